This is an optimization exercise on Yosys and OpenROAD, whose aim is small area, a short achievable clock period and few clock cycles per item, not a production implementation. At most, simulation tests tie the RTL to the original design; equivalence was not proved. Order is by start time. A run may have started before the one above it ended, and the first run may already hold edits. Some runs may be left out. An edit can pass the tests and still lose a function that they never use. Function not checked in runs 5, 6, 10, 11 and 19: the RTL went through the layout flow alone.

$ cat design/flow/design.v
module ioc_audio_enc (
    input  wire        clk,
    input  wire        rst,           
    input  wire [1:0]  cfg_coding,    
    input  wire        cfg_word_sel,  
    input  wire [63:0] now_us,        
    input  wire        in_valid,
    output wire        in_ready,
    input  wire [63:0] in_frame,      
    output wire        out_valid,
    input  wire        out_ready,
    output reg  [7:0]  out_data,
    output wire        out_last,      
    output reg  [31:0] bad_cnt        
);
    localparam [2:0] S_COLLECT = 3'd0,
                     S_HDR     = 3'd1,
                     S_BEND    = 3'd2,
                     S_EMIT    = 3'd3;
    localparam [1:0] C_PCM = 2'd0, C_U8 = 2'd1, C_U10 = 2'd2;
    reg  [2:0]  state;
    reg  [3:0]  grp;         
    reg  [4:0]  idx;         
    reg  [3:0]  hcnt;        
    reg  [5:0]  ecnt;        
    reg  [3:0]  u10_a;       
    reg  [3:0]  u10_o;       
    reg  [31:0] pbuf [0:31];
    reg  [31:0] max0, max1;  
    reg  [3:0]  shift;       
    reg  [5:0]  umin;        
    reg  [15:0] seq;
    reg  [63:0] ts;
    wire        in_fire = in_valid && in_ready;
    wire [31:0] word    = cfg_word_sel ? in_frame[63:32] : in_frame[31:0];
    wire [23:0] raw24   = {word[15:8], word[7:0], word[31:24]};
    wire [31:0] raw     = {{8{raw24[23]}}, raw24};
    wire        bad     = (word[23:16] != 8'hFF);
    wire [31:0] rawmag  = raw[31] ? (~raw + 32'd1) : raw;
    reg  [5:0]  u;           
    integer k;
    always @* begin
        u = 6'd31;
        for (k = 0; k < 31; k = k + 1)
            if (rawmag[k]) u = 6'd30 - k[5:0];
        if (rawmag[31] || rawmag[30]) u = 6'd0;
    end
    wire [31:0] p    = raw << shift;
    wire [31:0] pmag = p[31] ? (~p + 32'd1) : p;
    wire [5:0]  umin_next = (u < umin) ? u : umin;
    wire [4:0] nb = (cfg_coding == C_U10) ? 5'd10 : 5'd8;
    function [3:0] coded_shift(input [31:0] m, input [4:0] nbits);
        reg [5:0] ub;
        reg [5:0] used;
        reg [5:0] diff;
        integer j;
        begin
            ub = 6'd31;
            for (j = 0; j < 31; j = j + 1)
                if (m[j]) ub = 6'd30 - j[5:0];
            if (m[31] || m[30]) ub = 6'd0;
            used = 6'd32 - ub;
            diff = used - {1'b0, nbits} - 6'd16;
            if (used > {1'b0, nbits} + 6'd16)
                coded_shift = diff[3:0];
            else
                coded_shift = 4'd0;
        end
    endfunction
    wire [3:0] cs0 = coded_shift(max0, nb);
    wire [3:0] cs1 = coded_shift(max1, nb);
    wire [15:0] body_len = (cfg_coding == C_U8)  ? 16'd330 :
                           (cfg_coding == C_U10) ? 16'd410 : 16'd640;
    wire [5:0]  grp_lastb = (cfg_coding == C_U8)  ? 6'd32 :     
                            (cfg_coding == C_U10) ? 6'd40 : 6'd63;
    reg [7:0] hdr_byte;
    always @* begin
        case (hcnt)
            4'd0:  hdr_byte = 8'h5A;
            4'd1:  hdr_byte = {6'd0, cfg_coding};
            4'd2:  hdr_byte = seq[15:8];
            4'd3:  hdr_byte = seq[7:0];
            4'd4:  hdr_byte = ts[63:56];
            4'd5:  hdr_byte = ts[55:48];
            4'd6:  hdr_byte = ts[47:40];
            4'd7:  hdr_byte = ts[39:32];
            4'd8:  hdr_byte = ts[31:24];
            4'd9:  hdr_byte = ts[23:16];
            4'd10: hdr_byte = ts[15:8];
            4'd11: hdr_byte = ts[7:0];
            4'd12: hdr_byte = body_len[15:8];
            default: hdr_byte = body_len[7:0];
        endcase
    end
    wire [5:0]  u8_pos  = ecnt - 6'd1;
    wire        u8_half = u8_pos[4];
    wire [31:0] u8_smp  = pbuf[u8_pos[4:0]];
    wire [4:0]  u8_sh   = 5'd16 + {1'b0, u8_half ? cs1 : cs0};
    wire [31:0] u8_v    = $signed(u8_smp) >>> u8_sh;
    wire        u10_half = (ecnt > 6'd20);
    wire [4:0]  u10_i0   = {u10_half, u10_a};
    wire [4:0]  u10_i1   = {u10_half, u10_a + 4'd1};
    wire [4:0]  u10_sh   = 5'd16 + {1'b0, u10_half ? cs1 : cs0};
    wire [31:0] u10_v0   = $signed(pbuf[u10_i0]) >>> u10_sh;
    wire [31:0] u10_v1   = $signed(pbuf[u10_i1]) >>> u10_sh;
    wire [19:0] u10_pair = {u10_v0[9:0], u10_v1[9:0]};
    wire [7:0]  u10_byte = u10_pair[5'd19 - u10_o -: 8];
    wire [31:0] pcm_smp  = pbuf[ecnt[5:1]];
    wire [7:0]  pcm_byte = ecnt[0] ? pcm_smp[23:16] : pcm_smp[31:24];
    always @* begin
        if (state == S_HDR)
            out_data = hdr_byte;
        else if (cfg_coding == C_PCM)
            out_data = pcm_byte;
        else if (ecnt == 6'd0)
            out_data = {cs0, cs1};
        else if (cfg_coding == C_U8)
            out_data = u8_v[7:0];
        else
            out_data = u10_byte;
    end
    assign in_ready  = (state == S_COLLECT);
    assign out_valid = (state == S_HDR) || (state == S_EMIT);
    assign out_last  = (state == S_EMIT) && (grp == 4'd9) && (ecnt == grp_lastb);
    wire out_fire = out_valid && out_ready;
    wire [5:0] sh_clamp = ({2'b00, shift} < umin) ? {2'b00, shift} : umin;
    wire [5:0] sh_diff  = umin - sh_clamp;
    reg  [5:0] sh_new;
    always @* begin
        if (sh_diff > 6'd4 && sh_clamp < 6'd12)
            sh_new = sh_clamp + 6'd1;
        else if (sh_diff < 6'd4 && sh_clamp > 6'd0)
            sh_new = sh_clamp - 6'd1;
        else
            sh_new = sh_clamp;
    end
    always @(posedge clk) begin
        if (rst) begin
            state   <= S_COLLECT;
            grp     <= 4'd0;
            idx     <= 5'd0;
            hcnt    <= 4'd0;
            ecnt    <= 6'd0;
            u10_a   <= 4'd0;
            u10_o   <= 4'd0;
            max0    <= 32'd0;
            max1    <= 32'd0;
            shift   <= 4'd0;
            umin    <= 6'd31;
            seq     <= 16'd0;
            ts      <= 64'd0;
            bad_cnt <= 32'd0;
        end else begin
            case (state)
                S_COLLECT: if (in_fire) begin
                    pbuf[idx] <= p;
                    if (idx[4]) begin
                        if (pmag > max1) max1 <= pmag;
                    end else begin
                        if (pmag > max0) max0 <= pmag;
                    end
                    umin <= umin_next;
                    if (bad) bad_cnt <= bad_cnt + 32'd1;
                    if (grp == 4'd0 && idx == 5'd0) ts <= now_us;
                    idx <= idx + 5'd1;
                    if (idx == 5'd31) begin
                        ecnt  <= 6'd0;
                        u10_a <= 4'd0;
                        u10_o <= 4'd0;
                        hcnt  <= 4'd0;
                        if (grp == 4'd0)      state <= S_HDR;
                        else if (grp == 4'd9) state <= S_BEND;
                        else                  state <= S_EMIT;
                    end
                end
                S_HDR: if (out_fire) begin
                    hcnt <= hcnt + 4'd1;
                    if (hcnt == 4'd13) state <= S_EMIT;
                end
                S_BEND: begin
                    shift <= sh_new[3:0];
                    umin  <= umin + 6'd1;
                    state <= S_EMIT;
                end
                S_EMIT: if (out_fire) begin
                    ecnt <= ecnt + 6'd1;
                    if (cfg_coding == C_U10 && ecnt != 6'd0) begin
                        if (ecnt == 6'd20) begin
                            u10_a <= 4'd0;
                            u10_o <= 4'd0;
                        end else if (u10_o >= 4'd2) begin
                            u10_a <= u10_a + 4'd1;
                            u10_o <= u10_o - 4'd2;
                        end else begin
                            u10_o <= u10_o + 4'd8;
                        end
                    end
                    if (ecnt == grp_lastb) begin
                        max0  <= 32'd0;
                        max1  <= 32'd0;
                        state <= S_COLLECT;
                        if (grp == 4'd9) begin
                            grp <= 4'd0;
                            seq <= seq + 16'd1;
                        end else begin
                            grp <= grp + 4'd1;
                        end
                    end
                end
                default: state <= S_COLLECT;
            endcase
        end
    end
endmodule
$ cat design/flow/run.sh
#!/bin/bash
# synth_recipe.tcl (not shown) runs the flow's synth.tcl, then flattens the netlist and writes it again
# the make line also repeats each setting of config.mk as NAME=value (left out here)
make -C /OpenROAD-flow-scripts/flow DESIGN_CONFIG=/design/flow/config.mk WORK_HOME=/design/flow/orfs CLKGATE_MAP_FILE= SYNTH_SCRIPT=/design/flow/synth_recipe.tcl finish
$ cat design/flow/config.mk
export PLATFORM = sky130hd
export DESIGN_NAME = ioc_audio_enc
export DESIGN_NICKNAME = ioc_audio_enc
export VERILOG_FILES = /design/flow/design.v
export SDC_FILE = /design/flow/constraint.sdc
export NUM_CORES = 4
export LEC_CHECK = 0
export CAP_MARGIN = 20
export CORE_MARGIN = 2
export CORE_UTILIZATION = 40
export PLACE_DENSITY = 0.6
export SLEW_MARGIN = 20
$ cat design/flow/constraint.sdc
create_clock -name core_clock -period 9.0 [get_ports {clk}]
set_input_delay 1.8000 -clock core_clock [delete_from_list [all_inputs] [get_ports {clk}]]
set_output_delay 1.8000 -clock core_clock [all_outputs]
set_load 0.01 [all_outputs]
==> results_tabular.tex, run 1 <==
\begin{tabular}{lr}
\hline
Metric & Value \\
\hline
\multicolumn{2}{l}{\textbf{STA}} \\
\quad Minimum setup slack in the final design & approximately 310 ps \\
\quad Max\_slew headroom & 0.204 \\
\quad Number of failing hold endpoints at the final stage & 0 \\
\quad Worst-margin pin slew & about 1200 ps \\
\quad Final worst clock skew & between 60 and 70 ps \\
\quad Final critical-path required period & just under 9000 ps \\
\quad Peak clock frequency supported by timing & approximately 0.12 GHz \\
\quad Max-slew violation count & 0 \\
\quad Final cycle utilization of the critical path & 0.965 \\
\quad Hold slack final & 451 ps \\
\quad Endpoints failing setup & 0 \\
\multicolumn{2}{l}{\textbf{Place}} \\
\quad Dpl cell area & roughly 56000 µm² \\
\quad Instance count after placement with tap cells included & slightly below 6000 \\
\quad RePlAce Congestion & 0.924 \\
\quad Worst slack at placement & 180 ps \\
\quad HPWL after detailed placement & $\sim$120000 µm \\
\quad Number of buffer cells added on primary ports & roughly 180 \\
\multicolumn{2}{l}{\textbf{Synthesis}} \\
\quad Number of synthesized flops with an enable pin & between 500 and 600 \\
\quad Number of standard cells after synthesis & between 4000 and 5000 \\
\quad Total of flip-flops plus latches after synthesis & approximately 730 \\
\quad Top FF cell, synth & edfxtp\_1 \\
\quad Number of library cell types mapped by synthesis & roughly 110 \\
\quad Mapped cell area & approximately 51000 µm² \\
\quad Async S/R FF share, synth & 0 \\
\quad Post-Syn Area per Cell & between 10 and 15 µm² \\
\quad Count of yosys warnings during synthesis & 1 \\
\quad Sequential-to-total area share from yosys stat & 0.384 \\
\multicolumn{2}{l}{\textbf{Critical path}} \\
\quad Setup slack, reg-to-reg & between 2000 and 3000 ps \\
\quad Type of origin of the critical path & register \\
\quad Max Fanout on Critical Path & 16 \\
\quad Logic depth of the worst register-to-register path & 27 \\
\quad Critical path data required time & between 7000 and 8000 ps \\
\quad Critical setup path kind & register to output port \\
\quad CP Data Arrival Time & between 6000 and 7000 ps \\
\quad Worst R2R Start & shift[2] \\
\quad Capture point of the worst reg-to-reg path & max1[24] \\
\quad Endpoint kind of the worst setup timing path & output port \\
\multicolumn{2}{l}{\textbf{Route}} \\
\quad Remaining antenna violation count & 0 \\
\quad Vias after detailed routing & 39794 \\
\quad Routed Wire Length & approximately 180000 µm \\
\quad Final routed wire length divided by cell count & roughly 29 µm \\
\quad Number of detailed-routing iterations run before antenna repair & 6 \\
\quad Violation count after the first detailed-route iteration & a little under 5000 \\
\quad Routed vias/inst & 6.63 \\
\quad DRC violations left & 0 \\
\multicolumn{2}{l}{\textbf{Cells and area}} \\
\quad Fin nets & between 4000 and 5000 \\
\quad Layout filler cell count & around 11000 \\
\quad Cell area after layout & approximately 59000 µm² \\
\quad Fraction of layout instances using a drive strength above 1 & 0.251 \\
\quad Area taken by flip-flops and latches & a little under 20000 µm² \\
\quad Most common cell after layout, fill and taps aside & mux4\_2 \\
\quad Area growth, synth to finish & 13.8\% \\
\quad Commonest cells after routing, fill and taps aside & mux4\_2 (613), edfxtp\_1 (512), mux2i\_1 (321), nand2\_1 (318), nor2\_1 (283) \\
\quad Final standard cell count with taps included and fillers excluded & 6005 \\
\quad Combined area of the multi-input logic cells & approximately 30000 µm² \\
\multicolumn{2}{l}{\textbf{Floorplan}} \\
\quad Initial core utilization & 0.403 \\
\quad Horizontal extent of the die & between 300 and 400 µm \\
\quad FP Rows & 131 \\
\quad Die Height & 363 µm \\
\quad Placeable core region & 128000 µm² \\
\quad Die area & about 130000 µm² \\
\quad Number of I/O pins & 178 \\
\multicolumn{2}{l}{\textbf{Clock tree}} \\
\quad Hold Buf Count CTS & 0 \\
\quad Cts bufs inserted & slightly above 80 \\
\quad Maximum buffer depth of the clock tree & 3 \\
\quad H-Tree Depth & 3 \\
\quad CTS sink cnt & $\sim$730 \\
\quad Clock tree from TritonCTS & built \\
\quad Worst-skew pair later-pin latency & approximately 700 ps \\
\quad CTS Root Buffer Type & clkbuf\_16 \\
\quad Clock transition at path regs & $\sim$60 ps \\
\multicolumn{2}{l}{\textbf{Global routing}} \\
\quad Via count of the first global-routing pass & about 38000 \\
\quad All-layer global routing usage & 0.265 \\
\quad Maximum number of pins on one net before global-route repair & 76 \\
\quad Total global routing overflow & 0 \\
\quad Antenna violations before repair & 8 \\
\quad Global-route wire length before repair & around 260000 µm \\
\multicolumn{2}{l}{\textbf{Min path}} \\
\quad Hold Path Depth & 2 \\
\quad Startpoint of the most critical hold path & ts[46] \\
\quad Hold EP & ts[46] \\
\quad Path class of the lowest-slack min-delay path & register to register \\
\multicolumn{2}{l}{\textbf{Status}} \\
\quad Result of the run & timing/DRC/antenna clean \\
\multicolumn{2}{l}{\textbf{Flow run}} \\
\quad Number of maximum-capacitance violations & 0 \\
\hline
\end{tabular}
Yosys cell counts (all sizes together) (52+ instances only):
| library cell | n | area (µm²) |
|---|---|---|
| dfxtp | 219 | 4380 |
| mux2i | 326 | 3280 |
| xnor2 | 55 | 482 |
| ha | 113 | 1410 |
| buf | 121 | 621 |
| nor3 | 70 | 387 |
| o21ai | 156 | 785 |
| mux4 | 613 | 13800 |
| nand3 | 70 | 350 |
| xor2 | 54 | 473 |
| nor2 | 317 | 1190 |
| edfxtp | 512 | 15400 |
| nand2 | 318 | 1190 |
| inv | 137 | 514 |
| a21oi | 191 | 975 |
| clkbuf | 186 | 698 |
| and2 | 52 | 327 |
flip-flops by register name (all words and copies together), names as in the netlist, 4 cells and up, named ones only:
signal	flops
u10_a	4
seq	16
bad_cnt	32
ts	64
hcnt	4
max0	32
pbuf	512
shift	4
ecnt	6
max1	32
umin	6
grp	4
idx	5
cell type report:
cell class	instances	area share
tap	1662	0.0355
multi-input combinational	2974	0.515
clock buffer	99	0.0375
inverter	138	0.00885
antenna	2	0.0000855
clock inverter	52	0.00985
sequential	731	0.338
timing repair buffer	347	0.0554
how the worst max path moves through the flow:
stage,to,startpoint
after floorplan,max1[11],cfg_word_sel
after global placement,out_data[2],cfg_coding[0]
after detailed placement,out_data[2],cfg_coding[0]
after CTS,out_data[5],max1[11]
after global routing,out_data[2],max1[17]
final,out_data[7],max0[17]
routing by layer:
metal / vias up / routed length, µm / GRT usage
li1: 16859 / - / -
met1: 20058 / 67800 / 0.344
met2: 2419 / 81100 / 0.421
met3: 444 / 19200 / 0.0717
met4: 14 / 8050 / 0.108
met5: - / 102 / 0
critical path, stage by stage, from the launching register on:
cell and delay (ps):
dfxtp_1 350, or4_1 660, a311oi_2 380, o211ai_1 180, a21o_1 220, ha_1 300, inv_1 50, ha_1 230
inv_1 140, nand3_1 100, nor4_2 420, a211o_2 240, or2_1 150, o2111ai_2 240, mux2i_4 400, buf_4 310
nand2_1 130, o221a_2 370, a31o_2 250, a31oi_1 150, o211a_1 190, a311oi_2 60, buf_4 200, clkdlybuf4s50_1 470
through the flow:
| stage | util | setup TNS, ps |
|---|---|---|
| floorplan | - | 0 |
| global placement | 0.436 | 0 |
| detailed placement | 0.436 | 0 |
| CTS | 0.458 | 0 |
| global route | 0.459 | -9.06 |
| finish | 0.459 | 0 |
cell families (layout without fill, tap and decap cells):
| group | count (synthesis) | in the layout | synth area share |
|---|---|---|---|
| mux | 984 | 984 | 0.342 |
| other cells | 0 | 2 | 0 |
| fa+ha+maj | 114 | 114 | 0.0279 |
| buf+inv | 445 | 636 | 0.0357 |
| simple gates | 1037 | 1037 | 0.0953 |
| flops | 731 | 731 | 0.384 |
| xor+xnor | 109 | 109 | 0.0186 |
| compound gates | 730 | 730 | 0.0966 |
what timing repair did:
item | in CTS | in global routing
resized for setup | 1 | 11
endpoints found under the setup margin | 2 | 8
gates cloned | 0 | 0
pin swaps | 0 | 3
setup buffers | 4 | 4
Testbench counts, summed over its fixed seeds: cycles 76,320, blocks 96.
Power of run 1 is not shown: the default activity estimate is doubtful for this run.
==> inputs of run 2 (changes only) <==
==> design/flow/design.v (replaced) <==
module ioc_audio_enc (
    input  wire        clk,
    input  wire        rst,
    input  wire [1:0]  cfg_coding,
    input  wire        cfg_word_sel,
    input  wire [63:0] now_us,
    input  wire        in_valid,
    output wire        in_ready,
    input  wire [63:0] in_frame,
    output reg         out_valid,
    input  wire        out_ready,
    output reg  [7:0]  out_data,
    output reg         out_last,
    output reg  [31:0] bad_cnt
);
    localparam [1:0] C_PCM = 2'd0, C_U8 = 2'd1, C_U10 = 2'd2;
    localparam integer N = 32;
    wire is_pcm = (cfg_coding == C_PCM);
    wire is_u8  = (cfg_coding == C_U8);
    wire is_u10 = (cfg_coding == C_U10);
    reg  [23:0] ir_raw;
    reg         ir_v;
    reg         ir_last;      
    reg  [8:0]  iidx;         
    reg  [63:0] ts;
    reg         ts_v;
    reg  [N-1:0] v;
    reg  [15:0]  d [0:N-1];
    reg          bend;
    wire hole_any = ~&v;
    assign in_ready = ~ir_v | (hole_any & ~bend);
    wire in_fire = in_valid & in_ready;
    wire [31:0] word = cfg_word_sel ? in_frame[63:32] : in_frame[31:0];
    wire        bad  = (word[23:16] != 8'hFF);
    reg  [3:0]  shift;
    reg  [5:0]  umin;
    reg  [23:0] blk_or;
    reg  [4:0]  ipos;         
    reg  [8:0]  acc0, acc1;   
    wire [31:0] raw  = {{8{ir_raw[23]}}, ir_raw};
    wire [31:0] p    = raw << shift;
    wire [23:0] umag = ir_raw[23] ? (~ir_raw + 24'd1) : ir_raw;
    wire        plz  = (p[22:0] == 23'd0);
    wire [8:0]  pmh  = p[31] ? ({~p[31:23]} + {8'd0, plz}) : p[31:23];
    wire pop;
    reg  [N-1:0] hole_le;
    integer i;
    always @* begin
        hole_le[0] = ~v[0];
        for (i = 1; i < N; i = i + 1) hole_le[i] = hole_le[i-1] | ~v[i];
    end
    wire [N-1:0] ld = hole_le | {N{pop}};
    wire push = ir_v & ~bend & ld[N-1];
    reg [5:0] bu;
    integer k;
    always @* begin
        bu = 6'd31;
        for (k = 0; k < 24; k = k + 1)
            if (blk_or[k]) bu = 6'd30 - k[5:0];
    end
    wire [5:0] um       = (bu < umin) ? bu : umin;
    wire [5:0] sh_clamp = ({2'b00, shift} < um) ? {2'b00, shift} : um;
    wire [5:0] sh_diff  = um - sh_clamp;
    reg  [5:0] sh_new;
    always @* begin
        if (sh_diff > 6'd4 && sh_clamp < 6'd12)
            sh_new = sh_clamp + 6'd1;
        else if (sh_diff < 6'd4 && sh_clamp > 6'd0)
            sh_new = sh_clamp - 6'd1;
        else
            sh_new = sh_clamp;
    end
    reg        e_hdr;         
    reg  [3:0] hcnt;
    reg        e_cs;          
    reg  [3:0] e_pair;
    reg  [4:0] e_idx;         
    reg        e_half;        
    reg  [2:0] e_ph;          
    reg  [3:0] cs0, cs1;
    reg  [15:0] seq;
    function [3:0] cs_of(input [8:0] a, input u10);
        reg [3:0] c;
        begin
            if (a[8] | a[7])  c = 4'd8;
            else if (a[6])    c = 4'd7;
            else if (a[5])    c = 4'd6;
            else if (a[4])    c = 4'd5;
            else if (a[3])    c = 4'd4;
            else if (a[2])    c = 4'd3;
            else if (a[1])    c = 4'd2;
            else if (a[0])    c = 4'd1;
            else              c = 4'd0;
            if (u10) cs_of = (c > 4'd2) ? c - 4'd2 : 4'd0;
            else     cs_of = c;
        end
    endfunction
    wire [3:0] ncs0 = cs_of(acc0, is_u10);
    wire [3:0] ncs1 = cs_of(acc1, is_u10);
    wire [15:0] body_len = is_u8 ? 16'd330 : is_u10 ? 16'd410 : 16'd640;
    reg  [7:0] hdr_byte;
    always @* begin
        case (hcnt)
            4'd0:  hdr_byte = 8'h5A;
            4'd1:  hdr_byte = {6'd0, cfg_coding};
            4'd2:  hdr_byte = seq[15:8];
            4'd3:  hdr_byte = seq[7:0];
            4'd4:  hdr_byte = ts[63:56];
            4'd5:  hdr_byte = ts[55:48];
            4'd6:  hdr_byte = ts[47:40];
            4'd7:  hdr_byte = ts[39:32];
            4'd8:  hdr_byte = ts[31:24];
            4'd9:  hdr_byte = ts[23:16];
            4'd10: hdr_byte = ts[15:8];
            4'd11: hdr_byte = ts[7:0];
            4'd12: hdr_byte = body_len[15:8];
            default: hdr_byte = body_len[7:0];
        endcase
    end
    wire [15:0] d0 = d[0];
    wire [15:0] d1 = d[1];
    wire [3:0]  ecs = e_idx[4] ? cs1 : cs0;
    wire [15:0] s0 = d0 >> ecs;
    wire [15:0] s1 = d1 >> ecs;
    wire [9:0]  c0 = s0[9:0];
    wire [9:0]  c1 = s1[9:0];
    reg  [7:0]  u10_byte;
    always @* begin
        case (e_ph)
            3'd0:    u10_byte = c0[9:2];
            3'd1:    u10_byte = {c0[1:0], c1[9:4]};
            3'd2:    u10_byte = {c0[3:0], c1[9:6]};
            3'd3:    u10_byte = {c0[5:0], c1[9:8]};
            default: u10_byte = c0[7:0];
        endcase
    end
    wire [7:0] pcm_byte = e_half ? d0[7:0] : d0[15:8];
    wire [7:0] u8_byte  = s0[7:0];
    wire ol       = ~out_valid | out_ready;
    wire last_smp = (e_pair == 4'd9) & (e_idx == 5'd31);
    wire can_hdr  = e_hdr & ts_v;
    wire can_cs   = ~e_hdr & ~is_pcm & e_cs & ~hole_any;
    wire can_smp  = ~e_hdr & (is_pcm ? v[0] : ~e_cs);
    wire produce  = can_hdr | can_cs | can_smp;
    wire smp_pop  = is_pcm ? e_half : is_u8 ? 1'b1 : (e_ph != 3'd0);
    assign pop    = ol & can_smp & smp_pop;
    reg [7:0] nbyte;
    always @* begin
        if (e_hdr)       nbyte = hdr_byte;
        else if (is_pcm) nbyte = pcm_byte;
        else if (e_cs)   nbyte = {ncs0, ncs1};
        else if (is_u8)  nbyte = u8_byte;
        else             nbyte = u10_byte;
    end
    wire nlast = ~e_hdr & (is_pcm | ~e_cs) & smp_pop & last_smp;
    integer j;
    always @(posedge clk) begin
        for (j = 0; j < N-1; j = j + 1)
            if (ld[j]) d[j] <= d[j+1];
        if (ld[N-1]) d[N-1] <= p[31:16];
        if (rst) begin
            ir_v     <= 1'b0;
            ir_last  <= 1'b0;
            iidx     <= 9'd0;
            ts_v     <= 1'b0;
            bad_cnt  <= 32'd0;
            v        <= {N{1'b0}};
            bend     <= 1'b0;
            shift    <= 4'd0;
            umin     <= 6'd31;
            blk_or   <= 24'd0;
            ipos     <= 5'd0;
            e_hdr    <= 1'b1;
            hcnt     <= 4'd0;
            e_cs     <= 1'b1;
            e_pair   <= 4'd0;
            e_idx    <= 5'd0;
            e_half   <= 1'b0;
            e_ph     <= 3'd0;
            seq      <= 16'd0;
            out_valid <= 1'b0;
            out_last <= 1'b0;
        end else begin
            if (in_fire) begin
                ir_raw  <= {word[15:0], word[31:24]};
                ir_last <= (iidx == 9'd319);
                iidx    <= (iidx == 9'd319) ? 9'd0 : iidx + 9'd1;
                if (bad) bad_cnt <= bad_cnt + 32'd1;
                if (iidx == 9'd0) ts <= now_us;
            end
            if (in_fire) ir_v <= 1'b1;
            else if (push) ir_v <= 1'b0;
            for (j = 0; j < N-1; j = j + 1)
                if (ld[j]) v[j] <= v[j+1];
            if (ld[N-1]) v[N-1] <= push;
            if (push) begin
                blk_or <= blk_or | umag;
                ipos   <= ipos + 5'd1;
                if (ipos == 5'd0)       acc0 <= pmh;
                else if (~ipos[4])      acc0 <= acc0 | pmh;
                if (ipos == 5'd16)      acc1 <= pmh;
                else if (ipos[4])       acc1 <= acc1 | pmh;
                if (ir_last) bend <= 1'b1;
            end
            if (bend) begin
                bend   <= 1'b0;
                shift  <= sh_new[3:0];
                umin   <= um + 6'd1;
                blk_or <= 24'd0;
            end
            if (ol) begin
                out_valid <= produce;
                out_data  <= nbyte;
                out_last  <= nlast;
            end
            if (ol & can_hdr) begin
                hcnt <= hcnt + 4'd1;
                if (hcnt == 4'd13) begin
                    hcnt  <= 4'd0;
                    e_hdr <= 1'b0;
                end
            end
            if (ol & can_cs) begin
                cs0  <= ncs0;
                cs1  <= ncs1;
                e_cs <= 1'b0;
            end
            if (ol & can_smp) begin
                if (is_pcm) e_half <= ~e_half;
                if (is_u10) e_ph <= (e_ph == 3'd4) ? 3'd0 : e_ph + 3'd1;
                if (smp_pop) begin
                    e_idx <= e_idx + 5'd1;
                    if (e_idx == 5'd31) begin
                        e_cs   <= 1'b1;
                        e_pair <= (e_pair == 4'd9) ? 4'd0 : e_pair + 4'd1;
                        if (e_pair == 4'd9) begin
                            e_hdr <= 1'b1;
                            seq   <= seq + 16'd1;
                        end
                    end
                end
            end
            if (in_fire & (iidx == 9'd0)) ts_v <= 1'b1;
            else if (ol & can_hdr & (hcnt == 4'd13)) ts_v <= 1'b0;
        end
    end
endmodule
==> run 2 against run 1 <==
Effect of this change: cell count down 41%; worst hold slack worse by 47 ps; sequential share of layout area up 27 points; clock skew down 41 ps; fmax up 14%; non-clock buffer count down 153; via count down 54%; synthesized cell count down 46%; critical path type is now register to register; highest routed layer is now met4.
==> results_tabular.tex, run 2 <==
\begin{tabular}{lr}
\hline
Metric & Value \\
\hline
\multicolumn{2}{l}{\textbf{Synthesis}} \\
\quad Sequential-to-total area share from yosys stat & 0.713 (was 0.384) \\
\quad Synth area leader & edfxtp\_1 (unchanged) \\
\quad Mapped cell area & 31000 µm² (was 51500 µm²) \\
\quad Top FF cell, synth & edfxtp\_1 (unchanged) \\
\quad Proportion of netlist area held by the largest area contributor & 0.614 (was 0.299) \\
\quad Total of flip-flops plus latches after synthesis & 787 (was 731) \\
\quad Number of standard cells after synthesis & 2227 (was 4150) \\
\quad Most common cell in the synthesized netlist & edfxtp\_1 (was mux4\_2) \\
\quad Number of library cell types mapped by synthesis & 75 (was 114) \\
\quad Number of synthesized flops with an enable pin & 634 (was 512) \\
\quad Async S/R FF share, synth & 0 (unchanged) \\
\quad Biggest area contributors in the synthesized netlist & edfxtp\_1 (61\%), dfxtp\_1 (9.9\%), nor2\_1 (2.7\%), mux2i\_1 (2.3\%), a21oi\_1 (2.2\%) (was edfxtp\_1 (30\%), mux4\_2 (27\%), dfxtp\_1 (8.5\%), mux2i\_1 (6.3\%), ha\_1 (2.7\%)) \\
\quad Count of yosys warnings during synthesis & 2 (was 1) \\
\quad Synth cell count leaders & edfxtp\_1 (634), nor2\_1 (225), nand2\_1 (177), dfxtp\_1 (153), a21oi\_1 (139) (was mux4\_2 (613), edfxtp\_1 (512), mux2i\_1 (324), nand2\_1 (318), nor2\_1 (315)) \\
\quad Post-Syn Area per Cell & 13.9 µm² (was 12.4 µm²) \\
\multicolumn{2}{l}{\textbf{STA}} \\
\quad Endpoints failing setup & 0 (unchanged) \\
\quad Number of failing hold endpoints at the final stage & 0 (unchanged) \\
\quad Final worst clock skew & 24.2 ps (was 65.2 ps) \\
\quad Max-slew violation count & 0 (unchanged) \\
\quad Worst-margin pin slew & 924 ps (was 1190 ps) \\
\quad RSZ-0062 raised after global routing & false \\
\quad Max\_slew headroom & 0.366 (was 0.204) \\
\quad Peak clock frequency supported by timing & 0.131 GHz (was 0.115 GHz) \\
\quad Final cycle utilization of the critical path & 0.850 (was 0.965) \\
\quad Final critical-path required period & 7650 ps (was 8690 ps) \\
\quad Minimum setup slack in the final design & 1350 ps (was 312 ps) \\
\quad Setup tns final & 0 ps (unchanged) \\
\multicolumn{2}{l}{\textbf{Route}} \\
\quad Routed Wire Length & 59100 µm (was 176000 µm) \\
\quad Final routed wire length divided by cell count & 16.8 µm (was 29.3 µm) \\
\quad Routed vias/inst & 5.17 (was 6.63) \\
\quad Number of detailed-routing iterations run before antenna repair & 5 (was 6) \\
\quad Vias after detailed routing & 18171 (was 39794) \\
\quad Remaining antenna violation count & 0 (unchanged) \\
\quad DRC violations left & 0 (unchanged) \\
\quad Violation count after the first detailed-route iteration & 1316 (was 4930) \\
\multicolumn{2}{l}{\textbf{Cells and area}} \\
\quad Top Registers & d (512), ts (64) (was pbuf (512), ts (64)) \\
\quad Antenna cells & 0 (was 2) \\
\quad Fraction of layout instances using a drive strength above 1 & 0.0937 (was 0.251) \\
\quad Commonest cells after routing, fill and taps aside & edfxtp\_1 (634), nor2\_1 (224), nand2\_1 (177), clkdlybuf4s50\_1 (176), dfxtp\_1 (153) (was mux4\_2 (613), edfxtp\_1 (512), mux2i\_1 (321), nand2\_1 (318), nor2\_1 (283)) \\
\quad Area growth, synth to finish & 18.0\% (was 13.8\%) \\
\quad Top reg by flops & d (was pbuf) \\
\quad Max FFs per register & 512 (unchanged) \\
\quad Fin nets & 2582 (was 4523) \\
\quad Most common cell after layout, fill and taps aside & edfxtp\_1 (was mux4\_2) \\
\multicolumn{2}{l}{\textbf{Global routing}} \\
\quad Met2 global-route usage & 0.243 (was 0.421) \\
\quad Met1 track demand over resource & 0.194 (was 0.344) \\
\quad Antenna violations before repair & 0 (was 8) \\
\quad All-layer global routing usage & 0.147 (was 0.265) \\
\quad Global-route wire length before repair & 93800 µm (was 260000 µm) \\
\quad Total global routing overflow & 0 (unchanged) \\
\quad Via count of the first global-routing pass & 17712 (was 38402) \\
\quad GRT met3 Usage & 0.0259 (was 0.0717) \\
\quad Maximum number of pins on one net before global-route repair & 66 (was 76) \\
\quad Global routing's busiest layer & met2 (unchanged) \\
\multicolumn{2}{l}{\textbf{Floorplan}} \\
\quad Placeable core region & 77100 µm² (was 128000 µm²) \\
\quad Number of I/O pins & 178 (unchanged) \\
\quad Die Height & 282 µm (was 363 µm) \\
\quad FP Rows & 102 (was 131) \\
\quad Die area & 79800 µm² (was 132000 µm²) \\
\quad Initial core utilization & 0.402 (was 0.403) \\
\quad Horizontal extent of the die & 282 µm (was 363 µm) \\
\multicolumn{2}{l}{\textbf{Critical path}} \\
\quad Type of origin of the critical path & register (unchanged) \\
\quad Library cell contributing the largest single delay on the critical path & o41ai\_1 (was or4\_1) \\
\quad Critical path data required time & 9500 ps (was 7200 ps) \\
\quad CP Data Arrival Time & 8140 ps (was 6890 ps) \\
\quad Critical setup path kind & register to register (was register to output port) \\
\quad Max Fanout on Critical Path & 12 (was 16) \\
\quad Worst stage delay on the critical path & 560 ps (was 660 ps) \\
\quad Endpoint kind of the worst setup timing path & register (was output port) \\
\quad Top cell by count, worst path & ha\_1 \\
\multicolumn{2}{l}{\textbf{Min path}} \\
\quad Path class of the lowest-slack min-delay path & register to register (unchanged) \\
\multicolumn{2}{l}{\textbf{Clock tree}} \\
\quad CTS sink cnt & 787 (was 731) \\
\quad H-Tree Depth & 3 (unchanged) \\
\quad Cts bufs inserted & 79 (was 82) \\
\quad Maximum buffer depth of the clock tree & 3 (unchanged) \\
\quad Worst-skew pair later-pin latency & 640 ps (was 700 ps) \\
\quad CTS Root Buffer Type & clkbuf\_16 (unchanged) \\
\quad Clock tree from TritonCTS & built (unchanged) \\
\quad Hold Buf Count CTS & 0 (unchanged) \\
\quad Quantity of gates resized following cts & 0 (was 1) \\
\quad Number of buffers added for setup after CTS & 0 (was 4) \\
\quad Clock transition at path regs & 60 ps (about the same) \\
\multicolumn{2}{l}{\textbf{Flow run}} \\
\quad Number of maximum-capacitance violations & 0 (unchanged) \\
\multicolumn{2}{l}{\textbf{Place}} \\
\quad Number of buffer cells added on primary ports & 177 (unchanged) \\
\quad Worst slack at placement & 1560 ps (was 180 ps) \\
\quad HPWL after detailed placement & 40800 µm (was 119000 µm) \\
\quad RePlAce Congestion & 0.847 (was 0.924) \\
\multicolumn{2}{l}{\textbf{Status}} \\
\quad Result of the run & timing/DRC/antenna clean (unchanged) \\
\hline
\end{tabular}
==> run 2: kinds of logic (layout without fill, tap and decap cells) <==
logic type,Yosys count,in the layout,share of synthesized area
mux,143,143,0.0560
simple gates,647,647,0.0973
compound gates,369,369,0.0759
xor+xnor,86,86,0.0243
buf+inv,161,411,0.0198
fa+ha+maj,34,34,0.0140
flops,787,787,0.713
==> run 2: area by class of cell <==
cell class	instances	area, µm²
flip-flops and latches	787	22100
clock buffers	93	2030
multi-input cells	1279	8330
fillers	6627	40500
repair buffers	194	1920
clock inverters	52	649
well taps	1040	1300
inverters	72	270
==> run 2: stage by stage <==
step / hold slack [ps] / cells / cell area (µm²) / utilization
2_1_floorplan: 400 / 2227 / 31000 / -
3_3_place_gp: 400 / 3370 / 33900 / 0.439
3_5_place_dp: 405 / 3371 / 33900 / 0.440
4_1_cts: 397 / 3516 / 36600 / 0.474
5_1_grt: 400 / 3517 / 36600 / 0.475
6_report: 404 / 3517 / 36600 / 0.475
==> run 2: per-layer routing <==
layer  vias to the layer above  routed length (µm)
met3                       127                2780
met2                       430               28200
met1                      8914               26100
li1                       8700                   -
met4                         0                1980
met5                         -                   0
==> run 2: worst paths after layout <==
| check | start | endpoint | slack (ps) | cells past startpoint |
|---|---|---|---|---|
| worst min-delay path | d[15][0] | d[14][0] | 400 | 0 |
| worst max-delay path | blk_or[1] | shift[2] | 1350 | 33 |
| worst max register to register | blk_or[1] | shift[2] | 1350 | 33 |
| worst min register to register | d[15][0] | d[14][0] | 400 | 0 |
==> run 2: worst max-delay path: cells and delay by family, from the launching register on <==
kind,cells,cell delay (ps)
AO/OA/AOI/OAI,14,2890
AND/OR/NAND/NOR,11,2050
multiplexers,3,1160
adder cells (fa/ha/maj),3,790
buffers and inverters,2,340
flip-flops,1,320
Testbench counts for the RTL of run 2, summed over its fixed seeds: cycles 46,560, blocks 96.
Power of run 2 is not shown: the default activity estimate is doubtful for this run.
==> inputs of run 3 (changes only) <==
==> design/flow/design.v (replaced) <==
module ioc_audio_enc (
    input  wire        clk,
    input  wire        rst,
    input  wire [1:0]  cfg_coding,
    input  wire        cfg_word_sel,
    input  wire [63:0] now_us,
    input  wire        in_valid,
    output wire        in_ready,
    input  wire [63:0] in_frame,
    output reg         out_valid,
    input  wire        out_ready,
    output reg  [7:0]  out_data,
    output reg         out_last,
    output reg  [31:0] bad_cnt
);
    localparam [1:0] C_PCM = 2'd0, C_U8 = 2'd1, C_U10 = 2'd2;
    localparam integer N = 32;
    wire is_pcm = (cfg_coding == C_PCM);
    wire is_u8  = (cfg_coding == C_U8);
    wire is_u10 = (cfg_coding == C_U10);
    reg rst_r;
    always @(posedge clk) rst_r <= rst;
    wire srst = rst | rst_r;
    reg  [23:0] ir_raw;
    reg         ir_v, ir_last;
    reg  [8:0]  iidx;         
    reg  [63:0] ts;
    reg         ts_v;
    reg         in_ready_r;
    assign in_ready = in_ready_r;
    wire in_fire = in_valid & in_ready_r;
    wire [31:0] word = cfg_word_sel ? in_frame[63:32] : in_frame[31:0];
    wire        bad  = (word[23:16] != 8'hFF);
    reg  [3:0]  shift;
    reg  [5:0]  umin;
    reg  [23:0] blk_or;       
    reg  [1:0]  bst;          
    wire hold = (bst != 2'd0);
    reg  [15:0] p16;
    reg  [7:0]  pt;           
    reg         p_v, p_half;
    wire [31:0] raw  = {{8{ir_raw[23]}}, ir_raw};
    wire [31:0] p    = raw << shift;
    wire [23:0] umag = ir_raw[23] ? (~ir_raw + 24'd1) : ir_raw;
    reg  [7:0]  thr;
    integer t;
    always @* begin
        for (t = 0; t < 8; t = t + 1)
            thr[t] = p[31] ? (~&(p | ((32'd1 << (23 + t)) - 32'd1)) | ((p & ((32'd1 << (23 + t)) - 32'd1)) == 32'd0))
                           : (|(p[30:0] >> (23 + t)));
    end
    reg  [N-1:0] v;
    reg  [12:0]  d [0:N-1];
    wire hole_any = ~&v;
    wire pop;
    reg  [N-1:0] hole_le;
    integer i;
    always @* begin
        hole_le[0] = ~v[0];
        for (i = 1; i < N; i = i + 1) hole_le[i] = hole_le[i-1] | ~v[i];
    end
    wire [N-1:0] ld = hole_le | {N{pop}};
    wire push  = p_v & ld[N-1];
    wire p_fin = ~is_pcm | p_half;            
    wire pdone = push & p_fin;
    wire p_ld  = ir_v & ~hold & (~p_v | pdone);
    reg  [1:0]  acode;
    always @*
        acode = is_u8 ? (pt[5] ? 2'd3 : pt[3] ? 2'd2 : pt[1] ? 2'd1 : 2'd0)
                      : (pt[7] ? 2'd3 : pt[5] ? 2'd2 : pt[3] ? 2'd1 : 2'd0);
    wire [21:0] p16x = {{6{p16[15]}}, p16};
    wire [10:0] wsel = p16x[{acode, 1'b0} +: 11];
    wire [12:0] entry = is_pcm ? {5'd0, p_half ? p16[7:0] : p16[15:8]} : {acode, wsel};
    reg  [4:0] ipos;          
    reg  [7:0] acc0, acc1;    
    reg [5:0] bu;
    integer k;
    always @* begin
        bu = 6'd31;
        for (k = 0; k < 24; k = k + 1)
            if (blk_or[k]) bu = 6'd30 - k[5:0];
    end
    reg  [5:0] bu_r, um;
    wire [5:0] sh_clamp = ({2'b00, shift} < um) ? {2'b00, shift} : um;
    wire [5:0] sh_diff  = um - sh_clamp;
    reg  [5:0] sh_new;
    always @* begin
        if (sh_diff > 6'd4 && sh_clamp < 6'd12)
            sh_new = sh_clamp + 6'd1;
        else if (sh_diff < 6'd4 && sh_clamp > 6'd0)
            sh_new = sh_clamp - 6'd1;
        else
            sh_new = sh_clamp;
    end
    reg        e_hdr;         
    reg  [3:0] hcnt;
    reg        e_cs;          
    reg  [3:0] e_pair;
    reg  [4:0] e_idx;         
    reg        e_half;        
    reg  [2:0] e_ph;          
    reg  [3:0] ecs, cs1;
    reg  [15:0] seq;
    function [3:0] cs_of(input [7:0] a, input u10);
        reg [3:0] c;
        begin
            c = a[7] ? 4'd8 : a[6] ? 4'd7 : a[5] ? 4'd6 : a[4] ? 4'd5 :
                a[3] ? 4'd4 : a[2] ? 4'd3 : a[1] ? 4'd2 : a[0] ? 4'd1 : 4'd0;
            cs_of = u10 ? ((c > 4'd2) ? c - 4'd2 : 4'd0) : c;
        end
    endfunction
    wire [3:0] ncs0 = cs_of(acc0, is_u10);
    wire [3:0] ncs1 = cs_of(acc1, is_u10);
    wire [15:0] body_len = is_u8 ? 16'd330 : is_u10 ? 16'd410 : 16'd640;
    reg  [7:0] hdr_byte;
    always @* begin
        case (hcnt)
            4'd0:  hdr_byte = 8'h5A;
            4'd1:  hdr_byte = {6'd0, cfg_coding};
            4'd2:  hdr_byte = seq[15:8];
            4'd3:  hdr_byte = seq[7:0];
            4'd4:  hdr_byte = ts[63:56];
            4'd5:  hdr_byte = ts[55:48];
            4'd6:  hdr_byte = ts[47:40];
            4'd7:  hdr_byte = ts[39:32];
            4'd8:  hdr_byte = ts[31:24];
            4'd9:  hdr_byte = ts[23:16];
            4'd10: hdr_byte = ts[15:8];
            4'd11: hdr_byte = ts[7:0];
            4'd12: hdr_byte = body_len[15:8];
            default: hdr_byte = body_len[7:0];
        endcase
    end
    wire [12:0] d0 = d[0];
    wire [12:0] d1 = d[1];
    wire [3:0]  dl0 = ecs - {1'b0, d0[12:11], 1'b0};
    wire [3:0]  dl1 = ecs - {1'b0, d1[12:11], 1'b0};
    wire [10:0] s0 = $signed(d0[10:0]) >>> dl0;
    wire [10:0] s1 = $signed(d1[10:0]) >>> dl1;
    wire [9:0]  c0 = s0[9:0];
    wire [9:0]  c1 = s1[9:0];
    reg  [7:0]  u10_byte;
    always @* begin
        case (e_ph)
            3'd0:    u10_byte = c0[9:2];
            3'd1:    u10_byte = {c0[1:0], c1[9:4]};
            3'd2:    u10_byte = {c0[3:0], c1[9:6]};
            3'd3:    u10_byte = {c0[5:0], c1[9:8]};
            default: u10_byte = c0[7:0];
        endcase
    end
    reg        sk_v, sk_l;
    reg  [7:0] sk_d;
    wire eok      = ~sk_v;                
    wire oreg_ld  = ~out_valid | out_ready;
    wire last_smp = (e_pair == 4'd9) & (e_idx == 5'd31);
    wire can_hdr  = e_hdr & ts_v;
    wire can_cs   = ~e_hdr & ~is_pcm & e_cs & ~hole_any;
    wire can_smp  = ~e_hdr & (is_pcm ? v[0] : ~e_cs);
    wire produce  = can_hdr | can_cs | can_smp;
    wire smp_pop  = is_pcm | is_u8 | (e_ph != 3'd0);
    wire smp_adv  = is_pcm ? e_half : smp_pop;      
    assign pop    = eok & can_smp & smp_pop;
    reg [7:0] nbyte;
    always @* begin
        if (e_hdr)       nbyte = hdr_byte;
        else if (is_pcm) nbyte = d0[7:0];
        else if (e_cs)   nbyte = {ncs0, ncs1};
        else if (is_u8)  nbyte = s0[7:0];
        else             nbyte = u10_byte;
    end
    wire nlast = ~e_hdr & (is_pcm | ~e_cs) & smp_adv & last_smp;
    wire ir_v_n   = in_fire | (ir_v & ~p_ld);
    wire p_v_n    = p_ld | (p_v & ~pdone);
    wire p_half_n = p_ld ? 1'b0 : (push ? ~p_half : p_half);
    reg  [N-1:0] v_n;
    integer j;
    always @* begin
        for (j = 0; j < N-1; j = j + 1)
            v_n[j] = ld[j] ? v[j+1] : v[j];
        v_n[N-1] = ld[N-1] ? push : v[N-1];
    end
    wire [1:0] bst_n  = (bst != 2'd0) ? bst + 2'd1 : (p_ld & ir_last) ? 2'd1 : 2'd0;
    wire hold_n = (bst_n != 2'd0);
    wire in_ready_n = ~ir_v_n | (~hold_n & (~p_v_n | ((~is_pcm | p_half_n) & ~&v_n)));
    always @(posedge clk) begin
        for (j = 0; j < N-1; j = j + 1)
            if (ld[j]) d[j] <= d[j+1];
        if (ld[N-1]) d[N-1] <= entry;
        if (in_ready_r) begin
            ir_raw  <= {word[15:0], word[31:24]};
            ir_last <= (iidx == 9'd319);
        end
        if (in_ready_r & ~ts_v & (iidx == 9'd0)) ts <= now_us;
        if (p_ld) begin
            p16 <= p[31:16];
            pt  <= thr;
        end
        if (push & ~is_pcm) begin
            if (ipos == 5'd0)       acc0 <= pt;
            else if (~ipos[4])      acc0 <= acc0 | pt;
            if (ipos == 5'd16)      acc1 <= pt;
            else if (ipos[4])       acc1 <= acc1 | pt;
        end
        if (bst == 2'd1) bu_r <= bu;
        if (bst == 2'd2) um <= (bu_r < umin) ? bu_r : umin;
        if (rst) begin
            bad_cnt    <= 32'd0;
            in_ready_r <= 1'b1;
            ir_v       <= 1'b0;
        end else begin
            if (in_fire & bad) bad_cnt <= bad_cnt + 32'd1;
            in_ready_r <= in_ready_n;
            ir_v       <= ir_v_n;
        end
        if (srst) begin
            iidx     <= 9'd0;
            ts_v     <= 1'b0;
            v        <= {N{1'b0}};
            p_v      <= 1'b0;
            p_half   <= 1'b0;
            bst      <= 2'd0;
            shift    <= 4'd0;
            umin     <= 6'd31;
            blk_or   <= 24'd0;
            ipos     <= 5'd0;
            e_hdr    <= 1'b1;
            hcnt     <= 4'd0;
            e_cs     <= 1'b1;
            e_pair   <= 4'd0;
            e_idx    <= 5'd0;
            e_half   <= 1'b0;
            e_ph     <= 3'd0;
            seq      <= 16'd0;
            sk_v     <= 1'b0;
            out_valid <= 1'b0;
            out_last <= 1'b0;
        end else begin
            if (in_fire) iidx <= (iidx == 9'd319) ? 9'd0 : iidx + 9'd1;
            v      <= v_n;
            p_v    <= p_v_n;
            p_half <= p_half_n;
            bst    <= bst_n;
            if (p_ld) blk_or <= blk_or | umag;
            if (bst == 2'd1) blk_or <= 24'd0;
            if (bst == 2'd3) begin
                shift <= sh_new[3:0];
                umin  <= um + 6'd1;
            end
            if (pdone) ipos <= ipos + 5'd1;
            if (oreg_ld) begin
                out_valid <= sk_v | (eok & produce);
                out_data  <= sk_v ? sk_d : nbyte;
                out_last  <= sk_v ? sk_l : nlast;
                sk_v      <= 1'b0;
            end else if (eok & produce) begin
                sk_v <= 1'b1;
                sk_d <= nbyte;
                sk_l <= nlast;
            end
            if (eok & can_hdr) begin
                hcnt <= hcnt + 4'd1;
                if (hcnt == 4'd13) begin
                    hcnt  <= 4'd0;
                    e_hdr <= 1'b0;
                end
            end
            if (eok & can_cs) begin
                ecs  <= ncs0;
                cs1  <= ncs1;
                e_cs <= 1'b0;
            end
            if (eok & can_smp) begin
                if (is_pcm) e_half <= ~e_half;
                if (is_u10) e_ph <= (e_ph == 3'd4) ? 3'd0 : e_ph + 3'd1;
                if (smp_adv) begin
                    e_idx <= e_idx + 5'd1;
                    if (e_idx == 5'd15) ecs <= cs1;
                    if (e_idx == 5'd31) begin
                        e_cs   <= 1'b1;
                        e_pair <= (e_pair == 4'd9) ? 4'd0 : e_pair + 4'd1;
                        if (e_pair == 4'd9) begin
                            e_hdr <= 1'b1;
                            seq   <= seq + 16'd1;
                        end
                    end
                end
            end
            if (in_fire & (iidx == 9'd0)) ts_v <= 1'b1;
            else if (eok & can_hdr & (hcnt == 4'd13)) ts_v <= 1'b0;
        end
    end
endmodule
==> run 3 against run 2 <==
Effect of this change: still clean; non-clock buffer count fell by 2; synthesized cell count rose by 2.6%; first-iteration DRC count rose by 18%; die area fell by 1.2%; global-route usage rose by 1.1 points; critical path type is now primary input to register; critical endpoint is now d[26][12]; largest cell class unchanged.
==> results_tabular.tex, run 3 <==
\begin{tabular}{lr}
\hline
Metric & Value \\
\hline
\multicolumn{2}{l}{\textbf{Global routing}} \\
\quad Maximum number of pins on one net before global-route repair & 66 (unchanged) \\
\quad All-layer global routing usage & 0.158 (was 0.147) \\
\quad Via count of the first global-routing pass & 18692 (was 17712) \\
\quad Total global routing overflow & 0 (unchanged) \\
\quad Global-route wire length before repair & 99400 µm (was 93800 µm) \\
\quad Antenna violations before repair & 0 (unchanged) \\
\multicolumn{2}{l}{\textbf{Flow run}} \\
\quad Number of maximum-capacitance violations & 0 (unchanged) \\
\multicolumn{2}{l}{\textbf{Critical path}} \\
\quad Critical setup path kind & primary input to register (was register to register) \\
\quad Depth of the critical timing path with buffers and inverters included & 10 (was 33) \\
\quad Cell family with the largest share of critical-path delay & simple AND/OR/NAND/NOR gates (was compound AO/OA/AOI/OAI gates) \\
\quad Worst setup path startpoint & cfg\_coding[1] (was blk\_or[1]) \\
\quad Critical path cell sequence & clkdlybuf4s50\_1 -> inv\_1 -> ha\_1 -> buf\_4 -> or4b\_1 -> o211a\_1 -> nor3\_2 -> inv\_1 -> nor3\_1 -> nand4\_1 \\
\quad Top cell by count, worst path & inv\_1 (was ha\_1) \\
\quad Buffers plus inverters on the worst setup path & 4 (was 2) \\
\quad Critical path data required time & 9160 ps (was 9500 ps) \\
\quad CP Data Arrival Time & 6170 ps (was 8140 ps) \\
\quad Worst R2R Start & um[1] (was blk\_or[1]) \\
\quad Worst stage delay on the critical path & 890 ps (was 560 ps) \\
\quad Endpoint kind of the worst setup timing path & register (unchanged) \\
\quad Max Fanout on Critical Path & 41 (was 12) \\
\quad Type of origin of the critical path & primary input (was register) \\
\quad Logic depth of the worst register-to-register path & 19 (was 33) \\
\quad Library cell contributing the largest single delay on the critical path & nor3\_1 (was o41ai\_1) \\
\multicolumn{2}{l}{\textbf{STA}} \\
\quad Max-slew violation count & 0 (unchanged) \\
\quad Final critical-path required period & 6010 ps (was 7650 ps) \\
\quad RSZ-0062 raised after global routing & false (unchanged) \\
\quad Final worst clock skew & 34.1 ps (was 24.2 ps) \\
\quad Max\_slew headroom & 0.305 (was 0.366) \\
\quad Setup tns final & 0 ps (unchanged) \\
\quad Number of failing hold endpoints at the final stage & 0 (unchanged) \\
\quad Endpoints failing setup & 0 (unchanged) \\
\quad Worst-margin pin slew & 1030 ps (was 924 ps) \\
\quad Final cycle utilization of the critical path & 0.668 (was 0.850) \\
\quad Peak clock frequency supported by timing & 0.166 GHz (was 0.131 GHz) \\
\multicolumn{2}{l}{\textbf{Route}} \\
\quad Final routed wire length divided by cell count & 17.8 µm (was 16.8 µm) \\
\quad Remaining antenna violation count & 0 (unchanged) \\
\quad DRC violations left & 0 (unchanged) \\
\quad Routed vias/inst & 5.34 (was 5.17) \\
\quad Violation count after the first detailed-route iteration & 1554 (was 1316) \\
\quad Number of detailed-routing iterations run before antenna repair & 6 (was 5) \\
\quad Vias after detailed routing & 18645 (was 18171) \\
\quad Routed Wire Length & 62400 µm (was 59100 µm) \\
\multicolumn{2}{l}{\textbf{Clock tree}} \\
\quad Clock transition at path regs & 60 ps (about the same) \\
\quad CTS Root Buffer Type & clkbuf\_16 (unchanged) \\
\quad Number of buffers added for setup after CTS & 0 (unchanged) \\
\quad Clock tree from TritonCTS & built (unchanged) \\
\quad Maximum buffer depth of the clock tree & 3 (unchanged) \\
\quad Cts bufs inserted & 76 (was 79) \\
\quad Worst-skew pair later-pin latency & 640 ps (about the same) \\
\quad CTS sink cnt & 739 (was 787) \\
\quad H-Tree Depth & 3 (unchanged) \\
\quad Quantity of gates resized following cts & 0 (unchanged) \\
\quad Hold Buf Count CTS & 0 (unchanged) \\
\multicolumn{2}{l}{\textbf{Cells and area}} \\
\quad Fin nets & 2629 (was 2582) \\
\quad Area growth, synth to finish & 17.1\% (was 18.0\%) \\
\quad Max FFs per register & 416 (was 512) \\
\quad Top Registers & d (416), ts (64) (was d (512), ts (64)) \\
\quad Antenna cells & 0 (unchanged) \\
\quad Top reg by flops & d (unchanged) \\
\quad Commonest cells after routing, fill and taps aside & edfxtp\_1 (581), nor2\_1 (225), clkdlybuf4s50\_1 (176), dfxtp\_1 (157), a21oi\_1 (143) (was edfxtp\_1 (634), nor2\_1 (224), nand2\_1 (177), clkdlybuf4s50\_1 (176), dfxtp\_1 (153)) \\
\quad Most common cell after layout, fill and taps aside & edfxtp\_1 (unchanged) \\
\quad Fraction of layout instances using a drive strength above 1 & 0.104 (was 0.0937) \\
\multicolumn{2}{l}{\textbf{Synthesis}} \\
\quad Synth cell count leaders & edfxtp\_1 (581), nor2\_1 (225), dfxtp\_1 (158), a21oi\_1 (143), nand2\_1 (128) (was edfxtp\_1 (634), nor2\_1 (225), nand2\_1 (177), dfxtp\_1 (153), a21oi\_1 (139)) \\
\quad Most common cell in the synthesized netlist & edfxtp\_1 (unchanged) \\
\quad Proportion of netlist area held by the largest area contributor & 0.570 (was 0.614) \\
\quad Share of cell area taken by muxes after synthesis & 0.0667 (was 0.0560) \\
\quad Biggest area contributors in the synthesized netlist & edfxtp\_1 (57\%), dfxtp\_1 (10\%), nor2\_1 (2.8\%), a21oi\_1 (2.3\%), mux2\_2 (2.2\%) (was edfxtp\_1 (61\%), dfxtp\_1 (9.9\%), nor2\_1 (2.7\%), mux2i\_1 (2.3\%), a21oi\_1 (2.2\%)) \\
\quad Share of the synthesized netlist area taken by xor and xnor gates & 0.0252 (was 0.0243) \\
\quad Count of yosys warnings during synthesis & 2 (unchanged) \\
\quad Post-Syn Area per Cell & 13.4 µm² (was 13.9 µm²) \\
\quad Post-synthesis share of cell area spent on full adders, half adders and majority gates & 0.0185 (was 0.0140) \\
\quad Async S/R FF share, synth & 0 (unchanged) \\
\quad Number of synthesized flops with an enable pin & 581 (was 634) \\
\quad Dominant combinational cell family by area after synthesis & simple AND/OR/NAND/NOR gates (unchanged) \\
\quad Mapped cell area & 30600 µm² (was 31000 µm²) \\
\quad Simple-gate share of the synthesized area & 0.102 (was 0.0973) \\
\quad Total of flip-flops plus latches after synthesis & 739 (was 787) \\
\quad Synth area leader & edfxtp\_1 (unchanged) \\
\quad Number of standard cells after synthesis & 2284 (was 2227) \\
\quad Sequential-to-total area share from yosys stat & 0.673 (was 0.713) \\
\quad Number of library cell types mapped by synthesis & 94 (was 75) \\
\quad Compound-gate portion of the synthesized area & 0.0899 (was 0.0759) \\
\quad Top FF cell, synth & edfxtp\_1 (unchanged) \\
\multicolumn{2}{l}{\textbf{Min path}} \\
\quad Path class of the lowest-slack min-delay path & register to register (unchanged) \\
\quad Hold Path Depth & 0 (unchanged) \\
\quad Startpoint of the most critical hold path & d[17][8] (was d[15][0]) \\
\multicolumn{2}{l}{\textbf{Place}} \\
\quad Number of buffer cells added on primary ports & 177 (unchanged) \\
\quad RePlAce Congestion & 0.886 (was 0.847) \\
\quad HPWL after detailed placement & 43500 µm (was 40800 µm) \\
\multicolumn{2}{l}{\textbf{Floorplan}} \\
\quad Placeable core region & 75800 µm² (was 77100 µm²) \\
\quad Die area & 78800 µm² (was 79800 µm²) \\
\quad Die Height & 281 µm (was 282 µm) \\
\quad FP Rows & 101 (was 102) \\
\quad Number of I/O pins & 178 (unchanged) \\
\quad Horizontal extent of the die & 281 µm (was 282 µm) \\
\quad Initial core utilization & 0.404 (was 0.402) \\
\multicolumn{2}{l}{\textbf{Status}} \\
\quad Result of the run & timing/DRC/antenna clean (unchanged) \\
\hline
\end{tabular}
-- run 3: cell count changes after synthesis, moves of 11 or more --
cell,change
a211oi_1,+15
and3_1,-18
edfxtp_1,-53
inv_1,+18
nand2_1,-49
nand2b_1,+13
nor2b_1,+11
nor3_1,+11
-- run 3: final timing paths --
check	end	slack, ps
worst max register to register	shift[3]	4420
worst min-delay path	d[16][8]	400
worst max-delay path	d[26][12]	2990
worst min register to register	d[16][8]	400
-- run 3: per-layer routing --
| layer | up-vias | global-route usage | wire length (µm) |
|---|---|---|---|
| li1 | 8921 | - | - |
| met1 | 9100 | 0.219 | 28800 |
| met2 | 509 | 0.255 | 29000 |
| met3 | 115 | 0.0278 | 3030 |
| met4 | 0 | 0.0498 | 1540 |
| met5 | - | 0 | 0 |
-- run 3: metrics by stage --
stage | area, µm² | worst slack, ps | cells | utilization | hold WS, ps
after detailed placement | 33400 | 2390 | 3352 | 0.440 | 405
after CTS | 35800 | 3060 | 3493 | 0.472 | 398
after floorplan | 30600 | 4110 | 2284 | - | 400
after global routing | 35900 | 2700 | 3494 | 0.473 | 408
after global placement | 33300 | 2570 | 3352 | 0.440 | 401
final | 35900 | 2990 | 3494 | 0.473 | 395
-- run 3: logic make-up after synthesis --
| logic type | count (synthesis) |
|---|---|
| other | 1 |
| adders and majority gates | 44 |
| and+or+nand+nor | 639 |
| muxes | 160 |
| buffers and inverters | 190 |
| xor gates and xnor gates | 88 |
| DFF | 739 |
| AOI/OAI and AO/OA | 423 |
-- run 3: final cells by class --
| type | instances | area, µm² |
|---|---|---|
| fill | 6616 | 39900 |
| inverter | 89 | 334 |
| sequential | 739 | 20600 |
| timing repair buffer | 192 | 1900 |
| tap | 978 | 1220 |
| clock inverter | 45 | 443 |
| multi-input combinational | 1355 | 9340 |
| clock buffer | 96 | 2020 |
Testbench counts for the RTL of run 3, summed over its fixed seeds: cycles 46,584, blocks 96.
Power of run 3 is not shown: the default activity estimate is doubtful for this run.
==> inputs of run 4 (changes only) <==
--- a/design/flow/config.mk
+++ b/design/flow/config.mk
@@ -5,8 +5,10 @@
 export SDC_FILE = /design/flow/constraint.sdc
 export NUM_CORES = 4
 export LEC_CHECK = 0
+export ABC_CLOCK_PERIOD_IN_PS = 4000
 export CAP_MARGIN = 20
 export CORE_MARGIN = 2
 export CORE_UTILIZATION = 40
 export PLACE_DENSITY = 0.6
+export SETUP_SLACK_MARGIN = 4.5
 export SLEW_MARGIN = 20
==> run 4 against run 3 <==
Effect of this change: still clean on timing, DRC and antenna; die area is the same; via count grew 1.3%; global-route usage grew 0.22 points; non-clock buffer count grew 26; clock skew shrank 4.9 ps; routed wire length grew 2.6%; final area grew 1.7%; flip-flop and latch count is the same; fmax grew 38%; worst setup slack gained 1700 ps; first-iteration DRC count shrank 5.8%; synthesized cell count is the same; critical endpoint is now shift[3]; highest routed layer is now met5.
==> results_tabular.tex, run 4 <==
\begin{tabular}{lr}
\hline
Metric & Value \\
\hline
\multicolumn{2}{l}{\textbf{Synthesis}} \\
\quad Number of library cell types mapped by synthesis & 94 (unchanged) \\
\quad Share of the synthesized netlist area taken by xor and xnor gates & 0.0252 (unchanged) \\
\quad Biggest area contributors in the synthesized netlist & edfxtp\_1 (57\%), dfxtp\_1 (10\%), nor2\_1 (2.8\%), a21oi\_1 (2.3\%), mux2\_2 (2.2\%) (unchanged) \\
\quad Synth area leader & edfxtp\_1 (unchanged) \\
\quad Async S/R FF share, synth & 0 (unchanged) \\
\quad Compound-gate portion of the synthesized area & 0.0899 (unchanged) \\
\quad Number of standard cells after synthesis & 2284 (unchanged) \\
\quad Dominant combinational cell family by area after synthesis & simple AND/OR/NAND/NOR gates (unchanged) \\
\quad Count of yosys warnings during synthesis & 2 (unchanged) \\
\quad Number of synthesized flops with an enable pin & 581 (unchanged) \\
\quad Proportion of netlist area held by the largest area contributor & 0.570 (unchanged) \\
\quad Total of flip-flops plus latches after synthesis & 739 (unchanged) \\
\quad Sequential-to-total area share from yosys stat & 0.673 (unchanged) \\
\quad Share of cell area taken by muxes after synthesis & 0.0667 (unchanged) \\
\quad Top FF cell, synth & edfxtp\_1 (unchanged) \\
\quad Mapped cell area & 30600 µm² (unchanged) \\
\quad Post-Syn Area per Cell & 13.4 µm² (unchanged) \\
\quad Most common cell in the synthesized netlist & edfxtp\_1 (unchanged) \\
\quad Simple-gate share of the synthesized area & 0.102 (unchanged) \\
\quad Synth cell count leaders & edfxtp\_1 (581), nor2\_1 (225), dfxtp\_1 (158), a21oi\_1 (143), nand2\_1 (128) (unchanged) \\
\quad Post-synthesis share of cell area spent on full adders, half adders and majority gates & 0.0185 (unchanged) \\
\multicolumn{2}{l}{\textbf{STA}} \\
\quad Peak clock frequency supported by timing & 0.230 GHz (was 0.166 GHz) \\
\quad Setup tns final & 0 ps (unchanged) \\
\quad Final cycle utilization of the critical path & 0.483 (was 0.668) \\
\quad Max\_slew headroom & 0.275 (was 0.305) \\
\quad Final worst clock skew & 29.2 ps (was 34.1 ps) \\
\quad Endpoints failing setup & 0 (unchanged) \\
\quad Final critical-path required period & 4350 ps (was 6010 ps) \\
\quad Number of failing hold endpoints at the final stage & 0 (unchanged) \\
\quad Worst-margin pin slew & 1090 ps (was 1030 ps) \\
\quad Max-slew violation count & 0 (unchanged) \\
\quad RSZ-0062 raised after global routing & true (was false) \\
\multicolumn{2}{l}{\textbf{Cells and area}} \\
\quad Most common cell after layout, fill and taps aside & edfxtp\_1 (unchanged) \\
\quad Fin nets & 2660 (was 2629) \\
\quad Max FFs per register & 416 (unchanged) \\
\quad Final core utilization & 0.481 (was 0.473) \\
\quad Commonest cells after routing, fill and taps aside & edfxtp\_1 (581), nor2\_1 (223), clkdlybuf4s50\_1 (174), dfxtp\_1 (157), a21oi\_1 (142) (was edfxtp\_1 (581), nor2\_1 (225), clkdlybuf4s50\_1 (176), dfxtp\_1 (157), a21oi\_1 (143)) \\
\quad Area growth, synth to finish & 19.1\% (was 17.1\%) \\
\quad Top reg by flops & d (unchanged) \\
\quad Cell area after layout & 36500 µm² (was 35900 µm²) \\
\quad Fraction of layout instances using a drive strength above 1 & 0.121 (was 0.104) \\
\quad Top Registers & d (416), ts (64) (unchanged) \\
\quad Antenna cells & 0 (unchanged) \\
\multicolumn{2}{l}{\textbf{Critical path}} \\
\quad Worst stage delay on the critical path & 410 ps (was 890 ps) \\
\quad Critical path cell sequence & buf\_4 -> ha\_1 -> a21o\_1 -> a21oi\_2 -> nor3\_4 -> mux2i\_1 -> inv\_1 -> ha\_1 -> inv\_1 -> fa\_1 -> a211oi\_1 -> xnor2\_1 -> o211a\_1 -> o21ai\_0 -> a21oi\_1 -> inv\_1 -> o41ai\_1 -> a31oi\_1 (was clkdlybuf4s50\_1 -> inv\_1 -> ha\_1 -> buf\_4 -> or4b\_1 -> o211a\_1 -> nor3\_2 -> inv\_1 -> nor3\_1 -> nand4\_1) \\
\quad Critical setup path kind & register to register (was primary input to register) \\
\quad Type of origin of the critical path & register (was primary input) \\
\quad Top cell by count, worst path & inv\_1 (unchanged) \\
\quad Critical path data required time & 9470 ps (was 9160 ps) \\
\quad Max Fanout on Critical Path & 42 (was 41) \\
\quad Library cell contributing the largest single delay on the critical path & buf\_4 (was nor3\_1) \\
\quad CP Data Arrival Time & 4820 ps (was 6170 ps) \\
\quad Endpoint kind of the worst setup timing path & register (unchanged) \\
\quad Setup slack, reg-to-reg & 4650 ps (was 4420 ps) \\
\multicolumn{2}{l}{\textbf{Global routing}} \\
\quad Antenna violations before repair & 1 (was 0) \\
\quad All-layer global routing usage & 0.161 (was 0.158) \\
\quad Global-route wire length before repair & 101000 µm (was 99400 µm) \\
\quad Via count of the first global-routing pass & 18306 (was 18692) \\
\quad Maximum number of pins on one net before global-route repair & 65 (was 66) \\
\quad Total global routing overflow & 0 (unchanged) \\
\multicolumn{2}{l}{\textbf{Clock tree}} \\
\quad CTS sink cnt & 739 (unchanged) \\
\quad H-Tree Depth & 3 (unchanged) \\
\quad Clock transition at path regs & 60 ps (about the same) \\
\quad Clock tree from TritonCTS & built (unchanged) \\
\quad Worst-skew pair later-pin latency & 640 ps (about the same) \\
\quad CTS Root Buffer Type & clkbuf\_16 (unchanged) \\
\quad Cts bufs inserted & 78 (was 76) \\
\quad Maximum buffer depth of the clock tree & 3 (unchanged) \\
\quad Hold Buf Count CTS & 0 (unchanged) \\
\multicolumn{2}{l}{\textbf{Min path}} \\
\quad Path class of the lowest-slack min-delay path & register to register (unchanged) \\
\multicolumn{2}{l}{\textbf{Route}} \\
\quad Vias after detailed routing & 18891 (was 18645) \\
\quad Routed vias/inst & 5.36 (was 5.34) \\
\quad Final routed wire length divided by cell count & 18.1 µm (was 17.8 µm) \\
\quad DRC violations left & 0 (unchanged) \\
\quad Number of detailed-routing iterations run before antenna repair & 6 (unchanged) \\
\quad Remaining antenna violation count & 0 (unchanged) \\
\quad Routed Wire Length & 64000 µm (was 62400 µm) \\
\quad Violation count after the first detailed-route iteration & 1464 (was 1554) \\
\multicolumn{2}{l}{\textbf{Place}} \\
\quad RePlAce Congestion & 0.894 (was 0.886) \\
\quad Dpl cell area & 33400 µm² (about the same) \\
\quad Number of buffer cells added on primary ports & 177 (unchanged) \\
\quad HPWL after detailed placement & 43700 µm (was 43500 µm) \\
\multicolumn{2}{l}{\textbf{Floorplan}} \\
\quad Initial core utilization & 0.404 (unchanged) \\
\quad Placeable core region & 75800 µm² (unchanged) \\
\quad Die Height & 281 µm (unchanged) \\
\quad Die area & 78800 µm² (unchanged) \\
\quad Number of I/O pins & 178 (unchanged) \\
\quad Horizontal extent of the die & 281 µm (unchanged) \\
\quad FP Rows & 101 (unchanged) \\
\multicolumn{2}{l}{\textbf{Flow run}} \\
\quad Number of maximum-capacitance violations & 0 (unchanged) \\
\multicolumn{2}{l}{\textbf{Status}} \\
\quad Result of the run & timing/DRC/antenna clean (unchanged) \\
\hline
\end{tabular}
-- run 4: what timing repair did --
item / 4_1_cts / 5_1_grt
resized for setup: 38 / 20
pin swaps: 7 / 6
gates cloned: 3 / 0
endpoints found under the setup margin: 354 / 277
setup buffers: 16 / 11
-- run 4: critical path: cells and delay by family (launching register included) --
kind / cells / cell delay, ps
AO/OA/AOI/OAI: 8 / 1780
flip-flops: 1 / 300
adder cells (fa/ha/maj): 3 / 920
XOR/XNOR: 1 / 160
AND/OR/NAND/NOR: 1 / 100
multiplexers: 1 / 200
buffers and inverters: 4 / 730
-- run 4: per-layer routing --
layer | GRT usage | routed length [µm]
met5 | 0 | 13
met4 | 0.0494 | 1500
met3 | 0.0278 | 3270
met2 | 0.254 | 29500
met1 | 0.226 | 29700
-- run 4: kinds of logic after synthesis --
family / Yosys count
other: 1
AO/OA/AOI/OAI: 423
AND/OR/NAND/NOR: 639
buffers and inverters: 190
adder cells (fa/ha/maj): 44
flip-flops: 739
multiplexers: 160
XOR/XNOR: 88
-- run 4: cell type report --
type / count / area [µm²]
fillers: 6544 / 39300
flip-flops and latches: 739 / 20600
multi-input cells: 1358 / 9580
repair buffers: 218 / 2140
clock buffers: 101 / 2060
well taps: 978 / 1220
clock inverters: 42 / 536
inverters: 89 / 345
-- run 4: metrics by stage --
step	hold WS, ps	instances	setup WS (ps)
6_report	404	3525	4650
5_1_grt	408	3525	4370
4_1_cts	396	3514	4470
3_5_place_dp	405	3352	2930
3_3_place_gp	401	3352	3080
2_1_floorplan	400	2284	4500
-- run 4: final timing paths --
check,startpoint,endpoint,cells past startpoint
setup / recovery,shift[2],shift[3],18
hold / removal,d[18][4],d[17][4],0
setup reg to reg,shift[2],shift[3],18
hold reg to reg,d[18][4],d[17][4],0
Power of run 4 is not shown: the default activity estimate is doubtful for this run.
==> inputs of run 5 (changes only) <==
--- a/design/flow/design.v
+++ b/design/flow/design.v
@@ -15,12 +15,18 @@
 );
     localparam [1:0] C_PCM = 2'd0, C_U8 = 2'd1, C_U10 = 2'd2;
     localparam integer N = 32;
-    wire is_pcm = (cfg_coding == C_PCM);
-    wire is_u8  = (cfg_coding == C_U8);
-    wire is_u10 = (cfg_coding == C_U10);
     reg rst_r;
-    always @(posedge clk) rst_r <= rst;
-    wire srst = rst | rst_r;
+    reg is_pcm, is_u8, is_u10, wsel_r;
+    reg [1:0] coding;
+    always @(posedge clk) begin
+        rst_r  <= rst;
+        coding <= cfg_coding;
+        is_pcm <= (cfg_coding == C_PCM);
+        is_u8  <= (cfg_coding == C_U8);
+        is_u10 <= (cfg_coding == C_U10);
+        wsel_r <= cfg_word_sel;
+    end
+    wire srst = rst_r;
     reg  [23:0] ir_raw;
     reg         ir_v, ir_last;
     reg  [8:0]  iidx;         
@@ -29,13 +35,13 @@
     reg         in_ready_r;
     assign in_ready = in_ready_r;
     wire in_fire = in_valid & in_ready_r;
-    wire [31:0] word = cfg_word_sel ? in_frame[63:32] : in_frame[31:0];
+    wire [31:0] word = wsel_r ? in_frame[63:32] : in_frame[31:0];
     wire        bad  = (word[23:16] != 8'hFF);
     reg  [3:0]  shift;
     reg  [5:0]  umin;
     reg  [23:0] blk_or;       
-    reg  [1:0]  bst;          
-    wire hold = (bst != 2'd0);
+    reg  [2:0]  bst;          
+    wire hold = (bst != 3'd0);
     reg  [15:0] p16;
     reg  [7:0]  pt;           
     reg         p_v, p_half;
@@ -80,18 +86,9 @@
         for (k = 0; k < 24; k = k + 1)
             if (blk_or[k]) bu = 6'd30 - k[5:0];
     end
-    reg  [5:0] bu_r, um;
-    wire [5:0] sh_clamp = ({2'b00, shift} < um) ? {2'b00, shift} : um;
-    wire [5:0] sh_diff  = um - sh_clamp;
-    reg  [5:0] sh_new;
-    always @* begin
-        if (sh_diff > 6'd4 && sh_clamp < 6'd12)
-            sh_new = sh_clamp + 6'd1;
-        else if (sh_diff < 6'd4 && sh_clamp > 6'd0)
-            sh_new = sh_clamp - 6'd1;
-        else
-            sh_new = sh_clamp;
-    end
+    reg  [5:0] bu_r, um, shc;
+    reg        sh_up, sh_dn;
+    wire [5:0] sh_diff = um - shc;
     reg        e_hdr;         
     reg  [3:0] hcnt;
     reg        e_cs;          
@@ -116,7 +113,7 @@
     always @* begin
         case (hcnt)
             4'd0:  hdr_byte = 8'h5A;
-            4'd1:  hdr_byte = {6'd0, cfg_coding};
+            4'd1:  hdr_byte = {6'd0, coding};
             4'd2:  hdr_byte = seq[15:8];
             4'd3:  hdr_byte = seq[7:0];
             4'd4:  hdr_byte = ts[63:56];
@@ -180,8 +177,8 @@
             v_n[j] = ld[j] ? v[j+1] : v[j];
         v_n[N-1] = ld[N-1] ? push : v[N-1];
     end
-    wire [1:0] bst_n  = (bst != 2'd0) ? bst + 2'd1 : (p_ld & ir_last) ? 2'd1 : 2'd0;
-    wire hold_n = (bst_n != 2'd0);
+    wire [2:0] bst_n  = (bst == 3'd5) ? 3'd0 : (bst != 3'd0) ? bst + 3'd1 : (p_ld & ir_last) ? 3'd1 : 3'd0;
+    wire hold_n = (bst_n != 3'd0);
     wire in_ready_n = ~ir_v_n | (~hold_n & (~p_v_n | ((~is_pcm | p_half_n) & ~&v_n)));
     always @(posedge clk) begin
         for (j = 0; j < N-1; j = j + 1)
@@ -202,9 +199,14 @@
             if (ipos == 5'd16)      acc1 <= pt;
             else if (ipos[4])       acc1 <= acc1 | pt;
         end
-        if (bst == 2'd1) bu_r <= bu;
-        if (bst == 2'd2) um <= (bu_r < umin) ? bu_r : umin;
-        if (rst) begin
+        if (bst == 3'd1) bu_r <= bu;
+        if (bst == 3'd2) um <= (bu_r < umin) ? bu_r : umin;
+        if (bst == 3'd3) shc <= ({2'b00, shift} < um) ? {2'b00, shift} : um;
+        if (bst == 3'd4) begin
+            sh_up <= (sh_diff > 6'd4) && (shc < 6'd12);
+            sh_dn <= (sh_diff < 6'd4) && (shc > 6'd0);
+        end
+        if (srst) begin
             bad_cnt    <= 32'd0;
             in_ready_r <= 1'b1;
             ir_v       <= 1'b0;
@@ -219,7 +221,7 @@
             v        <= {N{1'b0}};
             p_v      <= 1'b0;
             p_half   <= 1'b0;
-            bst      <= 2'd0;
+            bst      <= 3'd0;
             shift    <= 4'd0;
             umin     <= 6'd31;
             blk_or   <= 24'd0;
@@ -242,9 +244,9 @@
             p_half <= p_half_n;
             bst    <= bst_n;
             if (p_ld) blk_or <= blk_or | umag;
-            if (bst == 2'd1) blk_or <= 24'd0;
-            if (bst == 2'd3) begin
-                shift <= sh_new[3:0];
+            if (bst == 3'd1) blk_or <= 24'd0;
+            if (bst == 3'd5) begin
+                shift <= sh_up ? shc[3:0] + 4'd1 : sh_dn ? shc[3:0] - 4'd1 : shc[3:0];
                 umin  <= um + 6'd1;
             end
             if (pdone) ipos <= ipos + 5'd1;
==> design/flow/config.mk (replaced) <==
export PLATFORM = sky130hd
export DESIGN_NAME = ioc_audio_enc
export DESIGN_NICKNAME = ioc_audio_enc
export VERILOG_FILES = /design/flow/design.v
export SDC_FILE = /design/flow/constraint.sdc
export NUM_CORES = 4
export LEC_CHECK = 0
export ABC_CLOCK_PERIOD_IN_PS = 3500
export CAP_MARGIN = 20
export CORE_MARGIN = 2
export CORE_UTILIZATION = 40
export PLACE_DENSITY = 0.6
export SETUP_SLACK_MARGIN = 5
export SLEW_MARGIN = 20
==> run 5 against run 4 <==
Effect of this change: worst hold slack about the same; global-route usage decreased by 0.14 points; die area increased by 0.63%; critical path depth decreased by 16; first-iteration DRC count increased by 0.48%; via count decreased by 0.95%; register-to-register slack improved by 620 ps; critical endpoint is now in_ready.
==> results_tabular.tex, run 5 <==
\begin{tabular}{lr}
\hline
Metric & Value \\
\hline
\multicolumn{2}{l}{\textbf{STA}} \\
\quad Worst-margin pin slew & 1050 ps (was 1090 ps) \\
\quad Number of failing hold endpoints at the final stage & 0 (unchanged) \\
\quad Final critical-path required period & 3740 ps (was 4350 ps) \\
\quad Hold slack final & 403 ps (was 404 ps) \\
\quad Max-slew violation count & 0 (unchanged) \\
\quad Endpoints failing setup & 0 (unchanged) \\
\quad Setup tns final & 0 ps (unchanged) \\
\quad Final worst clock skew & 20.8 ps (was 29.2 ps) \\
\quad Final cycle utilization of the critical path & 0.415 (was 0.483) \\
\quad RSZ-0062 raised after global routing & false (was true) \\
\quad Peak clock frequency supported by timing & 0.268 GHz (was 0.230 GHz) \\
\quad Max\_slew headroom & 0.301 (was 0.275) \\
\multicolumn{2}{l}{\textbf{Route}} \\
\quad Remaining antenna violation count & 0 (unchanged) \\
\quad Vias after detailed routing & 18712 (was 18891) \\
\quad DRC violations left & 0 (unchanged) \\
\quad Routed Wire Length & 63600 µm (was 64000 µm) \\
\quad Routed vias/inst & 5.25 (was 5.36) \\
\quad Number of detailed-routing iterations run before antenna repair & 5 (was 6) \\
\quad Final routed wire length divided by cell count & 17.8 µm (was 18.1 µm) \\
\quad Violation count after the first detailed-route iteration & 1471 (was 1464) \\
\multicolumn{2}{l}{\textbf{Global routing}} \\
\quad All-layer global routing usage & 0.159 (was 0.161) \\
\quad Maximum number of pins on one net before global-route repair & 65 (unchanged) \\
\quad Via count of the first global-routing pass & 18437 (was 18306) \\
\quad Antenna violations before repair & 0 (was 1) \\
\quad Global-route wire length before repair & 100000 µm (was 101000 µm) \\
\quad Total global routing overflow & 0 (unchanged) \\
\multicolumn{2}{l}{\textbf{Synthesis}} \\
\quad Sequential-to-total area share from yosys stat & 0.681 (was 0.673) \\
\quad Synth area leader & edfxtp\_1 (unchanged) \\
\quad Number of library cell types mapped by synthesis & 87 (was 94) \\
\quad Total of flip-flops plus latches after synthesis & 754 (was 739) \\
\quad Most common cell in the synthesized netlist & edfxtp\_1 (unchanged) \\
\quad Top FF cell, synth & edfxtp\_1 (unchanged) \\
\quad Synth cell count leaders & edfxtp\_1 (589), nor2\_1 (241), dfxtp\_1 (165), nand2\_1 (142), a21oi\_1 (139) (was edfxtp\_1 (581), nor2\_1 (225), dfxtp\_1 (158), a21oi\_1 (143), nand2\_1 (128)) \\
\quad Post-Syn Area per Cell & 13.5 µm² (was 13.4 µm²) \\
\quad Count of yosys warnings during synthesis & 2 (unchanged) \\
\quad Number of standard cells after synthesis & 2286 (was 2284) \\
\quad Number of synthesized flops with an enable pin & 589 (was 581) \\
\quad Proportion of netlist area held by the largest area contributor & 0.574 (was 0.570) \\
\quad Async S/R FF share, synth & 0 (unchanged) \\
\quad Biggest area contributors in the synthesized netlist & edfxtp\_1 (57\%), dfxtp\_1 (11\%), nor2\_1 (2.9\%), mux4\_2 (2.5\%), a21oi\_1 (2.3\%) (was edfxtp\_1 (57\%), dfxtp\_1 (10\%), nor2\_1 (2.8\%), a21oi\_1 (2.3\%), mux2\_2 (2.2\%)) \\
\quad Mapped cell area & 30800 µm² (was 30600 µm²) \\
\multicolumn{2}{l}{\textbf{Cells and area}} \\
\quad Commonest cells after routing, fill and taps aside & edfxtp\_1 (589), nor2\_1 (241), clkdlybuf4s50\_1 (177), dfxtp\_1 (162), nand2\_1 (142) (was edfxtp\_1 (581), nor2\_1 (223), clkdlybuf4s50\_1 (174), dfxtp\_1 (157), a21oi\_1 (142)) \\
\quad Final core utilization & 0.478 (was 0.481) \\
\quad Max FFs per register & 416 (unchanged) \\
\quad Area growth, synth to finish & 17.8\% (was 19.1\%) \\
\quad Fraction of layout instances using a drive strength above 1 & 0.105 (was 0.121) \\
\quad Antenna cells & 0 (unchanged) \\
\quad Combined area of the multi-input logic cells & 9170 µm² (was 9580 µm²) \\
\quad Top reg by flops & d (unchanged) \\
\quad Most common cell after layout, fill and taps aside & edfxtp\_1 (unchanged) \\
\quad Final standard cell count with taps included and fillers excluded & 3566 (was 3525) \\
\quad Area taken by flip-flops and latches & 21000 µm² (was 20600 µm²) \\
\quad Layout filler cell count & 6693 (was 6544) \\
\quad Fin nets & 2650 (was 2660) \\
\quad Top Registers & d (416), ts (64) (unchanged) \\
\multicolumn{2}{l}{\textbf{Place}} \\
\quad HPWL after detailed placement & 44200 µm (was 43700 µm) \\
\quad Number of buffer cells added on primary ports & 177 (unchanged) \\
\quad RePlAce Congestion & 0.890 (was 0.894) \\
\quad Instance count after placement with tap cells included & 3421 (was 3352) \\
\multicolumn{2}{l}{\textbf{Clock tree}} \\
\quad Clock tree from TritonCTS & built (unchanged) \\
\quad Hold Buf Count CTS & 0 (unchanged) \\
\quad Cts bufs inserted & 80 (was 78) \\
\quad CTS Root Buffer Type & clkbuf\_16 (unchanged) \\
\quad Maximum buffer depth of the clock tree & 3 (unchanged) \\
\quad Worst-skew pair later-pin latency & 630 ps (was 640 ps) \\
\quad CTS sink cnt & 754 (was 739) \\
\quad H-Tree Depth & 3 (unchanged) \\
\quad Clock transition at path regs & 60 ps (about the same) \\
\multicolumn{2}{l}{\textbf{Floorplan}} \\
\quad Horizontal extent of the die & 282 µm (was 281 µm) \\
\quad Die area & 79300 µm² (was 78800 µm²) \\
\quad Die Height & 282 µm (was 281 µm) \\
\quad Number of I/O pins & 178 (unchanged) \\
\quad Initial core utilization & 0.405 (was 0.404) \\
\quad FP Rows & 101 (unchanged) \\
\quad Placeable core region & 76100 µm² (was 75800 µm²) \\
\multicolumn{2}{l}{\textbf{Critical path}} \\
\quad Critical path data required time & 7200 ps (was 9470 ps) \\
\quad Type of origin of the critical path & register (unchanged) \\
\quad Endpoint kind of the worst setup timing path & output port (was register) \\
\quad Critical setup path kind & register to output port (was register to register) \\
\quad CP Data Arrival Time & 1940 ps (was 4820 ps) \\
\quad Max Fanout on Critical Path & 29 (was 42) \\
\multicolumn{2}{l}{\textbf{Status}} \\
\quad Result of the run & timing/DRC/antenna clean (unchanged) \\
\multicolumn{2}{l}{\textbf{Min path}} \\
\quad Path class of the lowest-slack min-delay path & register to register (unchanged) \\
\multicolumn{2}{l}{\textbf{Flow run}} \\
\quad Number of maximum-capacitance violations & 0 (unchanged) \\
\hline
\end{tabular}
[run 5: area by class of cell]
class,instances,share of cell area
Clock buffer,96,0.0582
Clock inverter,48,0.0136
Sequential cell,754,0.578
Inverter,93,0.00971
Timing Repair Buffer,196,0.0527
Tap cell,1030,0.0355
Multi-Input combinational cell,1349,0.252
[run 5: worst max-delay path, cell delays in order (launching register included)]
cell	delay, ps
dfxtp_1	310
buf_4	370
clkdlybuf4s50_1	630
[run 5: metrics by stage]
step / setup WS (ps) / area, µm²
final: 5260 / 36300
after global routing: 5030 / 36300
after floorplan: 5160 / 30800
after CTS: 5120 / 36300
after detailed placement: 4640 / 33700
after global placement: 4660 / 33700
[run 5: cell families (layout without fill, tap and decap cells)]
logic type	after synthesis	count (layout)	synth area share
compound gates	384	384	0.0800
xor+xnor	95	95	0.0270
fa+ha+maj	42	42	0.0177
buf+inv	185	433	0.0237
flops	754	754	0.681
mux	154	154	0.0661
other cells	1	3	0.000122
simple gates	671	671	0.105
[run 5: what timing repair did]
| item | 4_1_cts | 5_1_grt |
|---|---|---|
| setup endpoints to repair | 1 | 5 |
| setup buffers | 1 | 0 |
| pin swaps | 1 | 0 |
| endpoints found under the hold margin | 0 | 0 |
| resized for setup | 0 | 5 |
[run 5: final timing paths]
path                            cells past startpoint  slack (ps)    endpoint       start
worst max-delay path                                2        5260    in_ready  in_ready_r
worst min-delay path                                0         400    d[26][2]    d[27][2]
worst max register to register                     11        5270  in_ready_r     e_ph[1]
worst min register to register                      0         400    d[26][2]    d[27][2]
[run 5: per-layer routing]
| layer | routed length [µm] | track usage | vias up |
|---|---|---|---|
| met5 | 0 | 0 | - |
| met2 | 30700 | 0.264 | 471 |
| li1 | - | - | 8919 |
| met4 | 1720 | 0.0517 | 0 |
| met3 | 2990 | 0.0299 | 109 |
| met1 | 28200 | 0.211 | 9213 |
Power of run 5 is not shown: the default activity estimate is doubtful for this run.
==> inputs of run 6 (changes only) <==
--- a/design/flow/config.mk
+++ b/design/flow/config.mk
@@ -5,7 +5,6 @@
 export SDC_FILE = /design/flow/constraint.sdc
 export NUM_CORES = 4
 export LEC_CHECK = 0
-export ABC_CLOCK_PERIOD_IN_PS = 3500
 export CAP_MARGIN = 20
 export CORE_MARGIN = 2
 export CORE_UTILIZATION = 40
==> run 6 against run 5 <==
Effect of this change: flip-flop and latch count is the same; routed wire length stayed put; cell count unchanged; first-iteration DRC count unchanged.
==> results_tabular.tex, run 6 <==
\begin{tabular}{lr}
\hline
Metric & Value \\
\hline
\multicolumn{2}{l}{\textbf{Status}} \\
\quad Result of the run & timing/DRC/antenna clean (unchanged) \\
\multicolumn{2}{l}{\textbf{STA}} \\
\quad Final critical-path required period & 3740 ps (unchanged) \\
\quad Final worst clock skew & 20.8 ps (unchanged) \\
\quad Max-slew violation count & 0 (unchanged) \\
\quad Hold slack final & 403 ps (unchanged) \\
\quad Max\_slew headroom & 0.301 (unchanged) \\
\quad Setup tns final & 0 ps (unchanged) \\
\quad Number of failing hold endpoints at the final stage & 0 (unchanged) \\
\quad RSZ-0062 raised after global routing & false (unchanged) \\
\quad Peak clock frequency supported by timing & 0.268 GHz (unchanged) \\
\quad Final cycle utilization of the critical path & 0.415 (unchanged) \\
\quad Endpoints failing setup & 0 (unchanged) \\
\quad Worst-margin pin slew & 1050 ps (unchanged) \\
\multicolumn{2}{l}{\textbf{Critical path}} \\
\quad Buffers plus inverters on the worst setup path & 2 (unchanged) \\
\quad Cell family with the largest share of critical-path delay & buffers and inverters (unchanged) \\
\quad Critical setup path kind & register to output port (unchanged) \\
\quad Critical path data required time & 7200 ps (about the same) \\
\quad Setup slack, reg-to-reg & 5270 ps (about the same) \\
\quad Library cell contributing the largest single delay on the critical path & clkdlybuf4s50\_1 (unchanged) \\
\quad Worst stage delay on the critical path & 630 ps (about the same) \\
\quad Logic depth of the worst register-to-register path & 11 (unchanged) \\
\quad Depth of the critical timing path with buffers and inverters included & 2 (unchanged) \\
\quad Critical path cell sequence & buf\_4 -> clkdlybuf4s50\_1 (unchanged) \\
\quad Capture point of the worst reg-to-reg path & in\_ready\_r (unchanged) \\
\quad Max Fanout on Critical Path & 29 (unchanged) \\
\quad Endpoint kind of the worst setup timing path & output port (unchanged) \\
\quad CP Data Arrival Time & 1940 ps (about the same) \\
\quad Type of origin of the critical path & register (unchanged) \\
\quad Worst R2R Start & e\_ph[1] (unchanged) \\
\multicolumn{2}{l}{\textbf{Global routing}} \\
\quad Total global routing overflow & 0 (unchanged) \\
\quad All-layer global routing usage & 0.159 (unchanged) \\
\quad Via count of the first global-routing pass & 18437 (unchanged) \\
\quad Global-route wire length before repair & 100000 µm (unchanged) \\
\quad Antenna violations before repair & 0 (unchanged) \\
\quad Maximum number of pins on one net before global-route repair & 65 (unchanged) \\
\multicolumn{2}{l}{\textbf{Clock tree}} \\
\quad Cts bufs inserted & 80 (unchanged) \\
\quad Clock transition at path regs & 60 ps (about the same) \\
\quad CTS sink cnt & 754 (unchanged) \\
\quad Worst-skew pair later-pin latency & 630 ps (about the same) \\
\quad Maximum buffer depth of the clock tree & 3 (unchanged) \\
\quad Clock tree from TritonCTS & built (unchanged) \\
\quad H-Tree Depth & 3 (unchanged) \\
\quad CTS Root Buffer Type & clkbuf\_16 (unchanged) \\
\quad Hold Buf Count CTS & 0 (unchanged) \\
\multicolumn{2}{l}{\textbf{Synthesis}} \\
\quad Biggest area contributors in the synthesized netlist & edfxtp\_1 (57\%), dfxtp\_1 (11\%), nor2\_1 (2.9\%), mux4\_2 (2.5\%), a21oi\_1 (2.3\%) (unchanged) \\
\quad Number of standard cells after synthesis & 2286 (unchanged) \\
\quad Post-Syn Area per Cell & 13.5 µm² (unchanged) \\
\quad Sequential-to-total area share from yosys stat & 0.681 (unchanged) \\
\quad Number of library cell types mapped by synthesis & 87 (unchanged) \\
\quad Most common cell in the synthesized netlist & edfxtp\_1 (unchanged) \\
\quad Synth cell count leaders & edfxtp\_1 (589), nor2\_1 (241), dfxtp\_1 (165), nand2\_1 (142), a21oi\_1 (139) (unchanged) \\
\quad Number of synthesized flops with an enable pin & 589 (unchanged) \\
\quad Synth area leader & edfxtp\_1 (unchanged) \\
\quad Mapped cell area & 30800 µm² (unchanged) \\
\quad Proportion of netlist area held by the largest area contributor & 0.574 (unchanged) \\
\quad Async S/R FF share, synth & 0 (unchanged) \\
\quad Count of yosys warnings during synthesis & 2 (unchanged) \\
\quad Top FF cell, synth & edfxtp\_1 (unchanged) \\
\quad Total of flip-flops plus latches after synthesis & 754 (unchanged) \\
\multicolumn{2}{l}{\textbf{Route}} \\
\quad Violation count after the first detailed-route iteration & 1471 (unchanged) \\
\quad Routed Wire Length & 63600 µm (unchanged) \\
\quad Remaining antenna violation count & 0 (unchanged) \\
\quad Final routed wire length divided by cell count & 17.8 µm (unchanged) \\
\quad Routed vias/inst & 5.25 (unchanged) \\
\quad Number of detailed-routing iterations run before antenna repair & 5 (unchanged) \\
\quad Vias after detailed routing & 18712 (unchanged) \\
\quad DRC violations left & 0 (unchanged) \\
\multicolumn{2}{l}{\textbf{Cells and area}} \\
\quad Fin nets & 2650 (unchanged) \\
\quad Final core utilization & 0.478 (unchanged) \\
\quad Layout filler cell count & 6693 (unchanged) \\
\quad Cell area after layout & 36300 µm² (unchanged) \\
\quad Area taken by flip-flops and latches & 21000 µm² (unchanged) \\
\quad Fraction of layout instances using a drive strength above 1 & 0.105 (unchanged) \\
\quad Area growth, synth to finish & 17.8\% (unchanged) \\
\quad Top reg by flops & d (unchanged) \\
\quad Antenna cells & 0 (unchanged) \\
\quad Combined area of the multi-input logic cells & 9170 µm² (unchanged) \\
\quad Max FFs per register & 416 (unchanged) \\
\quad Commonest cells after routing, fill and taps aside & edfxtp\_1 (589), nor2\_1 (241), clkdlybuf4s50\_1 (177), dfxtp\_1 (162), nand2\_1 (142) (unchanged) \\
\quad Most common cell after layout, fill and taps aside & edfxtp\_1 (unchanged) \\
\quad Top Registers & d (416), ts (64) (unchanged) \\
\multicolumn{2}{l}{\textbf{Flow run}} \\
\quad Number of maximum-capacitance violations & 0 (unchanged) \\
\multicolumn{2}{l}{\textbf{Min path}} \\
\quad Startpoint of the most critical hold path & d[27][2] (unchanged) \\
\quad Hold Path Depth & 0 (unchanged) \\
\quad Hold EP & d[26][2] (unchanged) \\
\quad Path class of the lowest-slack min-delay path & register to register (unchanged) \\
\multicolumn{2}{l}{\textbf{Place}} \\
\quad Dpl cell area & 33700 µm² (unchanged) \\
\quad Number of buffer cells added on primary ports & 177 (unchanged) \\
\quad RePlAce Congestion & 0.890 (unchanged) \\
\quad HPWL after detailed placement & 44200 µm (unchanged) \\
\multicolumn{2}{l}{\textbf{Floorplan}} \\
\quad Number of I/O pins & 178 (unchanged) \\
\quad Placeable core region & 76100 µm² (unchanged) \\
\quad Die area & 79300 µm² (unchanged) \\
\quad Die Height & 282 µm (unchanged) \\
\quad Initial core utilization & 0.405 (unchanged) \\
\quad Horizontal extent of the die & 282 µm (unchanged) \\
\quad FP Rows & 101 (unchanged) \\
\hline
\end{tabular}
## run 6: cell counts in the layout (fill, tap and decap cells not counted)
No cell type changed its count.
## run 6: timing repair
action	in CTS	in global routing
resized for setup	0	5
endpoints found under the setup margin	1	5
pin swaps	1	0
setup buffers	1	0
gates cloned	0	0
## run 6: metrics by stage
step,std cells,worst slack [ps]
after CTS,3566,5120
final,3566,5260
after floorplan,2288,5160
after detailed placement,3421,4640
after global placement,3421,4660
after global routing,3566,5030
## run 6: worst max path at each step
stage / start / end / slack, ps
2_1_floorplan: in_frame[22] / bad_cnt[31] / 5160
3_3_place_gp: in_frame[54] / bad_cnt[31] / 4660
3_5_place_dp: in_frame[54] / bad_cnt[31] / 4640
4_1_cts: e_ph[0] / in_ready_r / 5120
5_1_grt: ecs[1] / out_data[7] / 5030
6_report: in_ready_r / in_ready / 5260
## run 6: per-layer routing
metal  global-route usage  part of all wire  vias to the layer above
li1                     -                 -                     8919
met1                0.211              0.44                     9213
met2                0.264              0.48                      471
met3               0.0299             0.047                      109
met4               0.0517             0.027                        0
met5                    0                 0                        -
## run 6: cell type report
| cell class | count | area share |
|---|---|---|
| Clock inverter | 48 | 0.0136 |
| Timing Repair Buffer | 196 | 0.0527 |
| Sequential cell | 754 | 0.578 |
| Multi-Input combinational cell | 1349 | 0.252 |
| Clock buffer | 96 | 0.0582 |
| Tap cell | 1030 | 0.0355 |
| Inverter | 93 | 0.00971 |
## run 6: kinds of logic after synthesis
group / after synthesis / synth area share
flip-flops: 754 / 0.681
adder cells (fa/ha/maj): 42 / 0.0177
multiplexers: 154 / 0.0661
buffers and inverters: 185 / 0.0237
AO/OA/AOI/OAI: 384 / 0.0800
other: 1 / 0.000122
AND/OR/NAND/NOR: 671 / 0.105
XOR/XNOR: 95 / 0.0270
Power of run 6 is not shown: the default activity estimate is doubtful for this run.
==> inputs of run 7 (changes only) <==
==> design/flow/design.v (replaced) <==
module ioc_audio_enc (
    input  wire        clk,
    input  wire        rst,
    input  wire [1:0]  cfg_coding,
    input  wire        cfg_word_sel,
    input  wire [63:0] now_us,
    input  wire        in_valid,
    output wire        in_ready,
    input  wire [63:0] in_frame,
    output reg         out_valid,
    input  wire        out_ready,
    output reg  [7:0]  out_data,
    output reg         out_last,
    output reg  [31:0] bad_cnt
);
    localparam [1:0] C_PCM = 2'd0, C_U8 = 2'd1, C_U10 = 2'd2;
    localparam integer N = 31;
    reg rst_r;
    reg is_pcm, is_u8, is_u10, wsel_r;
    reg [1:0] coding;
    always @(posedge clk) begin
        rst_r  <= rst;
        coding <= cfg_coding;
        is_pcm <= (cfg_coding == C_PCM);
        is_u8  <= (cfg_coding == C_U8);
        is_u10 <= (cfg_coding == C_U10);
        wsel_r <= cfg_word_sel;
    end
    wire srst = rst_r;
    reg  [23:0] ir_raw;
    reg         ir_v, ir_last;
    reg  [8:0]  iidx;         
    reg  [63:0] ts;
    reg         ts_v;
    reg         in_ready_r;
    assign in_ready = in_ready_r;
    wire in_fire = in_valid & in_ready_r;
    wire [31:0] word = wsel_r ? in_frame[63:32] : in_frame[31:0];
    wire        bad  = (word[23:16] != 8'hFF);
    reg  [3:0]  shift;
    reg  [5:0]  umin;
    reg  [1:0]  bst;          
    reg  [5:0]  shc;
    reg         sh_up, sh_dn;
    reg  [15:0] p16;
    reg  [7:0]  pt;           
    reg  [4:0]  pu;           
    reg         p_v, p_half, p_last;
    wire [31:0] raw  = {{8{ir_raw[23]}}, ir_raw};
    wire [31:0] p    = raw << shift;
    wire [23:0] umag = ir_raw[23] ? (~ir_raw + 24'd1) : ir_raw;
    reg  [7:0]  thr;
    reg  [4:0]  uval;
    integer t;
    always @* begin
        for (t = 0; t < 8; t = t + 1)
            thr[t] = p[31] ? (~&(p | ((32'd1 << (23 + t)) - 32'd1)) | ((p & ((32'd1 << (23 + t)) - 32'd1)) == 32'd0))
                           : (|(p[30:0] >> (23 + t)));
        uval = 5'd31;
        for (t = 0; t < 24; t = t + 1)
            if (umag[t]) uval = 5'd30 - t[4:0];
    end
    reg  [N-1:0] v;
    reg  [12:0]  d [0:N-1];
    reg  [4:0]   cnt;         
    wire full = (cnt == 5'd31);
    reg  pop;                 
    reg  [N-1:0] hole_le;
    integer i;
    always @* begin
        hole_le[0] = ~v[0];
        for (i = 1; i < N; i = i + 1) hole_le[i] = hole_le[i-1] | ~v[i];
    end
    wire [N-1:0] ld = hole_le | {N{pop}};
    wire hold  = (bst != 2'd0) | (p_v & p_last);
    wire push  = p_v & ld[N-1];
    wire p_fin = ~is_pcm | p_half;            
    wire pdone = push & p_fin;
    wire p_ld  = ir_v & ~hold & (~p_v | pdone);
    reg  [1:0]  acode;
    always @*
        acode = is_u8 ? (pt[5] ? 2'd3 : pt[3] ? 2'd2 : pt[1] ? 2'd1 : 2'd0)
                      : (pt[7] ? 2'd3 : pt[5] ? 2'd2 : pt[3] ? 2'd1 : 2'd0);
    wire [21:0] p16x = {{6{p16[15]}}, p16};
    wire [10:0] wv   = p16x[{acode, 1'b0} +: 11];
    wire [12:0] entry = is_pcm ? {5'd0, p_half ? p16[7:0] : p16[15:8]} : {acode, wv};
    reg  [4:0] ipos;          
    reg  [7:0] acc0, acc1;    
    wire [5:0] sh_diff = umin - shc;
    reg        e_hdr;         
    reg  [3:0] hcnt;
    reg        e_cs;          
    reg  [3:0] e_pair;
    reg  [4:0] e_idx;         
    reg        e_half;        
    reg  [4:0] e_ph;          
    reg  [3:0] ecs, cs1;
    reg  [15:0] seq;
    function [3:0] cs_of(input [7:0] a, input u10);
        reg [3:0] c;
        begin
            c = a[7] ? 4'd8 : a[6] ? 4'd7 : a[5] ? 4'd6 : a[4] ? 4'd5 :
                a[3] ? 4'd4 : a[2] ? 4'd3 : a[1] ? 4'd2 : a[0] ? 4'd1 : 4'd0;
            cs_of = u10 ? ((c > 4'd2) ? c - 4'd2 : 4'd0) : c;
        end
    endfunction
    wire [3:0] ncs0 = cs_of(acc0, is_u10);
    wire [3:0] ncs1 = cs_of(acc1 | pt, is_u10);
    wire [15:0] body_len = is_u8 ? 16'd330 : is_u10 ? 16'd410 : 16'd640;
    reg  [7:0] hdr_byte;
    always @* begin
        case (hcnt)
            4'd0:  hdr_byte = 8'h5A;
            4'd1:  hdr_byte = {6'd0, coding};
            4'd2:  hdr_byte = seq[15:8];
            4'd3:  hdr_byte = seq[7:0];
            4'd4:  hdr_byte = ts[63:56];
            4'd5:  hdr_byte = ts[55:48];
            4'd6:  hdr_byte = ts[47:40];
            4'd7:  hdr_byte = ts[39:32];
            4'd8:  hdr_byte = ts[31:24];
            4'd9:  hdr_byte = ts[23:16];
            4'd10: hdr_byte = ts[15:8];
            4'd11: hdr_byte = ts[7:0];
            4'd12: hdr_byte = body_len[15:8];
            default: hdr_byte = body_len[7:0];
        endcase
    end
    wire [12:0] d0 = d[0];
    wire [12:0] d1 = d[1];
    wire [3:0]  dl0 = ecs - {1'b0, d0[12:11], 1'b0};
    wire [3:0]  dl1 = ecs - {1'b0, d1[12:11], 1'b0};
    wire [10:0] s0 = $signed(d0[10:0]) >>> dl0;
    wire [10:0] s1 = $signed(d1[10:0]) >>> dl1;
    wire [9:0]  c0 = s0[9:0];
    wire [9:0]  c1 = s1[9:0];
    wire [7:0]  u10_byte = ({8{e_ph[0]}} & c0[9:2])
                         | ({8{e_ph[1]}} & {c0[1:0], c1[9:4]})
                         | ({8{e_ph[2]}} & {c0[3:0], c1[9:6]})
                         | ({8{e_ph[3]}} & {c0[5:0], c1[9:8]})
                         | ({8{e_ph[4]}} & c0[7:0]);
    reg        sk_v, sk_l;
    reg  [7:0] sk_d;
    wire eok      = ~sk_v;                
    wire oreg_ld  = ~out_valid | out_ready;
    wire last_smp = (e_pair == 4'd9) & (e_idx == 5'd31);
    wire can_hdr  = e_hdr & ts_v;
    wire can_cs   = ~e_hdr & ~is_pcm & e_cs & full & p_v;
    wire can_smp  = ~e_hdr & (is_pcm ? v[0] : ~e_cs);
    wire produce  = can_hdr | can_cs | can_smp;
    wire smp_pop  = is_pcm | is_u8 | ~e_ph[0];
    wire smp_adv  = is_pcm ? e_half : smp_pop;      
    reg [7:0] nbyte;
    always @* begin
        if (e_hdr)       nbyte = hdr_byte;
        else if (is_pcm) nbyte = d0[7:0];
        else if (e_cs)   nbyte = {ncs0, ncs1};
        else if (is_u8)  nbyte = s0[7:0];
        else             nbyte = u10_byte;
    end
    wire nlast = ~e_hdr & (is_pcm | ~e_cs) & smp_adv & last_smp;
    wire f_hdr = eok & can_hdr;
    wire f_cs  = eok & can_cs;
    wire f_smp = eok & can_smp;
    wire smp_last_fire = f_smp & smp_adv & (e_idx == 5'd31);
    wire e_hdr_n = (f_hdr & (hcnt == 4'd13)) ? 1'b0 : (smp_last_fire & (e_pair == 4'd9)) ? 1'b1 : e_hdr;
    wire e_cs_n  = f_cs ? 1'b0 : smp_last_fire ? 1'b1 : e_cs;
    wire [4:0] e_ph_n = (f_smp & is_u10) ? {e_ph[3:0], e_ph[4]} : e_ph;
    wire sk_v_n  = ~oreg_ld & (sk_v | (eok & produce));
    wire ir_v_n   = in_fire | (ir_v & ~p_ld);
    wire p_v_n    = p_ld | (p_v & ~pdone);
    wire p_half_n = p_ld ? 1'b0 : (push ? ~p_half : p_half);
    wire p_last_n = p_ld ? ir_last : p_last;
    wire v0_n     = ld[0] ? v[1] : v[0];
    wire full_n   = pop ? (push & full) : (full | (push & (cnt == 5'd30)));
    wire [1:0] bst_n = (bst != 2'd0) ? bst + 2'd1 : (pdone & p_last) ? 2'd1 : 2'd0;
    wire hold_n   = (bst_n != 2'd0) | (p_v_n & p_last_n);
    wire pop_n    = ~sk_v_n & ~e_hdr_n & (is_pcm ? v0_n : (~e_cs_n & (is_u8 | ~e_ph_n[0])));
    wire in_ready_n = ~ir_v_n | (~hold_n & (~p_v_n | ((~is_pcm | p_half_n) & (~full_n | pop_n))));
    integer j;
    always @(posedge clk) begin
        for (j = 0; j < N-1; j = j + 1)
            if (ld[j]) d[j] <= d[j+1];
        if (ld[N-1]) d[N-1] <= entry;
        if (in_ready_r) begin
            ir_raw  <= {word[15:0], word[31:24]};
            ir_last <= (iidx == 9'd319);
        end
        if (in_ready_r & ~ts_v & (iidx == 9'd0)) ts <= now_us;
        if (p_ld) begin
            p16 <= p[31:16];
            pt  <= thr;
            pu  <= uval;
        end
        if (push & ~is_pcm) begin
            if (ipos == 5'd0)       acc0 <= pt;
            else if (~ipos[4])      acc0 <= acc0 | pt;
            if (ipos == 5'd16)      acc1 <= pt;
            else if (ipos[4])       acc1 <= acc1 | pt;
        end
        if (bst == 2'd1) shc <= ({2'b00, shift} < umin) ? {2'b00, shift} : umin;
        if (bst == 2'd2) begin
            sh_up <= (sh_diff > 6'd4) && (shc < 6'd12);
            sh_dn <= (sh_diff < 6'd4) && (shc > 6'd0);
        end
        if (f_cs) begin
            ecs <= ncs0;
            cs1 <= ncs1;
        end
        if (f_smp & smp_adv & (e_idx == 5'd15)) ecs <= cs1;
        if (srst) begin
            bad_cnt    <= 32'd0;
            in_ready_r <= 1'b1;
            ir_v       <= 1'b0;
            iidx       <= 9'd0;
            ts_v       <= 1'b0;
            v          <= {N{1'b0}};
            cnt        <= 5'd0;
            pop        <= 1'b0;
            p_v        <= 1'b0;
            p_half     <= 1'b0;
            p_last     <= 1'b0;
            bst        <= 2'd0;
            shift      <= 4'd0;
            umin       <= 6'd31;
            ipos       <= 5'd0;
            e_hdr      <= 1'b1;
            hcnt       <= 4'd0;
            e_cs       <= 1'b1;
            e_pair     <= 4'd0;
            e_idx      <= 5'd0;
            e_half     <= 1'b0;
            e_ph       <= 5'd1;
            seq        <= 16'd0;
            sk_v       <= 1'b0;
            out_valid  <= 1'b0;
            out_last   <= 1'b0;
        end else begin
            if (in_fire & bad) bad_cnt <= bad_cnt + 32'd1;
            in_ready_r <= in_ready_n;
            ir_v       <= ir_v_n;
            if (in_fire) iidx <= (iidx == 9'd319) ? 9'd0 : iidx + 9'd1;
            for (j = 0; j < N-1; j = j + 1)
                if (ld[j]) v[j] <= v[j+1];
            if (ld[N-1]) v[N-1] <= push;
            cnt    <= cnt + {4'd0, push} - {4'd0, pop};
            pop    <= pop_n;
            p_v    <= p_v_n;
            p_half <= p_half_n;
            p_last <= p_last_n;
            bst    <= bst_n;
            if (pdone) begin
                ipos <= ipos + 5'd1;
                if ({1'b0, pu} < umin) umin <= {1'b0, pu};
            end
            if (bst == 2'd3) begin
                shift <= sh_up ? shc[3:0] + 4'd1 : sh_dn ? shc[3:0] - 4'd1 : shc[3:0];
                umin  <= umin + 6'd1;
            end
            if (oreg_ld) begin
                out_valid <= sk_v | (eok & produce);
                out_data  <= sk_v ? sk_d : nbyte;
                out_last  <= sk_v ? sk_l : nlast;
            end else if (eok & produce) begin
                sk_d <= nbyte;
                sk_l <= nlast;
            end
            sk_v <= sk_v_n;
            e_hdr <= e_hdr_n;
            e_cs  <= e_cs_n;
            e_ph  <= e_ph_n;
            if (f_hdr) hcnt <= (hcnt == 4'd13) ? 4'd0 : hcnt + 4'd1;
            if (f_smp) begin
                if (is_pcm) e_half <= ~e_half;
                if (smp_adv) begin
                    e_idx <= e_idx + 5'd1;
                    if (e_idx == 5'd31) begin
                        e_pair <= (e_pair == 4'd9) ? 4'd0 : e_pair + 4'd1;
                        if (e_pair == 4'd9) seq <= seq + 16'd1;
                    end
                end
            end
            if (in_fire & (iidx == 9'd0)) ts_v <= 1'b1;
            else if (f_hdr & (hcnt == 4'd13)) ts_v <= 1'b0;
        end
    end
endmodule
==> run 7 against run 6 <==
Effect of this change: non-clock buffer count shrank 2; cell count is 0.76% lower; worst hold slack better by 8.4 ps; synthesized area down 0.50%; sequential share of layout area shrank 1.8 points; flip-flop and latch count shrank 36; critical path type is now register to register; highest routed layer unchanged.
==> results_tabular.tex, run 7 <==
\begin{tabular}{lr}
\hline
Metric & Value \\
\hline
\multicolumn{2}{l}{\textbf{Status}} \\
\quad Result of the run & timing/DRC/antenna clean (unchanged) \\
\multicolumn{2}{l}{\textbf{Clock tree}} \\
\quad CTS sink cnt & 718 (was 754) \\
\quad Maximum buffer depth of the clock tree & 3 (unchanged) \\
\quad Cts bufs inserted & 75 (was 80) \\
\quad Clock tree from TritonCTS & built (unchanged) \\
\quad Hold Buf Count CTS & 0 (unchanged) \\
\quad Clock transition at path regs & 60 ps (about the same) \\
\quad Number of buffers added for setup after CTS & 0 (was 1) \\
\quad Quantity of gates resized following cts & 0 (unchanged) \\
\quad CTS Root Buffer Type & clkbuf\_16 (unchanged) \\
\quad H-Tree Depth & 3 (unchanged) \\
\quad Worst-skew pair later-pin latency & 610 ps (was 630 ps) \\
\multicolumn{2}{l}{\textbf{Route}} \\
\quad DRC violations left & 0 (unchanged) \\
\quad Vias after detailed routing & 18802 (was 18712) \\
\quad Routed Wire Length & 62200 µm (was 63600 µm) \\
\quad Number of detailed-routing iterations run before antenna repair & 6 (was 5) \\
\quad Routed vias/inst & 5.31 (was 5.25) \\
\quad Final routed wire length divided by cell count & 17.6 µm (was 17.8 µm) \\
\quad Violation count after the first detailed-route iteration & 1534 (was 1471) \\
\quad Remaining antenna violation count & 0 (unchanged) \\
\multicolumn{2}{l}{\textbf{Global routing}} \\
\quad Antenna violations before repair & 0 (unchanged) \\
\quad Total global routing overflow & 0 (unchanged) \\
\quad All-layer global routing usage & 0.157 (was 0.159) \\
\quad Maximum number of pins on one net before global-route repair & 79 (was 65) \\
\quad Via count of the first global-routing pass & 18649 (was 18437) \\
\quad Global-route wire length before repair & 99700 µm (was 100000 µm) \\
\multicolumn{2}{l}{\textbf{Cells and area}} \\
\quad Area growth, synth to finish & 17.0\% (was 17.8\%) \\
\quad Max FFs per register & 403 (was 416) \\
\quad Top Registers & d (403), ts (64), bad\_cnt (32) (was d (416), ts (64)) \\
\quad Fin nets & 2625 (was 2650) \\
\quad Most common cell after layout, fill and taps aside & edfxtp\_1 (unchanged) \\
\quad Antenna cells & 0 (unchanged) \\
\quad Top reg by flops & d (unchanged) \\
\quad Commonest cells after routing, fill and taps aside & edfxtp\_1 (570), nor2\_1 (189), clkdlybuf4s50\_1 (177), dfxtp\_1 (145), nand2\_1 (120) (was edfxtp\_1 (589), nor2\_1 (241), clkdlybuf4s50\_1 (177), dfxtp\_1 (162), nand2\_1 (142)) \\
\quad Layout filler cell count & 6496 (was 6693) \\
\quad Fraction of layout instances using a drive strength above 1 & 0.102 (was 0.105) \\
\multicolumn{2}{l}{\textbf{STA}} \\
\quad Minimum setup slack in the final design & 5250 ps (was 5260 ps) \\
\quad Final worst clock skew & 32.8 ps (was 20.8 ps) \\
\quad Final critical-path required period & 3750 ps (was 3740 ps) \\
\quad Peak clock frequency supported by timing & 0.267 GHz (was 0.268 GHz) \\
\quad Number of failing hold endpoints at the final stage & 0 (unchanged) \\
\quad RSZ-0062 raised after global routing & false (unchanged) \\
\quad Hold slack final & 412 ps (was 403 ps) \\
\quad Final cycle utilization of the critical path & 0.417 (was 0.415) \\
\quad Setup tns final & 0 ps (unchanged) \\
\quad Max\_slew headroom & 0.291 (was 0.301) \\
\quad Max-slew violation count & 0 (unchanged) \\
\quad Endpoints failing setup & 0 (unchanged) \\
\quad Worst-margin pin slew & 1060 ps (was 1050 ps) \\
\multicolumn{2}{l}{\textbf{Synthesis}} \\
\quad Mapped cell area & 30700 µm² (was 30800 µm²) \\
\quad Compound-gate portion of the synthesized area & 0.0925 (was 0.0800) \\
\quad Number of library cell types mapped by synthesis & 92 (was 87) \\
\quad Number of standard cells after synthesis & 2297 (was 2286) \\
\quad Simple-gate share of the synthesized area & 0.105 (about the same) \\
\quad Total of flip-flops plus latches after synthesis & 718 (was 754) \\
\quad Count of yosys warnings during synthesis & 2 (unchanged) \\
\quad Share of cell area taken by muxes after synthesis & 0.0771 (was 0.0661) \\
\quad Dominant combinational cell family by area after synthesis & simple AND/OR/NAND/NOR gates (unchanged) \\
\quad Post-Syn Area per Cell & 13.4 µm² (was 13.5 µm²) \\
\quad Top FF cell, synth & edfxtp\_1 (unchanged) \\
\quad Sequential-to-total area share from yosys stat & 0.655 (was 0.681) \\
\quad Synth area leader & edfxtp\_1 (unchanged) \\
\quad Most common cell in the synthesized netlist & edfxtp\_1 (unchanged) \\
\quad Async S/R FF share, synth & 0 (unchanged) \\
\quad Synth cell count leaders & edfxtp\_1 (570), nor2\_1 (190), dfxtp\_1 (148), nand2\_1 (120), a21oi\_1 (115) (was edfxtp\_1 (589), nor2\_1 (241), dfxtp\_1 (165), nand2\_1 (142), a21oi\_1 (139)) \\
\quad Proportion of netlist area held by the largest area contributor & 0.558 (was 0.574) \\
\quad Number of synthesized flops with an enable pin & 570 (was 589) \\
\quad Share of the synthesized netlist area taken by xor and xnor gates & 0.0246 (was 0.0270) \\
\quad Biggest area contributors in the synthesized netlist & edfxtp\_1 (56\%), dfxtp\_1 (9.7\%), mux4\_2 (2.9\%), mux2i\_1 (2.6\%), nor2\_1 (2.3\%) (was edfxtp\_1 (57\%), dfxtp\_1 (11\%), nor2\_1 (2.9\%), mux4\_2 (2.5\%), a21oi\_1 (2.3\%)) \\
\quad Post-synthesis share of cell area spent on full adders, half adders and majority gates & 0.0184 (was 0.0177) \\
\multicolumn{2}{l}{\textbf{Place}} \\
\quad Number of buffer cells added on primary ports & 177 (unchanged) \\
\quad RePlAce Congestion & 0.849 (was 0.890) \\
\quad Worst slack at placement & 4440 ps (was 4640 ps) \\
\quad HPWL after detailed placement & 43300 µm (was 44200 µm) \\
\multicolumn{2}{l}{\textbf{Floorplan}} \\
\quad FP Rows & 101 (unchanged) \\
\quad Die area & 78900 µm² (was 79300 µm²) \\
\quad Initial core utilization & 0.404 (was 0.405) \\
\quad Die Height & 281 µm (was 282 µm) \\
\quad Number of I/O pins & 178 (unchanged) \\
\quad Horizontal extent of the die & 281 µm (was 282 µm) \\
\quad Placeable core region & 75900 µm² (was 76100 µm²) \\
\multicolumn{2}{l}{\textbf{Critical path}} \\
\quad Critical path data required time & 9300 ps (was 7200 ps) \\
\quad Type of origin of the critical path & register (unchanged) \\
\quad Max Fanout on Critical Path & 11 (was 29) \\
\quad CP Data Arrival Time & 4050 ps (was 1940 ps) \\
\quad Critical setup path kind & register to register (was register to output port) \\
\quad Endpoint kind of the worst setup timing path & register (was output port) \\
\multicolumn{2}{l}{\textbf{Min path}} \\
\quad Path class of the lowest-slack min-delay path & register to register (unchanged) \\
\multicolumn{2}{l}{\textbf{Flow run}} \\
\quad Number of maximum-capacitance violations & 0 (unchanged) \\
\hline
\end{tabular}
==> run 7: changes by cell type after synthesis, moves of 19 or more <==
cell / change
nand3_1: +21
clkbuf_1: +24
edfxtp_1: -19
a21oi_1: -24
nand2_1: -22
nor2_1: -51
==> run 7: stage by stage <==
stage	util	instance area (µm²)	std cells
3_5_place_dp	0.440	33400	3401
2_1_floorplan	-	30700	2298
6_report	0.473	35900	3539
4_1_cts	0.472	35800	3539
5_1_grt	0.473	35900	3539
3_3_place_gp	0.440	33400	3401
==> run 7: worst paths after layout <==
path	from	to	slack [ps]	cells after the start
max	ir_raw[1]	pu[0]	5250	9
min	d[24][3]	d[23][3]	410	0
max reg2reg	ir_raw[1]	pu[0]	5250	9
min reg2reg	d[24][3]	d[23][3]	410	0
==> run 7: cell families after synthesis <==
family,after synthesis
mux,177
fa+ha+maj,43
compound gates,421
xor+xnor,86
other cells,1
simple gates,634
buf+inv,217
flops,718
==> run 7: critical path: stages (launching register included) <==
cell and delay, ps:
edfxtp_1 530, inv_1 160, ha_1 380, or4b_2 750
nor2_1 160, mux2_2 170, o32ai_1 70, o311a_1 140
a2111oi_0 860, o31ai_1 210
==> run 7: cell type report <==
cell class              instances  area, µm²  share of cell area
flip-flops and latches        718      20100               0.560
inverters                      96        360              0.0100
well taps                    1030       1290              0.0359
clock buffers                 107       2140              0.0596
multi-input cells            1363       9830               0.274
repair buffers                194       1900              0.0529
clock inverters                31        298             0.00830
==> run 7: metal layers <==
layer / track usage / up-vias / share of wire
li1: - / 9014 / -
met1: 0.205 / 9295 / 0.45
met2: 0.266 / 387 / 0.49
met3: 0.0308 / 106 / 0.045
met4: 0.0447 / 0 / 0.023
met5: 0 / - / 0
Testbench counts for the RTL of run 7, summed over its fixed seeds: cycles 45,984, blocks 96.
Power of run 7 is not shown: the default activity estimate is doubtful for this run.
==> inputs of run 8 (changes only) <==
==> design/flow/flow/run.sh (new file) <==
#!/bin/bash
set -euo pipefail
export SETUP_SLACK_MARGIN=6
bash standard.sh finish > standard_flow.log 2>&1
==> design/flow/standard.sh (new file) <==
#!/bin/bash
# synth_recipe.tcl (not shown) runs the flow's synth.tcl, then flattens the netlist and writes it again
# the make line also repeats each setting of config.mk as NAME=value (left out here)
make -C /OpenROAD-flow-scripts/flow DESIGN_CONFIG=/design/flow/config.mk WORK_HOME=/design/flow/orfs CLKGATE_MAP_FILE= SYNTH_SCRIPT=/design/flow/synth_recipe.tcl "${@:-finish}"
--- a/design/flow/config.mk
+++ b/design/flow/config.mk
@@ -9,5 +9,4 @@
 export CORE_MARGIN = 2
 export CORE_UTILIZATION = 40
 export PLACE_DENSITY = 0.6
-export SETUP_SLACK_MARGIN = 5
 export SLEW_MARGIN = 20
removed: design/flow/run.sh
==> run 8 against run 7 <==
Effect of this change: still clean on timing, DRC and antenna; worst setup slack better by 620 ps; sequential share of layout area down 2.6 points; fmax is 20% higher; global-route usage is 0.81 points higher; die area unchanged; register-to-register slack gained 660 ps; non-clock buffer count rose by 134; first-iteration DRC count increased by 5.3%; critical path type is now register to output port; critical endpoint is now in_ready.
==> results_tabular.tex, run 8 <==
\begin{tabular}{lr}
\hline
Metric & Value \\
\hline
\multicolumn{2}{l}{\textbf{Route}} \\
\quad Routed vias/inst & 5.32 (was 5.31) \\
\quad Violation count after the first detailed-route iteration & 1616 (was 1534) \\
\quad Number of detailed-routing iterations run before antenna repair & 5 (was 6) \\
\quad DRC violations left & 0 (unchanged) \\
\quad Routed Wire Length & 66500 µm (was 62200 µm) \\
\quad Final routed wire length divided by cell count & 18.1 µm (was 17.6 µm) \\
\quad Remaining antenna violation count & 0 (unchanged) \\
\quad Vias after detailed routing & 19513 (was 18802) \\
\multicolumn{2}{l}{\textbf{Clock tree}} \\
\quad Clock tree from TritonCTS & built (unchanged) \\
\quad Worst-skew pair later-pin latency & 610 ps (about the same) \\
\quad Maximum buffer depth of the clock tree & 3 (unchanged) \\
\quad CTS sink cnt & 718 (unchanged) \\
\quad Cts bufs inserted & 75 (unchanged) \\
\quad Clock transition at path regs & 60 ps (about the same) \\
\quad H-Tree Depth & 3 (unchanged) \\
\quad CTS Root Buffer Type & clkbuf\_16 (unchanged) \\
\multicolumn{2}{l}{\textbf{Floorplan}} \\
\quad Die area & 78900 µm² (unchanged) \\
\quad Placeable core region & 75900 µm² (unchanged) \\
\quad Horizontal extent of the die & 281 µm (unchanged) \\
\quad Initial core utilization & 0.404 (unchanged) \\
\quad FP Rows & 101 (unchanged) \\
\quad Die Height & 281 µm (unchanged) \\
\quad Number of I/O pins & 178 (unchanged) \\
\multicolumn{2}{l}{\textbf{Global routing}} \\
\quad Via count of the first global-routing pass & 19465 (was 18649) \\
\quad Antenna violations before repair & 0 (unchanged) \\
\quad Total global routing overflow & 0 (unchanged) \\
\quad All-layer global routing usage & 0.165 (was 0.157) \\
\quad Maximum number of pins on one net before global-route repair & 95 (was 79) \\
\quad Global-route wire length before repair & 105000 µm (was 99700 µm) \\
\multicolumn{2}{l}{\textbf{Cells and area}} \\
\quad Area growth, synth to finish & 23.3\% (was 17.0\%) \\
\quad Max FFs per register & 403 (unchanged) \\
\quad Fin nets & 2759 (was 2625) \\
\quad Final standard cell count with taps included and fillers excluded & 3670 (was 3539) \\
\quad Commonest cells after routing, fill and taps aside & edfxtp\_1 (570), nor2\_1 (186), buf\_4 (131), clkdlybuf4s50\_1 (117), nand2\_1 (115) (was edfxtp\_1 (570), nor2\_1 (189), clkdlybuf4s50\_1 (177), dfxtp\_1 (145), nand2\_1 (120)) \\
\quad Most common cell after layout, fill and taps aside & edfxtp\_1 (unchanged) \\
\quad Antenna cells & 0 (unchanged) \\
\quad Top reg by flops & d (unchanged) \\
\quad Fraction of layout instances using a drive strength above 1 & 0.223 (was 0.102) \\
\quad Top Registers & d (403), ts (64), bad\_cnt (32) (unchanged) \\
\multicolumn{2}{l}{\textbf{Place}} \\
\quad RePlAce Congestion & 0.873 (was 0.849) \\
\quad Number of buffer cells added on primary ports & 177 (unchanged) \\
\quad HPWL after detailed placement & 43500 µm (was 43300 µm) \\
\quad Instance count after placement with tap cells included & 3399 (was 3401) \\
\multicolumn{2}{l}{\textbf{Critical path}} \\
\quad Worst stage delay on the critical path & 410 ps (was 860 ps) \\
\quad Buffers plus inverters on the worst setup path & 2 (was 1) \\
\quad Endpoint kind of the worst setup timing path & output port (was register) \\
\quad Type of origin of the critical path & register (unchanged) \\
\quad Critical path data required time & 7200 ps (was 9300 ps) \\
\quad Library cell contributing the largest single delay on the critical path & dfxtp\_4 (was a2111oi\_0) \\
\quad Cell family with the largest share of critical-path delay & flip-flops (was compound AO/OA/AOI/OAI gates) \\
\quad CP Data Arrival Time & 1330 ps (was 4050 ps) \\
\quad Critical setup path kind & register to output port (was register to register) \\
\quad Critical path cell sequence & buf\_12 -> clkbuf\_2 (was inv\_1 -> ha\_1 -> or4b\_2 -> nor2\_1 -> mux2\_2 -> o32ai\_1 -> o311a\_1 -> a2111oi\_0 -> o31ai\_1) \\
\quad Max Fanout on Critical Path & 11 (unchanged) \\
\multicolumn{2}{l}{\textbf{Synthesis}} \\
\quad Proportion of netlist area held by the largest area contributor & 0.558 (unchanged) \\
\quad Synth cell count leaders & edfxtp\_1 (570), nor2\_1 (190), dfxtp\_1 (148), nand2\_1 (120), a21oi\_1 (115) (unchanged) \\
\quad Post-Syn Area per Cell & 13.4 µm² (unchanged) \\
\quad Mapped cell area & 30700 µm² (unchanged) \\
\quad Biggest area contributors in the synthesized netlist & edfxtp\_1 (56\%), dfxtp\_1 (9.7\%), mux4\_2 (2.9\%), mux2i\_1 (2.6\%), nor2\_1 (2.3\%) (unchanged) \\
\quad Number of library cell types mapped by synthesis & 92 (unchanged) \\
\quad Most common cell in the synthesized netlist & edfxtp\_1 (unchanged) \\
\quad Sequential-to-total area share from yosys stat & 0.655 (unchanged) \\
\quad Number of synthesized flops with an enable pin & 570 (unchanged) \\
\quad Count of yosys warnings during synthesis & 2 (unchanged) \\
\quad Async S/R FF share, synth & 0 (unchanged) \\
\quad Total of flip-flops plus latches after synthesis & 718 (unchanged) \\
\quad Synth area leader & edfxtp\_1 (unchanged) \\
\quad Top FF cell, synth & edfxtp\_1 (unchanged) \\
\quad Number of standard cells after synthesis & 2297 (unchanged) \\
\multicolumn{2}{l}{\textbf{STA}} \\
\quad Hold slack final & 409 ps (was 412 ps) \\
\quad Max-slew violation count & 0 (unchanged) \\
\quad Worst-margin pin slew & 1120 ps (was 1060 ps) \\
\quad Number of failing hold endpoints at the final stage & 0 (unchanged) \\
\quad Endpoints failing setup & 0 (unchanged) \\
\quad Final worst clock skew & 17.9 ps (was 32.8 ps) \\
\quad Final critical-path required period & 3130 ps (was 3750 ps) \\
\quad Peak clock frequency supported by timing & 0.320 GHz (was 0.267 GHz) \\
\quad Max\_slew headroom & 0.248 (was 0.291) \\
\quad RSZ-0062 raised after global routing & true (was false) \\
\quad Final cycle utilization of the critical path & 0.348 (was 0.417) \\
\quad Setup tns final & 0 ps (unchanged) \\
\multicolumn{2}{l}{\textbf{Flow run}} \\
\quad Number of maximum-capacitance violations & 0 (unchanged) \\
\multicolumn{2}{l}{\textbf{Status}} \\
\quad Result of the run & timing/DRC/antenna clean (unchanged) \\
\multicolumn{2}{l}{\textbf{Min path}} \\
\quad Path class of the lowest-slack min-delay path & register to register (unchanged) \\
\hline
\end{tabular}
## run 8: path summary, 6_finish.rpt
kind         startpoint          end  slack [ps]  cells after the start
min reg2reg     d[8][4]      d[7][4]         410                      0
min             d[8][4]      d[7][4]         410                      0
max          in_ready_r     in_ready        5870                      2
max reg2reg    d[0][11]  out_data[5]        5910                     12
## run 8: cell type report
cell class,instances,area [µm²]
fill,6491,38100
sequential,718,20200
multi-input combinational,1363,10600
timing repair buffer,328,2950
clock buffer,102,2130
tap,1030,1290
inverter,96,372
clock inverter,33,327
## run 8: logic make-up (layout without fill, tap and decap cells)
group                      count (synthesis)  count (layout)  synth area share
AOI/OAI and AO/OA                        421             421            0.0925
xor gates and xnor gates                  86              86            0.0246
adders and majority gates                 43              43            0.0184
buffers and inverters                    217             559            0.0277
DFF                                      718             718             0.655
muxes                                    177             177            0.0771
other                                      1               2          0.000122
and+or+nand+nor                          634             634             0.105
## run 8: metal layers
| layer | global-route usage | vias to the layer above | share of wire |
|---|---|---|---|
| met5 | 0 | - | 0 |
| met4 | 0.0513 | 0 | 0.024 |
| li1 | - | 9280 | - |
| met1 | 0.214 | 9671 | 0.43 |
| met2 | 0.285 | 449 | 0.50 |
| met3 | 0.0252 | 113 | 0.042 |
## run 8: metrics by stage
stage	cell area [µm²]	worst slack (ps)	utilization
floorplan	30800	5680	-
global placement	33500	4870	0.441
detailed placement	33500	4800	0.441
CTS	37000	5660	0.487
global route	37800	5810	0.498
finish	37800	5870	0.498
## run 8: what timing repair did
item                                    in CTS  in global routing
endpoints found under the setup margin     289                180
hold endpoints to repair                     0                  0
gates resized for setup                    322                111
setup buffers                               79                 52
hold buffers                                 0                  0
cloned                                       3                  2
pin swaps                                   37                 50
Power of run 8 is not shown: the default activity estimate is doubtful for this run.
==> inputs of run 9 (changes only) <==
--- a/design/flow/design.v
+++ b/design/flow/design.v
@@ -36,7 +36,13 @@
     assign in_ready = in_ready_r;
     wire in_fire = in_valid & in_ready_r;
     wire [31:0] word = wsel_r ? in_frame[63:32] : in_frame[31:0];
-    wire        bad  = (word[23:16] != 8'hFF);
+    wire        bad  = wsel_r ? ~&in_frame[55:48] : ~&in_frame[23:16];
+    reg  [31:0] bad_cy;
+    integer b;
+    always @* begin
+        bad_cy[0] = 1'b1;
+        for (b = 1; b < 32; b = b + 1) bad_cy[b] = bad_cy[b-1] & bad_cnt[b-1];
+    end
     reg  [3:0]  shift;
     reg  [5:0]  umin;
     reg  [1:0]  bst;          
@@ -45,10 +51,12 @@
     reg  [15:0] p16;
     reg  [7:0]  pt;           
     reg  [4:0]  pu;           
+    reg         pdec;
     reg         p_v, p_half, p_last;
     wire [31:0] raw  = {{8{ir_raw[23]}}, ir_raw};
     wire [31:0] p    = raw << shift;
-    wire [23:0] umag = ir_raw[23] ? (~ir_raw + 24'd1) : ir_raw;
+    wire [23:0] ux   = ir_raw ^ {24{ir_raw[23]}};
+    wire        udec = ir_raw[23] & ~|(ux[23:1] & ~ux[22:0]);
     reg  [7:0]  thr;
     reg  [4:0]  uval;
     integer t;
@@ -58,7 +66,7 @@
                            : (|(p[30:0] >> (23 + t)));
         uval = 5'd31;
         for (t = 0; t < 24; t = t + 1)
-            if (umag[t]) uval = 5'd30 - t[4:0];
+            if (ux[t]) uval = 5'd30 - t[4:0];
     end
     reg  [N-1:0] v;
     reg  [12:0]  d [0:N-1];
@@ -87,6 +95,7 @@
     reg  [4:0] ipos;          
     reg  [7:0] acc0, acc1;    
     wire [5:0] sh_diff = umin - shc;
+    wire [4:0] pu_v = pu - {4'd0, pdec};
     reg        e_hdr;         
     reg  [3:0] hcnt;
     reg        e_cs;          
@@ -191,6 +200,7 @@
             p16 <= p[31:16];
             pt  <= thr;
             pu  <= uval;
+            pdec <= udec;
         end
         if (push & ~is_pcm) begin
             if (ipos == 5'd0)       acc0 <= pt;
@@ -236,7 +246,7 @@
             out_valid  <= 1'b0;
             out_last   <= 1'b0;
         end else begin
-            if (in_fire & bad) bad_cnt <= bad_cnt + 32'd1;
+            bad_cnt <= bad_cnt ^ ({32{in_fire & bad}} & bad_cy);
             in_ready_r <= in_ready_n;
             ir_v       <= ir_v_n;
             if (in_fire) iidx <= (iidx == 9'd319) ? 9'd0 : iidx + 9'd1;
@@ -251,7 +261,7 @@
             bst    <= bst_n;
             if (pdone) begin
                 ipos <= ipos + 5'd1;
-                if ({1'b0, pu} < umin) umin <= {1'b0, pu};
+                if ({1'b0, pu_v} < umin) umin <= {1'b0, pu_v};
             end
             if (bst == 2'd3) begin
                 shift <= sh_up ? shc[3:0] + 4'd1 : sh_dn ? shc[3:0] - 4'd1 : shc[3:0];
==> design/flow/run.sh (new file) <==
#!/bin/bash
# synth_recipe.tcl (not shown) runs the flow's synth.tcl, then flattens the netlist and writes it again
# the make line also repeats each setting of config.mk as NAME=value (left out here)
make -C /OpenROAD-flow-scripts/flow DESIGN_CONFIG=/design/flow/config.mk WORK_HOME=/design/flow/orfs CLKGATE_MAP_FILE= SYNTH_SCRIPT=/design/flow/synth_recipe.tcl finish
--- a/design/flow/config.mk
+++ b/design/flow/config.mk
@@ -9,4 +9,5 @@
 export CORE_MARGIN = 2
 export CORE_UTILIZATION = 40
 export PLACE_DENSITY = 0.6
+export SETUP_SLACK_MARGIN = 5
 export SLEW_MARGIN = 20
removed: design/flow/flow/run.sh
removed: design/flow/standard.sh
==> run 9 against run 8 <==
Effect of this change: core utilization is 2.6 points lower; cell count is 7.8% lower; final area is 7.3% lower; still clean on timing, DRC and antenna; sequential share of layout area is 4.0 points higher.
==> results_tabular.tex, run 9 <==
\begin{tabular}{lr}
\hline
Metric & Value \\
\hline
\multicolumn{2}{l}{\textbf{Synthesis}} \\
\quad Most common cell in the synthesized netlist & edfxtp\_1 (unchanged) \\
\quad Biggest area contributors in the synthesized netlist & edfxtp\_1 (57\%), dfxtp\_1 (9.9\%), mux4\_2 (2.5\%), mux2i\_1 (2.4\%), nor2\_1 (2.3\%) (was edfxtp\_1 (56\%), dfxtp\_1 (9.7\%), mux4\_2 (2.9\%), mux2i\_1 (2.6\%), nor2\_1 (2.3\%)) \\
\quad Synth area leader & edfxtp\_1 (unchanged) \\
\quad Async S/R FF share, synth & 0 (unchanged) \\
\quad Number of standard cells after synthesis & 2189 (was 2297) \\
\quad Proportion of netlist area held by the largest area contributor & 0.573 (was 0.558) \\
\quad Top FF cell, synth & edfxtp\_1 (unchanged) \\
\quad Sequential-to-total area share from yosys stat & 0.672 (was 0.655) \\
\quad Post-Syn Area per Cell & 13.7 µm² (was 13.4 µm²) \\
\quad Mapped cell area & 29900 µm² (was 30700 µm²) \\
\quad Count of yosys warnings during synthesis & 2 (unchanged) \\
\quad Total of flip-flops plus latches after synthesis & 719 (was 718) \\
\quad Synth cell count leaders & edfxtp\_1 (571), nor2\_1 (185), dfxtp\_1 (148), nand2\_1 (138), a21oi\_1 (104) (was edfxtp\_1 (570), nor2\_1 (190), dfxtp\_1 (148), nand2\_1 (120), a21oi\_1 (115)) \\
\quad Number of synthesized flops with an enable pin & 571 (was 570) \\
\quad Number of library cell types mapped by synthesis & 90 (was 92) \\
\multicolumn{2}{l}{\textbf{Route}} \\
\quad Routed Wire Length & 60200 µm (was 66500 µm) \\
\quad Violation count after the first detailed-route iteration & 1532 (was 1616) \\
\quad Remaining antenna violation count & 0 (unchanged) \\
\quad Routed vias/inst & 5.34 (was 5.32) \\
\quad Vias after detailed routing & 18061 (was 19513) \\
\quad DRC violations left & 0 (unchanged) \\
\quad Final routed wire length divided by cell count & 17.8 µm (was 18.1 µm) \\
\quad Number of detailed-routing iterations run before antenna repair & 8 (was 5) \\
\multicolumn{2}{l}{\textbf{Critical path}} \\
\quad Setup slack, reg-to-reg & 5300 ps (was 5910 ps) \\
\quad Max Fanout on Critical Path & 10 (was 11) \\
\quad Worst R2R Start & ecs[1] (was d[0][11]) \\
\quad Endpoint kind of the worst setup timing path & register (was output port) \\
\quad Critical setup path kind & primary input to register (was register to output port) \\
\quad Critical path data required time & 9460 ps (was 7200 ps) \\
\quad Capture point of the worst reg-to-reg path & out\_data[0] (was out\_data[5]) \\
\quad CP Data Arrival Time & 4230 ps (was 1330 ps) \\
\quad Logic depth of the worst register-to-register path & 11 (was 12) \\
\quad Type of origin of the critical path & primary input (was register) \\
\multicolumn{2}{l}{\textbf{Flow run}} \\
\quad Number of maximum-capacitance violations & 0 (unchanged) \\
\multicolumn{2}{l}{\textbf{Floorplan}} \\
\quad Number of I/O pins & 178 (unchanged) \\
\quad Placeable core region & 74300 µm² (was 75900 µm²) \\
\quad Die area & 77100 µm² (was 78900 µm²) \\
\quad Initial core utilization & 0.403 (was 0.404) \\
\quad Die Height & 278 µm (was 281 µm) \\
\quad Horizontal extent of the die & 278 µm (was 281 µm) \\
\quad FP Rows & 100 (was 101) \\
\multicolumn{2}{l}{\textbf{Cells and area}} \\
\quad Fin nets & 2531 (was 2759) \\
\quad Max FFs per register & 403 (unchanged) \\
\quad Fraction of layout instances using a drive strength above 1 & 0.104 (was 0.223) \\
\quad Top Registers & d (403), ts (64), bad\_cnt (32) (unchanged) \\
\quad Commonest cells after routing, fill and taps aside & edfxtp\_1 (571), nor2\_1 (184), clkdlybuf4s50\_1 (177), dfxtp\_1 (146), nand2\_1 (136) (was edfxtp\_1 (570), nor2\_1 (186), buf\_4 (131), clkdlybuf4s50\_1 (117), nand2\_1 (115)) \\
\quad Top reg by flops & d (unchanged) \\
\quad Area growth, synth to finish & 17.1\% (was 23.3\%) \\
\quad Most common cell after layout, fill and taps aside & edfxtp\_1 (unchanged) \\
\quad Cell area after layout & 35100 µm² (was 37800 µm²) \\
\quad Antenna cells & 0 (unchanged) \\
\quad Final standard cell count with taps included and fillers excluded & 3384 (was 3670) \\
\multicolumn{2}{l}{\textbf{Clock tree}} \\
\quad Hold Buf Count CTS & 0 (unchanged) \\
\quad CTS sink cnt & 719 (was 718) \\
\quad Clock tree from TritonCTS & built (unchanged) \\
\quad Clock transition at path regs & 60 ps (about the same) \\
\quad Worst-skew pair later-pin latency & 610 ps (about the same) \\
\quad Cts bufs inserted & 75 (unchanged) \\
\quad Maximum buffer depth of the clock tree & 3 (unchanged) \\
\quad CTS Root Buffer Type & clkbuf\_16 (unchanged) \\
\quad H-Tree Depth & 3 (unchanged) \\
\multicolumn{2}{l}{\textbf{Min path}} \\
\quad Hold Path Depth & 0 (unchanged) \\
\quad Startpoint of the most critical hold path & d[26][4] (was d[8][4]) \\
\quad Hold EP & d[25][4] (was d[7][4]) \\
\quad Path class of the lowest-slack min-delay path & register to register (unchanged) \\
\multicolumn{2}{l}{\textbf{STA}} \\
\quad Endpoints failing setup & 0 (unchanged) \\
\quad Final cycle utilization of the critical path & 0.419 (was 0.348) \\
\quad Final worst clock skew & 19.9 ps (was 17.9 ps) \\
\quad Setup tns final & 0 ps (unchanged) \\
\quad Number of failing hold endpoints at the final stage & 0 (unchanged) \\
\quad Max-slew violation count & 0 (unchanged) \\
\quad RSZ-0062 raised after global routing & false (was true) \\
\quad Worst-margin pin slew & 1150 ps (was 1120 ps) \\
\quad Max\_slew headroom & 0.232 (was 0.248) \\
\quad Final critical-path required period & 3770 ps (was 3130 ps) \\
\quad Hold slack final & 404 ps (was 409 ps) \\
\quad Peak clock frequency supported by timing & 0.265 GHz (was 0.320 GHz) \\
\multicolumn{2}{l}{\textbf{Status}} \\
\quad Result of the run & timing/DRC/antenna clean (unchanged) \\
\multicolumn{2}{l}{\textbf{Place}} \\
\quad Dpl cell area & 32600 µm² (was 33500 µm²) \\
\quad RePlAce Congestion & 0.842 (was 0.873) \\
\quad Instance count after placement with tap cells included & 3243 (was 3399) \\
\quad Number of buffer cells added on primary ports & 177 (unchanged) \\
\quad HPWL after detailed placement & 41400 µm (was 43500 µm) \\
\multicolumn{2}{l}{\textbf{Global routing}} \\
\quad Antenna violations before repair & 0 (unchanged) \\
\quad Via count of the first global-routing pass & 18002 (was 19465) \\
\quad Global-route wire length before repair & 96600 µm (was 105000 µm) \\
\quad Total global routing overflow & 0 (unchanged) \\
\quad Maximum number of pins on one net before global-route repair & 72 (was 95) \\
\quad All-layer global routing usage & 0.155 (was 0.165) \\
\hline
\end{tabular}
run 9: changes by cell type after synthesis, moves of 7 or more:
cell	change
xnor2_1	-11
nand2_1	+18
a21o_1	-12
and3_1	+8
mux2i_1	-7
clkbuf_1	-18
nor3_1	-8
a21oi_1	-11
nand3_1	-24
run 9: repair_timing:
| item | in CTS | in global routing |
|---|---|---|
| setup buffers | 1 | 1 |
| endpoints found under the setup margin | 33 | 54 |
| resized for setup | 3 | 3 |
| endpoints found under the hold margin | 0 | 0 |
| pin swaps | 1 | 2 |
run 9: critical path, cell delays in order:
cell,delay (ps)
clkdlybuf4s50_1,470
and2_1,310
o31a_1,230
nand4_2,240
nor4_4,250
nand3_1,310
o311ai_0,470
o41ai_1,140
run 9: logic make-up (layout without fill, tap and decap cells):
kind of cell             Yosys count  count (layout)  share of synthesized area
flip-flops                       719             719                      0.672
AND/OR/NAND/NOR                  602             602                     0.0992
AO/OA/AOI/OAI                    375             375                     0.0834
buffers and inverters            204             429                     0.0277
multiplexers                     166             166                     0.0758
XOR/XNOR                          78              78                     0.0228
adder cells (fa/ha/maj)           44              44                     0.0193
other                              1               2                   0.000125
run 9: worst max-delay path by stage:
stage | start | endpoint | depth (start not counted)
floorplan | in_valid | bad_cnt[30] | 8
global route | in_valid | bad_cnt[31] | 8
CTS | pop | d[28][12] | 9
finish | in_valid | bad_cnt[31] | 8
global placement | in_valid | bad_cnt[30] | 8
detailed placement | in_valid | bad_cnt[31] | 8
run 9: routing by layer:
layer,global-route usage,up-vias,wire (µm)
li1,-,8591,-
met1,0.203,8920,26400
met2,0.259,435,29100
met3,0.0285,115,2940
met4,0.0542,0,1660
met5,0,-,0
run 9: final cells by class:
type                       instances  area [µm²]
timing repair buffer             195        1910
clock buffer                     100        2030
fill                            6499       39300
tap                              969        1210
sequential                       719       20100
inverter                          95         357
multi-input combinational       1267        9060
clock inverter                    39         368
run 9: through the flow:
stage                util  setup slack (ps)
detailed placement  0.439              3810
global placement    0.439              3930
CTS                 0.471              5130
finish              0.472              5230
floorplan               -              5270
global route        0.472              5080
Testbench counts for the RTL of run 9, summed over its fixed seeds: cycles 45,984, blocks 96.
Power of run 9 is not shown: the default activity estimate is doubtful for this run.
==> inputs of run 10 (changes only) <==
--- a/design/flow/design.v
+++ b/design/flow/design.v
@@ -177,6 +177,7 @@
     wire [4:0] e_ph_n = (f_smp & is_u10) ? {e_ph[3:0], e_ph[4]} : e_ph;
     wire sk_v_n  = ~oreg_ld & (sk_v | (eok & produce));
     wire ir_v_n   = in_fire | (ir_v & ~p_ld);
+    wire ir_open  = ~ir_v | p_ld;
     wire p_v_n    = p_ld | (p_v & ~pdone);
     wire p_half_n = p_ld ? 1'b0 : (push ? ~p_half : p_half);
     wire p_last_n = p_ld ? ir_last : p_last;
@@ -191,11 +192,11 @@
         for (j = 0; j < N-1; j = j + 1)
             if (ld[j]) d[j] <= d[j+1];
         if (ld[N-1]) d[N-1] <= entry;
-        if (in_ready_r) begin
+        if (ir_open) begin
             ir_raw  <= {word[15:0], word[31:24]};
             ir_last <= (iidx == 9'd319);
         end
-        if (in_ready_r & ~ts_v & (iidx == 9'd0)) ts <= now_us;
+        if (ir_open & ~ts_v & (iidx == 9'd0)) ts <= now_us;
         if (p_ld) begin
             p16 <= p[31:16];
             pt  <= thr;
==> design/flow/flow/run.sh (new file) <==
#!/bin/bash
set -euo pipefail
bash standard.sh synth > step_synth.log 2>&1
export SETUP_SLACK_MARGIN=6
export DONT_USE_CELLS="sky130_fd_sc_hd__clkdlybuf4s15_1 sky130_fd_sc_hd__clkdlybuf4s15_2 sky130_fd_sc_hd__clkdlybuf4s18_1 sky130_fd_sc_hd__clkdlybuf4s18_2 sky130_fd_sc_hd__clkdlybuf4s25_1 sky130_fd_sc_hd__clkdlybuf4s25_2 sky130_fd_sc_hd__clkdlybuf4s50_1 sky130_fd_sc_hd__clkdlybuf4s50_2 sky130_fd_sc_hd__dlygate4sd1_1 sky130_fd_sc_hd__dlygate4sd2_1 sky130_fd_sc_hd__dlygate4sd3_1 sky130_fd_sc_hd__dlymetal6s2s_1 sky130_fd_sc_hd__dlymetal6s4s_1 sky130_fd_sc_hd__dlymetal6s6s_1"
bash standard.sh finish > step_layout.log 2>&1
==> design/flow/standard.sh (new file) <==
#!/bin/bash
# synth_recipe.tcl (not shown) runs the flow's synth.tcl, then flattens the netlist and writes it again
# the make line also repeats each setting of config.mk as NAME=value (left out here)
make -C /OpenROAD-flow-scripts/flow DESIGN_CONFIG=/design/flow/config.mk WORK_HOME=/design/flow/orfs CLKGATE_MAP_FILE= SYNTH_SCRIPT=/design/flow/synth_recipe.tcl "${@:-finish}"
--- a/design/flow/config.mk
+++ b/design/flow/config.mk
@@ -9,5 +9,4 @@
 export CORE_MARGIN = 2
 export CORE_UTILIZATION = 40
 export PLACE_DENSITY = 0.6
-export SETUP_SLACK_MARGIN = 5
 export SLEW_MARGIN = 20
removed: design/flow/run.sh
==> run 10 against run 9 <==
Effect of this change: still clean on timing, DRC and antenna; core utilization up 2.6 points; cell count up 2.8%; worst setup slack better by 370 ps; synthesized area down 1.1%; flip-flop and latch count unchanged; synthesized cell count down 0.23%; global-route usage up 0.34 points; first-iteration DRC count up 5.4%; via count up 1.3%; sequential share of layout area down 1.8 points; largest cell class unchanged.
==> results_tabular.tex, run 10 <==
\begin{tabular}{lr}
\hline
Metric & Value \\
\hline
\multicolumn{2}{l}{\textbf{Synthesis}} \\
\quad Proportion of netlist area held by the largest area contributor & 0.579 (was 0.573) \\
\quad Biggest area contributors in the synthesized netlist & edfxtp\_1 (58\%), dfxtp\_1 (10\%), nor2\_1 (2.4\%), mux2i\_1 (2.0\%), mux2\_2 (1.9\%) (was edfxtp\_1 (57\%), dfxtp\_1 (9.9\%), mux4\_2 (2.5\%), mux2i\_1 (2.4\%), nor2\_1 (2.3\%)) \\
\quad Async S/R FF share, synth & 0 (unchanged) \\
\quad Top FF cell, synth & edfxtp\_1 (unchanged) \\
\quad Mapped cell area & 29600 µm² (was 29900 µm²) \\
\quad Synth area leader & edfxtp\_1 (unchanged) \\
\quad Sequential-to-total area share from yosys stat & 0.679 (was 0.672) \\
\quad Post-Syn Area per Cell & 13.6 µm² (was 13.7 µm²) \\
\quad Count of yosys warnings during synthesis & 2 (unchanged) \\
\quad Most common cell in the synthesized netlist & edfxtp\_1 (unchanged) \\
\quad Number of standard cells after synthesis & 2184 (was 2189) \\
\quad Number of synthesized flops with an enable pin & 571 (unchanged) \\
\quad Synth cell count leaders & edfxtp\_1 (571), nor2\_1 (192), dfxtp\_1 (148), nand2\_1 (144), a21oi\_1 (110) (was edfxtp\_1 (571), nor2\_1 (185), dfxtp\_1 (148), nand2\_1 (138), a21oi\_1 (104)) \\
\quad Number of library cell types mapped by synthesis & 79 (was 90) \\
\quad Total of flip-flops plus latches after synthesis & 719 (unchanged) \\
\multicolumn{2}{l}{\textbf{STA}} \\
\quad Final worst clock skew & 36.7 ps (was 19.9 ps) \\
\quad Setup tns final & 0 ps (unchanged) \\
\quad Max\_slew headroom & 0.280 (was 0.232) \\
\quad RSZ-0062 raised after global routing & true (was false) \\
\quad Endpoints failing setup & 0 (unchanged) \\
\quad Final critical-path required period & 3400 ps (was 3770 ps) \\
\quad Peak clock frequency supported by timing & 0.294 GHz (was 0.265 GHz) \\
\quad Max-slew violation count & 0 (unchanged) \\
\quad Final cycle utilization of the critical path & 0.378 (was 0.419) \\
\quad Worst-margin pin slew & 1080 ps (was 1150 ps) \\
\quad Number of failing hold endpoints at the final stage & 0 (unchanged) \\
\multicolumn{2}{l}{\textbf{Global routing}} \\
\quad Antenna violations before repair & 1 (was 0) \\
\quad Global routing's busiest layer & met2 (unchanged) \\
\quad Global-route wire length before repair & 98200 µm (was 96600 µm) \\
\quad Maximum number of pins on one net before global-route repair & 84 (was 72) \\
\quad GRT met3 Usage & 0.0282 (was 0.0285) \\
\quad Met1 track demand over resource & 0.215 (was 0.203) \\
\quad Via count of the first global-routing pass & 18078 (was 18002) \\
\quad Met2 global-route usage & 0.262 (was 0.259) \\
\quad All-layer global routing usage & 0.158 (was 0.155) \\
\quad Total global routing overflow & 0 (unchanged) \\
\multicolumn{2}{l}{\textbf{Clock tree}} \\
\quad Clock transition at path regs & 60 ps (about the same) \\
\quad Cts bufs inserted & 77 (was 75) \\
\quad CTS sink cnt & 719 (unchanged) \\
\quad H-Tree Depth & 3 (unchanged) \\
\quad Worst-skew pair later-pin latency & 630 ps (was 610 ps) \\
\quad Maximum buffer depth of the clock tree & 3 (unchanged) \\
\quad CTS Root Buffer Type & clkbuf\_16 (unchanged) \\
\quad Clock tree from TritonCTS & built (unchanged) \\
\multicolumn{2}{l}{\textbf{Place}} \\
\quad Number of buffer cells added on primary ports & 177 (unchanged) \\
\quad RePlAce Congestion & 0.843 (was 0.842) \\
\quad HPWL after detailed placement & 40100 µm (was 41400 µm) \\
\multicolumn{2}{l}{\textbf{Critical path}} \\
\quad Max Fanout on Critical Path & 7 (was 10) \\
\quad Logic depth of the worst register-to-register path & 9 (was 11) \\
\quad Worst stage delay on the critical path & 530 ps (was 470 ps) \\
\quad Critical path data required time & 9460 ps (about the same) \\
\quad Endpoint kind of the worst setup timing path & register (unchanged) \\
\quad Type of origin of the critical path & register (was primary input) \\
\quad CP Data Arrival Time & 3860 ps (was 4230 ps) \\
\quad Library cell contributing the largest single delay on the critical path & mux4\_2 (was clkdlybuf4s50\_1) \\
\quad Worst R2R Start & shift[0] (was ecs[1]) \\
\quad Critical setup path kind & register to register (was primary input to register) \\
\quad Worst setup path startpoint & shift[0] (was in\_valid) \\
\quad Critical path cell sequence & buf\_6 -> mux4\_2 -> mux4\_2 -> or2\_0 -> a2111o\_1 -> or4\_4 -> buf\_6 -> or3\_4 -> o31ai\_2 (was clkdlybuf4s50\_1 -> and2\_1 -> o31a\_1 -> nand4\_2 -> nor4\_4 -> nand3\_1 -> o311ai\_0 -> o41ai\_1) \\
\multicolumn{2}{l}{\textbf{Floorplan}} \\
\quad Die area & 76300 µm² (was 77100 µm²) \\
\quad FP Rows & 99 (was 100) \\
\quad Number of I/O pins & 178 (unchanged) \\
\quad Initial core utilization & 0.405 (was 0.403) \\
\quad Die Height & 276 µm (was 278 µm) \\
\quad Horizontal extent of the die & 276 µm (was 278 µm) \\
\quad Placeable core region & 73100 µm² (was 74300 µm²) \\
\multicolumn{2}{l}{\textbf{Flow run}} \\
\quad Number of maximum-capacitance violations & 0 (unchanged) \\
\multicolumn{2}{l}{\textbf{Min path}} \\
\quad Startpoint of the most critical hold path & d[27][12] (was d[26][4]) \\
\quad Path class of the lowest-slack min-delay path & register to register (unchanged) \\
\quad Hold Path Depth & 0 (unchanged) \\
\multicolumn{2}{l}{\textbf{Cells and area}} \\
\quad Fin nets & 2634 (was 2531) \\
\quad Top reg by flops & d (unchanged) \\
\quad Area growth, synth to finish & 22.7\% (was 17.1\%) \\
\quad Top Registers & d (403), ts (64), bad\_cnt (32) (unchanged) \\
\quad Commonest cells after routing, fill and taps aside & edfxtp\_1 (571), nor2\_1 (185), nand2\_1 (139), clkdlybuf4s50\_1 (117), buf\_4 (109) (was edfxtp\_1 (571), nor2\_1 (184), clkdlybuf4s50\_1 (177), dfxtp\_1 (146), nand2\_1 (136)) \\
\quad Fraction of layout instances using a drive strength above 1 & 0.216 (was 0.104) \\
\quad Max FFs per register & 403 (unchanged) \\
\quad Most common cell after layout, fill and taps aside & edfxtp\_1 (unchanged) \\
\multicolumn{2}{l}{\textbf{Route}} \\
\quad Final routed wire length divided by cell count & 17.8 µm (about the same) \\
\quad DRC violations left & 0 (unchanged) \\
\quad Routed vias/inst & 5.26 (was 5.34) \\
\quad Remaining antenna violation count & 0 (unchanged) \\
\quad Routed Wire Length & 61800 µm (was 60200 µm) \\
\quad Violation count after the first detailed-route iteration & 1615 (was 1532) \\
\quad Vias after detailed routing & 18304 (was 18061) \\
\quad Number of detailed-routing iterations run before antenna repair & 5 (was 8) \\
\multicolumn{2}{l}{\textbf{Status}} \\
\quad Result of the run & timing/DRC/antenna clean (unchanged) \\
\hline
\end{tabular}
-- run 10: path summary, 6_finish.rpt --
path / endpoint / slack (ps)
worst min-delay path: d[26][12] / 400
worst min register to register: d[26][12] / 400
worst max-delay path: pt[4] / 5600
worst max register to register: pt[4] / 5600
-- run 10: through the flow --
stage | util | worst slack (ps) | instances | hold slack (ps) | instance area [µm²]
floorplan | - | 4760 | 2185 | 400 | 29800
global placement | 0.444 | 4680 | 3224 | 400 | 32500
detailed placement | 0.444 | 4590 | 3224 | 405 | 32500
CTS | 0.490 | 5590 | 3445 | 401 | 35800
global route | 0.497 | 5490 | 3479 | 413 | 36300
finish | 0.497 | 5600 | 3480 | 404 | 36300
-- run 10: what timing repair did --
action,4_1_cts,5_1_grt
setup buffers,76,33
pin swaps,46,56
gates resized for setup,314,97
gates cloned,2,1
endpoints found under the hold margin,0,0
setup endpoints to repair,451,144
hold buffers,0,0
-- run 10: cell families after synthesis --
family | synth area share
buf+inv | 0.0260
mux | 0.0690
compound gates | 0.0781
flops | 0.679
other cells | 0.000127
simple gates | 0.103
xor+xnor | 0.0251
fa+ha+maj | 0.0195
-- run 10: cell type report --
type | count | area (µm²)
clock buffer | 100 | 2070
timing repair buffer | 297 | 2500
multi-input combinational | 1270 | 9490
tap | 959 | 1200
antenna | 1 | 2.50
sequential | 719 | 20200
timing repair inverter | 1 | 5.00
clock inverter | 43 | 519
fill | 6198 | 36700
inverter | 90 | 362
-- run 10: routing by layer --
metal / routed length [µm] / vias up
met4: 1360 / 0
met3: 3000 / 101
met1: 27500 / 9007
met5: 0 / -
li1: - / 8690
met2: 30000 / 506
-- run 10: critical path, delay by kind of cell (launching register included) --
family                 cells  cell delay [ps]
muxes                      2             1030
and+or+nand+nor            3             1030
AOI/OAI and AO/OA          2              460
DFF                        1              420
buffers and inverters      2              290
Power of run 10 is not shown: the default activity estimate is doubtful for this run.
==> inputs of run 11 (changes only) <==
==> design/flow/flow/run.sh (replaced) <==
#!/bin/bash
set -euo pipefail
bash standard.sh synth > step_synth.log 2>&1
export SETUP_SLACK_MARGIN=6
export POST_GLOBAL_PLACE_TCL="$PWD/flow/port_bufs.tcl"
bash standard.sh finish > step_layout.log 2>&1
==> design/flow/flow/port_bufs.tcl (new file) <==
# POST_GLOBAL_PLACE hook: buffer_ports gives every port a clkdlybuf4s50_1
# (a delay cell). Swap those port buffers for plain buf_1 cells; the resize
# and repair steps that follow size them as the loads need.
set n 0
foreach inst [[ord::get_db_block] getInsts] {
  if {[[$inst getMaster] getName] eq "sky130_fd_sc_hd__clkdlybuf4s50_1"
      && [regexp {^(input|output)[0-9]+$} [$inst getName]]} {
    replace_cell [$inst getName] sky130_fd_sc_hd__buf_1
    incr n
  }
}
puts "port_bufs.tcl: $n port buffers now sky130_fd_sc_hd__buf_1"
==> run 11 against run 10 <==
Effect of this change: die area unchanged; final area decreased by 2.9%; count of clock-buffer cells in the layout decreased by 14; first-iteration DRC count is 1.9% lower; synthesized cell count stayed put; critical endpoint is now pt[6]; highest routed layer unchanged.
==> results_tabular.tex, run 11 <==
\begin{tabular}{lr}
\hline
Metric & Value \\
\hline
\multicolumn{2}{l}{\textbf{Critical path}} \\
\quad CP Data Arrival Time & 3940 ps (was 3860 ps) \\
\quad Max Fanout on Critical Path & 7 (unchanged) \\
\quad Critical setup path kind & register to register (unchanged) \\
\quad Logic depth of the worst register-to-register path & 10 (was 9) \\
\quad Critical path data required time & 9470 ps (was 9460 ps) \\
\quad Endpoint kind of the worst setup timing path & register (unchanged) \\
\quad Type of origin of the critical path & register (unchanged) \\
\multicolumn{2}{l}{\textbf{Synthesis}} \\
\quad Synth cell count leaders & edfxtp\_1 (571), nor2\_1 (192), dfxtp\_1 (148), nand2\_1 (144), a21oi\_1 (110) (unchanged) \\
\quad Number of standard cells after synthesis & 2184 (unchanged) \\
\quad Async S/R FF share, synth & 0 (unchanged) \\
\quad Post-Syn Area per Cell & 13.6 µm² (unchanged) \\
\quad Biggest area contributors in the synthesized netlist & edfxtp\_1 (58\%), dfxtp\_1 (10\%), nor2\_1 (2.4\%), mux2i\_1 (2.0\%), mux2\_2 (1.9\%) (unchanged) \\
\quad Total of flip-flops plus latches after synthesis & 719 (unchanged) \\
\quad Synth area leader & edfxtp\_1 (unchanged) \\
\quad Number of library cell types mapped by synthesis & 79 (unchanged) \\
\quad Top FF cell, synth & edfxtp\_1 (unchanged) \\
\quad Sequential-to-total area share from yosys stat & 0.679 (unchanged) \\
\quad Mapped cell area & 29600 µm² (unchanged) \\
\quad Proportion of netlist area held by the largest area contributor & 0.579 (unchanged) \\
\quad Most common cell in the synthesized netlist & edfxtp\_1 (unchanged) \\
\quad Number of synthesized flops with an enable pin & 571 (unchanged) \\
\quad Count of yosys warnings during synthesis & 2 (unchanged) \\
\multicolumn{2}{l}{\textbf{Route}} \\
\quad Vias after detailed routing & 18311 (was 18304) \\
\quad Remaining antenna violation count & 0 (unchanged) \\
\quad Violation count after the first detailed-route iteration & 1585 (was 1615) \\
\quad Routed Wire Length & 61400 µm (was 61800 µm) \\
\quad Final routed wire length divided by cell count & 17.7 µm (was 17.8 µm) \\
\quad Routed vias/inst & 5.29 (was 5.26) \\
\quad Number of detailed-routing iterations run before antenna repair & 7 (was 5) \\
\quad DRC violations left & 0 (unchanged) \\
\multicolumn{2}{l}{\textbf{STA}} \\
\quad Endpoints failing setup & 0 (unchanged) \\
\quad RSZ-0062 raised after global routing & true (unchanged) \\
\quad Worst-margin pin slew & 1060 ps (was 1080 ps) \\
\quad Max\_slew headroom & 0.284 (was 0.280) \\
\quad Peak clock frequency supported by timing & 0.288 GHz (was 0.294 GHz) \\
\quad Number of failing hold endpoints at the final stage & 0 (unchanged) \\
\quad Final cycle utilization of the critical path & 0.386 (was 0.378) \\
\quad Final worst clock skew & 30.5 ps (was 36.7 ps) \\
\quad Max-slew violation count & 0 (unchanged) \\
\quad Final critical-path required period & 3470 ps (was 3400 ps) \\
\quad Setup tns final & 0 ps (unchanged) \\
\multicolumn{2}{l}{\textbf{Cells and area}} \\
\quad Area growth, synth to finish & 19.2\% (was 22.7\%) \\
\quad Antenna cells & 0 (was 1) \\
\quad Top reg by flops & d (unchanged) \\
\quad Most common cell after layout, fill and taps aside & edfxtp\_1 (unchanged) \\
\quad Max FFs per register & 403 (unchanged) \\
\quad Commonest cells after routing, fill and taps aside & edfxtp\_1 (571), nor2\_1 (186), buf\_1 (145), nand2\_1 (141), dfxtp\_1 (108) (was edfxtp\_1 (571), nor2\_1 (185), nand2\_1 (139), clkdlybuf4s50\_1 (117), buf\_4 (109)) \\
\quad Layout filler cell count & 6320 (was 6198) \\
\quad Final core utilization & 0.483 (was 0.497) \\
\quad Top Registers & d (403), ts (64), bad\_cnt (32) (unchanged) \\
\quad Fin nets & 2620 (was 2634) \\
\quad Fraction of layout instances using a drive strength above 1 & 0.200 (was 0.216) \\
\multicolumn{2}{l}{\textbf{Min path}} \\
\quad Hold Path Depth & 0 (unchanged) \\
\quad Path class of the lowest-slack min-delay path & register to register (unchanged) \\
\multicolumn{2}{l}{\textbf{Clock tree}} \\
\quad Clock transition at path regs & 60 ps (about the same) \\
\quad H-Tree Depth & 3 (unchanged) \\
\quad Worst-skew pair later-pin latency & 630 ps (about the same) \\
\quad Clock tree from TritonCTS & built (unchanged) \\
\quad CTS sink cnt & 719 (unchanged) \\
\quad Cts bufs inserted & 76 (was 77) \\
\quad Maximum buffer depth of the clock tree & 3 (unchanged) \\
\quad CTS Root Buffer Type & clkbuf\_16 (unchanged) \\
\quad Hold Buf Count CTS & 0 (unchanged) \\
\multicolumn{2}{l}{\textbf{Place}} \\
\quad HPWL after detailed placement & 40000 µm (was 40100 µm) \\
\quad Number of buffer cells added on primary ports & 177 (unchanged) \\
\multicolumn{2}{l}{\textbf{Floorplan}} \\
\quad Die area & 76300 µm² (unchanged) \\
\quad Die Height & 276 µm (unchanged) \\
\quad Number of I/O pins & 178 (unchanged) \\
\quad Horizontal extent of the die & 276 µm (unchanged) \\
\quad FP Rows & 99 (unchanged) \\
\quad Initial core utilization & 0.405 (unchanged) \\
\quad Placeable core region & 73100 µm² (unchanged) \\
\multicolumn{2}{l}{\textbf{Status}} \\
\quad Result of the run & timing/DRC/antenna clean (unchanged) \\
\multicolumn{2}{l}{\textbf{Global routing}} \\
\quad All-layer global routing usage & 0.158 (about the same) \\
\quad Antenna violations before repair & 0 (was 1) \\
\quad Total global routing overflow & 0 (unchanged) \\
\quad Maximum number of pins on one net before global-route repair & 84 (unchanged) \\
\quad Via count of the first global-routing pass & 17962 (was 18078) \\
\quad Global-route wire length before repair & 97400 µm (was 98200 µm) \\
\multicolumn{2}{l}{\textbf{Flow run}} \\
\quad Number of maximum-capacitance violations & 0 (unchanged) \\
\hline
\end{tabular}
==> run 11: cell count changes in the layout (fill, tap and decap cells not counted), moves of 6 or more <==
cell	change
buf_1	+145
clkbuf_1	-10
clkbuf_2	-9
clkinv_1	+6
clkdlybuf4s50_1	-117
buf_4	-13
dfxtp_1	+6
buf_2	-14
==> run 11: final cells by class <==
class	instances	area, µm²	area share
Timing Repair inverter	1	5.00	0.000142
Timing Repair Buffer	285	1610	0.0456
Multi-Input combinational cell	1269	9460	0.268
Clock buffer	86	1960	0.0555
Tap cell	959	1200	0.0340
Inverter	90	363	0.0103
Clock inverter	53	538	0.0152
Sequential cell	719	20200	0.571
==> run 11: worst max-delay path, cell delays in order (launching register included) <==
cell and delay [ps]:
dfxtp_4 410, buf_6 150, buf_4 130, mux4_1 600, o41ai_2 270, a31oi_1 170
a2111o_1 400, or4_4 430, or2_4 290, nor4_4 280, a2bb2oi_2 180
==> run 11: cells by family (layout without fill, tap and decap cells) <==
kind of cell | after synthesis | in the layout | share of synthesized area
buffers and inverters | 198 | 515 | 0.0260
xor gates and xnor gates | 85 | 85 | 0.0251
AOI/OAI and AO/OA | 360 | 361 | 0.0781
other | 1 | 2 | 0.000127
DFF | 719 | 719 | 0.679
muxes | 147 | 147 | 0.0690
adders and majority gates | 44 | 44 | 0.0195
and+or+nand+nor | 630 | 630 | 0.103
==> run 11: worst paths after layout <==
path	to	from	slack, ps
worst min register to register	d[15][9]	d[16][9]	400
worst max register to register	pt[6]	shift[0]	5530
worst max-delay path	pt[6]	shift[0]	5530
worst min-delay path	d[15][9]	d[16][9]	400
==> run 11: metal layers <==
| layer | routed length, µm | global-route usage | part of all wire |
|---|---|---|---|
| met1 | 27000 | 0.212 | 0.44 |
| met2 | 29700 | 0.261 | 0.48 |
| met3 | 3360 | 0.0277 | 0.055 |
| met4 | 1350 | 0.0479 | 0.022 |
| met5 | 0 | 0 | 0 |
==> run 11: what timing repair did <==
action | 4_1_cts | 5_1_grt
resized for setup | 119 | 98
setup buffers | 62 | 35
hold endpoints to repair | 0 | 0
pin swaps | 27 | 57
cloned | 2 | 0
setup endpoints to repair | 425 | 164
==> run 11: stage by stage <==
step                area (µm²)  cells  hold WS [ps]  worst slack, ps
finish                   35300   3462           402             5530
global route             35300   3462           412             5460
CTS                      34700   3427           400             5590
detailed placement       31400   3224           405             4780
global placement         32500   3224           400             4680
floorplan                29800   2185           400             4760
Power of run 11 is not shown: the default activity estimate is doubtful for this run.
==> inputs of run 12 (changes only) <==
--- a/design/flow/design.v
+++ b/design/flow/design.v
@@ -49,7 +49,7 @@
     reg  [5:0]  shc;
     reg         sh_up, sh_dn;
     reg  [15:0] p16;
-    reg  [7:0]  pt;           
+    reg         pz;           
     reg  [4:0]  pu;           
     reg         pdec;
     reg         p_v, p_half, p_last;
@@ -57,13 +57,13 @@
     wire [31:0] p    = raw << shift;
     wire [23:0] ux   = ir_raw ^ {24{ir_raw[23]}};
     wire        udec = ir_raw[23] & ~|(ux[23:1] & ~ux[22:0]);
-    reg  [7:0]  thr;
     reg  [4:0]  uval;
+    reg  [7:0]  pt;           
     integer t;
     always @* begin
         for (t = 0; t < 8; t = t + 1)
-            thr[t] = p[31] ? (~&(p | ((32'd1 << (23 + t)) - 32'd1)) | ((p & ((32'd1 << (23 + t)) - 32'd1)) == 32'd0))
-                           : (|(p[30:0] >> (23 + t)));
+            pt[t] = p16[15] ? (~&(p16 | ((16'd1 << (7 + t)) - 16'd1)) | (pz & ((p16 & ((16'd1 << (7 + t)) - 16'd1)) == 16'd0)))
+                            : (|(p16[14:0] >> (7 + t)));
         uval = 5'd31;
         for (t = 0; t < 24; t = t + 1)
             if (ux[t]) uval = 5'd30 - t[4:0];
@@ -177,7 +177,7 @@
     wire [4:0] e_ph_n = (f_smp & is_u10) ? {e_ph[3:0], e_ph[4]} : e_ph;
     wire sk_v_n  = ~oreg_ld & (sk_v | (eok & produce));
     wire ir_v_n   = in_fire | (ir_v & ~p_ld);
-    wire ir_open  = ~ir_v | p_ld;
+    wire ir_open  = in_ready_r;
     wire p_v_n    = p_ld | (p_v & ~pdone);
     wire p_half_n = p_ld ? 1'b0 : (push ? ~p_half : p_half);
     wire p_last_n = p_ld ? ir_last : p_last;
@@ -199,7 +199,7 @@
         if (ir_open & ~ts_v & (iidx == 9'd0)) ts <= now_us;
         if (p_ld) begin
             p16 <= p[31:16];
-            pt  <= thr;
+            pz  <= (p[15:0] == 16'd0);
             pu  <= uval;
             pdec <= udec;
         end
==> run 12 against run 11 <==
Effect of this change: cell count decreased by 0.20%; flip-flop and latch count down 7; via count is 1.5% lower; critical path depth up 2; routed wire length is 5.0% lower; first-iteration DRC count is 3.7% lower; synthesized cell count grew 1.2%; synthesized area down 0.90%; global-route usage shrank 0.47 points; fmax increased by 4.4%.
==> results_tabular.tex, run 12 <==
\begin{tabular}{lr}
\hline
Metric & Value \\
\hline
\multicolumn{2}{l}{\textbf{Floorplan}} \\
\quad Die Height & 275 µm (was 276 µm) \\
\quad Horizontal extent of the die & 275 µm (was 276 µm) \\
\quad Number of I/O pins & 178 (unchanged) \\
\quad Die area & 75600 µm² (was 76300 µm²) \\
\quad Initial core utilization & 0.403 (was 0.405) \\
\quad FP Rows & 99 (unchanged) \\
\quad Placeable core region & 72800 µm² (was 73100 µm²) \\
\multicolumn{2}{l}{\textbf{Synthesis}} \\
\quad Most common cell in the synthesized netlist & edfxtp\_1 (unchanged) \\
\quad Post-Syn Area per Cell & 13.3 µm² (was 13.6 µm²) \\
\quad Proportion of netlist area held by the largest area contributor & 0.577 (was 0.579) \\
\quad Sequential-to-total area share from yosys stat & 0.678 (was 0.679) \\
\quad Synth cell count leaders & edfxtp\_1 (564), nor2\_1 (212), dfxtp\_1 (148), nand2\_1 (143), a21oi\_1 (124) (was edfxtp\_1 (571), nor2\_1 (192), dfxtp\_1 (148), nand2\_1 (144), a21oi\_1 (110)) \\
\quad Number of standard cells after synthesis & 2211 (was 2184) \\
\quad Mapped cell area & 29400 µm² (was 29600 µm²) \\
\quad Synth area leader & edfxtp\_1 (unchanged) \\
\quad Count of yosys warnings during synthesis & 2 (unchanged) \\
\quad Biggest area contributors in the synthesized netlist & edfxtp\_1 (58\%), dfxtp\_1 (10\%), nor2\_1 (2.7\%), mux2i\_1 (2.5\%), a21oi\_1 (2.1\%) (was edfxtp\_1 (58\%), dfxtp\_1 (10\%), nor2\_1 (2.4\%), mux2i\_1 (2.0\%), mux2\_2 (1.9\%)) \\
\quad Number of library cell types mapped by synthesis & 87 (was 79) \\
\quad Async S/R FF share, synth & 0 (unchanged) \\
\quad Top FF cell, synth & edfxtp\_1 (unchanged) \\
\quad Number of synthesized flops with an enable pin & 564 (was 571) \\
\quad Total of flip-flops plus latches after synthesis & 712 (was 719) \\
\multicolumn{2}{l}{\textbf{Global routing}} \\
\quad All-layer global routing usage & 0.153 (was 0.158) \\
\quad Via count of the first global-routing pass & 17828 (was 17962) \\
\quad Met2 global-route usage & 0.248 (was 0.261) \\
\quad Global-route wire length before repair & 93500 µm (was 97400 µm) \\
\quad Global routing's busiest layer & met2 (unchanged) \\
\quad Met1 track demand over resource & 0.209 (was 0.212) \\
\quad Maximum number of pins on one net before global-route repair & 72 (was 84) \\
\quad Total global routing overflow & 0 (unchanged) \\
\quad Antenna violations before repair & 0 (unchanged) \\
\quad GRT met3 Usage & 0.0296 (was 0.0277) \\
\multicolumn{2}{l}{\textbf{Critical path}} \\
\quad Endpoint kind of the worst setup timing path & register (unchanged) \\
\quad Critical path cell sequence & ha\_4 -> inv\_2 -> fa\_2 -> buf\_12 -> nor3b\_4 -> mux2\_4 -> a221o\_1 -> buf\_4 -> buf\_6 -> a211oi\_4 -> a2111o\_1 -> o21ai\_0 (was buf\_6 -> buf\_4 -> mux4\_1 -> o41ai\_2 -> a31oi\_1 -> a2111o\_1 -> or4\_4 -> or2\_4 -> nor4\_4 -> a2bb2oi\_2) \\
\quad Critical path data required time & 9330 ps (was 9470 ps) \\
\quad Critical setup path kind & register to register (unchanged) \\
\quad CP Data Arrival Time & 3650 ps (was 3940 ps) \\
\quad Library cell contributing the largest single delay on the critical path & fa\_2 (was mux4\_1) \\
\quad Worst stage delay on the critical path & 490 ps (was 600 ps) \\
\quad Max Fanout on Critical Path & 4 (was 7) \\
\quad Type of origin of the critical path & register (unchanged) \\
\multicolumn{2}{l}{\textbf{Cells and area}} \\
\quad Antenna cells & 0 (unchanged) \\
\quad Fraction of layout instances using a drive strength above 1 & 0.169 (was 0.200) \\
\quad Top Registers & d (403), ts (64), bad\_cnt (32) (unchanged) \\
\quad Final standard cell count with taps included and fillers excluded & 3455 (was 3462) \\
\quad Fin nets & 2613 (was 2620) \\
\quad Most common cell after layout, fill and taps aside & edfxtp\_1 (unchanged) \\
\quad Commonest cells after routing, fill and taps aside & edfxtp\_1 (564), nor2\_1 (204), buf\_1 (149), nand2\_1 (137), dfxtp\_1 (119) (was edfxtp\_1 (571), nor2\_1 (186), buf\_1 (145), nand2\_1 (141), dfxtp\_1 (108)) \\
\quad Area growth, synth to finish & 17.4\% (was 19.2\%) \\
\quad Layout filler cell count & 6409 (was 6320) \\
\quad Top reg by flops & d (unchanged) \\
\quad Final core utilization & 0.473 (was 0.483) \\
\quad Max FFs per register & 403 (unchanged) \\
\multicolumn{2}{l}{\textbf{Status}} \\
\quad Result of the run & timing/DRC/antenna clean (unchanged) \\
\multicolumn{2}{l}{\textbf{Route}} \\
\quad Routed Wire Length & 58300 µm (was 61400 µm) \\
\quad Remaining antenna violation count & 0 (unchanged) \\
\quad Vias after detailed routing & 18035 (was 18311) \\
\quad Final routed wire length divided by cell count & 16.9 µm (was 17.7 µm) \\
\quad DRC violations left & 0 (unchanged) \\
\quad Violation count after the first detailed-route iteration & 1527 (was 1585) \\
\quad Routed vias/inst & 5.22 (was 5.29) \\
\quad Number of detailed-routing iterations run before antenna repair & 6 (was 7) \\
\multicolumn{2}{l}{\textbf{STA}} \\
\quad Max\_slew headroom & 0.308 (was 0.284) \\
\quad Setup tns final & 0 ps (unchanged) \\
\quad Number of failing hold endpoints at the final stage & 0 (unchanged) \\
\quad Final critical-path required period & 3330 ps (was 3470 ps) \\
\quad Peak clock frequency supported by timing & 0.301 GHz (was 0.288 GHz) \\
\quad Endpoints failing setup & 0 (unchanged) \\
\quad Final cycle utilization of the critical path & 0.370 (was 0.386) \\
\quad Final worst clock skew & 20.3 ps (was 30.5 ps) \\
\quad Max-slew violation count & 0 (unchanged) \\
\quad RSZ-0062 raised after global routing & true (unchanged) \\
\quad Worst-margin pin slew & 1040 ps (was 1060 ps) \\
\multicolumn{2}{l}{\textbf{Clock tree}} \\
\quad CTS sink cnt & 712 (was 719) \\
\quad Cts bufs inserted & 75 (was 76) \\
\quad Worst-skew pair later-pin latency & 610 ps (was 630 ps) \\
\quad Clock transition at path regs & 60 ps (about the same) \\
\quad Clock tree from TritonCTS & built (unchanged) \\
\quad Maximum buffer depth of the clock tree & 3 (unchanged) \\
\quad CTS Root Buffer Type & clkbuf\_16 (unchanged) \\
\quad H-Tree Depth & 3 (unchanged) \\
\multicolumn{2}{l}{\textbf{Flow run}} \\
\quad Number of maximum-capacitance violations & 0 (unchanged) \\
\multicolumn{2}{l}{\textbf{Place}} \\
\quad HPWL after detailed placement & 39300 µm (was 40000 µm) \\
\quad Instance count after placement with tap cells included & 3254 (was 3224) \\
\quad Number of buffer cells added on primary ports & 177 (unchanged) \\
\multicolumn{2}{l}{\textbf{Min path}} \\
\quad Path class of the lowest-slack min-delay path & register to register (unchanged) \\
\hline
\end{tabular}
## run 12: cell count changes in the layout (fill, tap and decap cells not counted), sizes merged, moves of 10 or more
cell,previous run,this run
and3,32,20
mux2i,59,72
mux4,37,13
a21oi,110,127
buf,282,247
nor2,192,213
nand3,62,52
o22ai,17,5
clkbuf,89,104
## run 12: what timing repair did
action | 4_1_cts | 5_1_grt
setup endpoints to repair | 217 | 201
setup buffers | 35 | 27
pin swaps | 27 | 33
cloned | 0 | 1
resized for setup | 67 | 63
hold buffers | 0 | 0
## run 12: final timing paths
path	start	to	slack, ps	cells past startpoint
max	d[0][11]	out_data[1]	5670	12
min	d[26][12]	d[25][12]	400	0
max reg2reg	d[0][11]	out_data[1]	5670	12
min reg2reg	d[26][12]	d[25][12]	400	0
## run 12: cells by family after synthesis
family	count (synthesis)	synth area share
buf+inv	194	0.0257
compound gates	398	0.0895
fa+ha+maj	43	0.0193
other cells	1	0.000128
xor+xnor	83	0.0248
flops	712	0.678
simple gates	641	0.107
mux	139	0.0552
## run 12: critical path, delay by kind of cell (launching register included)
family	cells	cell delay, ps
DFF	1	420
buffers and inverters	4	480
and+or+nand+nor	1	180
adders and majority gates	2	670
AOI/OAI and AO/OA	4	950
muxes	1	320
## run 12: final cells by class
cell class / instances / area [µm²] / area share
well taps: 959 / 1200 / 0.0348
inverters: 87 / 340 / 0.00987
multi-input cells: 1306 / 9250 / 0.268
clock buffers: 98 / 2060 / 0.0597
clock inverters: 40 / 350 / 0.0102
repair buffers: 253 / 1340 / 0.0388
flip-flops and latches: 712 / 19900 / 0.578
## run 12: metal layers
metal  share of wire  up-vias
met5               0        -
met4           0.023        0
met3           0.047      102
met2            0.47      422
met1            0.46     8833
li1                -     8678
## run 12: per-stage QoR
stage               hold slack [ps]  setup WS (ps)  cell area, µm²
floorplan                       400           5730           29600
global placement                400           5090           32200
detailed placement              405           5350           31100
CTS                             395           5740           34000
global route                    416           5580           34500
finish                          401           5670           34500
Testbench counts for the RTL of run 12, summed over its fixed seeds: cycles 45,984, blocks 96.
Power of run 12 is not shown: the default activity estimate is doubtful for this run.
==> inputs of run 13 (changes only) <==
==> design/flow/flow/run.sh (replaced) <==
#!/bin/bash
set -euo pipefail
bash standard.sh synth > step_synth.log 2>&1
export SETUP_SLACK_MARGIN=6.5
export POST_GLOBAL_PLACE_TCL="$PWD/flow/port_bufs.tcl"
bash standard.sh finish > step_layout.log 2>&1
==> run 13 against run 12 <==
Effect of this change: core utilization rose by 3.3 points; worst setup slack improved by 120 ps; count of clock-buffer cells in the layout rose by 3; register-to-register slack gained 120 ps; synthesized cell count did not move; critical path depth is 1 lower; cell count grew 3.9%; routed wire length up 8.9%; clock skew up 6.4 ps; worst hold slack lost 6.8 ps; global-route usage grew 1.1 points; still clean.
==> results_tabular.tex, run 13 <==
\begin{tabular}{lr}
\hline
Metric & Value \\
\hline
\multicolumn{2}{l}{\textbf{Route}} \\
\quad Vias after detailed routing & 18825 (was 18035) \\
\quad Routed Wire Length & 63500 µm (was 58300 µm) \\
\quad Violation count after the first detailed-route iteration & 1483 (was 1527) \\
\quad DRC violations left & 0 (unchanged) \\
\quad Routed vias/inst & 5.24 (was 5.22) \\
\quad Remaining antenna violation count & 0 (unchanged) \\
\quad Final routed wire length divided by cell count & 17.7 µm (was 16.9 µm) \\
\quad Number of detailed-routing iterations run before antenna repair & 5 (was 6) \\
\multicolumn{2}{l}{\textbf{Global routing}} \\
\quad Via count of the first global-routing pass & 18647 (was 17828) \\
\quad All-layer global routing usage & 0.164 (was 0.153) \\
\quad Met2 global-route usage & 0.273 (was 0.248) \\
\quad Met1 track demand over resource & 0.220 (was 0.209) \\
\quad Total global routing overflow & 0 (unchanged) \\
\quad Global-route wire length before repair & 99100 µm (was 93500 µm) \\
\quad Antenna violations before repair & 1 (was 0) \\
\quad GRT met3 Usage & 0.0269 (was 0.0296) \\
\quad Maximum number of pins on one net before global-route repair & 81 (was 72) \\
\quad Global routing's busiest layer & met2 (unchanged) \\
\multicolumn{2}{l}{\textbf{Synthesis}} \\
\quad Proportion of netlist area held by the largest area contributor & 0.577 (unchanged) \\
\quad Mapped cell area & 29400 µm² (unchanged) \\
\quad Async S/R FF share, synth & 0 (unchanged) \\
\quad Number of library cell types mapped by synthesis & 87 (unchanged) \\
\quad Number of standard cells after synthesis & 2211 (unchanged) \\
\quad Biggest area contributors in the synthesized netlist & edfxtp\_1 (58\%), dfxtp\_1 (10\%), nor2\_1 (2.7\%), mux2i\_1 (2.5\%), a21oi\_1 (2.1\%) (unchanged) \\
\quad Number of synthesized flops with an enable pin & 564 (unchanged) \\
\quad Total of flip-flops plus latches after synthesis & 712 (unchanged) \\
\quad Post-Syn Area per Cell & 13.3 µm² (unchanged) \\
\quad Synth area leader & edfxtp\_1 (unchanged) \\
\quad Top FF cell, synth & edfxtp\_1 (unchanged) \\
\quad Most common cell in the synthesized netlist & edfxtp\_1 (unchanged) \\
\quad Count of yosys warnings during synthesis & 2 (unchanged) \\
\quad Sequential-to-total area share from yosys stat & 0.678 (unchanged) \\
\quad Synth cell count leaders & edfxtp\_1 (564), nor2\_1 (212), dfxtp\_1 (148), nand2\_1 (143), a21oi\_1 (124) (unchanged) \\
\multicolumn{2}{l}{\textbf{Cells and area}} \\
\quad Layout filler cell count & 6198 (was 6409) \\
\quad Fin nets & 2747 (was 2613) \\
\quad Top Registers & d (403), ts (64), bad\_cnt (32) (unchanged) \\
\quad Fraction of layout instances using a drive strength above 1 & 0.260 (was 0.169) \\
\quad Cell area after layout & 36900 µm² (was 34500 µm²) \\
\quad Area taken by flip-flops and latches & 20000 µm² (was 19900 µm²) \\
\quad Final standard cell count with taps included and fillers excluded & 3590 (was 3455) \\
\quad Max FFs per register & 403 (unchanged) \\
\quad Commonest cells after routing, fill and taps aside & edfxtp\_1 (564), nor2\_1 (194), buf\_4 (155), buf\_1 (135), nand2\_1 (127) (was edfxtp\_1 (564), nor2\_1 (204), buf\_1 (149), nand2\_1 (137), dfxtp\_1 (119)) \\
\quad Area growth, synth to finish & 25.7\% (was 17.4\%) \\
\quad Most common cell after layout, fill and taps aside & edfxtp\_1 (unchanged) \\
\quad Top reg by flops & d (unchanged) \\
\quad Combined area of the multi-input logic cells & 10100 µm² (was 9250 µm²) \\
\multicolumn{2}{l}{\textbf{Place}} \\
\quad Number of buffer cells added on primary ports & 177 (unchanged) \\
\quad Dpl cell area & 31300 µm² (was 31100 µm²) \\
\quad HPWL after detailed placement & 40200 µm (was 39300 µm) \\
\quad Worst slack at placement & 5310 ps (was 5350 ps) \\
\quad Instance count after placement with tap cells included & 3255 (was 3254) \\
\multicolumn{2}{l}{\textbf{Flow run}} \\
\quad Number of maximum-capacitance violations & 0 (unchanged) \\
\multicolumn{2}{l}{\textbf{Critical path}} \\
\quad Worst R2R Start & d[0][11] (unchanged) \\
\quad Endpoint kind of the worst setup timing path & register (unchanged) \\
\quad Critical path data required time & 9350 ps (was 9330 ps) \\
\quad Library cell contributing the largest single delay on the critical path & fa\_2 (unchanged) \\
\quad Worst stage delay on the critical path & 480 ps (was 490 ps) \\
\quad Worst setup path startpoint & d[0][11] (unchanged) \\
\quad Top cell by count, worst path & mux2\_4 \\
\quad Setup slack, reg-to-reg & 5790 ps (was 5670 ps) \\
\quad Type of origin of the critical path & register (unchanged) \\
\quad Critical path cell sequence & ha\_4 -> inv\_2 -> fa\_2 -> nor2b\_4 -> mux2\_4 -> a221o\_1 -> a222oi\_1 -> a21oi\_1 -> o22ai\_1 -> a221oi\_2 -> mux2\_4 (was ha\_4 -> inv\_2 -> fa\_2 -> buf\_12 -> nor3b\_4 -> mux2\_4 -> a221o\_1 -> buf\_4 -> buf\_6 -> a211oi\_4 -> a2111o\_1 -> o21ai\_0) \\
\quad Capture point of the worst reg-to-reg path & out\_data[4] (was out\_data[1]) \\
\quad Critical setup path kind & register to register (unchanged) \\
\quad Logic depth of the worst register-to-register path & 11 (was 12) \\
\quad CP Data Arrival Time & 3560 ps (was 3650 ps) \\
\quad Critical Path Sink & out\_data[4] (was out\_data[1]) \\
\quad Max Fanout on Critical Path & 3 (was 4) \\
\multicolumn{2}{l}{\textbf{Floorplan}} \\
\quad Number of I/O pins & 178 (unchanged) \\
\quad Placeable core region & 72800 µm² (unchanged) \\
\quad Die Height & 275 µm (unchanged) \\
\quad Die area & 75600 µm² (unchanged) \\
\quad Initial core utilization & 0.403 (unchanged) \\
\quad FP Rows & 99 (unchanged) \\
\quad Horizontal extent of the die & 275 µm (unchanged) \\
\multicolumn{2}{l}{\textbf{STA}} \\
\quad Setup tns final & 0 ps (unchanged) \\
\quad Endpoints failing setup & 0 (unchanged) \\
\quad Max-slew violation count & 0 (unchanged) \\
\quad Final worst clock skew & 26.7 ps (was 20.3 ps) \\
\quad Peak clock frequency supported by timing & 0.312 GHz (was 0.301 GHz) \\
\quad Worst-margin pin slew & 1070 ps (was 1040 ps) \\
\quad RSZ-0062 raised after global routing & true (unchanged) \\
\quad Final critical-path required period & 3210 ps (was 3330 ps) \\
\quad Minimum setup slack in the final design & 5790 ps (was 5670 ps) \\
\quad Number of failing hold endpoints at the final stage & 0 (unchanged) \\
\quad Final cycle utilization of the critical path & 0.356 (was 0.370) \\
\quad Max\_slew headroom & 0.287 (was 0.308) \\
\multicolumn{2}{l}{\textbf{Clock tree}} \\
\quad CTS sink cnt & 712 (unchanged) \\
\quad Worst-skew pair later-pin latency & 620 ps (was 610 ps) \\
\quad Cts bufs inserted & 77 (was 75) \\
\quad CTS Root Buffer Type & clkbuf\_16 (unchanged) \\
\quad Maximum buffer depth of the clock tree & 3 (unchanged) \\
\quad Clock transition at path regs & 60 ps (about the same) \\
\quad H-Tree Depth & 3 (unchanged) \\
\quad Clock tree from TritonCTS & built (unchanged) \\
\multicolumn{2}{l}{\textbf{Min path}} \\
\quad Path class of the lowest-slack min-delay path & register to register (unchanged) \\
\multicolumn{2}{l}{\textbf{Status}} \\
\quad Result of the run & timing/DRC/antenna clean (unchanged) \\
\hline
\end{tabular}
==> run 13: repair_timing <==
item | in CTS | in global routing
gates cloned | 3 | 5
pin swaps | 73 | 77
endpoints found under the setup margin | 445 | 323
hold buffers | 0 | 0
gates resized for setup | 233 | 147
setup buffers | 131 | 55
==> run 13: per-stage QoR <==
stage / util / hold slack, ps
6_report: 0.507 / 394
5_1_grt: 0.507 / 412
4_1_cts: 0.491 / 393
3_5_place_dp: 0.430 / 405
3_3_place_gp: 0.445 / 400
2_1_floorplan: - / 400
==> run 13: critical path, delay by kind of cell (launching register included) <==
family                   cells  cell delay, ps
flip-flops                   1             420
adder cells (fa/ha/maj)      2             670
multiplexers                 2             590
buffers and inverters        1              40
AO/OA/AOI/OAI                5            1070
AND/OR/NAND/NOR              1             160
==> run 13: cells by family (layout without fill, tap and decap cells) <==
| logic type | count (synthesis) | count (layout) | share of synthesized area |
|---|---|---|---|
| buffers and inverters | 194 | 606 | 0.0257 |
| AOI/OAI and AO/OA | 398 | 398 | 0.0895 |
| muxes | 139 | 139 | 0.0552 |
| and+or+nand+nor | 641 | 647 | 0.107 |
| xor gates and xnor gates | 83 | 83 | 0.0248 |
| adders and majority gates | 43 | 43 | 0.0193 |
| DFF | 712 | 712 | 0.678 |
| other | 1 | 3 | 0.000128 |
==> run 13: how the worst min path moves through the flow <==
stage,startpoint,end,slack (ps),cells after the start
6_report,d[24][6],d[23][6],390,0
5_1_grt,d[24][6],d[23][6],410,0
4_1_cts,d[24][6],d[23][6],390,0
3_5_place_dp,d[11][1],d[10][1],400,0
3_3_place_gp,d[8][8],d[7][8],400,0
2_1_floorplan,d[1][0],d[0][0],400,0
==> run 13: layer usage <==
| layer | up-vias | wire length [µm] |
|---|---|---|
| met5 | - | 0 |
| li1 | 8971 | - |
| met2 | 466 | 30900 |
| met4 | 0 | 1620 |
| met3 | 107 | 3090 |
| met1 | 9281 | 27900 |
==> run 13: layout make-up <==
type / count / area share
diodes: 1 / 0.0000678
inverters: 87 / 0.0102
clock buffers: 101 / 0.0583
well taps: 959 / 0.0325
repair buffers: 379 / 0.0748
multi-input cells: 1312 / 0.273
clock inverters: 39 / 0.00919
flip-flops and latches: 712 / 0.542
Power of run 13 is not shown: the default activity estimate is doubtful for this run.
==> inputs of run 14 (changes only) <==
==> design/flow/flow/run.sh (replaced) <==
#!/bin/bash
set -euo pipefail
bash standard.sh synth > step_synth.log 2>&1
export SETUP_SLACK_MARGIN=6
export POST_GLOBAL_PLACE_TCL="$PWD/flow/port_bufs.tcl"
bash standard.sh finish > step_layout.log 2>&1
--- a/design/flow/config.mk
+++ b/design/flow/config.mk
@@ -8,5 +8,7 @@
 export CAP_MARGIN = 20
 export CORE_MARGIN = 2
 export CORE_UTILIZATION = 40
+export CTS_BUF_LIST = sky130_fd_sc_hd__clkbuf_8
+export CTS_CLUSTER_SIZE = 24
 export PLACE_DENSITY = 0.6
 export SLEW_MARGIN = 20
==> run 14 against run 13 <==
Effect of this change: fmax decreased by 4.1%; critical path depth is the same; sequential share of layout area is 3.3 points higher; die area stayed put; via count decreased by 1.7%; core utilization shrank 2.9 points; global-route usage is 0.76 points lower; final area shrank 5.8%; first-iteration DRC count shrank 7.1%; synthesized cell count stayed put; still clean on timing, DRC and antenna.
==> results_tabular.tex, run 14 <==
\begin{tabular}{lr}
\hline
Metric & Value \\
\hline
\multicolumn{2}{l}{\textbf{Floorplan}} \\
\quad Placeable core region & 72800 µm² (unchanged) \\
\quad Initial core utilization & 0.403 (unchanged) \\
\quad Horizontal extent of the die & 275 µm (unchanged) \\
\quad Die Height & 275 µm (unchanged) \\
\quad FP Rows & 99 (unchanged) \\
\quad Number of I/O pins & 178 (unchanged) \\
\quad Die area & 75600 µm² (unchanged) \\
\multicolumn{2}{l}{\textbf{Critical path}} \\
\quad Type of origin of the critical path & register (unchanged) \\
\quad Capture point of the worst reg-to-reg path & out\_data[4] (unchanged) \\
\quad Max Fanout on Critical Path & 3 (unchanged) \\
\quad Critical setup path kind & register to register (unchanged) \\
\quad Worst R2R Start & d[0][11] (unchanged) \\
\quad Worst setup path startpoint & d[0][11] (unchanged) \\
\quad CP Data Arrival Time & 3810 ps (was 3560 ps) \\
\quad Logic depth of the worst register-to-register path & 11 (unchanged) \\
\quad Setup slack, reg-to-reg & 5660 ps (was 5790 ps) \\
\quad Endpoint kind of the worst setup timing path & register (unchanged) \\
\quad Critical Path Sink & out\_data[4] (unchanged) \\
\quad Critical path data required time & 9470 ps (was 9350 ps) \\
\multicolumn{2}{l}{\textbf{Synthesis}} \\
\quad Mapped cell area & 29400 µm² (unchanged) \\
\quad Synth cell count leaders & edfxtp\_1 (564), nor2\_1 (212), dfxtp\_1 (148), nand2\_1 (143), a21oi\_1 (124) (unchanged) \\
\quad Most common cell in the synthesized netlist & edfxtp\_1 (unchanged) \\
\quad Number of standard cells after synthesis & 2211 (unchanged) \\
\quad Proportion of netlist area held by the largest area contributor & 0.577 (unchanged) \\
\quad Number of library cell types mapped by synthesis & 87 (unchanged) \\
\quad Number of synthesized flops with an enable pin & 564 (unchanged) \\
\quad Post-Syn Area per Cell & 13.3 µm² (unchanged) \\
\quad Biggest area contributors in the synthesized netlist & edfxtp\_1 (58\%), dfxtp\_1 (10\%), nor2\_1 (2.7\%), mux2i\_1 (2.5\%), a21oi\_1 (2.1\%) (unchanged) \\
\quad Count of yosys warnings during synthesis & 2 (unchanged) \\
\quad Synth area leader & edfxtp\_1 (unchanged) \\
\quad Sequential-to-total area share from yosys stat & 0.678 (unchanged) \\
\quad Top FF cell, synth & edfxtp\_1 (unchanged) \\
\quad Async S/R FF share, synth & 0 (unchanged) \\
\quad Total of flip-flops plus latches after synthesis & 712 (unchanged) \\
\multicolumn{2}{l}{\textbf{Cells and area}} \\
\quad Most common cell after layout, fill and taps aside & edfxtp\_1 (unchanged) \\
\quad Fin nets & 2684 (was 2747) \\
\quad Area growth, synth to finish & 18.4\% (was 25.7\%) \\
\quad Top Registers & d (403), ts (64), bad\_cnt (32) (unchanged) \\
\quad Cell area after layout & 34800 µm² (was 36900 µm²) \\
\quad Top reg by flops & d (unchanged) \\
\quad Fraction of layout instances using a drive strength above 1 & 0.197 (was 0.260) \\
\quad Commonest cells after routing, fill and taps aside & edfxtp\_1 (564), nor2\_1 (205), nand2\_1 (136), buf\_1 (134) (was edfxtp\_1 (564), nor2\_1 (194), buf\_4 (155), buf\_1 (135), nand2\_1 (127)) \\
\quad Max FFs per register & 403 (unchanged) \\
\multicolumn{2}{l}{\textbf{STA}} \\
\quad Endpoints failing setup & 0 (unchanged) \\
\quad Max\_slew headroom & 0.309 (was 0.287) \\
\quad Worst-margin pin slew & 1040 ps (was 1070 ps) \\
\quad Final worst clock skew & 47.1 ps (was 26.7 ps) \\
\quad Number of failing hold endpoints at the final stage & 0 (unchanged) \\
\quad Max-slew violation count & 0 (unchanged) \\
\quad Final critical-path required period & 3340 ps (was 3210 ps) \\
\quad RSZ-0062 raised after global routing & true (unchanged) \\
\quad Peak clock frequency supported by timing & 0.299 GHz (was 0.312 GHz) \\
\quad Final cycle utilization of the critical path & 0.371 (was 0.356) \\
\quad Setup tns final & 0 ps (unchanged) \\
\multicolumn{2}{l}{\textbf{Place}} \\
\quad Dpl cell area & 31100 µm² (was 31300 µm²) \\
\quad Number of buffer cells added on primary ports & 177 (unchanged) \\
\quad HPWL after detailed placement & 39300 µm (was 40200 µm) \\
\multicolumn{2}{l}{\textbf{Route}} \\
\quad Remaining antenna violation count & 0 (unchanged) \\
\quad Violation count after the first detailed-route iteration & 1377 (was 1483) \\
\quad Routed vias/inst & 5.20 (was 5.24) \\
\quad Routed Wire Length & 59500 µm (was 63500 µm) \\
\quad Vias after detailed routing & 18502 (was 18825) \\
\quad DRC violations left & 0 (unchanged) \\
\quad Final routed wire length divided by cell count & 16.7 µm (was 17.7 µm) \\
\quad Number of detailed-routing iterations run before antenna repair & 5 (unchanged) \\
\multicolumn{2}{l}{\textbf{Global routing}} \\
\quad Global-route wire length before repair & 95400 µm (was 99100 µm) \\
\quad All-layer global routing usage & 0.156 (was 0.164) \\
\quad Via count of the first global-routing pass & 18353 (was 18647) \\
\quad Maximum number of pins on one net before global-route repair & 72 (was 81) \\
\quad Antenna violations before repair & 1 (unchanged) \\
\quad Total global routing overflow & 0 (unchanged) \\
\multicolumn{2}{l}{\textbf{Clock tree}} \\
\quad Cts bufs inserted & 113 (was 77) \\
\quad Maximum buffer depth of the clock tree & 3 (unchanged) \\
\quad Clock tree from TritonCTS & built (unchanged) \\
\quad CTS sink cnt & 712 (unchanged) \\
\quad CTS Root Buffer Type & clkbuf\_8 (was clkbuf\_16) \\
\quad H-Tree Depth & 3 (unchanged) \\
\quad Clock transition at path regs & 60 ps (about the same) \\
\quad Hold Buf Count CTS & 0 (unchanged) \\
\quad Worst-skew pair later-pin latency & 720 ps (was 620 ps) \\
\multicolumn{2}{l}{\textbf{Min path}} \\
\quad Path class of the lowest-slack min-delay path & register to register (unchanged) \\
\multicolumn{2}{l}{\textbf{Status}} \\
\quad Result of the run & timing/DRC/antenna clean (unchanged) \\
\multicolumn{2}{l}{\textbf{Flow run}} \\
\quad Number of maximum-capacitance violations & 0 (unchanged) \\
\hline
\end{tabular}
## run 14: changes by cell type in the layout (fill, tap and decap cells not counted), sizes merged
cell	previous run	this run
buf	371	277
inv	82	127
clkbuf	109	130
clkinv	30	38
clkinvlp	9	4
nand2	145	143
nand3	54	52
nor2	215	213
bufinv	5	4
## run 14: through the flow
step	hold slack, ps	instances	util	worst slack [ps]
final	395	3558	0.477	5660
after floorplan	400	2212	-	5730
after global routing	394	3558	0.477	5520
after detailed placement	405	3254	0.427	5350
after global placement	400	3254	0.442	5090
after CTS	396	3531	0.472	5770
## run 14: worst max-delay path, cell delays in order, from the launching register on
cell and delay [ps]:
edfxtp_1 420, ha_4 180, inv_2 50, fa_2 490, nor2b_4 150, mux2_4 300
a221o_1 350, a222oi_1 430, a21oi_1 160, o22ai_2 210, a221oi_2 60, mux2_4 290
## run 14: cells by family after synthesis
kind of cell,synth area share
AO/OA/AOI/OAI,0.0895
buffers and inverters,0.0257
AND/OR/NAND/NOR,0.107
other,0.000128
XOR/XNOR,0.0248
flip-flops,0.678
multiplexers,0.0552
adder cells (fa/ha/maj),0.0193
## run 14: final cells by class
class                   instances  area [µm²]
clock buffers                 121        1670
fillers                      6398       38100
repair buffers                286        1820
inverters                      87         340
well taps                     959        1200
multi-input cells            1306        9240
diodes                          1        2.50
clock inverters                86         505
flip-flops and latches        712       20000
## run 14: routing by layer
| metal | global-route usage | wire length, µm | up-vias |
|---|---|---|---|
| met5 | 0 | 0 | - |
| li1 | - | - | 8844 |
| met4 | 0.0512 | 1410 | 0 |
| met2 | 0.255 | 28100 | 460 |
| met3 | 0.0307 | 3100 | 109 |
| met1 | 0.210 | 26900 | 9089 |
## run 14: how the worst min path moves through the flow
stage	from	to	slack, ps	cells after the start
global route	d[18][0]	d[17][0]	390	0
CTS	d[28][8]	d[27][8]	400	0
detailed placement	d[11][11]	d[10][11]	400	0
global placement	d[12][6]	d[11][6]	400	0
finish	d[17][11]	d[16][11]	390	0
floorplan	d[1][0]	d[0][0]	400	0
## run 14: repair_timing
action / in CTS / in global routing
cloned: 0 / 1
setup buffers: 70 / 25
setup endpoints to repair: 223 / 221
resized for setup: 164 / 45
pin swaps: 34 / 25
Power of run 14 is not shown: the default activity estimate is doubtful for this run.
==> inputs of run 15 (changes only) <==
==> design/flow/config.mk (replaced) <==
export PLATFORM = sky130hd
export DESIGN_NAME = ioc_audio_enc
export DESIGN_NICKNAME = ioc_audio_enc
export VERILOG_FILES = /design/flow/design.v
export SDC_FILE = /design/flow/constraint.sdc
export NUM_CORES = 4
export LEC_CHECK = 0
export CAP_MARGIN = 20
export CORE_MARGIN = 2
export CORE_UTILIZATION = 55
export CTS_BUF_LIST = sky130_fd_sc_hd__clkbuf_4 sky130_fd_sc_hd__clkbuf_8
export CTS_CLUSTER_SIZE = 16
export PLACE_DENSITY = 0.65
export SLEW_MARGIN = 20
==> run 15 against run 14 <==
Effect of this change: still clean on timing, DRC and antenna; fmax rose by 3.9%; sequential share of layout area increased by 0.24 points; non-clock buffer count increased by 3; worst hold slack better by 12 ps; final area fell by 0.45%; worst setup slack improved by 130 ps; register-to-register slack improved by 130 ps; cell count fell by 7.6%; via count is 0.80% lower.
==> results_tabular.tex, run 15 <==
\begin{tabular}{lr}
\hline
Metric & Value \\
\hline
\multicolumn{2}{l}{\textbf{Status}} \\
\quad Result of the run & timing/DRC/antenna clean (unchanged) \\
\multicolumn{2}{l}{\textbf{Cells and area}} \\
\quad Top Registers & d (403), ts (64), bad\_cnt (32) (unchanged) \\
\quad Area growth, synth to finish & 17.9\% (was 18.4\%) \\
\quad Most common cell after layout, fill and taps aside & edfxtp\_1 (unchanged) \\
\quad Fin nets & 2684 (unchanged) \\
\quad Final standard cell count with taps included and fillers excluded & 3288 (was 3558) \\
\quad Commonest cells after routing, fill and taps aside & edfxtp\_1 (564), nor2\_1 (203), nand2\_1 (138), buf\_1 (135) (was edfxtp\_1 (564), nor2\_1 (205), nand2\_1 (136), buf\_1 (134)) \\
\quad Fraction of layout instances using a drive strength above 1 & 0.216 (was 0.197) \\
\quad Antenna cells & 0 (was 1) \\
\quad Area taken by flip-flops and latches & 20000 µm² (about the same) \\
\quad Combined area of the multi-input logic cells & 9300 µm² (was 9240 µm²) \\
\quad Top reg by flops & d (unchanged) \\
\quad Layout filler cell count & 3836 (was 6398) \\
\quad Max FFs per register & 403 (unchanged) \\
\quad Final core utilization & 0.657 (was 0.477) \\
\multicolumn{2}{l}{\textbf{Synthesis}} \\
\quad Sequential-to-total area share from yosys stat & 0.678 (unchanged) \\
\quad Synth area leader & edfxtp\_1 (unchanged) \\
\quad Total of flip-flops plus latches after synthesis & 712 (unchanged) \\
\quad Number of synthesized flops with an enable pin & 564 (unchanged) \\
\quad Most common cell in the synthesized netlist & edfxtp\_1 (unchanged) \\
\quad Biggest area contributors in the synthesized netlist & edfxtp\_1 (58\%), dfxtp\_1 (10\%), nor2\_1 (2.7\%), mux2i\_1 (2.5\%), a21oi\_1 (2.1\%) (unchanged) \\
\quad Number of library cell types mapped by synthesis & 87 (unchanged) \\
\quad Synth cell count leaders & edfxtp\_1 (564), nor2\_1 (212), dfxtp\_1 (148), nand2\_1 (143), a21oi\_1 (124) (unchanged) \\
\quad Number of standard cells after synthesis & 2211 (unchanged) \\
\quad Post-Syn Area per Cell & 13.3 µm² (unchanged) \\
\quad Proportion of netlist area held by the largest area contributor & 0.577 (unchanged) \\
\quad Top FF cell, synth & edfxtp\_1 (unchanged) \\
\quad Count of yosys warnings during synthesis & 2 (unchanged) \\
\quad Mapped cell area & 29400 µm² (unchanged) \\
\quad Async S/R FF share, synth & 0 (unchanged) \\
\multicolumn{2}{l}{\textbf{Flow run}} \\
\quad Number of maximum-capacitance violations & 0 (unchanged) \\
\multicolumn{2}{l}{\textbf{Min path}} \\
\quad Path class of the lowest-slack min-delay path & register to register (unchanged) \\
\multicolumn{2}{l}{\textbf{STA}} \\
\quad Setup tns final & 0 ps (unchanged) \\
\quad Endpoints failing setup & 0 (unchanged) \\
\quad Max-slew violation count & 0 (unchanged) \\
\quad Final critical-path required period & 3220 ps (was 3340 ps) \\
\quad Max\_slew headroom & 0.321 (was 0.309) \\
\quad Final cycle utilization of the critical path & 0.357 (was 0.371) \\
\quad Final worst clock skew & 36.2 ps (was 47.1 ps) \\
\quad Peak clock frequency supported by timing & 0.311 GHz (was 0.299 GHz) \\
\quad Number of failing hold endpoints at the final stage & 0 (unchanged) \\
\quad Worst-margin pin slew & 1020 ps (was 1040 ps) \\
\quad RSZ-0062 raised after global routing & true (unchanged) \\
\multicolumn{2}{l}{\textbf{Place}} \\
\quad HPWL after detailed placement & 38500 µm (was 39300 µm) \\
\quad Instance count after placement with tap cells included & 2982 (was 3254) \\
\quad Number of buffer cells added on primary ports & 177 (unchanged) \\
\multicolumn{2}{l}{\textbf{Route}} \\
\quad Vias after detailed routing & 18354 (was 18502) \\
\quad Routed vias/inst & 5.58 (was 5.20) \\
\quad Number of detailed-routing iterations run before antenna repair & 6 (was 5) \\
\quad Remaining antenna violation count & 0 (unchanged) \\
\quad DRC violations left & 0 (unchanged) \\
\quad Routed Wire Length & 59000 µm (was 59500 µm) \\
\quad Violation count after the first detailed-route iteration & 1433 (was 1377) \\
\quad Final routed wire length divided by cell count & 17.9 µm (was 16.7 µm) \\
\multicolumn{2}{l}{\textbf{Floorplan}} \\
\quad Number of I/O pins & 178 (unchanged) \\
\quad Placeable core region & 52700 µm² (was 72800 µm²) \\
\quad Die area & 55200 µm² (was 75600 µm²) \\
\quad Initial core utilization & 0.558 (was 0.403) \\
\quad FP Rows & 84 (was 99) \\
\quad Die Height & 235 µm (was 275 µm) \\
\quad Horizontal extent of the die & 235 µm (was 275 µm) \\
\multicolumn{2}{l}{\textbf{Clock tree}} \\
\quad CTS Root Buffer Type & clkbuf\_8 (unchanged) \\
\quad Cts bufs inserted & 110 (was 113) \\
\quad Clock transition at path regs & 60 ps (about the same) \\
\quad CTS sink cnt & 712 (unchanged) \\
\quad Clock tree from TritonCTS & built (unchanged) \\
\quad Worst-skew pair later-pin latency & 700 ps (was 720 ps) \\
\quad H-Tree Depth & 3 (unchanged) \\
\quad Maximum buffer depth of the clock tree & 3 (unchanged) \\
\multicolumn{2}{l}{\textbf{Critical path}} \\
\quad Endpoint kind of the worst setup timing path & register (unchanged) \\
\quad CP Data Arrival Time & 3660 ps (was 3810 ps) \\
\quad Max Fanout on Critical Path & 5 (was 3) \\
\quad Critical setup path kind & register to register (unchanged) \\
\quad Critical path data required time & 9450 ps (was 9470 ps) \\
\quad Type of origin of the critical path & register (unchanged) \\
\multicolumn{2}{l}{\textbf{Global routing}} \\
\quad All-layer global routing usage & 0.211 (was 0.156) \\
\quad Global-route wire length before repair & 94500 µm (was 95400 µm) \\
\quad Antenna violations before repair & 0 (was 1) \\
\quad Maximum number of pins on one net before global-route repair & 79 (was 72) \\
\quad Via count of the first global-routing pass & 18090 (was 18353) \\
\quad Total global routing overflow & 0 (unchanged) \\
\hline
\end{tabular}
run 15: metrics by stage:
stage / setup slack [ps] / cell area [µm²] / hold slack (ps)
2_1_floorplan: 5730 / 29600 / 400
3_3_place_gp: 5100 / 31900 / 400
3_5_place_dp: 5340 / 30800 / 405
4_1_cts: 5760 / 34100 / 409
5_1_grt: 5700 / 34600 / 409
6_report: 5780 / 34600 / 407
run 15: area by class of cell:
cell class,instances,area share
multi-input cells,1306,0.269
clock inverters,44,0.00879
well taps,688,0.0249
flip-flops and latches,712,0.577
repair buffers,289,0.0541
clock buffers,162,0.0563
inverters,87,0.00969
run 15: worst paths after layout:
kind         slack, ps  startpoint  cells past startpoint           to
max               5780    d[0][11]                     12  out_data[7]
max reg2reg       5780    d[0][11]                     12  out_data[7]
min reg2reg        410    d[20][6]                      0     d[19][6]
min                410    d[20][6]                      0     d[19][6]
run 15: repair_timing:
| action | CTS | global route |
|---|---|---|
| setup buffers | 67 | 31 |
| endpoints found under the hold margin | 0 | 0 |
| pin swaps | 36 | 26 |
| hold buffers | 0 | 0 |
| resized for setup | 165 | 56 |
| gates cloned | 1 | 1 |
| endpoints found under the setup margin | 219 | 121 |
run 15: metal layers:
layer  track usage  vias to the layer above  wire length, µm  share of wire
met3        0.0378                      112             2790          0.047
met2         0.344                      474            28500           0.48
met1         0.290                     8925            26300           0.45
li1              -                     8843                -              -
met5             0                        -                0              0
met4        0.0673                        0             1400          0.024
run 15: cells by family after synthesis:
family / Yosys count / synth area share
AOI/OAI and AO/OA: 398 / 0.0895
xor gates and xnor gates: 83 / 0.0248
adders and majority gates: 43 / 0.0193
buffers and inverters: 194 / 0.0257
DFF: 712 / 0.678
muxes: 139 / 0.0552
other: 1 / 0.000128
and+or+nand+nor: 641 / 0.107
run 15: worst max-delay path, cell delays in order (launching register included):
cell      delay, ps
edfxtp_1        420
ha_4            180
inv_2            50
fa_2            460
buf_6           160
nor3b_4         190
mux2_4          330
a221o_1         390
a32oi_1         180
a31oi_1         100
o21ai_1         130
a31oi_1         120
mux2_2          280
Power of run 15 is not shown: the default activity estimate is doubtful for this run.
==> inputs of run 16 (changes only) <==
--- a/design/flow/config.mk
+++ b/design/flow/config.mk
@@ -8,7 +8,8 @@
 export CAP_MARGIN = 20
 export CORE_MARGIN = 2
 export CORE_UTILIZATION = 55
-export CTS_BUF_LIST = sky130_fd_sc_hd__clkbuf_4 sky130_fd_sc_hd__clkbuf_8
-export CTS_CLUSTER_SIZE = 16
+export CTS_BUF_LIST = sky130_fd_sc_hd__clkbuf_16
+export CTS_CLUSTER_DIAMETER = 150
+export CTS_CLUSTER_SIZE = 24
 export PLACE_DENSITY = 0.65
 export SLEW_MARGIN = 20
==> run 16 against run 15 <==
Effect of this change: via count fell by 3.1%; register-to-register slack worse by 40 ps; still clean; count of clock-buffer cells in the layout is 127 lower.
==> results_tabular.tex, run 16 <==
\begin{tabular}{lr}
\hline
Metric & Value \\
\hline
\multicolumn{2}{l}{\textbf{Cells and area}} \\
\quad Top Registers & d (403), ts (64), bad\_cnt (32) (unchanged) \\
\quad Top reg by flops & d (unchanged) \\
\quad Fin nets & 2581 (was 2684) \\
\quad Commonest cells after routing, fill and taps aside & edfxtp\_1 (564), nor2\_1 (203), buf\_1 (164), nand2\_1 (138) (was edfxtp\_1 (564), nor2\_1 (203), nand2\_1 (138), buf\_1 (135)) \\
\quad Most common cell after layout, fill and taps aside & edfxtp\_1 (unchanged) \\
\quad Max FFs per register & 403 (unchanged) \\
\quad Final standard cell count with taps included and fillers excluded & 3117 (was 3288) \\
\quad Layout filler cell count & 3997 (was 3836) \\
\quad Fraction of layout instances using a drive strength above 1 & 0.142 (was 0.216) \\
\quad Area growth, synth to finish & 11.8\% (was 17.9\%) \\
\quad Antenna cells & 0 (unchanged) \\
\multicolumn{2}{l}{\textbf{Clock tree}} \\
\quad Cts bufs inserted & 35 (was 110) \\
\quad CTS sink cnt & 712 (unchanged) \\
\quad Maximum buffer depth of the clock tree & 3 (unchanged) \\
\quad H-Tree Depth & 2 (was 3) \\
\quad CTS Root Buffer Type & clkbuf\_16 (was clkbuf\_8) \\
\quad Worst-skew pair later-pin latency & 580 ps (was 700 ps) \\
\quad Clock transition at path regs & 100 ps (was 60 ps) \\
\quad Clock tree from TritonCTS & built (unchanged) \\
\quad Hold Buf Count CTS & 0 (unchanged) \\
\multicolumn{2}{l}{\textbf{Status}} \\
\quad Result of the run & timing/DRC/antenna clean (unchanged) \\
\multicolumn{2}{l}{\textbf{Route}} \\
\quad Vias after detailed routing & 17780 (was 18354) \\
\quad Final routed wire length divided by cell count & 18.3 µm (was 17.9 µm) \\
\quad Remaining antenna violation count & 0 (unchanged) \\
\quad Routed Wire Length & 56900 µm (was 59000 µm) \\
\quad Violation count after the first detailed-route iteration & 1322 (was 1433) \\
\quad Routed vias/inst & 5.70 (was 5.58) \\
\quad Number of detailed-routing iterations run before antenna repair & 6 (unchanged) \\
\quad DRC violations left & 0 (unchanged) \\
\multicolumn{2}{l}{\textbf{Critical path}} \\
\quad Critical path data required time & 9330 ps (was 9450 ps) \\
\quad Critical setup path kind & register to register (unchanged) \\
\quad Max Fanout on Critical Path & 5 (unchanged) \\
\quad Type of origin of the critical path & register (unchanged) \\
\quad Endpoint kind of the worst setup timing path & register (unchanged) \\
\quad CP Data Arrival Time & 3590 ps (was 3660 ps) \\
\multicolumn{2}{l}{\textbf{Global routing}} \\
\quad Maximum number of pins on one net before global-route repair & 79 (unchanged) \\
\quad All-layer global routing usage & 0.202 (was 0.211) \\
\quad Via count of the first global-routing pass & 17164 (was 18090) \\
\quad Global-route wire length before repair & 91100 µm (was 94500 µm) \\
\quad Antenna violations before repair & 0 (unchanged) \\
\quad Total global routing overflow & 0 (unchanged) \\
\multicolumn{2}{l}{\textbf{Floorplan}} \\
\quad Horizontal extent of the die & 235 µm (unchanged) \\
\quad Number of I/O pins & 178 (unchanged) \\
\quad Placeable core region & 52700 µm² (unchanged) \\
\quad FP Rows & 84 (unchanged) \\
\quad Die area & 55200 µm² (unchanged) \\
\quad Initial core utilization & 0.558 (unchanged) \\
\quad Die Height & 235 µm (unchanged) \\
\multicolumn{2}{l}{\textbf{STA}} \\
\quad Number of failing hold endpoints at the final stage & 0 (unchanged) \\
\quad Max-slew violation count & 0 (unchanged) \\
\quad Final cycle utilization of the critical path & 0.362 (was 0.357) \\
\quad Max\_slew headroom & 0.332 (was 0.321) \\
\quad Endpoints failing setup & 0 (unchanged) \\
\quad Peak clock frequency supported by timing & 0.307 GHz (was 0.311 GHz) \\
\quad Final worst clock skew & 22.3 ps (was 36.2 ps) \\
\quad Setup tns final & 0 ps (unchanged) \\
\quad Final critical-path required period & 3260 ps (was 3220 ps) \\
\quad Worst-margin pin slew & 1000 ps (was 1020 ps) \\
\quad RSZ-0062 raised after global routing & true (unchanged) \\
\multicolumn{2}{l}{\textbf{Place}} \\
\quad Instance count after placement with tap cells included & 2982 (unchanged) \\
\quad HPWL after detailed placement & 38500 µm (unchanged) \\
\quad Number of buffer cells added on primary ports & 177 (unchanged) \\
\multicolumn{2}{l}{\textbf{Synthesis}} \\
\quad Top FF cell, synth & edfxtp\_1 (unchanged) \\
\quad Count of yosys warnings during synthesis & 2 (unchanged) \\
\quad Sequential-to-total area share from yosys stat & 0.678 (unchanged) \\
\quad Number of library cell types mapped by synthesis & 87 (unchanged) \\
\quad Number of standard cells after synthesis & 2211 (unchanged) \\
\quad Synth cell count leaders & edfxtp\_1 (564), nor2\_1 (212), dfxtp\_1 (148), nand2\_1 (143), a21oi\_1 (124) (unchanged) \\
\quad Biggest area contributors in the synthesized netlist & edfxtp\_1 (58\%), dfxtp\_1 (10\%), nor2\_1 (2.7\%), mux2i\_1 (2.5\%), a21oi\_1 (2.1\%) (unchanged) \\
\quad Total of flip-flops plus latches after synthesis & 712 (unchanged) \\
\quad Post-Syn Area per Cell & 13.3 µm² (unchanged) \\
\quad Synth area leader & edfxtp\_1 (unchanged) \\
\quad Async S/R FF share, synth & 0 (unchanged) \\
\quad Proportion of netlist area held by the largest area contributor & 0.577 (unchanged) \\
\quad Most common cell in the synthesized netlist & edfxtp\_1 (unchanged) \\
\quad Mapped cell area & 29400 µm² (unchanged) \\
\quad Number of synthesized flops with an enable pin & 564 (unchanged) \\
\multicolumn{2}{l}{\textbf{Flow run}} \\
\quad Number of maximum-capacitance violations & 0 (unchanged) \\
\multicolumn{2}{l}{\textbf{Min path}} \\
\quad Path class of the lowest-slack min-delay path & register to register (unchanged) \\
\hline
\end{tabular}
run 16: cell counts after synthesis:
Identical to the previous run, type by type.
run 16: per-layer routing:
| metal | global-route usage | up-vias | routed length [µm] |
|---|---|---|---|
| li1 | - | 8572 | - |
| met2 | 0.339 | 403 | 27800 |
| met5 | 0 | - | 0 |
| met3 | 0.0262 | 61 | 2470 |
| met1 | 0.287 | 8744 | 25800 |
| met4 | 0.0384 | 0 | 850 |
run 16: per-stage QoR:
stage / hold WS [ps] / worst slack [ps] / area (µm²) / util
after floorplan: 400 / 5730 / 29600 / -
after global placement: 400 / 5100 / 31900 / 0.605
after detailed placement: 405 / 5340 / 30800 / 0.584
after CTS: 416 / 5730 / 32400 / 0.616
after global routing: 424 / 5650 / 32800 / 0.623
final: 417 / 5740 / 32800 / 0.623
run 16: worst max-delay path: stages (launching register included):
cell,delay [ps]
edfxtp_1,430
ha_4,180
inv_2,50
fa_2,460
buf_6,160
nor3b_4,190
mux2_4,330
a221o_1,390
a32oi_1,190
a31oi_1,100
o21ai_1,130
a31oi_1,120
mux2_2,280
run 16: final timing paths:
path / from / cells after the start / endpoint / slack, ps
hold reg to reg: d[8][4] / 0 / d[7][4] / 420
hold / removal: d[8][4] / 0 / d[7][4] / 420
setup / recovery: d[0][11] / 12 / out_data[7] / 5740
setup reg to reg: d[0][11] / 12 / out_data[7] / 5740
run 16: timing repair:
action	in CTS	in global routing
pin swaps	39	39
setup endpoints to repair	205	160
setup buffers	42	29
gates cloned	1	0
resized for setup	74	53
run 16: area by class of cell:
type / instances / area [µm²] / share of cell area
tap: 688 / 861 / 0.0262
clock buffer: 35 / 876 / 0.0267
sequential: 712 / 19900 / 0.608
timing repair buffer: 261 / 1420 / 0.0433
clock inverter: 28 / 131 / 0.00400
inverter: 87 / 335 / 0.0102
multi-input combinational: 1306 / 9250 / 0.282
run 16: kinds of logic after synthesis:
kind of cell | synth area share
simple gates | 0.107
flops | 0.678
mux | 0.0552
xor+xnor | 0.0248
buf+inv | 0.0257
other cells | 0.000128
compound gates | 0.0895
fa+ha+maj | 0.0193
Power of run 16 is not shown: the default activity estimate is doubtful for this run.
==> inputs of run 17 (changes only) <==
--- a/design/flow/config.mk
+++ b/design/flow/config.mk
@@ -5,6 +5,7 @@
 export SDC_FILE = /design/flow/constraint.sdc
 export NUM_CORES = 4
 export LEC_CHECK = 0
+export ABC_AREA = 1
 export CAP_MARGIN = 20
 export CORE_MARGIN = 2
 export CORE_UTILIZATION = 55
==> run 17 against run 16 <==
Effect of this change: still clean on timing, DRC and antenna; die area is 2.2% lower; final area is 1.2% higher; first-iteration DRC count is 14% higher; via count is 5.0% higher; clock skew is 8.3 ps higher; flip-flop and latch count stayed put; synthesized area is 2.2% lower; cell count is 10% higher; non-clock buffer count is 42 higher; global-route usage is 0.85 points higher; core utilization is 2.3 points higher.
==> results_tabular.tex, run 17 <==
\begin{tabular}{lr}
\hline
Metric & Value \\
\hline
\multicolumn{2}{l}{\textbf{Cells and area}} \\
\quad Commonest cells after routing, fill and taps aside & edfxtp\_1 (564), nand2\_1 (373), inv\_1 (281), o21ai\_0 (197), buf\_1 (172) (was edfxtp\_1 (564), nor2\_1 (203), buf\_1 (164), nand2\_1 (138)) \\
\quad Most common cell after layout, fill and taps aside & edfxtp\_1 (unchanged) \\
\quad Max FFs per register & 403 (unchanged) \\
\quad Top reg by flops & d (unchanged) \\
\quad Fraction of layout instances using a drive strength above 1 & 0.159 (was 0.142) \\
\quad Layout filler cell count & 3951 (was 3997) \\
\quad Area growth, synth to finish & 15.7\% (was 11.8\%) \\
\quad Top Registers & d (403), ts (64), bad\_cnt (32) (unchanged) \\
\quad Final standard cell count with taps included and fillers excluded & 3429 (was 3117) \\
\quad Fin nets & 2899 (was 2581) \\
\multicolumn{2}{l}{\textbf{Critical path}} \\
\quad Capture point of the worst reg-to-reg path & cnt[4] (was out\_data[7]) \\
\quad Type of origin of the critical path & primary input (was register) \\
\quad CP Data Arrival Time & 4210 ps (was 3590 ps) \\
\quad Worst R2R Start & v[0] (was d[0][11]) \\
\quad Critical path data required time & 9480 ps (was 9330 ps) \\
\quad Cell family with the largest share of critical-path delay & simple AND/OR/NAND/NOR gates (was compound AO/OA/AOI/OAI gates) \\
\quad Max Fanout on Critical Path & 5 (unchanged) \\
\quad Critical setup path kind & primary input to register (was register to register) \\
\quad Top cell by count, worst path & nor2\_4 (was a31oi\_1) \\
\quad Logic depth of the worst register-to-register path & 25 (was 12) \\
\quad Library cell contributing the largest single delay on the critical path & nor2\_4 (was fa\_2) \\
\quad Setup slack, reg-to-reg & 5340 ps (was 5740 ps) \\
\quad Endpoint kind of the worst setup timing path & register (unchanged) \\
\quad Worst stage delay on the critical path & 150 ps (was 460 ps) \\
\quad Buffers plus inverters on the worst setup path & 9 (was 2) \\
\multicolumn{2}{l}{\textbf{Synthesis}} \\
\quad Mapped cell area & 28700 µm² (was 29400 µm²) \\
\quad Number of synthesized flops with an enable pin & 564 (unchanged) \\
\quad Biggest area contributors in the synthesized netlist & edfxtp\_1 (59\%), dfxtp\_1 (10\%), nand2\_1 (5.1\%), o21ai\_0 (4.0\%), inv\_1 (3.7\%) (was edfxtp\_1 (58\%), dfxtp\_1 (10\%), nor2\_1 (2.7\%), mux2i\_1 (2.5\%), a21oi\_1 (2.1\%)) \\
\quad Share of cell area taken by muxes after synthesis & 0.0108 (was 0.0552) \\
\quad Proportion of netlist area held by the largest area contributor & 0.590 (was 0.577) \\
\quad Compound-gate portion of the synthesized area & 0.0963 (was 0.0895) \\
\quad Async S/R FF share, synth & 0 (unchanged) \\
\quad Sequential-to-total area share from yosys stat & 0.693 (was 0.678) \\
\quad Top FF cell, synth & edfxtp\_1 (unchanged) \\
\quad Synth area leader & edfxtp\_1 (unchanged) \\
\quad Most common cell in the synthesized netlist & edfxtp\_1 (unchanged) \\
\quad Dominant combinational cell family by area after synthesis & simple AND/OR/NAND/NOR gates (unchanged) \\
\quad Count of yosys warnings during synthesis & 2 (unchanged) \\
\quad Total of flip-flops plus latches after synthesis & 712 (unchanged) \\
\quad Simple-gate share of the synthesized area & 0.120 (was 0.107) \\
\quad Synth cell count leaders & edfxtp\_1 (564), nand2\_1 (392), inv\_1 (282), o21ai\_0 (227), nor2\_1 (181) (was edfxtp\_1 (564), nor2\_1 (212), dfxtp\_1 (148), nand2\_1 (143), a21oi\_1 (124)) \\
\quad Number of standard cells after synthesis & 2432 (was 2211) \\
\quad Post-Syn Area per Cell & 11.8 µm² (was 13.3 µm²) \\
\quad Post-synthesis share of cell area spent on full adders, half adders and majority gates & 0.0198 (was 0.0193) \\
\quad Number of library cell types mapped by synthesis & 62 (was 87) \\
\quad Share of the synthesized netlist area taken by xor and xnor gates & 0.0122 (was 0.0248) \\
\multicolumn{2}{l}{\textbf{Route}} \\
\quad Routed vias/inst & 5.44 (was 5.70) \\
\quad Final routed wire length divided by cell count & 17.0 µm (was 18.3 µm) \\
\quad Routed Wire Length & 58100 µm (was 56900 µm) \\
\quad Remaining antenna violation count & 0 (unchanged) \\
\quad Vias after detailed routing & 18662 (was 17780) \\
\quad Number of detailed-routing iterations run before antenna repair & 5 (was 6) \\
\quad DRC violations left & 0 (unchanged) \\
\quad Violation count after the first detailed-route iteration & 1509 (was 1322) \\
\multicolumn{2}{l}{\textbf{Flow run}} \\
\quad Number of maximum-capacitance violations & 0 (unchanged) \\
\multicolumn{2}{l}{\textbf{Floorplan}} \\
\quad Die area & 54000 µm² (was 55200 µm²) \\
\quad Number of I/O pins & 178 (unchanged) \\
\quad Die Height & 232 µm (was 235 µm) \\
\quad Initial core utilization & 0.558 (about the same) \\
\quad FP Rows & 83 (was 84) \\
\quad Horizontal extent of the die & 232 µm (was 235 µm) \\
\quad Placeable core region & 51400 µm² (was 52700 µm²) \\
\multicolumn{2}{l}{\textbf{Clock tree}} \\
\quad Clock transition at path regs & 100 ps (about the same) \\
\quad Maximum buffer depth of the clock tree & 3 (unchanged) \\
\quad CTS Root Buffer Type & clkbuf\_16 (unchanged) \\
\quad Clock tree from TritonCTS & built (unchanged) \\
\quad CTS sink cnt & 712 (unchanged) \\
\quad Cts bufs inserted & 35 (unchanged) \\
\quad H-Tree Depth & 2 (unchanged) \\
\quad Worst-skew pair later-pin latency & 580 ps (about the same) \\
\quad Hold Buf Count CTS & 0 (unchanged) \\
\multicolumn{2}{l}{\textbf{Min path}} \\
\quad Hold EP & d[14][2] (was d[7][4]) \\
\quad Path class of the lowest-slack min-delay path & register to register (unchanged) \\
\quad Hold Path Depth & 0 (unchanged) \\
\quad Startpoint of the most critical hold path & d[15][2] (was d[8][4]) \\
\multicolumn{2}{l}{\textbf{STA}} \\
\quad Max\_slew headroom & 0.308 (was 0.332) \\
\quad Final cycle utilization of the critical path & 0.415 (was 0.362) \\
\quad RSZ-0062 raised after global routing & true (unchanged) \\
\quad Max-slew violation count & 0 (unchanged) \\
\quad Setup tns final & 0 ps (unchanged) \\
\quad Worst-margin pin slew & 1030 ps (was 1000 ps) \\
\quad Peak clock frequency supported by timing & 0.268 GHz (was 0.307 GHz) \\
\quad Final worst clock skew & 30.6 ps (was 22.3 ps) \\
\quad Endpoints failing setup & 0 (unchanged) \\
\quad Final critical-path required period & 3730 ps (was 3260 ps) \\
\quad Number of failing hold endpoints at the final stage & 0 (unchanged) \\
\multicolumn{2}{l}{\textbf{Place}} \\
\quad HPWL after detailed placement & 39200 µm (was 38500 µm) \\
\quad Instance count after placement with tap cells included & 3239 (was 2982) \\
\quad Number of buffer cells added on primary ports & 177 (unchanged) \\
\multicolumn{2}{l}{\textbf{Global routing}} \\
\quad Antenna violations before repair & 1 (was 0) \\
\quad Via count of the first global-routing pass & 17685 (was 17164) \\
\quad Global-route wire length before repair & 90400 µm (was 91100 µm) \\
\quad Total global routing overflow & 0 (unchanged) \\
\quad All-layer global routing usage & 0.211 (was 0.202) \\
\quad Maximum number of pins on one net before global-route repair & 73 (was 79) \\
\multicolumn{2}{l}{\textbf{Status}} \\
\quad Result of the run & timing/DRC/antenna clean (unchanged) \\
\hline
\end{tabular}
## run 17: worst reg2reg max path, stage by stage, from the launching register on
cell and delay [ps]:
dfxtp_2 350, nand3_2 90, nor2_4 120, nand4_4 100, nor2_4 130, nand4_4 110
nor2_4 140, nand4_4 100, nor2_4 130, nand4_4 110, nor2_4 130, nand4_4 100
nor2_4 120, nand4_4 110, nor2_4 160, nand4_4 140, nand2_4 140, ha_4 210
inv_2 60, ha_4 130, inv_2 40, fa_2 350, o21ai_2 130, a21oi_1 110
o21ai_1 160, a21oi_1 60
## run 17: kinds of logic after synthesis
| family | count (synthesis) |
|---|---|
| buf+inv | 359 |
| flops | 712 |
| simple gates | 769 |
| compound gates | 480 |
| xor+xnor | 40 |
| mux | 28 |
| fa+ha+maj | 43 |
| other cells | 1 |
## run 17: how the worst max path moves through the flow
stage                  from           to  slack [ps]  depth (start not counted)
2_1_floorplan          v[2]       cnt[4]        4500                         25
3_3_place_gp           v[2]     d[30][4]        3860                         19
3_5_place_dp           v[0]       cnt[4]        3640                         25
4_1_cts                v[0]       cnt[4]        5280                         25
5_1_grt        in_frame[53]  bad_cnt[21]        5020                         30
6_report       in_frame[53]  bad_cnt[22]        5270                         31
## run 17: layout make-up
| cell class | count | area [µm²] | share of cell area |
|---|---|---|---|
| flip-flops and latches | 712 | 19900 | 0.600 |
| multi-input cells | 1366 | 8380 | 0.252 |
| repair buffers | 303 | 1850 | 0.0557 |
| inverters | 300 | 1170 | 0.0353 |
| clock buffers | 35 | 876 | 0.0264 |
| well taps | 680 | 851 | 0.0256 |
| clock inverters | 29 | 129 | 0.00388 |
| repair inverters | 3 | 20.0 | 0.000603 |
| diodes | 1 | 2.50 | 0.0000753 |
## run 17: metrics by stage
stage                     instance area (µm²)  hold WS (ps)  setup WS, ps   util
final                                   33200           418          5270  0.646
after global routing                    33200           424          5020  0.646
after CTS                               32200           416          5280  0.626
after detailed placement                30200           405          3640  0.588
after global placement                  31300           400          3860  0.609
after floorplan                         28800           400          4500      -
## run 17: metal layers
metal  track usage  vias up  share of wire
li1              -     9098              -
met1         0.285     8974           0.43
met2         0.364      503           0.50
met3        0.0244       87          0.047
met4        0.0557        0          0.023
met5             0        -              0
## run 17: timing repair
item                       4_1_cts  5_1_grt
gates resized for setup        121      148
gates cloned                     7        3
pin swaps                       36       67
setup endpoints to repair      331      181
setup buffers                   54       60
Power of run 17 is not shown: the default activity estimate is doubtful for this run.
==> inputs of run 18 (changes only) <==
--- a/design/flow/design.v
+++ b/design/flow/design.v
@@ -137,8 +137,7 @@
     end
     wire [12:0] d0 = d[0];
     wire [12:0] d1 = d[1];
-    wire [3:0]  dl0 = ecs - {1'b0, d0[12:11], 1'b0};
-    wire [3:0]  dl1 = ecs - {1'b0, d1[12:11], 1'b0};
+    reg  [3:0]  dl0, dl1;
     wire [10:0] s0 = $signed(d0[10:0]) >>> dl0;
     wire [10:0] s1 = $signed(d1[10:0]) >>> dl1;
     wire [9:0]  c0 = s0[9:0];
@@ -176,6 +175,9 @@
     wire e_cs_n  = f_cs ? 1'b0 : smp_last_fire ? 1'b1 : e_cs;
     wire [4:0] e_ph_n = (f_smp & is_u10) ? {e_ph[3:0], e_ph[4]} : e_ph;
     wire sk_v_n  = ~oreg_ld & (sk_v | (eok & produce));
+    wire [3:0] ecs_n = f_cs ? ncs0 : (f_smp & smp_adv & (e_idx == 5'd15)) ? cs1 : ecs;
+    wire [1:0] a0_n  = ld[0] ? d[1][12:11] : d[0][12:11];
+    wire [1:0] a1_n  = ld[1] ? d[2][12:11] : d[1][12:11];
     wire ir_v_n   = in_fire | (ir_v & ~p_ld);
     wire ir_open  = in_ready_r;
     wire p_v_n    = p_ld | (p_v & ~pdone);
@@ -214,11 +216,10 @@
             sh_up <= (sh_diff > 6'd4) && (shc < 6'd12);
             sh_dn <= (sh_diff < 6'd4) && (shc > 6'd0);
         end
-        if (f_cs) begin
-            ecs <= ncs0;
-            cs1 <= ncs1;
-        end
-        if (f_smp & smp_adv & (e_idx == 5'd15)) ecs <= cs1;
+        if (f_cs) cs1 <= ncs1;
+        ecs <= ecs_n;
+        dl0 <= ecs_n - {1'b0, a0_n, 1'b0};
+        dl1 <= ecs_n - {1'b0, a1_n, 1'b0};
         if (srst) begin
             bad_cnt    <= 32'd0;
             in_ready_r <= 1'b1;
@@ -254,7 +255,8 @@
             for (j = 0; j < N-1; j = j + 1)
                 if (ld[j]) v[j] <= v[j+1];
             if (ld[N-1]) v[N-1] <= push;
-            cnt    <= cnt + {4'd0, push} - {4'd0, pop};
+            if (push & ~pop)      cnt <= cnt + 5'd1;
+            else if (pop & ~push) cnt <= cnt - 5'd1;
             pop    <= pop_n;
             p_v    <= p_v_n;
             p_half <= p_half_n;
--- a/design/flow/config.mk
+++ b/design/flow/config.mk
@@ -5,7 +5,6 @@
 export SDC_FILE = /design/flow/constraint.sdc
 export NUM_CORES = 4
 export LEC_CHECK = 0
-export ABC_AREA = 1
 export CAP_MARGIN = 20
 export CORE_MARGIN = 2
 export CORE_UTILIZATION = 55
==> run 18 against run 17 <==
Effect of this change: global-route usage down 0.44 points; register-to-register slack better by 740 ps; first-iteration DRC count up 1.5%; still clean on timing, DRC and antenna; fmax rose by 25%; die area grew 4.4%; routed wire length is 1.9% higher; flip-flop and latch count grew 6; count of clock-buffer cells in the layout rose by 1.
==> results_tabular.tex, run 18 <==
\begin{tabular}{lr}
\hline
Metric & Value \\
\hline
\multicolumn{2}{l}{\textbf{Place}} \\
\quad Dpl cell area & 31200 µm² (was 30200 µm²) \\
\quad Number of buffer cells added on primary ports & 177 (unchanged) \\
\quad HPWL after detailed placement & 41100 µm (was 39200 µm) \\
\multicolumn{2}{l}{\textbf{Cells and area}} \\
\quad Combined area of the multi-input logic cells & 9400 µm² (was 8380 µm²) \\
\quad Cell area after layout & 32900 µm² (was 33200 µm²) \\
\quad Area growth, synth to finish & 9.76\% (was 15.7\%) \\
\quad Commonest cells after routing, fill and taps aside & edfxtp\_1 (561), nor2\_1 (193), buf\_1 (166), nand2\_1 (145), dfxtp\_1 (131) (was edfxtp\_1 (564), nand2\_1 (373), inv\_1 (281), o21ai\_0 (197), buf\_1 (172)) \\
\quad Layout filler cell count & 4248 (was 3951) \\
\quad Area taken by flip-flops and latches & 20000 µm² (was 19900 µm²) \\
\quad Fin nets & 2627 (was 2899) \\
\quad Most common cell after layout, fill and taps aside & edfxtp\_1 (unchanged) \\
\quad Top Registers & d (403), ts (64), bad\_cnt (32) (unchanged) \\
\quad Max FFs per register & 403 (unchanged) \\
\quad Fraction of layout instances using a drive strength above 1 & 0.121 (was 0.159) \\
\quad Top reg by flops & d (unchanged) \\
\multicolumn{2}{l}{\textbf{Synthesis}} \\
\quad Number of library cell types mapped by synthesis & 105 (was 62) \\
\quad Async S/R FF share, synth & 0 (unchanged) \\
\quad Sequential-to-total area share from yosys stat & 0.667 (was 0.693) \\
\quad Top FF cell, synth & edfxtp\_1 (unchanged) \\
\quad Most common cell in the synthesized netlist & edfxtp\_1 (unchanged) \\
\quad Number of synthesized flops with an enable pin & 561 (was 564) \\
\quad Synth cell count leaders & edfxtp\_1 (561), nor2\_1 (194), dfxtp\_1 (157), nand2\_1 (145), a21oi\_1 (117) (was edfxtp\_1 (564), nand2\_1 (392), inv\_1 (282), o21ai\_0 (227), nor2\_1 (181)) \\
\quad Synth area leader & edfxtp\_1 (unchanged) \\
\quad Number of standard cells after synthesis & 2287 (was 2432) \\
\quad Biggest area contributors in the synthesized netlist & edfxtp\_1 (56\%), dfxtp\_1 (10\%), nor2\_1 (2.4\%), mux2\_2 (2.2\%), mux2i\_1 (2.2\%) (was edfxtp\_1 (59\%), dfxtp\_1 (10\%), nand2\_1 (5.1\%), o21ai\_0 (4.0\%), inv\_1 (3.7\%)) \\
\quad Total of flip-flops plus latches after synthesis & 718 (was 712) \\
\quad Proportion of netlist area held by the largest area contributor & 0.562 (was 0.590) \\
\quad Post-Syn Area per Cell & 13.1 µm² (was 11.8 µm²) \\
\quad Mapped cell area & 30000 µm² (was 28700 µm²) \\
\quad Count of yosys warnings during synthesis & 2 (unchanged) \\
\multicolumn{2}{l}{\textbf{STA}} \\
\quad Endpoints failing setup & 0 (unchanged) \\
\quad Final cycle utilization of the critical path & 0.333 (was 0.415) \\
\quad Peak clock frequency supported by timing & 0.334 GHz (was 0.268 GHz) \\
\quad Number of failing hold endpoints at the final stage & 0 (unchanged) \\
\quad RSZ-0062 raised after global routing & true (unchanged) \\
\quad Final worst clock skew & 27.5 ps (was 30.6 ps) \\
\quad Worst-margin pin slew & 1070 ps (was 1030 ps) \\
\quad Max\_slew headroom & 0.288 (was 0.308) \\
\quad Final critical-path required period & 2990 ps (was 3730 ps) \\
\quad Setup tns final & 0 ps (unchanged) \\
\quad Max-slew violation count & 0 (unchanged) \\
\multicolumn{2}{l}{\textbf{Global routing}} \\
\quad Antenna violations before repair & 1 (unchanged) \\
\quad Total global routing overflow & 0 (unchanged) \\
\quad All-layer global routing usage & 0.206 (was 0.211) \\
\quad Via count of the first global-routing pass & 17337 (was 17685) \\
\quad Global-route wire length before repair & 92400 µm (was 90400 µm) \\
\quad Maximum number of pins on one net before global-route repair & 68 (was 73) \\
\multicolumn{2}{l}{\textbf{Clock tree}} \\
\quad H-Tree Depth & 2 (unchanged) \\
\quad CTS Root Buffer Type & clkbuf\_16 (unchanged) \\
\quad Maximum buffer depth of the clock tree & 3 (unchanged) \\
\quad CTS sink cnt & 718 (was 712) \\
\quad Worst-skew pair later-pin latency & 580 ps (about the same) \\
\quad Clock tree from TritonCTS & built (unchanged) \\
\quad Cts bufs inserted & 35 (unchanged) \\
\quad Clock transition at path regs & 100 ps (about the same) \\
\quad Hold Buf Count CTS & 0 (unchanged) \\
\multicolumn{2}{l}{\textbf{Route}} \\
\quad Number of detailed-routing iterations run before antenna repair & 5 (unchanged) \\
\quad Vias after detailed routing & 18444 (was 18662) \\
\quad Routed vias/inst & 5.81 (was 5.44) \\
\quad Violation count after the first detailed-route iteration & 1531 (was 1509) \\
\quad Remaining antenna violation count & 0 (unchanged) \\
\quad Final routed wire length divided by cell count & 18.7 µm (was 17.0 µm) \\
\quad DRC violations left & 0 (unchanged) \\
\quad Routed Wire Length & 59200 µm (was 58100 µm) \\
\multicolumn{2}{l}{\textbf{Critical path}} \\
\quad Cell family with the largest share of critical-path delay & flip-flops (was simple AND/OR/NAND/NOR gates) \\
\quad Critical path data required time & 7200 ps (was 9480 ps) \\
\quad Type of origin of the critical path & register (was primary input) \\
\quad CP Data Arrival Time & 1190 ps (was 4210 ps) \\
\quad Max Fanout on Critical Path & 2 (was 5) \\
\quad Critical path cell sequence & buf\_12 -> buf\_6 \\
\quad Critical setup path kind & register to output port (was primary input to register) \\
\quad Worst stage delay on the critical path & 360 ps (was 150 ps) \\
\quad Buffers plus inverters on the worst setup path & 2 (was 9) \\
\quad Endpoint kind of the worst setup timing path & output port (was register) \\
\quad Library cell contributing the largest single delay on the critical path & dfxtp\_4 (was nor2\_4) \\
\multicolumn{2}{l}{\textbf{Floorplan}} \\
\quad Die Height & 238 µm (was 232 µm) \\
\quad Placeable core region & 53800 µm² (was 51400 µm²) \\
\quad Horizontal extent of the die & 238 µm (was 232 µm) \\
\quad Number of I/O pins & 178 (unchanged) \\
\quad FP Rows & 85 (was 83) \\
\quad Initial core utilization & 0.557 (was 0.558) \\
\quad Die area & 56400 µm² (was 54000 µm²) \\
\multicolumn{2}{l}{\textbf{Flow run}} \\
\quad Number of maximum-capacitance violations & 0 (unchanged) \\
\multicolumn{2}{l}{\textbf{Min path}} \\
\quad Path class of the lowest-slack min-delay path & register to register (unchanged) \\
\multicolumn{2}{l}{\textbf{Status}} \\
\quad Result of the run & timing/DRC/antenna clean (unchanged) \\
\hline
\end{tabular}
## run 18: through the flow
stage / hold slack (ps) / worst slack (ps) / util / instances
2_1_floorplan: 400 / 5410 / - / 2288
4_1_cts: 410 / 5890 / 0.605 / 3144
6_report: 414 / 6010 / 0.612 / 3175
5_1_grt: 420 / 5930 / 0.612 / 3174
3_3_place_gp: 400 / 4770 / 0.601 / 3061
3_5_place_dp: 405 / 5010 / 0.580 / 3061
## run 18: worst paths after layout
check	cells after the start	endpoint	start	slack (ps)
worst min register to register	0	d[13][0]	d[14][0]	410
worst max-delay path	2	in_ready	in_ready_r	6010
worst min-delay path	0	d[13][0]	d[14][0]	410
worst max register to register	14	cnt[4]	v[24]	6080
## run 18: layer usage
layer  wire length (µm)  up-vias  global-route usage
met5                  0        -                   0
met2              28000      438               0.336
met3               2750       98              0.0285
li1                   -     8844                   -
met1              27000     9064               0.291
met4               1470        0              0.0629
## run 18: what timing repair did
item | in CTS | in global routing
pin swaps | 10 | 14
setup buffers | 18 | 28
gates resized for setup | 52 | 37
endpoints found under the setup margin | 235 | 117
cloned | 1 | 1
## run 18: final cells by class
type                       instances  area share
clock buffer                      36      0.0274
timing repair buffer             239      0.0363
multi-input combinational       1355       0.286
sequential                       718       0.609
inverter                         102      0.0120
tap                              696      0.0265
clock inverter                    28     0.00373
antenna                            1   0.0000760
## run 18: cell families (layout without fill, tap and decap cells)
group                    Yosys count  count (layout)  share of synthesized area
AND/OR/NAND/NOR                  652             653                      0.110
XOR/XNOR                          78              78                     0.0228
other                              1               3                   0.000125
flip-flops                       718             718                      0.667
multiplexers                     138             138                     0.0536
adder cells (fa/ha/maj)           41              41                     0.0181
AO/OA/AOI/OAI                    443             443                     0.0998
buffers and inverters            216             405                     0.0291
Testbench counts for the RTL of run 18, summed over its fixed seeds: cycles 45,984, blocks 96.
Power of run 18 is not shown: the default activity estimate is doubtful for this run.
==> inputs of run 19 (changes only) <==
--- a/design/flow/design.v
+++ b/design/flow/design.v
@@ -274,7 +274,8 @@
                 out_valid <= sk_v | (eok & produce);
                 out_data  <= sk_v ? sk_d : nbyte;
                 out_last  <= sk_v ? sk_l : nlast;
-            end else if (eok & produce) begin
+            end
+            if (~sk_v) begin
                 sk_d <= nbyte;
                 sk_l <= nlast;
             end
==> run 19 against run 18 <==
Effect of this change: synthesized area down 2.4%; non-clock buffer count up 17; still clean on timing, DRC and antenna; final area down 0.50%; via count down 4.6%; highest routed layer unchanged; clock skew down 11 ps; die area down 2.3%; cell count down 2.1%; count of clock-buffer cells in the layout unchanged; global-route usage down 0.43 points.
==> results_tabular.tex, run 19 <==
\begin{tabular}{lr}
\hline
Metric & Value \\
\hline
\multicolumn{2}{l}{\textbf{STA}} \\
\quad Worst-margin pin slew & 1080 ps (was 1070 ps) \\
\quad Final cycle utilization of the critical path & 0.365 (was 0.333) \\
\quad Max\_slew headroom & 0.277 (was 0.288) \\
\quad Max-slew violation count & 0 (unchanged) \\
\quad Endpoints failing setup & 0 (unchanged) \\
\quad Peak clock frequency supported by timing & 0.305 GHz (was 0.334 GHz) \\
\quad Final worst clock skew & 16.4 ps (was 27.5 ps) \\
\quad Setup tns final & 0 ps (unchanged) \\
\quad RSZ-0062 raised after global routing & true (unchanged) \\
\quad Final critical-path required period & 3280 ps (was 2990 ps) \\
\quad Number of failing hold endpoints at the final stage & 0 (unchanged) \\
\multicolumn{2}{l}{\textbf{Critical path}} \\
\quad Setup slack, reg-to-reg & 5720 ps (was 6080 ps) \\
\quad Worst R2R Start & p16[7] (was v[24]) \\
\quad Worst setup path startpoint & p16[7] (was in\_ready\_r) \\
\quad CP Data Arrival Time & 3610 ps (was 1190 ps) \\
\quad Critical Path Sink & d[30][3] (was in\_ready) \\
\quad Type of origin of the critical path & register (unchanged) \\
\quad Critical path data required time & 9330 ps (was 7200 ps) \\
\quad Critical setup path kind & register to register (was register to output port) \\
\quad Endpoint kind of the worst setup timing path & register (was output port) \\
\quad Max Fanout on Critical Path & 5 (was 2) \\
\quad Logic depth of the worst register-to-register path & 10 (was 14) \\
\quad Capture point of the worst reg-to-reg path & d[30][3] (was cnt[4]) \\
\multicolumn{2}{l}{\textbf{Floorplan}} \\
\quad Number of I/O pins & 178 (unchanged) \\
\quad Die area & 55100 µm² (was 56400 µm²) \\
\quad Die Height & 235 µm (was 238 µm) \\
\quad Initial core utilization & 0.557 (about the same) \\
\quad Horizontal extent of the die & 235 µm (was 238 µm) \\
\quad Placeable core region & 52600 µm² (was 53800 µm²) \\
\quad FP Rows & 84 (was 85) \\
\multicolumn{2}{l}{\textbf{Synthesis}} \\
\quad Synth cell count leaders & edfxtp\_1 (561), nor2\_1 (203), nand2\_1 (170), dfxtp\_1 (157), a21oi\_1 (121) (was edfxtp\_1 (561), nor2\_1 (194), dfxtp\_1 (157), nand2\_1 (145), a21oi\_1 (117)) \\
\quad Number of standard cells after synthesis & 2207 (was 2287) \\
\quad Post-Syn Area per Cell & 13.3 µm² (was 13.1 µm²) \\
\quad Number of library cell types mapped by synthesis & 84 (was 105) \\
\quad Share of the synthesized netlist area taken by xor and xnor gates & 0.0254 (was 0.0228) \\
\quad Number of synthesized flops with an enable pin & 561 (unchanged) \\
\quad Async S/R FF share, synth & 0 (unchanged) \\
\quad Proportion of netlist area held by the largest area contributor & 0.575 (was 0.562) \\
\quad Dominant combinational cell family by area after synthesis & simple AND/OR/NAND/NOR gates (unchanged) \\
\quad Simple-gate share of the synthesized area & 0.103 (was 0.110) \\
\quad Count of yosys warnings during synthesis & 2 (unchanged) \\
\quad Share of cell area taken by muxes after synthesis & 0.0596 (was 0.0536) \\
\quad Compound-gate portion of the synthesized area & 0.0863 (was 0.0998) \\
\quad Sequential-to-total area share from yosys stat & 0.683 (was 0.667) \\
\quad Synth area leader & edfxtp\_1 (unchanged) \\
\quad Post-synthesis share of cell area spent on full adders, half adders and majority gates & 0.0185 (was 0.0181) \\
\quad Biggest area contributors in the synthesized netlist & edfxtp\_1 (58\%), dfxtp\_1 (11\%), mux2i\_1 (2.8\%), nor2\_1 (2.6\%), nand2\_1 (2.2\%) (was edfxtp\_1 (56\%), dfxtp\_1 (10\%), nor2\_1 (2.4\%), mux2\_2 (2.2\%), mux2i\_1 (2.2\%)) \\
\quad Total of flip-flops plus latches after synthesis & 718 (unchanged) \\
\quad Most common cell in the synthesized netlist & edfxtp\_1 (unchanged) \\
\quad Mapped cell area & 29300 µm² (was 30000 µm²) \\
\quad Top FF cell, synth & edfxtp\_1 (unchanged) \\
\multicolumn{2}{l}{\textbf{Route}} \\
\quad Violation count after the first detailed-route iteration & 1400 (was 1531) \\
\quad Routed vias/inst & 5.66 (was 5.81) \\
\quad Remaining antenna violation count & 0 (unchanged) \\
\quad DRC violations left & 0 (unchanged) \\
\quad Routed Wire Length & 56900 µm (was 59200 µm) \\
\quad Vias after detailed routing & 17589 (was 18444) \\
\quad Number of detailed-routing iterations run before antenna repair & 6 (was 5) \\
\quad Final routed wire length divided by cell count & 18.3 µm (was 18.7 µm) \\
\multicolumn{2}{l}{\textbf{Clock tree}} \\
\quad Cts bufs inserted & 35 (unchanged) \\
\quad Clock tree from TritonCTS & built (unchanged) \\
\quad Clock transition at path regs & 100 ps (about the same) \\
\quad Worst-skew pair later-pin latency & 580 ps (about the same) \\
\quad Maximum buffer depth of the clock tree & 3 (unchanged) \\
\quad CTS sink cnt & 718 (unchanged) \\
\quad CTS Root Buffer Type & clkbuf\_16 (unchanged) \\
\quad H-Tree Depth & 2 (unchanged) \\
\multicolumn{2}{l}{\textbf{Flow run}} \\
\quad Number of maximum-capacitance violations & 0 (unchanged) \\
\multicolumn{2}{l}{\textbf{Global routing}} \\
\quad Global-route wire length before repair & 89900 µm (was 92400 µm) \\
\quad All-layer global routing usage & 0.202 (was 0.206) \\
\quad Maximum number of pins on one net before global-route repair & 90 (was 68) \\
\quad Via count of the first global-routing pass & 16937 (was 17337) \\
\quad Antenna violations before repair & 0 (was 1) \\
\quad Total global routing overflow & 0 (unchanged) \\
\multicolumn{2}{l}{\textbf{Cells and area}} \\
\quad Max FFs per register & 403 (unchanged) \\
\quad Commonest cells after routing, fill and taps aside & edfxtp\_1 (561), nor2\_1 (196), nand2\_1 (163), buf\_1 (160), dfxtp\_1 (131) (was edfxtp\_1 (561), nor2\_1 (193), buf\_1 (166), nand2\_1 (145), dfxtp\_1 (131)) \\
\quad Final standard cell count with taps included and fillers excluded & 3109 (was 3175) \\
\quad Top Registers & d (403), ts (64), bad\_cnt (32) (unchanged) \\
\quad Antenna cells & 0 (was 1) \\
\quad Most common cell after layout, fill and taps aside & edfxtp\_1 (unchanged) \\
\quad Area growth, synth to finish & 11.9\% (was 9.76\%) \\
\quad Top reg by flops & d (unchanged) \\
\quad Fraction of layout instances using a drive strength above 1 & 0.138 (was 0.121) \\
\quad Fin nets & 2570 (was 2627) \\
\multicolumn{2}{l}{\textbf{Place}} \\
\quad HPWL after detailed placement & 38400 µm (was 41100 µm) \\
\quad Instance count after placement with tap cells included & 2982 (was 3061) \\
\quad Number of buffer cells added on primary ports & 177 (unchanged) \\
\multicolumn{2}{l}{\textbf{Status}} \\
\quad Result of the run & timing/DRC/antenna clean (unchanged) \\
\multicolumn{2}{l}{\textbf{Min path}} \\
\quad Path class of the lowest-slack min-delay path & register to register (unchanged) \\
\hline
\end{tabular}
## run 19: cell count changes after synthesis, moves of 8 or more
cell,before,now
a32oi_1,12,3
buf_2,13,4
clkbuf_1,78,87
inv_1,99,79
mux2_2,59,51
mux2i_1,66,81
nand2_1,145,170
nand3_1,71,46
nor2_1,194,203
o21ai_1,10,0
o221ai_1,4,12
o31ai_1,13,3
or3_1,18,8
## run 19: cell families (layout without fill, tap and decap cells)
family                   after synthesis  in the layout
multiplexers                         148            148
flip-flops                           718            718
AO/OA/AOI/OAI                        392            392
adder cells (fa/ha/maj)               41             41
other                                  1              2
AND/OR/NAND/NOR                      634            634
buffers and inverters                188            401
XOR/XNOR                              85             85
## run 19: cell type report
type | count | area (µm²)
Multi-Input combinational cell | 1302 | 9120
Timing Repair Buffer | 256 | 1400
Timing Repair inverter | 1 | 5.00
Tap cell | 688 | 861
Inverter | 80 | 314
Sequential cell | 718 | 20000
Clock buffer | 36 | 901
Fill cell | 4067 | 19800
Clock inverter | 28 | 123
## run 19: metal layers
layer | global-route usage | part of all wire
met1 | 0.281 | 0.45
met2 | 0.334 | 0.48
met4 | 0.0583 | 0.024
met5 | 0 | 0
met3 | 0.0294 | 0.046
## run 19: worst min-delay path by stage
| stage | start | endpoint | slack, ps | depth (start not counted) |
|---|---|---|---|---|
| 3_3_place_gp | d[4][3] | d[3][3] | 400 | 0 |
| 6_report | d[4][0] | d[3][0] | 410 | 0 |
| 2_1_floorplan | d[1][0] | d[0][0] | 400 | 0 |
| 5_1_grt | d[3][2] | d[2][2] | 420 | 0 |
| 4_1_cts | d[4][0] | d[3][0] | 410 | 0 |
| 3_5_place_dp | d[1][2] | d[0][2] | 400 | 0 |
## run 19: timing repair
action / CTS / global route
hold buffers: 0 / 0
cloned: 3 / 1
setup buffers: 42 / 17
endpoints found under the setup margin: 218 / 190
resized for setup: 77 / 64
pin swaps: 15 / 21
## run 19: critical path, cell delays in order (launching register included)
cell and delay, ps:
edfxtp_1 450, or4_4 560, or4_4 580, o31ai_4 230, nand2_2 120, a32oi_4 290
buf_12 160, buf_16 110, mux2i_1 190, nand2_1 80, a31o_1 280
## run 19: through the flow
step / setup slack [ps] / cell area, µm² / utilization / hold slack (ps)
floorplan: 5440 / 29500 / - / 400
global placement: 4800 / 31800 / 0.605 / 401
detailed placement: 5140 / 30700 / 0.584 / 405
CTS: 5750 / 32300 / 0.616 / 414
global route: 5620 / 32800 / 0.623 / 424
finish: 5720 / 32800 / 0.623 / 413
Power of run 19 is not shown: the default activity estimate is doubtful for this run.
==> inputs of run 20 (changes only) <==
--- a/design/flow/design.v
+++ b/design/flow/design.v
@@ -274,8 +274,7 @@
                 out_valid <= sk_v | (eok & produce);
                 out_data  <= sk_v ? sk_d : nbyte;
                 out_last  <= sk_v ? sk_l : nlast;
-            end
-            if (~sk_v) begin
+            end else if (eok & produce) begin
                 sk_d <= nbyte;
                 sk_l <= nlast;
             end
--- a/design/flow/config.mk
+++ b/design/flow/config.mk
@@ -8,8 +8,8 @@
 export CAP_MARGIN = 20
 export CORE_MARGIN = 2
 export CORE_UTILIZATION = 55
-export CTS_BUF_LIST = sky130_fd_sc_hd__clkbuf_16
+export CTS_BUF_LIST = sky130_fd_sc_hd__clkbuf_8
 export CTS_CLUSTER_DIAMETER = 150
-export CTS_CLUSTER_SIZE = 24
+export CTS_CLUSTER_SIZE = 16
 export PLACE_DENSITY = 0.65
 export SLEW_MARGIN = 20
==> run 20 against run 19 <==
Effect of this change: critical path depth is 8 lower; critical endpoint is now in_ready; sequential share of layout area fell by 0.76 points; die area rose by 2.4%; highest routed layer is now met5.
==> results_tabular.tex, run 20 <==
\begin{tabular}{lr}
\hline
Metric & Value \\
\hline
\multicolumn{2}{l}{\textbf{Synthesis}} \\
\quad Number of synthesized flops with an enable pin & 561 (unchanged) \\
\quad Top FF cell, synth & edfxtp\_1 (unchanged) \\
\quad Post-Syn Area per Cell & 13.1 µm² (was 13.3 µm²) \\
\quad Proportion of netlist area held by the largest area contributor & 0.562 (was 0.575) \\
\quad Number of library cell types mapped by synthesis & 105 (was 84) \\
\quad Biggest area contributors in the synthesized netlist & edfxtp\_1 (56\%), dfxtp\_1 (10\%), nor2\_1 (2.4\%), mux2\_2 (2.2\%), mux2i\_1 (2.2\%) (was edfxtp\_1 (58\%), dfxtp\_1 (11\%), mux2i\_1 (2.8\%), nor2\_1 (2.6\%), nand2\_1 (2.2\%)) \\
\quad Async S/R FF share, synth & 0 (unchanged) \\
\quad Total of flip-flops plus latches after synthesis & 718 (unchanged) \\
\quad Synth cell count leaders & edfxtp\_1 (561), nor2\_1 (194), dfxtp\_1 (157), nand2\_1 (145), a21oi\_1 (117) (was edfxtp\_1 (561), nor2\_1 (203), nand2\_1 (170), dfxtp\_1 (157), a21oi\_1 (121)) \\
\quad Number of standard cells after synthesis & 2287 (was 2207) \\
\quad Most common cell in the synthesized netlist & edfxtp\_1 (unchanged) \\
\quad Synth area leader & edfxtp\_1 (unchanged) \\
\quad Mapped cell area & 30000 µm² (was 29300 µm²) \\
\quad Sequential-to-total area share from yosys stat & 0.667 (was 0.683) \\
\quad Count of yosys warnings during synthesis & 2 (unchanged) \\
\multicolumn{2}{l}{\textbf{Route}} \\
\quad Vias after detailed routing & 18644 (was 17589) \\
\quad DRC violations left & 0 (unchanged) \\
\quad Remaining antenna violation count & 0 (unchanged) \\
\quad Routed Wire Length & 60300 µm (was 56900 µm) \\
\quad Routed vias/inst & 5.78 (was 5.66) \\
\quad Violation count after the first detailed-route iteration & 1596 (was 1400) \\
\quad Final routed wire length divided by cell count & 18.7 µm (was 18.3 µm) \\
\quad Number of detailed-routing iterations run before antenna repair & 6 (unchanged) \\
\multicolumn{2}{l}{\textbf{Min path}} \\
\quad Path class of the lowest-slack min-delay path & register to register (unchanged) \\
\multicolumn{2}{l}{\textbf{Place}} \\
\quad Number of buffer cells added on primary ports & 177 (unchanged) \\
\quad HPWL after detailed placement & 41100 µm (was 38400 µm) \\
\multicolumn{2}{l}{\textbf{Cells and area}} \\
\quad Area growth, synth to finish & 10.8\% (was 11.9\%) \\
\quad Layout filler cell count & 4203 (was 4067) \\
\quad Commonest cells after routing, fill and taps aside & edfxtp\_1 (561), nor2\_1 (194), nand2\_1 (145), inv\_1 (136), buf\_1 (134) (was edfxtp\_1 (561), nor2\_1 (196), nand2\_1 (163), buf\_1 (160), dfxtp\_1 (131)) \\
\quad Fraction of layout instances using a drive strength above 1 & 0.152 (was 0.138) \\
\quad Top reg by flops & d (unchanged) \\
\quad Top Registers & d (403), ts (64), bad\_cnt (32) (unchanged) \\
\quad Max FFs per register & 403 (unchanged) \\
\quad Fin nets & 2665 (was 2570) \\
\quad Most common cell after layout, fill and taps aside & edfxtp\_1 (unchanged) \\
\multicolumn{2}{l}{\textbf{STA}} \\
\quad Worst-margin pin slew & 1050 ps (was 1080 ps) \\
\quad Setup tns final & 0 ps (unchanged) \\
\quad Number of failing hold endpoints at the final stage & 0 (unchanged) \\
\quad Final cycle utilization of the critical path & 0.341 (was 0.365) \\
\quad Max-slew violation count & 0 (unchanged) \\
\quad Final critical-path required period & 3070 ps (was 3280 ps) \\
\quad RSZ-0062 raised after global routing & true (unchanged) \\
\quad Peak clock frequency supported by timing & 0.325 GHz (was 0.305 GHz) \\
\quad Endpoints failing setup & 0 (unchanged) \\
\quad Final worst clock skew & 81.9 ps (was 16.4 ps) \\
\quad Max\_slew headroom & 0.297 (was 0.277) \\
\multicolumn{2}{l}{\textbf{Status}} \\
\quad Result of the run & timing/DRC/antenna clean (unchanged) \\
\multicolumn{2}{l}{\textbf{Global routing}} \\
\quad Via count of the first global-routing pass & 17780 (was 16937) \\
\quad Maximum number of pins on one net before global-route repair & 68 (was 90) \\
\quad All-layer global routing usage & 0.210 (was 0.202) \\
\quad Antenna violations before repair & 3 (was 0) \\
\quad Global-route wire length before repair & 94100 µm (was 89900 µm) \\
\quad Total global routing overflow & 0 (unchanged) \\
\multicolumn{2}{l}{\textbf{Clock tree}} \\
\quad Clock transition at path regs & 100 ps (about the same) \\
\quad Maximum buffer depth of the clock tree & 3 (unchanged) \\
\quad CTS sink cnt & 718 (unchanged) \\
\quad H-Tree Depth & 2 (unchanged) \\
\quad Cts bufs inserted & 50 (was 35) \\
\quad CTS Root Buffer Type & clkbuf\_8 (was clkbuf\_16) \\
\quad Worst-skew pair later-pin latency & 710 ps (was 580 ps) \\
\quad Clock tree from TritonCTS & built (unchanged) \\
\multicolumn{2}{l}{\textbf{Critical path}} \\
\quad Capture point of the worst reg-to-reg path & d[30][6] (was d[30][3]) \\
\quad Logic depth of the worst register-to-register path & 7 (was 10) \\
\quad CP Data Arrival Time & 1270 ps (was 3610 ps) \\
\quad Setup slack, reg-to-reg & 6080 ps (was 5720 ps) \\
\quad Critical setup path kind & register to output port (was register to register) \\
\quad Type of origin of the critical path & register (unchanged) \\
\quad Max Fanout on Critical Path & 2 (was 5) \\
\quad Worst R2R Start & p16[7] (unchanged) \\
\quad Endpoint kind of the worst setup timing path & output port (was register) \\
\quad Critical path data required time & 7200 ps (was 9330 ps) \\
\quad Critical Path Sink & in\_ready (was d[30][3]) \\
\quad Worst setup path startpoint & in\_ready\_r (was p16[7]) \\
\multicolumn{2}{l}{\textbf{Floorplan}} \\
\quad FP Rows & 85 (was 84) \\
\quad Die area & 56400 µm² (was 55100 µm²) \\
\quad Placeable core region & 53800 µm² (was 52600 µm²) \\
\quad Initial core utilization & 0.557 (about the same) \\
\quad Die Height & 238 µm (was 235 µm) \\
\quad Horizontal extent of the die & 238 µm (was 235 µm) \\
\quad Number of I/O pins & 178 (unchanged) \\
\multicolumn{2}{l}{\textbf{Flow run}} \\
\quad Number of maximum-capacitance violations & 0 (unchanged) \\
\hline
\end{tabular}
-- run 20: changes by cell type after synthesis, moves of 9 or more --
| cell | change |
|---|---|
| o31ai_1 | +10 |
| or3_1 | +10 |
| nand3_1 | +25 |
| o21ai_1 | +10 |
| inv_1 | +20 |
| a32oi_1 | +9 |
| nand2_1 | -25 |
| mux2i_1 | -15 |
| buf_2 | +9 |
| clkbuf_1 | -9 |
| nor2_1 | -9 |
-- run 20: critical path, stage by stage, from the launching register on --
cell and delay (ps):
dfxtp_4 360, buf_12 130, buf_6 110
-- run 20: layout make-up --
type / instances / area, µm² / area share
clock buffer: 52 / 716 / 0.0215
clock inverter: 41 / 164 / 0.00493
multi-input combinational: 1355 / 9430 / 0.284
timing repair buffer: 262 / 1570 / 0.0473
sequential: 718 / 20100 / 0.604
antenna: 2 / 5.00 / 0.000151
inverter: 102 / 398 / 0.0120
tap: 696 / 871 / 0.0262
-- run 20: worst min path at each step --
stage / start / endpoint / cells after the start
2_1_floorplan: d[1][0] / d[0][0] / 0
3_3_place_gp: d[16][3] / d[15][3] / 0
3_5_place_dp: d[11][0] / d[10][0] / 0
4_1_cts: d[19][6] / d[18][6] / 0
5_1_grt: d[19][6] / d[18][6] / 0
6_report: d[19][6] / d[18][6] / 0
-- run 20: cell families after synthesis --
| group | Yosys count | share of synthesized area |
|---|---|---|
| flops | 718 | 0.667 |
| simple gates | 652 | 0.110 |
| compound gates | 443 | 0.0998 |
| buf+inv | 216 | 0.0291 |
| mux | 138 | 0.0536 |
| xor+xnor | 78 | 0.0228 |
| fa+ha+maj | 41 | 0.0181 |
| other cells | 1 | 0.000125 |
-- run 20: per-layer routing --
layer,vias to the layer above,track usage,routed length [µm]
met4,2,0.0658,1680
li1,8944,-,-
met1,9114,0.291,27000
met5,-,0,13
met2,471,0.346,28600
met3,113,0.0309,3050
-- run 20: metrics by stage --
step / cells / hold WS [ps] / utilization / worst slack (ps) / area [µm²]
after detailed placement: 3061 / 405 / 0.580 / 5010 / 31200
after global routing: 3227 / 415 / 0.617 / 5880 / 33200
after global placement: 3061 / 400 / 0.601 / 4770 / 32300
final: 3228 / 375 / 0.617 / 5930 / 33200
after CTS: 3207 / 400 / 0.612 / 5870 / 32900
after floorplan: 2288 / 400 / - / 5410 / 30100
-- run 20: timing repair --
item	in CTS	in global routing
pin swaps	8	8
hold buffers	0	0
setup buffers	52	17
endpoints found under the setup margin	262	109
gates resized for setup	142	36
gates cloned	1	1
Testbench counts for the RTL of run 20, summed over its fixed seeds: cycles 45,984, blocks 96.
Power of run 20 is not shown: the default activity estimate is doubtful for this run.
==> inputs of run 21 (changes only) <==
==> design/flow/flow/run.sh (replaced) <==
#!/bin/bash
set -euo pipefail
bash standard.sh synth > step_synth.log 2>&1
export SETUP_SLACK_MARGIN=6.2
export POST_GLOBAL_PLACE_TCL="$PWD/flow/port_bufs.tcl"
bash standard.sh finish > step_layout.log 2>&1
==> design/flow/config.mk (replaced) <==
export PLATFORM = sky130hd
export DESIGN_NAME = ioc_audio_enc
export DESIGN_NICKNAME = ioc_audio_enc
export VERILOG_FILES = /design/flow/design.v
export SDC_FILE = /design/flow/constraint.sdc
export NUM_CORES = 4
export LEC_CHECK = 0
export CAP_MARGIN = 20
export CORE_MARGIN = 2
export CORE_UTILIZATION = 62
export CTS_BUF_LIST = sky130_fd_sc_hd__clkbuf_16
export CTS_CLUSTER_DIAMETER = 150
export CTS_CLUSTER_SIZE = 24
export PLACE_DENSITY = 0.7
export SLEW_MARGIN = 20
==> run 21 against run 20 <==
Effect of this change: synthesized area unchanged; global-route usage increased by 2.9 points; final area increased by 2.6%; first-iteration DRC count decreased by 4.8%; fmax increased by 2.2%; sequential share of layout area decreased by 1.5 points; routed wire length increased by 1.6%.
==> results_tabular.tex, run 21 <==
\begin{tabular}{lr}
\hline
Metric & Value \\
\hline
\multicolumn{2}{l}{\textbf{Critical path}} \\
\quad Critical path data required time & 9500 ps (was 7200 ps) \\
\quad Critical path cell sequence & buf\_1 -> and2\_4 -> o31ai\_4 -> or3\_4 -> nor3\_4 -> nand4\_4 -> or3\_1 -> a21oi\_2 (was buf\_12 -> buf\_6) \\
\quad Setup slack, reg-to-reg & 6160 ps (was 6080 ps) \\
\quad Worst stage delay on the critical path & 360 ps (about the same) \\
\quad Buffers plus inverters on the worst setup path & 1 (was 2) \\
\quad Max Fanout on Critical Path & 7 (was 2) \\
\quad Critical setup path kind & primary input to register (was register to output port) \\
\quad CP Data Arrival Time & 3500 ps (was 1270 ps) \\
\quad Type of origin of the critical path & primary input (was register) \\
\quad Cell family with the largest share of critical-path delay & simple AND/OR/NAND/NOR gates (was flip-flops) \\
\quad Endpoint kind of the worst setup timing path & register (was output port) \\
\quad Library cell contributing the largest single delay on the critical path & or3\_1 (was dfxtp\_4) \\
\multicolumn{2}{l}{\textbf{Cells and area}} \\
\quad Most common cell after layout, fill and taps aside & edfxtp\_1 (unchanged) \\
\quad Area growth, synth to finish & 13.7\% (was 10.8\%) \\
\quad Commonest cells after routing, fill and taps aside & edfxtp\_1 (561), nor2\_1 (191), nand2\_1 (142), buf\_1 (136), buf\_4 (129) (was edfxtp\_1 (561), nor2\_1 (194), nand2\_1 (145), inv\_1 (136), buf\_1 (134)) \\
\quad Top Registers & d (403), ts (64), bad\_cnt (32) (unchanged) \\
\quad Max FFs per register & 403 (unchanged) \\
\quad Cell area after layout & 34100 µm² (was 33200 µm²) \\
\quad Fin nets & 2707 (was 2665) \\
\quad Fraction of layout instances using a drive strength above 1 & 0.184 (was 0.152) \\
\quad Top reg by flops & d (unchanged) \\
\multicolumn{2}{l}{\textbf{Global routing}} \\
\quad Via count of the first global-routing pass & 17989 (was 17780) \\
\quad Global-route wire length before repair & 95300 µm (was 94100 µm) \\
\quad Antenna violations before repair & 1 (was 3) \\
\quad All-layer global routing usage & 0.239 (was 0.210) \\
\quad Maximum number of pins on one net before global-route repair & 100 (was 68) \\
\quad Total global routing overflow & 0 (unchanged) \\
\multicolumn{2}{l}{\textbf{Route}} \\
\quad DRC violations left & 0 (unchanged) \\
\quad Final routed wire length divided by cell count & 19.3 µm (was 18.7 µm) \\
\quad Remaining antenna violation count & 0 (unchanged) \\
\quad Violation count after the first detailed-route iteration & 1520 (was 1596) \\
\quad Routed Wire Length & 61200 µm (was 60300 µm) \\
\quad Routed vias/inst & 5.97 (was 5.78) \\
\quad Number of detailed-routing iterations run before antenna repair & 5 (was 6) \\
\quad Vias after detailed routing & 18956 (was 18644) \\
\multicolumn{2}{l}{\textbf{Synthesis}} \\
\quad Mapped cell area & 30000 µm² (unchanged) \\
\quad Post-Syn Area per Cell & 13.1 µm² (unchanged) \\
\quad Top FF cell, synth & edfxtp\_1 (unchanged) \\
\quad Synth area leader & edfxtp\_1 (unchanged) \\
\quad Number of standard cells after synthesis & 2287 (unchanged) \\
\quad Most common cell in the synthesized netlist & edfxtp\_1 (unchanged) \\
\quad Biggest area contributors in the synthesized netlist & edfxtp\_1 (56\%), dfxtp\_1 (10\%), nor2\_1 (2.4\%), mux2\_2 (2.2\%), mux2i\_1 (2.2\%) (unchanged) \\
\quad Synth cell count leaders & edfxtp\_1 (561), nor2\_1 (194), dfxtp\_1 (157), nand2\_1 (145), a21oi\_1 (117) (unchanged) \\
\quad Simple-gate share of the synthesized area & 0.110 (unchanged) \\
\quad Share of the synthesized netlist area taken by xor and xnor gates & 0.0228 (unchanged) \\
\quad Share of cell area taken by muxes after synthesis & 0.0536 (unchanged) \\
\quad Number of library cell types mapped by synthesis & 105 (unchanged) \\
\quad Compound-gate portion of the synthesized area & 0.0998 (unchanged) \\
\quad Async S/R FF share, synth & 0 (unchanged) \\
\quad Total of flip-flops plus latches after synthesis & 718 (unchanged) \\
\quad Sequential-to-total area share from yosys stat & 0.667 (unchanged) \\
\quad Dominant combinational cell family by area after synthesis & simple AND/OR/NAND/NOR gates (unchanged) \\
\quad Number of synthesized flops with an enable pin & 561 (unchanged) \\
\quad Proportion of netlist area held by the largest area contributor & 0.562 (unchanged) \\
\quad Post-synthesis share of cell area spent on full adders, half adders and majority gates & 0.0181 (unchanged) \\
\quad Count of yosys warnings during synthesis & 2 (unchanged) \\
\multicolumn{2}{l}{\textbf{STA}} \\
\quad Worst-margin pin slew & 1070 ps (was 1050 ps) \\
\quad Peak clock frequency supported by timing & 0.333 GHz (was 0.325 GHz) \\
\quad Setup tns final & 0 ps (unchanged) \\
\quad Final critical-path required period & 3010 ps (was 3070 ps) \\
\quad Max-slew violation count & 0 (unchanged) \\
\quad RSZ-0062 raised after global routing & true (unchanged) \\
\quad Endpoints failing setup & 0 (unchanged) \\
\quad Max\_slew headroom & 0.287 (was 0.297) \\
\quad Hold slack final & 412 ps (was 375 ps) \\
\quad Final worst clock skew & 28.7 ps (was 81.9 ps) \\
\quad Number of failing hold endpoints at the final stage & 0 (unchanged) \\
\quad Final cycle utilization of the critical path & 0.334 (was 0.341) \\
\multicolumn{2}{l}{\textbf{Clock tree}} \\
\quad Hold Buf Count CTS & 0 (unchanged) \\
\quad Maximum buffer depth of the clock tree & 3 (unchanged) \\
\quad Cts bufs inserted & 35 (was 50) \\
\quad Clock tree from TritonCTS & built (unchanged) \\
\quad CTS Root Buffer Type & clkbuf\_16 (was clkbuf\_8) \\
\quad Clock transition at path regs & 90 ps (was 100 ps) \\
\quad CTS sink cnt & 718 (unchanged) \\
\quad H-Tree Depth & 2 (unchanged) \\
\quad Worst-skew pair later-pin latency & 580 ps (was 710 ps) \\
\multicolumn{2}{l}{\textbf{Floorplan}} \\
\quad FP Rows & 80 (was 85) \\
\quad Die area & 50100 µm² (was 56400 µm²) \\
\quad Placeable core region & 47700 µm² (was 53800 µm²) \\
\quad Number of I/O pins & 178 (unchanged) \\
\quad Die Height & 224 µm (was 238 µm) \\
\quad Initial core utilization & 0.628 (was 0.557) \\
\quad Horizontal extent of the die & 224 µm (was 238 µm) \\
\multicolumn{2}{l}{\textbf{Flow run}} \\
\quad Number of maximum-capacitance violations & 0 (unchanged) \\
\multicolumn{2}{l}{\textbf{Place}} \\
\quad Dpl cell area & 31100 µm² (was 31200 µm²) \\
\quad HPWL after detailed placement & 41000 µm (was 41100 µm) \\
\quad Number of buffer cells added on primary ports & 177 (unchanged) \\
\multicolumn{2}{l}{\textbf{Min path}} \\
\quad Path class of the lowest-slack min-delay path & register to register (unchanged) \\
\multicolumn{2}{l}{\textbf{Status}} \\
\quad Result of the run & timing/DRC/antenna clean (unchanged) \\
\hline
\end{tabular}
run 21: cell counts after synthesis:
Identical to the previous run, type by type.
run 21: worst register-to-register path: cells and delay by family, from the launching register on:
family	cells	cell delay [ps]
simple gates	3	1010
flops	1	510
buf+inv	2	320
compound gates	4	740
run 21: layer usage:
layer / global-route usage / vias up / routed length [µm]
li1: - / 9004 / -
met1: 0.334 / 9325 / 27000
met2: 0.401 / 535 / 29600
met3: 0.0290 / 92 / 3210
met4: 0.0645 / 0 / 1450
met5: 0 / - / 0
run 21: kinds of logic (layout without fill, tap and decap cells):
logic type	after synthesis	after routing
compound gates	443	443
other cells	1	3
fa+ha+maj	41	41
flops	718	718
xor+xnor	78	78
simple gates	652	653
buf+inv	216	485
mux	138	138
run 21: stage by stage:
| step | worst slack, ps | utilization | instances |
|---|---|---|---|
| 3_5_place_dp | 5070 | 0.652 | 2979 |
| 3_3_place_gp | 4760 | 0.676 | 2979 |
| 6_report | 5990 | 0.714 | 3174 |
| 5_1_grt | 5890 | 0.714 | 3173 |
| 2_1_floorplan | 5410 | - | 2288 |
| 4_1_cts | 5850 | 0.699 | 3115 |
run 21: worst paths after layout:
path | endpoint | depth (start not counted) | startpoint
worst max-delay path | bad_cnt[26] | 8 | in_valid
worst min-delay path | d[24][8] | 0 | d[25][8]
worst max register to register | out_data[0] | 9 | p16[14]
worst min register to register | d[24][8] | 0 | d[25][8]
run 21: area by class of cell:
type                       count  area (µm²)
sequential                   718       20100
multi-input combinational   1355        9700
tap                          615         769
fill                        3219       13700
clock buffer                  36         901
antenna                        1        2.50
clock inverter                28         123
inverter                     102         403
timing repair buffer         319        2120
run 21: what timing repair did:
action                                  4_1_cts  5_1_grt
resized for setup                           193       60
pin swaps                                    29       31
setup buffers                                69       57
gates cloned                                  3        1
endpoints found under the setup margin      309      196
Power of run 21 is not shown: the default activity estimate is doubtful for this run.
==> inputs of run 22 (changes only) <==
==> design/flow/flow/run.sh (replaced) <==
#!/bin/bash
set -euo pipefail
bash standard.sh synth > step_synth.log 2>&1
export SETUP_SLACK_MARGIN=5.8
export POST_GLOBAL_PLACE_TCL="$PWD/flow/port_bufs.tcl"
bash standard.sh finish > step_layout.log 2>&1
==> run 22 against run 21 <==
Effect of this change: core utilization is 3.6 points lower; via count is 3.3% lower; critical path depth is 6 lower; worst hold slack better by 1.0 ps; worst setup slack worse by 130 ps; synthesized area stayed put; synthesized cell count stayed put; first-iteration DRC count is 4.2% lower; register-to-register slack worse by 230 ps; critical endpoint is now in_ready; critical path type is now register to output port; fmax is 4.0% lower; final area is 5.0% lower; routed wire length is 4.3% lower.
==> results_tabular.tex, run 22 <==
\begin{tabular}{lr}
\hline
Metric & Value \\
\hline
\multicolumn{2}{l}{\textbf{Min path}} \\
\quad Startpoint of the most critical hold path & d[14][0] (was d[25][8]) \\
\quad Hold Path Depth & 0 (unchanged) \\
\quad Hold EP & d[13][0] (was d[24][8]) \\
\quad Path class of the lowest-slack min-delay path & register to register (unchanged) \\
\multicolumn{2}{l}{\textbf{Global routing}} \\
\quad Via count of the first global-routing pass & 17388 (was 17989) \\
\quad Total global routing overflow & 0 (unchanged) \\
\quad Global routing's busiest layer & met2 (unchanged) \\
\quad GRT met3 Usage & 0.0253 (was 0.0290) \\
\quad Global-route wire length before repair & 92900 µm (was 95300 µm) \\
\quad All-layer global routing usage & 0.234 (was 0.239) \\
\quad Maximum number of pins on one net before global-route repair & 75 (was 100) \\
\quad Antenna violations before repair & 0 (was 1) \\
\quad Met2 global-route usage & 0.383 (was 0.401) \\
\quad Met1 track demand over resource & 0.339 (was 0.334) \\
\multicolumn{2}{l}{\textbf{Critical path}} \\
\quad Worst stage delay on the critical path & 420 ps (was 360 ps) \\
\quad CP Data Arrival Time & 1330 ps (was 3500 ps) \\
\quad Critical path cell sequence & buf\_12 -> clkbuf\_2 (was buf\_1 -> and2\_4 -> o31ai\_4 -> or3\_4 -> nor3\_4 -> nand4\_4 -> or3\_1 -> a21oi\_2) \\
\quad Logic depth of the worst register-to-register path & 7 (was 9) \\
\quad Critical setup path kind & register to output port (was primary input to register) \\
\quad Capture point of the worst reg-to-reg path & d[30][6] (was out\_data[0]) \\
\quad Library cell contributing the largest single delay on the critical path & dfxtp\_4 (was or3\_1) \\
\quad Setup slack, reg-to-reg & 5930 ps (was 6160 ps) \\
\quad Max Fanout on Critical Path & 15 (was 7) \\
\quad Worst R2R Start & p16[7] (was p16[14]) \\
\quad Critical path data required time & 7200 ps (was 9500 ps) \\
\quad Type of origin of the critical path & register (was primary input) \\
\quad Endpoint kind of the worst setup timing path & output port (was register) \\
\multicolumn{2}{l}{\textbf{Floorplan}} \\
\quad Horizontal extent of the die & 224 µm (unchanged) \\
\quad Die area & 50100 µm² (unchanged) \\
\quad Die Height & 224 µm (unchanged) \\
\quad Placeable core region & 47700 µm² (unchanged) \\
\quad FP Rows & 80 (unchanged) \\
\quad Initial core utilization & 0.628 (unchanged) \\
\quad Number of I/O pins & 178 (unchanged) \\
\multicolumn{2}{l}{\textbf{Route}} \\
\quad DRC violations left & 0 (unchanged) \\
\quad Number of detailed-routing iterations run before antenna repair & 5 (unchanged) \\
\quad Routed vias/inst & 5.99 (was 5.97) \\
\quad Vias after detailed routing & 18339 (was 18956) \\
\quad Violation count after the first detailed-route iteration & 1456 (was 1520) \\
\quad Remaining antenna violation count & 0 (unchanged) \\
\quad Routed Wire Length & 58600 µm (was 61200 µm) \\
\quad Final routed wire length divided by cell count & 19.1 µm (was 19.3 µm) \\
\multicolumn{2}{l}{\textbf{Status}} \\
\quad Result of the run & timing/DRC/antenna clean (unchanged) \\
\multicolumn{2}{l}{\textbf{Synthesis}} \\
\quad Proportion of netlist area held by the largest area contributor & 0.562 (unchanged) \\
\quad Most common cell in the synthesized netlist & edfxtp\_1 (unchanged) \\
\quad Top FF cell, synth & edfxtp\_1 (unchanged) \\
\quad Number of standard cells after synthesis & 2287 (unchanged) \\
\quad Post-Syn Area per Cell & 13.1 µm² (unchanged) \\
\quad Biggest area contributors in the synthesized netlist & edfxtp\_1 (56\%), dfxtp\_1 (10\%), nor2\_1 (2.4\%), mux2\_2 (2.2\%), mux2i\_1 (2.2\%) (unchanged) \\
\quad Number of synthesized flops with an enable pin & 561 (unchanged) \\
\quad Number of library cell types mapped by synthesis & 105 (unchanged) \\
\quad Synth cell count leaders & edfxtp\_1 (561), nor2\_1 (194), dfxtp\_1 (157), nand2\_1 (145), a21oi\_1 (117) (unchanged) \\
\quad Count of yosys warnings during synthesis & 2 (unchanged) \\
\quad Total of flip-flops plus latches after synthesis & 718 (unchanged) \\
\quad Mapped cell area & 30000 µm² (unchanged) \\
\quad Sequential-to-total area share from yosys stat & 0.667 (unchanged) \\
\quad Synth area leader & edfxtp\_1 (unchanged) \\
\quad Async S/R FF share, synth & 0 (unchanged) \\
\multicolumn{2}{l}{\textbf{STA}} \\
\quad RSZ-0062 raised after global routing & true (unchanged) \\
\quad Number of failing hold endpoints at the final stage & 0 (unchanged) \\
\quad Max-slew violation count & 0 (unchanged) \\
\quad Endpoints failing setup & 0 (unchanged) \\
\quad Final worst clock skew & 27.0 ps (was 28.7 ps) \\
\quad Peak clock frequency supported by timing & 0.319 GHz (was 0.333 GHz) \\
\quad Final critical-path required period & 3130 ps (was 3010 ps) \\
\quad Max\_slew headroom & 0.252 (was 0.287) \\
\quad Setup tns final & 0 ps (unchanged) \\
\quad Worst-margin pin slew & 1110 ps (was 1070 ps) \\
\quad Final cycle utilization of the critical path & 0.348 (was 0.334) \\
\multicolumn{2}{l}{\textbf{Place}} \\
\quad HPWL after detailed placement & 40700 µm (was 41000 µm) \\
\quad Instance count after placement with tap cells included & 2980 (was 2979) \\
\quad Number of buffer cells added on primary ports & 177 (unchanged) \\
\multicolumn{2}{l}{\textbf{Clock tree}} \\
\quad Hold Buf Count CTS & 0 (unchanged) \\
\quad CTS Root Buffer Type & clkbuf\_16 (unchanged) \\
\quad Worst-skew pair later-pin latency & 580 ps (about the same) \\
\quad Clock transition at path regs & 100 ps (was 90 ps) \\
\quad H-Tree Depth & 2 (unchanged) \\
\quad Maximum buffer depth of the clock tree & 3 (unchanged) \\
\quad Cts bufs inserted & 35 (unchanged) \\
\quad Clock tree from TritonCTS & built (unchanged) \\
\quad CTS sink cnt & 718 (unchanged) \\
\multicolumn{2}{l}{\textbf{Cells and area}} \\
\quad Most common cell after layout, fill and taps aside & edfxtp\_1 (unchanged) \\
\quad Area growth, synth to finish & 7.98\% (was 13.7\%) \\
\quad Antenna cells & 0 (was 1) \\
\quad Fin nets & 2597 (was 2707) \\
\quad Final standard cell count with taps included and fillers excluded & 3063 (was 3174) \\
\quad Fraction of layout instances using a drive strength above 1 & 0.0915 (was 0.184) \\
\quad Commonest cells after routing, fill and taps aside & edfxtp\_1 (561), nor2\_1 (194), buf\_1 (176), dfxtp\_1 (151), nand2\_1 (145) (was edfxtp\_1 (561), nor2\_1 (191), nand2\_1 (142), buf\_1 (136), buf\_4 (129)) \\
\quad Top reg by flops & d (unchanged) \\
\quad Top Registers & d (403), ts (64), bad\_cnt (32) (unchanged) \\
\quad Max FFs per register & 403 (unchanged) \\
\multicolumn{2}{l}{\textbf{Flow run}} \\
\quad Number of maximum-capacitance violations & 0 (unchanged) \\
\hline
\end{tabular}
[run 22: cell counts after synthesis]
No cell type changed its count.
[run 22: repair_timing]
action	in CTS	in global routing
setup buffers	5	13
pin swaps	6	7
gates resized for setup	13	17
setup endpoints to repair	156	83
gates cloned	0	1
[run 22: layout make-up]
class | count | area, µm²
clock buffer | 36 | 901
sequential | 718 | 20000
tap | 615 | 769
timing repair buffer | 210 | 943
inverter | 102 | 388
clock inverter | 28 | 123
multi-input combinational | 1354 | 9250
fill | 3471 | 15400
[run 22: cell families (layout without fill, tap and decap cells)]
family	count (synthesis)	in the layout	synth area share
AOI/OAI and AO/OA	443	443	0.0998
xor gates and xnor gates	78	78	0.0228
adders and majority gates	41	41	0.0181
buffers and inverters	216	376	0.0291
DFF	718	718	0.667
muxes	138	138	0.0536
other	1	2	0.000125
and+or+nand+nor	652	652	0.110
[run 22: stage by stage]
step	setup WS, ps	cell area [µm²]	hold WS (ps)	utilization
floorplan	5410	30000	400	-
global placement	4770	32200	400	0.674
detailed placement	5030	31100	405	0.651
CTS	5800	32200	418	0.675
global route	5780	32400	428	0.678
finish	5870	32400	413	0.678
[run 22: critical path, delay by kind of cell, from the launching register on]
kind                   cells  cell delay, ps
buffers and inverters      2             320
flip-flops                 1             420
[run 22: routing by layer]
layer  wire length [µm]  share of wire
met5                  0              0
met4               1050          0.018
met3               3050          0.052
met2              28100           0.48
met1              26400           0.45
[run 22: worst max path at each step]
stage	start	endpoint	slack, ps	cells past startpoint
final	in_ready_r	in_ready	5870	2
after global routing	v[0]	cnt[4]	5780	15
after CTS	v[0]	cnt[4]	5800	15
after detailed placement	in_valid	bad_cnt[26]	5030	8
after global placement	in_valid	bad_cnt[26]	4770	8
after floorplan	in_valid	bad_cnt[27]	5410	9
Power of run 22 is not shown: the default activity estimate is doubtful for this run.
==> inputs of run 23 (changes only) <==
==> design/flow/flow/run.sh (replaced) <==
#!/bin/bash
set -euo pipefail
bash standard.sh synth > step_synth.log 2>&1
export SETUP_SLACK_MARGIN=6
export POST_GLOBAL_PLACE_TCL="$PWD/flow/port_bufs.tcl"
bash standard.sh finish > step_layout.log 2>&1
==> run 23 against run 22 <==
Effect of this change: largest cell class unchanged; synthesized cell count is the same; flip-flop and latch count is the same; non-clock buffer count grew 20; critical path type unchanged; via count grew 1.0%.
==> results_tabular.tex, run 23 <==
\begin{tabular}{lr}
\hline
Metric & Value \\
\hline
\multicolumn{2}{l}{\textbf{Status}} \\
\quad Result of the run & timing/DRC/antenna clean (unchanged) \\
\multicolumn{2}{l}{\textbf{Clock tree}} \\
\quad Clock tree from TritonCTS & built (unchanged) \\
\quad Cts bufs inserted & 35 (unchanged) \\
\quad Hold Buf Count CTS & 0 (unchanged) \\
\quad CTS sink cnt & 718 (unchanged) \\
\quad Clock transition at path regs & 90 ps (was 100 ps) \\
\quad Worst-skew pair later-pin latency & 590 ps (was 580 ps) \\
\quad H-Tree Depth & 2 (unchanged) \\
\quad CTS Root Buffer Type & clkbuf\_16 (unchanged) \\
\quad Maximum buffer depth of the clock tree & 3 (unchanged) \\
\multicolumn{2}{l}{\textbf{Synthesis}} \\
\quad Synth cell count leaders & edfxtp\_1 (561), nor2\_1 (194), dfxtp\_1 (157), nand2\_1 (145), a21oi\_1 (117) (unchanged) \\
\quad Top FF cell, synth & edfxtp\_1 (unchanged) \\
\quad Sequential-to-total area share from yosys stat & 0.667 (unchanged) \\
\quad Mapped cell area & 30000 µm² (unchanged) \\
\quad Total of flip-flops plus latches after synthesis & 718 (unchanged) \\
\quad Async S/R FF share, synth & 0 (unchanged) \\
\quad Number of standard cells after synthesis & 2287 (unchanged) \\
\quad Number of library cell types mapped by synthesis & 105 (unchanged) \\
\quad Post-Syn Area per Cell & 13.1 µm² (unchanged) \\
\quad Synth area leader & edfxtp\_1 (unchanged) \\
\quad Proportion of netlist area held by the largest area contributor & 0.562 (unchanged) \\
\quad Count of yosys warnings during synthesis & 2 (unchanged) \\
\quad Most common cell in the synthesized netlist & edfxtp\_1 (unchanged) \\
\quad Number of synthesized flops with an enable pin & 561 (unchanged) \\
\quad Biggest area contributors in the synthesized netlist & edfxtp\_1 (56\%), dfxtp\_1 (10\%), nor2\_1 (2.4\%), mux2\_2 (2.2\%), mux2i\_1 (2.2\%) (unchanged) \\
\multicolumn{2}{l}{\textbf{STA}} \\
\quad Max\_slew headroom & 0.262 (was 0.252) \\
\quad Setup tns final & 0 ps (unchanged) \\
\quad Max-slew violation count & 0 (unchanged) \\
\quad Number of failing hold endpoints at the final stage & 0 (unchanged) \\
\quad Final worst clock skew & 25.2 ps (was 27.0 ps) \\
\quad Final critical-path required period & 3010 ps (was 3130 ps) \\
\quad RSZ-0062 raised after global routing & true (unchanged) \\
\quad Peak clock frequency supported by timing & 0.333 GHz (was 0.319 GHz) \\
\quad Final cycle utilization of the critical path & 0.334 (was 0.348) \\
\quad Worst-margin pin slew & 1100 ps (was 1110 ps) \\
\quad Endpoints failing setup & 0 (unchanged) \\
\multicolumn{2}{l}{\textbf{Global routing}} \\
\quad Antenna violations before repair & 0 (unchanged) \\
\quad Global-route wire length before repair & 92700 µm (was 92900 µm) \\
\quad All-layer global routing usage & 0.233 (was 0.234) \\
\quad Maximum number of pins on one net before global-route repair & 94 (was 75) \\
\quad Via count of the first global-routing pass & 17392 (was 17388) \\
\quad Total global routing overflow & 0 (unchanged) \\
\multicolumn{2}{l}{\textbf{Route}} \\
\quad Final routed wire length divided by cell count & 19.2 µm (was 19.1 µm) \\
\quad Violation count after the first detailed-route iteration & 1464 (was 1456) \\
\quad Routed Wire Length & 59100 µm (was 58600 µm) \\
\quad DRC violations left & 0 (unchanged) \\
\quad Remaining antenna violation count & 0 (unchanged) \\
\quad Routed vias/inst & 6.01 (was 5.99) \\
\quad Number of detailed-routing iterations run before antenna repair & 5 (unchanged) \\
\quad Vias after detailed routing & 18524 (was 18339) \\
\multicolumn{2}{l}{\textbf{Critical path}} \\
\quad Logic depth of the worst register-to-register path & 8 (was 7) \\
\quad Setup slack, reg-to-reg & 6080 ps (was 5930 ps) \\
\quad Worst R2R Start & dl1[0] (was p16[7]) \\
\quad Critical Path Sink & in\_ready (unchanged) \\
\quad Worst setup path startpoint & in\_ready\_r (unchanged) \\
\quad Critical path cell sequence & buf\_12 -> buf\_6 (was buf\_12 -> clkbuf\_2) \\
\quad Critical path data required time & 7200 ps (about the same) \\
\quad Max Fanout on Critical Path & 6 (was 15) \\
\quad Critical setup path kind & register to output port (unchanged) \\
\quad Type of origin of the critical path & register (unchanged) \\
\quad Endpoint kind of the worst setup timing path & output port (unchanged) \\
\quad Worst stage delay on the critical path & 360 ps (was 420 ps) \\
\quad CP Data Arrival Time & 1210 ps (was 1330 ps) \\
\quad Library cell contributing the largest single delay on the critical path & dfxtp\_4 (unchanged) \\
\quad Capture point of the worst reg-to-reg path & out\_data[5] (was d[30][6]) \\
\multicolumn{2}{l}{\textbf{Cells and area}} \\
\quad Max FFs per register & 403 (unchanged) \\
\quad Fraction of layout instances using a drive strength above 1 & 0.119 (was 0.0915) \\
\quad Commonest cells after routing, fill and taps aside & edfxtp\_1 (561), nor2\_1 (193), buf\_1 (164), nand2\_1 (145), dfxtp\_1 (132) (was edfxtp\_1 (561), nor2\_1 (194), buf\_1 (176), dfxtp\_1 (151), nand2\_1 (145)) \\
\quad Layout filler cell count & 3441 (was 3471) \\
\quad Area growth, synth to finish & 9.08\% (was 7.98\%) \\
\quad Antenna cells & 0 (unchanged) \\
\quad Fin nets & 2617 (was 2597) \\
\quad Top reg by flops & d (unchanged) \\
\quad Top Registers & d (403), ts (64), bad\_cnt (32) (unchanged) \\
\quad Most common cell after layout, fill and taps aside & edfxtp\_1 (unchanged) \\
\multicolumn{2}{l}{\textbf{Floorplan}} \\
\quad Placeable core region & 47700 µm² (unchanged) \\
\quad Horizontal extent of the die & 224 µm (unchanged) \\
\quad FP Rows & 80 (unchanged) \\
\quad Number of I/O pins & 178 (unchanged) \\
\quad Die Height & 224 µm (unchanged) \\
\quad Initial core utilization & 0.628 (unchanged) \\
\quad Die area & 50100 µm² (unchanged) \\
\multicolumn{2}{l}{\textbf{Flow run}} \\
\quad Number of maximum-capacitance violations & 0 (unchanged) \\
\multicolumn{2}{l}{\textbf{Place}} \\
\quad HPWL after detailed placement & 40800 µm (was 40700 µm) \\
\quad Number of buffer cells added on primary ports & 177 (unchanged) \\
\multicolumn{2}{l}{\textbf{Min path}} \\
\quad Path class of the lowest-slack min-delay path & register to register (unchanged) \\
\hline
\end{tabular}
[run 23: cell counts after synthesis]
No cell type changed its count.
[run 23: repair_timing]
action	CTS	global route
setup buffers	22	18
gates resized for setup	52	35
endpoints found under the setup margin	262	116
gates cloned	1	0
pin swaps	12	5
[run 23: worst min-delay path by stage]
stage          cells past startpoint  endpoint  slack (ps)      from
2_1_floorplan                      0   d[0][0]         400   d[1][0]
3_3_place_gp                       0  d[19][2]         400  d[20][2]
3_5_place_dp                       0  d[10][7]         400  d[11][7]
4_1_cts                            0  d[29][9]         410  d[30][9]
5_1_grt                            0  d[14][3]         420  d[15][3]
6_report                           0  d[29][9]         420  d[30][9]
[run 23: worst max-delay path, delay by kind of cell, from the launching register on]
| family | cells | cell delay (ps) |
|---|---|---|
| DFF | 1 | 360 |
| buffers and inverters | 2 | 260 |
[run 23: metal layers]
| layer | global-route usage | vias to the layer above | wire [µm] |
|---|---|---|---|
| li1 | - | 8818 | - |
| met1 | 0.331 | 9119 | 26600 |
| met2 | 0.388 | 518 | 28500 |
| met3 | 0.0268 | 69 | 2990 |
| met4 | 0.0583 | 0 | 1140 |
| met5 | 0 | - | 0 |
[run 23: final cells by class]
class	count	area, µm²	area share
Multi-Input combinational cell	1354	9350	0.286
Tap cell	615	769	0.0235
Sequential cell	718	20000	0.612
Clock buffer	36	901	0.0275
Inverter	102	395	0.0121
Clock inverter	28	123	0.00375
Timing Repair Buffer	230	1140	0.0349
[run 23: logic make-up (layout without fill, tap and decap cells)]
family | Yosys count | in the layout | share of synthesized area
xor+xnor | 78 | 78 | 0.0228
buf+inv | 216 | 396 | 0.0291
other cells | 1 | 2 | 0.000125
mux | 138 | 138 | 0.0536
fa+ha+maj | 41 | 41 | 0.0181
simple gates | 652 | 652 | 0.110
flops | 718 | 718 | 0.667
compound gates | 443 | 443 | 0.0998
[run 23: per-stage QoR]
stage | instance area, µm² | cells | hold WS [ps] | util | setup WS, ps
5_1_grt | 32700 | 3083 | 424 | 0.685 | 5940
3_5_place_dp | 31100 | 2978 | 405 | 0.651 | 5080
6_report | 32700 | 3083 | 416 | 0.685 | 5990
2_1_floorplan | 30100 | 2288 | 400 | - | 5410
3_3_place_gp | 32200 | 2978 | 400 | 0.674 | 4780
4_1_cts | 32500 | 3065 | 412 | 0.680 | 5840
Power of run 23 is not shown: the default activity estimate is doubtful for this run.
==> inputs of run 24 (changes only) <==
--- a/design/flow/config.mk
+++ b/design/flow/config.mk
@@ -7,9 +7,9 @@
 export LEC_CHECK = 0
 export CAP_MARGIN = 20
 export CORE_MARGIN = 2
-export CORE_UTILIZATION = 62
+export CORE_UTILIZATION = 66
 export CTS_BUF_LIST = sky130_fd_sc_hd__clkbuf_16
 export CTS_CLUSTER_DIAMETER = 150
 export CTS_CLUSTER_SIZE = 24
-export PLACE_DENSITY = 0.7
+export PLACE_DENSITY = 0.75
 export SLEW_MARGIN = 20
==> run 24 against run 23 <==
Effect of this change: critical path type unchanged; critical path depth is the same; register-to-register slack worse by 20 ps; routed wire length increased by 6.0%; critical endpoint unchanged; cell count fell by 0.42%.
==> results_tabular.tex, run 24 <==
\begin{tabular}{lr}
\hline
Metric & Value \\
\hline
\multicolumn{2}{l}{\textbf{Synthesis}} \\
\quad Number of library cell types mapped by synthesis & 105 (unchanged) \\
\quad Total of flip-flops plus latches after synthesis & 718 (unchanged) \\
\quad Sequential-to-total area share from yosys stat & 0.667 (unchanged) \\
\quad Number of synthesized flops with an enable pin & 561 (unchanged) \\
\quad Biggest area contributors in the synthesized netlist & edfxtp\_1 (56\%), dfxtp\_1 (10\%), nor2\_1 (2.4\%), mux2\_2 (2.2\%), mux2i\_1 (2.2\%) (unchanged) \\
\quad Synth cell count leaders & edfxtp\_1 (561), nor2\_1 (194), dfxtp\_1 (157), nand2\_1 (145), a21oi\_1 (117) (unchanged) \\
\quad Post-Syn Area per Cell & 13.1 µm² (unchanged) \\
\quad Number of standard cells after synthesis & 2287 (unchanged) \\
\quad Most common cell in the synthesized netlist & edfxtp\_1 (unchanged) \\
\quad Proportion of netlist area held by the largest area contributor & 0.562 (unchanged) \\
\quad Top FF cell, synth & edfxtp\_1 (unchanged) \\
\quad Mapped cell area & 30000 µm² (unchanged) \\
\quad Async S/R FF share, synth & 0 (unchanged) \\
\quad Synth area leader & edfxtp\_1 (unchanged) \\
\quad Count of yosys warnings during synthesis & 2 (unchanged) \\
\multicolumn{2}{l}{\textbf{Min path}} \\
\quad Hold Path Depth & 0 (unchanged) \\
\quad Path class of the lowest-slack min-delay path & register to register (unchanged) \\
\multicolumn{2}{l}{\textbf{Floorplan}} \\
\quad Horizontal extent of the die & 217 µm (was 224 µm) \\
\quad Placeable core region & 45100 µm² (was 47700 µm²) \\
\quad Initial core utilization & 0.665 (was 0.628) \\
\quad FP Rows & 78 (was 80) \\
\quad Die area & 47200 µm² (was 50100 µm²) \\
\quad Die Height & 217 µm (was 224 µm) \\
\quad Number of I/O pins & 178 (unchanged) \\
\multicolumn{2}{l}{\textbf{Clock tree}} \\
\quad Clock transition at path regs & 100 ps (was 90 ps) \\
\quad H-Tree Depth & 2 (unchanged) \\
\quad Cts bufs inserted & 35 (unchanged) \\
\quad Hold Buf Count CTS & 0 (unchanged) \\
\quad CTS Root Buffer Type & clkbuf\_16 (unchanged) \\
\quad Maximum buffer depth of the clock tree & 3 (unchanged) \\
\quad CTS sink cnt & 718 (unchanged) \\
\quad Worst-skew pair later-pin latency & 580 ps (was 590 ps) \\
\quad Clock tree from TritonCTS & built (unchanged) \\
\multicolumn{2}{l}{\textbf{STA}} \\
\quad Final critical-path required period & 3000 ps (was 3010 ps) \\
\quad Setup tns final & 0 ps (unchanged) \\
\quad Endpoints failing setup & 0 (unchanged) \\
\quad RSZ-0062 raised after global routing & true (unchanged) \\
\quad Max-slew violation count & 0 (unchanged) \\
\quad Number of failing hold endpoints at the final stage & 0 (unchanged) \\
\quad Final worst clock skew & 27.6 ps (was 25.2 ps) \\
\quad Worst-margin pin slew & 1100 ps (about the same) \\
\quad Max\_slew headroom & 0.262 (about the same) \\
\quad Final cycle utilization of the critical path & 0.333 (was 0.334) \\
\quad Peak clock frequency supported by timing & 0.334 GHz (was 0.333 GHz) \\
\multicolumn{2}{l}{\textbf{Critical path}} \\
\quad CP Data Arrival Time & 1200 ps (was 1210 ps) \\
\quad Critical path cell sequence & buf\_12 -> buf\_6 (unchanged) \\
\quad Depth of the critical timing path with buffers and inverters included & 2 (unchanged) \\
\quad Library cell contributing the largest single delay on the critical path & dfxtp\_4 (unchanged) \\
\quad Critical setup path kind & register to output port (unchanged) \\
\quad Worst stage delay on the critical path & 360 ps (about the same) \\
\quad Buffers plus inverters on the worst setup path & 2 (unchanged) \\
\quad Max Fanout on Critical Path & 2 (was 6) \\
\quad Cell family with the largest share of critical-path delay & flip-flops (unchanged) \\
\quad Critical path data required time & 7200 ps (about the same) \\
\quad Type of origin of the critical path & register (unchanged) \\
\quad Endpoint kind of the worst setup timing path & output port (unchanged) \\
\quad Logic depth of the worst register-to-register path & 8 (unchanged) \\
\multicolumn{2}{l}{\textbf{Route}} \\
\quad DRC violations left & 0 (unchanged) \\
\quad Remaining antenna violation count & 0 (unchanged) \\
\quad Number of detailed-routing iterations run before antenna repair & 6 (was 5) \\
\quad Vias after detailed routing & 18849 (was 18524) \\
\quad Routed vias/inst & 6.14 (was 6.01) \\
\quad Final routed wire length divided by cell count & 20.4 µm (was 19.2 µm) \\
\quad Routed Wire Length & 62700 µm (was 59100 µm) \\
\quad Violation count after the first detailed-route iteration & 1986 (was 1464) \\
\multicolumn{2}{l}{\textbf{Cells and area}} \\
\quad Antenna cells & 0 (unchanged) \\
\quad Top Registers & d (403), ts (64), bad\_cnt (32) (unchanged) \\
\quad Final standard cell count with taps included and fillers excluded & 3070 (was 3083) \\
\quad Max FFs per register & 403 (unchanged) \\
\quad Fin nets & 2619 (was 2617) \\
\quad Most common cell after layout, fill and taps aside & edfxtp\_1 (unchanged) \\
\quad Area growth, synth to finish & 9.42\% (was 9.08\%) \\
\quad Top reg by flops & d (unchanged) \\
\quad Fraction of layout instances using a drive strength above 1 & 0.123 (was 0.119) \\
\quad Commonest cells after routing, fill and taps aside & edfxtp\_1 (561), nor2\_1 (192), buf\_1 (170), nand2\_1 (144), dfxtp\_1 (132) (was edfxtp\_1 (561), nor2\_1 (193), buf\_1 (164), nand2\_1 (145), dfxtp\_1 (132)) \\
\multicolumn{2}{l}{\textbf{Global routing}} \\
\quad Maximum number of pins on one net before global-route repair & 69 (was 94) \\
\quad Antenna violations before repair & 0 (unchanged) \\
\quad Global-route wire length before repair & 98000 µm (was 92700 µm) \\
\quad Via count of the first global-routing pass & 17910 (was 17392) \\
\quad All-layer global routing usage & 0.265 (was 0.233) \\
\quad Total global routing overflow & 0 (unchanged) \\
\multicolumn{2}{l}{\textbf{Place}} \\
\quad Instance count after placement with tap cells included & 2963 (was 2978) \\
\quad Number of buffer cells added on primary ports & 177 (unchanged) \\
\quad HPWL after detailed placement & 41800 µm (was 40800 µm) \\
\multicolumn{2}{l}{\textbf{Flow run}} \\
\quad Number of maximum-capacitance violations & 0 (unchanged) \\
\multicolumn{2}{l}{\textbf{Status}} \\
\quad Result of the run & timing/DRC/antenna clean (unchanged) \\
\hline
\end{tabular}
==> run 24: cell types whose count changed in the layout (fill, tap and decap cells not counted), moves of 4 or more <==
| cell | before | now |
|---|---|---|
| or3_1 | 17 | 13 |
| buf_2 | 11 | 2 |
| buf_1 | 164 | 170 |
| a21oi_1 | 115 | 111 |
| or3_4 | 2 | 6 |
| a21oi_2 | 2 | 6 |
==> run 24: final timing paths <==
kind | endpoint | from | slack (ps)
hold / removal | d[7][12] | d[8][12] | 410
setup reg to reg | out_data[1] | p16[14] | 6060
setup / recovery | in_ready | in_ready_r | 6000
hold reg to reg | d[7][12] | d[8][12] | 410
==> run 24: timing repair <==
action | CTS | global route
setup buffers | 25 | 16
cloned | 1 | 1
pin swaps | 10 | 13
setup endpoints to repair | 261 | 129
resized for setup | 45 | 59
==> run 24: logic make-up (layout without fill, tap and decap cells) <==
family	after synthesis	in the layout	share of synthesized area
flip-flops	718	718	0.667
XOR/XNOR	78	78	0.0228
AO/OA/AOI/OAI	443	443	0.0998
adder cells (fa/ha/maj)	41	41	0.0181
buffers and inverters	216	397	0.0291
AND/OR/NAND/NOR	652	653	0.110
other	1	2	0.000125
multiplexers	138	138	0.0536
==> run 24: metrics by stage <==
step           worst slack, ps  hold WS [ps]  instance area (µm²)  utilization
6_report                  6000           414                32800        0.728
5_1_grt                   5920           426                32800        0.728
4_1_cts                   5980           419                32500        0.721
3_5_place_dp              5030           405                31100        0.689
3_3_place_gp              4770           400                32200        0.714
2_1_floorplan             5410           400                30100            -
==> run 24: final cells by class <==
type,instances,area (µm²)
Sequential cell,718,20000
Fill cell,2995,12300
Multi-Input combinational cell,1355,9470
Timing Repair Buffer,231,1150
Clock buffer,36,901
Tap cell,600,751
Inverter,102,398
Clock inverter,28,123
==> run 24: routing by layer <==
layer	GRT usage	routed length (µm)	vias up
met3	0.0312	3970	92
li1	-	-	8838
met2	0.445	30900	703
met1	0.374	26500	9216
met5	0	0	-
met4	0.0667	1320	0
Power of run 24 is not shown: the default activity estimate is doubtful for this run.
==> inputs of run 25 (changes only) <==
--- a/design/flow/design.v
+++ b/design/flow/design.v
@@ -52,7 +52,7 @@
     reg         pz;           
     reg  [4:0]  pu;           
     reg         pdec;
-    reg         p_v, p_half, p_last;
+    reg         p_v, p_last;
     wire [31:0] raw  = {{8{ir_raw[23]}}, ir_raw};
     wire [31:0] p    = raw << shift;
     wire [23:0] ux   = ir_raw ^ {24{ir_raw[23]}};
@@ -81,9 +81,9 @@
     end
     wire [N-1:0] ld = hole_le | {N{pop}};
     wire hold  = (bst != 2'd0) | (p_v & p_last);
-    wire push  = p_v & ld[N-1];
-    wire p_fin = ~is_pcm | p_half;            
-    wire pdone = push & p_fin;
+    wire push  = p_v & ld[N-1] & ~is_pcm;     
+    wire p_take;                              
+    wire pdone = is_pcm ? (p_take & e_half) : push;
     wire p_ld  = ir_v & ~hold & (~p_v | pdone);
     reg  [1:0]  acode;
     always @*
@@ -91,7 +91,7 @@
                       : (pt[7] ? 2'd3 : pt[5] ? 2'd2 : pt[3] ? 2'd1 : 2'd0);
     wire [21:0] p16x = {{6{p16[15]}}, p16};
     wire [10:0] wv   = p16x[{acode, 1'b0} +: 11];
-    wire [12:0] entry = is_pcm ? {5'd0, p_half ? p16[7:0] : p16[15:8]} : {acode, wv};
+    wire [12:0] entry = {acode, wv};
     reg  [4:0] ipos;          
     reg  [7:0] acc0, acc1;    
     wire [5:0] sh_diff = umin - shc;
@@ -154,14 +154,15 @@
     wire last_smp = (e_pair == 4'd9) & (e_idx == 5'd31);
     wire can_hdr  = e_hdr & ts_v;
     wire can_cs   = ~e_hdr & ~is_pcm & e_cs & full & p_v;
-    wire can_smp  = ~e_hdr & (is_pcm ? v[0] : ~e_cs);
+    wire can_smp  = ~e_hdr & (is_pcm ? p_v : ~e_cs);
     wire produce  = can_hdr | can_cs | can_smp;
-    wire smp_pop  = is_pcm | is_u8 | ~e_ph[0];
+    wire smp_pop  = ~is_pcm & (is_u8 | ~e_ph[0]);
     wire smp_adv  = is_pcm ? e_half : smp_pop;      
+    assign p_take = eok & can_smp & is_pcm;
     reg [7:0] nbyte;
     always @* begin
         if (e_hdr)       nbyte = hdr_byte;
-        else if (is_pcm) nbyte = d0[7:0];
+        else if (is_pcm) nbyte = e_half ? p16[7:0] : p16[15:8];
         else if (e_cs)   nbyte = {ncs0, ncs1};
         else if (is_u8)  nbyte = s0[7:0];
         else             nbyte = u10_byte;
@@ -181,14 +182,14 @@
     wire ir_v_n   = in_fire | (ir_v & ~p_ld);
     wire ir_open  = in_ready_r;
     wire p_v_n    = p_ld | (p_v & ~pdone);
-    wire p_half_n = p_ld ? 1'b0 : (push ? ~p_half : p_half);
+    wire e_half_n = p_take ? ~e_half : e_half;
     wire p_last_n = p_ld ? ir_last : p_last;
-    wire v0_n     = ld[0] ? v[1] : v[0];
     wire full_n   = pop ? (push & full) : (full | (push & (cnt == 5'd30)));
     wire [1:0] bst_n = (bst != 2'd0) ? bst + 2'd1 : (pdone & p_last) ? 2'd1 : 2'd0;
     wire hold_n   = (bst_n != 2'd0) | (p_v_n & p_last_n);
-    wire pop_n    = ~sk_v_n & ~e_hdr_n & (is_pcm ? v0_n : (~e_cs_n & (is_u8 | ~e_ph_n[0])));
-    wire in_ready_n = ~ir_v_n | (~hold_n & (~p_v_n | ((~is_pcm | p_half_n) & (~full_n | pop_n))));
+    wire pop_n    = ~sk_v_n & ~e_hdr_n & ~is_pcm & ~e_cs_n & (is_u8 | ~e_ph_n[0]);
+    wire take_n   = ~sk_v_n & ~e_hdr_n & p_v_n;
+    wire in_ready_n = ~ir_v_n | (~hold_n & (~p_v_n | (is_pcm ? (e_half_n & take_n) : (~full_n | pop_n))));
     integer j;
     always @(posedge clk) begin
         for (j = 0; j < N-1; j = j + 1)
@@ -205,7 +206,7 @@
             pu  <= uval;
             pdec <= udec;
         end
-        if (push & ~is_pcm) begin
+        if (push) begin
             if (ipos == 5'd0)       acc0 <= pt;
             else if (~ipos[4])      acc0 <= acc0 | pt;
             if (ipos == 5'd16)      acc1 <= pt;
@@ -230,7 +231,6 @@
             cnt        <= 5'd0;
             pop        <= 1'b0;
             p_v        <= 1'b0;
-            p_half     <= 1'b0;
             p_last     <= 1'b0;
             bst        <= 2'd0;
             shift      <= 4'd0;
@@ -259,7 +259,6 @@
             else if (pop & ~push) cnt <= cnt - 5'd1;
             pop    <= pop_n;
             p_v    <= p_v_n;
-            p_half <= p_half_n;
             p_last <= p_last_n;
             bst    <= bst_n;
             if (pdone) begin
@@ -284,7 +283,7 @@
             e_ph  <= e_ph_n;
             if (f_hdr) hcnt <= (hcnt == 4'd13) ? 4'd0 : hcnt + 4'd1;
             if (f_smp) begin
-                if (is_pcm) e_half <= ~e_half;
+                if (is_pcm) e_half <= e_half_n;
                 if (smp_adv) begin
                     e_idx <= e_idx + 5'd1;
                     if (e_idx == 5'd31) begin
--- a/design/flow/config.mk
+++ b/design/flow/config.mk
@@ -7,9 +7,9 @@
 export LEC_CHECK = 0
 export CAP_MARGIN = 20
 export CORE_MARGIN = 2
-export CORE_UTILIZATION = 66
+export CORE_UTILIZATION = 62
 export CTS_BUF_LIST = sky130_fd_sc_hd__clkbuf_16
 export CTS_CLUSTER_DIAMETER = 150
 export CTS_CLUSTER_SIZE = 24
-export PLACE_DENSITY = 0.75
+export PLACE_DENSITY = 0.7
 export SLEW_MARGIN = 20
==> run 25 against run 24 <==
Effect of this change: final area is 1.3% lower; register-to-register slack barely moved; count of clock-buffer cells in the layout decreased by 1; sequential share of layout area up 0.74 points; die area increased by 5.5%; clock skew shrank 4.9 ps; synthesized area shrank 0.81%; worst setup slack better by 26 ps; routed wire length shrank 4.6%; non-clock buffer count decreased by 15; flip-flop and latch count is 1 lower; via count down 3.5%; critical path type unchanged; critical endpoint unchanged; largest cell class unchanged.
==> results_tabular.tex, run 25 <==
\begin{tabular}{lr}
\hline
Metric & Value \\
\hline
\multicolumn{2}{l}{\textbf{Clock tree}} \\
\quad Clock tree from TritonCTS & built (unchanged) \\
\quad CTS Root Buffer Type & clkbuf\_16 (unchanged) \\
\quad Cts bufs inserted & 35 (unchanged) \\
\quad CTS sink cnt & 717 (was 718) \\
\quad Maximum buffer depth of the clock tree & 3 (unchanged) \\
\quad Worst-skew pair later-pin latency & 570 ps (was 580 ps) \\
\quad H-Tree Depth & 2 (unchanged) \\
\quad Clock transition at path regs & 90 ps (was 100 ps) \\
\multicolumn{2}{l}{\textbf{Floorplan}} \\
\quad FP Rows & 80 (was 78) \\
\quad Placeable core region & 47500 µm² (was 45100 µm²) \\
\quad Die Height & 223 µm (was 217 µm) \\
\quad Horizontal extent of the die & 223 µm (was 217 µm) \\
\quad Initial core utilization & 0.626 (was 0.665) \\
\quad Number of I/O pins & 178 (unchanged) \\
\quad Die area & 49700 µm² (was 47200 µm²) \\
\multicolumn{2}{l}{\textbf{Critical path}} \\
\quad Worst stage delay on the critical path & 360 ps (about the same) \\
\quad CP Data Arrival Time & 1170 ps (was 1200 ps) \\
\quad Type of origin of the critical path & register (unchanged) \\
\quad Library cell contributing the largest single delay on the critical path & dfxtp\_4 (unchanged) \\
\quad Endpoint kind of the worst setup timing path & output port (unchanged) \\
\quad Critical setup path kind & register to output port (unchanged) \\
\quad Critical path data required time & 7200 ps (about the same) \\
\quad Max Fanout on Critical Path & 2 (unchanged) \\
\quad Critical path cell sequence & buf\_12 -> buf\_6 (unchanged) \\
\multicolumn{2}{l}{\textbf{Global routing}} \\
\quad Maximum number of pins on one net before global-route repair & 79 (was 69) \\
\quad Antenna violations before repair & 0 (unchanged) \\
\quad Total global routing overflow & 0 (unchanged) \\
\quad Global-route wire length before repair & 94300 µm (was 98000 µm) \\
\quad All-layer global routing usage & 0.241 (was 0.265) \\
\quad Via count of the first global-routing pass & 17284 (was 17910) \\
\multicolumn{2}{l}{\textbf{Synthesis}} \\
\quad Biggest area contributors in the synthesized netlist & edfxtp\_1 (57\%), dfxtp\_1 (10\%), mux2i\_1 (3.0\%), nor2\_1 (2.6\%), mux2\_2 (2.2\%) (was edfxtp\_1 (56\%), dfxtp\_1 (10\%), nor2\_1 (2.4\%), mux2\_2 (2.2\%), mux2i\_1 (2.2\%)) \\
\quad Top FF cell, synth & edfxtp\_1 (unchanged) \\
\quad Number of synthesized flops with an enable pin & 561 (unchanged) \\
\quad Proportion of netlist area held by the largest area contributor & 0.566 (was 0.562) \\
\quad Post-Syn Area per Cell & 13.1 µm² (about the same) \\
\quad Synth area leader & edfxtp\_1 (unchanged) \\
\quad Total of flip-flops plus latches after synthesis & 717 (was 718) \\
\quad Async S/R FF share, synth & 0 (unchanged) \\
\quad Number of standard cells after synthesis & 2270 (was 2287) \\
\quad Count of yosys warnings during synthesis & 2 (unchanged) \\
\quad Most common cell in the synthesized netlist & edfxtp\_1 (unchanged) \\
\quad Synth cell count leaders & edfxtp\_1 (561), nor2\_1 (209), nand2\_1 (162), dfxtp\_1 (156), a21oi\_1 (115) (was edfxtp\_1 (561), nor2\_1 (194), dfxtp\_1 (157), nand2\_1 (145), a21oi\_1 (117)) \\
\quad Mapped cell area & 29700 µm² (was 30000 µm²) \\
\quad Number of library cell types mapped by synthesis & 89 (was 105) \\
\quad Sequential-to-total area share from yosys stat & 0.671 (was 0.667) \\
\multicolumn{2}{l}{\textbf{Route}} \\
\quad Final routed wire length divided by cell count & 19.6 µm (was 20.4 µm) \\
\quad DRC violations left & 0 (unchanged) \\
\quad Violation count after the first detailed-route iteration & 1608 (was 1986) \\
\quad Remaining antenna violation count & 0 (unchanged) \\
\quad Number of detailed-routing iterations run before antenna repair & 5 (was 6) \\
\quad Routed Wire Length & 59800 µm (was 62700 µm) \\
\quad Vias after detailed routing & 18194 (was 18849) \\
\quad Routed vias/inst & 5.96 (was 6.14) \\
\multicolumn{2}{l}{\textbf{STA}} \\
\quad Number of failing hold endpoints at the final stage & 0 (unchanged) \\
\quad Peak clock frequency supported by timing & 0.336 GHz (was 0.334 GHz) \\
\quad Endpoints failing setup & 0 (unchanged) \\
\quad Final worst clock skew & 22.7 ps (was 27.6 ps) \\
\quad Max-slew violation count & 0 (unchanged) \\
\quad Setup tns final & 0 ps (unchanged) \\
\quad Final cycle utilization of the critical path & 0.330 (was 0.333) \\
\quad RSZ-0062 raised after global routing & true (unchanged) \\
\quad Max\_slew headroom & 0.285 (was 0.262) \\
\quad Final critical-path required period & 2970 ps (was 3000 ps) \\
\quad Worst-margin pin slew & 1070 ps (was 1100 ps) \\
\multicolumn{2}{l}{\textbf{Status}} \\
\quad Result of the run & timing/DRC/antenna clean (unchanged) \\
\multicolumn{2}{l}{\textbf{Cells and area}} \\
\quad Most common cell after layout, fill and taps aside & edfxtp\_1 (unchanged) \\
\quad Layout filler cell count & 3403 (was 2995) \\
\quad Fraction of layout instances using a drive strength above 1 & 0.108 (was 0.123) \\
\quad Commonest cells after routing, fill and taps aside & edfxtp\_1 (561), nor2\_1 (205), buf\_1 (165), nand2\_1 (157), dfxtp\_1 (126) (was edfxtp\_1 (561), nor2\_1 (192), buf\_1 (170), nand2\_1 (144), dfxtp\_1 (132)) \\
\quad Area growth, synth to finish & 8.91\% (was 9.42\%) \\
\quad Fin nets & 2588 (was 2619) \\
\quad Combined area of the multi-input logic cells & 9210 µm² (was 9470 µm²) \\
\quad Antenna cells & 0 (unchanged) \\
\quad Top Registers & d (403), ts (64), bad\_cnt (32) (unchanged) \\
\quad Area taken by flip-flops and latches & 20000 µm² (about the same) \\
\quad Final standard cell count with taps included and fillers excluded & 3052 (was 3070) \\
\quad Max FFs per register & 403 (unchanged) \\
\quad Top reg by flops & d (unchanged) \\
\multicolumn{2}{l}{\textbf{Place}} \\
\quad Instance count after placement with tap cells included & 2959 (was 2963) \\
\quad Number of buffer cells added on primary ports & 177 (unchanged) \\
\quad HPWL after detailed placement & 41000 µm (was 41800 µm) \\
\multicolumn{2}{l}{\textbf{Flow run}} \\
\quad Number of maximum-capacitance violations & 0 (unchanged) \\
\multicolumn{2}{l}{\textbf{Min path}} \\
\quad Path class of the lowest-slack min-delay path & register to register (unchanged) \\
\hline
\end{tabular}
## run 25: changes by cell type in the layout (fill, tap and decap cells not counted), sizes merged, moves of 12 or more
cell	previous run	this run
o21ai	107	75
nor2	197	209
mux2i	66	90
nand3	71	57
buf	226	209
nand2	147	162
## run 25: stage by stage
stage | util | area [µm²] | hold WS [ps] | setup slack [ps]
final | 0.681 | 32400 | 412 | 6030
after CTS | 0.676 | 32100 | 414 | 5960
after detailed placement | 0.649 | 30900 | 405 | 5280
after floorplan | - | 29800 | 400 | 5780
after global placement | 0.673 | 32000 | 400 | 5140
after global routing | 0.681 | 32400 | 427 | 5870
## run 25: cells by family (layout without fill, tap and decap cells)
logic type / Yosys count / in the layout / synth area share
buffers and inverters: 211 / 375 / 0.0280
xor gates and xnor gates: 76 / 76 / 0.0224
and+or+nand+nor: 672 / 674 / 0.110
DFF: 717 / 717 / 0.671
other: 1 / 2 / 0.000126
adders and majority gates: 42 / 42 / 0.0187
AOI/OAI and AO/OA: 390 / 390 / 0.0878
muxes: 161 / 161 / 0.0621
## run 25: metal layers
| metal | share of wire | vias to the layer above | GRT usage | wire length (µm) |
|---|---|---|---|---|
| met1 | 0.44 | 8935 | 0.343 | 26500 |
| met3 | 0.049 | 66 | 0.0311 | 2950 |
| met5 | 0 | - | 0 | 0 |
| li1 | - | 8706 | - | - |
| met2 | 0.49 | 487 | 0.401 | 29300 |
| met4 | 0.017 | 0 | 0.0522 | 1010 |
## run 25: area by class of cell
class / instances / share of cell area
Clock buffer: 35 / 0.0270
Clock inverter: 28 / 0.00406
Inverter: 96 / 0.0112
Multi-Input combinational cell: 1345 / 0.284
Sequential cell: 717 / 0.618
Tap cell: 615 / 0.0238
Timing Repair Buffer: 216 / 0.0319
## run 25: what timing repair did
action | in CTS | in global routing
cloned | 3 | 0
setup buffers | 12 | 15
setup endpoints to repair | 157 | 189
hold buffers | 0 | 0
resized for setup | 35 | 53
pin swaps | 2 | 6
## run 25: path summary, 6_finish.rpt
| path | startpoint | end | slack [ps] | cells past startpoint |
|---|---|---|---|---|
| setup / recovery | in_ready_r | in_ready | 6030 | 2 |
| hold / removal | d[14][8] | d[13][8] | 410 | 0 |
| setup reg to reg | pop | in_ready_r | 6050 | 9 |
| hold reg to reg | d[14][8] | d[13][8] | 410 | 0 |
## run 25: critical path, delay by kind of cell (launching register included)
family	cells	cell delay, ps
buffers and inverters	2	240
flip-flops	1	360
Testbench counts for the RTL of run 25, summed over its fixed seeds: cycles 45,840, blocks 96.
Power of run 25 is not shown: the default activity estimate is doubtful for this run.
==> inputs of run 26 (changes only) <==
--- a/design/flow/config.mk
+++ b/design/flow/config.mk
@@ -10,6 +10,6 @@
 export CORE_UTILIZATION = 62
 export CTS_BUF_LIST = sky130_fd_sc_hd__clkbuf_16
 export CTS_CLUSTER_DIAMETER = 150
-export CTS_CLUSTER_SIZE = 24
+export CTS_CLUSTER_SIZE = 28
 export PLACE_DENSITY = 0.7
 export SLEW_MARGIN = 20
==> run 26 against run 25 <==
Effect of this change: still clean; core utilization decreased by 0.28 points; via count decreased by 0.70%; synthesized cell count unchanged; fmax decreased by 1.2%; first-iteration DRC count decreased by 1.4%; critical path type unchanged; critical endpoint unchanged; largest cell class unchanged.
==> results_tabular.tex, run 26 <==
\begin{tabular}{lr}
\hline
Metric & Value \\
\hline
\multicolumn{2}{l}{\textbf{Critical path}} \\
\quad Capture point of the worst reg-to-reg path & d[30][1] (was in\_ready\_r) \\
\quad Setup slack, reg-to-reg & 6070 ps (was 6050 ps) \\
\quad Max Fanout on Critical Path & 2 (unchanged) \\
\quad Buffers plus inverters on the worst setup path & 2 (unchanged) \\
\quad CP Data Arrival Time & 1210 ps (was 1170 ps) \\
\quad Type of origin of the critical path & register (unchanged) \\
\quad Worst stage delay on the critical path & 370 ps (was 360 ps) \\
\quad Worst R2R Start & p16[0] (was pop) \\
\quad Critical path cell sequence & buf\_12 -> buf\_6 (unchanged) \\
\quad Critical path data required time & 7200 ps (about the same) \\
\quad Critical setup path kind & register to output port (unchanged) \\
\quad Library cell contributing the largest single delay on the critical path & dfxtp\_4 (unchanged) \\
\quad Cell family with the largest share of critical-path delay & flip-flops (unchanged) \\
\quad Logic depth of the worst register-to-register path & 7 (was 9) \\
\quad Endpoint kind of the worst setup timing path & output port (unchanged) \\
\multicolumn{2}{l}{\textbf{Place}} \\
\quad Instance count after placement with tap cells included & 2959 (unchanged) \\
\quad Dpl cell area & 30900 µm² (unchanged) \\
\quad Number of buffer cells added on primary ports & 177 (unchanged) \\
\quad HPWL after detailed placement & 41000 µm (unchanged) \\
\multicolumn{2}{l}{\textbf{Cells and area}} \\
\quad Final standard cell count with taps included and fillers excluded & 3044 (was 3052) \\
\quad Commonest cells after routing, fill and taps aside & edfxtp\_1 (561), nor2\_1 (206), nand2\_1 (157), buf\_1 (153), inv\_1 (118) (was edfxtp\_1 (561), nor2\_1 (205), buf\_1 (165), nand2\_1 (157), dfxtp\_1 (126)) \\
\quad Top Registers & d (403), ts (64), bad\_cnt (32) (unchanged) \\
\quad Fraction of layout instances using a drive strength above 1 & 0.115 (was 0.108) \\
\quad Area growth, synth to finish & 8.47\% (was 8.91\%) \\
\quad Cell area after layout & 32300 µm² (was 32400 µm²) \\
\quad Max FFs per register & 403 (unchanged) \\
\quad Fin nets & 2584 (was 2588) \\
\quad Top reg by flops & d (unchanged) \\
\quad Layout filler cell count & 3419 (was 3403) \\
\quad Antenna cells & 0 (unchanged) \\
\quad Most common cell after layout, fill and taps aside & edfxtp\_1 (unchanged) \\
\multicolumn{2}{l}{\textbf{Synthesis}} \\
\quad Number of synthesized flops with an enable pin & 561 (unchanged) \\
\quad Total of flip-flops plus latches after synthesis & 717 (unchanged) \\
\quad Mapped cell area & 29700 µm² (unchanged) \\
\quad Post-Syn Area per Cell & 13.1 µm² (unchanged) \\
\quad Synth cell count leaders & edfxtp\_1 (561), nor2\_1 (209), nand2\_1 (162), dfxtp\_1 (156), a21oi\_1 (115) (unchanged) \\
\quad Number of library cell types mapped by synthesis & 89 (unchanged) \\
\quad Count of yosys warnings during synthesis & 2 (unchanged) \\
\quad Synth area leader & edfxtp\_1 (unchanged) \\
\quad Top FF cell, synth & edfxtp\_1 (unchanged) \\
\quad Biggest area contributors in the synthesized netlist & edfxtp\_1 (57\%), dfxtp\_1 (10\%), mux2i\_1 (3.0\%), nor2\_1 (2.6\%), mux2\_2 (2.2\%) (unchanged) \\
\quad Async S/R FF share, synth & 0 (unchanged) \\
\quad Most common cell in the synthesized netlist & edfxtp\_1 (unchanged) \\
\quad Sequential-to-total area share from yosys stat & 0.671 (unchanged) \\
\quad Proportion of netlist area held by the largest area contributor & 0.566 (unchanged) \\
\quad Number of standard cells after synthesis & 2270 (unchanged) \\
\multicolumn{2}{l}{\textbf{Route}} \\
\quad Routed Wire Length & 59100 µm (was 59800 µm) \\
\quad DRC violations left & 0 (unchanged) \\
\quad Vias after detailed routing & 18066 (was 18194) \\
\quad Number of detailed-routing iterations run before antenna repair & 6 (was 5) \\
\quad Final routed wire length divided by cell count & 19.4 µm (was 19.6 µm) \\
\quad Routed vias/inst & 5.93 (was 5.96) \\
\quad Violation count after the first detailed-route iteration & 1585 (was 1608) \\
\quad Remaining antenna violation count & 0 (unchanged) \\
\multicolumn{2}{l}{\textbf{Flow run}} \\
\quad Number of maximum-capacitance violations & 0 (unchanged) \\
\multicolumn{2}{l}{\textbf{Clock tree}} \\
\quad H-Tree Depth & 1 (was 2) \\
\quad Cts bufs inserted & 29 (was 35) \\
\quad Clock tree from TritonCTS & built (unchanged) \\
\quad Maximum buffer depth of the clock tree & 3 (unchanged) \\
\quad Clock transition at path regs & 100 ps (was 90 ps) \\
\quad CTS Root Buffer Type & clkbuf\_16 (unchanged) \\
\quad Hold Buf Count CTS & 0 (unchanged) \\
\quad CTS sink cnt & 717 (unchanged) \\
\quad Worst-skew pair later-pin latency & 610 ps (was 570 ps) \\
\multicolumn{2}{l}{\textbf{Floorplan}} \\
\quad Placeable core region & 47500 µm² (unchanged) \\
\quad Die area & 49700 µm² (unchanged) \\
\quad Horizontal extent of the die & 223 µm (unchanged) \\
\quad Die Height & 223 µm (unchanged) \\
\quad Initial core utilization & 0.626 (unchanged) \\
\quad FP Rows & 80 (unchanged) \\
\quad Number of I/O pins & 178 (unchanged) \\
\multicolumn{2}{l}{\textbf{STA}} \\
\quad Number of failing hold endpoints at the final stage & 0 (unchanged) \\
\quad Final cycle utilization of the critical path & 0.334 (was 0.330) \\
\quad Final worst clock skew & 21.9 ps (was 22.7 ps) \\
\quad Final critical-path required period & 3010 ps (was 2970 ps) \\
\quad Endpoints failing setup & 0 (unchanged) \\
\quad Max-slew violation count & 0 (unchanged) \\
\quad Setup tns final & 0 ps (unchanged) \\
\quad Peak clock frequency supported by timing & 0.332 GHz (was 0.336 GHz) \\
\quad Max\_slew headroom & 0.288 (was 0.285) \\
\quad Worst-margin pin slew & 1070 ps (about the same) \\
\quad RSZ-0062 raised after global routing & true (unchanged) \\
\multicolumn{2}{l}{\textbf{Global routing}} \\
\quad Maximum number of pins on one net before global-route repair & 79 (unchanged) \\
\quad Total global routing overflow & 0 (unchanged) \\
\quad All-layer global routing usage & 0.236 (was 0.241) \\
\quad Via count of the first global-routing pass & 17154 (was 17284) \\
\quad Antenna violations before repair & 0 (unchanged) \\
\quad Global-route wire length before repair & 93400 µm (was 94300 µm) \\
\multicolumn{2}{l}{\textbf{Min path}} \\
\quad Startpoint of the most critical hold path & d[11][3] (was d[14][8]) \\
\quad Path class of the lowest-slack min-delay path & register to register (unchanged) \\
\quad Hold Path Depth & 0 (unchanged) \\
\quad Hold EP & d[10][3] (was d[13][8]) \\
\multicolumn{2}{l}{\textbf{Status}} \\
\quad Result of the run & timing/DRC/antenna clean (unchanged) \\
\hline
\end{tabular}
## run 26: cell counts after synthesis
Identical to the previous run, type by type.
## run 26: logic make-up (layout without fill, tap and decap cells)
kind of cell	Yosys count	after routing	synth area share
AND/OR/NAND/NOR	672	674	0.110
XOR/XNOR	76	76	0.0224
other	1	2	0.000126
flip-flops	717	717	0.671
multiplexers	161	161	0.0621
adder cells (fa/ha/maj)	42	42	0.0187
AO/OA/AOI/OAI	390	390	0.0878
buffers and inverters	211	367	0.0280
## run 26: area by class of cell
class / count / area, µm² / area share
Multi-Input combinational cell: 1345 / 9210 / 0.285
Clock buffer: 29 / 726 / 0.0225
Timing Repair Buffer: 218 / 1060 / 0.0329
Tap cell: 615 / 769 / 0.0239
Clock inverter: 24 / 103 / 0.00318
Sequential cell: 717 / 20000 / 0.621
Inverter: 96 / 360 / 0.0112
## run 26: per-layer routing
metal	GRT usage	wire length (µm)	vias to the layer above
met1	0.339	26200	8814
met5	0	0	-
met2	0.398	28800	517
met4	0.0459	1080	0
li1	-	-	8676
met3	0.0250	2880	59
## run 26: how the worst max path moves through the flow
stage | startpoint | end | cells after the start
floorplan | in_valid | bad_cnt[29] | 8
global placement | in_valid | bad_cnt[31] | 8
detailed placement | is_pcm | pu[0] | 6
CTS | in_ready_r | in_ready | 2
global route | pop | cnt[4] | 12
finish | in_ready_r | in_ready | 2
## run 26: what timing repair did
action	CTS	global route
pin swaps	2	9
setup buffers	11	18
resized for setup	66	47
setup endpoints to repair	170	188
cloned	3	0
## run 26: per-stage QoR
step                      setup slack (ps)  hold WS, ps  utilization
after global placement                5140          400        0.673
after detailed placement              5280          405        0.649
after CTS                             5950          417        0.673
after floorplan                       5780          400            -
after global routing                  5880          423        0.679
final                                 5990          421        0.679
## run 26: worst reg2reg max path: stages (launching register included)
cell and delay (ps):
edfxtp_1 480, or4_4 620, or4_4 560, a21oi_4 260, a21o_4 300, buf_4 150, mux2i_1 210, mux2i_1 100
Power of run 26 is not shown: the default activity estimate is doubtful for this run.

==> port drivers added, routing unchanged <==
Ports are ideal in the flow. The routed layouts listed here were re-timed in OpenROAD. Step 1, drivers: a clkbuf_16 drives clk and a buf_2 each remaining input, both assumed. Step 2 times the ports against the registers' clock, not the clock port: input delays grow and output delays shrink by t, the midpoint of the rising clock arrivals with the driver on. a / b / c = no drivers / after step 1 / after step 2; a / b = the first two.
| run | t (ns) | setup slack, ns | worst register clock-pin slew, ns | worst slew at a driven data input, ns |
|---|---|---|---|---|
| run 1 | 0.742 | 0.312 / 0.241 / 0.295 | 0.07 / 0.07 | 0.10 |
| run 2 | 0.683 | 1.353 / 1.353 / 1.353 | 0.07 / 0.07 | 0.06 |
| run 3 | 0.686 | 2.989 / 3.025 / 2.339 | 0.07 / 0.07 | 0.07 |
| run 4 | 0.692 | 4.653 / 4.653 / 4.108 | 0.06 / 0.06 | 0.08 |
| run 5 | 0.673 | 5.264 / 5.203 / 4.668 | 0.06 / 0.06 | 0.07 |
| run 6 | 0.673 | 5.264 / 5.203 / 4.668 | 0.06 / 0.06 | 0.07 |
| run 7 | 0.657 | 5.251 / 5.227 / 4.653 | 0.06 / 0.06 | 0.07 |
| run 8 | 0.667 | 5.872 / 5.810 / 5.405 | 0.06 / 0.06 | 0.06 |
| run 9 | 0.657 | 5.231 / 5.215 / 4.612 | 0.06 / 0.06 | 0.07 |
| run 10 | 0.677 | 5.601 / 5.601 / 5.393 | 0.06 / 0.06 | 0.08 |
| run 11 | 0.672 | 5.527 / 5.527 / 5.348 | 0.06 / 0.06 | 0.07 |
| run 12 | 0.660 | 5.674 / 5.674 / 5.503 | 0.07 / 0.07 | 0.06 |
| run 13 | 0.665 | 5.795 / 5.795 / 5.551 | 0.06 / 0.06 | 0.07 |
| run 14 | 0.754 | 5.658 / 5.658 / 5.397 | 0.07 / 0.07 | 0.05 |
| run 15 | 0.732 | 5.783 / 5.783 / 5.442 | 0.07 / 0.07 | 0.08 |
| run 16 | 0.625 | 5.743 / 5.743 / 5.532 | 0.10 / 0.10 | 0.09 |
| run 17 | 0.617 | 5.269 / 5.302 / 4.684 | 0.10 / 0.10 | 0.07 |
| run 18 | 0.629 | 6.006 / 5.949 / 5.418 | 0.10 / 0.10 | 0.08 |
| run 19 | 0.632 | 5.719 / 5.719 / 5.470 | 0.10 / 0.10 | 0.08 |
| run 20 | 0.728 | 5.927 / 5.870 / 5.398 | 0.12 / 0.12 | 0.08 |
| run 21 | 0.627 | 5.995 / 5.941 / 5.402 | 0.10 / 0.10 | 0.08 |
| run 22 | 0.624 | 5.868 / 5.810 / 5.388 | 0.10 / 0.10 | 0.07 |
| run 23 | 0.637 | 5.994 / 5.935 / 5.431 | 0.10 / 0.10 | 0.08 |
| run 24 | 0.629 | 6.002 / 5.943 / 5.427 | 0.10 / 0.10 | 0.08 |
| run 25 | 0.623 | 6.028 / 5.969 / 5.563 | 0.10 / 0.10 | 0.07 |
| run 26 | 0.660 | 5.990 / 5.931 / 5.563 | 0.12 / 0.12 | 0.07 |
After both steps setup and hold are still met in every run listed. The setup slack of run 3, which loses most, moves by +0.036 ns with the drivers and by -0.650 ns with both steps.
